This is an optimization exercise on Yosys and OpenROAD, whose aim is small area, a short achievable clock period and few clock cycles per item, not a production implementation. RTL that was checked went through simulation tests only; none was proved equivalent to the original. Order is by start time. A run may have started before the one above it ended, and the first run may already hold edits. Not every run is shown, and edits may drop behaviour that the tests do not exercise. Only the layout flow was run in runs 1 to 7, 9, 10, 13, 16 and 32; the RTL was not checked for function there.

$ cat flow/run.sh
#!/bin/bash
# synth_recipe.tcl (not shown) runs the flow's synth.tcl, then flattens the netlist and writes it again
# the make line also repeats each setting of config.mk as NAME=value (left out here)
make -C /OpenROAD-flow-scripts/flow DESIGN_CONFIG=/design/flow/config.mk WORK_HOME=/design/flow/orfs CLKGATE_MAP_FILE= SYNTH_SCRIPT=/design/flow/synth_recipe.tcl finish
$ cat flow/config.mk
export PLATFORM = sky130hd
export DESIGN_NAME = acc_correlator
export DESIGN_NICKNAME = acc_correlator
export VERILOG_FILES = /design/flow/design.v
export SDC_FILE = /design/flow/constraint.sdc
export NUM_CORES = 4
export LEC_CHECK = 0
export CAP_MARGIN = 20
export CORE_MARGIN = 2
export CORE_UTILIZATION = 40
export SLEW_MARGIN = 20
$ cat flow/constraint.sdc
create_clock -name core_clock -period 10.0 [get_ports {clk}]
set_input_delay 2.0000 -clock core_clock [delete_from_list [all_inputs] [get_ports {clk}]]
set_output_delay 2.0000 -clock core_clock [all_outputs]
set_load 0.01 [all_outputs]
$ cat flow/design.v
module acc_correlator (
    input  wire        clk,
    input  wire        rst,              
    input  wire        cfg_valid,
    output wire        cfg_ready,
    input  wire [2:0]  cfg_op,
    input  wire [63:0] cfg_code,         
    input  wire [7:0]  cfg_len,
    input  wire [31:0] cfg_value,
    input  wire        cfg_detect_inv,
    input  wire        in_valid,
    output wire        in_ready,
    input  wire        in_bit,
    output wire        out_valid,
    output wire [2:0]  out_data,
    output wire        idle,
    output wire        configured,
    output wire        invert,
    output wire [5:0]  status,
    output wire        irq,
    output wire [15:0] bit_count,
    output wire [15:0] ambig_count,
    output wire [15:0] last_ambig_bit
);
    localparam [2:0] OP_RESET          = 3'd0;
    localparam [2:0] OP_CONFIG         = 3'd1;
    localparam [2:0] OP_SET_CODE       = 3'd2;
    localparam [2:0] OP_SET_THRESHOLD  = 3'd3;
    localparam [2:0] OP_SET_DETECT_INV = 3'd4;
    localparam [2:0] OP_CLEAR_STATUS   = 3'd5;
    localparam [2:0] OP_SET_IRQ_EN     = 3'd6;
    reg [63:0] data_reg;
    reg [63:0] flag_reg;
    reg [63:0] invert_reg;
    reg [63:0] code;             
    reg [6:0]  len;              
    reg [6:0]  thr;              
    reg        detect_inv;
    reg        invert_q;
    reg        configured_q;
    reg        full_q;           
    reg [15:0] bit_count_q;
    reg [15:0] ambig_count_q;
    reg [15:0] last_ambig_bit_q;
    reg        st_illegal, st_invalid, st_ambig;
    reg        ie_illegal, ie_invalid, ie_ambig;
    reg        irq_q;
    reg        in_rdy_q, cfg_rdy_q;
    reg        step_q;           
    reg        bit_q;
    reg        out_valid_q;
    reg [2:0]  out_data_q;
    reg        idle_q;
    localparam NG = 4;           
    reg [4:0]  grp [0:NG-1];
    wire bit_acc = in_valid & in_rdy_q;
    wire cmd_acc = cfg_valid & cfg_rdy_q;
    reg [63:0] mask;
    integer j;
    always @(*) begin
        for (j = 0; j < 64; j = j + 1)
            mask[j] = ({1'b0, len} > (7'd63 - j[6:0]));
    end
    wire       e0 = (data_reg[0] ^ code[0]) & mask[0];
    wire [6:0] wsum = {2'd0, grp[0]} + {2'd0, grp[1]} + {2'd0, grp[2]} + {2'd0, grp[3]} + {6'd0, e0};
    wire       m_n = (wsum <= thr);                               
    wire       m_i = ({1'b0, wsum} + {1'b0, thr} >= {1'b0, len});  
    wire match     = invert_q ? m_i : m_n;
    wire match_inv = detect_inv & (invert_q ? m_n : m_i);
    wire ambiguous = match & match_inv;
    wire invert_next = invert_q ? ~(match & ~match_inv) : (match_inv & ~match);
    wire [63:0] data_shift = step_q ? {data_reg[62:0], bit_q ^ invert_next} : data_reg;
    wire [63:0] leaf = (data_shift ^ code) & mask;
    reg  [4:0]  gsum [0:NG-1];
    integer g, k;
    always @(*) begin
        for (g = 0; g < NG; g = g + 1) begin
            gsum[g] = 5'd0;
            for (k = 1 + 16 * g; k < 17 + 16 * g && k < 64; k = k + 1)
                gsum[g] = gsum[g] + {4'd0, leaf[k]};
        end
    end
    wire len_ok    = (cfg_len <= 8'd64);
    wire c_reset   = cmd_acc & (cfg_op == OP_RESET);
    wire c_config  = cmd_acc & (cfg_op == OP_CONFIG) & len_ok;
    wire c_code    = cmd_acc & ((cfg_op == OP_CONFIG) | (cfg_op == OP_SET_CODE)) & len_ok;
    wire c_badlen  = cmd_acc & ((cfg_op == OP_CONFIG) | (cfg_op == OP_SET_CODE)) & ~len_ok;
    wire c_thr     = cmd_acc & ((cfg_op == OP_SET_THRESHOLD) | ((cfg_op == OP_CONFIG) & len_ok));
    wire c_det     = cmd_acc & ((cfg_op == OP_SET_DETECT_INV) | ((cfg_op == OP_CONFIG) & len_ok));
    wire c_clear   = cmd_acc & (cfg_op == OP_CLEAR_STATUS);
    wire c_irqen   = cmd_acc & (cfg_op == OP_SET_IRQ_EN);
    wire c_illegal = cmd_acc & (cfg_op == 3'd7);
    wire kill      = rst | c_reset;
    wire [6:0] thr_new = (|cfg_value[31:6]) ? 7'd64 : {1'b0, cfg_value[5:0]};
    wire configured_next = kill ? 1'b0 : (c_config ? 1'b1 : configured_q);
    wire in_rdy_next     = configured_next & ~(cfg_valid & in_rdy_q);
    wire full_now = full_q | bit_count_q[6];
    wire s_ill_n = ~kill & ((st_illegal & ~(c_clear & cfg_value[0])) | c_illegal);
    wire s_inv_n = ~kill & ((st_invalid & ~(c_clear & cfg_value[1])) | c_badlen);
    wire s_amb_n = ~kill & ((st_ambig | (step_q & ambiguous)) & ~(c_clear & cfg_value[5]));
    wire ie_ill_n = ~kill & (c_irqen ? cfg_value[0] : ie_illegal);
    wire ie_inv_n = ~kill & (c_irqen ? cfg_value[1] : ie_invalid);
    wire ie_amb_n = ~kill & (c_irqen ? cfg_value[5] : ie_ambig);
    always @(posedge clk) begin
        in_rdy_q     <= ~rst & in_rdy_next;
        cfg_rdy_q    <= rst | ~in_rdy_next;
        step_q       <= ~rst & bit_acc;
        bit_q        <= in_bit;
        out_valid_q  <= ~rst & step_q;
        out_data_q   <= {invert_reg[63], flag_reg[63], data_reg[63]} & {3{full_now}};
        idle_q       <= ~bit_acc & ~step_q;
        configured_q <= configured_next;
        st_illegal <= s_ill_n;
        st_invalid <= s_inv_n;
        st_ambig   <= s_amb_n;
        ie_illegal <= ie_ill_n;
        ie_invalid <= ie_inv_n;
        ie_ambig   <= ie_amb_n;
        irq_q      <= (s_ill_n & ie_ill_n) | (s_inv_n & ie_inv_n) | (s_amb_n & ie_amb_n);
        for (g = 0; g < NG; g = g + 1)
            grp[g] <= gsum[g];
        if (c_config)
            data_reg <= 64'd0;
        else
            data_reg <= data_shift;
        if (step_q) begin
            flag_reg   <= {flag_reg[62:0],   match | match_inv};
            invert_reg <= {invert_reg[62:0], match_inv};
        end
        if (kill | c_config) begin
            invert_q         <= 1'b0;
            bit_count_q      <= 16'd0;
            ambig_count_q    <= 16'd0;
            last_ambig_bit_q <= 16'd0;
        end else if (step_q) begin
            invert_q    <= invert_next;
            bit_count_q <= bit_count_q + 16'd1;
            if (ambiguous) begin
                ambig_count_q    <= ambig_count_q + 16'd1;
                last_ambig_bit_q <= bit_count_q;
            end
        end
        if (c_config)
            full_q <= 1'b0;
        else
            full_q <= full_now;
        if (c_code) begin
            code <= cfg_code;
            len  <= cfg_len[6:0];
        end
        if (c_thr)
            thr <= thr_new;
        if (c_det)
            detect_inv <= cfg_detect_inv;
    end
    assign cfg_ready      = cfg_rdy_q;
    assign in_ready       = in_rdy_q;
    assign out_valid      = out_valid_q;
    assign out_data       = out_data_q;
    assign idle           = idle_q;
    assign configured     = configured_q;
    assign invert         = invert_q;
    assign status         = {st_ambig, 3'b000, st_invalid, st_illegal};
    assign irq            = irq_q;
    assign bit_count      = bit_count_q;
    assign ambig_count    = ambig_count_q;
    assign last_ambig_bit = last_ambig_bit_q;
endmodule
==> run notes, run 1 <==
status - no timing/DRC/antenna violations
All-Layer GR Usage - 16.2%
Residual DRC - 0
DRT iter0 DRCs - 612
area grow syn2layout - 23.3%
Core ar. - 37800 sq um
Fmax - 174 MHz
dpl hpwl - 22.7 mm
Clock Tree Buf Depth - 3
RR Endpoint - irq_q
CP Capture Point - irq_q
clock latency (worst-skew pair) - 0.55 ns
most frequent cell after synthesis - edfxtp_1
antenna violations before repair - 0
post-synthesis async set-or-reset flop share - 0%
Period minus WS final - 5.74 ns
post-synthesis sequential area ratio - 59.9%
Rows - 71
setup repair bufs after CTS - 0
clock-pin slew on the worst setup and hold paths - 0.06 ns
worst min-delay path class - flip-flop to flip-flop
synth cell count leaders - edfxtp_1 (207), nor2_1 (156), dfxtp_1 (150)
YS warnings - 3
vias in the first global route - 9596
width of the die - 200 um
r2r setup slk - 4.26 ns
Synth Instances - 1236
CTS hold repair buffers - 0
largest net degree at the start of global routing - 69
clock tree sinks - 357
Post-Syn Area - 15400 sq um
max-cap violation count - 0
Worst EP arrival - 6.17 ns
Synth area leaders - edfxtp_1 (40%), dfxtp_1 (20%), fa_1 (6.6%), mux2i_1 (4.4%), ha_1 (3.8%)
Die Area - 40100 sq um
CP Capture Type - flip-flop
CTS HTree Levels - 2
WL final - 32.1 mm
number of flops mapped to enable cells by yosys - 207
Final Hold Fails - 0
CTS buffer count - 39
Initial DRT Pass Iterations - 5
die height - 200 um
flops & latches, synth - 357
Post-DRT Antenna Nets - 0
CP Data Required Time - 10.43 ns
number of gates resized after CTS - 0
gr ovfl total - 0
Worst slew margin - 37.4%
slew at the pin closest to its max-slew limit - 0.940 ns
Initial Util - 40.8%
Vias - 9402
Fin Clk Skew - 0.0168 ns
share of cells above drive strength 1 - 5.53%
vias per cell - 4.80
setup_tns - 0 ns
RSZ-0062 raised after global routing - no
CP max FO - 26
Yosys top cell area share - 40.4%
port buffer count - 173
Yosys cell types - 59
wire per inst - 16.4 um
Critical Path Source - len[6]
Slew Limit Fails - 0
R2R depth - 22
RR Startpoint - len[6]
# setup viols final - 0
gpl congestion - 0.834
Root Driver - clkbuf_16
nets@finish - 1626
num ports - 177
ys flop type - edfxtp_1
antenna diode instance count - 0
CTS tree - built
Final Cycle Share - 57.4%
area leader, netlist - edfxtp_1
syn avg cell area - 12.5 sq um
CP startpoint kind - flip-flop
CP Class - flip-flop to flip-flop
first-pass GRT wire length - 51.5 mm
-- critical path, cell delays in order (launching register included) --
cell	delay, ns
edfxtp_1	0.79
nand2_1	0.14
fa_1	0.41
fa_1	0.43
inv_1	0.07
ha_1	0.17
inv_1	0.06
fa_1	0.39
xnor2_1	0.27
ha_1	0.30
inv_1	0.12
a21oi_1	0.11
nor3b_1	0.25
nor2_1	0.09
xor2_1	0.15
ha_1	0.31
o2111a_1	0.14
a221oi_2	0.48
a2111oi_4	0.14
buf_4	0.26
nor2_1	0.14
a211oi_2	0.06
a221o_1	0.32
-- layout by cell type, fill, tap and decap left out, types with 3 or more instances in the layout --
cell,synthesis,final
a211oi_1,3,3
a21o_1,8,8
a21oi_1,65,65
a31oi_1,3,3
and2_1,12,12
and3_1,12,12
buf_4,6,10
bufinv_16,0,6
clkbuf_1,31,9
clkbuf_16,0,40
clkbuf_8,0,3
clkdlybuf4s50_1,0,173
clkinv_1,0,7
clkinv_2,0,4
conb_1,1,3
dfxtp_1,150,149
edfxtp_1,207,207
fa_1,51,51
ha_1,47,47
inv_1,77,77
mux2i_1,68,68
nand2_1,74,74
nand3_1,17,17
nand4_1,14,14
nor2_1,156,155
nor2b_1,12,12
nor3_1,7,7
nor4_1,8,8
o211ai_1,3,3
o21a_1,5,5
o21ai_0,33,33
o21ai_1,3,3
o31ai_1,6,6
or3_1,4,4
xnor2_1,44,44
xor2_1,66,66
-- routing by layer --
| layer | vias to the layer above | GRT usage (%) | part of all wire [%] |
|---|---|---|---|
| met5 | - | 0 | 0 |
| met3 | 64 | 3.14 | 5.3 |
| met4 | 0 | 5.92 | 2.9 |
| li1 | 4604 | - | - |
| met2 | 254 | 26.3 | 47 |
| met1 | 4480 | 21.5 | 45 |
-- final cells by class --
class,instances,area (sq um)
clock buffers,52,1080
clock inverters,20,259
fillers,3364,18800
inverters,79,297
multi-input cells,755,5690
flip-flops and latches,357,9220
well taps,511,639
repair buffers,183,1810
-- how the worst min path moves through the flow --
stage / startpoint / end / slack (ns) / cells after the start
floorplan: flag_reg[9] / flag_reg[10] / 0.40 / 0
global placement: invert_reg[2] / invert_reg[3] / 0.40 / 0
detailed placement: flag_reg[9] / flag_reg[10] / 0.40 / 0
CTS: invert_reg[31] / invert_reg[32] / 0.41 / 0
global route: invert_reg[23] / invert_reg[24] / 0.42 / 0
finish: invert_reg[31] / invert_reg[32] / 0.42 / 0
-- kinds of logic (layout without fill, tap and decap cells) --
| logic type | count (synthesis) | count (layout) | synth area share [%] |
|---|---|---|---|
| DFF | 357 | 357 | 59.9 |
| and+or+nand+nor | 329 | 329 | 9.62 |
| AOI/OAI and AO/OA | 147 | 147 | 6.05 |
| buffers and inverters | 126 | 334 | 3.32 |
| xor gates and xnor gates | 110 | 110 | 6.26 |
| adders and majority gates | 98 | 98 | 10.4 |
| muxes | 68 | 68 | 4.42 |
| other | 1 | 3 | 0.0244 |
-- metrics by stage --
step / util, % / instance area (sq um) / worst slack (ns) / std cells / hold slack (ns)
after global routing: 50.3 / 19000 / 3.87 / 1957 / 0.421
after CTS: 50.3 / 19000 / 4.28 / 1957 / 0.412
after floorplan: - / 15400 / 2.29 / 1238 / 0.400
final: 50.3 / 19000 / 4.26 / 1957 / 0.415
after global placement: 46.8 / 17700 / 4.51 / 1885 / 0.403
after detailed placement: 46.8 / 17700 / 4.32 / 1885 / 0.405
Power of run 1 is not shown: the default activity estimate is doubtful for this run.
==> inputs of run 2 (changes only) <==
--- a/flow/config.mk
+++ b/flow/config.mk
@@ -7,5 +7,7 @@
 export LEC_CHECK = 0
 export CAP_MARGIN = 20
 export CORE_MARGIN = 2
-export CORE_UTILIZATION = 40
+export CORE_UTILIZATION = 60
+export PLACE_DENSITY = 0.7
+export SETUP_SLACK_MARGIN = 5
 export SLEW_MARGIN = 20
==> run 2 against run 1 <==
Against the previous run:
- register-to-register slack gained 0.88 ns
- utilization grew 26 points
- die area shrank 33%
- global-route usage grew 8.3 points
- via count grew 3.8%
- critical path depth grew 3
- worst setup slack gained 0.88 ns
==> run notes, run 2 <==
port buffer count - 173 (unchanged)
flops & latches, synth - 357 (unchanged)
status - no timing/DRC/antenna violations (unchanged)
Post-Syn Area - 15400 sq um (unchanged)
Adder-Cell Fraction of Synth Area - 10.4% (unchanged)
Synth Instances - 1236 (unchanged)
WL final - 32.6 mm (was 32.1 mm)
Post-DRT Antenna Nets - 0 (unchanged)
Synth area leaders - edfxtp_1 (40%), dfxtp_1 (20%), fa_1 (6.6%), mux2i_1 (4.4%), ha_1 (3.8%) (unchanged)
Yosys cell types - 59 (unchanged)
Residual DRC - 0 (unchanged)
gpl congestion - 0.889 (was 0.834)
wire per inst - 18.1 um (was 16.4 um)
slew at the pin closest to its max-slew limit - 1.01 ns (was 0.940 ns)
fraction of the mapped netlist area in compound gates - 6.05% (unchanged)
post-route design area - 19200 sq um (was 19000 sq um)
Vias - 9756 (was 9402)
Yosys top cell area share - 40.4% (unchanged)
syn avg cell area - 12.5 sq um (unchanged)
area leader, netlist - edfxtp_1 (unchanged)
CTS HTree Levels - 2 (unchanged)
Non-Filler Instances - 1798 (was 1957)
number of flops mapped to enable cells by yosys - 207 (unchanged)
vias in the first global route - 9872 (was 9596)
Root Driver - clkbuf_16 (unchanged)
CP max stage delay - 0.44 ns (was 0.79 ns)
most frequent cells in the layout - edfxtp_1 (207), clkdlybuf4s50_1 (173), nor2_1 (152) (was edfxtp_1 (207), clkdlybuf4s50_1 (173), nor2_1 (155))
max-cap violation count - 0 (unchanged)
Worst EP arrival - 5.25 ns (was 6.17 ns)
clock tree sinks - 357 (unchanged)
Hold Crit Endpoint - invert_reg[5] (was invert_reg[32])
mux cell area share after synthesis - 4.42% (unchanged)
CTS hold repair buffers - 0 (unchanged)
hold depth - 0 (unchanged)
clock latency (worst-skew pair) - 0.53 ns (was 0.55 ns)
DRT iter0 DRCs - 695 (was 612)
RSZ-0062 raised after global routing - yes (was no)
Fin Clk Skew - 0.0139 ns (was 0.0168 ns)
CP Class - flip-flop to flip-flop (unchanged)
Fmax - 206 MHz (was 174 MHz)
ys flop type - edfxtp_1 (unchanged)
Rows - 58 (was 71)
CP Capture Type - flip-flop (unchanged)
Final Hold Fails - 0 (unchanged)
area grow syn2layout - 24.8% (was 23.3%)
simple-gate share of the synthesized area - 9.62% (unchanged)
gr ovfl total - 0 (unchanged)
CTS buffer count - 37 (was 39)
min-delay src - invert_reg[4] (was invert_reg[31])
antenna diode instance count - 0 (unchanged)
vias per cell - 5.43 (was 4.80)
setup_tns - 0 ns (unchanged)
post-synthesis async set-or-reset flop share - 0% (unchanged)
die height - 164 um (was 200 um)
R2R depth - 25 (was 22)
YS warnings - 3 (unchanged)
CP startpoint kind - flip-flop (unchanged)
post-synthesis sequential area ratio - 59.9% (unchanged)
first-pass GRT wire length - 51.2 mm (was 51.5 mm)
worst min-delay path class - flip-flop to flip-flop (unchanged)
most common cell after layout, fill and taps aside - edfxtp_1 (unchanged)
Clock Tree Buf Depth - 3 (unchanged)
Worst slew margin - 32.6% (was 37.4%)
Slew Limit Fails - 0 (unchanged)
Initial DRT Pass Iterations - 5 (unchanged)
DP Cell Count - 1702 (was 1885)
num ports - 177 (unchanged)
RR Startpoint - code[0] (was len[6])
Initial Util - 61.1% (was 40.8%)
Period minus WS final - 4.85 ns (was 5.74 ns)
xor and xnor area share after synthesis - 6.26% (unchanged)
antenna violations before repair - 0 (unchanged)
clock-pin slew on the worst setup and hold paths - 0.06 ns (about the same)
width of the die - 164 um (was 200 um)
CP Data Required Time - 10.40 ns (was 10.43 ns)
Final Cycle Share - 48.5% (was 57.4%)
Die Area - 27000 sq um (was 40100 sq um)
RR Endpoint - ambig_count_q[5] (was irq_q)
Critical Path Source - code[0] (was len[6])
All-Layer GR Usage - 24.5% (was 16.2%)
CP max FO - 5 (was 26)
Area after DPL - 17500 sq um (was 17700 sq um)
dpl hpwl - 20.9 mm (was 22.7 mm)
Post-Route Utilization - 76.3% (was 50.3%)
r2r setup slk - 5.15 ns (was 4.26 ns)
nets@finish - 1650 (was 1626)
most frequent cell after synthesis - edfxtp_1 (unchanged)
CTS tree - built (unchanged)
Slowest-stage cell, CP - a2111oi_4 (was edfxtp_1)
Core ar. - 25200 sq um (was 37800 sq um)
share of cells above drive strength 1 - 11.0% (was 5.53%)
synth cell count leaders - edfxtp_1 (207), nor2_1 (156), dfxtp_1 (150) (unchanged)
largest net degree at the start of global routing - 83 (was 69)
# setup viols final - 0 (unchanged)
main combinational cell family by area after synthesis - adder cells (unchanged)
run 2: cell counts after synthesis:
Identical to the previous run, type by type.
run 2: critical path: cells and delay by family (launching register included):
kind | cells | cell delay [ns]
AO/OA/AOI/OAI | 5 | 0.95
XOR/XNOR | 4 | 0.61
adder cells (fa/ha/maj) | 6 | 1.89
buffers and inverters | 7 | 0.74
flip-flops | 1 | 0.37
AND/OR/NAND/NOR | 3 | 0.17
run 2: logic make-up (layout without fill, tap and decap cells):
kind of cell / after synthesis / count (layout)
flip-flops: 357 / 357
multiplexers: 68 / 68
AND/OR/NAND/NOR: 329 / 329
AO/OA/AOI/OAI: 147 / 147
XOR/XNOR: 110 / 110
adder cells (fa/ha/maj): 98 / 98
other: 1 / 3
buffers and inverters: 126 / 356
run 2: layout make-up:
class	instances	area, sq um
clock buffers	51	1030
clock inverters	17	219
fillers	1644	5970
inverters	79	300
multi-input cells	755	5910
flip-flops and latches	357	9220
well taps	330	413
repair buffers	209	2120
run 2: worst max-delay path by stage:
stage,slack [ns],endpoint
2_1_floorplan,4.60,grp[3][2]
3_3_place_gp,4.36,grp[3][2]
3_5_place_dp,4.28,last_ambig_bit_q[7]
4_1_cts,4.99,ambig_count_q[4]
5_1_grt,4.85,ambig_count_q[10]
6_report,5.15,ambig_count_q[5]
run 2: timing repair:
| item | in CTS | in global routing |
|---|---|---|
| gates cloned | 2 | 2 |
| setup buffers | 17 | 7 |
| endpoints found under the setup margin | 53 | 50 |
| gates resized for setup | 33 | 23 |
| pin swaps | 19 | 16 |
| hold endpoints to repair | 0 | 0 |
run 2: through the flow:
| step | hold WS [ns] | setup slack (ns) |
|---|---|---|
| 2_1_floorplan | 0.400 | 4.60 |
| 3_3_place_gp | 0.402 | 4.36 |
| 3_5_place_dp | 0.405 | 4.28 |
| 4_1_cts | 0.413 | 4.99 |
| 5_1_grt | 0.421 | 4.85 |
| 6_report | 0.415 | 5.15 |
run 2: layer usage:
metal | track usage (%) | wire length (um)
met2 | 37.9 | 14700
met4 | 7.42 | 818
met3 | 6.64 | 2660
met1 | 33.9 | 14400
met5 | 0 | 0
Power of run 2 is not shown: the default activity estimate is doubtful for this run.
==> inputs of run 3 (changes only) <==
--- a/flow/design.v
+++ b/flow/design.v
@@ -45,6 +45,9 @@
     reg        st_illegal, st_invalid, st_ambig;
     reg        ie_illegal, ie_invalid, ie_ambig;
     reg        irq_q;
+    reg [6:0]  lt;               
+    reg        step_d;           
+    reg        amb_d;
     reg        in_rdy_q, cfg_rdy_q;
     reg        step_q;           
     reg        bit_q;
@@ -64,7 +67,7 @@
     wire       e0 = (data_reg[0] ^ code[0]) & mask[0];
     wire [6:0] wsum = {2'd0, grp[0]} + {2'd0, grp[1]} + {2'd0, grp[2]} + {2'd0, grp[3]} + {6'd0, e0};
     wire       m_n = (wsum <= thr);                               
-    wire       m_i = ({1'b0, wsum} + {1'b0, thr} >= {1'b0, len});  
+    wire       m_i = (wsum >= lt);                                
     wire match     = invert_q ? m_i : m_n;
     wire match_inv = detect_inv & (invert_q ? m_n : m_i);
     wire ambiguous = match & match_inv;
@@ -93,17 +96,18 @@
     wire kill      = rst | c_reset;
     wire [6:0] thr_new = (|cfg_value[31:6]) ? 7'd64 : {1'b0, cfg_value[5:0]};
     wire configured_next = kill ? 1'b0 : (c_config ? 1'b1 : configured_q);
-    wire in_rdy_next     = configured_next & ~(cfg_valid & in_rdy_q);
-    wire full_now = full_q | bit_count_q[6];
+    wire in_rdy_next     = configured_next & ~(cfg_valid & ~cmd_acc);
+    wire cfg_rdy_next    = ~in_rdy_next & ~bit_acc;
+    wire full_now = full_q | bit_count_q[6] | (step_d & (&bit_count_q[5:0]));
     wire s_ill_n = ~kill & ((st_illegal & ~(c_clear & cfg_value[0])) | c_illegal);
     wire s_inv_n = ~kill & ((st_invalid & ~(c_clear & cfg_value[1])) | c_badlen);
-    wire s_amb_n = ~kill & ((st_ambig | (step_q & ambiguous)) & ~(c_clear & cfg_value[5]));
+    wire s_amb_n = ~kill & ((st_ambig | amb_d) & ~(c_clear & cfg_value[5]));
     wire ie_ill_n = ~kill & (c_irqen ? cfg_value[0] : ie_illegal);
     wire ie_inv_n = ~kill & (c_irqen ? cfg_value[1] : ie_invalid);
     wire ie_amb_n = ~kill & (c_irqen ? cfg_value[5] : ie_ambig);
     always @(posedge clk) begin
         in_rdy_q     <= ~rst & in_rdy_next;
-        cfg_rdy_q    <= rst | ~in_rdy_next;
+        cfg_rdy_q    <= rst | cfg_rdy_next;
         step_q       <= ~rst & bit_acc;
         bit_q        <= in_bit;
         out_valid_q  <= ~rst & step_q;
@@ -127,19 +131,24 @@
             flag_reg   <= {flag_reg[62:0],   match | match_inv};
             invert_reg <= {invert_reg[62:0], match_inv};
         end
+        if (kill | c_config)
+            invert_q <= 1'b0;
+        else if (step_q)
+            invert_q <= invert_next;
+        step_d <= ~rst & step_q;
+        amb_d  <= ~rst & step_q & ambiguous;
         if (kill | c_config) begin
-            invert_q         <= 1'b0;
             bit_count_q      <= 16'd0;
             ambig_count_q    <= 16'd0;
             last_ambig_bit_q <= 16'd0;
-        end else if (step_q) begin
-            invert_q    <= invert_next;
+        end else if (step_d) begin
             bit_count_q <= bit_count_q + 16'd1;
-            if (ambiguous) begin
+            if (amb_d) begin
                 ambig_count_q    <= ambig_count_q + 16'd1;
                 last_ambig_bit_q <= bit_count_q;
             end
         end
+        lt <= (thr >= len) ? 7'd0 : len - thr;
         if (c_config)
             full_q <= 1'b0;
         else
==> flow/flow/run.sh (new file) <==
#!/bin/bash
set -euo pipefail
bash standard.sh SETUP_SLACK_MARGIN=7 TNS_END_PERCENT=100 finish > flow_standard.log 2>&1
==> flow/standard.sh (new file) <==
#!/bin/bash
# synth_recipe.tcl (not shown) runs the flow's synth.tcl, then flattens the netlist and writes it again
# the make line also repeats each setting of config.mk as NAME=value (left out here)
make -C /OpenROAD-flow-scripts/flow DESIGN_CONFIG=/design/flow/config.mk WORK_HOME=/design/flow/orfs CLKGATE_MAP_FILE= SYNTH_SCRIPT=/design/flow/synth_recipe.tcl "${@:-finish}"
removed: flow/run.sh
==> run 3 against run 2 <==
Against the previous run:
- worst setup slack better by 0.38 ns
- hold slack worse by 0.015 ns
- die area up 1.3%
- still clean
- area after synthesis up 1.3%
- largest cell class unchanged
- critical path depth down 8
- register-to-register slack better by 0.38 ns
- utilization up 9.7 points
- wire length up 37%
- first-iteration DRC count up 52%
- synthesized cell count up 2.4%
==> run notes, run 3 <==
clock latency (worst-skew pair) - 0.55 ns (was 0.53 ns)
most frequent cell after synthesis - edfxtp_1 (unchanged)
num ports - 177 (unchanged)
worst min-delay path class - flip-flop to flip-flop (unchanged)
syn avg cell area - 12.3 sq um (was 12.5 sq um)
All-Layer GR Usage - 30.1% (was 24.5%)
flops & latches, synth - 365 (was 357)
Fmax - 224 MHz (was 206 MHz)
min-delay src - invert_reg[33] (was invert_reg[4])
CP Capture Type - flip-flop (unchanged)
CTS tree - built (unchanged)
hold depth - 0 (unchanged)
Root Driver - clkbuf_16 (unchanged)
Rows - 59 (was 58)
vias per cell - 5.72 (was 5.43)
Core ar. - 25800 sq um (was 25200 sq um)
clock tree sinks - 365 (was 357)
Period minus WS final - 4.47 ns (was 4.85 ns)
# fillers - 1190 (was 1644)
port buffer count - 173 (unchanged)
Critical Path Source - len[2] (was code[0])
CP Data Required Time - 10.48 ns (was 10.40 ns)
vias in the first global route - 11200 (was 9872)
number of flops mapped to enable cells by yosys - 207 (unchanged)
clock-pin slew on the worst setup and hold paths - 0.08 ns (was 0.06 ns)
Fin Clk Skew - 0.0326 ns (was 0.0139 ns)
gr ovfl total - 0 (unchanged)
Worst slew margin - 46.2% (was 32.6%)
area grow syn2layout - 42.0% (was 24.8%)
Residual DRC - 0 (unchanged)
share of cells above drive strength 1 - 34.7% (was 11.0%)
WL final - 44.5 mm (was 32.6 mm)
Initial DRT Pass Iterations - 5 (unchanged)
most common cell after layout, fill and taps aside - edfxtp_1 (unchanged)
Yosys top cell area share - 39.8% (was 40.4%)
Final Hold Fails - 0 (unchanged)
R2R depth - 17 (was 25)
RR Startpoint - len[2] (was code[0])
status - no timing/DRC/antenna violations (unchanged)
Slew Limit Fails - 0 (unchanged)
Hold Crit Endpoint - invert_reg[34] (was invert_reg[5])
ys flop type - edfxtp_1 (unchanged)
die height - 165 um (was 164 um)
CP Class - flip-flop to flip-flop (unchanged)
wire per inst - 22.5 um (was 18.1 um)
Die Area - 27300 sq um (was 27000 sq um)
gpl congestion - 0.931 (was 0.889)
Vias - 11300 (was 9756)
Final Cycle Share - 44.7% (was 48.5%)
Clock Tree Buf Depth - 3 (unchanged)
CTS buffer count - 38 (was 37)
first-pass GRT wire length - 61.4 mm (was 51.2 mm)
YS warnings - 3 (unchanged)
sequential cell area - 9490 sq um (was 9220 sq um)
antenna violations before repair - 2 (was 0)
setup_tns - 0 ns (unchanged)
Post-Route Utilization - 86.0% (was 76.3%)
max-cap violation count - 0 (unchanged)
Initial Util - 60.6% (was 61.1%)
width of the die - 165 um (was 164 um)
synth cell count leaders - edfxtp_1 (207), dfxtp_1 (158), nor2_1 (152) (was edfxtp_1 (207), nor2_1 (156), dfxtp_1 (150))
r2r setup slk - 5.53 ns (was 5.15 ns)
area of the multi-input gates - 6850 sq um (was 5910 sq um)
dpl hpwl - 21.1 mm (was 20.9 mm)
post-synthesis async set-or-reset flop share - 0% (unchanged)
DRT iter0 DRCs - 1053 (was 695)
Worst EP arrival - 4.95 ns (was 5.25 ns)
most frequent cells in the layout - edfxtp_1 (207), clkdlybuf4s50_1 (104), dfxtp_1 (101) (was edfxtp_1 (207), clkdlybuf4s50_1 (173), nor2_1 (152))
CTS HTree Levels - 2 (unchanged)
CP max FO - 6 (was 5)
Yosys cell types - 53 (was 59)
largest net degree at the start of global routing - 94 (was 83)
Synth area leaders - edfxtp_1 (40%), dfxtp_1 (20%), fa_1 (6.5%), mux2i_1 (4.4%), ha_1 (3.7%) (was edfxtp_1 (40%), dfxtp_1 (20%), fa_1 (6.6%), mux2i_1 (4.4%), ha_1 (3.8%))
CP startpoint kind - flip-flop (unchanged)
nets@finish - 1821 (was 1650)
CTS hold repair buffers - 0 (unchanged)
Post-Syn Area - 15600 sq um (was 15400 sq um)
Post-DRT Antenna Nets - 0 (unchanged)
RR Endpoint - grp[1][3] (was ambig_count_q[5])
Synth Instances - 1266 (was 1236)
slew at the pin closest to its max-slew limit - 0.800 ns (was 1.01 ns)
area leader, netlist - edfxtp_1 (unchanged)
RSZ-0062 raised after global routing - yes (unchanged)
# setup viols final - 0 (unchanged)
post-synthesis sequential area ratio - 60.1% (was 59.9%)
run 3: cell types whose count changed after synthesis, sizes merged, moves of 6 or more:
cell	change
xor2	-9
dfxtp	+8
buf	+11
nand2b	+7
clkbuf	-13
o21ai	-8
inv	+7
nor3	+6
nand2	+10
run 3: final cells by class:
cell class / count / area share, %
Clock inverter: 22 / 0.734
Tap cell: 335 / 1.89
Clock buffer: 48 / 4.59
Multi-Input combinational cell: 779 / 30.9
Inverter: 86 / 1.47
Antenna cell: 1 / 0.0113
Timing Repair Buffer: 341 / 17.6
Sequential cell: 365 / 42.8
run 3: timing repair:
| action | in CTS | in global routing |
|---|---|---|
| setup endpoints to repair | 374 | 275 |
| pin swaps | 36 | 45 |
| resized for setup | 523 | 191 |
| setup buffers | 110 | 27 |
| gates cloned | 29 | 2 |
run 3: metal layers:
layer | track usage (%) | vias up | part of all wire (%)
li1 | - | 5044 | -
met1 | 36.9 | 5445 | 37
met2 | 51.9 | 621 | 49
met3 | 5.54 | 205 | 7.8
met4 | 13.6 | 0 | 6.4
met5 | 0 | - | 0
run 3: per-stage QoR:
step                      area, sq um  std cells  worst slack (ns)  hold WS, ns
after floorplan                 16000       1268              4.81        0.400
after global placement          17800       1738              4.56        0.402
after detailed placement        17800       1738              4.45        0.405
after CTS                       21100       1947              5.72        0.406
after global routing            22200       1976              5.43        0.415
final                           22200       1977              5.53        0.399
run 3: critical path, cell delays in order (launching register included):
cell and delay [ns]:
edfxtp_1 0.38, buf_4 0.19, nand2_4 0.13, inv_2 0.11
nand3_1 0.17, nand2b_1 0.12, a21oi_2 0.25, nor2_1 0.12
fa_1 0.52, fa_1 0.43, inv_1 0.08, fa_1 0.44
fa_1 0.57, inv_1 0.06, ha_1 0.31, a21o_1 0.19
a21oi_2 0.18, xnor2_1 0.15
run 3: cells by family after synthesis:
kind of cell	share of synthesized area, %
compound gates	5.52
xor+xnor	5.73
fa+ha+maj	10.2
buf+inv	3.59
flops	60.1
mux	4.36
other cells	0.0240
simple gates	10.4
run 3: how the worst max path moves through the flow:
stage               slack (ns)  cells after the start   endpoint
global route              5.43                     17  grp[1][3]
CTS                       5.72                     13  grp[3][2]
detailed placement        4.45                     14  grp[1][4]
finish                    5.53                     17  grp[1][3]
global placement          4.56                     14  grp[1][4]
floorplan                 4.81                     14  grp[3][2]
Power of run 3 is not shown: the default activity estimate is doubtful for this run.
==> inputs of run 4 (changes only) <==
==> flow/run.sh (new file) <==
#!/bin/bash
# synth_recipe.tcl (not shown) runs the flow's synth.tcl, then flattens the netlist and writes it again
# the make line also repeats each setting of config.mk as NAME=value (left out here)
make -C /OpenROAD-flow-scripts/flow DESIGN_CONFIG=/design/flow/config.mk WORK_HOME=/design/flow/orfs CLKGATE_MAP_FILE= SYNTH_SCRIPT=/design/flow/synth_recipe.tcl finish
removed: flow/flow/run.sh
removed: flow/standard.sh
==> run 4 against run 3 <==
Against the previous run:
- worst setup slack got worse by 0.38 ns
- die area unchanged
- hold slack improved by 0.017 ns
- still clean on timing, DRC and antenna
- cell area decreased by 14%
- area after synthesis unchanged
- critical path depth decreased by 4
==> run notes, run 4 <==
most common cell after layout, fill and taps aside - edfxtp_1 (unchanged)
WL final - 31.7 mm (was 44.5 mm)
CP Data Required Time - 10.40 ns (was 10.48 ns)
RR Startpoint - len[6] (was len[2])
Critical Path Source - len[6] (was len[2])
die height - 165 um (unchanged)
RR Endpoint - grp[3][2] (was grp[1][3])
Core ar. - 25800 sq um (unchanged)
width of the die - 165 um (unchanged)
antenna diode instance count - 0 (was 1)
clock-pin slew on the worst setup and hold paths - 0.07 ns (was 0.08 ns)
gpl congestion - 0.884 (was 0.931)
Slowest-stage cell, CP - fa_1 (unchanged)
clock tree sinks - 365 (unchanged)
# setup viols final - 0 (unchanged)
crit-path leading delay family - adder cells (unchanged)
wire per inst - 17.4 um (was 22.5 um)
Initial DRT Pass Iterations - 5 (unchanged)
Synth area leaders - edfxtp_1 (40%), dfxtp_1 (20%), fa_1 (6.5%), mux2i_1 (4.4%), ha_1 (3.7%) (unchanged)
CTS buffer count - 37 (was 38)
most frequent cells in the layout - edfxtp_1 (207), clkdlybuf4s50_1 (173), dfxtp_1 (157) (was edfxtp_1 (207), clkdlybuf4s50_1 (104), dfxtp_1 (101))
CP Capture Point - grp[3][2] (was grp[1][3])
num ports - 177 (unchanged)
Synth Instances - 1266 (unchanged)
YS warnings - 3 (unchanged)
most frequent cell after synthesis - edfxtp_1 (unchanged)
CTS HTree Levels - 2 (unchanged)
CTS tree - built (unchanged)
Root Driver - clkbuf_16 (unchanged)
R2R depth - 13 (was 17)
Post-DRT Antenna Nets - 0 (unchanged)
worst-path cell chain - buf_4 > or2_2 > nor2_2 > nand2_1 > o21ai_0 > fa_1 > fa_1 > fa_1 > inv_1 > fa_1 > fa_1 > fa_1 > xor2_1 (was buf_4 > nand2_4 > inv_2 > nand3_1 > nand2b_1 > a21oi_2 > nor2_1 > fa_1 > fa_1 > inv_1 > fa_1 > fa_1 > inv_1 > ha_1 > a21o_1 > a21oi_2 > xnor2_1)
syn avg cell area - 12.3 sq um (unchanged)
setup_tns - 0 ns (unchanged)
nets@finish - 1666 (was 1821)
post-synthesis async set-or-reset flop share - 0% (unchanged)
Most common cell on crit path - fa_1 (unchanged)
Slew Limit Fails - 0 (unchanged)
CP startpoint kind - flip-flop (unchanged)
CP Class - flip-flop to flip-flop (unchanged)
dpl hpwl - 21.3 mm (was 21.1 mm)
number of flops mapped to enable cells by yosys - 207 (unchanged)
worst min-delay path class - flip-flop to flip-flop (unchanged)
Yosys cell types - 53 (unchanged)
largest net degree at the start of global routing - 97 (was 94)
Vias - 9707 (was 11300)
Yosys top cell area share - 39.8% (unchanged)
CP Capture Type - flip-flop (unchanged)
flops & latches, synth - 365 (unchanged)
ys flop type - edfxtp_1 (unchanged)
CP bufs+invs - 2 (was 4)
share of cells above drive strength 1 - 6.20% (was 34.7%)
gr ovfl total - 0 (unchanged)
slew at the pin closest to its max-slew limit - 0.929 ns (was 0.800 ns)
clock latency (worst-skew pair) - 0.53 ns (was 0.55 ns)
Period minus WS final - 4.85 ns (was 4.47 ns)
port buffer count - 173 (unchanged)
cell depth of the worst setup path - 13 (was 17)
vias in the first global route - 9644 (was 11200)
status - no timing/DRC/antenna violations (unchanged)
All-Layer GR Usage - 23.3% (was 30.1%)
area of the multi-input gates - 5730 sq um (was 6850 sq um)
area leader, netlist - edfxtp_1 (unchanged)
antenna violations before repair - 0 (was 2)
area grow syn2layout - 21.9% (was 42.0%)
CP max stage delay - 0.55 ns (was 0.57 ns)
Clock Tree Buf Depth - 3 (unchanged)
first-pass GRT wire length - 49.0 mm (was 61.4 mm)
post-synthesis sequential area ratio - 60.1% (unchanged)
Post-Syn Area - 15600 sq um (unchanged)
synth cell count leaders - edfxtp_1 (207), dfxtp_1 (158), nor2_1 (152) (unchanged)
# fillers - 1785 (was 1190)
Die Area - 27300 sq um (unchanged)
Initial Util - 60.6% (unchanged)
Rows - 59 (unchanged)
RSZ-0062 raised after global routing - yes (unchanged)
r2r setup slk - 5.15 ns (was 5.53 ns)
Final Cycle Share - 48.5% (was 44.7%)
Worst EP arrival - 5.25 ns (was 4.95 ns)
vias per cell - 5.34 (was 5.72)
Worst slew margin - 38.0% (was 46.2%)
CP max FO - 33 (was 6)
Fmax - 206 MHz (was 224 MHz)
DRT iter0 DRCs - 710 (was 1053)
max-cap violation count - 0 (unchanged)
Residual DRC - 0 (unchanged)
Fin Clk Skew - 0.0141 ns (was 0.0326 ns)
Final Hold Fails - 0 (unchanged)
sequential cell area - 9380 sq um (was 9490 sq um)
run 4: changes by cell type in the layout (fill, tap and decap cells not counted), moves of 40 or more:
| cell | previous run | this run |
|---|---|---|
| dfxtp_2 | 40 | 0 |
| clkdlybuf4s50_1 | 104 | 173 |
| nor2_2 | 49 | 1 |
| buf_6 | 71 | 1 |
| nor2_1 | 64 | 151 |
| buf_4 | 86 | 17 |
| dfxtp_1 | 101 | 157 |
run 4: cell type report:
cell class	instances	share of cell area (%)
clock buffer	47	5.18
clock inverter	19	1.29
inverter	86	1.70
multi-input combinational	772	30.1
sequential	365	49.3
tap	335	2.20
timing repair buffer	194	10.2
run 4: per-layer routing:
layer | vias to the layer above | part of all wire [%] | GRT usage (%)
met5 | - | 0 | 0
met4 | 0 | 3.1 | 8.18
met3 | 69 | 5.4 | 3.92
met2 | 254 | 49 | 38.9
met1 | 4657 | 43 | 31.0
li1 | 4727 | - | -
run 4: worst reg2reg max path, stage by stage (launching register included):
cell	delay, ns
edfxtp_1	0.36
buf_4	0.26
or2_2	0.42
nor2_2	0.22
nand2_1	0.18
o21ai_0	0.23
fa_1	0.47
fa_1	0.48
fa_1	0.55
inv_1	0.06
fa_1	0.50
fa_1	0.47
fa_1	0.39
xor2_1	0.17
run 4: worst min-delay path by stage:
stage                              start              to  slack (ns)  depth (start not counted)
after floorplan              flag_reg[9]    flag_reg[10]        0.40                          0
after global placement    invert_reg[26]  invert_reg[27]        0.40                          0
after detailed placement    flag_reg[14]    flag_reg[15]        0.40                          0
after CTS                 invert_reg[39]  invert_reg[40]        0.42                          0
after global routing        flag_reg[43]    flag_reg[44]        0.43                          0
final                       flag_reg[19]    flag_reg[20]        0.42                          0
run 4: timing repair:
item	in CTS	in global routing
hold endpoints to repair	0	0
setup endpoints to repair	14	14
resized for setup	4	3
hold buffers	0	0
setup buffers	9	5
run 4: through the flow:
| stage | util, % | worst slack, ns | cells | hold slack [ns] | cell area, sq um |
|---|---|---|---|---|---|
| floorplan | - | 4.57 | 1268 | 0.400 | 15700 |
| global placement | 68.4 | 4.43 | 1738 | 0.402 | 17600 |
| detailed placement | 68.4 | 4.35 | 1738 | 0.405 | 17600 |
| CTS | 73.6 | 5.01 | 1813 | 0.420 | 19000 |
| global route | 73.8 | 4.90 | 1818 | 0.426 | 19000 |
| finish | 73.8 | 5.15 | 1818 | 0.416 | 19000 |
run 4: logic make-up after synthesis:
family                     Yosys count  synth area share (%)
adders and majority gates           97                  10.2
DFF                                365                  60.1
muxes                               68                  4.36
AOI/OAI and AO/OA                  145                  5.52
and+or+nand+nor                    357                  10.4
xor gates and xnor gates           102                  5.73
buffers and inverters              131                  3.59
other                                1                0.0240
Power of run 4 is not shown: the default activity estimate is doubtful for this run.
==> inputs of run 5 (changes only) <==
==> flow/flow/run.sh (new file) <==
#!/bin/bash
# Standard layout; every port still gets its own buffer, but a plain buf_1
# instead of the default delay buffer.
set -euo pipefail
bash standard.sh "BUFFER_PORTS_ARGS=-buffer_cell sky130_fd_sc_hd__buf_1" finish > flow_standard.log 2>&1
==> flow/standard.sh (new file) <==
#!/bin/bash
# synth_recipe.tcl (not shown) runs the flow's synth.tcl, then flattens the netlist and writes it again
# the make line also repeats each setting of config.mk as NAME=value (left out here)
make -C /OpenROAD-flow-scripts/flow DESIGN_CONFIG=/design/flow/config.mk WORK_HOME=/design/flow/orfs CLKGATE_MAP_FILE= SYNTH_SCRIPT=/design/flow/synth_recipe.tcl "${@:-finish}"
removed: flow/run.sh
==> run 5 against run 4 <==
Against the previous run:
- highest routed layer unchanged
- hold slack got worse by 0.0080 ns
- flip-flop and latch count unchanged
- utilization decreased by 4.2 points
- clock-buffer cell count increased by 4
- maximum frequency increased by 0.45%
- first-iteration DRC count decreased by 4.4%
- wire length decreased by 4.6%
- via count decreased by 0.76%
- final cell count increased by 0.33%
- critical path depth unchanged
- worst setup slack improved by 0.022 ns
- global-route usage decreased by 0.63 points
==> run notes, run 5 <==
Period minus WS final - 4.83 ns (was 4.85 ns)
most common cell after layout, fill and taps aside - edfxtp_1 (unchanged)
r2r setup slk - 5.17 ns (was 5.15 ns)
# setup viols final - 0 (unchanged)
Die Area - 27300 sq um (unchanged)
Clock Tree Buf Depth - 3 (unchanged)
width of the die - 165 um (unchanged)
antenna violations before repair - 1 (was 0)
Final Cycle Share - 48.3% (was 48.5%)
Final Hold Fails - 0 (unchanged)
Initial Util - 60.6% (unchanged)
All-Layer GR Usage - 22.6% (was 23.3%)
Area after DPL - 16500 sq um (was 17600 sq um)
largest net degree at the start of global routing - 75 (was 97)
DRT iter0 DRCs - 679 (was 710)
Post-Syn Area - 15600 sq um (unchanged)
CP Capture Type - flip-flop (unchanged)
CTS buffer count - 38 (was 37)
most frequent cell after synthesis - edfxtp_1 (unchanged)
number of flops mapped to enable cells by yosys - 207 (unchanged)
CTS tree - built (unchanged)
sequential cell area - 9380 sq um (unchanged)
die height - 165 um (unchanged)
post-synthesis sequential area ratio - 60.1% (unchanged)
Fin Clk Skew - 0.0103 ns (was 0.0141 ns)
port buffer count - 173 (unchanged)
setup_tns - 0 ns (unchanged)
vias in the first global route - 9481 (was 9644)
CTS HTree Levels - 2 (unchanged)
clock latency (worst-skew pair) - 0.53 ns (about the same)
WL final - 30.2 mm (was 31.7 mm)
vias per cell - 5.28 (was 5.34)
gpl congestion - 0.881 (was 0.884)
Slew Limit Fails - 0 (unchanged)
syn avg cell area - 12.3 sq um (unchanged)
slew at the pin closest to its max-slew limit - 0.909 ns (was 0.929 ns)
Rows - 59 (unchanged)
Initial DRT Pass Iterations - 5 (unchanged)
first-pass GRT wire length - 47.9 mm (was 49.0 mm)
gr ovfl total - 0 (unchanged)
area leader, netlist - edfxtp_1 (unchanged)
Fmax - 207 MHz (was 206 MHz)
worst min-delay path class - flip-flop to flip-flop (unchanged)
post-synthesis async set-or-reset flop share - 0% (unchanged)
num ports - 177 (unchanged)
share of cells above drive strength 1 - 6.32% (was 6.20%)
RSZ-0062 raised after global routing - yes (unchanged)
clock tree sinks - 365 (unchanged)
post-route design area - 18000 sq um (was 19000 sq um)
Post-DRT Antenna Nets - 0 (unchanged)
wire per inst - 16.6 um (was 17.4 um)
area grow syn2layout - 15.1% (was 21.9%)
# fillers - 1891 (was 1785)
CP startpoint kind - flip-flop (unchanged)
synth cell count leaders - edfxtp_1 (207), dfxtp_1 (158), nor2_1 (152) (unchanged)
Synth area leaders - edfxtp_1 (40%), dfxtp_1 (20%), fa_1 (6.5%), mux2i_1 (4.4%), ha_1 (3.7%) (unchanged)
YS warnings - 3 (unchanged)
most frequent cells in the layout - edfxtp_1 (207), buf_1 (173), dfxtp_1 (157) (was edfxtp_1 (207), clkdlybuf4s50_1 (173), dfxtp_1 (157))
Residual DRC - 0 (unchanged)
CP Class - flip-flop to flip-flop (unchanged)
Root Driver - clkbuf_16 (unchanged)
clock-pin slew on the worst setup and hold paths - 0.06 ns (was 0.07 ns)
Worst slew margin - 39.4% (was 38.0%)
ys flop type - edfxtp_1 (unchanged)
dpl hpwl - 20.2 mm (was 21.3 mm)
status - no timing/DRC/antenna violations (unchanged)
Yosys top cell area share - 39.8% (unchanged)
Core ar. - 25800 sq um (unchanged)
Vias - 9633 (was 9707)
Yosys cell types - 53 (unchanged)
CP max FO - 14 (was 33)
Synth Instances - 1266 (unchanged)
Worst EP arrival - 5.26 ns (was 5.25 ns)
CP Data Required Time - 10.43 ns (was 10.40 ns)
area of the multi-input gates - 5720 sq um (was 5730 sq um)
nets@finish - 1668 (was 1666)
Post-Route Utilization - 69.7% (was 73.8%)
flops & latches, synth - 365 (unchanged)
max-cap violation count - 0 (unchanged)
## run 5: cell counts after synthesis
Identical to the previous run, type by type.
## run 5: logic make-up after synthesis
logic type	share of synthesized area [%]
and+or+nand+nor	10.4
xor gates and xnor gates	5.73
other	0.0240
buffers and inverters	3.59
DFF	60.1
muxes	4.36
AOI/OAI and AO/OA	5.52
adders and majority gates	10.2
## run 5: layout make-up
type                       count  share of cell area [%]
inverter                      86                    1.80
timing repair buffer         195                    4.77
antenna                        1                  0.0139
clock inverter                19                    1.07
clock buffer                  51                    5.91
sequential                   365                    52.3
tap                          335                    2.33
multi-input combinational    772                    31.8
## run 5: critical path: stages, from the launching register on
cell	delay, ns
edfxtp_1	0.70
nand2_1	0.26
nor4_1	0.60
nor3_1	0.17
fa_1	0.57
inv_1	0.05
fa_1	0.46
fa_1	0.54
inv_1	0.06
fa_1	0.55
ha_1	0.17
inv_1	0.06
fa_2	0.51
inv_1	0.04
## run 5: final timing paths
path	cells past startpoint	start	to
worst max register to register	13	len[4]	grp[0][1]
worst min register to register	0	flag_reg[22]	flag_reg[23]
worst min-delay path	0	flag_reg[22]	flag_reg[23]
worst max-delay path	13	len[4]	grp[0][1]
## run 5: per-stage QoR
stage          std cells  setup WS [ns]  hold WS [ns]
2_1_floorplan       1268           4.57         0.400
3_3_place_gp        1737           4.36         0.401
3_5_place_dp        1737           4.23         0.405
4_1_cts             1816           4.94         0.412
5_1_grt             1824           4.95         0.422
6_report            1824           5.17         0.408
## run 5: timing repair
action | in CTS | in global routing
gates resized for setup | 4 | 0
setup buffers | 9 | 7
endpoints found under the setup margin | 17 | 14
cloned | 0 | 0
pin swaps | 0 | 0
hold buffers | 0 | 0
## run 5: per-layer routing
layer / global-route usage [%] / vias up / routed length (um) / part of all wire (%)
met5: 0 / - / 0 / 0
met4: 8.34 / 0 / 835 / 2.8
met3: 3.90 / 59 / 1670 / 5.5
met2: 37.3 / 266 / 14700 / 49
met1: 30.4 / 4592 / 13000 / 43
li1: - / 4716 / - / -
Power of run 5 is not shown: the default activity estimate is doubtful for this run.
==> inputs of run 6 (changes only) <==
==> flow/run.sh (new file) <==
#!/bin/bash
# synth_recipe.tcl (not shown) runs the flow's synth.tcl, then flattens the netlist and writes it again
# the make line also repeats each setting of config.mk as NAME=value (left out here)
make -C /OpenROAD-flow-scripts/flow DESIGN_CONFIG=/design/flow/config.mk WORK_HOME=/design/flow/orfs CLKGATE_MAP_FILE= SYNTH_SCRIPT=/design/flow/synth_recipe.tcl finish
--- a/flow/config.mk
+++ b/flow/config.mk
@@ -8,6 +8,7 @@
 export CAP_MARGIN = 20
 export CORE_MARGIN = 2
 export CORE_UTILIZATION = 60
+export CTS_BUF_LIST = sky130_fd_sc_hd__clkbuf_4 sky130_fd_sc_hd__clkbuf_8
 export PLACE_DENSITY = 0.7
 export SETUP_SLACK_MARGIN = 5
 export SLEW_MARGIN = 20
removed: flow/flow/run.sh
removed: flow/standard.sh
==> run 6 against run 5 <==
Against the previous run:
- final cell count grew 2.0%
- wire length grew 3.1%
- critical path type unchanged
- maximum frequency grew 0.17%
- die area is the same
- area after synthesis is the same
- synthesized cell count is the same
==> run notes, run 6 <==
Period minus WS final - 4.82 ns (was 4.83 ns)
gpl congestion - 0.884 (was 0.881)
RSZ-0062 raised after global routing - yes (unchanged)
hold depth - 0 (unchanged)
max-cap violation count - 0 (unchanged)
Clock Tree Buf Depth - 3 (unchanged)
Root Driver - clkbuf_8 (was clkbuf_16)
number of flops mapped to enable cells by yosys - 207 (unchanged)
mux cell area share after synthesis - 4.36% (unchanged)
dpl hpwl - 21.3 mm (was 20.2 mm)
WL final - 31.2 mm (was 30.2 mm)
slew at the pin closest to its max-slew limit - 0.943 ns (was 0.909 ns)
Final Hold Fails - 0 (unchanged)
Fin Clk Skew - 0.0232 ns (was 0.0103 ns)
largest net degree at the start of global routing - 97 (was 75)
r2r setup slk - 5.18 ns (was 5.17 ns)
main combinational cell family by area after synthesis - simple AND/OR/NAND/NOR gates (unchanged)
post-synthesis sequential area ratio - 60.1% (unchanged)
status - no timing/DRC/antenna violations (unchanged)
setup_tns - 0 ns (unchanged)
Slew Limit Fails - 0 (unchanged)
vias per cell - 5.26 (was 5.28)
flops & latches, synth - 365 (unchanged)
die height - 165 um (unchanged)
num ports - 177 (unchanged)
worst min-delay path class - flip-flop to flip-flop (unchanged)
CP Capture Type - flip-flop (unchanged)
area leader, netlist - edfxtp_1 (unchanged)
gr ovfl total - 0 (unchanged)
simple-gate share of the synthesized area - 10.4% (unchanged)
CP startpoint kind - flip-flop (unchanged)
CTS tree - built (unchanged)
YS warnings - 3 (unchanged)
area grow syn2layout - 22.1% (was 15.1%)
Worst slew margin - 37.1% (was 39.4%)
DRT iter0 DRCs - 641 (was 679)
most frequent cell after synthesis - edfxtp_1 (unchanged)
Area after DPL - 17600 sq um (was 16500 sq um)
Post-DRT Antenna Nets - 0 (unchanged)
Rows - 59 (unchanged)
All-Layer GR Usage - 23.0% (was 22.6%)
Initial Util - 60.6% (unchanged)
Core ar. - 25800 sq um (unchanged)
Fmax - 207 MHz (about the same)
Critical Path Source - len[6] (was len[4])
first-pass GRT wire length - 48.7 mm (was 47.9 mm)
width of the die - 165 um (unchanged)
Vias - 9791 (was 9633)
wire per inst - 16.8 um (was 16.6 um)
Worst EP arrival - 5.32 ns (was 5.26 ns)
vias in the first global route - 9733 (was 9481)
Die Area - 27300 sq um (unchanged)
post-synthesis async set-or-reset flop share - 0% (unchanged)
xor and xnor area share after synthesis - 5.73% (unchanged)
nets@finish - 1687 (was 1668)
Residual DRC - 0 (unchanged)
ys flop type - edfxtp_1 (unchanged)
Yosys cell types - 53 (unchanged)
Synth area leaders - edfxtp_1 (40%), dfxtp_1 (20%), fa_1 (6.5%), mux2i_1 (4.4%), ha_1 (3.7%) (unchanged)
antenna diode instance count - 0 (was 1)
clock-pin slew on the worst setup and hold paths - 0.06 ns (about the same)
Non-Filler Instances - 1861 (was 1824)
Yosys top cell area share - 39.8% (unchanged)
most frequent cells in the layout - edfxtp_1 (207), clkdlybuf4s50_1 (173), dfxtp_1 (157) (was edfxtp_1 (207), buf_1 (173), dfxtp_1 (157))
Initial DRT Pass Iterations - 5 (unchanged)
R2R depth - 13 (unchanged)
Post-Syn Area - 15600 sq um (unchanged)
CP Data Required Time - 10.49 ns (was 10.43 ns)
CP max FO - 33 (was 14)
syn avg cell area - 12.3 sq um (unchanged)
min-delay src - flag_reg[0] (was flag_reg[22])
Adder-Cell Fraction of Synth Area - 10.2% (unchanged)
Fin Hold WS - 0.413 ns (was 0.408 ns)
fraction of the mapped netlist area in compound gates - 5.52% (unchanged)
most common cell after layout, fill and taps aside - edfxtp_1 (unchanged)
port buffer count - 173 (unchanged)
clock tree sinks - 365 (unchanged)
post-route design area - 19000 sq um (was 18000 sq um)
CP Class - flip-flop to flip-flop (unchanged)
antenna violations before repair - 0 (was 1)
clock latency (worst-skew pair) - 0.61 ns (was 0.53 ns)
# setup viols final - 0 (unchanged)
CTS buffer count - 57 (was 38)
synth cell count leaders - edfxtp_1 (207), dfxtp_1 (158), nor2_1 (152) (unchanged)
share of cells above drive strength 1 - 9.24% (was 6.32%)
RR Startpoint - len[6] (was len[4])
Synth Instances - 1266 (unchanged)
Final Cycle Share - 48.2% (was 48.3%)
DP Cell Count - 1738 (was 1737)
CTS HTree Levels - 2 (unchanged)
## run 6: cell counts after synthesis
Identical to the previous run, type by type.
## run 6: cells by family after synthesis
kind of cell,count (synthesis)
and+or+nand+nor,357
buffers and inverters,131
adders and majority gates,97
xor gates and xnor gates,102
other,1
DFF,365
AOI/OAI and AO/OA,145
muxes,68
## run 6: worst paths after layout
check | end
setup reg to reg | grp[3][2]
setup / recovery | grp[3][2]
hold / removal | flag_reg[1]
hold reg to reg | flag_reg[1]
## run 6: per-stage QoR
step / worst slack, ns / util, %
after global routing: 4.99 / 73.9
after CTS: 4.92 / 73.4
final: 5.18 / 73.9
after global placement: 4.43 / 68.4
after detailed placement: 4.35 / 68.4
after floorplan: 4.57 / -
## run 6: layout make-up
class,count,area (sq um)
Multi-Input combinational cell,772,5730
Timing Repair Buffer,195,1950
Inverter,86,323
Clock inverter,25,203
Tap cell,335,419
Sequential cell,365,9380
Fill cell,1789,6720
Clock buffer,83,1040
## run 6: critical path, cell delays in order (launching register included)
cell and delay (ns):
edfxtp_1 0.37, buf_4 0.26, or2_2 0.41, nor2_2 0.22, nand2_1 0.19, o21ai_1 0.19, fa_1 0.46, fa_1 0.48
fa_1 0.55, inv_1 0.05, fa_1 0.50, fa_1 0.47, fa_1 0.39, xor2_1 0.17
## run 6: metal layers
| metal | vias up | track usage (%) | share of wire [%] |
|---|---|---|---|
| met5 | - | 0 | 0 |
| met3 | 75 | 4.40 | 5.3 |
| met1 | 4681 | 30.9 | 44 |
| li1 | 4778 | - | - |
| met4 | 0 | 8.34 | 2.9 |
| met2 | 257 | 37.7 | 48 |
## run 6: repair_timing
action | CTS | global route
hold buffers | 0 | 0
setup buffers | 4 | 11
endpoints found under the setup margin | 14 | 14
gates resized for setup | 3 | 7
Power of run 6 is not shown: the default activity estimate is doubtful for this run.
==> inputs of run 7 (changes only) <==
--- a/flow/design.v
+++ b/flow/design.v
@@ -45,7 +45,7 @@
     reg        st_illegal, st_invalid, st_ambig;
     reg        ie_illegal, ie_invalid, ie_ambig;
     reg        irq_q;
-    reg [6:0]  lt;               
+    reg [7:0]  nlt;              
     reg        step_d;           
     reg        amb_d;
     reg        in_rdy_q, cfg_rdy_q;
@@ -54,33 +54,48 @@
     reg        out_valid_q;
     reg [2:0]  out_data_q;
     reg        idle_q;
-    localparam NG = 4;           
-    reg [4:0]  grp [0:NG-1];
+    localparam NG = 6;
+    reg [3:0]  grp [0:NG-1];
     wire bit_acc = in_valid & in_rdy_q;
     wire cmd_acc = cfg_valid & cfg_rdy_q;
+    reg [7:0]  hi_gt;            
+    reg [8:0]  hi_eq;            
+    reg [6:0]  lo_gt;            
     reg [63:0] mask;
     integer j;
     always @(*) begin
+        for (j = 0; j < 9; j = j + 1) begin
+            if (j < 8) hi_gt[j] = (len[6:3] > j[3:0]);
+            hi_eq[j] = (len[6:3] == j[3:0]);
+            if (j < 7) lo_gt[j] = (len[2:0] > j[2:0]);
+        end
         for (j = 0; j < 64; j = j + 1)
-            mask[j] = ({1'b0, len} > (7'd63 - j[6:0]));
+            mask[j] = hi_gt[(63 - j) >> 3] |
+                      (hi_eq[(63 - j) >> 3] & (((63 - j) & 7) == 7 ? 1'b0 : lo_gt[(63 - j) & 7]));
     end
     wire       e0 = (data_reg[0] ^ code[0]) & mask[0];
-    wire [6:0] wsum = {2'd0, grp[0]} + {2'd0, grp[1]} + {2'd0, grp[2]} + {2'd0, grp[3]} + {6'd0, e0};
-    wire       m_n = (wsum <= thr);                               
-    wire       m_i = (wsum >= lt);                                
+    wire [7:0] gsum8 = {4'd0, grp[0]} + {4'd0, grp[1]} + {4'd0, grp[2]} +
+                       {4'd0, grp[3]} + {4'd0, grp[4]} + {4'd0, grp[5]};
+    wire [7:0] t_n = gsum8 + {7'd0, e0} + {1'b1, ~thr};
+    wire [7:0] t_i = gsum8 + {7'd0, e0} + nlt;
+    wire       m_n = t_n[7];                                      
+    wire       m_i = ~t_i[7];                                     
     wire match     = invert_q ? m_i : m_n;
     wire match_inv = detect_inv & (invert_q ? m_n : m_i);
     wire ambiguous = match & match_inv;
     wire invert_next = invert_q ? ~(match & ~match_inv) : (match_inv & ~match);
     wire [63:0] data_shift = step_q ? {data_reg[62:0], bit_q ^ invert_next} : data_reg;
     wire [63:0] leaf = (data_shift ^ code) & mask;
-    reg  [4:0]  gsum [0:NG-1];
-    integer g, k;
+    reg  [3:0]  gsum [0:NG-1];
+    integer g, k, lo, hi;
     always @(*) begin
         for (g = 0; g < NG; g = g + 1) begin
-            gsum[g] = 5'd0;
-            for (k = 1 + 16 * g; k < 17 + 16 * g && k < 64; k = k + 1)
-                gsum[g] = gsum[g] + {4'd0, leaf[k]};
+            lo = (g < 3) ? 1 + 11 * g : 34 + 10 * (g - 3);
+            hi = (g < 3) ? 11 + 11 * g : 43 + 10 * (g - 3);
+            gsum[g] = 4'd0;
+            for (k = 1; k < 64; k = k + 1)
+                if (k >= lo && k <= hi)
+                    gsum[g] = gsum[g] + {3'd0, leaf[k]};
         end
     end
     wire len_ok    = (cfg_len <= 8'd64);
@@ -148,7 +163,7 @@
                 last_ambig_bit_q <= bit_count_q;
             end
         end
-        lt <= (thr >= len) ? 7'd0 : len - thr;
+        nlt <= (thr >= len) ? 8'd0 : {1'b0, thr} - {1'b0, len};
         if (c_config)
             full_q <= 1'b0;
         else
==> run 7 against run 6 <==
Against the previous run:
- hold slack improved by 0.0061 ns
- flip-flop and latch count grew 6
- sequential share of layout area is 1.7 points higher
==> run notes, run 7 <==
DRT iter0 DRCs - 613 (was 641)
Slew Limit Fails - 0 (unchanged)
Vias - 9395 (was 9791)
die height - 164 um (was 165 um)
CP Data Required Time - 10.55 ns (was 10.49 ns)
CP max stage delay - 0.45 ns (was 0.55 ns)
antenna violations before repair - 0 (unchanged)
antenna diode instance count - 0 (unchanged)
CTS tree - built (unchanged)
Synth area leaders - edfxtp_1 (41%), dfxtp_1 (21%), fa_1 (7.5%), mux2i_1 (4.5%), nor2_1 (3.9%) (was edfxtp_1 (40%), dfxtp_1 (20%), fa_1 (6.5%), mux2i_1 (4.4%), ha_1 (3.7%))
Worst slew margin - 37.8% (was 37.1%)
synth cell count leaders - edfxtp_1 (207), dfxtp_1 (164), nor2_1 (157) (was edfxtp_1 (207), dfxtp_1 (158), nor2_1 (152))
post-synthesis async set-or-reset flop share - 0% (unchanged)
Period minus WS final - 4.72 ns (was 4.82 ns)
port buffer count - 173 (unchanged)
Yosys top cell area share - 40.7% (was 39.8%)
most frequent cells in the layout - edfxtp_1 (207), clkdlybuf4s50_1 (173), dfxtp_1 (163) (was edfxtp_1 (207), clkdlybuf4s50_1 (173), dfxtp_1 (157))
r2r setup slk - 5.28 ns (was 5.18 ns)
area grow syn2layout - 21.9% (was 22.1%)
clock latency (worst-skew pair) - 0.60 ns (was 0.61 ns)
Final Cycle Share - 47.2% (was 48.2%)
max-cap violation count - 0 (unchanged)
CP max FO - 5 (was 33)
gr ovfl total - 0 (unchanged)
Initial DRT Pass Iterations - 5 (unchanged)
Final Hold Fails - 0 (unchanged)
Slowest-stage cell, CP - fa_1 (unchanged)
gpl congestion - 0.936 (was 0.884)
share of cells above drive strength 1 - 8.70% (was 9.24%)
flops & latches, synth - 371 (was 365)
clock tree sinks - 371 (was 365)
R2R depth - 16 (was 13)
wire per inst - 16.8 um (about the same)
area leader, netlist - edfxtp_1 (unchanged)
WL final - 29.8 mm (was 31.2 mm)
most frequent cell after synthesis - edfxtp_1 (unchanged)
Yosys cell types - 49 (was 53)
Synth Instances - 1197 (was 1266)
width of the die - 164 um (was 165 um)
nets@finish - 1605 (was 1687)
# setup viols final - 0 (unchanged)
number of flops mapped to enable cells by yosys - 207 (unchanged)
Fin Clk Skew - 0.0231 ns (was 0.0232 ns)
worst min-delay path class - flip-flop to flip-flop (unchanged)
All-Layer GR Usage - 22.6% (was 23.0%)
RSZ-0062 raised after global routing - no (was yes)
vias per cell - 5.28 (was 5.26)
Worst EP arrival - 5.27 ns (was 5.32 ns)
syn avg cell area - 12.8 sq um (was 12.3 sq um)
CTS buffer count - 56 (was 57)
num ports - 177 (unchanged)
vias in the first global route - 9265 (was 9733)
Post-DRT Antenna Nets - 0 (unchanged)
post-synthesis sequential area ratio - 62.1% (was 60.1%)
Post-Syn Area - 15300 sq um (was 15600 sq um)
setup_tns - 0 ns (unchanged)
clock-pin slew on the worst setup and hold paths - 0.06 ns (about the same)
largest net degree at the start of global routing - 72 (was 97)
hold depth - 0 (unchanged)
slew at the pin closest to its max-slew limit - 0.934 ns (was 0.943 ns)
Most common cell on crit path - fa_1 (unchanged)
YS warnings - 3 (unchanged)
Residual DRC - 0 (unchanged)
ys flop type - edfxtp_1 (unchanged)
worst-path cell chain - xnor2_2 > nor2_1 > fa_1 > fa_1 > fa_1 > ha_1 > fa_1 > xor2_2 > ha_1 > a21oi_1 > nor2_1 > a2111oi_4 > xnor2_2 > o32a_1 > a2111oi_2 > a211o_1 (was buf_4 > or2_2 > nor2_2 > nand2_1 > o21ai_1 > fa_1 > fa_1 > fa_1 > inv_1 > fa_1 > fa_1 > fa_1 > xor2_1)
CP startpoint kind - flip-flop (unchanged)
first-pass GRT wire length - 47.0 mm (was 48.7 mm)
Initial Util - 60.9% (was 60.6%)
# fillers - 1703 (was 1789)
dpl hpwl - 21.1 mm (was 21.3 mm)
CTS hold repair buffers - 0 (unchanged)
Rows - 58 (was 59)
status - no timing/DRC/antenna violations (unchanged)
most common cell after layout, fill and taps aside - edfxtp_1 (unchanged)
CP Capture Type - flip-flop (unchanged)
RR Startpoint - code[0] (was len[6])
Clock Tree Buf Depth - 3 (unchanged)
Fmax - 212 MHz (was 207 MHz)
Core ar. - 25100 sq um (was 25800 sq um)
Die Area - 26800 sq um (was 27300 sq um)
Root Driver - clkbuf_8 (unchanged)
Critical Path Source - code[0] (was len[6])
CTS HTree Levels - 2 (unchanged)
CP Class - flip-flop to flip-flop (unchanged)
[run 7: worst max-delay path, delay by kind of cell (launching register included)]
| kind | cells | cell delay, ns |
|---|---|---|
| AOI/OAI and AO/OA | 5 | 1.42 |
| xor gates and xnor gates | 3 | 0.48 |
| adders and majority gates | 6 | 2.22 |
| and+or+nand+nor | 2 | 0.15 |
| DFF | 1 | 0.41 |
[run 7: kinds of logic after synthesis]
logic type	synth area share [%]
compound gates	5.08
xor+xnor	6.07
fa+ha+maj	10.2
buf+inv	2.51
flops	62.1
mux	4.45
other cells	0.0245
simple gates	9.55
[run 7: stage by stage]
step / hold WS [ns] / cells / setup slack, ns / utilization, % / instance area (sq um)
6_report: 0.419 / 1779 / 5.28 / 74.2 / 18600
5_1_grt: 0.426 / 1779 / 5.01 / 74.2 / 18600
4_1_cts: 0.419 / 1776 / 5.14 / 73.9 / 18600
3_5_place_dp: 0.405 / 1670 / 4.84 / 69.1 / 17300
3_3_place_gp: 0.401 / 1670 / 4.98 / 69.1 / 17300
2_1_floorplan: 0.400 / 1199 / 4.95 / - / 15300
[run 7: per-layer routing]
| layer | wire length [um] | track usage, % | up-vias |
|---|---|---|---|
| met5 | 0 | 0 | - |
| met1 | 12700 | 29.8 | 4540 |
| met4 | 828 | 8.09 | 0 |
| li1 | - | - | 4528 |
| met2 | 14600 | 37.7 | 272 |
| met3 | 1670 | 4.04 | 55 |
[run 7: final cells by class]
cell class	instances	area (sq um)	share of cell area [%]
multi-input combinational	733	5450	29.2
timing repair buffer	186	1850	9.92
clock inverter	13	109	0.584
inverter	54	205	1.10
sequential	371	9500	51.0
tap	330	413	2.22
clock buffer	92	1110	5.96
[run 7: worst min path at each step]
stage,from,to
6_report,invert_reg[30],invert_reg[31]
5_1_grt,flag_reg[30],flag_reg[31]
4_1_cts,invert_reg[30],invert_reg[31]
3_5_place_dp,flag_reg[30],flag_reg[31]
3_3_place_gp,flag_reg[45],flag_reg[46]
2_1_floorplan,flag_reg[9],flag_reg[10]
[run 7: timing repair]
item	CTS	global route
endpoints found under the setup margin	2	2
setup buffers	1	2
resized for setup	1	4
pin swaps	0	2
Power of run 7 is not shown: the default activity estimate is doubtful for this run.
==> inputs of run 8 (changes only) <==
--- a/flow/design.v
+++ b/flow/design.v
@@ -45,7 +45,8 @@
     reg        st_illegal, st_invalid, st_ambig;
     reg        ie_illegal, ie_invalid, ie_ambig;
     reg        irq_q;
-    reg [7:0]  nlt;              
+    reg [6:0]  lt;               
+    reg [6:0]  ltm1;             
     reg        step_d;           
     reg        amb_d;
     reg        in_rdy_q, cfg_rdy_q;
@@ -74,12 +75,10 @@
                       (hi_eq[(63 - j) >> 3] & (((63 - j) & 7) == 7 ? 1'b0 : lo_gt[(63 - j) & 7]));
     end
     wire       e0 = (data_reg[0] ^ code[0]) & mask[0];
-    wire [7:0] gsum8 = {4'd0, grp[0]} + {4'd0, grp[1]} + {4'd0, grp[2]} +
-                       {4'd0, grp[3]} + {4'd0, grp[4]} + {4'd0, grp[5]};
-    wire [7:0] t_n = gsum8 + {7'd0, e0} + {1'b1, ~thr};
-    wire [7:0] t_i = gsum8 + {7'd0, e0} + nlt;
-    wire       m_n = t_n[7];                                      
-    wire       m_i = ~t_i[7];                                     
+    wire [5:0] gs = {2'd0, grp[0]} + {2'd0, grp[1]} + {2'd0, grp[2]} +
+                    {2'd0, grp[3]} + {2'd0, grp[4]} + {2'd0, grp[5]};
+    wire       m_n = e0 ? ({1'b0, gs} <  thr) : ({1'b0, gs} <= thr);   
+    wire       m_i = e0 ? ({1'b0, gs} >= ltm1) : ({1'b0, gs} >= lt);  
     wire match     = invert_q ? m_i : m_n;
     wire match_inv = detect_inv & (invert_q ? m_n : m_i);
     wire ambiguous = match & match_inv;
@@ -163,7 +162,8 @@
                 last_ambig_bit_q <= bit_count_q;
             end
         end
-        nlt <= (thr >= len) ? 8'd0 : {1'b0, thr} - {1'b0, len};
+        lt   <= (thr >= len) ? 7'd0 : len - thr;
+        ltm1 <= (thr >= len) ? 7'd0 : len - thr - 7'd1;
         if (c_config)
             full_q <= 1'b0;
         else
==> run 8 against run 7 <==
Against the previous run:
- still clean on timing, DRC and antenna
- global-route usage fell by 0.29 points
- clock-buffer cell count rose by 8
- hold slack got worse by 0.0057 ns
- cell area increased by 2.7%
- utilization is 0.81 points lower
- flip-flop and latch count grew 6
- synthesized cell count rose by 5.8%
- maximum frequency decreased by 0.52%
- critical path depth decreased by 4
- register-to-register slack lost 0.02 ns
- final cell count is 3.8% higher
- critical path type unchanged
- largest cell class unchanged
- highest routed layer is now met5
==> run notes, run 8 <==
status - no timing/DRC/antenna violations (unchanged)
Slew Limit Fails - 0 (unchanged)
min-delay src - invert_reg[30] (unchanged)
All-Layer GR Usage - 22.3% (was 22.6%)
WL final - 30.6 mm (was 29.8 mm)
CP max FO - 15 (was 5)
Worst EP arrival - 5.22 ns (was 5.27 ns)
Fmax - 211 MHz (was 212 MHz)
syn avg cell area - 12.5 sq um (was 12.8 sq um)
post-synthesis sequential area ratio - 60.6% (was 62.1%)
port buffer count - 173 (unchanged)
clock tree sinks - 377 (was 371)
Period minus WS final - 4.75 ns (was 4.72 ns)
Post-DRT Antenna Nets - 0 (unchanged)
worst min-delay path class - flip-flop to flip-flop (unchanged)
dpl ws - 5.14 ns (was 4.84 ns)
ys flop type - edfxtp_1 (unchanged)
gr ovfl total - 0 (unchanged)
Final Cycle Share - 47.5% (was 47.2%)
Die Area - 27800 sq um (was 26800 sq um)
slew at the pin closest to its max-slew limit - 0.998 ns (was 0.934 ns)
synth cell count leaders - edfxtp_1 (207), dfxtp_1 (170), nor2_1 (151) (was edfxtp_1 (207), dfxtp_1 (164), nor2_1 (157))
CP startpoint kind - flip-flop (unchanged)
area leader, netlist - edfxtp_1 (unchanged)
CP Capture Type - flip-flop (unchanged)
Yosys cell types - 58 (was 49)
largest net degree at the start of global routing - 86 (was 72)
Worst slew margin - 33.5% (was 37.8%)
antenna diode instance count - 0 (unchanged)
CTS tree - built (unchanged)
CP Data Required Time - 10.47 ns (was 10.55 ns)
Fin Clk Skew - 0.0223 ns (was 0.0231 ns)
CTS buffer count - 57 (was 56)
width of the die - 167 um (was 164 um)
setup_tns - 0 ns (unchanged)
max-cap violation count - 0 (unchanged)
clock-pin slew on the worst setup and hold paths - 0.07 ns (was 0.06 ns)
Synth Instances - 1267 (was 1197)
die height - 167 um (was 164 um)
Final Hold Fails - 0 (unchanged)
wire per inst - 16.6 um (was 16.8 um)
Post-Route Utilization - 73.4% (was 74.2%)
fin worst setup slack - 5.25 ns (was 5.28 ns)
RSZ-0062 raised after global routing - no (unchanged)
antenna violations before repair - 1 (was 0)
flops & latches, synth - 377 (was 371)
YS warnings - 3 (unchanged)
Yosys top cell area share - 39.1% (was 40.7%)
post-synthesis async set-or-reset flop share - 0% (unchanged)
# setup viols final - 0 (unchanged)
clock latency (worst-skew pair) - 0.60 ns (about the same)
Root Driver - clkbuf_8 (unchanged)
Initial Util - 60.9% (about the same)
dpl hpwl - 21.4 mm (was 21.1 mm)
most frequent cells in the layout - edfxtp_1 (207), clkdlybuf4s50_1 (173), dfxtp_1 (169) (was edfxtp_1 (207), clkdlybuf4s50_1 (173), dfxtp_1 (163))
setup repair bufs after CTS - 0 (was 1)
vias per cell - 5.29 (was 5.28)
CTS HTree Levels - 2 (unchanged)
Initial DRT Pass Iterations - 4 (was 5)
Synth area leaders - edfxtp_1 (39%), dfxtp_1 (21%), fa_1 (7.1%), mux2i_1 (4.3%), nor2_1 (3.6%) (was edfxtp_1 (41%), dfxtp_1 (21%), fa_1 (7.5%), mux2i_1 (4.5%), nor2_1 (3.9%))
share of cells above drive strength 1 - 8.27% (was 8.70%)
Clock Tree Buf Depth - 3 (unchanged)
Post-Syn Area - 15900 sq um (was 15300 sq um)
CTS hold repair buffers - 0 (unchanged)
Vias - 9767 (was 9395)
number of gates resized after CTS - 0 (was 1)
Core ar. - 26100 sq um (was 25100 sq um)
DRT iter0 DRCs - 703 (was 613)
most common cell after layout, fill and taps aside - edfxtp_1 (unchanged)
nets@finish - 1673 (was 1605)
first-pass GRT wire length - 49.6 mm (was 47.0 mm)
num ports - 177 (unchanged)
area grow syn2layout - 20.5% (was 21.9%)
CP Class - flip-flop to flip-flop (unchanged)
RR Startpoint - len[2] (was code[0])
vias in the first global route - 9792 (was 9265)
DP Cell Count - 1739 (was 1670)
Critical Path Source - len[2] (was code[0])
Non-Filler Instances - 1846 (was 1779)
Rows - 59 (was 58)
Residual DRC - 0 (unchanged)
gpl congestion - 0.856 (was 0.936)
number of flops mapped to enable cells by yosys - 207 (unchanged)
most frequent cell after synthesis - edfxtp_1 (unchanged)
run 8: cell types whose count changed after synthesis, moves of 7 or more:
cell,delta
ha_1,+8
nand2_1,-11
xor2_1,+10
buf_2,+14
and2_1,+7
inv_1,+32
clkbuf_1,-8
run 8: stage by stage:
| stage | hold slack (ns) | instance area, sq um |
|---|---|---|
| floorplan | 0.400 | 15900 |
| global placement | 0.400 | 17900 |
| detailed placement | 0.405 | 17900 |
| CTS | 0.412 | 19100 |
| global route | 0.416 | 19100 |
| finish | 0.413 | 19100 |
run 8: path summary, 6_finish.rpt:
check,cells past startpoint,slack [ns],endpoint
setup / recovery,12,5.25,grp[1][2]
hold / removal,0,0.41,invert_reg[31]
setup reg to reg,12,5.25,grp[1][2]
hold reg to reg,0,0.41,invert_reg[31]
run 8: critical path, cell delays in order, from the launching register on:
cell      delay, ns
edfxtp_1       0.74
nand2_1        0.37
nor2_2         0.39
and2_1         0.26
o21a_1         0.13
o21ai_0        0.11
fa_1           0.56
inv_1          0.05
fa_1           0.48
fa_1           0.53
fa_1           0.47
fa_1           0.39
xnor2_1        0.14
run 8: per-layer routing:
layer / GRT usage (%) / vias up / wire length [um]
met2: 35.3 / 273 / 14300
li1: - / 4745 / -
met5: 0 / - / 9
met4: 7.87 / 2 / 749
met1: 30.9 / 4686 / 14200
met3: 4.52 / 61 / 1440
run 8: final cells by class:
| cell class | count | area [sq um] |
|---|---|---|
| sequential | 377 | 9620 |
| multi-input combinational | 764 | 5760 |
| tap | 335 | 419 |
| inverter | 85 | 319 |
| fill | 1806 | 6930 |
| timing repair buffer | 178 | 1770 |
| clock inverter | 7 | 56.3 |
| clock buffer | 100 | 1180 |
run 8: kinds of logic (layout without fill, tap and decap cells):
logic type                 count (synthesis)  after routing  share of synthesized area, %
other                                      1              3                        0.0236
and+or+nand+nor                          351            351                          10.1
muxes                                     69             69                          4.35
xor gates and xnor gates                 111            111                          6.12
DFF                                      377            377                          60.6
AOI/OAI and AO/OA                        133            133                          5.16
buffers and inverters                    128            370                          3.36
adders and majority gates                 97             97                          10.3
Testbench counts for the RTL of run 8, summed over its fixed seeds: cycles 32,024, items 32,000.
Power of run 8 is not shown: the default activity estimate is doubtful for this run.
==> inputs of run 9 (changes only) <==
--- a/flow/design.v
+++ b/flow/design.v
@@ -29,12 +29,16 @@
     localparam [2:0] OP_SET_DETECT_INV = 3'd4;
     localparam [2:0] OP_CLEAR_STATUS   = 3'd5;
     localparam [2:0] OP_SET_IRQ_EN     = 3'd6;
+    localparam NG = 6;           
     reg [63:0] data_reg;
     reg [63:0] flag_reg;
     reg [63:0] invert_reg;
-    reg [63:0] code;             
-    reg [6:0]  len;              
+    reg [65:0] cs;               
+    reg [1:0]  al;               
+    reg [6:0]  qlen;             
     reg [6:0]  thr;              
+    reg [6:0]  lt;               
+    reg [6:0]  ltm1;             
     reg        detect_inv;
     reg        invert_q;
     reg        configured_q;
@@ -45,58 +49,64 @@
     reg        st_illegal, st_invalid, st_ambig;
     reg        ie_illegal, ie_invalid, ie_ambig;
     reg        irq_q;
-    reg [6:0]  lt;               
-    reg [6:0]  ltm1;             
     reg        step_d;           
     reg        amb_d;
+    reg [6:0]  vcnt;             
+    reg [3:0]  grp [0:NG-1];     
     reg        in_rdy_q, cfg_rdy_q;
     reg        step_q;           
     reg        bit_q;
     reg        out_valid_q;
     reg [2:0]  out_data_q;
     reg        idle_q;
-    localparam NG = 6;
-    reg [3:0]  grp [0:NG-1];
     wire bit_acc = in_valid & in_rdy_q;
     wire cmd_acc = cfg_valid & cfg_rdy_q;
     reg [7:0]  hi_gt;            
-    reg [8:0]  hi_eq;            
+    reg [7:0]  hi_eq;            
     reg [6:0]  lo_gt;            
-    reg [63:0] mask;
+    reg [65:0] lmask;
     integer j;
     always @(*) begin
-        for (j = 0; j < 9; j = j + 1) begin
-            if (j < 8) hi_gt[j] = (len[6:3] > j[3:0]);
-            hi_eq[j] = (len[6:3] == j[3:0]);
-            if (j < 7) lo_gt[j] = (len[2:0] > j[2:0]);
-        end
-        for (j = 0; j < 64; j = j + 1)
-            mask[j] = hi_gt[(63 - j) >> 3] |
-                      (hi_eq[(63 - j) >> 3] & (((63 - j) & 7) == 7 ? 1'b0 : lo_gt[(63 - j) & 7]));
+        for (j = 0; j < 8; j = j + 1) begin
+            hi_gt[j] = (qlen[6:3] > j[3:0]);
+            hi_eq[j] = (qlen[6:3] == j[3:0]);
+            if (j < 7) lo_gt[j] = (qlen[2:0] > j[2:0]);
+        end
+        lmask[0] = 1'b0;
+        lmask[1] = 1'b0;
+        for (j = 2; j < 66; j = j + 1)
+            lmask[j] = hi_gt[(65 - j) >> 3] |
+                       (hi_eq[(65 - j) >> 3] & (((65 - j) & 7) == 7 ? 1'b0 : lo_gt[(65 - j) & 7]));
+        lmask[2]  = lmask[2]  & (al == 2'd0);
+        lmask[64] = lmask[64] & (al != 2'd0);
+        lmask[65] = lmask[65] & (al == 2'd2);
     end
-    wire       e0 = (data_reg[0] ^ code[0]) & mask[0];
-    wire [5:0] gs = {2'd0, grp[0]} + {2'd0, grp[1]} + {2'd0, grp[2]} +
-                    {2'd0, grp[3]} + {2'd0, grp[4]} + {2'd0, grp[5]};
-    wire       m_n = e0 ? ({1'b0, gs} <  thr) : ({1'b0, gs} <= thr);   
-    wire       m_i = e0 ? ({1'b0, gs} >= ltm1) : ({1'b0, gs} >= lt);  
+    wire mask0 = (qlen > 7'd65);     
+    wire mask1 = (qlen > 7'd64);     
+    wire e0 = (data_reg[0] ^ cs[0]) & mask0;
+    wire e1 = (data_reg[0] ^ cs[1]) & mask1;
+    wire m_n = e0 ? (vcnt <  thr)  : (vcnt <= thr);    
+    wire m_i = e0 ? (vcnt >= ltm1) : (vcnt >= lt);     
     wire match     = invert_q ? m_i : m_n;
     wire match_inv = detect_inv & (invert_q ? m_n : m_i);
     wire ambiguous = match & match_inv;
     wire invert_next = invert_q ? ~(match & ~match_inv) : (match_inv & ~match);
-    wire [63:0] data_shift = step_q ? {data_reg[62:0], bit_q ^ invert_next} : data_reg;
-    wire [63:0] leaf = (data_shift ^ code) & mask;
+    wire [65:0] leaf = ({data_reg, 2'b00} ^ cs) & lmask;
     reg  [3:0]  gsum [0:NG-1];
     integer g, k, lo, hi;
     always @(*) begin
         for (g = 0; g < NG; g = g + 1) begin
-            lo = (g < 3) ? 1 + 11 * g : 34 + 10 * (g - 3);
-            hi = (g < 3) ? 11 + 11 * g : 43 + 10 * (g - 3);
+            lo = (g < 4) ? 2 + 11 * g : 46 + 10 * (g - 4);
+            hi = (g < 4) ? 12 + 11 * g : 55 + 10 * (g - 4);
             gsum[g] = 4'd0;
-            for (k = 1; k < 64; k = k + 1)
+            for (k = 2; k < 66; k = k + 1)
                 if (k >= lo && k <= hi)
                     gsum[g] = gsum[g] + {3'd0, leaf[k]};
         end
     end
+    wire [6:0] vsum = {3'd0, grp[0]} + {3'd0, grp[1]} + {3'd0, grp[2]} +
+                      {3'd0, grp[3]} + {3'd0, grp[4]} + {3'd0, grp[5]} +
+                      {6'd0, e1 & (al == 2'd0)};
     wire len_ok    = (cfg_len <= 8'd64);
     wire c_reset   = cmd_acc & (cfg_op == OP_RESET);
     wire c_config  = cmd_acc & (cfg_op == OP_CONFIG) & len_ok;
@@ -108,9 +118,10 @@
     wire c_irqen   = cmd_acc & (cfg_op == OP_SET_IRQ_EN);
     wire c_illegal = cmd_acc & (cfg_op == 3'd7);
     wire kill      = rst | c_reset;
+    wire [7:0] lsum = {1'b0, qlen} + {6'd0, al};
     wire [6:0] thr_new = (|cfg_value[31:6]) ? 7'd64 : {1'b0, cfg_value[5:0]};
     wire configured_next = kill ? 1'b0 : (c_config ? 1'b1 : configured_q);
-    wire in_rdy_next     = configured_next & ~(cfg_valid & ~cmd_acc);
+    wire in_rdy_next     = configured_next & ~c_code & ~(cfg_valid & ~cmd_acc);
     wire cfg_rdy_next    = ~in_rdy_next & ~bit_acc;
     wire full_now = full_q | bit_count_q[6] | (step_d & (&bit_count_q[5:0]));
     wire s_ill_n = ~kill & ((st_illegal & ~(c_clear & cfg_value[0])) | c_illegal);
@@ -135,12 +146,15 @@
         ie_invalid <= ie_inv_n;
         ie_ambig   <= ie_amb_n;
         irq_q      <= (s_ill_n & ie_ill_n) | (s_inv_n & ie_inv_n) | (s_amb_n & ie_amb_n);
-        for (g = 0; g < NG; g = g + 1)
-            grp[g] <= gsum[g];
+        if (step_q | (al != 2'd0))
+            for (g = 0; g < NG; g = g + 1)
+                grp[g] <= gsum[g];
+        if (step_q | (al == 2'd1))
+            vcnt <= vsum;
         if (c_config)
             data_reg <= 64'd0;
-        else
-            data_reg <= data_shift;
+        else if (step_q)
+            data_reg <= {data_reg[62:0], bit_q ^ invert_next};
         if (step_q) begin
             flag_reg   <= {flag_reg[62:0],   match | match_inv};
             invert_reg <= {invert_reg[62:0], match_inv};
@@ -162,20 +176,25 @@
                 last_ambig_bit_q <= bit_count_q;
             end
         end
-        lt   <= (thr >= len) ? 7'd0 : len - thr;
-        ltm1 <= (thr >= len) ? 7'd0 : len - thr - 7'd1;
         if (c_config)
             full_q <= 1'b0;
         else
             full_q <= full_now;
         if (c_code) begin
-            code <= cfg_code;
-            len  <= cfg_len[6:0];
+            cs   <= {cfg_code, 2'b00};
+            al   <= 2'd2;
+            qlen <= cfg_len[6:0];
+        end else if (al != 2'd0) begin
+            cs   <= {1'b0, cs[65:1]};
+            al   <= al - 2'd1;
+            qlen <= qlen + 7'd1;
         end
         if (c_thr)
             thr <= thr_new;
         if (c_det)
             detect_inv <= cfg_detect_inv;
+        lt   <= ({1'b0, thr} + 8'd2 >= lsum) ? 7'd0 : lsum[6:0] - thr - 7'd2;
+        ltm1 <= ({1'b0, thr} + 8'd3 >= lsum) ? 7'd0 : lsum[6:0] - thr - 7'd3;
     end
     assign cfg_ready      = cfg_rdy_q;
     assign in_ready       = in_rdy_q;
--- a/flow/config.mk
+++ b/flow/config.mk
@@ -8,7 +8,6 @@
 export CAP_MARGIN = 20
 export CORE_MARGIN = 2
 export CORE_UTILIZATION = 60
-export CTS_BUF_LIST = sky130_fd_sc_hd__clkbuf_4 sky130_fd_sc_hd__clkbuf_8
 export PLACE_DENSITY = 0.7
 export SETUP_SLACK_MARGIN = 5
 export SLEW_MARGIN = 20
==> run 9 against run 8 <==
Against the previous run:
- sequential share of layout area down 4.0 points
- global-route usage up 0.96 points
- first-iteration DRC count down 11%
- via count grew 22%
- critical endpoint is now grp[3][2]
==> run notes, run 9 <==
status - no timing/DRC/antenna violations (unchanged)
Yosys cell types - 60 (was 58)
area leader, netlist - edfxtp_1 (unchanged)
CTS HTree Levels - 2 (unchanged)
CTS tree - built (unchanged)
vias per cell - 5.38 (was 5.29)
CP Class - flip-flop to flip-flop (unchanged)
max layer used - met5 (unchanged)
vias in the first global route - 12000 (was 9792)
met3 WL - 1.76 mm (was 1.44 mm)
Worst EP arrival - 5.17 ns (was 5.22 ns)
min-delay src - invert_reg[7] (was invert_reg[30])
WL final - 37.4 mm (was 30.6 mm)
CP Data Required Time - 10.28 ns (was 10.47 ns)
Core ar. - 30500 sq um (was 26100 sq um)
YS warnings - 3 (unchanged)
antenna diode instance count - 0 (unchanged)
worst min-delay path class - flip-flop to flip-flop (unchanged)
nets@finish - 2032 (was 1673)
# setup viols final - 0 (unchanged)
Area after DPL - 20500 sq um (was 17900 sq um)
syn avg cell area - 11.4 sq um (was 12.5 sq um)
CTS buffer count - 40 (was 57)
Final Cycle Share - 48.9% (was 47.5%)
dpl hpwl - 25.7 mm (was 21.4 mm)
Yosys top cell area share - 38.6% (was 39.1%)
CP startpoint kind - flip-flop (unchanged)
Vias - 11900 (was 9767)
post-route design area - 21900 sq um (was 19100 sq um)
CP max FO - 25 (was 15)
M1 WL - 16.2 mm (was 14.2 mm)
area grow syn2layout - 18.4% (was 20.5%)
num ports - 177 (unchanged)
clock latency (worst-skew pair) - 0.54 ns (was 0.60 ns)
Root Driver - clkbuf_16 (was clkbuf_8)
Initial Util - 60.7% (was 60.9%)
met2 wire length - 18.4 mm (was 14.3 mm)
DRT iter0 DRCs - 625 (was 703)
CTS hold repair buffers - 0 (unchanged)
Period minus WS final - 4.89 ns (was 4.75 ns)
number of flops mapped to enable cells by yosys - 238 (was 207)
Non-Filler Instances - 2216 (was 1846)
RR Startpoint - qlen[3] (was len[2])
post-synthesis sequential area ratio - 54.8% (was 60.6%)
Initial DRT Pass Iterations - 5 (was 4)
slew at the pin closest to its max-slew limit - 1.04 ns (was 0.998 ns)
CP Capture Type - flip-flop (unchanged)
port buffer count - 173 (unchanged)
flops & latches, synth - 388 (was 377)
RSZ-0062 raised after global routing - no (unchanged)
Rows - 64 (was 59)
max-cap violation count - 0 (unchanged)
antenna violations before repair - 1 (unchanged)
Slew Limit Fails - 0 (unchanged)
clock-pin slew on the worst setup and hold paths - 0.06 ns (was 0.07 ns)
DP Cell Count - 2138 (was 1739)
largest net degree at the start of global routing - 92 (was 86)
synth cell count leaders - edfxtp_1 (238), nand2_1 (165), nor2_1 (161) (was edfxtp_1 (207), dfxtp_1 (170), nor2_1 (151))
gr ovfl total - 0 (unchanged)
width of the die - 180 um (was 167 um)
gpl congestion - 0.897 (was 0.856)
Critical Path Source - qlen[3] (was len[2])
Worst slew margin - 30.9% (was 33.5%)
first-pass GRT wire length - 61.0 mm (was 49.6 mm)
most frequent cell after synthesis - edfxtp_1 (unchanged)
ys flop type - edfxtp_1 (unchanged)
most frequent cells in the layout - edfxtp_1 (238), clkdlybuf4s50_1 (173), nand2_1 (165) (was edfxtp_1 (207), clkdlybuf4s50_1 (173), dfxtp_1 (169))
die height - 180 um (was 167 um)
Synth area leaders - edfxtp_1 (39%), dfxtp_1 (16%), fa_1 (6.4%), ha_1 (4.9%), mux2i_1 (3.8%) (was edfxtp_1 (39%), dfxtp_1 (21%), fa_1 (7.1%), mux2i_1 (4.3%), nor2_1 (3.6%))
Die Area - 32300 sq um (was 27800 sq um)
Post-Syn Area - 18500 sq um (was 15900 sq um)
Final Hold Fails - 0 (unchanged)
Post-Route Utilization - 71.9% (was 73.4%)
setup_tns - 0 ns (unchanged)
most common cell after layout, fill and taps aside - edfxtp_1 (unchanged)
Fmax - 205 MHz (was 211 MHz)
post-synthesis async set-or-reset flop share - 0% (unchanged)
Residual DRC - 0 (unchanged)
Clock Tree Buf Depth - 3 (unchanged)
Synth Instances - 1628 (was 1267)
All-Layer GR Usage - 23.2% (was 22.3%)
share of cells above drive strength 1 - 5.22% (was 8.27%)
Post-DRT Antenna Nets - 0 (unchanged)
max FFs per register - 66
wire per inst - 16.9 um (was 16.6 um)
Fin Clk Skew - 0.0234 ns (was 0.0223 ns)
clock tree sinks - 388 (was 377)
==> run 9: cell type report <==
| class | count | area (sq um) |
|---|---|---|
| inverter | 91 | 342 |
| tap | 396 | 495 |
| fill | 2219 | 8580 |
| clock buffer | 50 | 1100 |
| multi-input combinational | 1083 | 7770 |
| timing repair buffer | 184 | 1810 |
| clock inverter | 24 | 248 |
| sequential | 388 | 10200 |
==> run 9: kinds of logic after synthesis <==
logic type      count (synthesis)  synth area share (%)
buf+inv                       159                  3.48
xor+xnor                      129                  6.10
other cells                     1                0.0202
mux                            73                  4.03
flops                         388                  54.8
fa+ha+maj                     131                  11.2
compound gates                237                  7.58
simple gates                  510                  12.8
==> run 9: worst paths after layout <==
kind / end / slack (ns) / cells after the start
worst min-delay path: invert_reg[8] / 0.40 / 0
worst max-delay path: grp[3][2] / 5.11 / 11
worst max register to register: grp[3][2] / 5.11 / 11
worst min register to register: invert_reg[8] / 0.40 / 0
==> run 9: layer usage <==
layer  vias to the layer above  GRT usage, %
met3                        71          3.40
met2                       302          40.4
met4                         2          7.41
met5                         -             0
met1                      5643          30.1
li1                       5898             -
==> run 9: worst max-delay path, cell delays in order, from the launching register on <==
cell,delay [ns]
edfxtp_1,0.95
nand2_1,0.41
nor2_1,0.27
o21ai_0,0.15
fa_1,0.54
fa_1,0.56
inv_1,0.07
fa_1,0.55
inv_1,0.06
fa_1,0.47
fa_1,0.42
xor2_1,0.17
==> run 9: repair_timing <==
action / 4_1_cts / 5_1_grt
setup buffers: 0 / 4
endpoints found under the setup margin: 0 / 5
gates resized for setup: 0 / 2
==> run 9: per-stage QoR <==
step / worst slack [ns] / hold WS (ns)
finish: 5.11 / 0.403
global route: 4.96 / 0.415
CTS: 5.03 / 0.405
detailed placement: 4.64 / 0.405
global placement: 4.70 / 0.403
floorplan: 5.10 / 0.400
Power of run 9 is not shown: the default activity estimate is doubtful for this run.
==> inputs of run 10 (changes only) <==
==> flow/flow/run.sh (new file) <==
#!/bin/bash
# The standard layout (standard.sh: standard synthesis, floorplan, power
# grid, placement, CTS, routing), with three layout choices:
#  - each port still gets its own buffer, a plain buf_1 instead of the default
#    delay buffer;
#  - clock tree synthesis without dummy loads;
set -euo pipefail
MARGIN=${MARGIN:-6.8}
bash standard.sh \
  "BUFFER_PORTS_ARGS=-buffer_cell sky130_fd_sc_hd__buf_1" \
  "CTS_ARGS=-sink_clustering_enable -repair_clock_nets -dont_use_dummy_load -buf_list {sky130_fd_sc_hd__clkbuf_4 sky130_fd_sc_hd__clkbuf_8}" \
  "SETUP_SLACK_MARGIN=$MARGIN" "TNS_END_PERCENT=100" \
  finish > flow_standard.log 2>&1
==> flow/standard.sh (new file) <==
#!/bin/bash
# synth_recipe.tcl (not shown) runs the flow's synth.tcl, then flattens the netlist and writes it again
# the make line also repeats each setting of config.mk as NAME=value (left out here)
make -C /OpenROAD-flow-scripts/flow DESIGN_CONFIG=/design/flow/config.mk WORK_HOME=/design/flow/orfs CLKGATE_MAP_FILE= SYNTH_SCRIPT=/design/flow/synth_recipe.tcl "${@:-finish}"
--- a/flow/config.mk
+++ b/flow/config.mk
@@ -9,5 +9,4 @@
 export CORE_MARGIN = 2
 export CORE_UTILIZATION = 60
 export PLACE_DENSITY = 0.7
-export SETUP_SLACK_MARGIN = 5
 export SLEW_MARGIN = 20
removed: flow/run.sh
==> run 10 against run 9 <==
Against the previous run:
- still clean
- first-iteration DRC count is 73% higher
- wire length is 39% higher
- final cell count is 6.5% higher
- hold slack worse by 0.026 ns
- clock-buffer cell count is 16 higher
- flip-flop and latch count stayed put
- area after synthesis stayed put
- critical endpoint is now grp[3][1]
- largest cell class unchanged
- highest routed layer unchanged
==> run notes, run 10 <==
status - no timing/DRC/antenna violations (unchanged)
most common cell after layout, fill and taps aside - edfxtp_1 (unchanged)
synth cell count leaders - edfxtp_1 (238), nand2_1 (165), nor2_1 (161) (unchanged)
RSZ-0062 raised after global routing - yes (was no)
die height - 180 um (unchanged)
clock latency (worst-skew pair) - 0.60 ns (was 0.54 ns)
number of flops mapped to enable cells by yosys - 238 (unchanged)
post-synthesis sequential area ratio - 54.8% (unchanged)
wire per inst - 22.0 um (was 16.9 um)
Residual DRC - 0 (unchanged)
width of the die - 180 um (unchanged)
CP bufs+invs - 4 (was 2)
antenna diode instance count - 0 (unchanged)
Period minus WS final - 4.26 ns (was 4.89 ns)
setup_tns - 0 ns (unchanged)
nets@finish - 2211 (was 2032)
gpl congestion - 0.877 (was 0.897)
worst-path cell chain - buf_6 > ha_4 > ha_4 > or2_4 > o21ai_2 > nand2_1 > fa_1 > fa_1 > inv_2 > fa_1 > inv_2 > fa_2 > fa_2 > inv_1 (was nand2_1 > nor2_1 > o21ai_0 > fa_1 > fa_1 > inv_1 > fa_1 > inv_1 > fa_1 > fa_1 > xor2_1)
CTS tree - built (unchanged)
CP Class - flip-flop to flip-flop (unchanged)
syn avg cell area - 11.4 sq um (unchanged)
share of cells above drive strength 1 - 28.7% (was 5.22%)
clock-pin slew on the worst setup and hold paths - 0.06 ns (about the same)
area leader, netlist - edfxtp_1 (unchanged)
Slew Limit Fails - 0 (unchanged)
Synth Instances - 1628 (unchanged)
Worst slew margin - 36.9% (was 30.9%)
flops & latches, synth - 388 (unchanged)
Synth area leaders - edfxtp_1 (39%), dfxtp_1 (16%), fa_1 (6.4%), ha_1 (4.9%), mux2i_1 (3.8%) (unchanged)
Critical Path Source - qlen[1] (was qlen[3])
Fin Clk Skew - 0.0759 ns (was 0.0234 ns)
Rows - 64 (unchanged)
Initial DRT Pass Iterations - 6 (was 5)
DRT iter0 DRCs - 1080 (was 625)
Clock Tree Buf Depth - 3 (unchanged)
Die Area - 32300 sq um (unchanged)
Vias - 13800 (was 11900)
CTS HTree Levels - 3 (was 2)
min-delay src - invert_reg[49] (was invert_reg[7])
port buffer count - 173 (unchanged)
Root Driver - clkbuf_8 (was clkbuf_16)
CTS hold repair buffers - 0 (unchanged)
most frequent cells in the layout - edfxtp_1 (238), buf_1 (170), dfxtp_1 (131) (was edfxtp_1 (238), clkdlybuf4s50_1 (173), nand2_1 (165))
Final Hold Fails - 0 (unchanged)
WL final - 52.1 mm (was 37.4 mm)
clock tree sinks - 388 (unchanged)
Yosys cell types - 60 (unchanged)
Post-DRT Antenna Nets - 0 (unchanged)
dpl hpwl - 25.0 mm (was 25.7 mm)
gr ovfl total - 0 (unchanged)
vias in the first global route - 13300 (was 12000)
Core ar. - 30500 sq um (unchanged)
Final Cycle Share - 42.6% (was 48.9%)
Yosys top cell area share - 38.6% (unchanged)
num ports - 177 (unchanged)
CP max stage delay - 0.53 ns (was 0.95 ns)
RR Startpoint - qlen[1] (was qlen[3])
Initial Util - 60.7% (unchanged)
ys flop type - edfxtp_1 (unchanged)
Post-Syn Area - 18500 sq um (unchanged)
post-synthesis async set-or-reset flop share - 0% (unchanged)
max FFs per register - 66 (unchanged)
Worst EP arrival - 4.55 ns (was 5.17 ns)
Fmax - 235 MHz (was 205 MHz)
area grow syn2layout - 30.9% (was 18.4%)
slew at the pin closest to its max-slew limit - 0.946 ns (was 1.04 ns)
CP startpoint kind - flip-flop (unchanged)
vias per cell - 5.86 (was 5.38)
first-pass GRT wire length - 71.1 mm (was 61.0 mm)
All-Layer GR Usage - 27.9% (was 23.2%)
worst min-delay path class - flip-flop to flip-flop (unchanged)
CP Capture Type - flip-flop (unchanged)
crit-path leading delay family - adder cells (unchanged)
most frequent cell after synthesis - edfxtp_1 (unchanged)
CP Data Required Time - 10.29 ns (was 10.28 ns)
max-cap violation count - 0 (unchanged)
CTS buffer count - 66 (was 40)
# setup viols final - 0 (unchanged)
CP max FO - 3 (was 25)
YS warnings - 3 (unchanged)
antenna violations before repair - 1 (unchanged)
Slowest-stage cell, CP - fa_2 (was edfxtp_1)
largest net degree at the start of global routing - 169 (was 92)
Most common cell on crit path - fa_1 (unchanged)
## run 10: cell counts after synthesis
No cell type changed its count.
## run 10: layer usage
metal | part of all wire (%) | track usage, % | vias up
li1 | - | - | 6251
met1 | 37 | 35.6 | 6677
met2 | 49 | 46.9 | 667
met3 | 6.7 | 4.40 | 238
met4 | 7.2 | 13.2 | 2
met5 | 0.025 | 0 | -
## run 10: final timing paths
check / endpoint / slack, ns / cells after the start
max reg2reg: grp[3][1] / 5.74 / 14
max: grp[3][1] / 5.74 / 14
min: invert_reg[50] / 0.38 / 0
min reg2reg: invert_reg[50] / 0.38 / 0
## run 10: timing repair
| item | CTS | global route |
|---|---|---|
| setup buffers | 83 | 31 |
| pin swaps | 82 | 148 |
| setup endpoints to repair | 302 | 319 |
| cloned | 31 | 13 |
| resized for setup | 177 | 352 |
## run 10: kinds of logic (layout without fill, tap and decap cells)
| group | Yosys count | after routing | synth area share (%) |
|---|---|---|---|
| other | 1 | 3 | 0.0202 |
| AOI/OAI and AO/OA | 237 | 237 | 7.58 |
| muxes | 73 | 73 | 4.03 |
| and+or+nand+nor | 510 | 518 | 12.8 |
| DFF | 388 | 388 | 54.8 |
| buffers and inverters | 159 | 486 | 3.48 |
| adders and majority gates | 131 | 131 | 11.2 |
| xor gates and xnor gates | 129 | 129 | 6.10 |
## run 10: layout make-up
cell class                 count  area (sq um)
multi-input combinational   1091          9270
clock buffer                  66           908
sequential                   388         10200
fill                        1724          6250
timing repair buffer         329          3050
inverter                      91           349
tap                          396           495
## run 10: metrics by stage
step | area (sq um) | cells | worst slack [ns] | hold slack, ns | util (%)
after floorplan | 18800 | 1630 | 5.86 | 0.400 | -
after global placement | 19700 | 2137 | 5.14 | 0.403 | 64.5
after detailed placement | 19700 | 2137 | 5.05 | 0.405 | 64.5
after CTS | 22700 | 2317 | 5.86 | 0.371 | 74.3
after global routing | 24300 | 2361 | 5.71 | 0.390 | 79.5
final | 24300 | 2361 | 5.74 | 0.377 | 79.5
## run 10: worst register-to-register path, delay by kind of cell, from the launching register on
kind | cells | cell delay, ns
buffers and inverters | 4 | 0.30
AND/OR/NAND/NOR | 2 | 0.37
AO/OA/AOI/OAI | 1 | 0.13
adder cells (fa/ha/maj) | 7 | 2.73
flip-flops | 1 | 0.48
Power of run 10 is not shown: the default activity estimate is doubtful for this run.
==> inputs of run 11 (changes only) <==
==> flow/design.v: back to that of run 8 <==
--- a/flow/flow/run.sh
+++ b/flow/flow/run.sh
@@ -4,10 +4,11 @@
 #  - each port still gets its own buffer, a plain buf_1 instead of the default
 #    delay buffer;
 #  - clock tree synthesis without dummy loads;
+#  - timing repair aimed at a larger setup margin;
 set -euo pipefail
 MARGIN=${MARGIN:-6.8}
 bash standard.sh \
   "BUFFER_PORTS_ARGS=-buffer_cell sky130_fd_sc_hd__buf_1" \
   "CTS_ARGS=-sink_clustering_enable -repair_clock_nets -dont_use_dummy_load -buf_list {sky130_fd_sc_hd__clkbuf_4 sky130_fd_sc_hd__clkbuf_8}" \
-  "SETUP_SLACK_MARGIN=$MARGIN" "TNS_END_PERCENT=100" \
+  "ADDER_MAP_FILE=" "SETUP_SLACK_MARGIN=$MARGIN" "TNS_END_PERCENT=100" \
   finish > flow_standard.log 2>&1
==> run 11 against run 10 <==
Against the previous run:
- area after synthesis is 11% lower
- flip-flop and latch count fell by 11
- register-to-register slack lost 0.07 ns
- clock-buffer cell count decreased by 7
- worst setup slack lost 0.071 ns
- utilization fell by 3.3 points
==> run notes, run 11 <==
post-synthesis async set-or-reset flop share - 0% (unchanged)
number of flops mapped to enable cells by yosys - 207 (was 238)
vias per cell - 5.63 (was 5.86)
Final Hold Fails - 0 (unchanged)
r2r setup slk - 5.67 ns (was 5.74 ns)
WL final - 37.3 mm (was 52.1 mm)
worst min-delay path class - flip-flop to flip-flop (unchanged)
RR Startpoint - grp[1][1] (was qlen[1])
antenna violations before repair - 0 (was 1)
DRT iter0 DRCs - 929 (was 1080)
Period minus WS final - 4.33 ns (was 4.26 ns)
Final Cycle Share - 43.3% (was 42.6%)
largest net degree at the start of global routing - 72 (was 169)
Yosys top cell area share - 37.6% (was 38.6%)
All-Layer GR Usage - 24.2% (was 27.9%)
Most common cell on crit path - maj3_2 (was fa_1)
first-pass GRT wire length - 54.8 mm (was 71.1 mm)
Clock Tree Buf Depth - 3 (unchanged)
most common cell after layout, fill and taps aside - edfxtp_1 (unchanged)
Worst EP arrival - 4.84 ns (was 4.55 ns)
CTS HTree Levels - 2 (was 3)
port buffer count - 173 (unchanged)
CP startpoint kind - flip-flop (unchanged)
wire per inst - 17.8 um (was 22.0 um)
most frequent cell after synthesis - edfxtp_1 (unchanged)
num ports - 177 (unchanged)
area grow syn2layout - 24.4% (was 30.9%)
gr ovfl total - 0 (unchanged)
synth cell count leaders - edfxtp_1 (207), nor2_1 (180), dfxtp_1 (170) (was edfxtp_1 (238), nand2_1 (165), nor2_1 (161))
flops & latches, synth - 377 (was 388)
Slowest-stage cell, CP - xor3_2 (was fa_2)
syn avg cell area - 11.4 sq um (about the same)
clock latency (worst-skew pair) - 0.63 ns (was 0.60 ns)
clock tree sinks - 377 (was 388)
max-cap violation count - 0 (unchanged)
slew at the pin closest to its max-slew limit - 0.876 ns (was 0.946 ns)
clock-pin slew on the worst setup and hold paths - 0.06 ns (about the same)
fin worst setup slack - 5.67 ns (was 5.74 ns)
CP max stage delay - 0.44 ns (was 0.53 ns)
setup_tns - 0 ns (unchanged)
CP Capture Type - flip-flop (unchanged)
Core ar. - 27000 sq um (was 30500 sq um)
Synth area leaders - edfxtp_1 (38%), dfxtp_1 (21%), xnor2_1 (7.3%), mux2i_1 (4.2%), nor2_1 (4.1%) (was edfxtp_1 (39%), dfxtp_1 (16%), fa_1 (6.4%), ha_1 (4.9%), mux2i_1 (3.8%))
# setup viols final - 0 (unchanged)
Die Area - 28900 sq um (was 32300 sq um)
hold depth - 0 (unchanged)
YS warnings - 3 (unchanged)
Post-Syn Area - 16500 sq um (was 18500 sq um)
area leader, netlist - edfxtp_1 (unchanged)
Initial Util - 61.3% (was 60.7%)
Vias - 11800 (was 13800)
CTS tree - built (unchanged)
Initial DRT Pass Iterations - 7 (was 6)
Fmax - 231 MHz (was 235 MHz)
antenna diode instance count - 0 (unchanged)
R2R depth - 14 (unchanged)
ys flop type - edfxtp_1 (unchanged)
most frequent cells in the layout - edfxtp_1 (207), nor2_1 (172), buf_1 (169) (was edfxtp_1 (238), buf_1 (170), dfxtp_1 (131))
Slew Limit Fails - 0 (unchanged)
status - no timing/DRC/antenna violations (unchanged)
gpl congestion - 0.867 (was 0.877)
CP max FO - 7 (was 3)
nets@finish - 1865 (was 2211)
dpl ws - 5.35 ns (was 5.05 ns)
Yosys cell types - 69 (was 60)
share of cells above drive strength 1 - 22.9% (was 28.7%)
dpl hpwl - 21.8 mm (was 25.0 mm)
width of the die - 170 um (was 180 um)
post-synthesis sequential area ratio - 58.3% (was 54.8%)
Rows - 60 (was 64)
RSZ-0062 raised after global routing - yes (unchanged)
Post-DRT Antenna Nets - 0 (unchanged)
Residual DRC - 0 (unchanged)
Synth Instances - 1443 (was 1628)
Root Driver - clkbuf_8 (unchanged)
worst-path cell chain - xor3_2 > buf_6 > or4_1 > o21ai_0 > nor4_2 > xnor3_2 > maj3_2 > maj3_2 > maj3_2 > maj3_2 > o32a_4 > or2_1 > a2111o_1 > nand3_1 (was buf_6 > ha_4 > ha_4 > or2_4 > o21ai_2 > nand2_1 > fa_1 > fa_1 > inv_2 > fa_1 > inv_2 > fa_2 > fa_2 > inv_1)
CP Data Required Time - 10.51 ns (was 10.29 ns)
die height - 170 um (was 180 um)
vias in the first global route - 10800 (was 13300)
CP Class - flip-flop to flip-flop (unchanged)
Worst slew margin - 41.2% (was 36.9%)
Fin Clk Skew - 0.0845 ns (was 0.0759 ns)
Critical Path Source - grp[1][1] (was qlen[1])
CTS buffer count - 59 (was 66)
[run 11: cell count changes after synthesis, moves of 31 or more]
cell,before,now
ha_1,72,0
inv_1,90,29
edfxtp_1,238,207
fa_1,59,0
o21ai_0,102,50
xnor2_1,58,138
nand2b_1,72,8
maj3_1,0,36
nand2_1,165,130
[run 11: routing by layer]
metal / vias to the layer above / track usage (%) / wire (um)
met2: 386 / 39.9 / 17800
met3: 107 / 4.09 / 1980
met1: 5606 / 32.4 / 16000
met5: - / 0 / 0
li1: 5666 / - / -
met4: 0 / 8.96 / 1480
[run 11: area by class of cell]
cell class / count / area [sq um]
Clock buffer: 59 / 812
Sequential cell: 377 / 9650
Tap cell: 341 / 427
Timing Repair Buffer: 298 / 1930
Multi-Input combinational cell: 987 / 7620
Inverter: 29 / 109
Fill cell: 1754 / 6400
[run 11: critical path: cells and delay by family, from the launching register on]
kind / cells / cell delay [ns]
compound gates: 3 / 0.85
simple gates: 4 / 0.76
flops: 1 / 0.32
buf+inv: 1 / 0.15
fa+ha+maj: 4 / 1.25
xor+xnor: 2 / 0.86
[run 11: stage by stage]
stage / hold slack, ns / util, % / instance area [sq um] / cells
CTS: 0.340 / 72.3 / 19500 / 2027
finish: 0.362 / 76.2 / 20500 / 2091
detailed placement: 0.405 / 66.1 / 17800 / 1914
global placement: 0.402 / 66.1 / 17800 / 1914
global route: 0.366 / 76.2 / 20500 / 2091
floorplan: 0.400 / - / 17200 / 1445
[run 11: repair_timing]
item,4_1_cts,5_1_grt
setup buffers,45,64
setup endpoints to repair,226,165
pin swaps,24,76
hold buffers,0,0
gates cloned,9,0
resized for setup,75,127
[run 11: worst min-delay path by stage]
| stage | startpoint | end |
|---|---|---|
| 6_report | invert_reg[6] | invert_reg[7] |
| 5_1_grt | invert_reg[3] | invert_reg[4] |
| 4_1_cts | invert_reg[6] | invert_reg[7] |
| 3_5_place_dp | flag_reg[19] | flag_reg[20] |
| 3_3_place_gp | invert_reg[38] | invert_reg[39] |
| 2_1_floorplan | flag_reg[9] | flag_reg[10] |
[run 11: cell families after synthesis]
kind of cell / synth area share [%]
AO/OA/AOI/OAI: 8.16
other: 0.0227
flip-flops: 58.3
XOR/XNOR: 12.1
AND/OR/NAND/NOR: 12.3
buffers and inverters: 2.09
adder cells (fa/ha/maj): 2.80
multiplexers: 4.24
Testbench counts for the RTL of run 11, summed over its fixed seeds: cycles 32,024, items 32,000.
Power of run 11 is not shown: the default activity estimate is doubtful for this run.
==> inputs of run 12 (changes only) <==
==> flow/flow/run.sh (replaced) <==
#!/bin/bash
# The standard layout (standard.sh: standard synthesis, floorplan, power
# grid, placement, CTS, routing), with three layout choices:
#  - each port still gets its own buffer, a plain buf_1 instead of the default
#    delay buffer;
#  - clock tree synthesis without dummy loads;
set -euo pipefail
MARGIN=${MARGIN:-6.8}
bash standard.sh \
  "BUFFER_PORTS_ARGS=-buffer_cell sky130_fd_sc_hd__buf_1" \
  "CTS_ARGS=-sink_clustering_enable -repair_clock_nets -dont_use_dummy_load -buf_list {sky130_fd_sc_hd__clkbuf_4 sky130_fd_sc_hd__clkbuf_8}" \
  "SETUP_SLACK_MARGIN=$MARGIN" "TNS_END_PERCENT=100" \
  finish > flow_standard.log 2>&1
==> run 12 against run 11 <==
Against the previous run:
- clock skew fell by 0.030 ns
- largest cell class unchanged
- final cell count fell by 9.3%
- maximum frequency fell by 1.6%
- die area fell by 3.7%
- utilization fell by 0.53 points
- synthesized cell count fell by 12%
- area after synthesis fell by 3.8%
- wire length fell by 6.9%
- via count fell by 13%
- still clean on timing, DRC and antenna
==> run notes, run 12 <==
Core ar. - 26100 sq um (was 27000 sq um)
mux cell area share after synthesis - 4.35% (was 4.24%)
share of cells above drive strength 1 - 22.3% (was 22.9%)
YS warnings - 3 (unchanged)
port buffer count - 173 (unchanged)
CP Class - flip-flop to flip-flop (unchanged)
Final Hold Fails - 0 (unchanged)
Non-Filler Instances - 1896 (was 2091)
Yosys cell types - 58 (was 69)
worst-path cell chain - inv_2 > fa_1 > inv_2 > fa_1 > fa_1 > ha_1 > a21o_1 > a21oi_2 > xnor2_2 > ha_1 > and4b_1 > o21ai_1 > o21ai_2 > o32a_4 > and4_4 > or4_4 > nand3_2 (was xor3_2 > buf_6 > or4_1 > o21ai_0 > nor4_2 > xnor3_2 > maj3_2 > maj3_2 > maj3_2 > maj3_2 > o32a_4 > or2_1 > a2111o_1 > nand3_1)
Slowest-stage cell, CP - fa_1 (was xor3_2)
Adder-Cell Fraction of Synth Area - 10.3% (was 2.80%)
syn avg cell area - 12.5 sq um (was 11.4 sq um)
Most common cell on crit path - fa_1 (was maj3_2)
clock latency (worst-skew pair) - 0.57 ns (was 0.63 ns)
nets@finish - 1773 (was 1865)
Root Driver - clkbuf_8 (unchanged)
ys flop type - edfxtp_1 (unchanged)
Post-DRT Antenna Nets - 0 (unchanged)
Post-Syn Area - 15900 sq um (was 16500 sq um)
Synth Instances - 1267 (was 1443)
clock tree sinks - 377 (unchanged)
DP Cell Count - 1741 (was 1914)
Final Cycle Share - 44.0% (was 43.3%)
Synth area leaders - edfxtp_1 (39%), dfxtp_1 (21%), fa_1 (7.1%), mux2i_1 (4.3%), nor2_1 (3.6%) (was edfxtp_1 (38%), dfxtp_1 (21%), xnor2_1 (7.3%), mux2i_1 (4.2%), nor2_1 (4.1%))
Yosys top cell area share - 39.1% (was 37.6%)
xor and xnor area share after synthesis - 6.12% (was 12.1%)
All-Layer GR Usage - 24.9% (was 24.2%)
antenna violations before repair - 0 (unchanged)
post-route design area - 19700 sq um (was 20500 sq um)
Fmax - 227 MHz (was 231 MHz)
CP bufs+invs - 2 (was 1)
Critical Path Source - grp[5][3] (was grp[1][1])
Worst slew margin - 38.1% (was 41.2%)
status - no timing/DRC/antenna violations (unchanged)
Initial DRT Pass Iterations - 5 (was 7)
CP Capture Type - flip-flop (unchanged)
main combinational cell family by area after synthesis - adder cells (was simple AND/OR/NAND/NOR gates)
most common cell after layout, fill and taps aside - edfxtp_1 (unchanged)
CTS hold repair buffers - 0 (unchanged)
Period minus WS final - 4.40 ns (was 4.33 ns)
WL final - 34.7 mm (was 37.3 mm)
min-delay src - invert_reg[4] (was invert_reg[6])
setup_tns - 0 ns (unchanged)
dpl hpwl - 21.0 mm (was 21.8 mm)
CP max stage delay - 0.55 ns (was 0.44 ns)
CP Data Required Time - 10.52 ns (was 10.51 ns)
RSZ-0062 raised after global routing - yes (unchanged)
gpl congestion - 0.843 (was 0.867)
most frequent cells in the layout - edfxtp_1 (207), buf_1 (165), dfxtp_1 (149) (was edfxtp_1 (207), nor2_1 (172), buf_1 (169))
crit-path leading delay family - adder cells (unchanged)
# fillers - 1656 (was 1754)
gr ovfl total - 0 (unchanged)
CTS tree - built (unchanged)
CP max FO - 3 (was 7)
Fin Clk Skew - 0.0549 ns (was 0.0845 ns)
flops & latches, synth - 377 (unchanged)
post-synthesis async set-or-reset flop share - 0% (unchanged)
num ports - 177 (unchanged)
clock-pin slew on the worst setup and hold paths - 0.06 ns (about the same)
Slew Limit Fails - 0 (unchanged)
CTS buffer count - 58 (was 59)
sequential cell area - 9650 sq um (about the same)
Area after DPL - 17100 sq um (was 17800 sq um)
Vias - 10300 (was 11800)
antenna diode instance count - 0 (unchanged)
RR Startpoint - grp[5][3] (was grp[1][1])
first-pass GRT wire length - 54.6 mm (was 54.8 mm)
slew at the pin closest to its max-slew limit - 0.905 ns (was 0.876 ns)
most frequent cell after synthesis - edfxtp_1 (unchanged)
worst min-delay path class - flip-flop to flip-flop (unchanged)
Clock Tree Buf Depth - 3 (unchanged)
number of flops mapped to enable cells by yosys - 207 (unchanged)
CP startpoint kind - flip-flop (unchanged)
CTS HTree Levels - 2 (unchanged)
Residual DRC - 0 (unchanged)
wire per inst - 18.3 um (was 17.8 um)
vias in the first global route - 10600 (was 10800)
# setup viols final - 0 (unchanged)
simple-gate share of the synthesized area - 10.1% (was 12.3%)
post-synthesis sequential area ratio - 60.6% (was 58.3%)
largest net degree at the start of global routing - 92 (was 72)
die height - 167 um (was 170 um)
Die Area - 27800 sq um (was 28900 sq um)
Rows - 59 (was 60)
width of the die - 167 um (was 170 um)
area leader, netlist - edfxtp_1 (unchanged)
DRT iter0 DRCs - 831 (was 929)
synth cell count leaders - edfxtp_1 (207), dfxtp_1 (170), nor2_1 (151) (was edfxtp_1 (207), nor2_1 (180), dfxtp_1 (170))
fraction of the mapped netlist area in compound gates - 5.16% (was 8.16%)
max-cap violation count - 0 (unchanged)
Initial Util - 60.9% (was 61.3%)
vias per cell - 5.42 (was 5.63)
area grow syn2layout - 24.2% (was 24.4%)
area of the multi-input gates - 6710 sq um (was 7620 sq um)
Worst EP arrival - 4.92 ns (was 4.84 ns)
==> run 12: through the flow <==
| stage | hold WS [ns] | setup slack, ns | util [%] |
|---|---|---|---|
| floorplan | 0.400 | 5.23 | - |
| global placement | 0.402 | 4.97 | 65.5 |
| detailed placement | 0.405 | 4.89 | 65.5 |
| CTS | 0.415 | 5.56 | 73.7 |
| global route | 0.414 | 5.42 | 75.7 |
| finish | 0.409 | 5.60 | 75.7 |
==> run 12: layer usage <==
metal  routed length (um)  vias to the layer above  global-route usage, %
li1                     -                     4907                      -
met1                14400                     4935                   31.6
met2                17400                      346                   42.6
met3                 1900                       85                   4.71
met4                 1060                        0                   9.63
met5                    0                        -                      0
==> run 12: what timing repair did <==
action,CTS,global route
resized for setup,127,85
setup buffers,59,26
pin swaps,27,42
cloned,11,1
setup endpoints to repair,201,151
==> run 12: cell type report <==
| cell class | count | area share (%) |
|---|---|---|
| repair buffers | 273 | 9.26 |
| flip-flops and latches | 377 | 48.9 |
| inverters | 85 | 1.65 |
| multi-input cells | 768 | 34.0 |
| well taps | 335 | 2.12 |
| clock buffers | 58 | 4.05 |
==> run 12: worst paths after layout <==
check / endpoint / slack (ns) / depth (start not counted)
max: flip-flop / 5.60 / 17
min: invert_reg[5] / 0.41 / 0
max reg2reg: flip-flop / 5.60 / 17
min reg2reg: invert_reg[5] / 0.41 / 0
==> run 12: cells by family after synthesis <==
group / Yosys count
AOI/OAI and AO/OA: 133
xor gates and xnor gates: 111
adders and majority gates: 97
buffers and inverters: 128
DFF: 377
muxes: 69
other: 1
and+or+nand+nor: 351
Power of run 12 is not shown: the default activity estimate is doubtful for this run.
==> inputs of run 13 (changes only) <==
--- a/flow/design.v
+++ b/flow/design.v
@@ -45,8 +45,7 @@
     reg        st_illegal, st_invalid, st_ambig;
     reg        ie_illegal, ie_invalid, ie_ambig;
     reg        irq_q;
-    reg [6:0]  lt;               
-    reg [6:0]  ltm1;             
+    reg [7:0]  k2;               
     reg        step_d;           
     reg        amb_d;
     reg        in_rdy_q, cfg_rdy_q;
@@ -55,48 +54,118 @@
     reg        out_valid_q;
     reg [2:0]  out_data_q;
     reg        idle_q;
-    localparam NG = 6;
+    localparam NG = 7;
     reg [3:0]  grp [0:NG-1];
     wire bit_acc = in_valid & in_rdy_q;
     wire cmd_acc = cfg_valid & cfg_rdy_q;
     reg [7:0]  hi_gt;            
-    reg [8:0]  hi_eq;            
+    reg [7:0]  hi_eq;            
     reg [6:0]  lo_gt;            
     reg [63:0] mask;
     integer j;
     always @(*) begin
-        for (j = 0; j < 9; j = j + 1) begin
-            if (j < 8) hi_gt[j] = (len[6:3] > j[3:0]);
-            hi_eq[j] = (len[6:3] == j[3:0]);
-            if (j < 7) lo_gt[j] = (len[2:0] > j[2:0]);
-        end
+        case (len[6:3])
+            4'd0: begin hi_gt = 8'b0000_0000; hi_eq = 8'b0000_0001; end
+            4'd1: begin hi_gt = 8'b0000_0001; hi_eq = 8'b0000_0010; end
+            4'd2: begin hi_gt = 8'b0000_0011; hi_eq = 8'b0000_0100; end
+            4'd3: begin hi_gt = 8'b0000_0111; hi_eq = 8'b0000_1000; end
+            4'd4: begin hi_gt = 8'b0000_1111; hi_eq = 8'b0001_0000; end
+            4'd5: begin hi_gt = 8'b0001_1111; hi_eq = 8'b0010_0000; end
+            4'd6: begin hi_gt = 8'b0011_1111; hi_eq = 8'b0100_0000; end
+            4'd7: begin hi_gt = 8'b0111_1111; hi_eq = 8'b1000_0000; end
+            default: begin hi_gt = 8'b1111_1111; hi_eq = 8'b0000_0000; end
+        endcase
+        case (len[2:0])
+            3'd0: lo_gt = 7'b000_0000;
+            3'd1: lo_gt = 7'b000_0001;
+            3'd2: lo_gt = 7'b000_0011;
+            3'd3: lo_gt = 7'b000_0111;
+            3'd4: lo_gt = 7'b000_1111;
+            3'd5: lo_gt = 7'b001_1111;
+            3'd6: lo_gt = 7'b011_1111;
+            default: lo_gt = 7'b111_1111;
+        endcase
         for (j = 0; j < 64; j = j + 1)
             mask[j] = hi_gt[(63 - j) >> 3] |
                       (hi_eq[(63 - j) >> 3] & (((63 - j) & 7) == 7 ? 1'b0 : lo_gt[(63 - j) & 7]));
     end
+    function [3:0] pop9(input [8:0] x);
+        reg s0, c0, s1, c1, s2, c2, b0, k0, t1, k1, b1, k2;
+        begin
+            s0 = x[0] ^ x[1] ^ x[2]; c0 = (x[0] & x[1]) | (x[2] & (x[0] ^ x[1]));
+            s1 = x[3] ^ x[4] ^ x[5]; c1 = (x[3] & x[4]) | (x[5] & (x[3] ^ x[4]));
+            s2 = x[6] ^ x[7] ^ x[8]; c2 = (x[6] & x[7]) | (x[8] & (x[6] ^ x[7]));
+            b0 = s0 ^ s1 ^ s2;       k0 = (s0 & s1) | (s2 & (s0 ^ s1));
+            t1 = c0 ^ c1 ^ c2;       k1 = (c0 & c1) | (c2 & (c0 ^ c1));
+            b1 = t1 ^ k0;            k2 = t1 & k0;
+            pop9 = {k1 & k2, k1 ^ k2, b1, b0};
+        end
+    endfunction
+    function [15:0] csa(input [7:0] a, input [7:0] b, input [7:0] c);
+        reg [7:0] sm, cy;
+        begin
+            sm = a ^ b ^ c;
+            cy = (a & b) | (c & (a ^ b));
+            csa = {sm, cy[6:0], 1'b0};
+        end
+    endfunction
+    function top7(input [7:0] a, input [7:0] b, input cin);
+        reg [6:0] g, p;
+        reg [6:0] g1, p1, g2, p2, g3;
+        integer i;
+        begin
+            g = a[6:0] & b[6:0];
+            p = a[6:0] ^ b[6:0];
+            g[0] = g[0] | (p[0] & cin);
+            for (i = 0; i < 7; i = i + 1) begin
+                g1[i] = (i >= 1) ? g[i] | (p[i] & g[i-1]) : g[i];
+                p1[i] = (i >= 1) ? p[i] & p[i-1] : p[i];
+            end
+            for (i = 0; i < 7; i = i + 1) begin
+                g2[i] = (i >= 2) ? g1[i] | (p1[i] & g1[i-2]) : g1[i];
+                p2[i] = (i >= 2) ? p1[i] & p1[i-2] : p1[i];
+            end
+            for (i = 0; i < 7; i = i + 1)
+                g3[i] = (i >= 4) ? g2[i] | (p2[i] & g2[i-4]) : g2[i];
+            top7 = a[7] ^ b[7] ^ g3[6];
+        end
+    endfunction
     wire       e0 = (data_reg[0] ^ code[0]) & mask[0];
-    wire [5:0] gs = {2'd0, grp[0]} + {2'd0, grp[1]} + {2'd0, grp[2]} +
-                    {2'd0, grp[3]} + {2'd0, grp[4]} + {2'd0, grp[5]};
-    wire       m_n = e0 ? ({1'b0, gs} <  thr) : ({1'b0, gs} <= thr);   
-    wire       m_i = e0 ? ({1'b0, gs} >= ltm1) : ({1'b0, gs} >= lt);  
-    wire match     = invert_q ? m_i : m_n;
-    wire match_inv = detect_inv & (invert_q ? m_n : m_i);
-    wire ambiguous = match & match_inv;
-    wire invert_next = invert_q ? ~(match & ~match_inv) : (match_inv & ~match);
-    wire [63:0] data_shift = step_q ? {data_reg[62:0], bit_q ^ invert_next} : data_reg;
+    wire [15:0] r1a = csa({4'd0, grp[0]}, {4'd0, grp[1]}, {4'd0, grp[2]});
+    wire [15:0] r1b = csa({4'd0, grp[3]}, {4'd0, grp[4]}, {4'd0, grp[5]});
+    wire [15:0] r2a = csa(r1a[15:8], r1a[7:0], r1b[15:8]);
+    wire [15:0] r3a = csa(r2a[15:8], r2a[7:0], r1b[7:0]);
+    wire [15:0] r4a = csa(r3a[15:8], r3a[7:0], {4'd0, grp[6]});
+    wire [15:0] rn = csa(r4a[15:8], r4a[7:0], {1'b0, ~thr});
+    wire [15:0] ri = csa(r4a[15:8], r4a[7:0], k2);
+    wire       m_n = ~top7(rn[15:8], rn[7:0], e0);                
+    wire       m_i = top7(ri[15:8], ri[7:0], e0);                 
+    function [4:0] outcome(input mn, input mi, input p, input det, input b);
+        reg mt, mv, nx;
+        begin
+            mt = p ? mi : mn;
+            mv = det & (p ? mn : mi);
+            nx = p ? ~(mt & ~mv) : (mv & ~mt);
+            outcome = {b ^ nx, nx, mt | mv, mv, mt & mv};
+        end
+    endfunction
+    wire [4:0] oc00 = outcome(1'b0, 1'b0, invert_q, detect_inv, bit_q);
+    wire [4:0] oc01 = outcome(1'b0, 1'b1, invert_q, detect_inv, bit_q);
+    wire [4:0] oc10 = outcome(1'b1, 1'b0, invert_q, detect_inv, bit_q);
+    wire [4:0] oc11 = outcome(1'b1, 1'b1, invert_q, detect_inv, bit_q);
+    wire [4:0] oc = m_n ? (m_i ? oc11 : oc10) : (m_i ? oc01 : oc00);
+    wire new_bit     = oc[4];
+    wire invert_next = oc[3];
+    wire flag_next   = oc[2];
+    wire match_inv   = oc[1];
+    wire ambiguous   = oc[0];
+    wire [63:0] data_shift = step_q ? {data_reg[62:0], new_bit} : data_reg;
     wire [63:0] leaf = (data_shift ^ code) & mask;
     reg  [3:0]  gsum [0:NG-1];
-    integer g, k, lo, hi;
-    always @(*) begin
-        for (g = 0; g < NG; g = g + 1) begin
-            lo = (g < 3) ? 1 + 11 * g : 34 + 10 * (g - 3);
-            hi = (g < 3) ? 11 + 11 * g : 43 + 10 * (g - 3);
-            gsum[g] = 4'd0;
-            for (k = 1; k < 64; k = k + 1)
-                if (k >= lo && k <= hi)
-                    gsum[g] = gsum[g] + {3'd0, leaf[k]};
-        end
-    end
+    integer g;
+    always @(*)
+        for (g = 0; g < NG; g = g + 1)
+            gsum[g] = pop9(leaf[9 * g + 1 +: 9]);
     wire len_ok    = (cfg_len <= 8'd64);
     wire c_reset   = cmd_acc & (cfg_op == OP_RESET);
     wire c_config  = cmd_acc & (cfg_op == OP_CONFIG) & len_ok;
@@ -142,7 +211,7 @@
         else
             data_reg <= data_shift;
         if (step_q) begin
-            flag_reg   <= {flag_reg[62:0],   match | match_inv};
+            flag_reg   <= {flag_reg[62:0],   flag_next};
             invert_reg <= {invert_reg[62:0], match_inv};
         end
         if (kill | c_config)
@@ -162,8 +231,7 @@
                 last_ambig_bit_q <= bit_count_q;
             end
         end
-        lt   <= (thr >= len) ? 7'd0 : len - thr;
-        ltm1 <= (thr >= len) ? 7'd0 : len - thr - 7'd1;
+        k2 <= (thr >= len) ? 8'd128 : 8'd128 - {1'b0, len} + {1'b0, thr};
         if (c_config)
             full_q <= 1'b0;
         else
==> run 13 against run 12 <==
Against the previous run:
- clock skew shrank 0.020 ns
- wire length shrank 11%
- hold slack lost 0.010 ns
- non-clock buffer count shrank 76
- flip-flop and latch count grew 12
- global-route usage shrank 2.3 points
- sequential share of layout area grew 3.6 points
- clock-buffer cell count grew 2
- critical path type unchanged
==> run notes, run 13 <==
vias per cell - 5.26 (was 5.42)
Period minus WS final - 4.55 ns (was 4.40 ns)
most common cell after layout, fill and taps aside - edfxtp_1 (unchanged)
DRT iter0 DRCs - 563 (was 831)
CP Capture Type - flip-flop (unchanged)
most frequent cells in the layout - edfxtp_1 (207), nand2_1 (174), buf_1 (161) (was edfxtp_1 (207), buf_1 (165), dfxtp_1 (149))
Root Driver - clkbuf_8 (unchanged)
clock tree sinks - 389 (was 377)
Vias - 9842 (was 10300)
Worst EP arrival - 5.07 ns (was 4.92 ns)
CTS hold repair buffers - 0 (unchanged)
flops & latches, synth - 389 (was 377)
die height - 168 um (was 167 um)
CP startpoint kind - flip-flop (unchanged)
Post-Syn Area - 16100 sq um (was 15900 sq um)
share of cells above drive strength 1 - 16.0% (was 22.3%)
max-cap violation count - 0 (unchanged)
post-synthesis sequential area ratio - 61.2% (was 60.6%)
Residual DRC - 0 (unchanged)
Fin Clk Skew - 0.0349 ns (was 0.0549 ns)
worst min-delay path class - flip-flop to flip-flop (unchanged)
Slew Limit Fails - 0 (unchanged)
Yosys top cell area share - 38.6% (was 39.1%)
Clock Tree Buf Depth - 3 (unchanged)
post-synthesis async set-or-reset flop share - 0% (unchanged)
CP max FO - 4 (was 3)
area grow syn2layout - 17.0% (was 24.2%)
CP Data Required Time - 10.52 ns (about the same)
gr ovfl total - 0 (unchanged)
antenna diode instance count - 0 (unchanged)
number of flops mapped to enable cells by yosys - 207 (unchanged)
Rows - 59 (unchanged)
Synth area leaders - edfxtp_1 (39%), dfxtp_1 (23%), fa_1 (7.8%), mux2i_1 (4.4%), nand2_1 (4.1%) (was edfxtp_1 (39%), dfxtp_1 (21%), fa_1 (7.1%), mux2i_1 (4.3%), nor2_1 (3.6%))
Post-DRT Antenna Nets - 0 (unchanged)
clock-pin slew on the worst setup and hold paths - 0.06 ns (about the same)
hold depth - 0 (unchanged)
gpl congestion - 0.837 (was 0.843)
All-Layer GR Usage - 22.5% (was 24.9%)
# setup viols final - 0 (unchanged)
port buffer count - 173 (unchanged)
largest net degree at the start of global routing - 65 (was 92)
area leader, netlist - edfxtp_1 (unchanged)
most frequent cell after synthesis - edfxtp_1 (unchanged)
CTS HTree Levels - 2 (unchanged)
setup_tns - 0 ns (unchanged)
nets@finish - 1755 (was 1773)
synth cell count leaders - edfxtp_1 (207), dfxtp_1 (182), nand2_1 (178) (was edfxtp_1 (207), dfxtp_1 (170), nor2_1 (151))
syn avg cell area - 12.3 sq um (was 12.5 sq um)
antenna violations before repair - 0 (unchanged)
R2R depth - 17 (unchanged)
CTS tree - built (unchanged)
Area after DPL - 17400 sq um (was 17100 sq um)
Initial Util - 61.5% (was 60.9%)
r2r setup slk - 5.45 ns (was 5.60 ns)
RSZ-0062 raised after global routing - yes (unchanged)
Core ar. - 26200 sq um (was 26100 sq um)
Fmax - 220 MHz (was 227 MHz)
num ports - 177 (unchanged)
RR Endpoint - data_reg[0]
clock latency (worst-skew pair) - 0.59 ns (was 0.57 ns)
wire per inst - 16.6 um (was 18.3 um)
width of the die - 168 um (was 167 um)
Hold Crit Endpoint - flag_reg[57] (was invert_reg[5])
Initial DRT Pass Iterations - 5 (unchanged)
dpl hpwl - 19.7 mm (was 21.0 mm)
RR Startpoint - grp[5][2] (was grp[5][3])
status - no timing/DRC/antenna violations (unchanged)
vias in the first global route - 10000 (was 10600)
min-delay src - flag_reg[56] (was invert_reg[4])
WL final - 31.0 mm (was 34.7 mm)
Final Cycle Share - 45.5% (was 44.0%)
Final Hold Fails - 0 (unchanged)
CTS buffer count - 60 (was 58)
Synth Instances - 1308 (was 1267)
YS warnings - 3 (unchanged)
post-route design area - 18800 sq um (was 19700 sq um)
Die Area - 28200 sq um (was 27800 sq um)
CP Class - flip-flop to flip-flop (unchanged)
Worst slew margin - 26.8% (was 38.1%)
slew at the pin closest to its max-slew limit - 1.09 ns (was 0.905 ns)
Yosys cell types - 52 (was 58)
first-pass GRT wire length - 49.9 mm (was 54.6 mm)
ys flop type - edfxtp_1 (unchanged)
-- run 13: critical path, cell delays in order (launching register included) --
cell     delay [ns]
dfxtp_2        0.32
inv_2          0.03
fa_1           0.56
inv_2          0.05
fa_1           0.49
fa_1           0.52
inv_1          0.05
fa_1           0.52
inv_1          0.06
fa_1           0.47
ha_4           0.30
nand3_2        0.05
o31a_1         0.25
o21ai_2        0.21
or2_4          0.18
nand2_1        0.07
a221o_1        0.33
nand3_1        0.06
-- run 13: layout make-up --
| class | count | area, sq um |
|---|---|---|
| multi-input cells | 770 | 6170 |
| fillers | 1811 | 7370 |
| clock buffers | 60 | 826 |
| well taps | 335 | 419 |
| inverters | 120 | 453 |
| flip-flops and latches | 389 | 9900 |
| repair buffers | 197 | 1070 |
-- run 13: through the flow --
step / setup WS, ns / hold slack (ns) / util (%) / std cells
floorplan: 5.31 / 0.400 / - / 1310
global placement: 5.34 / 0.402 / 66.3 / 1789
detailed placement: 5.24 / 0.405 / 66.3 / 1789
CTS: 5.47 / 0.401 / 71.0 / 1864
global route: 5.29 / 0.402 / 71.9 / 1871
finish: 5.45 / 0.399 / 71.9 / 1871
-- run 13: worst max path at each step --
stage	slack, ns	cells past startpoint	start	endpoint
after floorplan	5.31	8	cfg_len[2]	flip-flop
after global placement	5.34	10	cfg_len[3]	flip-flop
after detailed placement	5.24	9	cfg_len[3]	flip-flop
after CTS	5.47	17	grp[5][2]	data_reg[0]
after global routing	5.29	17	grp[5][2]	data_reg[0]
final	5.45	17	grp[5][2]	data_reg[0]
-- run 13: timing repair --
item                       CTS  global route
setup endpoints to repair  236            76
hold endpoints to repair     0             0
gates cloned                 7             3
gates resized for setup     51            42
setup buffers                8             4
pin swaps                    8             5
-- run 13: routing by layer --
layer | routed length, um | up-vias | global-route usage [%] | share of wire, %
li1 | - | 4762 | - | -
met1 | 14500 | 4712 | 32.6 | 47
met2 | 14000 | 311 | 35.1 | 45
met3 | 1850 | 57 | 4.23 | 6.0
met4 | 722 | 0 | 6.96 | 2.3
met5 | 0 | - | 0 | 0
-- run 13: cells by family after synthesis --
group                    count (synthesis)  share of synthesized area, %
AND/OR/NAND/NOR                        398                          10.6
XOR/XNOR                                99                          5.43
flip-flops                             389                          61.2
other                                    1                        0.0233
buffers and inverters                  155                          3.99
adder cells (fa/ha/maj)                104                          11.0
AO/OA/AOI/OAI                           91                          3.32
multiplexers                            71                          4.41
Power of run 13 is not shown: the default activity estimate is doubtful for this run.
==> inputs of run 14 (changes only) <==
--- a/flow/design.v
+++ b/flow/design.v
@@ -64,27 +64,12 @@
     reg [63:0] mask;
     integer j;
     always @(*) begin
-        case (len[6:3])
-            4'd0: begin hi_gt = 8'b0000_0000; hi_eq = 8'b0000_0001; end
-            4'd1: begin hi_gt = 8'b0000_0001; hi_eq = 8'b0000_0010; end
-            4'd2: begin hi_gt = 8'b0000_0011; hi_eq = 8'b0000_0100; end
-            4'd3: begin hi_gt = 8'b0000_0111; hi_eq = 8'b0000_1000; end
-            4'd4: begin hi_gt = 8'b0000_1111; hi_eq = 8'b0001_0000; end
-            4'd5: begin hi_gt = 8'b0001_1111; hi_eq = 8'b0010_0000; end
-            4'd6: begin hi_gt = 8'b0011_1111; hi_eq = 8'b0100_0000; end
-            4'd7: begin hi_gt = 8'b0111_1111; hi_eq = 8'b1000_0000; end
-            default: begin hi_gt = 8'b1111_1111; hi_eq = 8'b0000_0000; end
-        endcase
-        case (len[2:0])
-            3'd0: lo_gt = 7'b000_0000;
-            3'd1: lo_gt = 7'b000_0001;
-            3'd2: lo_gt = 7'b000_0011;
-            3'd3: lo_gt = 7'b000_0111;
-            3'd4: lo_gt = 7'b000_1111;
-            3'd5: lo_gt = 7'b001_1111;
-            3'd6: lo_gt = 7'b011_1111;
-            default: lo_gt = 7'b111_1111;
-        endcase
+        for (j = 0; j < 8; j = j + 1)
+            hi_eq[j] = (len[6:3] == j[3:0]);
+        for (j = 0; j < 8; j = j + 1)
+            hi_gt[j] = (len[6] != 1'b0) | ((len[5:3] > j[2:0]) & (j < 7));
+        for (j = 0; j < 7; j = j + 1)
+            lo_gt[j] = (len[2:0] > j[2:0]);
         for (j = 0; j < 64; j = j + 1)
             mask[j] = hi_gt[(63 - j) >> 3] |
                       (hi_eq[(63 - j) >> 3] & (((63 - j) & 7) == 7 ? 1'b0 : lo_gt[(63 - j) & 7]));
@@ -131,13 +116,15 @@
         end
     endfunction
     wire       e0 = (data_reg[0] ^ code[0]) & mask[0];
-    wire [15:0] r1a = csa({4'd0, grp[0]}, {4'd0, grp[1]}, {4'd0, grp[2]});
-    wire [15:0] r1b = csa({4'd0, grp[3]}, {4'd0, grp[4]}, {4'd0, grp[5]});
-    wire [15:0] r2a = csa(r1a[15:8], r1a[7:0], r1b[15:8]);
-    wire [15:0] r3a = csa(r2a[15:8], r2a[7:0], r1b[7:0]);
-    wire [15:0] r4a = csa(r3a[15:8], r3a[7:0], {4'd0, grp[6]});
-    wire [15:0] rn = csa(r4a[15:8], r4a[7:0], {1'b0, ~thr});
-    wire [15:0] ri = csa(r4a[15:8], r4a[7:0], k2);
+    wire [15:0] l1a = csa({4'd0, grp[0]}, {4'd0, grp[1]}, {4'd0, grp[2]});
+    wire [15:0] l1b = csa({4'd0, grp[3]}, {4'd0, grp[4]}, {4'd0, grp[5]});
+    wire [15:0] l2a = csa(l1a[15:8], l1a[7:0], l1b[15:8]);
+    wire [15:0] l2n = csa(l1b[7:0], {4'd0, grp[6]}, {1'b0, ~thr});
+    wire [15:0] l2i = csa(l1b[7:0], {4'd0, grp[6]}, k2);
+    wire [15:0] l3n = csa(l2a[15:8], l2a[7:0], l2n[15:8]);
+    wire [15:0] l3i = csa(l2a[15:8], l2a[7:0], l2i[15:8]);
+    wire [15:0] rn  = csa(l3n[15:8], l3n[7:0], l2n[7:0]);
+    wire [15:0] ri  = csa(l3i[15:8], l3i[7:0], l2i[7:0]);
     wire       m_n = ~top7(rn[15:8], rn[7:0], e0);                
     wire       m_i = top7(ri[15:8], ri[7:0], e0);                 
     function [4:0] outcome(input mn, input mi, input p, input det, input b);
@@ -207,9 +194,13 @@
         for (g = 0; g < NG; g = g + 1)
             grp[g] <= gsum[g];
         if (c_config)
-            data_reg <= 64'd0;
+            data_reg[63:1] <= 63'd0;
         else
-            data_reg <= data_shift;
+            data_reg[63:1] <= data_shift[63:1];
+        if (c_config)
+            data_reg[0] <= 1'b0;
+        else if (step_q)
+            data_reg[0] <= new_bit;
         if (step_q) begin
             flag_reg   <= {flag_reg[62:0],   flag_next};
             invert_reg <= {invert_reg[62:0], match_inv};
==> flow/flow/run.sh (replaced) <==
#!/bin/bash
# The standard layout (standard.sh: standard synthesis, floorplan, power
# grid, placement, CTS, routing), with three layout choices:
#  - each port still gets its own buffer, a plain buf_1 instead of the default
#    delay buffer;
#  - clock tree synthesis without dummy loads;
#  - timing repair aimed at a larger setup margin;
set -euo pipefail
MARGIN=${MARGIN:-6.8}
bash standard.sh \
  "BUFFER_PORTS_ARGS=-buffer_cell sky130_fd_sc_hd__buf_1" \
  "CTS_ARGS=-sink_clustering_enable -repair_clock_nets -dont_use_dummy_load -sink_clustering_size 16 -sink_clustering_max_diameter 60 -buf_list {sky130_fd_sc_hd__clkbuf_8 sky130_fd_sc_hd__clkbuf_16}" \
  "ADDER_MAP_FILE=" "SETUP_SLACK_MARGIN=$MARGIN" "TNS_END_PERCENT=100" \
  finish > flow_standard.log 2>&1
==> run 14 against run 13 <==
Against the previous run:
- flip-flop and latch count shrank 14
- die area grew 1.6%
- via count grew 8.7%
- hold slack lost 0.0064 ns
- sequential share of layout area shrank 1.5 points
- cell area shrank 0.29%
- first-iteration DRC count grew 8.0%
- register-to-register slack gained 0.61 ns
- global-route usage shrank 0.32 points
- area after synthesis grew 1.6%
- non-clock buffer count grew 9
- highest routed layer unchanged
==> run notes, run 14 <==
status - no timing/DRC/antenna violations (unchanged)
CP bufs+invs - 0 (was 4)
All-Layer GR Usage - 22.2% (was 22.5%)
Critical Path Source - grp[4][3] (was grp[5][2])
max-cap violation count - 0 (unchanged)
Final Cycle Share - 39.3% (was 45.5%)
RR Endpoint - data_reg[0] (unchanged)
Fmax - 254 MHz (was 220 MHz)
Period minus WS final - 3.93 ns (was 4.55 ns)
Area after DPL - 17600 sq um (was 17400 sq um)
Post-DRT Antenna Nets - 0 (unchanged)
post-synthesis sequential area ratio - 58.5% (was 61.2%)
RR Startpoint - grp[4][3] (was grp[5][2])
Clock Tree Buf Depth - 3 (unchanged)
Rows - 60 (was 59)
CP startpoint kind - flip-flop (unchanged)
CTS hold repair buffers - 0 (unchanged)
# fillers - 1991 (was 1811)
flops & latches, synth - 375 (was 389)
nets@finish - 1725 (was 1755)
Slew Limit Fails - 0 (unchanged)
# setup viols final - 0 (unchanged)
hold depth - 0 (unchanged)
Synth Instances - 1426 (was 1308)
R2R depth - 13 (was 17)
Hold Crit Endpoint - flag_reg[1] (was flag_reg[57])
number of flops mapped to enable cells by yosys - 207 (unchanged)
WL final - 31.8 mm (was 31.0 mm)
CP Capture Type - flip-flop (unchanged)
clock latency (worst-skew pair) - 0.57 ns (was 0.59 ns)
Root Driver - clkbuf_16 (was clkbuf_8)
share of cells above drive strength 1 - 11.8% (was 16.0%)
area grow syn2layout - 14.8% (was 17.0%)
num ports - 177 (unchanged)
clock tree sinks - 375 (was 389)
CP max stage delay - 0.55 ns (was 0.56 ns)
CP Data Required Time - 10.43 ns (was 10.52 ns)
worst-path cell chain - xor3_2 > and3_4 > a221o_1 > or4_4 > and2_4 > maj3_2 > a31o_1 > o211ai_1 > o21ai_1 > nand3_2 > a21oi_2 > or4_1 > o311ai_1 (was inv_2 > fa_1 > inv_2 > fa_1 > fa_1 > inv_1 > fa_1 > inv_1 > fa_1 > ha_4 > nand3_2 > o31a_1 > o21ai_2 > or2_4 > nand2_1 > a221o_1 > nand3_1)
Post-Syn Area - 16400 sq um (was 16100 sq um)
RSZ-0062 raised after global routing - yes (unchanged)
Yosys cell types - 72 (was 52)
r2r setup slk - 6.07 ns (was 5.45 ns)
most frequent cell after synthesis - edfxtp_1 (unchanged)
most common cell after layout, fill and taps aside - edfxtp_1 (unchanged)
worst min-delay path class - flip-flop to flip-flop (unchanged)
most frequent cells in the layout - edfxtp_1 (207), buf_1 (172), nor2_1 (162) (was edfxtp_1 (207), nand2_1 (174), buf_1 (161))
synth cell count leaders - edfxtp_1 (207), dfxtp_1 (168), nor2_1 (165) (was edfxtp_1 (207), dfxtp_1 (182), nand2_1 (178))
Final Hold Fails - 0 (unchanged)
area leader, netlist - edfxtp_1 (unchanged)
Initial Util - 60.9% (was 61.5%)
Slowest-stage cell, CP - xor3_2 (was fa_1)
setup_tns - 0 ns (unchanged)
vias in the first global route - 10100 (was 10000)
Core ar. - 26900 sq um (was 26200 sq um)
CP max FO - 8 (was 4)
Synth area leaders - edfxtp_1 (38%), dfxtp_1 (21%), xnor2_1 (8.2%), mux2i_1 (4.2%), nor2_1 (3.8%) (was edfxtp_1 (39%), dfxtp_1 (23%), fa_1 (7.8%), mux2i_1 (4.4%), nand2_1 (4.1%))
crit-path leading delay family - simple AND/OR/NAND/NOR gates (was adder cells)
CTS buffer count - 30 (was 60)
DRT iter0 DRCs - 608 (was 563)
CTS HTree Levels - 1 (was 2)
syn avg cell area - 11.5 sq um (was 12.3 sq um)
slew at the pin closest to its max-slew limit - 1.07 ns (was 1.09 ns)
clock-pin slew on the worst setup and hold paths - 0.07 ns (was 0.06 ns)
Fin Clk Skew - 0.0362 ns (was 0.0349 ns)
wire per inst - 16.3 um (was 16.6 um)
Residual DRC - 0 (unchanged)
Worst slew margin - 28.1% (was 26.8%)
post-route design area - 18800 sq um (about the same)
dpl ws - 5.13 ns (was 5.24 ns)
Vias - 10700 (was 9842)
largest net degree at the start of global routing - 84 (was 65)
CTS tree - built (unchanged)
port buffer count - 173 (unchanged)
vias per cell - 5.49 (was 5.26)
Yosys top cell area share - 38.0% (was 38.6%)
fin worst setup slack - 6.07 ns (was 5.45 ns)
antenna diode instance count - 0 (unchanged)
Initial DRT Pass Iterations - 5 (unchanged)
die height - 169 um (was 168 um)
Worst EP arrival - 4.37 ns (was 5.07 ns)
gr ovfl total - 0 (unchanged)
YS warnings - 3 (unchanged)
antenna violations before repair - 0 (unchanged)
min-delay src - flag_reg[0] (was flag_reg[56])
first-pass GRT wire length - 51.0 mm (was 49.9 mm)
Die Area - 28600 sq um (was 28200 sq um)
width of the die - 169 um (was 168 um)
post-synthesis async set-or-reset flop share - 0% (unchanged)
gpl congestion - 0.828 (was 0.837)
dpl hpwl - 21.1 mm (was 19.7 mm)
ys flop type - edfxtp_1 (unchanged)
CP Class - flip-flop to flip-flop (unchanged)
[run 14: cell count changes in the layout (fill, tap and decap cells not counted), moves of 27 or more]
cell       delta
a21oi_1      +46
clkbuf_16    +27
clkbuf_8     -60
fa_1         -53
inv_1        -83
maj3_1       +27
xnor2_1      +78
[run 14: final cells by class]
| cell class | count | area [sq um] | area share [%] |
|---|---|---|---|
| Sequential cell | 375 | 9590 | 51.1 |
| Multi-Input combinational cell | 974 | 6880 | 36.6 |
| Timing Repair Buffer | 206 | 1030 | 5.50 |
| Clock buffer | 30 | 751 | 4.00 |
| Tap cell | 341 | 427 | 2.27 |
| Inverter | 25 | 93.8 | 0.500 |
[run 14: metrics by stage]
step | hold WS [ns] | util (%) | cells
floorplan | 0.400 | - | 1428
global placement | 0.400 | 65.3 | 1892
detailed placement | 0.405 | 65.3 | 1892
CTS | 0.396 | 69.2 | 1935
global route | 0.382 | 69.9 | 1951
finish | 0.392 | 69.9 | 1951
[run 14: per-layer routing]
layer | track usage, % | part of all wire (%) | wire length (um) | up-vias
li1 | - | - | - | 5322
met4 | 5.54 | 2.5 | 781 | 0
met1 | 31.5 | 46 | 14500 | 5066
met2 | 37.0 | 47 | 15100 | 269
met5 | 0 | 0 | 0 | -
met3 | 2.47 | 4.5 | 1430 | 45
[run 14: kinds of logic after synthesis]
| group | share of synthesized area (%) |
|---|---|
| other | 0.0229 |
| muxes | 4.16 |
| and+or+nand+nor | 11.4 |
| adders and majority gates | 3.00 |
| AOI/OAI and AO/OA | 7.74 |
| DFF | 58.5 |
| buffers and inverters | 2.03 |
| xor gates and xnor gates | 13.1 |
[run 14: worst max path at each step]
stage	end	slack, ns	depth (start not counted)
after global routing	data_reg[0]	5.93	13
after detailed placement	invert_q	5.13	10
after global placement	invert_q	5.13	9
final	data_reg[0]	6.07	13
after floorplan	code[0]	6.01	4
after CTS	data_reg[0]	6.14	13
[run 14: repair_timing]
item	4_1_cts	5_1_grt
cloned	4	0
setup buffers	9	16
pin swaps	9	8
setup endpoints to repair	218	207
gates resized for setup	30	23
Testbench counts for the RTL of run 14, summed over its fixed seeds: cycles 32,024, items 32,000.
Power of run 14 is not shown: the default activity estimate is doubtful for this run.
==> inputs of run 15 (changes only) <==
==> flow/flow/run.sh (replaced) <==
#!/bin/bash
# The standard layout (standard.sh: standard synthesis, floorplan, power
# grid, placement, CTS, routing), with three layout choices:
#  - each port still gets its own buffer, a plain buf_1 instead of the default
#    delay buffer;
#  - clock tree synthesis without dummy loads;
set -euo pipefail
MARGIN=${MARGIN:-6.8}
bash standard.sh \
  "BUFFER_PORTS_ARGS=-buffer_cell sky130_fd_sc_hd__buf_1" \
  "CTS_ARGS=-sink_clustering_enable -repair_clock_nets -dont_use_dummy_load -sink_clustering_size 16 -sink_clustering_max_diameter 60 -buf_list {sky130_fd_sc_hd__clkbuf_8 sky130_fd_sc_hd__clkbuf_16}" \
  "SETUP_SLACK_MARGIN=$MARGIN" "TNS_END_PERCENT=100" \
  finish > flow_standard.log 2>&1
==> run 15 against run 14 <==
Against the previous run:
- global-route usage up 0.24 points
- clock skew up 0.016 ns
- flip-flop and latch count unchanged
- largest cell class unchanged
==> run notes, run 15 <==
slew at the pin closest to its max-slew limit - 0.772 ns (was 1.07 ns)
ys flop type - edfxtp_1 (unchanged)
R2R depth - 14 (was 13)
r2r setup slk - 6.03 ns (was 6.07 ns)
RR Endpoint - invert_reg[0] (was data_reg[0])
vias per cell - 5.36 (was 5.49)
worst min-delay path class - flip-flop to flip-flop (unchanged)
Synth Instances - 1274 (was 1426)
largest net degree at the start of global routing - 79 (was 84)
RSZ-0062 raised after global routing - yes (unchanged)
width of the die - 167 um (was 169 um)
clock-pin slew on the worst setup and hold paths - 0.07 ns (about the same)
num ports - 177 (unchanged)
Non-Filler Instances - 1811 (was 1951)
setup_tns - 0 ns (unchanged)
DRT iter0 DRCs - 586 (was 608)
nets@finish - 1701 (was 1725)
CP Capture Type - flip-flop (unchanged)
dpl hpwl - 19.9 mm (was 21.1 mm)
Fin Clk Skew - 0.0524 ns (was 0.0362 ns)
Worst slew margin - 48.1% (was 28.1%)
first-pass GRT wire length - 49.7 mm (was 51.0 mm)
number of flops mapped to enable cells by yosys - 207 (unchanged)
area leader, netlist - edfxtp_1 (unchanged)
CP Class - flip-flop to flip-flop (unchanged)
All-Layer GR Usage - 22.4% (was 22.2%)
Post-DRT Antenna Nets - 0 (unchanged)
CP max FO - 2 (was 8)
Yosys cell types - 50 (was 72)
most common cell after layout, fill and taps aside - edfxtp_1 (unchanged)
clock latency (worst-skew pair) - 0.57 ns (about the same)
Yosys top cell area share - 39.1% (was 38.0%)
Vias - 9700 (was 10700)
die height - 167 um (was 169 um)
gpl congestion - 0.896 (was 0.828)
min-delay src - flag_reg[3] (was flag_reg[0])
wire per inst - 17.1 um (was 16.3 um)
syn avg cell area - 12.5 sq um (was 11.5 sq um)
Residual DRC - 0 (unchanged)
Clock Tree Buf Depth - 3 (unchanged)
Worst EP arrival - 4.30 ns (was 4.37 ns)
Rows - 59 (was 60)
area grow syn2layout - 16.2% (was 14.8%)
Root Driver - clkbuf_16 (unchanged)
Period minus WS final - 3.97 ns (was 3.93 ns)
Fmax - 252 MHz (was 254 MHz)
CP startpoint kind - flip-flop (unchanged)
Initial Util - 61.1% (was 60.9%)
antenna violations before repair - 1 (was 0)
Synth area leaders - edfxtp_1 (39%), dfxtp_1 (21%), fa_1 (8.9%), mux2i_1 (4.4%), xnor2_1 (3.7%) (was edfxtp_1 (38%), dfxtp_1 (21%), xnor2_1 (8.2%), mux2i_1 (4.2%), nor2_1 (3.8%))
most frequent cell after synthesis - edfxtp_1 (unchanged)
CTS tree - built (unchanged)
hold depth - 0 (unchanged)
post-synthesis async set-or-reset flop share - 0% (unchanged)
Initial DRT Pass Iterations - 5 (unchanged)
DP Cell Count - 1750 (was 1892)
post-synthesis sequential area ratio - 60.2% (was 58.5%)
Hold Crit Endpoint - flag_reg[4] (was flag_reg[1])
clock tree sinks - 375 (unchanged)
max-cap violation count - 0 (unchanged)
Core ar. - 26100 sq um (was 26900 sq um)
share of cells above drive strength 1 - 12.9% (was 11.8%)
RR Startpoint - grp[1][2] (was grp[4][3])
CP Data Required Time - 10.32 ns (was 10.43 ns)
Post-Syn Area - 15900 sq um (was 16400 sq um)
Die Area - 27800 sq um (was 28600 sq um)
most frequent cells in the layout - edfxtp_1 (207), buf_1 (170), dfxtp_1 (150) (was edfxtp_1 (207), buf_1 (172), nor2_1 (162))
CTS HTree Levels - 1 (unchanged)
synth cell count leaders - edfxtp_1 (207), dfxtp_1 (168), nor2_1 (144) (was edfxtp_1 (207), dfxtp_1 (168), nor2_1 (165))
# setup viols final - 0 (unchanged)
vias in the first global route - 9901 (was 10100)
Final Hold Fails - 0 (unchanged)
YS warnings - 3 (unchanged)
Slew Limit Fails - 0 (unchanged)
Final Cycle Share - 39.7% (was 39.3%)
CTS buffer count - 30 (unchanged)
WL final - 31.1 mm (was 31.8 mm)
status - no timing/DRC/antenna violations (unchanged)
gr ovfl total - 0 (unchanged)
port buffer count - 173 (unchanged)
flops & latches, synth - 375 (unchanged)
run 15: changes by cell type after synthesis, moves of 22 or more:
cell	before	now
clkbuf_1	37	9
nand2_1	152	106
o21ai_0	64	42
maj3_1	48	0
ha_1	0	40
xnor2_1	153	67
inv_1	25	132
fa_1	0	71
run 15: layer usage:
layer | wire (um) | up-vias | global-route usage [%]
met5 | 0 | - | 0
met3 | 1240 | 85 | 3.11
met2 | 15500 | 249 | 38.6
met4 | 1200 | 0 | 8.36
li1 | - | 4639 | -
met1 | 13100 | 4727 | 29.2
run 15: cell type report:
cell class              count  area, sq um
flip-flops and latches    375         9600
fillers                  1850         7570
multi-input cells         731         6080
repair buffers            205         1110
clock buffers              30          751
inverters                 134          512
well taps                 335          419
diodes                      1         2.50
run 15: timing repair:
| item | in CTS | in global routing |
|---|---|---|
| setup buffers | 16 | 7 |
| endpoints found under the hold margin | 0 | 0 |
| hold buffers | 0 | 0 |
| pin swaps | 17 | 12 |
| gates resized for setup | 36 | 34 |
| gates cloned | 6 | 1 |
| endpoints found under the setup margin | 219 | 145 |
run 15: worst max path at each step:
stage / start / end / slack, ns / cells after the start
6_report: grp[1][2] / invert_reg[0] / 6.03 / 14
5_1_grt: grp[1][2] / data_reg[0] / 5.88 / 16
4_1_cts: grp[5][1] / flag_reg[0] / 6.03 / 15
3_5_place_dp: cfg_len[2] / cfg_rdy_q / 5.74 / 9
3_3_place_gp: cfg_len[2] / cfg_rdy_q / 5.80 / 9
2_1_floorplan: cfg_len[2] / code[0] / 5.98 / 4
run 15: kinds of logic (layout without fill, tap and decap cells):
kind of cell               count (synthesis)  after routing  synth area share [%]
AOI/OAI and AO/OA                        114            114                  4.16
xor gates and xnor gates                  99             99                  5.50
adders and majority gates                111            111                  12.1
buffers and inverters                    172            369                  4.44
DFF                                      375            375                  60.2
muxes                                     70             70                  4.40
other                                      1              4                0.0236
and+or+nand+nor                          332            334                  9.21
run 15: through the flow:
| stage | util (%) | cell area, sq um | setup slack (ns) | hold slack [ns] |
|---|---|---|---|---|
| 2_1_floorplan | - | 16400 | 5.98 | 0.400 |
| 3_3_place_gp | 65.8 | 17200 | 5.80 | 0.402 |
| 3_5_place_dp | 65.8 | 17200 | 5.74 | 0.405 |
| 4_1_cts | 70.4 | 18300 | 6.03 | 0.398 |
| 5_1_grt | 70.9 | 18500 | 5.88 | 0.413 |
| 6_report | 70.9 | 18500 | 6.03 | 0.398 |
run 15: worst max-delay path: stages (launching register included):
cell	delay, ns
dfxtp_2	0.33
inv_2	0.04
fa_1	0.48
fa_1	0.59
fa_1	0.44
fa_1	0.49
inv_1	0.04
ha_1	0.25
and4b_1	0.18
a21oi_2	0.17
o221ai_4	0.18
xnor2_2	0.23
buf_4	0.14
mux2i_1	0.05
and2_1	0.14
Power of run 15 is not shown: the default activity estimate is doubtful for this run.
==> inputs of run 16 (changes only) <==
--- a/flow/design.v
+++ b/flow/design.v
@@ -29,12 +29,15 @@
     localparam [2:0] OP_SET_DETECT_INV = 3'd4;
     localparam [2:0] OP_CLEAR_STATUS   = 3'd5;
     localparam [2:0] OP_SET_IRQ_EN     = 3'd6;
+    localparam NG = 8;           
     reg [63:0] data_reg;
     reg [63:0] flag_reg;
     reg [63:0] invert_reg;
-    reg [63:0] code;             
-    reg [6:0]  len;              
+    reg [65:0] cs;               
+    reg [1:0]  al;               
+    reg [6:0]  qlen;             
     reg [6:0]  thr;              
+    reg [7:0]  k2;               
     reg        detect_inv;
     reg        invert_q;
     reg        configured_q;
@@ -45,45 +48,51 @@
     reg        st_illegal, st_invalid, st_ambig;
     reg        ie_illegal, ie_invalid, ie_ambig;
     reg        irq_q;
-    reg [7:0]  k2;               
     reg        step_d;           
     reg        amb_d;
+    reg [6:0]  va, vb;           
+    reg [3:0]  grp [0:NG-1];     
     reg        in_rdy_q, cfg_rdy_q;
     reg        step_q;           
     reg        bit_q;
     reg        out_valid_q;
     reg [2:0]  out_data_q;
     reg        idle_q;
-    localparam NG = 7;
-    reg [3:0]  grp [0:NG-1];
     wire bit_acc = in_valid & in_rdy_q;
     wire cmd_acc = cfg_valid & cfg_rdy_q;
     reg [7:0]  hi_gt;            
     reg [7:0]  hi_eq;            
     reg [6:0]  lo_gt;            
-    reg [63:0] mask;
+    reg [65:0] lmask;
     integer j;
     always @(*) begin
         for (j = 0; j < 8; j = j + 1)
-            hi_eq[j] = (len[6:3] == j[3:0]);
+            hi_eq[j] = (qlen[6:3] == j[3:0]);
         for (j = 0; j < 8; j = j + 1)
-            hi_gt[j] = (len[6] != 1'b0) | ((len[5:3] > j[2:0]) & (j < 7));
+            hi_gt[j] = (qlen[6] != 1'b0) | ((qlen[5:3] > j[2:0]) & (j < 7));
         for (j = 0; j < 7; j = j + 1)
-            lo_gt[j] = (len[2:0] > j[2:0]);
-        for (j = 0; j < 64; j = j + 1)
-            mask[j] = hi_gt[(63 - j) >> 3] |
-                      (hi_eq[(63 - j) >> 3] & (((63 - j) & 7) == 7 ? 1'b0 : lo_gt[(63 - j) & 7]));
+            lo_gt[j] = (qlen[2:0] > j[2:0]);
+        lmask[0] = 1'b0;
+        lmask[1] = 1'b0;
+        for (j = 2; j < 66; j = j + 1)
+            lmask[j] = hi_gt[(65 - j) >> 3] |
+                       (hi_eq[(65 - j) >> 3] & (((65 - j) & 7) == 7 ? 1'b0 : lo_gt[(65 - j) & 7]));
+        lmask[2]  = lmask[2]  & (al == 2'd0);
+        lmask[64] = lmask[64] & (al != 2'd0);
+        lmask[65] = lmask[65] & (al == 2'd2);
     end
-    function [3:0] pop9(input [8:0] x);
+    wire mask0 = (qlen > 7'd65);     
+    wire mask1 = (qlen > 7'd64);     
+    function [3:0] pop8(input [7:0] x);
         reg s0, c0, s1, c1, s2, c2, b0, k0, t1, k1, b1, k2;
         begin
             s0 = x[0] ^ x[1] ^ x[2]; c0 = (x[0] & x[1]) | (x[2] & (x[0] ^ x[1]));
             s1 = x[3] ^ x[4] ^ x[5]; c1 = (x[3] & x[4]) | (x[5] & (x[3] ^ x[4]));
-            s2 = x[6] ^ x[7] ^ x[8]; c2 = (x[6] & x[7]) | (x[8] & (x[6] ^ x[7]));
+            s2 = x[6] ^ x[7];        c2 = x[6] & x[7];
             b0 = s0 ^ s1 ^ s2;       k0 = (s0 & s1) | (s2 & (s0 ^ s1));
             t1 = c0 ^ c1 ^ c2;       k1 = (c0 & c1) | (c2 & (c0 ^ c1));
             b1 = t1 ^ k0;            k2 = t1 & k0;
-            pop9 = {k1 & k2, k1 ^ k2, b1, b0};
+            pop8 = {k1 & k2, k1 ^ k2, b1, b0};
         end
     endfunction
     function [15:0] csa(input [7:0] a, input [7:0] b, input [7:0] c);
@@ -115,18 +124,12 @@
             top7 = a[7] ^ b[7] ^ g3[6];
         end
     endfunction
-    wire       e0 = (data_reg[0] ^ code[0]) & mask[0];
-    wire [15:0] l1a = csa({4'd0, grp[0]}, {4'd0, grp[1]}, {4'd0, grp[2]});
-    wire [15:0] l1b = csa({4'd0, grp[3]}, {4'd0, grp[4]}, {4'd0, grp[5]});
-    wire [15:0] l2a = csa(l1a[15:8], l1a[7:0], l1b[15:8]);
-    wire [15:0] l2n = csa(l1b[7:0], {4'd0, grp[6]}, {1'b0, ~thr});
-    wire [15:0] l2i = csa(l1b[7:0], {4'd0, grp[6]}, k2);
-    wire [15:0] l3n = csa(l2a[15:8], l2a[7:0], l2n[15:8]);
-    wire [15:0] l3i = csa(l2a[15:8], l2a[7:0], l2i[15:8]);
-    wire [15:0] rn  = csa(l3n[15:8], l3n[7:0], l2n[7:0]);
-    wire [15:0] ri  = csa(l3i[15:8], l3i[7:0], l2i[7:0]);
-    wire       m_n = ~top7(rn[15:8], rn[7:0], e0);                
-    wire       m_i = top7(ri[15:8], ri[7:0], e0);                 
+    wire e0 = (data_reg[0] ^ cs[0]) & mask0;
+    wire e1 = (data_reg[0] ^ cs[1]) & mask1;
+    wire [15:0] rn  = csa({1'b0, va}, {1'b0, vb}, {1'b0, ~thr});
+    wire [15:0] ri  = csa({1'b0, va}, {1'b0, vb}, k2);
+    wire m_n = ~top7(rn[15:8], rn[7:0], e0);           
+    wire m_i = top7(ri[15:8], ri[7:0], e0);            
     function [4:0] outcome(input mn, input mi, input p, input det, input b);
         reg mt, mv, nx;
         begin
@@ -146,13 +149,20 @@
     wire flag_next   = oc[2];
     wire match_inv   = oc[1];
     wire ambiguous   = oc[0];
-    wire [63:0] data_shift = step_q ? {data_reg[62:0], new_bit} : data_reg;
-    wire [63:0] leaf = (data_shift ^ code) & mask;
+    wire [65:0] leaf = ({data_reg, 2'b00} ^ cs) & lmask;
     reg  [3:0]  gsum [0:NG-1];
     integer g;
     always @(*)
         for (g = 0; g < NG; g = g + 1)
-            gsum[g] = pop9(leaf[9 * g + 1 +: 9]);
+            gsum[g] = pop8(leaf[8 * g + 2 +: 8]);
+    wire        e1v = e1 & (al == 2'd0);
+    wire [15:0] l1a = csa({4'd0, grp[0]}, {4'd0, grp[1]}, {4'd0, grp[2]});
+    wire [15:0] l1b = csa({4'd0, grp[3]}, {4'd0, grp[4]}, {4'd0, grp[5]});
+    wire [15:0] l1c = csa({4'd0, grp[6]}, {4'd0, grp[7]}, {7'd0, e1v});
+    wire [15:0] l2a = csa(l1a[15:8], l1a[7:0], l1b[15:8]);
+    wire [15:0] l2b = csa(l1b[7:0], l1c[15:8], l1c[7:0]);
+    wire [15:0] l3a = csa(l2a[15:8], l2a[7:0], l2b[15:8]);
+    wire [15:0] l4a = csa(l3a[15:8], l3a[7:0], l2b[7:0]);
     wire len_ok    = (cfg_len <= 8'd64);
     wire c_reset   = cmd_acc & (cfg_op == OP_RESET);
     wire c_config  = cmd_acc & (cfg_op == OP_CONFIG) & len_ok;
@@ -164,9 +174,10 @@
     wire c_irqen   = cmd_acc & (cfg_op == OP_SET_IRQ_EN);
     wire c_illegal = cmd_acc & (cfg_op == 3'd7);
     wire kill      = rst | c_reset;
+    wire [7:0] lsum = {1'b0, qlen} + {6'd0, al};
     wire [6:0] thr_new = (|cfg_value[31:6]) ? 7'd64 : {1'b0, cfg_value[5:0]};
     wire configured_next = kill ? 1'b0 : (c_config ? 1'b1 : configured_q);
-    wire in_rdy_next     = configured_next & ~(cfg_valid & ~cmd_acc);
+    wire in_rdy_next     = configured_next & ~c_code & ~(cfg_valid & ~cmd_acc);
     wire cfg_rdy_next    = ~in_rdy_next & ~bit_acc;
     wire full_now = full_q | bit_count_q[6] | (step_d & (&bit_count_q[5:0]));
     wire s_ill_n = ~kill & ((st_illegal & ~(c_clear & cfg_value[0])) | c_illegal);
@@ -191,16 +202,17 @@
         ie_invalid <= ie_inv_n;
         ie_ambig   <= ie_amb_n;
         irq_q      <= (s_ill_n & ie_ill_n) | (s_inv_n & ie_inv_n) | (s_amb_n & ie_amb_n);
-        for (g = 0; g < NG; g = g + 1)
-            grp[g] <= gsum[g];
+        if (step_q | (al != 2'd0))
+            for (g = 0; g < NG; g = g + 1)
+                grp[g] <= gsum[g];
+        if (step_q | (al == 2'd1)) begin
+            va <= l4a[14:8];
+            vb <= l4a[6:0];
+        end
         if (c_config)
-            data_reg[63:1] <= 63'd0;
-        else
-            data_reg[63:1] <= data_shift[63:1];
-        if (c_config)
-            data_reg[0] <= 1'b0;
+            data_reg <= 64'd0;
         else if (step_q)
-            data_reg[0] <= new_bit;
+            data_reg <= {data_reg[62:0], new_bit};
         if (step_q) begin
             flag_reg   <= {flag_reg[62:0],   flag_next};
             invert_reg <= {invert_reg[62:0], match_inv};
@@ -222,19 +234,24 @@
                 last_ambig_bit_q <= bit_count_q;
             end
         end
-        k2 <= (thr >= len) ? 8'd128 : 8'd128 - {1'b0, len} + {1'b0, thr};
         if (c_config)
             full_q <= 1'b0;
         else
             full_q <= full_now;
         if (c_code) begin
-            code <= cfg_code;
-            len  <= cfg_len[6:0];
+            cs   <= {cfg_code, 2'b00};
+            al   <= 2'd2;
+            qlen <= cfg_len[6:0];
+        end else if (al != 2'd0) begin
+            cs   <= {1'b0, cs[65:1]};
+            al   <= al - 2'd1;
+            qlen <= qlen + 7'd1;
         end
         if (c_thr)
             thr <= thr_new;
         if (c_det)
             detect_inv <= cfg_detect_inv;
+        k2 <= ({1'b0, thr} + 8'd2 >= lsum) ? 8'd128 : 8'd130 - lsum + {1'b0, thr};
     end
     assign cfg_ready      = cfg_rdy_q;
     assign in_ready       = in_rdy_q;
==> run 16 against run 15 <==
Against the previous run:
- via count is 36% higher
- final cell count is 24% higher
- largest cell class unchanged
- wire length grew 56%
- sequential share of layout area down 7.1 points
- non-clock buffer count grew 68
- area after synthesis is 16% higher
- synthesized cell count grew 26%
- still clean
- maximum frequency grew 17%
- hold slack worse by 0.012 ns
- clock skew fell by 0.015 ns
- global-route usage up 3.4 points
==> run notes, run 16 <==
synth cell count leaders - edfxtp_1 (250), nand2_1 (171), nor2_1 (158) (was edfxtp_1 (207), dfxtp_1 (168), nor2_1 (144))
post-synthesis async set-or-reset flop share - 0% (unchanged)
Most common cell on crit path - buf_12 (was fa_1)
status - no timing/DRC/antenna violations (unchanged)
Synth Instances - 1601 (was 1274)
Yosys cell types - 54 (was 50)
CP max stage delay - 0.30 ns (was 0.59 ns)
Post-DRT Antenna Nets - 0 (unchanged)
fraction of the mapped netlist area in compound gates - 6.47% (was 4.16%)
Rows - 64 (was 59)
first-pass GRT wire length - 66.4 mm (was 49.7 mm)
# fillers - 1885 (was 1850)
Slew Limit Fails - 0 (unchanged)
width of the die - 180 um (was 167 um)
Adder-Cell Fraction of Synth Area - 12.6% (was 12.1%)
post-synthesis sequential area ratio - 56.0% (was 60.2%)
Fin Clk Skew - 0.0373 ns (was 0.0524 ns)
YS warnings - 3 (unchanged)
All-Layer GR Usage - 25.9% (was 22.4%)
most frequent cells in the layout - edfxtp_1 (250), buf_1 (169), dfxtp_1 (138) (was edfxtp_1 (207), buf_1 (170), dfxtp_1 (150))
CTS tree - built (unchanged)
Final Hold Fails - 0 (unchanged)
sequential cell area - 10400 sq um (was 9600 sq um)
Worst EP arrival - 3.66 ns (was 4.30 ns)
area grow syn2layout - 25.1% (was 16.2%)
Die Area - 32300 sq um (was 27800 sq um)
Slowest-stage cell, CP - nor4_4 (was fa_1)
vias in the first global route - 12500 (was 9901)
Vias - 13200 (was 9700)
Initial DRT Pass Iterations - 6 (was 5)
Yosys top cell area share - 40.5% (was 39.1%)
share of cells above drive strength 1 - 20.5% (was 12.9%)
ys flop type - edfxtp_1 (unchanged)
CP startpoint kind - primary input (was flip-flop)
nets@finish - 2115 (was 1701)
die height - 180 um (was 167 um)
Residual DRC - 0 (unchanged)
main combinational cell family by area after synthesis - adder cells (unchanged)
# setup viols final - 0 (unchanged)
CP Data Required Time - 10.26 ns (was 10.32 ns)
CTS hold repair buffers - 0 (unchanged)
antenna violations before repair - 0 (was 1)
xor and xnor area share after synthesis - 5.20% (was 5.50%)
dpl hpwl - 25.1 mm (was 19.9 mm)
clock-pin slew on the worst setup and hold paths - 0.07 ns (about the same)
max FFs per register - 66
worst-path cell chain - buf_8 > nor4_4 > nand2_1 > a21oi_4 > inv_4 > nor2_4 > buf_12 > buf_12 > mux2_4 (was inv_2 > fa_1 > fa_1 > fa_1 > fa_1 > inv_1 > ha_1 > and4b_1 > a21oi_2 > o221ai_4 > xnor2_2 > buf_4 > mux2i_1 > and2_1)
vias per cell - 5.88 (was 5.36)
setup_tns - 0 ns (unchanged)
CP max FO - 5 (was 2)
largest net degree at the start of global routing - 79 (unchanged)
Root Driver - clkbuf_16 (unchanged)
CP Class - primary input to flip-flop (was flip-flop to flip-flop)
Period minus WS final - 3.40 ns (was 3.97 ns)
simple-gate share of the synthesized area - 12.5% (was 9.21%)
port buffer count - 173 (unchanged)
number of flops mapped to enable cells by yosys - 250 (was 207)
Worst slew margin - 26.6% (was 48.1%)
CTS buffer count - 37 (was 30)
Final Cycle Share - 34.0% (was 39.7%)
flops & latches, synth - 394 (was 375)
antenna diode instance count - 0 (was 1)
gr ovfl total - 0 (unchanged)
num ports - 177 (unchanged)
mux cell area share after synthesis - 3.90% (was 4.40%)
DRT iter0 DRCs - 972 (was 586)
syn avg cell area - 11.6 sq um (was 12.5 sq um)
area of the multi-input gates - 8780 sq um (was 6080 sq um)
Synth area leaders - edfxtp_1 (40%), dfxtp_1 (16%), fa_1 (6.9%), ha_1 (5.7%), mux2i_1 (3.8%) (was edfxtp_1 (39%), dfxtp_1 (21%), fa_1 (8.9%), mux2i_1 (4.4%), xnor2_1 (3.7%))
gpl congestion - 0.859 (was 0.896)
worst min-delay path class - flip-flop to flip-flop (unchanged)
Initial Util - 60.8% (was 61.1%)
slew at the pin closest to its max-slew limit - 1.10 ns (was 0.772 ns)
Core ar. - 30500 sq um (was 26100 sq um)
wire per inst - 21.6 um (was 17.1 um)
Post-Syn Area - 18500 sq um (was 15900 sq um)
Fmax - 294 MHz (was 252 MHz)
max-cap violation count - 0 (unchanged)
Clock Tree Buf Depth - 3 (unchanged)
CP Capture Type - flip-flop (unchanged)
clock tree sinks - 394 (was 375)
area leader, netlist - edfxtp_1 (unchanged)
clock latency (worst-skew pair) - 0.52 ns (was 0.57 ns)
most common cell after layout, fill and taps aside - edfxtp_1 (unchanged)
RSZ-0062 raised after global routing - yes (unchanged)
CTS HTree Levels - 2 (was 1)
WL final - 48.5 mm (was 31.1 mm)
most frequent cell after synthesis - edfxtp_1 (unchanged)
[run 16: cell count changes in the layout (fill, tap and decap cells not counted), sizes merged, moves of 19 or more]
cell    delta
nand2     +65
clkbuf    +24
o21ai     +75
ha        +44
buf       +54
edfxtp    +43
inv       -47
xor2      +39
xnor2     -28
a21oi     +21
nor2      +19
nand2b    +72
dfxtp     -24
[run 16: path summary, 6_finish.rpt]
path	to	slack, ns	startpoint	depth (start not counted)
setup / recovery	qlen[1]	6.60	cfg_len[2]	9
hold / removal	flag_reg[2]	0.39	flag_reg[1]	0
setup reg to reg	grp[0][2]	6.65	qlen[1]	12
hold reg to reg	flag_reg[2]	0.39	flag_reg[1]	0
[run 16: layout make-up]
| type | count | share of cell area, % |
|---|---|---|
| multi-input cells | 1063 | 37.9 |
| clock buffers | 37 | 3.99 |
| repair buffers | 273 | 9.73 |
| inverters | 85 | 1.43 |
| flip-flops and latches | 394 | 44.8 |
| well taps | 396 | 2.14 |
[run 16: worst max-delay path: cells and delay by family]
kind	cells	cell delay (ns)
AO/OA/AOI/OAI	1	0.30
AND/OR/NAND/NOR	3	0.58
multiplexers	1	0.30
buffers and inverters	4	0.47
[run 16: timing repair]
action	in CTS	in global routing
pin swaps	12	137
setup buffers	41	17
gates resized for setup	64	314
setup endpoints to repair	300	382
gates cloned	19	25
[run 16: logic make-up (layout without fill, tap and decap cells)]
group / count (synthesis) / after routing
simple gates: 505 / 514
flops: 394 / 394
compound gates: 216 / 216
buf+inv: 155 / 395
fa+ha+maj: 148 / 148
xor+xnor: 110 / 110
mux: 72 / 72
other cells: 1 / 3
[run 16: metal layers]
layer | global-route usage [%] | vias up | part of all wire (%) | wire, um
li1 | - | 5955 | - | -
met1 | 35.0 | 6457 | 39 | 18900
met2 | 42.2 | 608 | 47 | 22800
met3 | 4.56 | 189 | 7.8 | 3770
met4 | 9.56 | 0 | 6.3 | 3070
met5 | 0 | - | 0 | 0
[run 16: metrics by stage]
step                      hold WS (ns)  instance area [sq um]  cells  util, %  setup slack, ns
after floorplan                  0.400                  18600   1603        -             5.81
after global placement           0.401                  19500   2109     63.9             4.76
after detailed placement         0.405                  19500   2109     63.9             4.72
after CTS                        0.388                  21400   2206     70.2             6.71
after global routing             0.405                  23200   2248     76.0             6.54
final                            0.385                  23200   2248     76.0             6.60
Power of run 16 is not shown: the default activity estimate is doubtful for this run.
==> inputs of run 17 (changes only) <==
==> flow/design.v: back to that of run 14 <==
--- a/flow/flow/run.sh
+++ b/flow/flow/run.sh
@@ -5,7 +5,7 @@
 #    delay buffer;
 #  - clock tree synthesis without dummy loads;
 set -euo pipefail
-MARGIN=${MARGIN:-6.8}
+MARGIN=${MARGIN:-7.3}
 bash standard.sh \
   "BUFFER_PORTS_ARGS=-buffer_cell sky130_fd_sc_hd__buf_1" \
   "CTS_ARGS=-sink_clustering_enable -repair_clock_nets -dont_use_dummy_load -sink_clustering_size 16 -sink_clustering_max_diameter 60 -buf_list {sky130_fd_sc_hd__clkbuf_8 sky130_fd_sc_hd__clkbuf_16}" \
==> run 17 against run 16 <==
Against the previous run:
- die area shrank 14%
- still clean
- flip-flop and latch count shrank 19
- utilization grew 12 points
- critical endpoint is now flag_reg[0]
- register-to-register slack lost 0.81 ns
- area after synthesis shrank 14%
- final cell count shrank 12%
- critical path type is now flip-flop to flip-flop
- synthesized cell count shrank 20%
- clock-buffer cell count shrank 6
- hold slack gained 0.0043 ns
==> run notes, run 17 <==
status - no timing/DRC/antenna violations (unchanged)
CP Capture Type - flip-flop (unchanged)
Most common cell on crit path - inv_1 (was buf_12)
fin worst setup slack - 5.84 ns (was 6.60 ns)
CTS tree - built (unchanged)
Period minus WS final - 4.16 ns (was 3.40 ns)
share of cells above drive strength 1 - 41.2% (was 20.5%)
Final Hold Fails - 0 (unchanged)
crit-path leading delay family - adder cells (was simple AND/OR/NAND/NOR gates)
Post-Syn Area - 15900 sq um (was 18500 sq um)
All-Layer GR Usage - 31.1% (was 25.9%)
Root Driver - clkbuf_16 (unchanged)
CP Data Required Time - 10.29 ns (was 10.26 ns)
first-pass GRT wire length - 66.4 mm (about the same)
Die Area - 27800 sq um (was 32300 sq um)
largest net degree at the start of global routing - 87 (was 79)
Final Cycle Share - 41.6% (was 34.0%)
flops & latches, synth - 375 (was 394)
Vias - 12000 (was 13200)
width of the die - 167 um (was 180 um)
area grow syn2layout - 43.8% (was 25.1%)
most common cell after layout, fill and taps aside - edfxtp_1 (unchanged)
slew at the pin closest to its max-slew limit - 0.919 ns (was 1.10 ns)
post-synthesis async set-or-reset flop share - 0% (unchanged)
Fmax - 240 MHz (was 294 MHz)
Area after DPL - 17200 sq um (was 19500 sq um)
Post-DRT Antenna Nets - 0 (unchanged)
DRT iter0 DRCs - 1361 (was 972)
clock-pin slew on the worst setup and hold paths - 0.07 ns (about the same)
gr ovfl total - 0 (unchanged)
YS warnings - 3 (unchanged)
Core ar. - 26100 sq um (was 30500 sq um)
ys flop type - edfxtp_1 (unchanged)
number of flops mapped to enable cells by yosys - 207 (was 250)
area leader, netlist - edfxtp_1 (unchanged)
gpl congestion - 0.842 (was 0.859)
CP max stage delay - 0.55 ns (was 0.30 ns)
Yosys top cell area share - 39.1% (was 40.5%)
Yosys cell types - 50 (was 54)
Worst EP arrival - 4.45 ns (was 3.66 ns)
CP max FO - 5 (unchanged)
post-route design area - 22900 sq um (was 23200 sq um)
RSZ-0062 raised after global routing - yes (unchanged)
r2r setup slk - 5.84 ns (was 6.65 ns)
post-synthesis sequential area ratio - 60.2% (was 56.0%)
wire per inst - 25.3 um (was 21.6 um)
CP bufs+invs - 4 (unchanged)
Fin Clk Skew - 0.0756 ns (was 0.0373 ns)
port buffer count - 173 (unchanged)
CTS hold repair buffers - 0 (unchanged)
Initial Util - 61.1% (was 60.8%)
dpl hpwl - 20.8 mm (was 25.1 mm)
Initial DRT Pass Iterations - 9 (was 6)
most frequent cells in the layout - edfxtp_1 (207), buf_4 (110), buf_1 (109) (was edfxtp_1 (250), buf_1 (169), dfxtp_1 (138))
CTS HTree Levels - 1 (was 2)
Slowest-stage cell, CP - fa_1 (was nor4_4)
nets@finish - 1876 (was 2115)
CP Class - flip-flop to flip-flop (was primary input to flip-flop)
# fillers - 947 (was 1885)
CP startpoint kind - flip-flop (was primary input)
clock latency (worst-skew pair) - 0.59 ns (was 0.52 ns)
antenna violations before repair - 1 (was 0)
Rows - 59 (was 64)
dpl ws - 5.74 ns (was 4.72 ns)
synth cell count leaders - edfxtp_1 (207), dfxtp_1 (168), nor2_1 (144) (was edfxtp_1 (250), nand2_1 (171), nor2_1 (158))
die height - 167 um (was 180 um)
vias per cell - 6.02 (was 5.88)
Synth Instances - 1274 (was 1601)
Post-Route Utilization - 87.8% (was 76.0%)
setup_tns - 0 ns (unchanged)
most frequent cell after synthesis - edfxtp_1 (unchanged)
worst-path cell chain - inv_1 > fa_1 > inv_1 > fa_2 > fa_1 > inv_1 > fa_2 > inv_2 > ha_4 > and4b_1 > a21oi_2 > o221ai_4 > xor2_4 > a211oi_2 > a21oi_1 (was buf_8 > nor4_4 > nand2_1 > a21oi_4 > inv_4 > nor2_4 > buf_12 > buf_12 > mux2_4)
syn avg cell area - 12.5 sq um (was 11.6 sq um)
# setup viols final - 0 (unchanged)
WL final - 50.3 mm (was 48.5 mm)
CTS buffer count - 31 (was 37)
Clock Tree Buf Depth - 3 (unchanged)
worst min-delay path class - flip-flop to flip-flop (unchanged)
vias in the first global route - 12000 (was 12500)
num ports - 177 (unchanged)
Residual DRC - 0 (unchanged)
max-cap violation count - 0 (unchanged)
Synth area leaders - edfxtp_1 (39%), dfxtp_1 (21%), fa_1 (8.9%), mux2i_1 (4.4%), xnor2_1 (3.7%) (was edfxtp_1 (40%), dfxtp_1 (16%), fa_1 (6.9%), ha_1 (5.7%), mux2i_1 (3.8%))
clock tree sinks - 375 (was 394)
Worst slew margin - 38.7% (was 26.6%)
Slew Limit Fails - 0 (unchanged)
## run 17: layer usage
metal  up-vias  global-route usage, %  part of all wire [%]  routed length [um]
met1      5840                   38.8                    34               17100
met4         0                   15.2                   7.5                3800
met5         -                      0                     0                   0
li1       5018                      -                     -                   -
met2       816                   54.3                    51               25500
met3       294                   3.56                   7.8                3950
## run 17: per-stage QoR
step                      cells  hold WS [ns]
after floorplan            1276         0.400
after global placement     1749         0.402
after detailed placement   1750         0.405
after CTS                  1932         0.385
after global routing       1985         0.386
final                      1987         0.389
## run 17: worst register-to-register path, delay by kind of cell, from the launching register on
kind                     cells  cell delay (ns)
adder cells (fa/ha/maj)      5             2.17
AO/OA/AOI/OAI                4             0.72
flip-flops                   1             0.31
buffers and inverters        4             0.30
XOR/XNOR                     1             0.22
AND/OR/NAND/NOR              1             0.20
## run 17: final cells by class
class,instances,area [sq um],share of cell area (%)
antenna,2,5.00,0.0219
tap,335,419,1.83
inverter,134,529,2.31
clock buffer,31,776,3.39
timing repair inverter,1,5.00,0.0219
multi-input combinational,736,7700,33.6
timing repair buffer,373,3770,16.5
sequential,375,9690,42.3
## run 17: logic make-up after synthesis
family	synth area share, %
AOI/OAI and AO/OA	4.16
xor gates and xnor gates	5.50
adders and majority gates	12.1
buffers and inverters	4.44
DFF	60.2
muxes	4.40
other	0.0236
and+or+nand+nor	9.21
## run 17: path summary, 6_finish.rpt
check        cells past startpoint   startpoint          end
max                             15    grp[3][1]  flag_reg[0]
min                              0  flag_reg[1]  flag_reg[2]
max reg2reg                     15    grp[3][1]  flag_reg[0]
min reg2reg                      0  flag_reg[1]  flag_reg[2]
## run 17: what timing repair did
action / in CTS / in global routing
pin swaps: 82 / 65
gates cloned: 39 / 2
endpoints found under the hold margin: 0 / 0
setup buffers: 112 / 51
setup endpoints to repair: 303 / 290
resized for setup: 425 / 223
Testbench counts for the RTL of run 17, summed over its fixed seeds: cycles 32,024, items 32,000.
Power of run 17 is not shown: the default activity estimate is doubtful for this run.
==> inputs of run 18 (changes only) <==
--- a/flow/flow/run.sh
+++ b/flow/flow/run.sh
@@ -5,7 +5,7 @@
 #    delay buffer;
 #  - clock tree synthesis without dummy loads;
 set -euo pipefail
-MARGIN=${MARGIN:-7.3}
+MARGIN=${MARGIN:-6.2}
 bash standard.sh \
   "BUFFER_PORTS_ARGS=-buffer_cell sky130_fd_sc_hd__buf_1" \
   "CTS_ARGS=-sink_clustering_enable -repair_clock_nets -dont_use_dummy_load -sink_clustering_size 16 -sink_clustering_max_diameter 60 -buf_list {sky130_fd_sc_hd__clkbuf_8 sky130_fd_sc_hd__clkbuf_16}" \
==> run 18 against run 17 <==
Against the previous run:
- synthesized cell count unchanged
- die area unchanged
- register-to-register slack better by 0.03 ns
- flip-flop and latch count unchanged
- global-route usage down 9.7 points
- largest cell class unchanged
- sequential share of layout area up 11 points
- wire length down 41%
- maximum frequency up 0.76%
- hold slack better by 0.0055 ns
- still clean
- area after synthesis unchanged
- final cell count down 9.9%
- critical endpoint is now data_reg[0]
==> run notes, run 18 <==
sequential cell area - 9590 sq um (was 9690 sq um)
Initial Util - 61.1% (unchanged)
Slew Limit Fails - 0 (unchanged)
CP Class - flip-flop to flip-flop (unchanged)
gr ovfl total - 0 (unchanged)
area grow syn2layout - 12.0% (was 43.8%)
Core ar. - 26100 sq um (unchanged)
width of the die - 167 um (unchanged)
die height - 167 um (unchanged)
post-synthesis sequential area ratio - 60.2% (unchanged)
Worst slew margin - 39.8% (was 38.7%)
CTS hold repair buffers - 0 (unchanged)
first-pass GRT wire length - 47.7 mm (was 66.4 mm)
port buffer count - 173 (unchanged)
CP Capture Type - flip-flop (unchanged)
Rows - 59 (unchanged)
Fmax - 242 MHz (was 240 MHz)
Post-Syn Area - 15900 sq um (unchanged)
vias per cell - 5.27 (was 6.02)
Worst EP arrival - 4.59 ns (was 4.45 ns)
CTS buffer count - 31 (unchanged)
Synth Instances - 1274 (unchanged)
setup_tns - 0 ns (unchanged)
Period minus WS final - 4.13 ns (was 4.16 ns)
ys flop type - edfxtp_1 (unchanged)
syn avg cell area - 12.5 sq um (unchanged)
Clock Tree Buf Depth - 3 (unchanged)
clock latency (worst-skew pair) - 0.56 ns (was 0.59 ns)
worst min-delay path class - flip-flop to flip-flop (unchanged)
area of the multi-input gates - 5760 sq um (was 7700 sq um)
gpl congestion - 0.872 (was 0.842)
antenna violations before repair - 0 (was 1)
Post-DRT Antenna Nets - 0 (unchanged)
CP Data Required Time - 10.46 ns (was 10.29 ns)
Final Cycle Share - 41.3% (was 41.6%)
Root Driver - clkbuf_16 (unchanged)
largest net degree at the start of global routing - 72 (was 87)
most frequent cells in the layout - edfxtp_1 (207), buf_1 (173), dfxtp_1 (163) (was edfxtp_1 (207), buf_4 (110), buf_1 (109))
Final Hold Fails - 0 (unchanged)
WL final - 29.6 mm (was 50.3 mm)
# fillers - 1905 (was 947)
wire per inst - 16.5 um (was 25.3 um)
YS warnings - 3 (unchanged)
most common cell after layout, fill and taps aside - edfxtp_1 (unchanged)
Yosys top cell area share - 39.1% (unchanged)
most frequent cell after synthesis - edfxtp_1 (unchanged)
CP max FO - 4 (was 5)
Residual DRC - 0 (unchanged)
antenna diode instance count - 0 (was 2)
Synth area leaders - edfxtp_1 (39%), dfxtp_1 (21%), fa_1 (8.9%), mux2i_1 (4.4%), xnor2_1 (3.7%) (unchanged)
area leader, netlist - edfxtp_1 (unchanged)
number of flops mapped to enable cells by yosys - 207 (unchanged)
clock tree sinks - 375 (unchanged)
share of cells above drive strength 1 - 5.36% (was 41.2%)
synth cell count leaders - edfxtp_1 (207), dfxtp_1 (168), nor2_1 (144) (unchanged)
dpl hpwl - 21.1 mm (was 20.8 mm)
CP startpoint kind - flip-flop (unchanged)
nets@finish - 1682 (was 1876)
Fin Clk Skew - 0.0378 ns (was 0.0756 ns)
status - no timing/DRC/antenna violations (unchanged)
Die Area - 27800 sq um (unchanged)
RSZ-0062 raised after global routing - yes (unchanged)
CTS tree - built (unchanged)
flops & latches, synth - 375 (unchanged)
Initial DRT Pass Iterations - 5 (was 9)
Yosys cell types - 50 (unchanged)
CTS HTree Levels - 1 (unchanged)
slew at the pin closest to its max-slew limit - 0.903 ns (was 0.919 ns)
max-cap violation count - 0 (unchanged)
post-synthesis async set-or-reset flop share - 0% (unchanged)
# setup viols final - 0 (unchanged)
clock-pin slew on the worst setup and hold paths - 0.07 ns (about the same)
DRT iter0 DRCs - 702 (was 1361)
Vias - 9430 (was 12000)
num ports - 177 (unchanged)
All-Layer GR Usage - 21.4% (was 31.1%)
vias in the first global route - 9383 (was 12000)
## run 18: cell count changes in the layout (fill, tap and decap cells not counted), sizes merged
cell	change
buf	-182
bufbuf	-2
clkbuf	-2
clkinvlp	-3
diode	-2
inv	+2
nand2b	-7
## run 18: logic make-up (layout without fill, tap and decap cells)
kind of cell	Yosys count	after routing	share of synthesized area (%)
other	1	3	0.0236
AO/OA/AOI/OAI	114	114	4.16
AND/OR/NAND/NOR	332	332	9.21
XOR/XNOR	99	99	5.50
buffers and inverters	172	352	4.44
multiplexers	70	70	4.40
flip-flops	375	375	60.2
adder cells (fa/ha/maj)	111	111	12.1
## run 18: repair_timing
| item | in CTS | in global routing |
|---|---|---|
| gates cloned | 0 | 0 |
| endpoints found under the setup margin | 53 | 47 |
| setup buffers | 4 | 1 |
| gates resized for setup | 15 | 14 |
| pin swaps | 21 | 8 |
## run 18: routing by layer
| metal | vias up | track usage [%] | part of all wire (%) |
|---|---|---|---|
| li1 | 4601 | - | - |
| met1 | 4515 | 30.8 | 47 |
| met2 | 264 | 34.4 | 46 |
| met3 | 50 | 2.90 | 4.8 |
| met4 | 0 | 6.30 | 2.7 |
| met5 | - | 0 | 0 |
## run 18: cell type report
type	instances	area share, %
clock buffer	31	4.35
timing repair buffer	187	4.35
sequential	375	53.8
tap	335	2.35
inverter	134	2.82
multi-input combinational	729	32.3
## run 18: worst max-delay path: stages (launching register included)
cell      delay, ns
dfxtp_2        0.32
inv_2          0.03
fa_1           0.52
fa_1           0.60
inv_1          0.06
fa_1           0.49
inv_2          0.04
fa_1           0.48
inv_1          0.05
ha_1           0.26
and3b_1        0.17
a31oi_2        0.20
o21ai_4        0.13
buf_4          0.16
a311oi_1       0.29
mux2i_1        0.14
o311ai_1       0.11
## run 18: final timing paths
path	startpoint	end	slack, ns	cells after the start
worst max-delay path	grp[5][2]	data_reg[0]	5.87	16
worst min-delay path	flag_reg[19]	flag_reg[20]	0.39	0
worst max register to register	grp[5][2]	data_reg[0]	5.87	16
worst min register to register	flag_reg[19]	flag_reg[20]	0.39	0
## run 18: through the flow
| step | cells | setup slack [ns] | instance area (sq um) | hold WS (ns) | utilization (%) |
|---|---|---|---|---|---|
| final | 1791 | 5.87 | 17800 | 0.395 | 68.4 |
| after detailed placement | 1755 | 5.36 | 16900 | 0.405 | 64.9 |
| after global placement | 1755 | 5.44 | 16900 | 0.402 | 64.9 |
| after CTS | 1790 | 5.92 | 17700 | 0.391 | 68.1 |
| after floorplan | 1276 | 5.98 | 16000 | 0.400 | - |
| after global routing | 1791 | 5.76 | 17800 | 0.396 | 68.4 |
Power of run 18 is not shown: the default activity estimate is doubtful for this run.
==> inputs of run 19 (changes only) <==
--- a/flow/flow/run.sh
+++ b/flow/flow/run.sh
@@ -5,7 +5,7 @@
 #    delay buffer;
 #  - clock tree synthesis without dummy loads;
 set -euo pipefail
-MARGIN=${MARGIN:-6.2}
+MARGIN=${MARGIN:-6.8}
 bash standard.sh \
   "BUFFER_PORTS_ARGS=-buffer_cell sky130_fd_sc_hd__buf_1" \
   "CTS_ARGS=-sink_clustering_enable -repair_clock_nets -dont_use_dummy_load -sink_clustering_size 16 -sink_clustering_max_diameter 60 -buf_list {sky130_fd_sc_hd__clkbuf_8 sky130_fd_sc_hd__clkbuf_16}" \
--- a/flow/config.mk
+++ b/flow/config.mk
@@ -7,6 +7,6 @@
 export LEC_CHECK = 0
 export CAP_MARGIN = 20
 export CORE_MARGIN = 2
-export CORE_UTILIZATION = 60
-export PLACE_DENSITY = 0.7
+export CORE_UTILIZATION = 75
+export PLACE_DENSITY = 0.85
 export SLEW_MARGIN = 20
==> run 19 against run 18 <==
Against the previous run:
- wire length rose by 38%
- worst setup slack got worse by 0.21 ns
- hold slack improved by 0.022 ns
- critical endpoint is now flag_reg[0]
==> run notes, run 19 <==
Fmax - 230 MHz (was 242 MHz)
All-Layer GR Usage - 34.9% (was 21.4%)
most frequent cells in the layout - edfxtp_1 (207), buf_1 (170), dfxtp_1 (142) (was edfxtp_1 (207), buf_1 (173), dfxtp_1 (163))
area grow syn2layout - 16.5% (was 12.0%)
Synth area leaders - edfxtp_1 (39%), dfxtp_1 (21%), fa_1 (8.9%), mux2i_1 (4.4%), xnor2_1 (3.7%) (unchanged)
port buffer count - 173 (unchanged)
Core ar. - 21000 sq um (was 26100 sq um)
CP max stage delay - 0.63 ns (was 0.60 ns)
Worst slew margin - 45.5% (was 39.8%)
first-pass GRT wire length - 58.5 mm (was 47.7 mm)
post-synthesis sequential area ratio - 60.2% (unchanged)
ys flop type - edfxtp_1 (unchanged)
largest net degree at the start of global routing - 65 (was 72)
clock-pin slew on the worst setup and hold paths - 0.07 ns (about the same)
dpl hpwl - 22.1 mm (was 21.1 mm)
R2R depth - 15 (was 16)
clock tree sinks - 375 (unchanged)
hold depth - 0 (unchanged)
CP Class - flip-flop to flip-flop (unchanged)
Slowest-stage cell, CP - fa_2 (was fa_1)
CP Capture Type - flip-flop (unchanged)
status - no timing/DRC/antenna violations (unchanged)
cell depth of the worst setup path - 15 (was 16)
area leader, netlist - edfxtp_1 (unchanged)
CTS tree - built (unchanged)
CTS HTree Levels - 1 (unchanged)
worst min-delay path class - flip-flop to flip-flop (unchanged)
most frequent cell after synthesis - edfxtp_1 (unchanged)
CTS buffer count - 28 (was 31)
gpl congestion - 0.907 (was 0.872)
setup_tns - 0 ns (unchanged)
DRT iter0 DRCs - 1211 (was 702)
Root Driver - clkbuf_16 (unchanged)
antenna violations before repair - 2 (was 0)
Yosys top cell area share - 39.1% (unchanged)
RSZ-0062 raised after global routing - yes (unchanged)
Die Area - 22400 sq um (was 27800 sq um)
worst-path cell chain - fa_2 > inv_2 > fa_2 > inv_2 > fa_1 > inv_1 > fa_1 > inv_1 > ha_1 > nand4_1 > o21ai_4 > buf_6 > nor2_1 > a211oi_2 > a21oi_1 (was inv_2 > fa_1 > fa_1 > inv_1 > fa_1 > inv_2 > fa_1 > inv_1 > ha_1 > and3b_1 > a31oi_2 > o21ai_4 > buf_4 > a311oi_1 > mux2i_1 > o311ai_1)
synth cell count leaders - edfxtp_1 (207), dfxtp_1 (168), nor2_1 (144) (unchanged)
Worst EP arrival - 4.65 ns (was 4.59 ns)
num ports - 177 (unchanged)
Yosys cell types - 50 (unchanged)
Slew Limit Fails - 0 (unchanged)
Post-DRT Antenna Nets - 0 (unchanged)
CP startpoint kind - flip-flop (unchanged)
Synth Instances - 1274 (unchanged)
YS warnings - 3 (unchanged)
Period minus WS final - 4.35 ns (was 4.13 ns)
max-cap violation count - 0 (unchanged)
Fin Hold WS - 0.417 ns (was 0.395 ns)
Clock Tree Buf Depth - 3 (unchanged)
wire per inst - 23.2 um (was 16.5 um)
Final Hold Fails - 0 (unchanged)
Initial Util - 75.9% (was 61.1%)
Fin Clk Skew - 0.0434 ns (was 0.0378 ns)
die height - 150 um (was 167 um)
post-synthesis async set-or-reset flop share - 0% (unchanged)
slew at the pin closest to its max-slew limit - 0.811 ns (was 0.903 ns)
flops & latches, synth - 375 (unchanged)
crit-path leading delay family - adder cells (unchanged)
syn avg cell area - 12.5 sq um (unchanged)
Residual DRC - 0 (unchanged)
nets@finish - 1710 (was 1682)
share of cells above drive strength 1 - 15.1% (was 5.36%)
CP max FO - 4 (unchanged)
number of flops mapped to enable cells by yosys - 207 (unchanged)
WL final - 40.8 mm (was 29.6 mm)
gr ovfl total - 0 (unchanged)
vias in the first global route - 11100 (was 9383)
Initial DRT Pass Iterations - 7 (was 5)
Rows - 53 (was 59)
Vias - 10800 (was 9430)
vias per cell - 6.16 (was 5.27)
most common cell after layout, fill and taps aside - edfxtp_1 (unchanged)
clock latency (worst-skew pair) - 0.56 ns (about the same)
Final Cycle Share - 43.5% (was 41.3%)
CP bufs+invs - 5 (unchanged)
# setup viols final - 0 (unchanged)
Post-Syn Area - 15900 sq um (unchanged)
CTS hold repair buffers - 0 (unchanged)
Post-Route Utilization - 88.5% (was 68.4%)
CP Data Required Time - 10.30 ns (was 10.46 ns)
width of the die - 150 um (was 167 um)
[run 19: cell counts after synthesis]
Identical to the previous run, type by type.
[run 19: worst register-to-register path: cells and delay by family (launching register included)]
kind / cells / cell delay [ns]
AOI/OAI and AO/OA: 3 / 0.63
adders and majority gates: 5 / 2.50
buffers and inverters: 5 / 0.39
DFF: 1 / 0.35
and+or+nand+nor: 2 / 0.25
[run 19: logic make-up after synthesis]
| logic type | synth area share (%) |
|---|---|
| flip-flops | 60.2 |
| AND/OR/NAND/NOR | 9.21 |
| AO/OA/AOI/OAI | 4.16 |
| buffers and inverters | 4.44 |
| multiplexers | 4.40 |
| adder cells (fa/ha/maj) | 12.1 |
| other | 0.0236 |
| XOR/XNOR | 5.50 |
[run 19: repair_timing]
item / in CTS / in global routing
setup endpoints to repair: 214 / 66
gates cloned: 6 / 3
gates resized for setup: 36 / 60
pin swaps: 23 / 24
setup buffers: 12 / 21
hold endpoints to repair: 0 / 0
[run 19: cell type report]
type                    count  area (sq um)
diodes                      1          2.50
clock buffers              28           701
fillers                   853          2410
inverters                 134           515
multi-input cells         732          6140
flip-flops and latches    375          9620
well taps                 275           344
repair buffers            215          1220
[run 19: per-stage QoR]
step           instance area (sq um)  setup slack (ns)  std cells
3_5_place_dp                   17100              5.72       1689
6_report                       18500              5.65       1760
3_3_place_gp                   17100              5.82       1689
5_1_grt                        18500              5.61       1759
2_1_floorplan                  16400              5.98       1276
4_1_cts                        18200              5.94       1735
[run 19: metal layers]
layer	share of wire [%]	vias to the layer above	track usage [%]	routed length (um)
met2	50	724	60.4	20500
li1	-	4675	-	-
met4	7.5	0	21.7	3040
met1	34	5215	40.7	13700
met3	8.7	230	6.01	3540
met5	0	-	0	0
[run 19: final timing paths]
| kind | slack (ns) | from | endpoint |
|---|---|---|---|
| setup / recovery | 5.65 | grp[2][3] | flag_reg[0] |
| hold / removal | 0.42 | flag_reg[18] | flag_reg[19] |
| setup reg to reg | 5.65 | grp[2][3] | flag_reg[0] |
| hold reg to reg | 0.42 | flag_reg[18] | flag_reg[19] |
Power of run 19 is not shown: the default activity estimate is doubtful for this run.
==> inputs of run 20 (changes only) <==
--- a/flow/design.v
+++ b/flow/design.v
@@ -55,7 +55,9 @@
     reg [2:0]  out_data_q;
     reg        idle_q;
     localparam NG = 7;
-    reg [3:0]  grp [0:NG-1];
+    reg [3:0]  ca_s, cb_s;
+    reg [4:1]  ca_c, cb_c;
+    reg [3:0]  g6;
     wire bit_acc = in_valid & in_rdy_q;
     wire cmd_acc = cfg_valid & cfg_rdy_q;
     reg [7:0]  hi_gt;            
@@ -116,15 +118,13 @@
         end
     endfunction
     wire       e0 = (data_reg[0] ^ code[0]) & mask[0];
-    wire [15:0] l1a = csa({4'd0, grp[0]}, {4'd0, grp[1]}, {4'd0, grp[2]});
-    wire [15:0] l1b = csa({4'd0, grp[3]}, {4'd0, grp[4]}, {4'd0, grp[5]});
-    wire [15:0] l2a = csa(l1a[15:8], l1a[7:0], l1b[15:8]);
-    wire [15:0] l2n = csa(l1b[7:0], {4'd0, grp[6]}, {1'b0, ~thr});
-    wire [15:0] l2i = csa(l1b[7:0], {4'd0, grp[6]}, k2);
-    wire [15:0] l3n = csa(l2a[15:8], l2a[7:0], l2n[15:8]);
-    wire [15:0] l3i = csa(l2a[15:8], l2a[7:0], l2i[15:8]);
-    wire [15:0] rn  = csa(l3n[15:8], l3n[7:0], l2n[7:0]);
-    wire [15:0] ri  = csa(l3i[15:8], l3i[7:0], l2i[7:0]);
+    wire [15:0] l1s = csa({4'd0, ca_s}, {3'd0, ca_c, 1'b0}, {4'd0, cb_s});
+    wire [15:0] l1n = csa({3'd0, cb_c, 1'b0}, {4'd0, g6}, {1'b0, ~thr});
+    wire [15:0] l1i = csa({3'd0, cb_c, 1'b0}, {4'd0, g6}, k2);
+    wire [15:0] l2n = csa(l1s[15:8], l1s[7:0], l1n[15:8]);
+    wire [15:0] l2i = csa(l1s[15:8], l1s[7:0], l1i[15:8]);
+    wire [15:0] rn  = csa(l2n[15:8], l2n[7:0], l1n[7:0]);
+    wire [15:0] ri  = csa(l2i[15:8], l2i[7:0], l1i[7:0]);
     wire       m_n = ~top7(rn[15:8], rn[7:0], e0);                
     wire       m_i = top7(ri[15:8], ri[7:0], e0);                 
     function [4:0] outcome(input mn, input mi, input p, input det, input b);
@@ -153,6 +153,8 @@
     always @(*)
         for (g = 0; g < NG; g = g + 1)
             gsum[g] = pop9(leaf[9 * g + 1 +: 9]);
+    wire [15:0] sa = csa({4'd0, gsum[0]}, {4'd0, gsum[1]}, {4'd0, gsum[2]});
+    wire [15:0] sb = csa({4'd0, gsum[3]}, {4'd0, gsum[4]}, {4'd0, gsum[5]});
     wire len_ok    = (cfg_len <= 8'd64);
     wire c_reset   = cmd_acc & (cfg_op == OP_RESET);
     wire c_config  = cmd_acc & (cfg_op == OP_CONFIG) & len_ok;
@@ -191,8 +193,11 @@
         ie_invalid <= ie_inv_n;
         ie_ambig   <= ie_amb_n;
         irq_q      <= (s_ill_n & ie_ill_n) | (s_inv_n & ie_inv_n) | (s_amb_n & ie_amb_n);
-        for (g = 0; g < NG; g = g + 1)
-            grp[g] <= gsum[g];
+        ca_s <= sa[11:8];
+        ca_c <= sa[4:1];
+        cb_s <= sb[11:8];
+        cb_c <= sb[4:1];
+        g6   <= gsum[6];
         if (c_config)
             data_reg[63:1] <= 63'd0;
         else
--- a/flow/config.mk
+++ b/flow/config.mk
@@ -7,6 +7,6 @@
 export LEC_CHECK = 0
 export CAP_MARGIN = 20
 export CORE_MARGIN = 2
-export CORE_UTILIZATION = 75
-export PLACE_DENSITY = 0.85
+export CORE_UTILIZATION = 60
+export PLACE_DENSITY = 0.7
 export SLEW_MARGIN = 20
==> run 20 against run 19 <==
Against the previous run:
- hold slack lost 0.012 ns
- global-route usage shrank 11 points
- final cell count grew 4.1%
- non-clock buffer count grew 39
- maximum frequency grew 23%
- flip-flop and latch count shrank 8
- wire length shrank 15%
- clock skew shrank 0.017 ns
- via count shrank 7.8%
- cell area grew 5.3%
- first-iteration DRC count shrank 27%
- area after synthesis shrank 1.4%
==> run notes, run 20 <==
RR Startpoint - ca_s[1] (was grp[2][3])
largest net degree at the start of global routing - 87 (was 65)
CP max FO - 3 (was 4)
simple-gate share of the synthesized area - 9.08% (was 9.21%)
crit-path leading delay family - adder cells (unchanged)
# setup viols final - 0 (unchanged)
worst-path cell chain - inv_2 > fa_2 > inv_2 > fa_1 > inv_2 > fa_1 > inv_2 > ha_4 > and4b_1 > a21oi_2 > o221ai_4 > xnor2_2 > o21ai_1 > mux2i_1 > o311ai_1 (was fa_2 > inv_2 > fa_2 > inv_2 > fa_1 > inv_1 > fa_1 > inv_1 > ha_1 > nand4_1 > o21ai_4 > buf_6 > nor2_1 > a211oi_2 > a21oi_1)
CTS HTree Levels - 1 (unchanged)
vias in the first global route - 10000 (was 11100)
All-Layer GR Usage - 24.0% (was 34.9%)
main combinational cell family by area after synthesis - adder cells (unchanged)
Clock Tree Buf Depth - 3 (unchanged)
r2r setup slk - 6.45 ns (was 5.65 ns)
CP Class - flip-flop to flip-flop (unchanged)
WL final - 34.7 mm (was 40.8 mm)
most frequent cells in the layout - edfxtp_1 (207), buf_1 (170), dfxtp_1 (146) (was edfxtp_1 (207), buf_1 (170), dfxtp_1 (142))
first-pass GRT wire length - 52.4 mm (was 58.5 mm)
sequential cell area - 9440 sq um (was 9620 sq um)
Initial DRT Pass Iterations - 5 (was 7)
hold depth - 0 (unchanged)
syn avg cell area - 12.6 sq um (was 12.5 sq um)
antenna violations before repair - 0 (was 2)
dpl hpwl - 20.8 mm (was 22.1 mm)
gpl congestion - 0.838 (was 0.907)
number of flops mapped to enable cells by yosys - 207 (unchanged)
slew at the pin closest to its max-slew limit - 0.987 ns (was 0.811 ns)
Final Hold Fails - 0 (unchanged)
Yosys cell types - 53 (was 50)
Residual DRC - 0 (unchanged)
xor and xnor area share after synthesis - 5.57% (was 5.50%)
Slew Limit Fails - 0 (unchanged)
Die Area - 27500 sq um (was 22400 sq um)
port buffer count - 173 (unchanged)
RR Endpoint - data_reg[0] (was flag_reg[0])
area grow syn2layout - 24.4% (was 16.5%)
width of the die - 166 um (was 150 um)
max-cap violation count - 0 (unchanged)
RSZ-0062 raised after global routing - yes (unchanged)
CP bufs+invs - 4 (was 5)
min-delay src - invert_reg[45] (was flag_reg[18])
CP max stage delay - 0.58 ns (was 0.63 ns)
area leader, netlist - edfxtp_1 (unchanged)
clock-pin slew on the worst setup and hold paths - 0.07 ns (about the same)
clock latency (worst-skew pair) - 0.56 ns (about the same)
Final Cycle Share - 35.5% (was 43.5%)
flops & latches, synth - 367 (was 375)
Most common cell on crit path - inv_2
worst min-delay path class - flip-flop to flip-flop (unchanged)
CTS tree - built (unchanged)
die height - 166 um (was 150 um)
share of cells above drive strength 1 - 22.8% (was 15.1%)
area of the multi-input gates - 6860 sq um (was 6140 sq um)
ys flop type - edfxtp_1 (unchanged)
nets@finish - 1723 (was 1710)
Worst slew margin - 34.2% (was 45.5%)
gr ovfl total - 0 (unchanged)
num ports - 177 (unchanged)
R2R depth - 15 (unchanged)
Core ar. - 25800 sq um (was 21000 sq um)
CP Capture Type - flip-flop (unchanged)
CTS buffer count - 30 (was 28)
CP startpoint kind - flip-flop (unchanged)
setup_tns - 0 ns (unchanged)
antenna diode instance count - 0 (was 1)
Post-Syn Area - 15700 sq um (was 15900 sq um)
mux cell area share after synthesis - 4.46% (was 4.40%)
post-synthesis sequential area ratio - 60.0% (was 60.2%)
Period minus WS final - 3.55 ns (was 4.35 ns)
post-synthesis async set-or-reset flop share - 0% (unchanged)
vias per cell - 5.46 (was 6.16)
YS warnings - 2 (was 3)
Slowest-stage cell, CP - fa_2 (unchanged)
Initial Util - 60.8% (was 75.9%)
Post-DRT Antenna Nets - 0 (unchanged)
DRT iter0 DRCs - 881 (was 1211)
Hold Crit Endpoint - invert_reg[46] (was flag_reg[19])
Synth Instances - 1244 (was 1274)
Vias - 10000 (was 10800)
CTS hold repair buffers - 0 (unchanged)
# fillers - 1629 (was 853)
fraction of the mapped netlist area in compound gates - 4.46% (was 4.16%)
Adder-Cell Fraction of Synth Area - 12.2% (was 12.1%)
Fmax - 282 MHz (was 230 MHz)
Fin Clk Skew - 0.0262 ns (was 0.0434 ns)
clock tree sinks - 367 (was 375)
Worst EP arrival - 3.98 ns (was 4.65 ns)
Yosys top cell area share - 39.6% (was 39.1%)
most common cell after layout, fill and taps aside - edfxtp_1 (unchanged)
synth cell count leaders - edfxtp_1 (207), dfxtp_1 (160), nor2_1 (144) (was edfxtp_1 (207), dfxtp_1 (168), nor2_1 (144))
Root Driver - clkbuf_16 (unchanged)
most frequent cell after synthesis - edfxtp_1 (unchanged)
wire per inst - 18.9 um (was 23.2 um)
CP Data Required Time - 10.43 ns (was 10.30 ns)
Synth area leaders - edfxtp_1 (40%), dfxtp_1 (20%), fa_1 (9.1%), mux2i_1 (4.5%), nor2_1 (3.4%) (was edfxtp_1 (39%), dfxtp_1 (21%), fa_1 (8.9%), mux2i_1 (4.4%), xnor2_1 (3.7%))
status - no timing/DRC/antenna violations (unchanged)
Rows - 59 (was 53)
[run 20: cells by family (layout without fill, tap and decap cells)]
group	Yosys count	in the layout
compound gates	117	117
xor+xnor	99	99
fa+ha+maj	111	111
buf+inv	159	406
flops	367	367
mux	70	70
other cells	1	3
simple gates	320	324
[run 20: repair_timing]
| item | in CTS | in global routing |
|---|---|---|
| setup endpoints to repair | 206 | 175 |
| setup buffers | 42 | 26 |
| pin swaps | 31 | 56 |
| gates resized for setup | 107 | 111 |
| gates cloned | 9 | 4 |
[run 20: cell type report]
cell class	count	area share, %
Clock buffer	30	3.85
Inverter	122	2.43
Multi-Input combinational cell	724	35.2
Sequential cell	367	48.4
Tap cell	335	2.15
Timing Repair Buffer	254	8.07
[run 20: through the flow]
| stage | area, sq um | worst slack (ns) | hold slack [ns] | instances | utilization [%] |
|---|---|---|---|---|---|
| global route | 19500 | 6.30 | 0.415 | 1832 | 75.6 |
| CTS | 18800 | 6.44 | 0.407 | 1802 | 72.8 |
| global placement | 17000 | 5.60 | 0.402 | 1721 | 65.9 |
| detailed placement | 17000 | 5.49 | 0.405 | 1721 | 65.9 |
| finish | 19500 | 6.45 | 0.405 | 1832 | 75.6 |
| floorplan | 16300 | 5.91 | 0.400 | 1246 | - |
[run 20: worst max path at each step]
stage,from,to,slack [ns],cells after the start
floorplan,step_q,cb_s[2],5.91,10
global placement,step_q,cb_s[2],5.60,11
detailed placement,step_q,ca_s[2],5.49,11
CTS,thr[2],data_reg[0],6.44,14
global route,ca_s[1],data_reg[0],6.30,15
finish,ca_s[1],data_reg[0],6.45,15
[run 20: worst register-to-register path: cells and delay by family (launching register included)]
kind	cells	cell delay, ns
and+or+nand+nor	1	0.18
muxes	1	0.20
AOI/OAI and AO/OA	4	0.65
buffers and inverters	4	0.24
DFF	1	0.35
xor gates and xnor gates	1	0.19
adders and majority gates	4	1.61
[run 20: metal layers]
metal	vias up	share of wire (%)	GRT usage (%)	wire, um
li1	4690	-	-	-
met1	4823	41	32.3	14400
met2	377	48	39.7	16700
met3	113	6.2	3.84	2150
met4	0	4.2	9.64	1460
met5	-	0	0	0
Testbench counts for the RTL of run 20, summed over its fixed seeds: cycles 32,024, items 32,000.
Power of run 20 is not shown: the default activity estimate is doubtful for this run.
==> inputs of run 21 (changes only) <==
--- a/flow/flow/run.sh
+++ b/flow/flow/run.sh
@@ -8,6 +8,6 @@
 MARGIN=${MARGIN:-6.8}
 bash standard.sh \
   "BUFFER_PORTS_ARGS=-buffer_cell sky130_fd_sc_hd__buf_1" \
-  "CTS_ARGS=-sink_clustering_enable -repair_clock_nets -dont_use_dummy_load -sink_clustering_size 16 -sink_clustering_max_diameter 60 -buf_list {sky130_fd_sc_hd__clkbuf_8 sky130_fd_sc_hd__clkbuf_16}" \
+  "CTS_ARGS=-sink_clustering_enable -repair_clock_nets -dont_use_dummy_load -sink_clustering_size 24 -sink_clustering_max_diameter 80 -buf_list {sky130_fd_sc_hd__clkbuf_16}" \
   "SETUP_SLACK_MARGIN=$MARGIN" "TNS_END_PERCENT=100" \
   finish > flow_standard.log 2>&1
==> run 21 against run 20 <==
Against the previous run:
- area after synthesis stayed put
- critical path depth stayed put
- non-clock buffer count up 3
- clock-buffer cell count fell by 11
- sequential share of layout area grew 0.54 points
- global-route usage is 0.38 points lower
- critical path type unchanged
- hold slack improved by 0.017 ns
- still clean on timing, DRC and antenna
- via count is 0.23% higher
- wire length is 1.8% lower
- final cell count fell by 0.49%
- register-to-register slack hardly changed
==> run notes, run 21 <==
Slowest-stage cell, CP - fa_1 (was fa_2)
All-Layer GR Usage - 23.7% (was 24.0%)
RSZ-0062 raised after global routing - yes (unchanged)
RR Startpoint - ca_s[1] (unchanged)
Root Driver - clkbuf_16 (unchanged)
CP Data Required Time - 10.40 ns (was 10.43 ns)
CTS HTree Levels - 1 (unchanged)
Vias - 10000 (about the same)
area of the multi-input gates - 6890 sq um (was 6860 sq um)
largest net degree at the start of global routing - 87 (unchanged)
num ports - 177 (unchanged)
most common cell after layout, fill and taps aside - edfxtp_1 (unchanged)
vias per cell - 5.50 (was 5.46)
sequential cell area - 9440 sq um (about the same)
CTS buffer count - 19 (was 30)
Slew Limit Fails - 0 (unchanged)
Final Cycle Share - 35.6% (was 35.5%)
port buffer count - 173 (unchanged)
CP bufs+invs - 4 (unchanged)
Post-Syn Area - 15700 sq um (unchanged)
Synth area leaders - edfxtp_1 (40%), dfxtp_1 (20%), fa_1 (9.1%), mux2i_1 (4.5%), nor2_1 (3.4%) (unchanged)
Die Area - 27500 sq um (unchanged)
nets@finish - 1714 (was 1723)
antenna diode instance count - 0 (unchanged)
ys flop type - edfxtp_1 (unchanged)
syn avg cell area - 12.6 sq um (unchanged)
WL final - 34.1 mm (was 34.7 mm)
post-synthesis sequential area ratio - 60.0% (unchanged)
max-cap violation count - 0 (unchanged)
CP Capture Type - flip-flop (unchanged)
most frequent cell after synthesis - edfxtp_1 (unchanged)
CP startpoint kind - flip-flop (unchanged)
slew at the pin closest to its max-slew limit - 1.01 ns (was 0.987 ns)
R2R depth - 15 (unchanged)
RR Endpoint - data_reg[0] (unchanged)
Core ar. - 25800 sq um (unchanged)
Post-DRT Antenna Nets - 0 (unchanged)
first-pass GRT wire length - 51.5 mm (was 52.4 mm)
status - no timing/DRC/antenna violations (unchanged)
worst min-delay path class - flip-flop to flip-flop (unchanged)
clock-pin slew on the worst setup and hold paths - 0.09 ns (was 0.07 ns)
setup_tns - 0 ns (unchanged)
flops & latches, synth - 367 (unchanged)
Yosys top cell area share - 39.6% (unchanged)
vias in the first global route - 9903 (was 10000)
Initial Util - 60.8% (unchanged)
gr ovfl total - 0 (unchanged)
DRT iter0 DRCs - 790 (was 881)
CTS tree - built (unchanged)
area grow syn2layout - 22.9% (was 24.4%)
# fillers - 1670 (was 1629)
die height - 166 um (unchanged)
Final Hold Fails - 0 (unchanged)
Fin Clk Skew - 0.0382 ns (was 0.0262 ns)
Post-Route Utilization - 74.7% (was 75.6%)
Worst EP arrival - 3.96 ns (was 3.98 ns)
Rows - 59 (unchanged)
Yosys cell types - 53 (unchanged)
Hold Crit Endpoint - invert_reg[44] (was invert_reg[46])
clock tree sinks - 367 (unchanged)
r2r setup slk - 6.44 ns (was 6.45 ns)
Initial DRT Pass Iterations - 6 (was 5)
synth cell count leaders - edfxtp_1 (207), dfxtp_1 (160), nor2_1 (144) (unchanged)
Residual DRC - 0 (unchanged)
CP max FO - 3 (unchanged)
CP max stage delay - 0.58 ns (about the same)
antenna violations before repair - 0 (unchanged)
worst-path cell chain - inv_2 > fa_1 > inv_2 > fa_1 > inv_2 > fa_1 > inv_2 > ha_4 > and4b_1 > a21oi_2 > o221ai_4 > xnor2_2 > o21ai_1 > mux2i_1 > o311ai_1 (was inv_2 > fa_2 > inv_2 > fa_1 > inv_2 > fa_1 > inv_2 > ha_4 > and4b_1 > a21oi_2 > o221ai_4 > xnor2_2 > o21ai_1 > mux2i_1 > o311ai_1)
CTS hold repair buffers - 0 (unchanged)
clock latency (worst-skew pair) - 0.54 ns (was 0.56 ns)
Worst slew margin - 32.5% (was 34.2%)
crit-path leading delay family - adder cells (unchanged)
Clock Tree Buf Depth - 3 (unchanged)
area leader, netlist - edfxtp_1 (unchanged)
wire per inst - 18.7 um (was 18.9 um)
share of cells above drive strength 1 - 21.9% (was 22.8%)
Fmax - 281 MHz (was 282 MHz)
YS warnings - 2 (unchanged)
number of flops mapped to enable cells by yosys - 207 (unchanged)
Most common cell on crit path - inv_2 (unchanged)
gpl congestion - 0.838 (unchanged)
# setup viols final - 0 (unchanged)
width of the die - 166 um (unchanged)
dpl hpwl - 20.8 mm (unchanged)
hold depth - 0 (unchanged)
post-synthesis async set-or-reset flop share - 0% (unchanged)
CP Class - flip-flop to flip-flop (unchanged)
min-delay src - invert_reg[43] (was invert_reg[45])
most frequent cells in the layout - edfxtp_1 (207), buf_1 (170), dfxtp_1 (148) (was edfxtp_1 (207), buf_1 (170), dfxtp_1 (146))
Synth Instances - 1244 (unchanged)
Period minus WS final - 3.56 ns (was 3.55 ns)
run 21: timing repair:
action	CTS	global route
resized for setup	105	106
cloned	9	2
pin swaps	28	61
hold endpoints to repair	0	0
setup buffers	45	27
setup endpoints to repair	212	92
run 21: kinds of logic after synthesis:
kind of cell / Yosys count / share of synthesized area, %
flip-flops: 367 / 60.0
multiplexers: 70 / 4.46
AND/OR/NAND/NOR: 320 / 9.08
AO/OA/AOI/OAI: 117 / 4.46
adder cells (fa/ha/maj): 111 / 12.2
buffers and inverters: 159 / 4.16
other: 1 / 0.0239
XOR/XNOR: 99 / 5.57
run 21: metal layers:
layer	track usage, %	part of all wire, %	vias to the layer above
met5	0	0	-
met4	10.0	4.6	0
met3	3.67	5.8	110
met2	38.7	48	363
met1	32.0	41	4881
li1	-	-	4672
run 21: worst register-to-register path, delay by kind of cell, from the launching register on:
family                   cells  cell delay [ns]
multiplexers                 1             0.20
flip-flops                   1             0.37
buffers and inverters        4             0.25
AND/OR/NAND/NOR              1             0.18
XOR/XNOR                     1             0.19
AO/OA/AOI/OAI                4             0.64
adder cells (fa/ha/maj)      4             1.61
run 21: worst max path at each step:
| stage | start | to | depth (start not counted) |
|---|---|---|---|
| after floorplan | step_q | cb_s[2] | 10 |
| after CTS | thr[2] | data_reg[0] | 14 |
| after detailed placement | step_q | ca_s[2] | 11 |
| after global placement | step_q | cb_s[2] | 11 |
| final | ca_s[1] | data_reg[0] | 15 |
| after global routing | ca_s[1] | data_reg[0] | 15 |
run 21: stage by stage:
stage	hold slack, ns	instances	cell area, sq um	worst slack, ns
6_report	0.422	1823	19300	6.44
5_1_grt	0.423	1823	19300	6.27
4_1_cts	0.422	1794	18600	6.43
3_5_place_dp	0.405	1721	17000	5.49
3_3_place_gp	0.402	1721	17000	5.60
2_1_floorplan	0.400	1246	16300	5.91
run 21: area by class of cell:
cell class	instances	share of cell area [%]
inverters	122	2.41
flip-flops and latches	367	48.9
repair buffers	257	8.37
multi-input cells	723	35.7
clock buffers	19	2.46
well taps	335	2.17
Power of run 21 is not shown: the default activity estimate is doubtful for this run.
==> inputs of run 22 (changes only) <==
--- a/flow/flow/run.sh
+++ b/flow/flow/run.sh
@@ -8,6 +8,6 @@
 MARGIN=${MARGIN:-6.8}
 bash standard.sh \
   "BUFFER_PORTS_ARGS=-buffer_cell sky130_fd_sc_hd__buf_1" \
-  "CTS_ARGS=-sink_clustering_enable -repair_clock_nets -dont_use_dummy_load -sink_clustering_size 24 -sink_clustering_max_diameter 80 -buf_list {sky130_fd_sc_hd__clkbuf_16}" \
+  "CTS_ARGS=-sink_clustering_enable -repair_clock_nets -dont_use_dummy_load -sink_clustering_size 20 -sink_clustering_max_diameter 70 -buf_list {sky130_fd_sc_hd__clkbuf_8 sky130_fd_sc_hd__clkbuf_16}" \
   "SETUP_SLACK_MARGIN=$MARGIN" "TNS_END_PERCENT=100" \
   finish > flow_standard.log 2>&1
==> run 22 against run 21 <==
Against the previous run:
- still clean on timing, DRC and antenna
- first-iteration DRC count down 20%
- worst setup slack better by 0.041 ns
- largest cell class unchanged
- critical path depth down 2
==> run notes, run 22 <==
status - no timing/DRC/antenna violations (unchanged)
Worst slew margin - 32.1% (was 32.5%)
r2r setup slk - 6.48 ns (was 6.44 ns)
gr ovfl total - 0 (unchanged)
Yosys top cell area share - 39.6% (unchanged)
port buffer count - 173 (unchanged)
vias in the first global route - 9850 (was 9903)
share of cells above drive strength 1 - 20.0% (was 21.9%)
post-synthesis sequential area ratio - 60.0% (unchanged)
vias per cell - 5.40 (was 5.50)
clock tree sinks - 367 (unchanged)
WL final - 32.9 mm (was 34.1 mm)
Core ar. - 25800 sq um (unchanged)
synth cell count leaders - edfxtp_1 (207), dfxtp_1 (160), nor2_1 (144) (unchanged)
number of flops mapped to enable cells by yosys - 207 (unchanged)
Period minus WS final - 3.52 ns (was 3.56 ns)
antenna diode instance count - 0 (unchanged)
setup_tns - 0 ns (unchanged)
CP Data Required Time - 10.39 ns (was 10.40 ns)
most common cell after layout, fill and taps aside - edfxtp_1 (unchanged)
clock-pin slew on the worst setup and hold paths - 0.08 ns (was 0.09 ns)
Vias - 9806 (was 10000)
Initial DRT Pass Iterations - 5 (was 6)
Final Hold Fails - 0 (unchanged)
CP Capture Type - flip-flop (unchanged)
hold depth - 0 (unchanged)
clock latency (worst-skew pair) - 0.54 ns (about the same)
Yosys cell types - 53 (unchanged)
area grow syn2layout - 21.6% (was 22.9%)
All-Layer GR Usage - 23.7% (about the same)
Fin Clk Skew - 0.0411 ns (was 0.0382 ns)
# setup viols final - 0 (unchanged)
CTS hold repair buffers - 0 (unchanged)
post-synthesis async set-or-reset flop share - 0% (unchanged)
die height - 166 um (unchanged)
Initial Util - 60.8% (unchanged)
DRT iter0 DRCs - 633 (was 790)
Post-DRT Antenna Nets - 0 (unchanged)
Residual DRC - 0 (unchanged)
CTS tree - built (unchanged)
most frequent cells in the layout - edfxtp_1 (207), buf_1 (170), dfxtp_1 (145) (was edfxtp_1 (207), buf_1 (170), dfxtp_1 (148))
Clock Tree Buf Depth - 3 (unchanged)
sequential cell area - 9440 sq um (about the same)
syn avg cell area - 12.6 sq um (unchanged)
flops & latches, synth - 367 (unchanged)
R2R depth - 13 (was 15)
Root Driver - clkbuf_16 (unchanged)
RR Startpoint - cb_s[2] (was ca_s[1])
CP max FO - 3 (unchanged)
CP Class - flip-flop to flip-flop (unchanged)
Synth Instances - 1244 (unchanged)
max-cap violation count - 0 (unchanged)
CTS HTree Levels - 1 (unchanged)
dpl hpwl - 20.8 mm (unchanged)
first-pass GRT wire length - 51.6 mm (was 51.5 mm)
gpl congestion - 0.838 (unchanged)
area of the multi-input gates - 6650 sq um (was 6890 sq um)
Synth area leaders - edfxtp_1 (40%), dfxtp_1 (20%), fa_1 (9.1%), mux2i_1 (4.5%), nor2_1 (3.4%) (unchanged)
num ports - 177 (unchanged)
Hold Crit Endpoint - flag_reg[22] (was invert_reg[44])
most frequent cell after synthesis - edfxtp_1 (unchanged)
Slew Limit Fails - 0 (unchanged)
wire per inst - 18.1 um (was 18.7 um)
RR Endpoint - data_reg[0] (unchanged)
slew at the pin closest to its max-slew limit - 1.02 ns (was 1.01 ns)
ys flop type - edfxtp_1 (unchanged)
largest net degree at the start of global routing - 87 (unchanged)
Fmax - 284 MHz (was 281 MHz)
worst min-delay path class - flip-flop to flip-flop (unchanged)
nets@finish - 1706 (was 1714)
Die Area - 27500 sq um (unchanged)
Final Cycle Share - 35.2% (was 35.6%)
# fillers - 1703 (was 1670)
CTS buffer count - 23 (was 19)
area leader, netlist - edfxtp_1 (unchanged)
width of the die - 166 um (unchanged)
Post-Syn Area - 15700 sq um (unchanged)
antenna violations before repair - 0 (unchanged)
YS warnings - 2 (unchanged)
CP startpoint kind - flip-flop (unchanged)
RSZ-0062 raised after global routing - yes (unchanged)
Rows - 59 (unchanged)
Worst EP arrival - 3.91 ns (was 3.96 ns)
min-delay src - flag_reg[21] (was invert_reg[43])
run 22: cells by family (layout without fill, tap and decap cells):
family | Yosys count | in the layout | synth area share [%]
XOR/XNOR | 99 | 99 | 5.57
flip-flops | 367 | 367 | 60.0
other | 1 | 3 | 0.0239
multiplexers | 70 | 70 | 4.46
buffers and inverters | 159 | 390 | 4.16
AND/OR/NAND/NOR | 320 | 323 | 9.08
adder cells (fa/ha/maj) | 111 | 111 | 12.2
AO/OA/AOI/OAI | 117 | 117 | 4.46
run 22: layout make-up:
| type | instances | share of cell area [%] |
|---|---|---|
| Sequential cell | 367 | 49.5 |
| Multi-Input combinational cell | 723 | 34.8 |
| Timing Repair Buffer | 245 | 8.03 |
| Clock buffer | 23 | 3.02 |
| Inverter | 122 | 2.45 |
| Tap cell | 335 | 2.20 |
run 22: worst max path at each step:
| stage | slack (ns) | cells after the start | start | endpoint |
|---|---|---|---|---|
| 6_report | 6.48 | 13 | cb_s[2] | data_reg[0] |
| 3_5_place_dp | 5.49 | 11 | step_q | ca_s[2] |
| 3_3_place_gp | 5.60 | 11 | step_q | cb_s[2] |
| 2_1_floorplan | 5.91 | 10 | step_q | cb_s[2] |
| 5_1_grt | 6.29 | 12 | cb_s[3] | data_reg[0] |
| 4_1_cts | 6.43 | 13 | cb_s[2] | data_reg[0] |
run 22: per-layer routing:
metal	vias up	global-route usage, %	part of all wire, %
met2	343	39.3	48
met5	-	0	0
met4	0	7.64	3.5
li1	4655	-	-
met3	78	3.17	5.6
met1	4730	32.8	43
run 22: worst max-delay path, cell delays in order (launching register included):
cell      delay, ns
dfxtp_2        0.33
fa_1           0.56
inv_1          0.06
fa_1           0.45
fa_1           0.48
inv_1          0.04
ha_1           0.26
and4b_1        0.19
a21oi_2        0.17
o221ai_4       0.17
xnor2_2        0.19
o21ai_1        0.16
mux2i_1        0.20
o311ai_1       0.11
run 22: metrics by stage:
| stage | worst slack (ns) | hold slack [ns] | area [sq um] | utilization [%] | cells |
|---|---|---|---|---|---|
| floorplan | 5.91 | 0.400 | 16300 | - | 1246 |
| global placement | 5.60 | 0.402 | 17000 | 65.9 | 1721 |
| detailed placement | 5.49 | 0.405 | 17000 | 65.9 | 1721 |
| CTS | 6.43 | 0.391 | 18700 | 72.4 | 1800 |
| global route | 6.29 | 0.398 | 19100 | 73.9 | 1815 |
| finish | 6.48 | 0.403 | 19100 | 73.9 | 1815 |
run 22: timing repair:
item	in CTS	in global routing
pin swaps	27	30
setup buffers	48	12
cloned	8	3
gates resized for setup	113	60
endpoints found under the setup margin	210	119
Power of run 22 is not shown: the default activity estimate is doubtful for this run.
==> inputs of run 23 (changes only) <==
--- a/flow/flow/run.sh
+++ b/flow/flow/run.sh
@@ -5,7 +5,7 @@
 #    delay buffer;
 #  - clock tree synthesis without dummy loads;
 set -euo pipefail
-MARGIN=${MARGIN:-6.8}
+MARGIN=${MARGIN:-6.6}
 bash standard.sh \
   "BUFFER_PORTS_ARGS=-buffer_cell sky130_fd_sc_hd__buf_1" \
   "CTS_ARGS=-sink_clustering_enable -repair_clock_nets -dont_use_dummy_load -sink_clustering_size 20 -sink_clustering_max_diameter 70 -buf_list {sky130_fd_sc_hd__clkbuf_8 sky130_fd_sc_hd__clkbuf_16}" \
==> run 23 against run 22 <==
Against the previous run:
- critical path type unchanged
- synthesized cell count unchanged
- global-route usage fell by 1.2 points
- clock skew shrank 0.0073 ns
- flip-flop and latch count stayed put
- utilization decreased by 2.4 points
- maximum frequency decreased by 2.7%
==> run notes, run 23 <==
ys flop type - edfxtp_1 (unchanged)
min-delay src - flag_reg[27] (was flag_reg[21])
Period minus WS final - 3.61 ns (was 3.52 ns)
# fillers - 1838 (was 1703)
slew at the pin closest to its max-slew limit - 0.734 ns (was 1.02 ns)
YS warnings - 2 (unchanged)
Yosys cell types - 53 (unchanged)
All-Layer GR Usage - 22.5% (was 23.7%)
area leader, netlist - edfxtp_1 (unchanged)
clock tree sinks - 367 (unchanged)
CP max FO - 3 (unchanged)
Synth area leaders - edfxtp_1 (40%), dfxtp_1 (20%), fa_1 (9.1%), mux2i_1 (4.5%), nor2_1 (3.4%) (unchanged)
antenna diode instance count - 0 (unchanged)
fin worst setup slack - 6.39 ns (was 6.48 ns)
WL final - 31.7 mm (was 32.9 mm)
CTS tree - built (unchanged)
vias in the first global route - 9550 (was 9850)
first-pass GRT wire length - 49.0 mm (was 51.6 mm)
Synth Instances - 1244 (unchanged)
flops & latches, synth - 367 (unchanged)
Initial Util - 60.8% (unchanged)
fraction of the mapped netlist area in compound gates - 4.46% (unchanged)
Die Area - 27500 sq um (unchanged)
Initial DRT Pass Iterations - 5 (unchanged)
die height - 166 um (unchanged)
main combinational cell family by area after synthesis - adder cells (unchanged)
syn avg cell area - 12.6 sq um (unchanged)
Residual DRC - 0 (unchanged)
port buffer count - 173 (unchanged)
clock-pin slew on the worst setup and hold paths - 0.08 ns (about the same)
vias per cell - 5.33 (was 5.40)
Post-Syn Area - 15700 sq um (unchanged)
worst-path cell chain - fa_1 > inv_2 > fa_1 > fa_1 > inv_1 > ha_1 > and4b_1 > a21oi_2 > o221ai_4 > xnor2_2 > o21ai_2 > mux2i_1 > o311ai_1 (was fa_1 > inv_1 > fa_1 > fa_1 > inv_1 > ha_1 > and4b_1 > a21oi_2 > o221ai_4 > xnor2_2 > o21ai_1 > mux2i_1 > o311ai_1)
post-synthesis sequential area ratio - 60.0% (unchanged)
RR Startpoint - g6[2] (was cb_s[2])
Slew Limit Fails - 0 (unchanged)
status - no timing/DRC/antenna violations (unchanged)
gr ovfl total - 0 (unchanged)
Most common cell on crit path - fa_1 (unchanged)
worst min-delay path class - flip-flop to flip-flop (unchanged)
Final Hold Fails - 0 (unchanged)
CP startpoint kind - flip-flop (unchanged)
Rows - 59 (unchanged)
area of the multi-input gates - 6220 sq um (was 6650 sq um)
num ports - 177 (unchanged)
most frequent cells in the layout - edfxtp_1 (207), buf_1 (173), dfxtp_1 (154) (was edfxtp_1 (207), buf_1 (170), dfxtp_1 (145))
most common cell after layout, fill and taps aside - edfxtp_1 (unchanged)
nets@finish - 1693 (was 1706)
dpl ws - 5.67 ns (was 5.49 ns)
mux cell area share after synthesis - 4.46% (unchanged)
width of the die - 166 um (unchanged)
area grow syn2layout - 17.7% (was 21.6%)
CTS HTree Levels - 1 (unchanged)
clock latency (worst-skew pair) - 0.52 ns (was 0.54 ns)
Yosys top cell area share - 39.6% (unchanged)
post-synthesis async set-or-reset flop share - 0% (unchanged)
Worst slew margin - 51.1% (was 32.1%)
dpl hpwl - 20.5 mm (was 20.8 mm)
Post-DRT Antenna Nets - 0 (unchanged)
simple-gate share of the synthesized area - 9.08% (unchanged)
Critical Path Source - g6[2] (was cb_s[2])
Core ar. - 25800 sq um (unchanged)
CP max stage delay - 0.52 ns (was 0.56 ns)
crit-path leading delay family - adder cells (unchanged)
Clock Tree Buf Depth - 3 (unchanged)
Root Driver - clkbuf_16 (unchanged)
antenna violations before repair - 0 (unchanged)
CP Data Required Time - 10.40 ns (was 10.39 ns)
Vias - 9603 (was 9806)
CTS hold repair buffers - 0 (unchanged)
wire per inst - 17.6 um (was 18.1 um)
largest net degree at the start of global routing - 79 (was 87)
GRT Max-Usage Layer - met2 (unchanged)
setup_tns - 0 ns (unchanged)
CTS buffer count - 23 (unchanged)
most frequent cell after synthesis - edfxtp_1 (unchanged)
xor and xnor area share after synthesis - 5.57% (unchanged)
CP Capture Type - flip-flop (unchanged)
# setup viols final - 0 (unchanged)
DRT iter0 DRCs - 594 (was 633)
Worst EP arrival - 4.01 ns (was 3.91 ns)
synth cell count leaders - edfxtp_1 (207), dfxtp_1 (160), nor2_1 (144) (unchanged)
share of cells above drive strength 1 - 14.9% (was 20.0%)
gpl congestion - 0.892 (was 0.838)
routing usage on met3 - 3.12% (was 3.17%)
GRT met2 Usage - 39.0% (was 39.3%)
number of flops mapped to enable cells by yosys - 207 (unchanged)
met1 Use GR - 29.6% (was 32.8%)
sequential cell area - 9430 sq um (was 9440 sq um)
CP Class - flip-flop to flip-flop (unchanged)
Adder-Cell Fraction of Synth Area - 12.2% (unchanged)
Fin Clk Skew - 0.0338 ns (was 0.0411 ns)
Final Cycle Share - 36.1% (was 35.2%)
max-cap violation count - 0 (unchanged)
CP bufs+invs - 2 (unchanged)
RSZ-0062 raised after global routing - yes (unchanged)
Post-Route Utilization - 71.5% (was 73.9%)
Fmax - 277 MHz (was 284 MHz)
Slowest-stage cell, CP - fa_1 (unchanged)
run 23: cell types whose count changed in the layout (fill, tap and decap cells not counted), moves of 9 or more:
cell and change:
mux2i_4 -23, a21oi_1 +20, dfxtp_1 +9, inv_2 -9, mux2i_1 +17, a21oi_2 -21
run 23: cell families (layout without fill, tap and decap cells):
| kind of cell | count (synthesis) | in the layout |
|---|---|---|
| mux | 70 | 70 |
| fa+ha+maj | 111 | 111 |
| other cells | 1 | 3 |
| compound gates | 117 | 117 |
| buf+inv | 159 | 380 |
| xor+xnor | 99 | 99 |
| flops | 367 | 367 |
| simple gates | 320 | 320 |
run 23: repair_timing:
item	4_1_cts	5_1_grt
gates cloned	4	2
setup buffers	27	26
setup endpoints to repair	189	64
gates resized for setup	32	57
pin swaps	16	28
endpoints found under the hold margin	0	0
run 23: stage by stage:
| step | area [sq um] | cells | hold WS, ns |
|---|---|---|---|
| floorplan | 16200 | 1246 | 0.400 |
| global placement | 16900 | 1720 | 0.401 |
| detailed placement | 16900 | 1720 | 0.405 |
| CTS | 18000 | 1774 | 0.419 |
| global route | 18500 | 1802 | 0.424 |
| finish | 18500 | 1802 | 0.418 |
run 23: metal layers:
layer | vias to the layer above | wire, um
met5 | - | 0
met4 | 0 | 988
met2 | 273 | 16100
met1 | 4660 | 13100
li1 | 4609 | -
met3 | 61 | 1570
run 23: area by class of cell:
class / instances / share of cell area, %
inverters: 122 / 2.56
repair buffers: 235 / 7.39
flip-flops and latches: 367 / 51.0
clock buffers: 23 / 3.11
multi-input cells: 720 / 33.6
well taps: 335 / 2.27
run 23: final timing paths:
kind,cells after the start,slack [ns],endpoint
max,13,6.39,data_reg[0]
min reg2reg,0,0.42,flag_reg[28]
max reg2reg,13,6.39,data_reg[0]
min,0,0.42,flag_reg[28]
run 23: worst reg2reg max path: stages, from the launching register on:
cell,delay [ns]
dfxtp_1,0.37
fa_1,0.52
inv_2,0.04
fa_1,0.50
fa_1,0.50
inv_1,0.04
ha_1,0.25
and4b_1,0.19
a21oi_2,0.19
o221ai_4,0.18
xnor2_2,0.21
o21ai_2,0.16
mux2i_1,0.22
o311ai_1,0.12
Power of run 23 is not shown: the default activity estimate is doubtful for this run.
==> inputs of run 24 (changes only) <==
--- a/flow/flow/run.sh
+++ b/flow/flow/run.sh
@@ -5,7 +5,7 @@
 #    delay buffer;
 #  - clock tree synthesis without dummy loads;
 set -euo pipefail
-MARGIN=${MARGIN:-6.6}
+MARGIN=${MARGIN:-6.4}
 bash standard.sh \
   "BUFFER_PORTS_ARGS=-buffer_cell sky130_fd_sc_hd__buf_1" \
   "CTS_ARGS=-sink_clustering_enable -repair_clock_nets -dont_use_dummy_load -sink_clustering_size 20 -sink_clustering_max_diameter 70 -buf_list {sky130_fd_sc_hd__clkbuf_8 sky130_fd_sc_hd__clkbuf_16}" \
==> run 24 against run 23 <==
Against the previous run:
- utilization fell by 2.1 points
- final cell count down 1.5%
- area after synthesis did not move
- largest cell class unchanged
==> run notes, run 24 <==
status - no timing/DRC/antenna violations (unchanged)
Root Driver - clkbuf_16 (unchanged)
Non-Filler Instances - 1775 (was 1802)
CP max stage delay - 0.65 ns (was 0.52 ns)
# setup viols final - 0 (unchanged)
Synth area leaders - edfxtp_1 (40%), dfxtp_1 (20%), fa_1 (9.1%), mux2i_1 (4.5%), nor2_1 (3.4%) (unchanged)
All-Layer GR Usage - 22.0% (was 22.5%)
antenna diode instance count - 0 (unchanged)
Fmax - 281 MHz (was 277 MHz)
nets@finish - 1666 (was 1693)
Core ar. - 25800 sq um (unchanged)
vias in the first global route - 9574 (was 9550)
Post-Route Utilization - 69.4% (was 71.5%)
CTS tree - built (unchanged)
port buffer count - 173 (unchanged)
syn avg cell area - 12.6 sq um (unchanged)
Rows - 59 (unchanged)
# fillers - 1873 (was 1838)
WL final - 29.7 mm (was 31.7 mm)
Die Area - 27500 sq um (unchanged)
vias per cell - 5.30 (was 5.33)
most frequent cells in the layout - edfxtp_1 (207), buf_1 (173), dfxtp_1 (155) (was edfxtp_1 (207), buf_1 (173), dfxtp_1 (154))
Slowest-stage cell, CP - edfxtp_1 (was fa_1)
Yosys top cell area share - 39.6% (unchanged)
share of cells above drive strength 1 - 11.7% (was 14.9%)
CP max FO - 8 (was 3)
Residual DRC - 0 (unchanged)
CP bufs+invs - 3 (was 2)
slew at the pin closest to its max-slew limit - 0.987 ns (was 0.734 ns)
max-cap violation count - 0 (unchanged)
synth cell count leaders - edfxtp_1 (207), dfxtp_1 (160), nor2_1 (144) (unchanged)
Slew Limit Fails - 0 (unchanged)
Hold Crit Endpoint - flag_reg[4] (was flag_reg[28])
Initial Util - 60.8% (unchanged)
area leader, netlist - edfxtp_1 (unchanged)
wire per inst - 16.8 um (was 17.6 um)
Post-Syn Area - 15700 sq um (unchanged)
gr ovfl total - 0 (unchanged)
dpl hpwl - 20.9 mm (was 20.5 mm)
Post-DRT Antenna Nets - 0 (unchanged)
setup_tns - 0 ns (unchanged)
clock tree sinks - 367 (unchanged)
RR Startpoint - len[0] (was g6[2])
first-pass GRT wire length - 48.4 mm (was 49.0 mm)
r2r setup slk - 6.44 ns (was 6.39 ns)
CP Capture Type - flip-flop (unchanged)
Clock Tree Buf Depth - 3 (unchanged)
Period minus WS final - 3.56 ns (was 3.61 ns)
number of flops mapped to enable cells by yosys - 207 (unchanged)
area of the multi-input gates - 6070 sq um (was 6220 sq um)
largest net degree at the start of global routing - 86 (was 79)
post-synthesis sequential area ratio - 60.0% (unchanged)
gpl congestion - 0.850 (was 0.892)
most common cell after layout, fill and taps aside - edfxtp_1 (unchanged)
Fin Clk Skew - 0.0410 ns (was 0.0338 ns)
width of the die - 166 um (unchanged)
sequential cell area - 9430 sq um (about the same)
worst-path cell chain - nor2_1 > nor2_2 > nand2_1 > nand2_1 > nand2_1 > fa_2 > fa_1 > inv_1 > ha_2 > inv_1 > fa_1 > inv_1 (was fa_1 > inv_2 > fa_1 > fa_1 > inv_1 > ha_1 > and4b_1 > a21oi_2 > o221ai_4 > xnor2_2 > o21ai_2 > mux2i_1 > o311ai_1)
Final Hold Fails - 0 (unchanged)
min-delay src - flag_reg[3] (was flag_reg[27])
Initial DRT Pass Iterations - 5 (unchanged)
antenna violations before repair - 0 (unchanged)
most frequent cell after synthesis - edfxtp_1 (unchanged)
die height - 166 um (unchanged)
CP Data Required Time - 10.39 ns (was 10.40 ns)
area grow syn2layout - 14.3% (was 17.7%)
DP Cell Count - 1721 (was 1720)
CTS hold repair buffers - 0 (unchanged)
CP startpoint kind - flip-flop (unchanged)
CTS buffer count - 23 (unchanged)
crit-path leading delay family - adder cells (unchanged)
ys flop type - edfxtp_1 (unchanged)
worst min-delay path class - flip-flop to flip-flop (unchanged)
Synth Instances - 1244 (unchanged)
Final Cycle Share - 35.6% (was 36.1%)
clock latency (worst-skew pair) - 0.54 ns (was 0.52 ns)
DRT iter0 DRCs - 642 (was 594)
R2R depth - 12 (was 13)
Worst EP arrival - 3.95 ns (was 4.01 ns)
RSZ-0062 raised after global routing - yes (unchanged)
YS warnings - 2 (unchanged)
CP Class - flip-flop to flip-flop (unchanged)
CTS HTree Levels - 1 (unchanged)
hold depth - 0 (unchanged)
flops & latches, synth - 367 (unchanged)
RR Endpoint - cb_s[1] (was data_reg[0])
Yosys cell types - 53 (unchanged)
num ports - 177 (unchanged)
clock-pin slew on the worst setup and hold paths - 0.08 ns (about the same)
Worst slew margin - 34.2% (was 51.1%)
post-synthesis async set-or-reset flop share - 0% (unchanged)
Vias - 9401 (was 9603)
-- run 24: cell counts after synthesis --
Identical to the previous run, type by type.
-- run 24: how the worst max path moves through the flow --
stage	endpoint	slack, ns	cells after the start	from
6_report	cb_s[1]	6.44	12	len[0]
5_1_grt	invert_reg[0]	6.34	13	cb_s[2]
4_1_cts	data_reg[0]	6.42	14	thr[1]
3_5_place_dp	cb_s[2]	5.48	11	step_q
3_3_place_gp	ca_s[2]	5.59	11	step_q
2_1_floorplan	cb_s[2]	5.91	10	step_q
-- run 24: final cells by class --
class / count / area share, %
inverter: 122 / 2.56
clock buffer: 23 / 3.21
multi-input combinational: 720 / 33.9
timing repair buffer: 208 / 5.49
tap: 335 / 2.34
sequential: 367 / 52.5
-- run 24: logic make-up (layout without fill, tap and decap cells) --
| logic type | count (synthesis) | in the layout | synth area share (%) |
|---|---|---|---|
| compound gates | 117 | 117 | 4.46 |
| xor+xnor | 99 | 99 | 5.57 |
| fa+ha+maj | 111 | 111 | 12.2 |
| buf+inv | 159 | 353 | 4.16 |
| flops | 367 | 367 | 60.0 |
| mux | 70 | 70 | 4.46 |
| other cells | 1 | 3 | 0.0239 |
| simple gates | 320 | 320 | 9.08 |
-- run 24: repair_timing --
action / in CTS / in global routing
resized for setup: 30 / 14
setup endpoints to repair: 26 / 58
pin swaps: 19 / 10
setup buffers: 21 / 9
cloned: 1 / 0
-- run 24: worst reg2reg max path: cells and delay by family (launching register included) --
family / cells / cell delay (ns)
flops: 1 / 0.65
fa+ha+maj: 4 / 1.72
simple gates: 5 / 0.92
buf+inv: 3 / 0.14
-- run 24: routing by layer --
metal  up-vias  global-route usage, %  part of all wire [%]
li1       4554                      -                     -
met1      4581                   29.1                    43
met2       216                   38.6                    50
met3        50                   2.91                   4.1
met4         0                   6.31                   2.9
met5         -                      0                     0
-- run 24: metrics by stage --
stage	worst slack [ns]	area (sq um)	hold slack, ns
finish	6.44	17900	0.396
global route	6.34	17900	0.401
CTS	6.42	17800	0.400
detailed placement	5.48	16900	0.405
global placement	5.59	16900	0.402
floorplan	5.91	16200	0.400
Power of run 24 is not shown: the default activity estimate is doubtful for this run.
==> inputs of run 25 (changes only) <==
--- a/flow/flow/run.sh
+++ b/flow/flow/run.sh
@@ -5,7 +5,7 @@
 #    delay buffer;
 #  - clock tree synthesis without dummy loads;
 set -euo pipefail
-MARGIN=${MARGIN:-6.4}
+MARGIN=${MARGIN:-6.0}
 bash standard.sh \
   "BUFFER_PORTS_ARGS=-buffer_cell sky130_fd_sc_hd__buf_1" \
   "CTS_ARGS=-sink_clustering_enable -repair_clock_nets -dont_use_dummy_load -sink_clustering_size 20 -sink_clustering_max_diameter 70 -buf_list {sky130_fd_sc_hd__clkbuf_8 sky130_fd_sc_hd__clkbuf_16}" \
==> run 25 against run 24 <==
Against the previous run:
- die area is the same
- hold slack gained 0.0073 ns
- via count is 1.7% lower
- synthesized cell count unchanged
- maximum frequency shrank 7.0%
- area after synthesis is the same
- worst setup slack worse by 0.27 ns
- clock skew decreased by 0.0061 ns
- non-clock buffer count fell by 29
- final cell count fell by 1.6%
- wire length is 2.7% lower
- global-route usage decreased by 1.2 points
- highest routed layer unchanged
==> run notes, run 25 <==
status - no timing/DRC/antenna violations (unchanged)
area of the multi-input gates - 5960 sq um (was 6070 sq um)
Clock Tree Buf Depth - 3 (unchanged)
All-Layer GR Usage - 20.8% (was 22.0%)
die height - 166 um (unchanged)
CP startpoint kind - flip-flop (unchanged)
Slew Limit Fails - 0 (unchanged)
Critical Path Source - len[6] (was len[0])
synth cell count leaders - edfxtp_1 (207), dfxtp_1 (160), nor2_1 (144) (unchanged)
RSZ-0062 raised after global routing - no (was yes)
first-pass GRT wire length - 46.1 mm (was 48.4 mm)
Yosys top cell area share - 39.6% (unchanged)
Root Driver - clkbuf_16 (unchanged)
area leader, netlist - edfxtp_1 (unchanged)
GRT met2 Usage - 35.7% (was 38.6%)
share of cells above drive strength 1 - 7.72% (was 11.7%)
RR Startpoint - len[6] (was len[0])
nets@finish - 1638 (was 1666)
dpl hpwl - 20.6 mm (was 20.9 mm)
post-route design area - 17600 sq um (was 17900 sq um)
CP Class - flip-flop to flip-flop (unchanged)
Fmax - 261 MHz (was 281 MHz)
RR Endpoint - cb_s[2] (was cb_s[1])
CP max stage delay - 0.77 ns (was 0.65 ns)
most frequent cells in the layout - edfxtp_1 (207), buf_1 (173), dfxtp_1 (159) (was edfxtp_1 (207), buf_1 (173), dfxtp_1 (155))
flops & latches, synth - 367 (unchanged)
DRT iter0 DRCs - 688 (was 642)
clock tree sinks - 367 (unchanged)
wire per inst - 16.6 um (was 16.8 um)
width of the die - 166 um (unchanged)
YS warnings - 2 (unchanged)
Hold Crit Endpoint - flag_reg[2] (was flag_reg[4])
Fin Clk Skew - 0.0348 ns (was 0.0410 ns)
Post-Route Utilization - 68.0% (was 69.4%)
most frequent cell after synthesis - edfxtp_1 (unchanged)
WL final - 28.9 mm (was 29.7 mm)
Worst EP arrival - 4.21 ns (was 3.95 ns)
Initial DRT Pass Iterations - 5 (unchanged)
CP Capture Type - flip-flop (unchanged)
Area after DPL - 16900 sq um (about the same)
port buffer count - 173 (unchanged)
Worst slew margin - 40.6% (was 34.2%)
largest net degree at the start of global routing - 78 (was 86)
antenna diode instance count - 0 (unchanged)
crit-path leading delay family - adder cells (unchanged)
area grow syn2layout - 11.9% (was 14.3%)
CTS buffer count - 24 (was 23)
hold depth - 0 (unchanged)
Synth Instances - 1244 (unchanged)
routing usage on met3 - 3.55% (was 2.91%)
syn avg cell area - 12.6 sq um (unchanged)
GRT Max-Usage Layer - met2 (unchanged)
Rows - 59 (unchanged)
Yosys cell types - 53 (unchanged)
Slowest-stage cell, CP - edfxtp_1 (unchanged)
max-cap violation count - 0 (unchanged)
num ports - 177 (unchanged)
gr ovfl total - 0 (unchanged)
setup_tns - 0 ns (unchanged)
min-delay src - flag_reg[1] (was flag_reg[3])
vias per cell - 5.29 (was 5.30)
Residual DRC - 0 (unchanged)
Core ar. - 25800 sq um (unchanged)
sequential cell area - 9420 sq um (was 9430 sq um)
antenna violations before repair - 0 (unchanged)
most common cell after layout, fill and taps aside - edfxtp_1 (unchanged)
setup repair bufs after CTS - 0 (was 21)
CP bufs+invs - 1 (was 3)
Vias - 9240 (was 9401)
number of flops mapped to enable cells by yosys - 207 (unchanged)
clock latency (worst-skew pair) - 0.54 ns (about the same)
Die Area - 27500 sq um (unchanged)
CTS HTree Levels - 1 (unchanged)
r2r setup slk - 6.17 ns (was 6.44 ns)
met1 Use GR - 27.8% (was 29.1%)
Initial Util - 60.8% (unchanged)
gpl congestion - 0.871 (was 0.850)
Period minus WS final - 3.83 ns (was 3.56 ns)
# fillers - 1944 (was 1873)
Final Hold Fails - 0 (unchanged)
post-synthesis async set-or-reset flop share - 0% (unchanged)
CP Data Required Time - 10.38 ns (was 10.39 ns)
worst min-delay path class - flip-flop to flip-flop (unchanged)
clock-pin slew on the worst setup and hold paths - 0.07 ns (was 0.08 ns)
Post-Syn Area - 15700 sq um (unchanged)
# setup viols final - 0 (unchanged)
CTS tree - built (unchanged)
Final Cycle Share - 38.3% (was 35.6%)
vias in the first global route - 9124 (was 9574)
ys flop type - edfxtp_1 (unchanged)
Synth area leaders - edfxtp_1 (40%), dfxtp_1 (20%), fa_1 (9.1%), mux2i_1 (4.5%), nor2_1 (3.4%) (unchanged)
slew at the pin closest to its max-slew limit - 0.892 ns (was 0.987 ns)
worst-path cell chain - inv_1 > nand2_1 > a21oi_2 > a211oi_1 > fa_1 > fa_2 > ha_4 > ha_4 > fa_1 (was nor2_1 > nor2_2 > nand2_1 > nand2_1 > nand2_1 > fa_2 > fa_1 > inv_1 > ha_2 > inv_1 > fa_1 > inv_1)
R2R depth - 9 (was 12)
post-synthesis sequential area ratio - 60.0% (unchanged)
CP max FO - 15 (was 8)
Post-DRT Antenna Nets - 0 (unchanged)
[run 25: cell counts after synthesis]
No cell type changed its count.
[run 25: per-stage QoR]
| step | setup slack (ns) | hold slack, ns | instances |
|---|---|---|---|
| after floorplan | 5.91 | 0.400 | 1246 |
| after detailed placement | 5.85 | 0.405 | 1723 |
| after global placement | 5.94 | 0.403 | 1723 |
| after global routing | 6.01 | 0.407 | 1747 |
| after CTS | 6.09 | 0.404 | 1747 |
| final | 6.17 | 0.403 | 1747 |
[run 25: what timing repair did]
item	CTS	global route
resized for setup	3	8
pin swaps	0	1
hold buffers	0	0
endpoints found under the setup margin	6	7
[run 25: worst max-delay path by stage]
stage               slack, ns           to  depth (start not counted)
floorplan                5.91      cb_s[2]                         10
global placement         5.94  data_reg[0]                          9
detailed placement       5.85  data_reg[0]                          9
CTS                      6.09      cb_s[2]                         11
global route             6.01  data_reg[0]                         15
finish                   6.17      cb_s[2]                          9
[run 25: per-layer routing]
metal | up-vias | wire length (um)
li1 | 4494 | -
met2 | 209 | 14500
met4 | 0 | 726
met3 | 51 | 1230
met1 | 4486 | 12500
met5 | - | 0
[run 25: cell type report]
type                            instances  area share [%]
Inverter                              122            2.61
Sequential cell                       367            53.7
Tap cell                              335            2.39
Clock buffer                           24            3.42
Timing Repair Buffer                  179            4.03
Multi-Input combinational cell        720            33.9
[run 25: worst reg2reg max path, cell delays in order, from the launching register on]
cell and delay (ns):
edfxtp_1 0.77, inv_1 0.33, nand2_1 0.34, a21oi_2 0.15
a211oi_1 0.32, fa_1 0.50, fa_2 0.40, ha_4 0.18
ha_4 0.24, fa_1 0.49
[run 25: cells by family (layout without fill, tap and decap cells)]
kind of cell	count (synthesis)	count (layout)	synth area share (%)
flops	367	367	60.0
simple gates	320	320	9.08
buf+inv	159	325	4.16
compound gates	117	117	4.46
fa+ha+maj	111	111	12.2
xor+xnor	99	99	5.57
mux	70	70	4.46
other cells	1	3	0.0239
Power of run 25 is not shown: the default activity estimate is doubtful for this run.
==> inputs of run 26 (changes only) <==
--- a/flow/design.v
+++ b/flow/design.v
@@ -30,8 +30,9 @@
     localparam [2:0] OP_CLEAR_STATUS   = 3'd5;
     localparam [2:0] OP_SET_IRQ_EN     = 3'd6;
     reg [63:0] data_reg;
-    reg [63:0] flag_reg;
+    reg [63:0] flag_reg;         
     reg [63:0] invert_reg;
+    reg        flag_d, minv_d;   
     reg [63:0] code;             
     reg [6:0]  len;              
     reg [6:0]  thr;              
@@ -183,7 +184,9 @@
         step_q       <= ~rst & bit_acc;
         bit_q        <= in_bit;
         out_valid_q  <= ~rst & step_q;
-        out_data_q   <= {invert_reg[63], flag_reg[63], data_reg[63]} & {3{full_now}};
+        out_data_q   <= {step_d ? invert_reg[62] : invert_reg[63],
+                         step_d ? flag_reg[62]   : flag_reg[63],
+                         data_reg[63]} & {3{full_now}};
         idle_q       <= ~bit_acc & ~step_q;
         configured_q <= configured_next;
         st_illegal <= s_ill_n;
@@ -206,9 +209,11 @@
             data_reg[0] <= 1'b0;
         else if (step_q)
             data_reg[0] <= new_bit;
-        if (step_q) begin
-            flag_reg   <= {flag_reg[62:0],   flag_next};
-            invert_reg <= {invert_reg[62:0], match_inv};
+        flag_d <= flag_next;
+        minv_d <= match_inv;
+        if (step_d) begin
+            flag_reg   <= {flag_reg[62:0],   flag_d};
+            invert_reg <= {invert_reg[62:0], minv_d};
         end
         if (kill | c_config)
             invert_q <= 1'b0;
--- a/flow/flow/run.sh
+++ b/flow/flow/run.sh
@@ -5,7 +5,7 @@
 #    delay buffer;
 #  - clock tree synthesis without dummy loads;
 set -euo pipefail
-MARGIN=${MARGIN:-6.0}
+MARGIN=${MARGIN:-6.4}
 bash standard.sh \
   "BUFFER_PORTS_ARGS=-buffer_cell sky130_fd_sc_hd__buf_1" \
   "CTS_ARGS=-sink_clustering_enable -repair_clock_nets -dont_use_dummy_load -sink_clustering_size 20 -sink_clustering_max_diameter 70 -buf_list {sky130_fd_sc_hd__clkbuf_8 sky130_fd_sc_hd__clkbuf_16}" \
==> run 26 against run 25 <==
Against the previous run:
- global-route usage grew 0.71 points
- sequential share of layout area decreased by 0.050 points
- wire length grew 4.5%
- clock skew fell by 0.0012 ns
- clock-buffer cell count down 1
- critical path depth is 5 higher
- synthesized cell count rose by 0.80%
- flip-flop and latch count increased by 2
- area after synthesis rose by 0.49%
- hold slack about the same
- critical path type unchanged
==> run notes, run 26 <==
Synth Instances - 1254 (was 1244)
Die Area - 27600 sq um (was 27500 sq um)
vias in the first global route - 9235 (was 9124)
Worst EP arrival - 4.01 ns (was 4.21 ns)
most frequent cells in the layout - edfxtp_1 (207), buf_1 (173), dfxtp_1 (157) (was edfxtp_1 (207), buf_1 (173), dfxtp_1 (159))
status - no timing/DRC/antenna violations (unchanged)
CP Data Required Time - 10.41 ns (was 10.38 ns)
# setup viols final - 0 (unchanged)
Fin Clk Skew - 0.0337 ns (was 0.0348 ns)
wire per inst - 17.0 um (was 16.6 um)
All-Layer GR Usage - 21.5% (was 20.8%)
Synth area leaders - edfxtp_1 (39%), dfxtp_1 (21%), fa_1 (9.0%), mux2i_1 (4.6%), nor2_1 (3.5%) (was edfxtp_1 (40%), dfxtp_1 (20%), fa_1 (9.1%), mux2i_1 (4.5%), nor2_1 (3.4%))
DRT iter0 DRCs - 644 (was 688)
max-cap violation count - 0 (unchanged)
most frequent cell after synthesis - edfxtp_1 (unchanged)
nets@finish - 1667 (was 1638)
Non-Filler Instances - 1776 (was 1747)
gr ovfl total - 0 (unchanged)
Core ar. - 25900 sq um (was 25800 sq um)
Adder-Cell Fraction of Synth Area - 12.2% (about the same)
area leader, netlist - edfxtp_1 (unchanged)
Final Hold Fails - 0 (unchanged)
Post-DRT Antenna Nets - 0 (unchanged)
share of cells above drive strength 1 - 5.76% (was 7.72%)
port buffer count - 173 (unchanged)
Worst slew margin - 34.4% (was 40.6%)
fraction of the mapped netlist area in compound gates - 4.76% (was 4.46%)
Clock Tree Buf Depth - 3 (unchanged)
RSZ-0062 raised after global routing - yes (was no)
largest net degree at the start of global routing - 85 (was 78)
Fmax - 278 MHz (was 261 MHz)
clock latency (worst-skew pair) - 0.53 ns (was 0.54 ns)
Initial DRT Pass Iterations - 5 (unchanged)
YS warnings - 2 (unchanged)
Final Cycle Share - 35.9% (was 38.3%)
xor and xnor area share after synthesis - 5.54% (was 5.57%)
Fin Hold WS - 0.403 ns (about the same)
Vias - 9411 (was 9240)
width of the die - 166 um (about the same)
Post-Syn Area - 15800 sq um (was 15700 sq um)
Root Driver - clkbuf_16 (unchanged)
synth cell count leaders - edfxtp_1 (207), dfxtp_1 (162), nor2_1 (148) (was edfxtp_1 (207), dfxtp_1 (160), nor2_1 (144))
CP Capture Type - flip-flop (unchanged)
Yosys cell types - 53 (unchanged)
vias per cell - 5.30 (was 5.29)
slew at the pin closest to its max-slew limit - 0.985 ns (was 0.892 ns)
worst min-delay path class - flip-flop to flip-flop (unchanged)
syn avg cell area - 12.6 sq um (about the same)
CP Class - flip-flop to flip-flop (unchanged)
Slew Limit Fails - 0 (unchanged)
Initial Util - 60.9% (was 60.8%)
flops & latches, synth - 369 (was 367)
CTS HTree Levels - 1 (unchanged)
antenna violations before repair - 0 (unchanged)
gpl congestion - 0.821 (was 0.871)
main combinational cell family by area after synthesis - adder cells (unchanged)
WL final - 30.2 mm (was 28.9 mm)
area grow syn2layout - 12.0% (was 11.9%)
most common cell after layout, fill and taps aside - edfxtp_1 (unchanged)
Residual DRC - 0 (unchanged)
dpl hpwl - 21.0 mm (was 20.6 mm)
antenna diode instance count - 0 (unchanged)
Period minus WS final - 3.59 ns (was 3.83 ns)
num ports - 177 (unchanged)
Yosys top cell area share - 39.4% (was 39.6%)
clock-pin slew on the worst setup and hold paths - 0.08 ns (was 0.07 ns)
CTS buffer count - 23 (was 24)
ys flop type - edfxtp_1 (unchanged)
CP startpoint kind - flip-flop (unchanged)
post-synthesis async set-or-reset flop share - 0% (unchanged)
post-synthesis sequential area ratio - 60.0% (about the same)
first-pass GRT wire length - 47.4 mm (was 46.1 mm)
DP Cell Count - 1730 (was 1723)
CTS hold repair buffers - 0 (unchanged)
simple-gate share of the synthesized area - 8.76% (was 9.08%)
CTS tree - built (unchanged)
setup_tns - 0 ns (unchanged)
Post-Route Utilization - 68.2% (was 68.0%)
clock tree sinks - 369 (was 367)
die height - 166 um (about the same)
Rows - 59 (unchanged)
number of flops mapped to enable cells by yosys - 207 (unchanged)
mux cell area share after synthesis - 4.57% (was 4.46%)
CP max FO - 3 (was 15)
-- run 26: path summary, 6_finish.rpt --
kind	start	to	slack, ns	cells past startpoint
hold reg to reg	minv_d	invert_reg[0]	0.40	0
setup reg to reg	ca_s[2]	data_reg[0]	6.41	14
hold / removal	minv_d	invert_reg[0]	0.40	0
setup / recovery	ca_s[2]	data_reg[0]	6.41	14
-- run 26: layer usage --
metal,global-route usage [%],vias up,wire (um)
met5,0,-,0
met4,5.52,0,707
met3,2.86,48,1500
met2,35.1,265,14100
met1,31.0,4517,13900
li1,-,4581,-
-- run 26: kinds of logic after synthesis --
| group | count (synthesis) |
|---|---|
| fa+ha+maj | 111 |
| flops | 369 |
| other cells | 1 |
| compound gates | 131 |
| mux | 72 |
| buf+inv | 161 |
| simple gates | 310 |
| xor+xnor | 99 |
-- run 26: stage by stage --
stage | area (sq um) | setup slack [ns]
floorplan | 15800 | 5.98
global placement | 16700 | 5.45
detailed placement | 16700 | 5.40
CTS | 17500 | 6.37
global route | 17700 | 6.16
finish | 17700 | 6.41
-- run 26: cell type report --
class | instances | area [sq um]
Inverter | 121 | 463
Sequential cell | 369 | 9470
Tap cell | 335 | 419
Multi-Input combinational cell | 726 | 5780
Fill cell | 1973 | 8240
Clock buffer | 23 | 576
Timing Repair Buffer | 202 | 965
-- run 26: timing repair --
item | 4_1_cts | 5_1_grt
pin swaps | 9 | 10
setup endpoints to repair | 71 | 114
setup buffers | 16 | 6
cloned | 0 | 1
resized for setup | 22 | 16
-- run 26: worst max-delay path: stages (launching register included) --
cell and delay (ns):
dfxtp_2 0.34, fa_1 0.50, buf_4 0.16, fa_1 0.52, inv_1 0.05, fa_1 0.52
inv_1 0.04, ha_1 0.26, and3b_1 0.17, a31oi_2 0.11, o21ai_2 0.25, nor2_2 0.07
o21ai_1 0.17, mux2i_1 0.21, o311ai_1 0.11
Testbench counts for the RTL of run 26, summed over its fixed seeds: cycles 32,024, items 32,000.
Power of run 26 is not shown: the default activity estimate is doubtful for this run.
==> inputs of run 27 (changes only) <==
--- a/flow/flow/run.sh
+++ b/flow/flow/run.sh
@@ -4,10 +4,11 @@
 #  - each port still gets its own buffer, a plain buf_1 instead of the default
 #    delay buffer;
 #  - clock tree synthesis without dummy loads;
+#  - timing repair aimed at a larger setup margin;
 set -euo pipefail
 MARGIN=${MARGIN:-6.4}
 bash standard.sh \
   "BUFFER_PORTS_ARGS=-buffer_cell sky130_fd_sc_hd__buf_1" \
   "CTS_ARGS=-sink_clustering_enable -repair_clock_nets -dont_use_dummy_load -sink_clustering_size 20 -sink_clustering_max_diameter 70 -buf_list {sky130_fd_sc_hd__clkbuf_8 sky130_fd_sc_hd__clkbuf_16}" \
-  "SETUP_SLACK_MARGIN=$MARGIN" "TNS_END_PERCENT=100" \
+  "ADDER_MAP_FILE=" "SETUP_SLACK_MARGIN=$MARGIN" "TNS_END_PERCENT=100" \
   finish > flow_standard.log 2>&1
==> run 27 against run 26 <==
Against the previous run:
- first-iteration DRC count rose by 28%
- clock-buffer cell count rose by 2
- cell area is 6.3% higher
- wire length grew 16%
- via count increased by 20%
- critical path depth decreased by 3
- critical path type unchanged
- largest cell class unchanged
==> run notes, run 27 <==
worst min-delay path class - flip-flop to flip-flop (unchanged)
max-cap violation count - 0 (unchanged)
CP max stage delay - 0.52 ns (about the same)
most frequent cell after synthesis - edfxtp_1 (unchanged)
CP Class - flip-flop to flip-flop (unchanged)
first-pass GRT wire length - 54.1 mm (was 47.4 mm)
Final Cycle Share - 36.0% (was 35.9%)
CTS buffer count - 25 (was 23)
R2R depth - 11 (was 14)
gpl congestion - 0.857 (was 0.821)
mux cell area share after synthesis - 4.27% (was 4.57%)
share of cells above drive strength 1 - 8.67% (was 5.76%)
DRT iter0 DRCs - 827 (was 644)
YS warnings - 2 (unchanged)
vias per cell - 5.56 (was 5.30)
Clock Tree Buf Depth - 3 (unchanged)
CP max FO - 4 (was 3)
CTS HTree Levels - 1 (unchanged)
Period minus WS final - 3.60 ns (was 3.59 ns)
# fillers - 2045 (was 1973)
Post-DRT Antenna Nets - 0 (unchanged)
clock tree sinks - 369 (unchanged)
area grow syn2layout - 13.0% (was 12.0%)
All-Layer GR Usage - 23.8% (was 21.5%)
largest net degree at the start of global routing - 65 (was 85)
Yosys top cell area share - 37.4% (was 39.4%)
Core ar. - 27100 sq um (was 25900 sq um)
sequential cell area - 9480 sq um (was 9470 sq um)
most frequent cells in the layout - edfxtp_1 (207), nor2_1 (177), buf_1 (173) (was edfxtp_1 (207), buf_1 (173), dfxtp_1 (157))
Slew Limit Fails - 0 (unchanged)
simple-gate share of the synthesized area - 11.7% (was 8.76%)
setup_tns - 0 ns (unchanged)
Die Area - 29100 sq um (was 27600 sq um)
number of flops mapped to enable cells by yosys - 207 (unchanged)
width of the die - 170 um (was 166 um)
synth cell count leaders - edfxtp_1 (207), nor2_1 (180), dfxtp_1 (162) (was edfxtp_1 (207), dfxtp_1 (162), nor2_1 (148))
CP Data Required Time - 10.44 ns (was 10.41 ns)
Fin Clk Skew - 0.0494 ns (was 0.0337 ns)
Worst slew margin - 45.5% (was 34.4%)
Adder-Cell Fraction of Synth Area - 2.84% (was 12.2%)
Initial DRT Pass Iterations - 6 (was 5)
Slowest-stage cell, CP - xnor3_2 (was fa_1)
main combinational cell family by area after synthesis - XOR/XNOR gates (was adder cells)
slew at the pin closest to its max-slew limit - 0.806 ns (was 0.985 ns)
Worst EP arrival - 4.04 ns (was 4.01 ns)
Yosys cell types - 72 (was 53)
RSZ-0062 raised after global routing - yes (unchanged)
Synth area leaders - edfxtp_1 (37%), dfxtp_1 (20%), xnor2_1 (8.3%), mux2i_1 (4.3%), nor2_1 (4.1%) (was edfxtp_1 (39%), dfxtp_1 (21%), fa_1 (9.0%), mux2i_1 (4.6%), nor2_1 (3.5%))
area of the multi-input gates - 6990 sq um (was 5780 sq um)
WL final - 35.2 mm (was 30.2 mm)
Initial Util - 61.4% (was 60.9%)
Vias - 11300 (was 9411)
Synth Instances - 1476 (was 1254)
Final Hold Fails - 0 (unchanged)
CTS tree - built (unchanged)
area leader, netlist - edfxtp_1 (unchanged)
post-synthesis sequential area ratio - 56.9% (was 60.0%)
antenna violations before repair - 2 (was 0)
port buffer count - 173 (unchanged)
Rows - 60 (was 59)
gr ovfl total - 0 (unchanged)
Residual DRC - 0 (unchanged)
num ports - 177 (unchanged)
CTS hold repair buffers - 0 (unchanged)
# setup viols final - 0 (unchanged)
syn avg cell area - 11.3 sq um (was 12.6 sq um)
xor and xnor area share after synthesis - 13.1% (was 5.54%)
ys flop type - edfxtp_1 (unchanged)
Post-Syn Area - 16600 sq um (was 15800 sq um)
hold depth - 0 (unchanged)
flops & latches, synth - 369 (unchanged)
status - no timing/DRC/antenna violations (unchanged)
fraction of the mapped netlist area in compound gates - 8.83% (was 4.76%)
wire per inst - 17.3 um (was 17.0 um)
CP startpoint kind - flip-flop (unchanged)
Fmax - 278 MHz (about the same)
nets@finish - 1775 (was 1667)
dpl hpwl - 23.2 mm (was 21.0 mm)
CP Capture Type - flip-flop (unchanged)
post-synthesis async set-or-reset flop share - 0% (unchanged)
worst-path cell chain - xor3_2 > xnor3_2 > xnor2_4 > xor2_2 > o211ai_1 > a2111oi_2 > a2111o_1 > nor2_4 > and3b_1 > or4_1 > o311ai_1 (was fa_1 > buf_4 > fa_1 > inv_1 > fa_1 > inv_1 > ha_1 > and3b_1 > a31oi_2 > o21ai_2 > nor2_2 > o21ai_1 > mux2i_1 > o311ai_1)
vias in the first global route - 10200 (was 9235)
most common cell after layout, fill and taps aside - edfxtp_1 (unchanged)
clock latency (worst-skew pair) - 0.55 ns (was 0.53 ns)
die height - 170 um (was 166 um)
Root Driver - clkbuf_16 (unchanged)
clock-pin slew on the worst setup and hold paths - 0.08 ns (about the same)
run 27: worst paths after layout:
kind	slack, ns	startpoint	to
worst min-delay path	0.41	invert_reg[33]	invert_reg[34]
worst min register to register	0.41	invert_reg[33]	invert_reg[34]
worst max-delay path	6.40	ca_c[3]	data_reg[0]
worst max register to register	6.40	ca_c[3]	data_reg[0]
run 27: layout make-up:
class                           count  share of cell area [%]
Multi-Input combinational cell   1016                    37.2
Sequential cell                   369                    50.4
Tap cell                          372                    2.48
Timing Repair Buffer              221                    5.91
Clock buffer                       25                    3.33
Inverter                           29                   0.579
Antenna cell                        2                  0.0266
run 27: timing repair:
item                                    CTS  global route
endpoints found under the setup margin  105            45
hold endpoints to repair                  0             0
gates resized for setup                  28            24
setup buffers                            19            21
pin swaps                                15            17
cloned                                    2             1
run 27: per-stage QoR:
step | utilization [%] | hold slack (ns) | instance area [sq um] | cells | setup slack, ns
after global routing | 69.3 | 0.424 | 18800 | 2032 | 6.29
after global placement | 64.8 | 0.396 | 17600 | 1964 | 5.03
final | 69.3 | 0.412 | 18800 | 2034 | 6.40
after floorplan | - | 0.386 | 16700 | 1478 | 6.01
after detailed placement | 64.8 | 0.398 | 17600 | 1964 | 5.01
after CTS | 68.2 | 0.413 | 18500 | 2010 | 6.41
run 27: worst max-delay path: cells and delay by family (launching register included):
kind / cells / cell delay, ns
xor+xnor: 4 / 1.37
flops: 1 / 0.34
compound gates: 4 / 1.06
simple gates: 3 / 0.76
run 27: cells by family (layout without fill, tap and decap cells):
| logic type | after synthesis | after routing |
|---|---|---|
| simple gates | 436 | 438 |
| flops | 369 | 369 |
| compound gates | 229 | 229 |
| xor+xnor | 228 | 228 |
| buf+inv | 95 | 275 |
| mux | 71 | 71 |
| fa+ha+maj | 47 | 47 |
| other cells | 1 | 5 |
run 27: metal layers:
metal | vias to the layer above | routed length [um] | global-route usage, %
met3 | 58 | 2710 | 3.67
met4 | 0 | 829 | 5.65
met5 | - | 0 | 0
met2 | 381 | 15800 | 38.2
met1 | 5329 | 15900 | 34.4
li1 | 5539 | - | -
Power of run 27 is not shown: the default activity estimate is doubtful for this run.
==> inputs of run 28 (changes only) <==
==> flow/flow/run.sh (replaced) <==
#!/bin/bash
# The standard layout (standard.sh: standard synthesis, floorplan, power
# grid, placement, CTS, routing), with three layout choices:
#  - each port still gets its own buffer, a plain buf_1 instead of the default
#    delay buffer;
#  - clock tree synthesis without dummy loads;
set -euo pipefail
MARGIN=${MARGIN:-6.4}
bash standard.sh \
  "BUFFER_PORTS_ARGS=-buffer_cell sky130_fd_sc_hd__buf_1" \
  "CTS_ARGS=-sink_clustering_enable -repair_clock_nets -dont_use_dummy_load -sink_clustering_size 20 -sink_clustering_max_diameter 70 -buf_list {sky130_fd_sc_hd__clkbuf_8 sky130_fd_sc_hd__clkbuf_16}" \
  "SETUP_SLACK_MARGIN=$MARGIN" "TNS_END_PERCENT=100" \
  finish > flow_standard.log 2>&1
--- a/flow/config.mk
+++ b/flow/config.mk
@@ -8,5 +8,5 @@
 export CAP_MARGIN = 20
 export CORE_MARGIN = 2
 export CORE_UTILIZATION = 60
-export PLACE_DENSITY = 0.7
+export PLACE_DENSITY = 0.6
 export SLEW_MARGIN = 20
==> run 28 against run 27 <==
Against the previous run:
- maximum frequency grew 0.37%
- clock skew shrank 0.012 ns
- sequential share of layout area grew 3.0 points
- non-clock buffer count shrank 15
- register-to-register slack is essentially flat
- first-iteration DRC count shrank 9.8%
- clock-buffer cell count shrank 2
- critical path depth grew 2
- final cell count shrank 12%
- die area shrank 5.0%
- area after synthesis shrank 5.1%
- highest routed layer unchanged
==> run notes, run 28 <==
ys flop type - edfxtp_1 (unchanged)
antenna diode instance count - 0 (was 2)
Most common cell on crit path - fa_1
flops & latches, synth - 369 (unchanged)
Rows - 59 (was 60)
Worst EP arrival - 3.99 ns (was 4.04 ns)
vias in the first global route - 9270 (was 10200)
clock-pin slew on the worst setup and hold paths - 0.08 ns (about the same)
CTS buffer count - 23 (was 25)
Non-Filler Instances - 1781 (was 2034)
CTS tree - built (unchanged)
antenna violations before repair - 0 (was 2)
max-cap violation count - 0 (unchanged)
simple-gate share of the synthesized area - 8.76% (was 11.7%)
Slew Limit Fails - 0 (unchanged)
area grow syn2layout - 12.2% (was 13.0%)
# setup viols final - 0 (unchanged)
number of flops mapped to enable cells by yosys - 207 (unchanged)
DRT iter0 DRCs - 746 (was 827)
Yosys top cell area share - 39.4% (was 37.4%)
CP Data Required Time - 10.41 ns (was 10.44 ns)
slew at the pin closest to its max-slew limit - 0.882 ns (was 0.806 ns)
All-Layer GR Usage - 21.9% (was 23.8%)
WL final - 30.7 mm (was 35.2 mm)
Period minus WS final - 3.59 ns (was 3.60 ns)
Synth area leaders - edfxtp_1 (39%), dfxtp_1 (21%), fa_1 (9.0%), mux2i_1 (4.6%), nor2_1 (3.5%) (was edfxtp_1 (37%), dfxtp_1 (20%), xnor2_1 (8.3%), mux2i_1 (4.3%), nor2_1 (4.1%))
Fin Clk Skew - 0.0379 ns (was 0.0494 ns)
GRT met2 Usage - 37.7% (was 38.2%)
most frequent cells in the layout - edfxtp_1 (207), buf_1 (173), dfxtp_1 (158) (was edfxtp_1 (207), nor2_1 (177), buf_1 (173))
crit-path leading delay family - adder cells (was XOR/XNOR gates)
Core ar. - 25900 sq um (was 27100 sq um)
Slowest-stage cell, CP - fa_1 (was xnor3_2)
r2r setup slk - 6.41 ns (was 6.40 ns)
Residual DRC - 0 (unchanged)
gr ovfl total - 0 (unchanged)
area leader, netlist - edfxtp_1 (unchanged)
met1 Use GR - 29.2% (was 34.4%)
Post-Syn Area - 15800 sq um (was 16600 sq um)
share of cells above drive strength 1 - 6.22% (was 8.67%)
nets@finish - 1672 (was 1775)
R2R depth - 13 (was 11)
Die Area - 27600 sq um (was 29100 sq um)
Post-DRT Antenna Nets - 0 (unchanged)
CP max stage delay - 0.58 ns (was 0.52 ns)
post-synthesis async set-or-reset flop share - 0% (unchanged)
Post-Route Utilization - 68.3% (was 69.3%)
post-synthesis sequential area ratio - 60.0% (was 56.9%)
DP Cell Count - 1731 (was 1964)
Fmax - 279 MHz (was 278 MHz)
Clock Tree Buf Depth - 3 (unchanged)
CTS HTree Levels - 1 (unchanged)
die height - 166 um (was 170 um)
Yosys cell types - 53 (was 72)
setup_tns - 0 ns (unchanged)
CP bufs+invs - 2 (was 0)
CP Capture Type - flip-flop (unchanged)
CP startpoint kind - flip-flop (unchanged)
clock latency (worst-skew pair) - 0.53 ns (was 0.55 ns)
Worst slew margin - 41.2% (was 45.5%)
Initial Util - 60.9% (was 61.4%)
syn avg cell area - 12.6 sq um (was 11.3 sq um)
Synth Instances - 1254 (was 1476)
Root Driver - clkbuf_16 (unchanged)
worst min-delay path class - flip-flop to flip-flop (unchanged)
Area after DPL - 16700 sq um (was 17600 sq um)
port buffer count - 173 (unchanged)
width of the die - 166 um (was 170 um)
vias per cell - 5.31 (was 5.56)
num ports - 177 (unchanged)
synth cell count leaders - edfxtp_1 (207), dfxtp_1 (162), nor2_1 (148) (was edfxtp_1 (207), nor2_1 (180), dfxtp_1 (162))
RSZ-0062 raised after global routing - yes (unchanged)
fraction of the mapped netlist area in compound gates - 4.76% (was 8.83%)
clock tree sinks - 369 (unchanged)
Vias - 9463 (was 11300)
routing usage on met3 - 2.84% (was 3.67%)
Initial DRT Pass Iterations - 5 (was 6)
CP Class - flip-flop to flip-flop (unchanged)
most common cell after layout, fill and taps aside - edfxtp_1 (unchanged)
worst-path cell chain - fa_1 > inv_1 > fa_1 > fa_1 > inv_1 > ha_1 > and4b_1 > a21oi_2 > o221ai_4 > xnor2_2 > o21ai_1 > mux2i_1 > o311ai_1 (was xor3_2 > xnor3_2 > xnor2_4 > xor2_2 > o211ai_1 > a2111oi_2 > a2111o_1 > nor2_4 > and3b_1 > or4_1 > o311ai_1)
wire per inst - 17.2 um (was 17.3 um)
status - no timing/DRC/antenna violations (unchanged)
xor and xnor area share after synthesis - 5.54% (was 13.1%)
largest net degree at the start of global routing - 78 (was 65)
Adder-Cell Fraction of Synth Area - 12.2% (was 2.84%)
post-route design area - 17700 sq um (was 18800 sq um)
main combinational cell family by area after synthesis - adder cells (was XOR/XNOR gates)
CP max FO - 2 (was 4)
dpl hpwl - 21.0 mm (was 23.2 mm)
first-pass GRT wire length - 47.7 mm (was 54.1 mm)
gpl congestion - 0.883 (was 0.857)
mux cell area share after synthesis - 4.57% (was 4.27%)
Final Hold Fails - 0 (unchanged)
YS warnings - 2 (unchanged)
GRT Max-Usage Layer - met2 (unchanged)
most frequent cell after synthesis - edfxtp_1 (unchanged)
Final Cycle Share - 35.9% (was 36.0%)
hold depth - 0 (unchanged)
cell depth of the worst setup path - 13 (was 11)
-- run 28: changes by cell type in the layout (fill, tap and decap cells not counted), sizes merged, moves of 14 or more --
cell | before | now
nand2 | 128 | 82
fa | 0 | 71
maj3 | 47 | 0
xnor2 | 161 | 41
buf | 220 | 203
ha | 0 | 40
a21oi | 75 | 61
nor2 | 182 | 149
inv | 29 | 117
-- run 28: repair_timing --
action | 4_1_cts | 5_1_grt
pin swaps | 10 | 7
cloned | 3 | 1
setup buffers | 14 | 9
gates resized for setup | 27 | 13
setup endpoints to repair | 112 | 13
hold buffers | 0 | 0
-- run 28: routing by layer --
layer / share of wire [%] / wire [um]
met5: 0 / 0
met2: 49 / 15100
met4: 3.4 / 1040
met1: 43 / 13200
met3: 4.4 / 1340
-- run 28: logic make-up after synthesis --
family                     count (synthesis)
AOI/OAI and AO/OA                        131
xor gates and xnor gates                  99
adders and majority gates                111
buffers and inverters                    161
DFF                                      369
muxes                                     72
other                                      1
and+or+nand+nor                          310
-- run 28: cell type report --
class / count / area, sq um
clock buffers: 23 / 576
inverters: 121 / 467
repair buffers: 206 / 1010
multi-input cells: 727 / 5770
fillers: 1953 / 8210
flip-flops and latches: 369 / 9470
well taps: 335 / 419
-- run 28: through the flow --
stage | hold WS [ns] | worst slack (ns)
after floorplan | 0.386 | 5.98
after global placement | 0.395 | 5.37
after detailed placement | 0.389 | 5.33
after CTS | 0.407 | 6.37
after global routing | 0.414 | 6.25
final | 0.407 | 6.41
-- run 28: worst paths after layout --
kind | start | endpoint
max | ca_s[2] | data_reg[0]
min | minv_d | invert_reg[0]
max reg2reg | ca_s[2] | data_reg[0]
min reg2reg | minv_d | invert_reg[0]
Power of run 28 is not shown: the default activity estimate is doubtful for this run.
==> inputs of run 29 (changes only) <==
--- a/flow/config.mk
+++ b/flow/config.mk
@@ -7,6 +7,6 @@
 export LEC_CHECK = 0
 export CAP_MARGIN = 20
 export CORE_MARGIN = 2
-export CORE_UTILIZATION = 60
-export PLACE_DENSITY = 0.6
+export CORE_UTILIZATION = 50
+export PLACE_DENSITY = 0.75
 export SLEW_MARGIN = 20
==> run 29 against run 28 <==
Against the previous run:
- global-route usage is 3.0 points lower
- register-to-register slack gained 0.06 ns
- hold slack lost 0.014 ns
- area after synthesis did not move
- critical path depth stayed put
- utilization down 11 points
- critical path type unchanged
==> run notes, run 29 <==
vias per cell - 5.23 (was 5.31)
CP max stage delay - 0.57 ns (was 0.58 ns)
Fin Clk Skew - 0.0347 ns (was 0.0379 ns)
Worst EP arrival - 3.94 ns (was 3.99 ns)
slew at the pin closest to its max-slew limit - 0.827 ns (was 0.882 ns)
clock tree sinks - 369 (unchanged)
post-synthesis sequential area ratio - 60.0% (unchanged)
most common cell after layout, fill and taps aside - edfxtp_1 (unchanged)
antenna diode instance count - 0 (unchanged)
CP startpoint kind - flip-flop (unchanged)
Residual DRC - 0 (unchanged)
WL final - 31.5 mm (was 30.7 mm)
area leader, netlist - edfxtp_1 (unchanged)
post-route design area - 17900 sq um (was 17700 sq um)
Slew Limit Fails - 0 (unchanged)
max-cap violation count - 0 (unchanged)
CTS HTree Levels - 1 (unchanged)
status - no timing/DRC/antenna violations (unchanged)
CTS tree - built (unchanged)
largest net degree at the start of global routing - 72 (was 78)
Most common cell on crit path - fa_1 (unchanged)
die height - 182 um (was 166 um)
Post-Route Utilization - 57.1% (was 68.3%)
area grow syn2layout - 13.4% (was 12.2%)
CP max FO - 3 (was 2)
CP Data Required Time - 10.41 ns (about the same)
port buffer count - 173 (unchanged)
# setup viols final - 0 (unchanged)
clock-pin slew on the worst setup and hold paths - 0.08 ns (about the same)
flops & latches, synth - 369 (unchanged)
Fmax - 283 MHz (was 279 MHz)
RSZ-0062 raised after global routing - yes (unchanged)
most frequent cells in the layout - edfxtp_1 (207), buf_1 (173), dfxtp_1 (156) (was edfxtp_1 (207), buf_1 (173), dfxtp_1 (158))
Rows - 65 (was 59)
antenna violations before repair - 0 (unchanged)
Core ar. - 31300 sq um (was 25900 sq um)
CTS buffer count - 23 (unchanged)
width of the die - 182 um (was 166 um)
share of cells above drive strength 1 - 7.24% (was 6.22%)
Initial DRT Pass Iterations - 6 (was 5)
Clock Tree Buf Depth - 3 (unchanged)
Period minus WS final - 3.53 ns (was 3.59 ns)
All-Layer GR Usage - 18.9% (was 21.9%)
gr ovfl total - 0 (unchanged)
Synth Instances - 1254 (unchanged)
worst min-delay path class - flip-flop to flip-flop (unchanged)
Slowest-stage cell, CP - fa_1 (unchanged)
Post-DRT Antenna Nets - 0 (unchanged)
gpl congestion - 0.852 (was 0.883)
most frequent cell after synthesis - edfxtp_1 (unchanged)
Die Area - 33000 sq um (was 27600 sq um)
num ports - 177 (unchanged)
dpl hpwl - 21.4 mm (was 21.0 mm)
Final Cycle Share - 35.3% (was 35.9%)
Area after DPL - 16800 sq um (was 16700 sq um)
Initial Util - 50.4% (was 60.9%)
wire per inst - 17.0 um (was 17.2 um)
nets@finish - 1676 (was 1672)
Vias - 9678 (was 9463)
ys flop type - edfxtp_1 (unchanged)
DRT iter0 DRCs - 726 (was 746)
Post-Syn Area - 15800 sq um (unchanged)
synth cell count leaders - edfxtp_1 (207), dfxtp_1 (162), nor2_1 (148) (unchanged)
worst-path cell chain - fa_1 > inv_2 > fa_1 > fa_1 > inv_1 > ha_1 > and4b_1 > a21oi_2 > o221ai_4 > xnor2_2 > o21ai_2 > mux2i_1 > o311ai_1 (was fa_1 > inv_1 > fa_1 > fa_1 > inv_1 > ha_1 > and4b_1 > a21oi_2 > o221ai_4 > xnor2_2 > o21ai_1 > mux2i_1 > o311ai_1)
Worst slew margin - 44.9% (was 41.2%)
syn avg cell area - 12.6 sq um (unchanged)
Root Driver - clkbuf_16 (unchanged)
number of flops mapped to enable cells by yosys - 207 (unchanged)
vias in the first global route - 9559 (was 9270)
YS warnings - 2 (unchanged)
CP Capture Type - flip-flop (unchanged)
Yosys cell types - 53 (unchanged)
clock latency (worst-skew pair) - 0.53 ns (about the same)
CP Class - flip-flop to flip-flop (unchanged)
first-pass GRT wire length - 49.6 mm (was 47.7 mm)
Synth area leaders - edfxtp_1 (39%), dfxtp_1 (21%), fa_1 (9.0%), mux2i_1 (4.6%), nor2_1 (3.5%) (unchanged)
Final Hold Fails - 0 (unchanged)
post-synthesis async set-or-reset flop share - 0% (unchanged)
Yosys top cell area share - 39.4% (unchanged)
setup_tns - 0 ns (unchanged)
==> run 29: cells by family (layout without fill, tap and decap cells) <==
| family | after synthesis | count (layout) | synth area share (%) |
|---|---|---|---|
| multiplexers | 72 | 72 | 4.57 |
| AO/OA/AOI/OAI | 131 | 131 | 4.76 |
| other | 1 | 3 | 0.0238 |
| flip-flops | 369 | 369 | 60.0 |
| XOR/XNOR | 99 | 99 | 5.54 |
| adder cells (fa/ha/maj) | 111 | 111 | 12.2 |
| AND/OR/NAND/NOR | 310 | 313 | 8.76 |
| buffers and inverters | 161 | 352 | 4.20 |
==> run 29: path summary, 6_finish.rpt <==
check                                endpoint  depth (start not counted)  slack (ns)    start
worst max register to register    data_reg[0]                         13        6.47  cb_s[2]
worst min register to register  invert_reg[0]                          0        0.39   minv_d
worst max-delay path              data_reg[0]                         13        6.47  cb_s[2]
worst min-delay path            invert_reg[0]                          0        0.39   minv_d
==> run 29: final cells by class <==
class	instances	area, sq um
Multi-Input combinational cell	729	5860
Sequential cell	369	9470
Timing Repair Buffer	208	1010
Inverter	121	467
Tap cell	402	503
Fill cell	2504	13400
Clock buffer	23	576
==> run 29: timing repair <==
item / 4_1_cts / 5_1_grt
cloned: 1 / 3
setup buffers: 21 / 9
hold buffers: 0 / 0
gates resized for setup: 29 / 23
setup endpoints to repair: 143 / 57
pin swaps: 9 / 14
==> run 29: critical path, delay by kind of cell (launching register included) <==
kind,cells,cell delay [ns]
adders and majority gates,4,1.82
AOI/OAI and AO/OA,4,0.63
DFF,1,0.32
xor gates and xnor gates,1,0.20
and+or+nand+nor,1,0.19
muxes,1,0.18
buffers and inverters,2,0.09
==> run 29: stage by stage <==
step           std cells  hold WS (ns)  setup WS [ns]
6_report            1852         0.393           6.47
5_1_grt             1852         0.398           6.28
4_1_cts             1840         0.395           6.41
3_5_place_dp        1795         0.405           5.08
3_3_place_gp        1795         0.396           5.09
2_1_floorplan       1256         0.386           5.98
==> run 29: per-layer routing <==
metal / wire [um] / up-vias / GRT usage [%]
met2: 14700 / 335 / 30.6
met4: 1070 / 0 / 6.31
met1: 13800 / 4676 / 26.5
li1: - / 4601 / -
met3: 1840 / 66 / 2.53
met5: 0 / - / 0
Power of run 29 is not shown: the default activity estimate is doubtful for this run.
==> inputs of run 30 (changes only) <==
--- a/flow/flow/run.sh
+++ b/flow/flow/run.sh
@@ -5,7 +5,7 @@
 #    delay buffer;
 #  - clock tree synthesis without dummy loads;
 set -euo pipefail
-MARGIN=${MARGIN:-6.4}
+MARGIN=${MARGIN:-6.6}
 bash standard.sh \
   "BUFFER_PORTS_ARGS=-buffer_cell sky130_fd_sc_hd__buf_1" \
   "CTS_ARGS=-sink_clustering_enable -repair_clock_nets -dont_use_dummy_load -sink_clustering_size 20 -sink_clustering_max_diameter 70 -buf_list {sky130_fd_sc_hd__clkbuf_8 sky130_fd_sc_hd__clkbuf_16}" \
==> run 30 against run 29 <==
Against the previous run:
- still clean
- hold slack lost 0.014 ns
- register-to-register slack lost 0.03 ns
- sequential share of layout area shrank 1.9 points
- global-route usage grew 0.47 points
- critical path depth grew 2
- wire length grew 5.9%
- highest routed layer unchanged
==> run notes, run 30 <==
Synth area leaders - edfxtp_1 (39%), dfxtp_1 (21%), fa_1 (9.0%), mux2i_1 (4.6%), nor2_1 (3.5%) (unchanged)
DRT iter0 DRCs - 813 (was 726)
post-synthesis sequential area ratio - 60.0% (unchanged)
WL final - 33.3 mm (was 31.5 mm)
CTS buffer count - 22 (was 23)
clock latency (worst-skew pair) - 0.54 ns (was 0.53 ns)
GRT Max-Usage Layer - met2 (unchanged)
gr ovfl total - 0 (unchanged)
CP max stage delay - 0.55 ns (was 0.57 ns)
worst-path cell chain - inv_1 > fa_1 > inv_1 > fa_1 > inv_1 > fa_1 > inv_1 > ha_1 > and4b_1 > a21oi_2 > o221ai_4 > xnor2_2 > o21ai_2 > mux2i_1 > o311ai_1 (was fa_1 > inv_2 > fa_1 > fa_1 > inv_1 > ha_1 > and4b_1 > a21oi_2 > o221ai_4 > xnor2_2 > o21ai_2 > mux2i_1 > o311ai_1)
antenna diode instance count - 0 (unchanged)
vias in the first global route - 9711 (was 9559)
CP Capture Type - flip-flop (unchanged)
area grow syn2layout - 17.7% (was 13.4%)
num ports - 177 (unchanged)
Fin Hold WS - 0.380 ns (was 0.393 ns)
Root Driver - clkbuf_16 (unchanged)
most frequent cell after synthesis - edfxtp_1 (unchanged)
Fin Clk Skew - 0.0389 ns (was 0.0347 ns)
Yosys top cell area share - 39.4% (unchanged)
area leader, netlist - edfxtp_1 (unchanged)
ys flop type - edfxtp_1 (unchanged)
# setup viols final - 0 (unchanged)
setup_tns - 0 ns (unchanged)
Final Hold Fails - 0 (unchanged)
Yosys cell types - 53 (unchanged)
clock tree sinks - 369 (unchanged)
Worst slew margin - 33.4% (was 44.9%)
wire per inst - 17.8 um (was 17.0 um)
routing usage on met3 - 2.81% (was 2.53%)
most frequent cells in the layout - edfxtp_1 (207), buf_1 (173), dfxtp_1 (159) (was edfxtp_1 (207), buf_1 (173), dfxtp_1 (156))
dpl hpwl - 21.5 mm (was 21.4 mm)
clock-pin slew on the worst setup and hold paths - 0.09 ns (was 0.08 ns)
CP max FO - 2 (was 3)
gpl congestion - 0.847 (was 0.852)
Initial Util - 50.4% (unchanged)
Most common cell on crit path - inv_1 (was fa_1)
CTS HTree Levels - 1 (unchanged)
Initial DRT Pass Iterations - 5 (was 6)
Clock Tree Buf Depth - 3 (unchanged)
CP startpoint kind - flip-flop (unchanged)
Core ar. - 31300 sq um (unchanged)
status - no timing/DRC/antenna violations (unchanged)
synth cell count leaders - edfxtp_1 (207), dfxtp_1 (162), nor2_1 (148) (unchanged)
YS warnings - 2 (unchanged)
GRT met2 Usage - 32.2% (was 30.6%)
syn avg cell area - 12.6 sq um (unchanged)
RSZ-0062 raised after global routing - yes (unchanged)
share of cells above drive strength 1 - 12.5% (was 7.24%)
Slew Limit Fails - 0 (unchanged)
Final Cycle Share - 35.6% (was 35.3%)
worst min-delay path class - flip-flop to flip-flop (unchanged)
port buffer count - 173 (unchanged)
Fmax - 281 MHz (was 283 MHz)
width of the die - 182 um (unchanged)
Post-DRT Antenna Nets - 0 (unchanged)
Vias - 10100 (was 9678)
number of flops mapped to enable cells by yosys - 207 (unchanged)
CTS tree - built (unchanged)
Worst EP arrival - 3.97 ns (was 3.94 ns)
vias per cell - 5.36 (was 5.23)
Rows - 65 (unchanged)
max-cap violation count - 0 (unchanged)
Synth Instances - 1254 (unchanged)
CTS hold repair buffers - 0 (unchanged)
flops & latches, synth - 369 (unchanged)
slew at the pin closest to its max-slew limit - 0.999 ns (was 0.827 ns)
Residual DRC - 0 (unchanged)
antenna violations before repair - 0 (unchanged)
first-pass GRT wire length - 50.7 mm (was 49.6 mm)
die height - 182 um (unchanged)
CP Class - flip-flop to flip-flop (unchanged)
most common cell after layout, fill and taps aside - edfxtp_1 (unchanged)
Die Area - 33000 sq um (unchanged)
Period minus WS final - 3.56 ns (was 3.53 ns)
Post-Syn Area - 15800 sq um (unchanged)
post-synthesis async set-or-reset flop share - 0% (unchanged)
CP Data Required Time - 10.41 ns (about the same)
Slowest-stage cell, CP - fa_1 (unchanged)
nets@finish - 1699 (was 1676)
met1 Use GR - 26.5% (about the same)
largest net degree at the start of global routing - 89 (was 72)
All-Layer GR Usage - 19.3% (was 18.9%)
run 30: stage by stage:
stage               cell area, sq um  cells  utilization (%)  setup slack [ns]
floorplan                      15800   1256                -              5.98
global placement               16800   1796             53.7              5.50
detailed placement             16800   1796             53.7              5.48
CTS                            17800   1849             57.0              6.42
global route                   18600   1875             59.3              6.30
finish                         18600   1875             59.3              6.44
run 30: cell families (layout without fill, tap and decap cells):
kind of cell,after synthesis,count (layout),synth area share [%]
other cells,1,3,0.0238
simple gates,310,310,8.76
xor+xnor,99,99,5.54
mux,72,72,4.57
fa+ha+maj,111,111,12.2
buf+inv,161,378,4.20
compound gates,131,131,4.76
flops,369,369,60.0
run 30: what timing repair did:
| item | 4_1_cts | 5_1_grt |
|---|---|---|
| setup buffers | 28 | 23 |
| gates cloned | 3 | 3 |
| pin swaps | 11 | 38 |
| gates resized for setup | 43 | 104 |
| setup endpoints to repair | 151 | 134 |
run 30: path summary, 6_finish.rpt:
| kind | slack [ns] | startpoint | end | cells after the start |
|---|---|---|---|---|
| worst min register to register | 0.38 | flag_d | flag_reg[0] | 0 |
| worst max-delay path | 6.44 | ca_c[1] | data_reg[0] | 15 |
| worst min-delay path | 0.38 | flag_d | flag_reg[0] | 0 |
| worst max register to register | 6.44 | ca_c[1] | data_reg[0] | 15 |
run 30: cell type report:
type,instances,area [sq um]
Fill cell,2365,12800
Inverter,121,470
Multi-Input combinational cell,726,6210
Tap cell,402,503
Sequential cell,369,9470
Timing Repair Buffer,235,1350
Clock buffer,22,551
run 30: critical path: cells and delay by family, from the launching register on:
kind,cells,cell delay (ns)
AOI/OAI and AO/OA,4,0.60
xor gates and xnor gates,1,0.19
adders and majority gates,4,1.71
buffers and inverters,4,0.26
DFF,1,0.32
muxes,1,0.20
and+or+nand+nor,1,0.19
run 30: per-layer routing:
metal,up-vias,part of all wire (%)
li1,4661,-
met4,0,3.5
met3,102,6.6
met5,-,0
met2,442,47
met1,4849,42
Power of run 30 is not shown: the default activity estimate is doubtful for this run.
==> inputs of run 31 (changes only) <==
--- a/flow/flow/run.sh
+++ b/flow/flow/run.sh
@@ -5,7 +5,7 @@
 #    delay buffer;
 #  - clock tree synthesis without dummy loads;
 set -euo pipefail
-MARGIN=${MARGIN:-6.6}
+MARGIN=${MARGIN:-6.2}
 bash standard.sh \
   "BUFFER_PORTS_ARGS=-buffer_cell sky130_fd_sc_hd__buf_1" \
   "CTS_ARGS=-sink_clustering_enable -repair_clock_nets -dont_use_dummy_load -sink_clustering_size 20 -sink_clustering_max_diameter 70 -buf_list {sky130_fd_sc_hd__clkbuf_8 sky130_fd_sc_hd__clkbuf_16}" \
==> run 31 against run 30 <==
Against the previous run:
- hold slack better by 0.010 ns
- utilization down 2.7 points
- first-iteration DRC count fell by 10%
- flip-flop and latch count unchanged
- die area unchanged
- final cell count decreased by 1.7%
- clock-buffer cell count increased by 1
- sequential share of layout area increased by 2.4 points
==> run notes, run 31 <==
area of the multi-input gates - 5780 sq um (was 6210 sq um)
most frequent cell after synthesis - edfxtp_1 (unchanged)
post-synthesis async set-or-reset flop share - 0% (unchanged)
most common cell after layout, fill and taps aside - edfxtp_1 (unchanged)
sequential cell area - 9470 sq um (unchanged)
CP Data Required Time - 10.38 ns (was 10.41 ns)
CTS tree - built (unchanged)
# fillers - 2519 (was 2365)
xor and xnor area share after synthesis - 5.54% (unchanged)
hold depth - 0 (unchanged)
CTS hold repair buffers - 0 (unchanged)
dpl hpwl - 21.4 mm (was 21.5 mm)
share of cells above drive strength 1 - 5.48% (was 12.5%)
All-Layer GR Usage - 18.6% (was 19.3%)
r2r setup slk - 6.37 ns (was 6.44 ns)
Area after DPL - 16800 sq um (about the same)
simple-gate share of the synthesized area - 8.76% (unchanged)
syn avg cell area - 12.6 sq um (unchanged)
fraction of the mapped netlist area in compound gates - 4.76% (unchanged)
RR Endpoint - cb_s[2] (was data_reg[0])
slew at the pin closest to its max-slew limit - 0.911 ns (was 0.999 ns)
main combinational cell family by area after synthesis - adder cells (unchanged)
die height - 182 um (unchanged)
clock latency (worst-skew pair) - 0.53 ns (was 0.54 ns)
RSZ-0062 raised after global routing - yes (unchanged)
num ports - 177 (unchanged)
worst min-delay path class - flip-flop to flip-flop (unchanged)
Period minus WS final - 3.63 ns (was 3.56 ns)
Vias - 9607 (was 10100)
Yosys top cell area share - 39.4% (unchanged)
R2R depth - 10 (was 15)
first-pass GRT wire length - 48.9 mm (was 50.7 mm)
gr ovfl total - 0 (unchanged)
Worst EP arrival - 4.01 ns (was 3.97 ns)
Core ar. - 31300 sq um (unchanged)
max-cap violation count - 0 (unchanged)
YS warnings - 2 (unchanged)
port buffer count - 173 (unchanged)
most frequent cells in the layout - edfxtp_1 (207), buf_1 (173), dfxtp_1 (159) (unchanged)
width of the die - 182 um (unchanged)
ys flop type - edfxtp_1 (unchanged)
clock tree sinks - 369 (unchanged)
Final Cycle Share - 36.3% (was 35.6%)
Fmax - 276 MHz (was 281 MHz)
CTS buffer count - 23 (was 22)
min-delay src - minv_d (was flag_d)
area grow syn2layout - 12.3% (was 17.7%)
Synth Instances - 1254 (unchanged)
vias per cell - 5.21 (was 5.36)
CP Class - flip-flop to flip-flop (unchanged)
wire per inst - 16.6 um (was 17.8 um)
setup_tns - 0 ns (unchanged)
antenna violations before repair - 0 (unchanged)
Initial Util - 50.4% (unchanged)
clock-pin slew on the worst setup and hold paths - 0.08 ns (was 0.09 ns)
CTS HTree Levels - 1 (unchanged)
Post-DRT Antenna Nets - 0 (unchanged)
Synth area leaders - edfxtp_1 (39%), dfxtp_1 (21%), fa_1 (9.0%), mux2i_1 (4.6%), nor2_1 (3.5%) (unchanged)
synth cell count leaders - edfxtp_1 (207), dfxtp_1 (162), nor2_1 (148) (unchanged)
flops & latches, synth - 369 (unchanged)
Residual DRC - 0 (unchanged)
DRT iter0 DRCs - 730 (was 813)
vias in the first global route - 9458 (was 9711)
antenna diode instance count - 0 (unchanged)
gpl congestion - 0.852 (was 0.847)
CP max FO - 12 (was 2)
Fin Clk Skew - 0.0323 ns (was 0.0389 ns)
area leader, netlist - edfxtp_1 (unchanged)
Initial DRT Pass Iterations - 5 (unchanged)
# setup viols final - 0 (unchanged)
Rows - 65 (unchanged)
Post-Syn Area - 15800 sq um (unchanged)
mux cell area share after synthesis - 4.57% (unchanged)
post-synthesis sequential area ratio - 60.0% (unchanged)
Clock Tree Buf Depth - 3 (unchanged)
nets@finish - 1668 (was 1699)
Slew Limit Fails - 0 (unchanged)
WL final - 30.6 mm (was 33.3 mm)
CP startpoint kind - flip-flop (unchanged)
post-route design area - 17700 sq um (was 18600 sq um)
Yosys cell types - 53 (unchanged)
largest net degree at the start of global routing - 72 (was 89)
status - no timing/DRC/antenna violations (unchanged)
Adder-Cell Fraction of Synth Area - 12.2% (unchanged)
number of flops mapped to enable cells by yosys - 207 (unchanged)
RR Startpoint - len[6] (was ca_c[1])
Final Hold Fails - 0 (unchanged)
Worst slew margin - 39.2% (was 33.4%)
Die Area - 33000 sq um (unchanged)
Root Driver - clkbuf_16 (unchanged)
CP Capture Type - flip-flop (unchanged)
Hold Crit Endpoint - invert_reg[0] (was flag_reg[0])
==> run 31: cell counts after synthesis <==
No cell type changed its count.
==> run 31: cells by family (layout without fill, tap and decap cells) <==
family          after synthesis  count (layout)
fa+ha+maj                   111             111
other cells                   1               3
mux                          72              72
compound gates              131             131
flops                       369             369
buf+inv                     161             346
xor+xnor                     99              99
simple gates                310             311
==> run 31: per-stage QoR <==
step / hold WS (ns) / std cells / setup slack (ns) / utilization [%]
finish: 0.390 / 1844 / 6.37 / 56.6
global route: 0.401 / 1844 / 6.17 / 56.6
CTS: 0.395 / 1825 / 6.24 / 55.9
detailed placement: 0.405 / 1795 / 5.08 / 53.6
global placement: 0.396 / 1795 / 5.09 / 53.6
floorplan: 0.386 / 1256 / 5.98 / -
==> run 31: cell type report <==
cell class / count / area share [%]
clock buffer: 23 / 3.25
inverter: 121 / 2.61
multi-input combinational: 727 / 32.6
sequential: 369 / 53.4
tap: 402 / 2.84
timing repair buffer: 202 / 5.23
==> run 31: worst max-delay path by stage <==
stage | to | slack, ns | cells after the start | start
CTS | ca_s[2] | 6.24 | 10 | len[2]
finish | cb_s[2] | 6.37 | 10 | len[6]
detailed placement | bit_count_q[9] | 5.08 | 8 | cfg_len[2]
global route | data_reg[0] | 6.17 | 14 | ca_s[2]
floorplan | code[0] | 5.98 | 4 | cfg_len[2]
global placement | bit_count_q[10] | 5.09 | 8 | cfg_len[2]
==> run 31: critical path, cell delays in order (launching register included) <==
cell	delay [ns]
edfxtp_1	0.47
clkinvlp_4	0.30
nand2_1	0.32
a21oi_2	0.13
a221o_1	0.38
fa_1	0.40
fa_1	0.51
inv_1	0.04
ha_1	0.18
ha_1	0.29
fa_1	0.45
==> run 31: routing by layer <==
| metal | up-vias | GRT usage, % | share of wire (%) |
|---|---|---|---|
| met1 | 4630 | 26.5 | 45 |
| li1 | 4584 | - | - |
| met2 | 321 | 29.9 | 46 |
| met4 | 0 | 5.95 | 3.5 |
| met3 | 72 | 2.39 | 5.4 |
| met5 | - | 0 | 0 |
==> run 31: what timing repair did <==
action                     in CTS  in global routing
pin swaps                       0                  4
setup endpoints to repair      64                 34
cloned                          1                  0
setup buffers                   6                 19
resized for setup              11                 15
Power of run 31 is not shown: the default activity estimate is doubtful for this run.
==> inputs of run 32 (changes only) <==
--- a/flow/design.v
+++ b/flow/design.v
@@ -29,7 +29,7 @@
     localparam [2:0] OP_SET_DETECT_INV = 3'd4;
     localparam [2:0] OP_CLEAR_STATUS   = 3'd5;
     localparam [2:0] OP_SET_IRQ_EN     = 3'd6;
-    reg [63:0] data_reg;
+    reg [64:0] data_reg;         
     reg [63:0] flag_reg;         
     reg [63:0] invert_reg;
     reg        flag_d, minv_d;   
@@ -118,7 +118,7 @@
             top7 = a[7] ^ b[7] ^ g3[6];
         end
     endfunction
-    wire       e0 = (data_reg[0] ^ code[0]) & mask[0];
+    wire       e0 = (data_reg[1] ^ code[0]) & mask[0];        
     wire [15:0] l1s = csa({4'd0, ca_s}, {3'd0, ca_c, 1'b0}, {4'd0, cb_s});
     wire [15:0] l1n = csa({3'd0, cb_c, 1'b0}, {4'd0, g6}, {1'b0, ~thr});
     wire [15:0] l1i = csa({3'd0, cb_c, 1'b0}, {4'd0, g6}, k2);
@@ -147,8 +147,7 @@
     wire flag_next   = oc[2];
     wire match_inv   = oc[1];
     wire ambiguous   = oc[0];
-    wire [63:0] data_shift = step_q ? {data_reg[62:0], new_bit} : data_reg;
-    wire [63:0] leaf = (data_shift ^ code) & mask;
+    wire [63:0] leaf = (data_reg[63:0] ^ code) & mask;
     reg  [3:0]  gsum [0:NG-1];
     integer g;
     always @(*)
@@ -186,7 +185,7 @@
         out_valid_q  <= ~rst & step_q;
         out_data_q   <= {step_d ? invert_reg[62] : invert_reg[63],
                          step_d ? flag_reg[62]   : flag_reg[63],
-                         data_reg[63]} & {3{full_now}};
+                         data_reg[64]} & {3{full_now}};
         idle_q       <= ~bit_acc & ~step_q;
         configured_q <= configured_next;
         st_illegal <= s_ill_n;
@@ -202,10 +201,14 @@
         cb_c <= sb[4:1];
         g6   <= gsum[6];
         if (c_config)
-            data_reg[63:1] <= 63'd0;
-        else
-            data_reg[63:1] <= data_shift[63:1];
+            data_reg[64:2] <= 63'd0;
+        else if (bit_acc)
+            data_reg[64:2] <= data_reg[63:1];
         if (c_config)
+            data_reg[1] <= 1'b0;
+        else if (bit_acc)
+            data_reg[1] <= step_q ? new_bit : data_reg[0];
+        if (c_config | bit_acc)
             data_reg[0] <= 1'b0;
         else if (step_q)
             data_reg[0] <= new_bit;
--- a/flow/flow/run.sh
+++ b/flow/flow/run.sh
@@ -5,7 +5,7 @@
 #    delay buffer;
 #  - clock tree synthesis without dummy loads;
 set -euo pipefail
-MARGIN=${MARGIN:-6.2}
+MARGIN=${MARGIN:-6.4}
 bash standard.sh \
   "BUFFER_PORTS_ARGS=-buffer_cell sky130_fd_sc_hd__buf_1" \
   "CTS_ARGS=-sink_clustering_enable -repair_clock_nets -dont_use_dummy_load -sink_clustering_size 20 -sink_clustering_max_diameter 70 -buf_list {sky130_fd_sc_hd__clkbuf_8 sky130_fd_sc_hd__clkbuf_16}" \
==> run 32 against run 31 <==
Against the previous run:
- via count is 4.6% higher
- register-to-register slack worse by 0.20 ns
- global-route usage is 0.13 points higher
- wire length is 2.4% higher
- hold slack worse by 0.0017 ns
- utilization is 1.8 points higher
- area after synthesis is 0.31% lower
==> run notes, run 32 <==
status - no timing/DRC/antenna violations (unchanged)
Vias - 10000 (was 9607)
Initial DRT Pass Iterations - 5 (unchanged)
Initial Util - 51.1% (was 50.4%)
worst min-delay path class - flip-flop to flip-flop (unchanged)
gpl congestion - 0.898 (was 0.852)
DRT iter0 DRCs - 713 (was 730)
sequential cell area - 9490 sq um (was 9470 sq um)
Post-Syn Area - 15700 sq um (was 15800 sq um)
Final Hold Fails - 0 (unchanged)
syn avg cell area - 11.6 sq um (was 12.6 sq um)
most common cell after layout, fill and taps aside - nand2_1 (was edfxtp_1)
r2r setup slk - 6.17 ns (was 6.37 ns)
flops & latches, synth - 370 (was 369)
clock latency (worst-skew pair) - 0.56 ns (was 0.53 ns)
clock-pin slew on the worst setup and hold paths - 0.08 ns (about the same)
hold depth - 0 (unchanged)
most frequent cell after synthesis - nand2_1 (was edfxtp_1)
dpl hpwl - 21.7 mm (was 21.4 mm)
crit-path leading delay family - adder cells (unchanged)
Final Cycle Share - 38.3% (was 36.3%)
synth cell count leaders - nand2_1 (223), edfxtp_1 (207), dfxtp_1 (163) (was edfxtp_1 (207), dfxtp_1 (162), nor2_1 (148))
Die Area - 32900 sq um (was 33000 sq um)
Root Driver - clkbuf_16 (unchanged)
YS warnings - 2 (unchanged)
vias per cell - 5.16 (was 5.21)
max FFs per register - 65
CP startpoint kind - flip-flop (unchanged)
clock tree sinks - 370 (was 369)
Period minus WS final - 3.83 ns (was 3.63 ns)
setup_tns - 0 ns (unchanged)
CP max stage delay - 0.60 ns (was 0.51 ns)
Fmax - 261 MHz (was 276 MHz)
# fillers - 2487 (was 2519)
area of the multi-input gates - 5780 sq um (about the same)
RR Startpoint - ca_c[2] (was len[6])
share of cells above drive strength 1 - 8.25% (was 5.48%)
most frequent cells in the layout - nand2_1 (221), edfxtp_1 (207), buf_1 (173) (was edfxtp_1 (207), buf_1 (173), dfxtp_1 (159))
Post-DRT Antenna Nets - 0 (unchanged)
Fin Clk Skew - 0.0734 ns (was 0.0323 ns)
port buffer count - 173 (unchanged)
Core ar. - 30700 sq um (was 31300 sq um)
CTS HTree Levels - 1 (unchanged)
CP max FO - 2 (was 12)
die height - 181 um (was 182 um)
Residual DRC - 0 (unchanged)
area grow syn2layout - 14.2% (was 12.3%)
vias in the first global route - 9541 (was 9458)
Rows - 64 (was 65)
CP Capture Type - flip-flop (unchanged)
CTS hold repair buffers - 0 (unchanged)
CTS tree - built (unchanged)
Yosys cell types - 51 (was 53)
num ports - 177 (unchanged)
ys flop type - edfxtp_1 (unchanged)
area leader, netlist - edfxtp_1 (unchanged)
antenna diode instance count - 0 (unchanged)
CP Class - flip-flop to flip-flop (unchanged)
All-Layer GR Usage - 18.7% (was 18.6%)
CP Data Required Time - 10.41 ns (was 10.38 ns)
cell depth of the worst setup path - 13 (was 10)
# setup viols final - 0 (unchanged)
first-pass GRT wire length - 49.4 mm (was 48.9 mm)
slew at the pin closest to its max-slew limit - 0.720 ns (was 0.911 ns)
Synth area leaders - edfxtp_1 (40%), dfxtp_1 (21%), fa_1 (9.0%), nand2_1 (5.3%), a21oi_1 (3.7%) (was edfxtp_1 (39%), dfxtp_1 (21%), fa_1 (9.0%), mux2i_1 (4.6%), nor2_1 (3.5%))
wire per inst - 16.1 um (was 16.6 um)
R2R depth - 13 (was 10)
Slew Limit Fails - 0 (unchanged)
Slowest-stage cell, CP - fa_1 (unchanged)
number of flops mapped to enable cells by yosys - 207 (unchanged)
Synth Instances - 1351 (was 1254)
CTS buffer count - 25 (was 23)
RR Endpoint - data_reg[1] (was cb_s[2])
post-synthesis sequential area ratio - 60.3% (was 60.0%)
width of the die - 181 um (was 182 um)
Worst slew margin - 52.0% (was 39.2%)
post-synthesis async set-or-reset flop share - 0% (unchanged)
max-cap violation count - 0 (unchanged)
RSZ-0062 raised after global routing - yes (unchanged)
WL final - 31.3 mm (was 30.6 mm)
largest net degree at the start of global routing - 72 (unchanged)
CP bufs+invs - 2 (unchanged)
Worst EP arrival - 4.23 ns (was 4.01 ns)
gr ovfl total - 0 (unchanged)
worst-path cell chain - fa_1 > inv_2 > fa_1 > fa_1 > inv_1 > ha_1 > nor2b_1 > a41o_1 > a211o_1 > and4_4 > or3_4 > a31oi_4 > a211oi_2 (was clkinvlp_4 > nand2_1 > a21oi_2 > a221o_1 > fa_1 > fa_1 > inv_1 > ha_1 > ha_1 > fa_1)
nets@finish - 1778 (was 1668)
Most common cell on crit path - fa_1 (unchanged)
antenna violations before repair - 0 (unchanged)
CP Capture Point - data_reg[1] (was cb_s[2])
Critical Path Source - ca_c[2] (was len[6])
Clock Tree Buf Depth - 3 (unchanged)
Yosys top cell area share - 39.5% (was 39.4%)
-- run 32: cell types whose count changed after synthesis, sizes merged, moves of 3 or more --
cell	before	now
nand2	82	223
mux2i	72	7
nor2	148	92
a21oi	61	115
clkbuf	12	29
inv	120	132
buf	28	18
nand3	12	20
xnor2	41	34
nand4	14	8
nor3	12	17
o21ai	43	39
a31oi	1	4
or3	0	3
-- run 32: worst register-to-register path, cell delays in order (launching register included) --
cell and delay [ns]:
dfxtp_2 0.32, fa_1 0.60, inv_2 0.05, fa_1 0.45, fa_1 0.49, inv_1 0.04, ha_1 0.28, nor2b_1 0.13
a41o_1 0.22, a211o_1 0.30, and4_4 0.18, or3_4 0.37, a31oi_4 0.20, a211oi_2 0.09
-- run 32: worst min path at each step --
stage	to	startpoint
floorplan	flag_reg[0]	flag_d
global placement	flag_reg[0]	flag_d
detailed placement	flag_reg[0]	flag_d
CTS	invert_reg[21]	invert_reg[20]
global route	invert_reg[21]	invert_reg[20]
finish	invert_reg[21]	invert_reg[20]
-- run 32: what timing repair did --
item,4_1_cts,5_1_grt
pin swaps,3,18
setup buffers,15,26
setup endpoints to repair,69,125
cloned,0,1
resized for setup,21,45
-- run 32: area by class of cell --
class / instances / area share, %
Tap cell: 396 / 2.76
Sequential cell: 370 / 52.8
Inverter: 132 / 2.84
Clock buffer: 25 / 3.48
Timing Repair Buffer: 220 / 5.90
Multi-Input combinational cell: 805 / 32.2
-- run 32: stage by stage --
stage / area, sq um / instances / hold WS [ns] / utilization (%) / setup slack (ns)
after global placement: 16800 / 1881 / 0.397 / 54.5 / 5.62
after global routing: 18000 / 1948 / 0.387 / 58.4 / 6.06
after detailed placement: 16800 / 1881 / 0.394 / 54.5 / 5.56
after floorplan: 15800 / 1353 / 0.386 / - / 6.00
final: 18000 / 1948 / 0.388 / 58.4 / 6.17
after CTS: 17600 / 1921 / 0.378 / 57.2 / 6.20
-- run 32: cell families (layout without fill, tap and decap cells) --
family / after synthesis / in the layout / synth area share (%)
buffers and inverters: 179 / 377 / 4.45
other: 1 / 3 / 0.0238
AND/OR/NAND/NOR: 411 / 412 / 11.3
flip-flops: 370 / 370 / 60.3
multiplexers: 7 / 7 / 0.446
XOR/XNOR: 90 / 90 / 5.01
adder cells (fa/ha/maj): 111 / 111 / 12.2
AO/OA/AOI/OAI: 182 / 182 / 6.29
-- run 32: layer usage --
metal	global-route usage, %	wire length (um)	vias to the layer above	share of wire [%]
met5	0	0	-	0
met4	5.37	1000	0	3.2
met3	2.96	1620	69	5.2
met2	30.3	14600	310	47
met1	26.3	14100	4802	45
li1	-	-	4865	-
Power of run 32 is not shown: the default activity estimate is doubtful for this run.

==> port drivers added, routing unchanged <==
Ports are ideal in the flow. The routed layouts listed here were re-timed in OpenROAD.
Step 1: set_driving_cell puts a clkbuf_16 on clk and a buf_2 on each other input, an assumption about the parent block.
Step 2, shift: input delay + t, output delay - t, t = (earliest + latest rising clock arrival at the registers) / 2. This alone moves slack from input paths to output paths.
Three values: ideal, step 1, step 2; two values: the first two.
run	shift t [ns]	setup WS [ns]	hold slack, ns	worst setup path at the end
run 1	0.593	4.263 / 4.263 / 4.263	0.415 / 0.415 / 0.415	register to register
run 2	0.570	5.147 / 5.147 / 5.147	0.415 / 0.415 / 0.415	register to register
run 3	0.594	5.529 / 5.529 / 5.529	0.399 / 0.399 / 0.399	register to register
run 4	0.565	5.146 / 5.146 / 4.965	0.416 / 0.416 / 0.416	input to register
run 5	0.573	5.167 / 5.167 / 5.167	0.408 / 0.408 / 0.408	register to register
run 6	0.644	5.175 / 5.175 / 4.960	0.413 / 0.413 / 0.413	input to register
run 7	0.635	5.277 / 5.277 / 5.277	0.419 / 0.419 / 0.419	register to register
run 8	0.632	5.252 / 5.252 / 5.149	0.413 / 0.413 / 0.413	input to register
run 9	0.581	5.115 / 5.115 / 4.648	0.403 / 0.403 / 0.403	input to register
run 10	0.609	5.740 / 5.740 / 5.532	0.377 / 0.377 / 0.377	input to register
run 11	0.636	5.669 / 5.669 / 5.669	0.362 / 0.362 / 0.362	register to register
run 12	0.590	5.597 / 5.597 / 5.597	0.409 / 0.409 / 0.409	register to register
run 13	0.616	5.452 / 5.452 / 5.452	0.399 / 0.399 / 0.399	register to register
run 14	0.586	6.067 / 6.067 / 6.067	0.392 / 0.392 / 0.392	register to register
run 15	0.588	6.026 / 6.026 / 6.026	0.398 / 0.398 / 0.398	register to register
run 16	0.556	6.599 / 6.604 / 6.048	0.385 / 0.385 / 0.385	input to register
run 17	0.603	5.835 / 5.835 / 5.835	0.389 / 0.389 / 0.389	register to register
run 18	0.593	5.867 / 5.867 / 5.815	0.395 / 0.395 / 0.395	input to register
run 19	0.587	5.653 / 5.653 / 5.653	0.417 / 0.417 / 0.417	register to register
run 20	0.597	6.453 / 6.453 / 6.166	0.405 / 0.405 / 0.405	input to register
run 21	0.569	6.444 / 6.444 / 6.226	0.422 / 0.422 / 0.422	input to register
run 22	0.571	6.484 / 6.484 / 6.239	0.403 / 0.403 / 0.403	input to register
run 23	0.557	6.386 / 6.386 / 6.193	0.418 / 0.418 / 0.418	input to register
run 24	0.567	6.440 / 6.440 / 6.054	0.396 / 0.396 / 0.396	input to register
run 25	0.571	6.171 / 6.171 / 5.869	0.403 / 0.403 / 0.403	input to register
run 26	0.564	6.407 / 6.407 / 5.996	0.403 / 0.403 / 0.403	input to register
run 27	0.579	6.399 / 6.399 / 5.999	0.412 / 0.412 / 0.412	input to register
run 28	0.562	6.413 / 6.413 / 6.005	0.407 / 0.407 / 0.407	input to register
run 29	0.556	6.469 / 6.469 / 6.027	0.393 / 0.393 / 0.393	input to register
run 30	0.566	6.440 / 6.440 / 6.152	0.380 / 0.380 / 0.380	input to register
run 31	0.557	6.371 / 6.371 / 5.868	0.390 / 0.390 / 0.390	input to register
run 32	0.572	6.175 / 6.175 / 6.096	0.388 / 0.388 / 0.388	input to register
After both steps setup and hold are still met in every run listed. For run 16, which loses most, drivers alone change the setup slack by +0.005 ns; drivers and shift together by -0.551 ns.
